Source: an optimization exercise on an open RTL-to-GDS flow (aim: small area, a short achievable clock period and few clock cycles). Production flows keep margins and buffers that such runs may drop. At most, simulation tests tie the RTL to the original design; equivalence was not proved. Order is by start time. A run may have started before the one above it ended, and the first run may already hold edits. Not every run is shown, and edits may drop behaviour that the tests do not exercise. No functional check of the RTL was part of runs 3 to 8, 10 to 12, 15, 18 and 19.

<file path="flow/config.mk">
export PLATFORM = sky130hd
export DESIGN_NAME = coin_wallet
export DESIGN_NICKNAME = coin_wallet
export VERILOG_FILES = /design/flow/design.v
export SDC_FILE = /design/flow/constraint.sdc
export NUM_CORES = 4
export LEC_CHECK = 0
export CAP_MARGIN = 20
export CORE_MARGIN = 2
export CORE_UTILIZATION = 40
export SLEW_MARGIN = 20
</file>
<file path="flow/constraint.sdc">
create_clock -name core_clock -period 8.0 [get_ports {clk}]
set_input_delay 1.6000 -clock core_clock [delete_from_list [all_inputs] [get_ports {clk}]]
set_output_delay 1.6000 -clock core_clock [all_outputs]
set_load 0.01 [all_outputs]
</file>
<file path="flow/design.v">
module wallet_b2d (
    input  wire        clk,
    input  wire        rst,
    input  wire        start,
    input  wire [31:0] bin,
    output reg         done,
    output reg  [39:0] bcd,
    output reg  [3:0]  ndig
);
    reg [31:0] sh;
    reg [5:0]  left;
    reg        busy;
    function [39:0] adjust(input [39:0] v);
        integer k;
        begin
            for (k = 0; k < 10; k = k + 1)
                adjust[4*k +: 4] = (v[4*k +: 4] >= 4'd5) ? v[4*k +: 4] + 4'd3 : v[4*k +: 4];
        end
    endfunction
    function [3:0] digits(input [39:0] v);
        integer k;
        begin
            digits = 4'd1;
            for (k = 1; k < 10; k = k + 1)
                if (v[4*k +: 4] != 4'd0) digits = k[3:0] + 4'd1;
        end
    endfunction
    wire [39:0] adj = adjust(bcd);
    always @(posedge clk) begin
        if (rst) begin
            busy <= 1'b0;
            done <= 1'b0;
            bcd  <= 40'd0;
            sh   <= 32'd0;
            left <= 6'd0;
            ndig <= 4'd1;
        end else if (start) begin
            busy <= 1'b1;
            done <= 1'b0;
            bcd  <= 40'd0;
            sh   <= bin;
            left <= 6'd32;
        end else if (busy) begin
            bcd  <= {adj[38:0], sh[31]};
            sh   <= {sh[30:0], 1'b0};
            left <= left - 6'd1;
            if (left == 6'd1) begin
                busy <= 1'b0;
                done <= 1'b1;
                ndig <= digits({adj[38:0], sh[31]});
            end
        end
    end
endmodule
module coin_wallet (
    input  wire        clk,
    input  wire        rst,
    input  wire        in_valid,
    output wire        in_ready,
    input  wire [7:0]  in_data,
    output wire        out_valid,
    input  wire        out_ready,
    output reg  [7:0]  out_data,
    output wire        out_last,
    input  wire        coin_edge,
    input  wire        ms_tick,
    input  wire        restore_valid,
    input  wire [31:0] restore_bal,
    input  wire [31:0] restore_cnt,
    output wire [31:0] bal,
    output wire [31:0] cnt,
    output wire        zind,
    output reg         save_req
);
    localparam [6:0] DEBOUNCE_WINDOW_MS = 7'd100;
    localparam [2:0] S_LEN  = 3'd0,
                     S_PAY  = 3'd1,
                     S_EXEC = 3'd2,
                     S_CONV = 3'd3,
                     S_EMIT = 3'd4;
    localparam [2:0] M_BAL = 3'd0,    
                     M_CNT = 3'd1,    
                     M_OK  = 3'd2,
                     M_OVF = 3'd3,
                     M_INS = 3'd4,
                     M_RCA = 3'd5,
                     M_INV = 3'd6,
                     M_UNK = 3'd7;
    localparam [8*11-1:0] K_GB  = "GET_BALANCE";
    localparam [8*10-1:0] K_GS  = "GET_STATUS";
    localparam [8*14-1:0] K_GC  = "GET_COIN_COUNT";
    localparam [8*13-1:0] K_RB  = "RESET_BALANCE";
    localparam [8*11-1:0] K_RC  = "RESET_COUNT";
    localparam [8*12-1:0] K_ADD = "ADD_BALANCE=";
    localparam [8*12-1:0] K_SUB = "SUB_BALANCE=";
    reg [31:0] bal_r, cnt_r;
    reg [6:0]  elapsed;      
    reg        has_last;
    assign bal  = bal_r;
    assign cnt  = cnt_r;
    assign zind = (bal_r == 32'd0);
    reg [2:0]  state;
    reg [7:0]  remain;       
    reg        started;      
    reg [8:0]  pos;          
    reg [8:0]  pend;         
    reg        m_gb, m_gs, m_gc, m_rb, m_rc, m_add, m_sub;
    reg        amt_any, amt_bad, amt_ovf;
    reg [31:0] amt_val;
    function is_ws(input [7:0] b);
        is_ws = (b == 8'h20) || (b >= 8'h09 && b <= 8'h0d);
    endfunction
    function [7:0] kch(input [8*14-1:0] s, input integer n, input [8:0] p);
        kch = s[8*(n-1-p) +: 8];
    endfunction
    assign in_ready = (state == S_LEN) || (state == S_PAY);
    wire in_fire = in_valid && in_ready;
    reg        n_started;
    reg [8:0]  n_pos, n_pend, p;
    reg        n_gb, n_gs, n_gc, n_rb, n_rc, n_add, n_sub;
    reg        n_any, n_bad, n_ovf;
    reg [31:0] n_val;
    reg [35:0] acc;
    reg [7:0]  b;
    always @* begin
        b         = in_data;
        n_started = started;
        n_pos     = pos;
        n_pend    = pend;
        n_gb = m_gb; n_gs = m_gs; n_gc = m_gc; n_rb = m_rb; n_rc = m_rc;
        n_add = m_add; n_sub = m_sub;
        n_any = amt_any; n_bad = amt_bad; n_ovf = amt_ovf; n_val = amt_val;
        acc = 36'd0;
        p   = pos;
        if (is_ws(b)) begin
            if (started) n_pend = pend + 9'd1;
        end else begin
            n_started = 1'b1;
            if (started && pend != 9'd0) begin
                n_gb = 1'b0; n_gs = 1'b0; n_gc = 1'b0; n_rb = 1'b0; n_rc = 1'b0;
                if (pos < 9'd12) begin
                    n_add = 1'b0;
                    n_sub = 1'b0;
                end else begin
                    n_bad = 1'b1;
                end
                p = pos + pend;
            end
            n_pend = 9'd0;
            n_gb = n_gb && (p < 9'd11) && (b == kch(K_GB, 11, p));
            n_gs = n_gs && (p < 9'd10) && (b == kch(K_GS, 10, p));
            n_gc = n_gc && (p < 9'd14) && (b == kch(K_GC, 14, p));
            n_rb = n_rb && (p < 9'd13) && (b == kch(K_RB, 13, p));
            n_rc = n_rc && (p < 9'd11) && (b == kch(K_RC, 11, p));
            if (p < 9'd12) begin
                n_add = n_add && (b == kch(K_ADD, 12, p));
                n_sub = n_sub && (b == kch(K_SUB, 12, p));
            end else if (b >= 8'h30 && b <= 8'h39) begin
                n_any = 1'b1;
                acc   = {4'd0, n_val} * 36'd10 + {32'd0, b[3:0]};
                n_val = acc[31:0];
                if (acc[35:32] != 4'd0) n_ovf = 1'b1;
            end else begin
                n_bad = 1'b1;
            end
            n_pos = p + 9'd1;
        end
    end
    wire is_gb  = m_gb  && (pos == 9'd11);
    wire is_gs  = m_gs  && (pos == 9'd10);
    wire is_gc  = m_gc  && (pos == 9'd14);
    wire is_rb  = m_rb  && (pos == 9'd13);
    wire is_rc  = m_rc  && (pos == 9'd11);
    wire is_add = m_add && (pos >= 9'd12);
    wire is_sub = m_sub && (pos >= 9'd12);
    wire amt_ok = amt_any && !amt_bad && !amt_ovf;
    wire [32:0] add_sum = {1'b0, bal_r} + {1'b0, amt_val};
    wire        sub_ok  = (bal_r >= amt_val);
    reg        x_ok, x_changed;
    reg [2:0]  x_msg;
    reg [31:0] x_bal, x_cnt, x_amt;
    always @* begin
        x_ok = 1'b0; x_changed = 1'b0; x_msg = M_UNK;
        x_bal = bal_r; x_cnt = cnt_r; x_amt = 32'd0;
        if (is_gb) begin
            x_ok = 1'b1; x_msg = M_BAL;
        end else if (is_gs) begin
            x_ok = 1'b1; x_msg = M_OK;
        end else if (is_gc) begin
            x_ok = 1'b1; x_msg = M_CNT;
        end else if (is_rb) begin
            x_ok = 1'b1; x_msg = M_BAL; x_changed = 1'b1; x_bal = 32'd0;
        end else if (is_rc) begin
            x_ok = 1'b1; x_msg = M_RCA; x_changed = 1'b1; x_cnt = 32'd0;
        end else if ((is_add || is_sub) && !amt_ok) begin
            x_msg = M_INV;
        end else if (is_add) begin
            x_amt = amt_val;
            if (add_sum[32]) begin
                x_msg = M_OVF;
            end else begin
                x_ok = 1'b1; x_msg = M_BAL; x_changed = 1'b1; x_bal = add_sum[31:0];
            end
        end else if (is_sub) begin
            x_amt = amt_val;
            if (!sub_ok) begin
                x_msg = M_INS;
            end else begin
                x_ok = 1'b1; x_msg = M_BAL; x_changed = 1'b1; x_bal = bal_r - amt_val;
            end
        end
    end
    reg        r_ok, r_changed;
    reg [2:0]  r_msg;
    wire        conv_start = (state == S_EXEC);
    wire        d_bal_done, d_cnt_done, d_amt_done;
    wire [39:0] d_bal, d_cnt, d_amt;
    wire [3:0]  n_bal, n_cnt, n_amt;
    wallet_b2d u_dbal (.clk(clk), .rst(rst), .start(conv_start), .bin(x_bal),
                       .done(d_bal_done), .bcd(d_bal), .ndig(n_bal));
    wallet_b2d u_dcnt (.clk(clk), .rst(rst), .start(conv_start), .bin(x_cnt),
                       .done(d_cnt_done), .bcd(d_cnt), .ndig(n_cnt));
    wallet_b2d u_damt (.clk(clk), .rst(rst), .start(conv_start), .bin(x_amt),
                       .done(d_amt_done), .bcd(d_amt), .ndig(n_amt));
    wire conv_done = d_bal_done && d_cnt_done && d_amt_done;
    localparam [8*11-1:0] T0  = "{\"status\":\"";
    localparam [8*17-1:0] T2  = "\",\"coin_balance\":";
    localparam [8*23-1:0] T4  = ",\"coin_acceptor_count\":";
    localparam [8*13-1:0] T6  = ",\"response\":\"";
    localparam [8*17-1:0] T8  = "\",\"data_changed\":";
    localparam [8*10-1:0] T10 = ",\"amount\":";
    localparam [8*7-1:0]  T_SUCCESS = "success";
    localparam [8*5-1:0]  T_ERROR   = "error";
    localparam [8*4-1:0]  T_TRUE    = "true";
    localparam [8*5-1:0]  T_FALSE   = "false";
    localparam [8*2-1:0]  T_OK  = "OK";
    localparam [8*16-1:0] T_OVF = "balance overflow";
    localparam [8*20-1:0] T_INS = "insufficient balance";
    localparam [8*11-1:0] T_RCA = "count reset";
    localparam [8*14-1:0] T_INV = "invalid amount";
    localparam [8*15-1:0] T_UNK = "unknown command";
    function [7:0] sch(input [8*23-1:0] s, input integer n, input [4:0] i);
        sch = s[8*(n-1-i) +: 8];
    endfunction
    function [7:0] dch(input [39:0] v, input [3:0] nd, input [4:0] i);
        reg [3:0] k;
        begin
            k   = nd - 4'd1 - i[3:0];
            dch = {4'h3, v[4*k +: 4]};
        end
    endfunction
    function [4:0] msg_len(input [2:0] m, input [3:0] nb, input [3:0] nc);
        case (m)
            M_BAL:   msg_len = {1'b0, nb};
            M_CNT:   msg_len = {1'b0, nc};
            M_OK:    msg_len = 5'd2;
            M_OVF:   msg_len = 5'd16;
            M_INS:   msg_len = 5'd20;
            M_RCA:   msg_len = 5'd11;
            M_INV:   msg_len = 5'd14;
            default: msg_len = 5'd15;
        endcase
    endfunction
    reg [1:0] ph;           
    reg [3:0] seg;
    reg [4:0] idx;
    reg [7:0] plen;
    reg [7:0] csum;
    reg [4:0] seg_len;
    always @* begin
        case (seg)
            4'd0:  seg_len = 5'd11;
            4'd1:  seg_len = r_ok ? 5'd7 : 5'd5;
            4'd2:  seg_len = 5'd17;
            4'd3:  seg_len = {1'b0, n_bal};
            4'd4:  seg_len = 5'd23;
            4'd5:  seg_len = {1'b0, n_cnt};
            4'd6:  seg_len = 5'd13;
            4'd7:  seg_len = msg_len(r_msg, n_bal, n_cnt);
            4'd8:  seg_len = 5'd17;
            4'd9:  seg_len = r_changed ? 5'd4 : 5'd5;
            4'd10: seg_len = 5'd10;
            4'd11: seg_len = {1'b0, n_amt};
            default: seg_len = 5'd1;
        endcase
    end
    reg [7:0] msg_ch;
    always @* begin
        case (r_msg)
            M_BAL:   msg_ch = dch(d_bal, n_bal, idx);
            M_CNT:   msg_ch = dch(d_cnt, n_cnt, idx);
            M_OK:    msg_ch = sch(T_OK, 2, idx);
            M_OVF:   msg_ch = sch(T_OVF, 16, idx);
            M_INS:   msg_ch = sch(T_INS, 20, idx);
            M_RCA:   msg_ch = sch(T_RCA, 11, idx);
            M_INV:   msg_ch = sch(T_INV, 14, idx);
            default: msg_ch = sch(T_UNK, 15, idx);
        endcase
    end
    reg [7:0] pay_ch;
    always @* begin
        case (seg)
            4'd0:  pay_ch = sch(T0, 11, idx);
            4'd1:  pay_ch = r_ok ? sch(T_SUCCESS, 7, idx) : sch(T_ERROR, 5, idx);
            4'd2:  pay_ch = sch(T2, 17, idx);
            4'd3:  pay_ch = dch(d_bal, n_bal, idx);
            4'd4:  pay_ch = sch(T4, 23, idx);
            4'd5:  pay_ch = dch(d_cnt, n_cnt, idx);
            4'd6:  pay_ch = sch(T6, 13, idx);
            4'd7:  pay_ch = msg_ch;
            4'd8:  pay_ch = sch(T8, 17, idx);
            4'd9:  pay_ch = r_changed ? sch(T_TRUE, 4, idx) : sch(T_FALSE, 5, idx);
            4'd10: pay_ch = sch(T10, 10, idx);
            4'd11: pay_ch = dch(d_amt, n_amt, idx);
            default: pay_ch = 8'h7d;    
        endcase
    end
    always @* begin
        case (ph)
            2'd0:    out_data = 8'h7e;
            2'd1:    out_data = plen;
            2'd2:    out_data = pay_ch;
            default: out_data = csum;
        endcase
    end
    assign out_valid = (state == S_EMIT);
    assign out_last  = (ph == 2'd3);
    wire   out_fire  = out_valid && out_ready;
    wire [7:0] len_total = 8'd92
                         + (r_ok ? 8'd7 : 8'd5)
                         + {4'd0, n_bal}
                         + {4'd0, n_cnt}
                         + {3'd0, msg_len(r_msg, n_bal, n_cnt)}
                         + (r_changed ? 8'd4 : 8'd5)
                         + {4'd0, n_amt};
    always @(posedge clk) begin
        if (rst) begin
            state   <= S_LEN;
            remain  <= 8'd0;
            started <= 1'b0;
            pos     <= 9'd0;
            pend    <= 9'd0;
            m_gb <= 1'b1; m_gs <= 1'b1; m_gc <= 1'b1; m_rb <= 1'b1; m_rc <= 1'b1;
            m_add <= 1'b1; m_sub <= 1'b1;
            amt_any <= 1'b0; amt_bad <= 1'b0; amt_ovf <= 1'b0;
            amt_val <= 32'd0;
            r_ok <= 1'b0; r_changed <= 1'b0; r_msg <= M_UNK;
            ph <= 2'd0; seg <= 4'd0; idx <= 5'd0; plen <= 8'd0; csum <= 8'd0;
            save_req <= 1'b0;
        end else begin
            save_req <= 1'b0;
            case (state)
                S_LEN: if (in_fire) begin
                    remain  <= in_data;
                    started <= 1'b0;
                    pos     <= 9'd0;
                    pend    <= 9'd0;
                    m_gb <= 1'b1; m_gs <= 1'b1; m_gc <= 1'b1; m_rb <= 1'b1; m_rc <= 1'b1;
                    m_add <= 1'b1; m_sub <= 1'b1;
                    amt_any <= 1'b0; amt_bad <= 1'b0; amt_ovf <= 1'b0;
                    amt_val <= 32'd0;
                    state <= (in_data == 8'd0) ? S_EXEC : S_PAY;
                end
                S_PAY: if (in_fire) begin
                    started <= n_started;
                    pos     <= n_pos;
                    pend    <= n_pend;
                    m_gb <= n_gb; m_gs <= n_gs; m_gc <= n_gc; m_rb <= n_rb; m_rc <= n_rc;
                    m_add <= n_add; m_sub <= n_sub;
                    amt_any <= n_any; amt_bad <= n_bad; amt_ovf <= n_ovf;
                    amt_val <= n_val;
                    remain  <= remain - 8'd1;
                    if (remain == 8'd1) state <= S_EXEC;
                end
                S_EXEC: begin
                    r_ok      <= x_ok;
                    r_changed <= x_changed;
                    r_msg     <= x_msg;
                    save_req  <= x_changed;
                    state     <= S_CONV;
                end
                S_CONV: if (conv_done) begin
                    plen  <= len_total;
                    csum  <= len_total;
                    ph    <= 2'd0;
                    seg   <= 4'd0;
                    idx   <= 5'd0;
                    state <= S_EMIT;
                end
                S_EMIT: if (out_fire) begin
                    case (ph)
                        2'd0: ph <= 2'd1;
                        2'd1: ph <= 2'd2;
                        2'd2: begin
                            csum <= csum + pay_ch;
                            if (idx == seg_len - 5'd1) begin
                                idx <= 5'd0;
                                seg <= seg + 4'd1;
                                if (seg == 4'd12) ph <= 2'd3;
                            end else begin
                                idx <= idx + 5'd1;
                            end
                        end
                        default: state <= S_LEN;
                    endcase
                end
                default: state <= S_LEN;
            endcase
        end
    end
    wire accept = !has_last || (elapsed > DEBOUNCE_WINDOW_MS);
    always @(posedge clk) begin
        if (rst) begin
            bal_r    <= 32'd0;
            cnt_r    <= 32'd0;
            elapsed  <= 7'd0;
            has_last <= 1'b0;
        end else begin
            if (ms_tick && elapsed <= DEBOUNCE_WINDOW_MS)
                elapsed <= elapsed + 7'd1;
            if (state == S_EXEC) begin
                bal_r <= x_bal;
                cnt_r <= x_cnt;
            end else if (restore_valid) begin
                bal_r <= restore_bal;
                cnt_r <= restore_cnt;
            end else if (coin_edge) begin
                if (accept) begin
                    if (bal_r != 32'hffffffff) bal_r <= bal_r + 32'd1;
                    if (cnt_r != 32'hffffffff) cnt_r <= cnt_r + 32'd1;
                    has_last <= 1'b1;
                    elapsed  <= 7'd0;
                end else begin
                    bal_r <= 32'd0;
                    cnt_r <= 32'd0;
                end
            end
        end
    end
endmodule
</file>
<file path="flow/run.sh">
#!/bin/bash
# synth_recipe.tcl (not shown) runs the flow's synth.tcl, then flattens the netlist and writes it again
# the make line also repeats each setting of config.mk as NAME=value (left out here)
make -C /OpenROAD-flow-scripts/flow DESIGN_CONFIG=/design/flow/config.mk WORK_HOME=/design/flow/orfs CLKGATE_MAP_FILE= SYNTH_SCRIPT=/design/flow/synth_recipe.tcl finish
</file>
==> impl_metrics.prom, run 1 <==
# TYPE chip_impl_metric gauge
chip_impl_info{name="run_status",value="complete, no violations"} 1
chip_impl_metric{name="worst_slew_pin_slew",unit="ns"} 1.10
chip_impl_metric{name="die_width",unit="µm"} 312
chip_impl_metric{name="largest_net_degree_at_the_start_of_global_routing",unit=""} 157
chip_impl_info{name="timing.setup.critical_path_class",value="register to output port"} 1
chip_impl_metric{name="fillers",unit=""} 9720
chip_impl_metric{name="num_io_pins",unit=""} 156
chip_impl_metric{name="finalCoreUtilization",unit="%"} 44.5
chip_impl_metric{name="synthesis.yosys.warnings",unit=""} 2
chip_impl_metric{name="worst_r2r_path_depth",unit=""} 20
chip_impl_metric{name="layout.nets",unit=""} 5487
chip_impl_metric{name="design.core.area",unit="mm²"} 0.0946
chip_impl_metric{name="final_global_route_overflow_total",unit=""} 0
chip_impl_info{name="timing.hold.worst_endpoint",value="u_dbal.done"} 1
chip_impl_metric{name="arrival_time_reported_for_the_critical_path_endpoint",unit="ns"} 5.45
chip_impl_metric{name="synthesized_area_per_cell",unit="µm²"} 7.33
chip_impl_metric{name="netlist_instances",unit=""} 5177
chip_impl_metric{name="syn_area",unit="mm²"} 0.0380
chip_impl_metric{name="timing.final.ws_setup",unit="ns"} 0.948
chip_impl_metric{name="clock-sinks",unit=""} 429
chip_impl_metric{name="post-cts-setup-buffer-count",unit=""} 0
chip_impl_metric{name="multiInputGateArea",unit="mm²"} 0.0273
chip_impl_metric{name="final.hold.worst_slack",unit="ns"} 0.472
chip_impl_metric{name="placement_rows",unit=""} 113
chip_impl_metric{name="setup_failing_eps_final",unit=""} 0
chip_impl_metric{name="die_area",unit="mm²"} 0.0974
chip_impl_info{name="reg2reg_from",value="idx[0]"} 1
chip_impl_metric{name="final_layout_size_suffix_gt1_share",unit="%"} 4.81
chip_impl_metric{name="htreeDepth",unit=""} 2
chip_impl_info{name="worst_setup_path_end_kind",value="output port"} 1
chip_impl_metric{name="number_of_nets_still_failing_antenna_checks_after_routing",unit=""} 0
chip_impl_info{name="layout_common_cells",value="584 x nor2_1, 480 x nand2_1, 457 x a21oi_1"} 1
chip_impl_info{name="grt_setup_unrepaired",value="false"} 1
chip_impl_metric{name="vias_in_the_first_global_route",unit=""} 35748
chip_impl_metric{name="finalWorstPathRequiredPeriod",unit="ns"} 7.05
chip_impl_metric{name="drc",unit=""} 0
chip_impl_metric{name="ys_ff_latch",unit=""} 429
chip_impl_metric{name="setup_total_negative_slack",unit="ns"} 0
chip_impl_info{name="cts_tree",value="built"} 1
chip_impl_metric{name="synthArstFlopShare",unit="%"} 0
chip_impl_metric{name="gr-usage-all-layers",unit="%"} 26.2
chip_impl_metric{name="grt_first_pass_wirelength",unit="µm"} 208000
chip_impl_info{name="cts_root_buffer",value="clkbuf_16"} 1
chip_impl_info{name="synth_top_flop_cell",value="dfxtp_1"} 1
chip_impl_info{name="worstHoldStart",value="u_dbal.done"} 1
chip_impl_metric{name="dr_vias_cell",unit=""} 6.04
chip_impl_metric{name="portBuffers",unit=""} 155
chip_impl_metric{name="cts_hold_repair_buffers",unit=""} 0
chip_impl_metric{name="cts_buffer_count",unit=""} 50
chip_impl_metric{name="clock_tree.buffer_depth",unit=""} 3
chip_impl_metric{name="timing.max_cap.violations",unit=""} 0
chip_impl_metric{name="postCtsResizedCells",unit=""} 0
chip_impl_metric{name="antenna_found_initial",unit=""} 1
chip_impl_metric{name="finalCritPeriodShare",unit="%"} 88.1
chip_impl_info{name="global_route.peak_usage_layer",value="met2"} 1
chip_impl_metric{name="crit_path_max_fanout",unit=""} 15
chip_impl_metric{name="finalClockSkew",unit="ns"} 0.0245
chip_impl_info{name="critical_path.cell_chain",value="clkinv_1 -> ha_1 -> xnor2_1 -> o21bai_1 -> nor2_1 -> nor4_1 -> a21oi_1 -> or4_1 -> a221o_1 -> mux2_2 -> clkdlybuf4s50_1"} 1
chip_impl_info{name="critical_path.slowest_cell",value="ha_1"} 1
chip_impl_metric{name="detail_route.wirelength",unit="µm"} 134000
chip_impl_metric{name="timing.slew.headroom",unit="%"} 26.2
chip_impl_metric{name="worst_skew_pair.late_latency",unit="ns"} 0.63
chip_impl_info{name="critical_path.startpoint_type",value="register"} 1
chip_impl_metric{name="floorplan.die.height",unit="µm"} 312
chip_impl_metric{name="first_pass_iters",unit=""} 6
chip_impl_metric{name="final-hold-violation-count",unit=""} 0
chip_impl_info{name="r2r_end",value="csum[7]"} 1
chip_impl_metric{name="global_route.usage.met2",unit="%"} 41.2
chip_impl_metric{name="gr-usage-met3",unit="%"} 3.65
chip_impl_metric{name="wl_per_cell",unit="µm"} 20.8
chip_impl_metric{name="slew_viol_final",unit=""} 0
chip_impl_metric{name="yosys.cell_types.count",unit=""} 97
chip_impl_info{name="leading_registers_by_flop_count",value="u_damt.bcd: 40 flops, u_dbal.bcd: 40 flops, u_dcnt.bcd: 40 flops"} 1
chip_impl_metric{name="share_of_the_yosys_chip_area_belonging_to_registers",unit="%"} 22.6
chip_impl_metric{name="clk_transition_reported_paths",unit="ns"} 0.06
chip_impl_metric{name="required",unit="ns"} 6.40
chip_impl_metric{name="dpl_worst_slack",unit="ns"} 1.77
chip_impl_metric{name="synthToLayoutAreaGrowth",unit="%"} 10.9
chip_impl_metric{name="synth_edf_count",unit=""} 0
chip_impl_info{name="layout.cells.most_common",value="nor2_1"} 1
chip_impl_metric{name="register_area",unit="mm²"} 0.00860
chip_impl_metric{name="setup.reg_to_reg.worst_slack",unit="ns"} 2.43
chip_impl_metric{name="whs_path_depth",unit=""} 2
chip_impl_metric{name="globalRouteMet1Util",unit="%"} 36.5
chip_impl_info{name="min_path_type",value="register to register"} 1
chip_impl_metric{name="timing.critical_path.slowest_cell_delay",unit="ns"} 0.64
chip_impl_metric{name="detailroute.via_count",unit=""} 38807
chip_impl_metric{name="start_util",unit="%"} 40.1
chip_impl_metric{name="synthesis.nets",unit=""} 5543
chip_impl_metric{name="gp_congestion",unit=""} 1.00
chip_impl_metric{name="hpwl_after_dpl",unit="µm"} 99600
chip_impl_metric{name="dr.first_iter.drc_count",unit=""} 4008
chip_impl_metric{name="fmax",unit="MHz"} 142
final cells by class:
class,instances,area share [%]
sequential,429,20.4
tap,1265,3.76
inverter,230,2.05
timing repair buffer,218,4.85
antenna,1,0.00594
clock buffer,68,3.30
multi-input combinational,4192,64.9
clock inverter,20,0.734
cells by family after synthesis:
family          after synthesis  share of synthesized area [%]
simple gates               1809                           22.2
compound gates             1636                           27.6
buf+inv                     556                           5.58
flops                       429                           22.6
fa+ha+maj                   288                           9.86
xor+xnor                    256                           5.91
mux                         203                           6.25
routing by layer:
metal | vias to the layer above | share of wire [%]
met5 | - | 0
met4 | 0 | 3.6
met3 | 251 | 6.3
met2 | 1318 | 44
met1 | 18488 | 46
li1 | 18750 | -
cells in the mapped netlist, drive strengths merged, types with 15 or more instances:
cell | count | area, µm²
or2 | 16 | 100
nor3b | 52 | 390
and2 | 34 | 213
nor2 | 587 | 2200
a21oi | 457 | 2290
or3 | 23 | 144
a21boi | 17 | 131
a22oi | 77 | 578
nand4 | 49 | 307
buf | 42 | 189
mux2i | 146 | 1460
o41ai | 16 | 140
o21ai | 390 | 1960
o311ai | 15 | 131
nand3 | 189 | 946
mux2 | 33 | 372
a221oi | 28 | 251
nor4 | 36 | 231
nor2b | 46 | 288
nand2 | 482 | 1810
o211ai | 42 | 320
o22ai | 49 | 307
a31oi | 63 | 394
o31ai | 30 | 225
ha | 268 | 3350
mux4 | 24 | 541
inv | 225 | 845
a21o | 66 | 495
a32oi | 16 | 140
a211oi | 142 | 1070
o221ai | 31 | 272
nand2b | 76 | 475
dfxtp | 429 | 8590
fa | 19 | 380
nor3 | 118 | 591
a221o | 18 | 180
o21a | 27 | 203
and3 | 59 | 374
xnor2 | 175 | 1530
o21bai | 24 | 180
xor2 | 81 | 709
clkbuf | 284 | 1070
critical path: cells and delay by family, from the launching register on:
| kind | cells | cell delay (ns) |
|---|---|---|
| xor+xnor | 1 | 0.38 |
| buf+inv | 2 | 1.08 |
| mux | 1 | 0.28 |
| simple gates | 3 | 1.29 |
| flops | 1 | 0.33 |
| compound gates | 3 | 0.81 |
| fa+ha+maj | 1 | 0.64 |
through the flow:
step | cells | area, µm²
finish | 6423 | 42100
global route | 6422 | 42100
CTS | 6422 | 42100
detailed placement | 6334 | 40400
global placement | 6334 | 40400
floorplan | 5177 | 38000
worst max path at each step:
| stage | depth (start not counted) | endpoint | startpoint | slack [ns] |
|---|---|---|---|---|
| after floorplan | 14 | out_data[5] | idx[3] | 2.68 |
| after global placement | 11 | out_data[5] | idx[2] | 1.77 |
| after detailed placement | 13 | out_data[3] | idx[2] | 1.77 |
| after CTS | 13 | out_data[3] | idx[2] | 1.08 |
| after global routing | 12 | out_data[5] | idx[2] | 0.80 |
| final | 11 | out_data[5] | idx[2] | 0.95 |
Testbench counts, summed over its fixed seeds: cycles 216,054.
Power of run 1 is not shown: the default activity estimate is doubtful for this run.
==> inputs of run 2 (changes only) <==
==> flow/design.v (replaced) <==
module wallet_b2d (
    input  wire        clk,
    input  wire        en,
    input  wire        clr,
    input  wire        din,
    output reg  [38:0] bcd,
    output reg  [3:0]  ndig
);
    reg [38:0] adj;
    integer k;
    always @* begin
        adj = clr ? 39'd0 : bcd;
        for (k = 0; k < 9; k = k + 1)
            if (adj[4*k +: 4] >= 4'd5) adj[4*k +: 4] = adj[4*k +: 4] + 4'd3;
    end
    always @(posedge clk)
        if (en) bcd <= {adj[37:0], din};
    always @* begin
        ndig = 4'd1;
        for (k = 1; k < 9; k = k + 1)
            if (bcd[4*k +: 4] != 4'd0) ndig = k[3:0] + 4'd1;
        if (bcd[38:36] != 3'd0) ndig = 4'd10;
    end
endmodule
module coin_wallet (
    input  wire        clk,
    input  wire        rst,
    input  wire        in_valid,
    output wire        in_ready,
    input  wire [7:0]  in_data,
    output wire        out_valid,
    input  wire        out_ready,
    output reg  [7:0]  out_data,
    output wire        out_last,
    input  wire        coin_edge,
    input  wire        ms_tick,
    input  wire        restore_valid,
    input  wire [31:0] restore_bal,
    input  wire [31:0] restore_cnt,
    output wire [31:0] bal,
    output wire [31:0] cnt,
    output wire        zind,
    output reg         save_req
);
    localparam [6:0] DEBOUNCE_WINDOW_MS = 7'd100;
    localparam [2:0] M_BAL = 3'd0,    
                     M_CNT = 3'd1,    
                     M_OK  = 3'd2,
                     M_OVF = 3'd3,
                     M_INS = 3'd4,
                     M_RCA = 3'd5,
                     M_INV = 3'd6,
                     M_UNK = 3'd7;
    reg [31:0] bal_r, cnt_r;
    reg [6:0]  elapsed;      
    reg        has_last;
    assign bal  = bal_r;
    assign cnt  = cnt_r;
    assign zind = (bal_r == 32'd0);
    localparam [1:0] P_LEN = 2'd0,    
                     P_PAY = 2'd1,    
                     P_DON = 2'd2,    
                     P_EXD = 2'd3;    
    localparam [3:0] F_START = 4'd0, F_G  = 4'd1, F_R  = 4'd2, F_ADD = 4'd3,
                     F_SUB   = 4'd4, F_GB = 4'd5, F_GS = 4'd6, F_GC  = 4'd7,
                     F_RB    = 4'd8, F_RC = 4'd9, F_DEAD = 4'd15;
    reg [1:0]  pst;
    reg [7:0]  remain;       
    reg        started;      
    reg        wsp;          
    reg [3:0]  fam;
    reg [3:0]  pos;          
    reg        amt_any, amt_bad, amt_nz;
    reg [3:0]  amt_nd;       
    reg [31:0] amt_val;
    assign in_ready = ~pst[1];
    wire in_fire = in_valid & in_ready;
    wire [7:0] b = in_data;
    wire b_ws  = (b == 8'h20) || (b >= 8'h09 && b <= 8'h0d);
    wire b_dig = (b[7:4] == 4'h3) && (b[3:0] <= 4'd9);
    function [7:0] kexp(input [3:0] f, input [3:0] p);
        begin
            kexp = 8'h00;
            case (f)
                F_G:   case (p) 4'd1: kexp = "E"; 4'd2: kexp = "T"; 4'd3: kexp = "_"; default: ; endcase
                F_R:   case (p) 4'd1: kexp = "E"; 4'd2: kexp = "S"; 4'd3: kexp = "E";
                                4'd4: kexp = "T"; 4'd5: kexp = "_"; default: ; endcase
                F_ADD, F_SUB:
                       case (p) 4'd1: kexp = (f == F_ADD) ? "D" : "U";
                                4'd2: kexp = (f == F_ADD) ? "D" : "B";
                                4'd3: kexp = "_"; 4'd4: kexp = "B"; 4'd5: kexp = "A";
                                4'd6: kexp = "L"; 4'd7: kexp = "A"; 4'd8: kexp = "N";
                                4'd9: kexp = "C"; 4'd10: kexp = "E"; 4'd11: kexp = "=";
                                default: ; endcase
                F_GB:  case (p) 4'd5: kexp = "A"; 4'd6: kexp = "L"; 4'd7: kexp = "A";
                                4'd8: kexp = "N"; 4'd9: kexp = "C"; 4'd10: kexp = "E";
                                default: ; endcase
                F_GS:  case (p) 4'd5: kexp = "T"; 4'd6: kexp = "A"; 4'd7: kexp = "T";
                                4'd8: kexp = "U"; 4'd9: kexp = "S"; default: ; endcase
                F_GC:  case (p) 4'd5: kexp = "O"; 4'd6: kexp = "I"; 4'd7: kexp = "N";
                                4'd8: kexp = "_"; 4'd9: kexp = "C"; 4'd10: kexp = "O";
                                4'd11: kexp = "U"; 4'd12: kexp = "N"; 4'd13: kexp = "T";
                                default: ; endcase
                F_RB:  case (p) 4'd7: kexp = "A"; 4'd8: kexp = "L"; 4'd9: kexp = "A";
                                4'd10: kexp = "N"; 4'd11: kexp = "C"; 4'd12: kexp = "E";
                                default: ; endcase
                F_RC:  case (p) 4'd7: kexp = "O"; 4'd8: kexp = "U"; 4'd9: kexp = "N";
                                4'd10: kexp = "T"; default: ; endcase
                default: ;
            endcase
        end
    endfunction
    function [3:0] klen(input [3:0] f);
        case (f)
            F_GB: klen = 4'd11;
            F_GS: klen = 4'd10;
            F_GC: klen = 4'd14;
            F_RB: klen = 4'd13;
            F_RC: klen = 4'd11;
            default: klen = 4'd0;
        endcase
    endfunction
    wire in_amt = (fam == F_ADD || fam == F_SUB) && (pos == 4'd12);
    reg        n_started, n_wsp, n_any, n_bad, n_nz;
    reg [3:0]  n_fam, n_pos, n_nd;
    reg [31:0] n_val;
    reg [35:0] acc;
    always @* begin
        n_started = started;
        n_wsp     = wsp;
        n_fam     = fam;
        n_pos     = pos;
        n_any = amt_any; n_bad = amt_bad; n_nz = amt_nz; n_nd = amt_nd;
        n_val = amt_val;
        acc   = {4'd0, amt_val} * 36'd10 + {32'd0, b[3:0]};
        if (b_ws) begin
            if (started) n_wsp = 1'b1;
        end else begin
            n_started = 1'b1;
            n_wsp     = 1'b0;
            if (in_amt) begin
                if (wsp || !b_dig) n_bad = 1'b1;
                if (b_dig) begin
                    n_any = 1'b1;
                    n_val = acc[31:0];
                    if (acc[35:32] != 4'd0) n_bad = 1'b1;
                    if (b[3:0] != 4'd0) n_nz = 1'b1;
                    if (amt_nz || b[3:0] != 4'd0) n_nd = amt_nd + 4'd1;
                end
            end else begin
                n_pos = pos + 4'd1;
                if (started && wsp) begin
                    n_fam = F_DEAD;
                end else if (fam == F_START) begin
                    n_fam = (b == "G") ? F_G : (b == "R") ? F_R :
                            (b == "A") ? F_ADD : (b == "S") ? F_SUB : F_DEAD;
                end else if (fam == F_G && pos == 4'd4) begin
                    n_fam = (b == "B") ? F_GB : (b == "S") ? F_GS :
                            (b == "C") ? F_GC : F_DEAD;
                end else if (fam == F_R && pos == 4'd6) begin
                    n_fam = (b == "B") ? F_RB : (b == "C") ? F_RC : F_DEAD;
                end else if (pos == klen(fam) || b != kexp(fam, pos)) begin
                    n_fam = F_DEAD;
                end
            end
        end
    end
    wire is_gb  = (fam == F_GB)  && (pos == 4'd11);
    wire is_gs  = (fam == F_GS)  && (pos == 4'd10);
    wire is_gc  = (fam == F_GC)  && (pos == 4'd14);
    wire is_rb  = (fam == F_RB)  && (pos == 4'd13);
    wire is_rc  = (fam == F_RC)  && (pos == 4'd11);
    wire is_add = (fam == F_ADD) && (pos == 4'd12);
    wire is_sub = (fam == F_SUB) && (pos == 4'd12);
    wire amt_ok = amt_any && !amt_bad;
    wire [31:0] add_op  = coin_edge ? 32'd0 : (is_sub ? ~amt_val : amt_val);
    wire [32:0] add_sum = {1'b0, bal_r} + {1'b0, add_op} + {32'd0, (coin_edge | is_sub)};
    wire [32:0] cnt_inc = {1'b0, cnt_r} + 33'd1;
    reg        x_ok, x_changed, x_show;
    reg [2:0]  x_msg;
    reg [3:0]  x_nc;
    reg        e_ok, e_changed, e_show, e_bal0, e_cnt0, e_sum;
    reg [2:0]  e_msg;
    always @* begin
        e_ok = 1'b0; e_changed = 1'b0; e_msg = M_UNK; e_show = 1'b0;
        e_bal0 = 1'b0; e_cnt0 = 1'b0; e_sum = 1'b0;
        if (is_gb) begin
            e_ok = 1'b1; e_msg = M_BAL;
        end else if (is_gs) begin
            e_ok = 1'b1; e_msg = M_OK;
        end else if (is_gc) begin
            e_ok = 1'b1; e_msg = M_CNT;
        end else if (is_rb) begin
            e_ok = 1'b1; e_msg = M_BAL; e_changed = 1'b1; e_bal0 = 1'b1;
        end else if (is_rc) begin
            e_ok = 1'b1; e_msg = M_RCA; e_changed = 1'b1; e_cnt0 = 1'b1;
        end else if ((is_add || is_sub) && !amt_ok) begin
            e_msg = M_INV;
        end else if (is_add) begin
            e_show = 1'b1;
            if (add_sum[32]) begin
                e_msg = M_OVF;
            end else begin
                e_ok = 1'b1; e_msg = M_BAL; e_changed = 1'b1; e_sum = 1'b1;
            end
        end else if (is_sub) begin
            e_show = 1'b1;
            if (!add_sum[32]) begin
                e_msg = M_INS;
            end else begin
                e_ok = 1'b1; e_msg = M_BAL; e_changed = 1'b1; e_sum = 1'b1;
            end
        end
    end
    reg        x_valid;      
    reg        ab_done;      
    reg        cv_busy, cv_c;
    reg [4:0]  cv_cnt;
    wire        cv_ab  = cv_busy & ~cv_c;
    wire        cv_am  = cv_busy &  cv_c;
    wire        cv_clr = (cv_cnt == 5'd0);
    wire [38:0] d_a, d_b, d_c;
    wire [3:0]  n_a, n_b, n_c_unused;
    wallet_b2d u_da (.clk(clk), .en(cv_ab), .clr(cv_clr), .din(bal_r[31]),
                     .bcd(d_a), .ndig(n_a));
    wallet_b2d u_db (.clk(clk), .en(cv_ab), .clr(cv_clr), .din(cnt_r[31]),
                     .bcd(d_b), .ndig(n_b));
    wallet_b2d u_dc (.clk(clk), .en(cv_am), .clr(cv_clr), .din(amt_val[31] & x_show),
                     .bcd(d_c), .ndig(n_c_unused));
    reg        r_act;        
    reg [1:0]  ph;           
    reg [7:0]  tp;           
    reg        dmode;        
    reg [1:0]  dsrc;         
    reg [3:0]  dcnt;         
    reg        r_late;       
    reg        r_ok, r_changed;
    reg [2:0]  r_msg;
    reg [3:0]  r_nc;
    reg [7:0]  csum;
    reg [6:0] rom;
    always @* begin
        case (tp)
            8'd0: rom = 7'h7b;
            8'd1: rom = 7'h22;
            8'd2: rom = 7'h73;
            8'd3: rom = 7'h74;
            8'd4: rom = 7'h61;
            8'd5: rom = 7'h74;
            8'd6: rom = 7'h75;
            8'd7: rom = 7'h73;
            8'd8: rom = 7'h22;
            8'd9: rom = 7'h3a;
            8'd10: rom = 7'h22;
            8'd11: rom = 7'h73;
            8'd12: rom = 7'h75;
            8'd13: rom = 7'h63;
            8'd14: rom = 7'h63;
            8'd15: rom = 7'h65;
            8'd16: rom = 7'h73;
            8'd17: rom = 7'h73;
            8'd18: rom = 7'h65;
            8'd19: rom = 7'h72;
            8'd20: rom = 7'h72;
            8'd21: rom = 7'h6f;
            8'd22: rom = 7'h72;
            8'd23: rom = 7'h22;
            8'd24: rom = 7'h2c;
            8'd25: rom = 7'h22;
            8'd26: rom = 7'h63;
            8'd27: rom = 7'h6f;
            8'd28: rom = 7'h69;
            8'd29: rom = 7'h6e;
            8'd30: rom = 7'h5f;
            8'd31: rom = 7'h62;
            8'd32: rom = 7'h61;
            8'd33: rom = 7'h6c;
            8'd34: rom = 7'h61;
            8'd35: rom = 7'h6e;
            8'd36: rom = 7'h63;
            8'd37: rom = 7'h65;
            8'd38: rom = 7'h22;
            8'd39: rom = 7'h3a;
            8'd40: rom = 7'h2c;
            8'd41: rom = 7'h22;
            8'd42: rom = 7'h63;
            8'd43: rom = 7'h6f;
            8'd44: rom = 7'h69;
            8'd45: rom = 7'h6e;
            8'd46: rom = 7'h5f;
            8'd47: rom = 7'h61;
            8'd48: rom = 7'h63;
            8'd49: rom = 7'h63;
            8'd50: rom = 7'h65;
            8'd51: rom = 7'h70;
            8'd52: rom = 7'h74;
            8'd53: rom = 7'h6f;
            8'd54: rom = 7'h72;
            8'd55: rom = 7'h5f;
            8'd56: rom = 7'h63;
            8'd57: rom = 7'h6f;
            8'd58: rom = 7'h75;
            8'd59: rom = 7'h6e;
            8'd60: rom = 7'h74;
            8'd61: rom = 7'h22;
            8'd62: rom = 7'h3a;
            8'd63: rom = 7'h2c;
            8'd64: rom = 7'h22;
            8'd65: rom = 7'h72;
            8'd66: rom = 7'h65;
            8'd67: rom = 7'h73;
            8'd68: rom = 7'h70;
            8'd69: rom = 7'h6f;
            8'd70: rom = 7'h6e;
            8'd71: rom = 7'h73;
            8'd72: rom = 7'h65;
            8'd73: rom = 7'h22;
            8'd74: rom = 7'h3a;
            8'd75: rom = 7'h22;
            8'd76: rom = 7'h22;
            8'd77: rom = 7'h2c;
            8'd78: rom = 7'h22;
            8'd79: rom = 7'h64;
            8'd80: rom = 7'h61;
            8'd81: rom = 7'h74;
            8'd82: rom = 7'h61;
            8'd83: rom = 7'h5f;
            8'd84: rom = 7'h63;
            8'd85: rom = 7'h68;
            8'd86: rom = 7'h61;
            8'd87: rom = 7'h6e;
            8'd88: rom = 7'h67;
            8'd89: rom = 7'h65;
            8'd90: rom = 7'h64;
            8'd91: rom = 7'h22;
            8'd92: rom = 7'h3a;
            8'd93: rom = 7'h74;
            8'd94: rom = 7'h72;
            8'd95: rom = 7'h75;
            8'd96: rom = 7'h65;
            8'd97: rom = 7'h66;
            8'd98: rom = 7'h61;
            8'd99: rom = 7'h6c;
            8'd100: rom = 7'h73;
            8'd101: rom = 7'h65;
            8'd102: rom = 7'h2c;
            8'd103: rom = 7'h22;
            8'd104: rom = 7'h61;
            8'd105: rom = 7'h6d;
            8'd106: rom = 7'h6f;
            8'd107: rom = 7'h75;
            8'd108: rom = 7'h6e;
            8'd109: rom = 7'h74;
            8'd110: rom = 7'h22;
            8'd111: rom = 7'h3a;
            8'd112: rom = 7'h7d;
            8'd113: rom = 7'h4f;
            8'd114: rom = 7'h4b;
            8'd115: rom = 7'h62;
            8'd116: rom = 7'h61;
            8'd117: rom = 7'h6c;
            8'd118: rom = 7'h61;
            8'd119: rom = 7'h6e;
            8'd120: rom = 7'h63;
            8'd121: rom = 7'h65;
            8'd122: rom = 7'h20;
            8'd123: rom = 7'h6f;
            8'd124: rom = 7'h76;
            8'd125: rom = 7'h65;
            8'd126: rom = 7'h72;
            8'd127: rom = 7'h66;
            8'd128: rom = 7'h6c;
            8'd129: rom = 7'h6f;
            8'd130: rom = 7'h77;
            8'd131: rom = 7'h69;
            8'd132: rom = 7'h6e;
            8'd133: rom = 7'h73;
            8'd134: rom = 7'h75;
            8'd135: rom = 7'h66;
            8'd136: rom = 7'h66;
            8'd137: rom = 7'h69;
            8'd138: rom = 7'h63;
            8'd139: rom = 7'h69;
            8'd140: rom = 7'h65;
            8'd141: rom = 7'h6e;
            8'd142: rom = 7'h74;
            8'd143: rom = 7'h20;
            8'd144: rom = 7'h62;
            8'd145: rom = 7'h61;
            8'd146: rom = 7'h6c;
            8'd147: rom = 7'h61;
            8'd148: rom = 7'h6e;
            8'd149: rom = 7'h63;
            8'd150: rom = 7'h65;
            8'd151: rom = 7'h63;
            8'd152: rom = 7'h6f;
            8'd153: rom = 7'h75;
            8'd154: rom = 7'h6e;
            8'd155: rom = 7'h74;
            8'd156: rom = 7'h20;
            8'd157: rom = 7'h72;
            8'd158: rom = 7'h65;
            8'd159: rom = 7'h73;
            8'd160: rom = 7'h65;
            8'd161: rom = 7'h74;
            8'd162: rom = 7'h69;
            8'd163: rom = 7'h6e;
            8'd164: rom = 7'h76;
            8'd165: rom = 7'h61;
            8'd166: rom = 7'h6c;
            8'd167: rom = 7'h69;
            8'd168: rom = 7'h64;
            8'd169: rom = 7'h20;
            8'd170: rom = 7'h61;
            8'd171: rom = 7'h6d;
            8'd172: rom = 7'h6f;
            8'd173: rom = 7'h75;
            8'd174: rom = 7'h6e;
            8'd175: rom = 7'h74;
            8'd176: rom = 7'h75;
            8'd177: rom = 7'h6e;
            8'd178: rom = 7'h6b;
            8'd179: rom = 7'h6e;
            8'd180: rom = 7'h6f;
            8'd181: rom = 7'h77;
            8'd182: rom = 7'h6e;
            8'd183: rom = 7'h20;
            8'd184: rom = 7'h63;
            8'd185: rom = 7'h6f;
            8'd186: rom = 7'h6d;
            8'd187: rom = 7'h6d;
            8'd188: rom = 7'h61;
            8'd189: rom = 7'h6e;
            8'd190: rom = 7'h64;
            default: rom = 7'h7d;
        endcase
    end
    reg [38:0] dsel;
    always @* begin
        case (dsrc)
            2'd0:    dsel = d_a;
            2'd1:    dsel = d_b;
            default: dsel = d_c;
        endcase
    end
    wire [3:0] digit = dcnt[3] ? {1'b0, dsel[38:36] & {3{dcnt[0]}}} | (dcnt[0] ? 4'd0 : dsel[35:32])
                               : dsel[4*dcnt[2:0] +: 4];
    wire [7:0] pay_ch = dmode ? {4'h3, digit} : {1'b0, rom};
    always @* begin
        case (ph)
            2'd0:    out_data = 8'h7e;
            2'd2:    out_data = pay_ch;
            default: out_data = csum;
        endcase
    end
    assign out_valid = r_act;
    assign out_last  = (ph == 2'd3);
    wire   out_fire  = r_act && out_ready;
    wire   pay_fire  = out_fire && (ph == 2'd2);
    function [4:0] msg_len(input [2:0] m, input [3:0] na, input [3:0] nb);
        case (m)
            M_BAL:   msg_len = {1'b0, na};
            M_CNT:   msg_len = {1'b0, nb};
            M_OK:    msg_len = 5'd2;
            M_OVF:   msg_len = 5'd16;
            M_INS:   msg_len = 5'd20;
            M_RCA:   msg_len = 5'd11;
            M_INV:   msg_len = 5'd14;
            default: msg_len = 5'd15;
        endcase
    endfunction
    wire [7:0] len_next = 8'd92
                        + (x_ok ? 8'd7 : 8'd5)
                        + {4'd0, n_a}
                        + {4'd0, n_b}
                        + {3'd0, msg_len(x_msg, n_a, n_b)}
                        + (x_changed ? 8'd4 : 8'd5)
                        + {4'd0, x_nc};
    wire exec    = (pst == P_DON) && !x_valid;
    wire late_ev = pay_fire && !dmode && (tp == 8'd76);
    wire ab_go   = x_valid && !ab_done && !cv_busy && (!r_act || r_late || late_ev);
    wire r_start = x_valid && ab_done && (!r_act || (out_fire && ph == 2'd3));
    wire cv_last = cv_busy && (cv_cnt == 5'd31);
    always @(posedge clk) begin
        if (rst) begin
            pst      <= P_LEN;
            remain   <= 8'd0;
            started  <= 1'b0;
            wsp      <= 1'b0;
            fam      <= F_START;
            pos      <= 4'd0;
            amt_any  <= 1'b0; amt_bad <= 1'b0; amt_nz <= 1'b0; amt_nd <= 4'd0;
            amt_val  <= 32'd0;
            x_valid  <= 1'b0;
            x_ok <= 1'b0; x_changed <= 1'b0; x_show <= 1'b0; x_msg <= M_UNK; x_nc <= 4'd1;
            ab_done  <= 1'b0;
            cv_busy  <= 1'b0; cv_c <= 1'b0; cv_cnt <= 5'd0;
            r_act    <= 1'b0;
            ph <= 2'd0; tp <= 8'd0; dmode <= 1'b0; dsrc <= 2'd0; dcnt <= 4'd0;
            r_late   <= 1'b0;
            r_ok <= 1'b0; r_changed <= 1'b0; r_msg <= M_UNK; r_nc <= 4'd1;
            csum     <= 8'd0;
            save_req <= 1'b0;
        end else begin
            save_req <= 1'b0;
            case (pst)
                P_LEN: if (in_fire) begin
                    remain  <= in_data;
                    started <= 1'b0;
                    wsp     <= 1'b0;
                    fam     <= F_START;
                    pos     <= 4'd0;
                    amt_any <= 1'b0; amt_bad <= 1'b0; amt_nz <= 1'b0; amt_nd <= 4'd0;
                    amt_val <= 32'd0;
                    pst     <= (in_data == 8'd0) ? P_DON : P_PAY;
                end
                P_PAY: if (in_fire) begin
                    started <= n_started;
                    wsp     <= n_wsp;
                    fam     <= n_fam;
                    pos     <= n_pos;
                    amt_any <= n_any; amt_bad <= n_bad; amt_nz <= n_nz; amt_nd <= n_nd;
                    amt_val <= n_val;
                    remain  <= remain - 8'd1;
                    if (remain == 8'd1) pst <= P_DON;
                end
                P_DON: if (exec) pst <= P_EXD;
                default: begin
                    if (cv_am) amt_val <= {amt_val[30:0], 1'b0};
                    if (cv_am && cv_last) pst <= P_LEN;
                end
            endcase
            if (exec) begin
                x_valid   <= 1'b1;
                x_ok      <= e_ok;
                x_changed <= e_changed;
                x_show    <= e_show;
                x_msg     <= e_msg;
                x_nc      <= (e_show && amt_nd != 4'd0) ? amt_nd : 4'd1;
                save_req  <= e_changed;
            end
            if (ab_go) begin
                cv_busy <= 1'b1;
                cv_c    <= 1'b0;
                cv_cnt  <= 5'd0;
            end else if (r_start) begin
                cv_busy <= 1'b1;
                cv_c    <= 1'b1;
                cv_cnt  <= 5'd0;
            end else if (cv_busy) begin
                cv_cnt <= cv_cnt + 5'd1;
                if (cv_last) begin
                    cv_busy <= 1'b0;
                    if (!cv_c) ab_done <= 1'b1;
                end
            end
            if (r_start) begin
                x_valid   <= 1'b0;
                ab_done   <= 1'b0;
                r_act     <= 1'b1;
                ph        <= 2'd0;
                tp        <= 8'd0;
                dmode     <= 1'b0;
                r_late    <= 1'b0;
                r_ok      <= x_ok;
                r_changed <= x_changed;
                r_msg     <= x_msg;
                r_nc      <= x_nc;
                csum      <= len_next;
            end else if (out_fire) begin
                case (ph)
                    2'd0: ph <= 2'd1;
                    2'd1: ph <= 2'd2;
                    2'd2: begin
                        csum <= csum + pay_ch;
                        if (dmode) begin
                            if (dcnt == 4'd0) dmode <= 1'b0;
                            else dcnt <= dcnt - 4'd1;
                        end else begin
                            case (tp)
                                8'd10:  tp <= r_ok ? 8'd11 : 8'd18;
                                8'd17:  tp <= 8'd23;
                                8'd39:  begin dmode <= 1'b1; dsrc <= 2'd0; dcnt <= n_a - 4'd1; tp <= 8'd40; end
                                8'd62:  begin dmode <= 1'b1; dsrc <= 2'd1; dcnt <= n_b - 4'd1; tp <= 8'd63; end
                                8'd75:  case (r_msg)
                                            M_BAL: begin dmode <= 1'b1; dsrc <= 2'd0; dcnt <= n_a - 4'd1; tp <= 8'd76; end
                                            M_CNT: begin dmode <= 1'b1; dsrc <= 2'd1; dcnt <= n_b - 4'd1; tp <= 8'd76; end
                                            M_OK:  tp <= 8'd113;
                                            M_OVF: tp <= 8'd115;
                                            M_INS: tp <= 8'd131;
                                            M_RCA: tp <= 8'd151;
                                            M_INV: tp <= 8'd162;
                                            default: tp <= 8'd176;
                                        endcase
                                8'd76:  begin r_late <= 1'b1; tp <= 8'd77; end
                                8'd92:  tp <= r_changed ? 8'd93 : 8'd97;
                                8'd96:  tp <= 8'd102;
                                8'd111: begin dmode <= 1'b1; dsrc <= 2'd2; dcnt <= r_nc - 4'd1; tp <= 8'd112; end
                                8'd112: ph <= 2'd3;
                                8'd114, 8'd130, 8'd150, 8'd161, 8'd175, 8'd190: tp <= 8'd76;
                                default: tp <= tp + 8'd1;
                            endcase
                        end
                    end
                    default: r_act <= 1'b0;
                endcase
            end
        end
    end
    wire accept = !has_last || (elapsed > DEBOUNCE_WINDOW_MS);
    always @(posedge clk) begin
        if (rst) begin
            bal_r    <= 32'd0;
            cnt_r    <= 32'd0;
            elapsed  <= 7'd0;
            has_last <= 1'b0;
        end else begin
            if (ms_tick && elapsed <= DEBOUNCE_WINDOW_MS)
                elapsed <= elapsed + 7'd1;
            if (exec) begin
                if (e_bal0) bal_r <= 32'd0;
                else if (e_sum) bal_r <= add_sum[31:0];
                if (e_cnt0) cnt_r <= 32'd0;
            end else if (cv_ab) begin
                bal_r <= {bal_r[30:0], bal_r[31]};
                cnt_r <= {cnt_r[30:0], cnt_r[31]};
            end else if (restore_valid) begin
                bal_r <= restore_bal;
                cnt_r <= restore_cnt;
            end else if (coin_edge) begin
                if (accept) begin
                    if (!add_sum[32]) bal_r <= add_sum[31:0];
                    if (!cnt_inc[32]) cnt_r <= cnt_inc[31:0];
                    has_last <= 1'b1;
                    elapsed  <= 7'd0;
                end else begin
                    bal_r <= 32'd0;
                    cnt_r <= 32'd0;
                end
            end
        end
    end
endmodule
==> run 2 against run 1 <==
Against the previous run:
- still clean on timing, DRC and antenna
- clock skew is 0.0068 ns lower
- count of clock-buffer cells in the layout is 13 lower
- core utilization is 0.83 points higher
- wire length is 33% lower
- hold slack worse by 0.022 ns
- critical path depth is 6 higher
- critical path type is now input port to register
- global-route usage is 2.5 points lower
- maximum frequency is 13% higher
- via count is 30% lower
==> impl_metrics.prom, run 2 <==
# TYPE chip_impl_metric gauge
chip_impl_info{name="run_status",value="complete, no violations"} 1
chip_impl_metric{name="dr_vias_cell",unit=""} 5.88
chip_impl_metric{name="worst_slew_pin_slew",unit="ns"} 1.14
chip_impl_metric{name="synthToLayoutAreaGrowth",unit="%"} 12.1
chip_impl_metric{name="finalCritPeriodShare",unit="%"} 78.1
chip_impl_info{name="cts_root_buffer",value="clkbuf_16"} 1
chip_impl_metric{name="layout.nets",unit=""} 3987
chip_impl_info{name="synthMostInstantiatedCell",value="nor2_1"} 1
chip_impl_metric{name="wl_per_cell",unit="µm"} 19.3
chip_impl_metric{name="post-cts-setup-buffer-count",unit=""} 0
chip_impl_info{name="synth_commonest_cells",value="445 x nor2_1, 396 x a21oi_1, 392 x nand2_1, 219 x ha_1, 200 x dfxtp_1"} 1
chip_impl_metric{name="hpwl_after_dpl",unit="µm"} 63400
chip_impl_metric{name="placement_rows",unit=""} 97
chip_impl_metric{name="met2WireLength",unit="µm"} 41800
chip_impl_metric{name="clk_transition_reported_paths",unit="ns"} 0.06
chip_impl_info{name="crit_path_end",value="bal_r[30]"} 1
chip_impl_metric{name="num_io_pins",unit=""} 156
chip_impl_info{name="min_path_type",value="register to register"} 1
chip_impl_metric{name="final_global_route_overflow_total",unit=""} 0
chip_impl_info{name="dr.max_layer_used",value="met5"} 1
chip_impl_metric{name="route.met3.wl",unit="µm"} 4790
chip_impl_metric{name="portBuffers",unit=""} 155
chip_impl_metric{name="grt_first_pass_wirelength",unit="µm"} 143000
chip_impl_metric{name="dr.first_iter.drc_count",unit=""} 2622
chip_impl_metric{name="yosys.cell_types.count",unit=""} 104
chip_impl_metric{name="synthArstFlopShare",unit="%"} 0
chip_impl_metric{name="worst_r2r_path_depth",unit=""} 22
chip_impl_metric{name="number_of_nets_still_failing_antenna_checks_after_routing",unit=""} 0
chip_impl_info{name="cts_tree",value="built"} 1
chip_impl_metric{name="die_area",unit="mm²"} 0.0731
chip_impl_info{name="critical_path.slowest_cell",value="clkdlybuf4s50_1"} 1
chip_impl_metric{name="finalClockSkew",unit="ns"} 0.0177
chip_impl_metric{name="whs_path_depth",unit=""} 2
chip_impl_metric{name="drc",unit=""} 0
chip_impl_metric{name="setup.reg_to_reg.worst_slack",unit="ns"} 1.94
chip_impl_metric{name="antenna_found_initial",unit=""} 2
chip_impl_metric{name="crit_path_max_fanout",unit=""} 63
chip_impl_metric{name="detailroute.via_count",unit=""} 27297
chip_impl_info{name="leading_registers_by_flop_count",value="u_da.bcd: 39 flops, u_db.bcd: 39 flops, u_dc.bcd: 39 flops"} 1
chip_impl_metric{name="postCtsResizedCells",unit=""} 0
chip_impl_metric{name="clock-sinks",unit=""} 317
chip_impl_metric{name="cts_hold_repair_buffers",unit=""} 0
chip_impl_info{name="critical_path.cell_chain",value="clkdlybuf4s50_1 -> nor2_1 -> fa_1 -> inv_1 -> fa_1 -> nor2b_1 -> o31ai_2 -> a2111oi_0 -> or3_1 -> a2bb2oi_1 -> o21ai_1 -> a41o_1 -> a2bb2oi_1 -> nor4_4 -> buf_4 -> o21ai_0 -> o221a_2"} 1
chip_impl_metric{name="first_pass_iters",unit=""} 6
chip_impl_metric{name="ys_ff_latch",unit=""} 317
chip_impl_metric{name="final-hold-violation-count",unit=""} 0
chip_impl_metric{name="worst_skew_pair.late_latency",unit="ns"} 0.57
chip_impl_info{name="synthDominantAreaCellType",value="dfxtp_1"} 1
chip_impl_info{name="reg2reg_from",value="pos[0]"} 1
chip_impl_info{name="critical_path.startpoint_type",value="input port"} 1
chip_impl_metric{name="start_util",unit="%"} 40.4
chip_impl_metric{name="slew_viol_final",unit=""} 0
chip_impl_info{name="synth_top_flop_cell",value="dfxtp_1"} 1
chip_impl_metric{name="synth_top_cell_area_share",unit="%"} 14.1
chip_impl_metric{name="synthesis.nets",unit=""} 3982
chip_impl_info{name="r2r_end",value="bal_r[30]"} 1
chip_impl_metric{name="design.core.area",unit="mm²"} 0.0701
chip_impl_metric{name="share_of_the_yosys_chip_area_belonging_to_registers",unit="%"} 26.5
chip_impl_info{name="layout.cells.most_common",value="nor2_1"} 1
chip_impl_info{name="worst_setup_path_end_kind",value="register"} 1
chip_impl_metric{name="setup_total_negative_slack",unit="ns"} 0
chip_impl_metric{name="netlist_instances",unit=""} 3669
chip_impl_metric{name="floorplan.die.height",unit="µm"} 270
chip_impl_metric{name="gr-usage-all-layers",unit="%"} 23.7
chip_impl_metric{name="timing.max_cap.violations",unit=""} 0
chip_impl_metric{name="cts_buffer_count",unit=""} 41
chip_impl_metric{name="vias_in_the_first_global_route",unit=""} 25671
chip_impl_metric{name="fillers",unit=""} 7148
chip_impl_metric{name="htreeDepth",unit=""} 2
chip_impl_metric{name="metal_1_wl",unit="µm"} 41100
chip_impl_metric{name="required",unit="ns"} 8.47
chip_impl_info{name="worstSetupStartpoint",value="coin_edge"} 1
chip_impl_metric{name="largest_net_degree_at_the_start_of_global_routing",unit=""} 80
chip_impl_metric{name="die_width",unit="µm"} 270
chip_impl_info{name="synth.area.top_cells",value="dfxtp_1 14%, edfxtp_1 12%, ha_1 9.7%, a21oi_1 7.0%, nor2_1 5.9%"} 1
chip_impl_metric{name="arrival_time_reported_for_the_critical_path_endpoint",unit="ns"} 6.71
chip_impl_info{name="timing.setup.critical_path_class",value="input port to register"} 1
chip_impl_metric{name="timing.slew.headroom",unit="%"} 23.9
chip_impl_metric{name="synthesis.yosys.warnings",unit=""} 2
chip_impl_metric{name="gp_congestion",unit=""} 0.956
chip_impl_metric{name="synth_edf_count",unit=""} 117
chip_impl_info{name="layout_common_cells",value="443 x nor2_1, 395 x a21oi_1, 392 x nand2_1"} 1
chip_impl_metric{name="final_layout_size_suffix_gt1_share",unit="%"} 5.18
chip_impl_metric{name="setup_failing_eps_final",unit=""} 0
chip_impl_metric{name="finalWorstPathRequiredPeriod",unit="ns"} 6.25
chip_impl_metric{name="syn_area",unit="mm²"} 0.0284
chip_impl_metric{name="fmax",unit="MHz"} 160
chip_impl_info{name="grt_setup_unrepaired",value="false"} 1
chip_impl_metric{name="synthesized_area_per_cell",unit="µm²"} 7.73
chip_impl_metric{name="clock_tree.buffer_depth",unit=""} 3
chip_impl_metric{name="timing.critical_path.slowest_cell_delay",unit="ns"} 1.06
chip_impl_metric{name="detail_route.wirelength",unit="µm"} 89800
chip_impl_metric{name="finalCoreUtilization",unit="%"} 45.4
==> run 2: cell count changes after synthesis, moves of 53 or more <==
cell | before | now
dfxtp_1 | 429 | 200
xnor2_1 | 175 | 85
inv_1 | 224 | 127
a211oi_1 | 141 | 88
clkbuf_1 | 283 | 174
mux2i_1 | 146 | 45
o21ai_0 | 379 | 192
nand2_1 | 481 | 392
edfxtp_1 | 0 | 117
nand3_1 | 189 | 95
a21oi_1 | 457 | 396
nor2_1 | 587 | 445
==> run 2: cell type report <==
type	count	area [µm²]	share of cell area, %
Inverter	133	504	1.58
Multi-Input combinational cell	2988	19500	61.2
Timing Repair Buffer	193	1830	5.75
Tap cell	940	1180	3.70
Sequential cell	317	7520	23.6
Antenna cell	2	5.00	0.0157
Clock buffer	55	1120	3.52
Clock inverter	18	196	0.617
==> run 2: cells by family after synthesis <==
kind of cell	synth area share [%]
AO/OA/AOI/OAI	25.7
XOR/XNOR	5.90
adder cells (fa/ha/maj)	10.7
buffers and inverters	5.14
flip-flops	26.5
multiplexers	3.49
AND/OR/NAND/NOR	22.6
==> run 2: critical path: cells and delay by family <==
kind,cells,cell delay (ns)
AOI/OAI and AO/OA,8,1.77
adders and majority gates,2,0.68
buffers and inverters,3,1.72
and+or+nand+nor,4,0.91
==> run 2: through the flow <==
stage | instance area (µm²) | hold slack (ns) | setup slack, ns | std cells
floorplan | 28400 | 0.424 | 2.61 | 3669
global placement | 30500 | 0.433 | 1.24 | 4571
finish | 31800 | 0.450 | 1.75 | 4646
detailed placement | 30500 | 0.444 | 1.17 | 4571
global route | 31800 | 0.474 | 1.36 | 4645
CTS | 31800 | 0.453 | 1.76 | 4644
==> run 2: worst min path at each step <==
stage,slack [ns],end,startpoint
after floorplan,0.42,r_late,r_late
after global placement,0.43,r_late,r_late
after detailed placement,0.44,x_show,x_show
after CTS,0.45,x_show,x_show
after global routing,0.47,x_show,x_show
final,0.45,x_show,x_show
==> run 2: metal layers <==
metal	track usage, %	vias up
met5	0	-
met4	6.37	2
met3	2.52	138
met2	39.3	824
met1	32.7	12918
li1	-	13415
Testbench counts for the RTL of run 2, summed over its fixed seeds: cycles 154,968.
Power of run 2 is not shown: the default activity estimate is doubtful for this run.
==> inputs of run 3 (changes only) <==
--- a/flow/design.v
+++ b/flow/design.v
@@ -1,18 +1,23 @@
 module wallet_b2d (
-    input  wire        clk,
-    input  wire        en,
+    input  wire [38:0] v,
     input  wire        clr,
-    input  wire        din,
-    output reg  [38:0] bcd,
+    output reg  [38:0] adj,
     output reg  [3:0]  ndig
 );
-    reg [38:0] adj;
+    function [3:0] add3(input [3:0] d);
+        case (d)
+            4'd5: add3 = 4'd8;
+            4'd6: add3 = 4'd9;
+            4'd7: add3 = 4'd10;
+            4'd8: add3 = 4'd11;
+            4'd9: add3 = 4'd12;
+            default: add3 = d;
+        endcase
+    endfunction
     integer k;
     always @* begin
-        adj = clr ? 39'd0 : bcd;
+        adj = clr ? 39'd0 : v;
         for (k = 0; k < 9; k = k + 1)
-            if (adj[4*k +: 4] >= 4'd5) adj[4*k +: 4] = adj[4*k +: 4] + 4'd3;
+            adj[4*k +: 4] = add3(adj[4*k +: 4]);
     end
-    always @(posedge clk)
-        if (en) bcd <= {adj[37:0], din};
     always @* begin
@@ -20,5 +25,33 @@
         for (k = 1; k < 9; k = k + 1)
-            if (bcd[4*k +: 4] != 4'd0) ndig = k[3:0] + 4'd1;
-        if (bcd[38:36] != 3'd0) ndig = 4'd10;
+            if (v[4*k +: 4] != 4'd0) ndig = k[3:0] + 4'd1;
+        if (v[38:36] != 3'd0) ndig = 4'd10;
+    end
+endmodule
+module wallet_add #(parameter N = 32) (
+    input  wire [N-1:0] a,
+    input  wire [N-1:0] b,
+    input  wire         ci,
+    output wire [N:0]   s
+);
+    localparam integer M    = N + 1;
+    localparam integer TOPD = 1 << ($clog2(M) - 1);
+    reg [M-1:0] g, p, G, P;
+    integer i, d;
+    always @* begin
+        g = {a & b, ci};
+        p = {a ^ b, 1'b0};
+        G = g;
+        P = p;
+        for (d = 1; d < M; d = d * 2)
+            for (i = 2*d - 1; i < M; i = i + 2*d) begin
+                G[i] = G[i] | (P[i] & G[i-d]);
+                P[i] = P[i] & P[i-d];
+            end
+        for (d = TOPD / 2; d >= 1; d = d / 2)
+            for (i = 3*d - 1; i < M; i = i + 2*d) begin
+                G[i] = G[i] | (P[i] & G[i-d]);
+                P[i] = P[i] & P[i-d];
+            end
     end
+    assign s = {G[N], p[N:1] ^ G[N-1:0]};
 endmodule
@@ -32,3 +65,3 @@
     input  wire        out_ready,
-    output reg  [7:0]  out_data,
+    output wire [7:0]  out_data,
     output wire        out_last,
@@ -68,2 +101,5 @@
     reg [7:0]  remain;       
+    reg [7:0]  ib;           
+    reg        ibv;
+    reg        dstep;        
     reg        started;      
@@ -75,7 +111,12 @@
     reg [31:0] amt_val;
-    assign in_ready = ~pst[1];
+    reg        ib_dig;       
+    reg        in_amt;       
+    reg        ex1;          
+    reg        ex_co;        
+    reg        fsub;         
+    wire b_ws  = (ib == 8'h20) || (ib >= 8'h09 && ib <= 8'h0d);
+    wire d_dig = (in_data[7:4] == 4'h3) && (in_data[3:0] <= 4'd9);
+    wire dig_now = ibv && in_amt && ib_dig;
+    assign in_ready = ~pst[1] & ~(dig_now & ~dstep);
     wire in_fire = in_valid & in_ready;
-    wire [7:0] b = in_data;
-    wire b_ws  = (b == 8'h20) || (b >= 8'h09 && b <= 8'h0d);
-    wire b_dig = (b[7:4] == 4'h3) && (b[3:0] <= 4'd9);
     function [7:0] kexp(input [3:0] f, input [3:0] p);
@@ -122,7 +163,5 @@
     endfunction
-    wire in_amt = (fam == F_ADD || fam == F_SUB) && (pos == 4'd12);
-    reg        n_started, n_wsp, n_any, n_bad, n_nz;
-    reg [3:0]  n_fam, n_pos, n_nd;
-    reg [31:0] n_val;
-    reg [35:0] acc;
+    reg        n_started, n_wsp, n_bad;
+    reg [3:0]  n_fam, n_pos;
+    wire       n_amt = (n_fam == F_ADD || n_fam == F_SUB) && (n_pos == 4'd12);
     always @* begin
@@ -132,5 +171,3 @@
         n_pos     = pos;
-        n_any = amt_any; n_bad = amt_bad; n_nz = amt_nz; n_nd = amt_nd;
-        n_val = amt_val;
-        acc   = {4'd0, amt_val} * 36'd10 + {32'd0, b[3:0]};
+        n_bad     = amt_bad;
         if (b_ws) begin
@@ -141,10 +178,3 @@
             if (in_amt) begin
-                if (wsp || !b_dig) n_bad = 1'b1;
-                if (b_dig) begin
-                    n_any = 1'b1;
-                    n_val = acc[31:0];
-                    if (acc[35:32] != 4'd0) n_bad = 1'b1;
-                    if (b[3:0] != 4'd0) n_nz = 1'b1;
-                    if (amt_nz || b[3:0] != 4'd0) n_nd = amt_nd + 4'd1;
-                end
+                n_bad = 1'b1;
             end else begin
@@ -154,10 +184,10 @@
                 end else if (fam == F_START) begin
-                    n_fam = (b == "G") ? F_G : (b == "R") ? F_R :
-                            (b == "A") ? F_ADD : (b == "S") ? F_SUB : F_DEAD;
+                    n_fam = (ib == "G") ? F_G : (ib == "R") ? F_R :
+                            (ib == "A") ? F_ADD : (ib == "S") ? F_SUB : F_DEAD;
                 end else if (fam == F_G && pos == 4'd4) begin
-                    n_fam = (b == "B") ? F_GB : (b == "S") ? F_GS :
-                            (b == "C") ? F_GC : F_DEAD;
+                    n_fam = (ib == "B") ? F_GB : (ib == "S") ? F_GS :
+                            (ib == "C") ? F_GC : F_DEAD;
                 end else if (fam == F_R && pos == 4'd6) begin
-                    n_fam = (b == "B") ? F_RB : (b == "C") ? F_RC : F_DEAD;
-                end else if (pos == klen(fam) || b != kexp(fam, pos)) begin
+                    n_fam = (ib == "B") ? F_RB : (ib == "C") ? F_RC : F_DEAD;
+                end else if (pos == klen(fam) || ib != kexp(fam, pos)) begin
                     n_fam = F_DEAD;
@@ -175,8 +205,17 @@
     wire amt_ok = amt_any && !amt_bad;
-    wire [31:0] add_op  = coin_edge ? 32'd0 : (is_sub ? ~amt_val : amt_val);
-    wire [32:0] add_sum = {1'b0, bal_r} + {1'b0, add_op} + {32'd0, (coin_edge | is_sub)};
-    wire [32:0] cnt_inc = {1'b0, cnt_r} + 33'd1;
-    reg        x_ok, x_changed, x_show;
-    reg [2:0]  x_msg;
-    reg [3:0]  x_nc;
+    wire        st1   = dig_now & ~dstep;
+    wire        st2   = dig_now &  dstep;
+    wire        ex_md = ~dig_now & (pst == P_DON);
+    wire [31:0] add_x = st1 ? {amt_val[29:0], 2'b00} :
+                        st2 ? {amt_val[30:0], 1'b0} : bal_r;
+    wire [31:0] add_y = st1 ? amt_val :
+                        st2 ? {28'd0, ib[3:0]} :
+                        ex_md ? (fsub ? ~amt_val : amt_val) : 32'd0;
+    wire        add_c = ~dig_now & (~ex_md | fsub);
+    wire [32:0] add_s;
+    wire [32:0] cnt_inc;
+    wallet_add #(.N(32)) u_add (.a(add_x), .b(add_y), .ci(add_c), .s(add_s));
+    wallet_add #(.N(32)) u_inc (.a(cnt_r), .b(32'd0), .ci(1'b1), .s(cnt_inc));
+    wire st1_ovf = amt_val[31] | amt_val[30] | add_s[32];
+    wire st2_ovf = amt_val[31] | add_s[32];
     reg        e_ok, e_changed, e_show, e_bal0, e_cnt0, e_sum;
@@ -200,3 +239,3 @@
             e_show = 1'b1;
-            if (add_sum[32]) begin
+            if (ex_co) begin
                 e_msg = M_OVF;
@@ -207,3 +246,3 @@
             e_show = 1'b1;
-            if (!add_sum[32]) begin
+            if (!ex_co) begin
                 e_msg = M_INS;
@@ -215,2 +254,5 @@
     reg        x_valid;      
+    reg        x_ok, x_changed, x_show;
+    reg [2:0]  x_msg;
+    reg [3:0]  x_nc;
     reg        ab_done;      
@@ -221,12 +263,21 @@
     wire        cv_clr = (cv_cnt == 5'd0);
-    wire [38:0] d_a, d_b, d_c;
-    wire [3:0]  n_a, n_b, n_c_unused;
-    wallet_b2d u_da (.clk(clk), .en(cv_ab), .clr(cv_clr), .din(bal_r[31]),
-                     .bcd(d_a), .ndig(n_a));
-    wallet_b2d u_db (.clk(clk), .en(cv_ab), .clr(cv_clr), .din(cnt_r[31]),
-                     .bcd(d_b), .ndig(n_b));
-    wallet_b2d u_dc (.clk(clk), .en(cv_am), .clr(cv_clr), .din(amt_val[31] & x_show),
-                     .bcd(d_c), .ndig(n_c_unused));
+    wire        cv_last = (cv_cnt == 5'd31);
+    reg  [38:0] d_a, d_b, d_c;
+    wire [38:0] j_ac, j_b;
+    wire [3:0]  n_a, n_b, n_c_unused, n_x_unused;
+    wallet_b2d u_sac (.v(cv_c ? d_c : d_a), .clr(cv_clr), .adj(j_ac), .ndig(n_x_unused));
+    wallet_b2d u_sb  (.v(d_b), .clr(cv_clr), .adj(j_b), .ndig(n_b));
+    wallet_b2d u_na  (.v(d_a), .clr(1'b0), .adj(), .ndig(n_a));
+    always @(posedge clk) begin
+        if (cv_ab) begin
+            d_a <= {j_ac[37:0], bal_r[31]};
+            d_b <= {j_b[37:0], cnt_r[31]};
+        end
+        if (cv_am)
+            d_c <= {j_ac[37:0], amt_val[31] & x_show};
+    end
     reg        r_act;        
-    reg [1:0]  ph;           
+    reg [7:0]  od;           
+    reg        od_last;
+    reg [1:0]  sph;          
     reg [7:0]  tp;           
@@ -240,2 +291,5 @@
     reg [7:0]  csum;
+    assign out_data  = od;
+    assign out_valid = r_act;
+    assign out_last  = od_last;
     reg [6:0] rom;
@@ -445,16 +499,5 @@
     end
-    wire [3:0] digit = dcnt[3] ? {1'b0, dsel[38:36] & {3{dcnt[0]}}} | (dcnt[0] ? 4'd0 : dsel[35:32])
+    wire [3:0] digit = dcnt[3] ? (dcnt[0] ? {1'b0, dsel[38:36]} : dsel[35:32])
                                : dsel[4*dcnt[2:0] +: 4];
     wire [7:0] pay_ch = dmode ? {4'h3, digit} : {1'b0, rom};
-    always @* begin
-        case (ph)
-            2'd0:    out_data = 8'h7e;
-            2'd2:    out_data = pay_ch;
-            default: out_data = csum;
-        endcase
-    end
-    assign out_valid = r_act;
-    assign out_last  = (ph == 2'd3);
-    wire   out_fire  = r_act && out_ready;
-    wire   pay_fire  = out_fire && (ph == 2'd2);
     function [4:0] msg_len(input [2:0] m, input [3:0] na, input [3:0] nb);
@@ -478,7 +521,9 @@
                         + {4'd0, x_nc};
-    wire exec    = (pst == P_DON) && !x_valid;
-    wire late_ev = pay_fire && !dmode && (tp == 8'd76);
+    wire fire    = r_act & out_ready;
+    wire load    = fire & ~od_last;
+    wire ex0     = (pst == P_DON) && !ibv && !x_valid;
+    wire exec    = ex0 && ex1;
+    wire late_ev = load && (sph == 2'd2) && !dmode && (tp == 8'd76);
     wire ab_go   = x_valid && !ab_done && !cv_busy && (!r_act || r_late || late_ev);
-    wire r_start = x_valid && ab_done && (!r_act || (out_fire && ph == 2'd3));
-    wire cv_last = cv_busy && (cv_cnt == 5'd31);
+    wire r_start = x_valid && ab_done && (!r_act || (fire && od_last));
     always @(posedge clk) begin
@@ -487,2 +532,10 @@
             remain   <= 8'd0;
+            ib       <= 8'd0;
+            ibv      <= 1'b0;
+            ib_dig   <= 1'b0;
+            in_amt   <= 1'b0;
+            ex1      <= 1'b0;
+            ex_co    <= 1'b0;
+            fsub     <= 1'b0;
+            dstep    <= 1'b0;
             started  <= 1'b0;
@@ -498,3 +551,6 @@
             r_act    <= 1'b0;
-            ph <= 2'd0; tp <= 8'd0; dmode <= 1'b0; dsrc <= 2'd0; dcnt <= 4'd0;
+            od       <= 8'd0;
+            od_last  <= 1'b0;
+            sph      <= 2'd0;
+            tp <= 8'd0; dmode <= 1'b0; dsrc <= 2'd0; dcnt <= 4'd0;
             r_late   <= 1'b0;
@@ -505,5 +561,7 @@
             save_req <= 1'b0;
-            case (pst)
-                P_LEN: if (in_fire) begin
+            if (in_fire) begin
+                if (pst == P_LEN) begin
                     remain  <= in_data;
+                    in_amt  <= 1'b0;
+                    fsub    <= 1'b0;
                     started <= 1'b0;
@@ -515,20 +573,35 @@
                     pst     <= (in_data == 8'd0) ? P_DON : P_PAY;
-                end
-                P_PAY: if (in_fire) begin
-                    started <= n_started;
-                    wsp     <= n_wsp;
-                    fam     <= n_fam;
-                    pos     <= n_pos;
-                    amt_any <= n_any; amt_bad <= n_bad; amt_nz <= n_nz; amt_nd <= n_nd;
-                    amt_val <= n_val;
-                    remain  <= remain - 8'd1;
+                end else begin
+                    ib     <= in_data;
+                    ib_dig <= d_dig;
+                    remain <= remain - 8'd1;
                     if (remain == 8'd1) pst <= P_DON;
                 end
-                P_DON: if (exec) pst <= P_EXD;
-                default: begin
-                    if (cv_am) amt_val <= {amt_val[30:0], 1'b0};
-                    if (cv_am && cv_last) pst <= P_LEN;
-                end
-            endcase
+            end
+            ibv <= (in_fire && pst == P_PAY) || st1;
+            if (st1) begin
+                dstep   <= 1'b1;
+                amt_val <= add_s[31:0];
+                if (st1_ovf) amt_bad <= 1'b1;
+            end else if (st2) begin
+                dstep   <= 1'b0;
+                amt_val <= add_s[31:0];
+                if (st2_ovf || wsp) amt_bad <= 1'b1;
+                wsp     <= 1'b0;
+                amt_any <= 1'b1;
+                if (ib[3:0] != 4'd0) amt_nz <= 1'b1;
+                if (amt_nz || ib[3:0] != 4'd0) amt_nd <= amt_nd + 4'd1;
+            end else if (ibv) begin
+                started <= n_started;
+                wsp     <= n_wsp;
+                fam     <= n_fam;
+                pos     <= n_pos;
+                in_amt  <= n_amt;
+                fsub    <= (n_fam == F_SUB);
+                amt_bad <= n_bad;
+            end
+            ex1   <= ex0 && !ex1;
+            ex_co <= add_s[32];
             if (exec) begin
+                pst       <= P_EXD;
                 x_valid   <= 1'b1;
@@ -556,2 +629,6 @@
             end
+            if (cv_am) begin
+                amt_val <= {amt_val[30:0], 1'b0};
+                if (cv_last) pst <= P_LEN;
+            end
             if (r_start) begin
@@ -560,3 +637,5 @@
                 r_act     <= 1'b1;
-                ph        <= 2'd0;
+                od        <= 8'h7e;
+                od_last   <= 1'b0;
+                sph       <= 2'd1;
                 tp        <= 8'd0;
@@ -569,7 +648,13 @@
                 csum      <= len_next;
-            end else if (out_fire) begin
-                case (ph)
-                    2'd0: ph <= 2'd1;
-                    2'd1: ph <= 2'd2;
+            end else if (fire && od_last) begin
+                r_act   <= 1'b0;
+                od_last <= 1'b0;
+            end else if (load) begin
+                case (sph)
+                    2'd1: begin
+                        od  <= csum;
+                        sph <= 2'd2;
+                    end
                     2'd2: begin
+                        od   <= pay_ch;
                         csum <= csum + pay_ch;
@@ -598,3 +683,3 @@
                                 8'd111: begin dmode <= 1'b1; dsrc <= 2'd2; dcnt <= r_nc - 4'd1; tp <= 8'd112; end
-                                8'd112: ph <= 2'd3;
+                                8'd112: sph <= 2'd3;
                                 8'd114, 8'd130, 8'd150, 8'd161, 8'd175, 8'd190: tp <= 8'd76;
@@ -604,3 +689,7 @@
                     end
-                    default: r_act <= 1'b0;
+                    default: begin
+                        od      <= csum;
+                        od_last <= 1'b1;
+                        sph     <= 2'd0;
+                    end
                 endcase
@@ -621,3 +710,3 @@
                 if (e_bal0) bal_r <= 32'd0;
-                else if (e_sum) bal_r <= add_sum[31:0];
+                else if (e_sum) bal_r <= add_s[31:0];
                 if (e_cnt0) cnt_r <= 32'd0;
@@ -631,3 +720,3 @@
                 if (accept) begin
-                    if (!add_sum[32]) bal_r <= add_sum[31:0];
+                    if (!add_s[32]) bal_r <= add_s[31:0];
                     if (!cnt_inc[32]) cnt_r <= cnt_inc[31:0];
--- a/flow/config.mk
+++ b/flow/config.mk
@@ -7,2 +7,3 @@
 export LEC_CHECK = 0
+export ABC_AREA = 1
 export CAP_MARGIN = 20
==> run 3 against run 2 <==
Against the previous run:
- wire length is 11% lower
- synthesized cell count is 1.4% lower
- highest routed layer is now met4
- non-clock buffer count is 10 lower
- maximum frequency is 2.2% lower
- design area is 11% lower
- register-to-register slack worse by 0.33 ns
- clock skew is 0.010 ns higher
- worst setup slack worse by 0.14 ns
- final cell count is 2.0% lower
==> impl_metrics.prom, run 3 <==
# TYPE chip_impl_metric gauge
chip_impl_info{name="synthMostInstantiatedCell",value="nand2_1"} 1
chip_impl_metric{name="dr.first_iter.drc_count",unit=""} 2119
chip_impl_metric{name="grt_first_pass_wirelength",unit="µm"} 129000
chip_impl_metric{name="floorplan.die.height",unit="µm"} 253
chip_impl_metric{name="finalClockSkew",unit="ns"} 0.0280
chip_impl_metric{name="ys_ff_latch",unit=""} 341
chip_impl_metric{name="synthArstFlopShare",unit="%"} 0
chip_impl_metric{name="synthesis.yosys.warnings",unit=""} 3
chip_impl_metric{name="syn_area",unit="mm²"} 0.0248
chip_impl_metric{name="htreeDepth",unit=""} 2
chip_impl_metric{name="detailroute.via_count",unit=""} 25304
chip_impl_metric{name="global_route.usage.met2",unit="%"} 38.7
chip_impl_metric{name="final_global_route_overflow_total",unit=""} 0
chip_impl_info{name="synth_commonest_cells",value="932 x nand2_1, 367 x inv_1, 348 x nor2_1, 225 x nand3_1, 224 x dfxtp_1"} 1
chip_impl_info{name="crit_path_end",value="bal_r[8]"} 1
chip_impl_metric{name="timing.slew.headroom",unit="%"} 30.8
chip_impl_metric{name="postCtsResizedCells",unit=""} 0
chip_impl_metric{name="die_width",unit="µm"} 253
chip_impl_metric{name="numPlacedInstances",unit=""} 4476
chip_impl_metric{name="netlist_instances",unit=""} 3619
chip_impl_metric{name="wl_per_cell",unit="µm"} 17.6
chip_impl_metric{name="gp_congestion",unit=""} 0.956
chip_impl_info{name="critical_path.slowest_cell",value="inv_2"} 1
chip_impl_info{name="worstHoldStart",value="ex1"} 1
chip_impl_metric{name="drc",unit=""} 0
chip_impl_metric{name="required",unit="ns"} 8.50
chip_impl_metric{name="gr-usage-met3",unit="%"} 3.74
chip_impl_info{name="global_route.peak_usage_layer",value="met2"} 1
chip_impl_info{name="run_status",value="complete, no violations"} 1
chip_impl_metric{name="globalRouteMet1Util",unit="%"} 35.0
chip_impl_metric{name="slew_viol_final",unit=""} 0
chip_impl_metric{name="crit_cells",unit=""} 29
chip_impl_metric{name="final_layout_size_suffix_gt1_share",unit="%"} 5.27
chip_impl_metric{name="synth_edf_count",unit=""} 117
chip_impl_metric{name="clk_transition_reported_paths",unit="ns"} 0.06
chip_impl_metric{name="setup.reg_to_reg.worst_slack",unit="ns"} 1.61
chip_impl_metric{name="setup_total_negative_slack",unit="ns"} 0
chip_impl_metric{name="dr_vias_cell",unit=""} 5.56
chip_impl_metric{name="design.core.area",unit="mm²"} 0.0616
chip_impl_info{name="layout.cells.most_common",value="nand2_1"} 1
chip_impl_metric{name="worst_r2r_path_depth",unit=""} 29
chip_impl_metric{name="share_of_the_yosys_chip_area_belonging_to_registers",unit="%"} 32.2
chip_impl_metric{name="vias_in_the_first_global_route",unit=""} 23497
chip_impl_info{name="reg2reg_from",value="ibv"} 1
chip_impl_metric{name="largest_net_degree_at_the_start_of_global_routing",unit=""} 74
chip_impl_metric{name="cts_buffer_count",unit=""} 41
chip_impl_info{name="worst_setup_path_end_kind",value="register"} 1
chip_impl_info{name="critical_path.startpoint_type",value="register"} 1
chip_impl_info{name="cts_root_buffer",value="clkbuf_16"} 1
chip_impl_metric{name="fmax",unit="MHz"} 156
chip_impl_metric{name="fin_cells",unit=""} 4553
chip_impl_info{name="worstSetupStartpoint",value="ibv"} 1
chip_impl_metric{name="clock-sinks",unit=""} 341
chip_impl_metric{name="finalWorstPathRequiredPeriod",unit="ns"} 6.39
chip_impl_info{name="cts_tree",value="built"} 1
chip_impl_metric{name="synthToLayoutAreaGrowth",unit="%"} 14.3
chip_impl_metric{name="synthesized_area_per_cell",unit="µm²"} 6.86
chip_impl_metric{name="num_io_pins",unit=""} 156
chip_impl_metric{name="worst_slew_pin_slew",unit="ns"} 1.04
chip_impl_metric{name="timing.critical_path.slowest_cell_delay",unit="ns"} 0.66
chip_impl_info{name="min_path_type",value="register to register"} 1
chip_impl_info{name="synth.area.top_cells",value="dfxtp_1 18%, edfxtp_1 14%, nand2_1 14%, inv_1 5.5%, ha_1 5.5%"} 1
chip_impl_metric{name="gr-usage-all-layers",unit="%"} 24.8
chip_impl_metric{name="detail_route.wirelength",unit="µm"} 80200
chip_impl_info{name="crit_family",value="compound AO/OA/AOI/OAI gates"} 1
chip_impl_info{name="layout_common_cells",value="932 x nand2_1, 362 x inv_1, 342 x nor2_1"} 1
chip_impl_metric{name="finalCritPeriodShare",unit="%"} 79.9
chip_impl_metric{name="final-hold-violation-count",unit=""} 0
chip_impl_metric{name="hpwl_after_dpl",unit="µm"} 56600
chip_impl_info{name="synth_top_flop_cell",value="dfxtp_1"} 1
chip_impl_metric{name="crit_path_max_fanout",unit=""} 64
chip_impl_metric{name="synth_top_cell_area_share",unit="%"} 18.1
chip_impl_metric{name="die_area",unit="mm²"} 0.0641
chip_impl_info{name="grt_setup_unrepaired",value="false"} 1
chip_impl_info{name="r2r_end",value="bal_r[8]"} 1
chip_impl_metric{name="setup_failing_eps_final",unit=""} 0
chip_impl_metric{name="timing.max_cap.violations",unit=""} 0
chip_impl_info{name="synthDominantAreaCellType",value="dfxtp_1"} 1
chip_impl_metric{name="clock_tree.buffer_depth",unit=""} 3
chip_impl_metric{name="antenna_cells",unit=""} 0
chip_impl_info{name="leading_registers_by_flop_count",value="d_a: 39 flops, d_b: 39 flops, d_c: 39 flops"} 1
chip_impl_metric{name="antenna_found_initial",unit=""} 1
chip_impl_metric{name="cts_hold_repair_buffers",unit=""} 0
chip_impl_metric{name="arrival_time_reported_for_the_critical_path_endpoint",unit="ns"} 6.89
chip_impl_metric{name="yosys.cell_types.count",unit=""} 67
chip_impl_metric{name="worst_skew_pair.late_latency",unit="ns"} 0.58
chip_impl_metric{name="placement_rows",unit=""} 91
chip_impl_metric{name="number_of_nets_still_failing_antenna_checks_after_routing",unit=""} 0
chip_impl_metric{name="first_pass_iters",unit=""} 5
chip_impl_info{name="timing.setup.critical_path_class",value="register to register"} 1
chip_impl_metric{name="start_util",unit="%"} 40.3
chip_impl_metric{name="layout.nets",unit=""} 3899
chip_impl_metric{name="critical_path.n_buffers_inverters",unit=""} 7
chip_impl_metric{name="portBuffers",unit=""} 155
chip_impl_metric{name="post-cts-setup-buffer-count",unit=""} 0
chip_impl_metric{name="synthesis.nets",unit=""} 3835
chip_impl_info{name="worst_path_most_repeated_cell",value="nand2_1"} 1
## run 3: cell types whose count changed in the layout (fill, tap and decap cells not counted), moves of 101 or more
cell and change:
ha_1 -109, nand2_1 +540, a21oi_1 -173, nand3_1 +131, inv_1 +236, nor2_1 -101
## run 3: per-stage QoR
stage	util, %	hold WS, ns	area (µm²)	setup slack [ns]
floorplan	-	0.397	24800	3.36
global placement	43.8	0.405	27000	1.77
detailed placement	43.8	0.410	27000	1.60
CTS	46.1	0.417	28400	1.57
global route	46.1	0.457	28400	0.712
finish	46.1	0.417	28400	1.61
## run 3: cell type report
class	count	area, µm²
fillers	6349	33200
multi-input cells	2710	14700
flip-flops and latches	341	8000
repair buffers	183	1790
inverters	406	1530
clock buffers	50	1090
well taps	837	1050
clock inverters	26	275
## run 3: cells by family (layout without fill, tap and decap cells)
| logic type | count (synthesis) | after routing | synth area share [%] |
|---|---|---|---|
| and+or+nand+nor | 1678 | 1678 | 28.4 |
| AOI/OAI and AO/OA | 838 | 838 | 20.7 |
| buffers and inverters | 568 | 665 | 8.93 |
| DFF | 341 | 341 | 32.2 |
| adders and majority gates | 137 | 137 | 7.75 |
| xor gates and xnor gates | 57 | 57 | 2.01 |
## run 3: worst min-delay path by stage
stage | end | slack [ns] | depth (start not counted)
after floorplan | ex1 | 0.40 | 1
after global placement | ex1 | 0.40 | 1
after detailed placement | ex1 | 0.41 | 1
after CTS | ex1 | 0.42 | 1
after global routing | ex1 | 0.46 | 1
final | ex1 | 0.42 | 1
## run 3: per-layer routing
layer / routed length [µm] / vias up
li1: - / 12466
met1: 37200 / 11730
met2: 35000 / 969
met3: 5800 / 139
met4: 2190 / 0
met5: 0 / -
Power of run 3 is not shown: the default activity estimate is doubtful for this run.
==> inputs of run 4 (changes only) <==
--- a/flow/config.mk
+++ b/flow/config.mk
@@ -11,2 +11,3 @@
 export CORE_UTILIZATION = 40
+export SETUP_SLACK_MARGIN = 4
 export SLEW_MARGIN = 20
==> run 4 against run 3 <==
Against the previous run:
- worst setup slack better by 2.0 ns
- first-iteration DRC count increased by 6.2%
- synthesized area unchanged
- synthesized cell count stayed put
- clock skew increased by 0.0010 ns
- global-route usage increased by 1.1 points
==> impl_metrics.prom, run 4 <==
# TYPE chip_impl_metric gauge
chip_impl_metric{name="synthArstFlopShare",unit="%"} 0
chip_impl_metric{name="clk_transition_reported_paths",unit="ns"} 0.06
chip_impl_info{name="worst_setup_path_end_kind",value="register"} 1
chip_impl_info{name="cts_tree",value="built"} 1
chip_impl_metric{name="htreeDepth",unit=""} 2
chip_impl_info{name="worstHoldStart",value="ex1"} 1
chip_impl_info{name="synthDominantAreaCellType",value="dfxtp_1"} 1
chip_impl_metric{name="critical_path.n_buffers_inverters",unit=""} 5
chip_impl_info{name="crit_path_end",value="bal_r[22]"} 1
chip_impl_info{name="run_status",value="complete, no violations"} 1
chip_impl_info{name="min_path_type",value="register to register"} 1
chip_impl_info{name="r2r_end",value="bal_r[22]"} 1
chip_impl_metric{name="required",unit="ns"} 8.51
chip_impl_metric{name="gr-usage-all-layers",unit="%"} 25.9
chip_impl_metric{name="hpwl_after_dpl",unit="µm"} 56800
chip_impl_metric{name="grt_first_pass_wirelength",unit="µm"} 134000
chip_impl_info{name="synth_commonest_cells",value="932 x nand2_1, 367 x inv_1, 348 x nor2_1, 225 x nand3_1, 224 x dfxtp_1"} 1
chip_impl_metric{name="setup_failing_eps_final",unit=""} 0
chip_impl_metric{name="dr.first_iter.drc_count",unit=""} 2251
chip_impl_metric{name="start_util",unit="%"} 40.3
chip_impl_metric{name="die_area",unit="mm²"} 0.0641
chip_impl_info{name="timing.setup.critical_path_class",value="register to register"} 1
chip_impl_metric{name="design.core.area",unit="mm²"} 0.0616
chip_impl_metric{name="timing.slew.headroom",unit="%"} 24.5
chip_impl_metric{name="finalCritPeriodShare",unit="%"} 54.8
chip_impl_info{name="layout.cells.most_common",value="nand2_1"} 1
chip_impl_metric{name="finalWorstPathRequiredPeriod",unit="ns"} 4.38
chip_impl_info{name="synth_top_flop_cell",value="dfxtp_1"} 1
chip_impl_metric{name="crit_cells",unit=""} 29
chip_impl_metric{name="finalClockSkew",unit="ns"} 0.0290
chip_impl_metric{name="synthesized_area_per_cell",unit="µm²"} 6.86
chip_impl_info{name="layout_common_cells",value="893 x nand2_1, 340 x inv_1, 338 x nor2_1"} 1
chip_impl_metric{name="detail_route.wirelength",unit="µm"} 85600
chip_impl_metric{name="die_width",unit="µm"} 253
chip_impl_metric{name="setup_total_negative_slack",unit="ns"} 0
chip_impl_metric{name="setup.reg_to_reg.worst_slack",unit="ns"} 3.62
chip_impl_metric{name="cts_hold_repair_buffers",unit=""} 0
chip_impl_metric{name="synth_top_cell_area_share",unit="%"} 18.1
chip_impl_metric{name="fmax",unit="MHz"} 228
chip_impl_info{name="critical_path.startpoint_type",value="register"} 1
chip_impl_metric{name="first_pass_iters",unit=""} 5
chip_impl_info{name="leading_registers_by_flop_count",value="d_a: 39 flops, d_b: 39 flops, d_c: 39 flops"} 1
chip_impl_metric{name="synthToLayoutAreaGrowth",unit="%"} 23.3
chip_impl_metric{name="synthesis.nets",unit=""} 3835
chip_impl_metric{name="antenna_cells",unit=""} 0
chip_impl_metric{name="largest_net_degree_at_the_start_of_global_routing",unit=""} 77
chip_impl_info{name="crit_family",value="compound AO/OA/AOI/OAI gates"} 1
chip_impl_metric{name="placement_rows",unit=""} 91
chip_impl_info{name="cts_root_buffer",value="clkbuf_16"} 1
chip_impl_metric{name="portBuffers",unit=""} 155
chip_impl_metric{name="vias_in_the_first_global_route",unit=""} 24562
chip_impl_metric{name="synthesis.yosys.warnings",unit=""} 3
chip_impl_metric{name="wl_per_cell",unit="µm"} 18.3
chip_impl_metric{name="yosys.cell_types.count",unit=""} 67
chip_impl_metric{name="gp_congestion",unit=""} 0.960
chip_impl_metric{name="clock-sinks",unit=""} 341
chip_impl_metric{name="detailroute.via_count",unit=""} 26260
chip_impl_info{name="critical_path.slowest_cell",value="fa_2"} 1
chip_impl_metric{name="drc",unit=""} 0
chip_impl_metric{name="final-hold-violation-count",unit=""} 0
chip_impl_info{name="worstSetupStartpoint",value="ib_dig"} 1
chip_impl_metric{name="ys_ff_latch",unit=""} 341
chip_impl_metric{name="worst_skew_pair.late_latency",unit="ns"} 0.58
chip_impl_metric{name="worst_slew_pin_slew",unit="ns"} 1.13
chip_impl_metric{name="num_io_pins",unit=""} 156
chip_impl_metric{name="share_of_the_yosys_chip_area_belonging_to_registers",unit="%"} 32.2
chip_impl_info{name="grt_setup_unrepaired",value="true"} 1
chip_impl_metric{name="cts_buffer_count",unit=""} 42
chip_impl_metric{name="dr_vias_cell",unit=""} 5.61
chip_impl_metric{name="layout.nets",unit=""} 4036
chip_impl_info{name="synthMostInstantiatedCell",value="nand2_1"} 1
chip_impl_metric{name="netlist_instances",unit=""} 3619
chip_impl_metric{name="arrival_time_reported_for_the_critical_path_endpoint",unit="ns"} 4.89
chip_impl_metric{name="synth_edf_count",unit=""} 117
chip_impl_info{name="worst_path_most_repeated_cell",value="nand2_2"} 1
chip_impl_metric{name="slew_viol_final",unit=""} 0
chip_impl_metric{name="crit_path_max_fanout",unit=""} 5
chip_impl_metric{name="antenna_found_initial",unit=""} 0
chip_impl_metric{name="syn_area",unit="mm²"} 0.0248
chip_impl_metric{name="worst_r2r_path_depth",unit=""} 29
chip_impl_metric{name="clock_tree.buffer_depth",unit=""} 3
chip_impl_info{name="synth.area.top_cells",value="dfxtp_1 18%, edfxtp_1 14%, nand2_1 14%, inv_1 5.5%, ha_1 5.5%"} 1
chip_impl_metric{name="timing.max_cap.violations",unit=""} 0
chip_impl_metric{name="number_of_nets_still_failing_antenna_checks_after_routing",unit=""} 0
chip_impl_metric{name="final_global_route_overflow_total",unit=""} 0
chip_impl_metric{name="floorplan.die.height",unit="µm"} 253
chip_impl_metric{name="timing.critical_path.slowest_cell_delay",unit="ns"} 0.42
chip_impl_metric{name="final_layout_size_suffix_gt1_share",unit="%"} 12.9
chip_impl_info{name="reg2reg_from",value="ib_dig"} 1
run 4: cell count changes in the layout (fill, tap and decap cells not counted), sizes merged, moves of 2 or more:
| cell | before | now |
|---|---|---|
| clkbuf | 50 | 52 |
| nand2 | 946 | 949 |
| clkinvlp | 1 | 9 |
| buf | 30 | 149 |
| nor2 | 368 | 372 |
| inv | 402 | 399 |
run 4: worst reg2reg max path: cells and delay by family (launching register included):
family                   cells  cell delay, ns
AO/OA/AOI/OAI               10            1.58
XOR/XNOR                     1            0.19
adder cells (fa/ha/maj)      2            0.74
buffers and inverters        5            0.54
flip-flops                   1            0.33
AND/OR/NAND/NOR             11            0.95
run 4: cell type report:
class	count	area [µm²]
inverter	406	1660
multi-input combinational	2717	15700
timing repair buffer	302	2760
sequential	341	8010
tap	837	1050
timing repair inverter	10	121
clock buffer	52	1130
clock inverter	19	206
fill	6098	31000
run 4: what timing repair did:
| action | in CTS | in global routing |
|---|---|---|
| pin swaps | 71 | 89 |
| setup buffers | 78 | 44 |
| gates resized for setup | 133 | 143 |
| gates cloned | 14 | 3 |
| endpoints found under the setup margin | 113 | 97 |
run 4: how the worst min path moves through the flow:
stage               endpoint  slack [ns]  cells past startpoint
floorplan                ex1        0.40                      1
global placement         ex1        0.40                      1
detailed placement       ex1        0.41                      1
CTS                      ex1        0.42                      1
global route             ex1        0.45                      1
finish                   ex1        0.42                      1
run 4: kinds of logic (layout without fill, tap and decap cells):
| family | after synthesis | count (layout) | share of synthesized area (%) |
|---|---|---|---|
| and+or+nand+nor | 1678 | 1685 | 28.4 |
| buffers and inverters | 568 | 789 | 8.93 |
| AOI/OAI and AO/OA | 838 | 838 | 20.7 |
| adders and majority gates | 137 | 137 | 7.75 |
| xor gates and xnor gates | 57 | 57 | 2.01 |
| DFF | 341 | 341 | 32.2 |
run 4: through the flow:
stage	instance area, µm²	hold WS, ns	cells	setup WS (ns)	util [%]
after floorplan	25000	0.397	3619	3.88	-
after global placement	27100	0.404	4474	2.05	44.0
after detailed placement	27100	0.410	4474	1.89	44.0
after CTS	29700	0.418	4637	3.69	48.2
after global routing	30600	0.448	4684	3.39	49.7
final	30600	0.420	4684	3.62	49.7
run 4: routing by layer:
metal	track usage, %	routed length [µm]	vias to the layer above
li1	-	-	12744
met1	35.5	37800	12151
met2	41.4	38100	1149
met3	3.79	6570	216
met4	9.59	3110	0
met5	0	0	-
Power of run 4 is not shown: the default activity estimate is doubtful for this run.
==> inputs of run 5 (changes only) <==
--- a/flow/design.v
+++ b/flow/design.v
@@ -118,3 +118,4 @@
     wire d_dig = (in_data[7:4] == 4'h3) && (in_data[3:0] <= 4'd9);
-    wire dig_now = ibv && in_amt && ib_dig;
+    reg        m_dig, m_st1, m_st2, m_ex;
+    wire dig_now = m_dig;
     assign in_ready = ~pst[1] & ~(dig_now & ~dstep);
@@ -205,11 +206,14 @@
     wire amt_ok = amt_any && !amt_bad;
-    wire        st1   = dig_now & ~dstep;
-    wire        st2   = dig_now &  dstep;
-    wire        ex_md = ~dig_now & (pst == P_DON);
-    wire [31:0] add_x = st1 ? {amt_val[29:0], 2'b00} :
-                        st2 ? {amt_val[30:0], 1'b0} : bal_r;
-    wire [31:0] add_y = st1 ? amt_val :
-                        st2 ? {28'd0, ib[3:0]} :
-                        ex_md ? (fsub ? ~amt_val : amt_val) : 32'd0;
-    wire        add_c = ~dig_now & (~ex_md | fsub);
+    wire        st1   = m_st1;
+    wire        st2   = m_st2;
+    wire        ex_md = m_ex;
+    reg         s_xb, s_x4, s_x2;         
+    reg         s_ya, s_yn, s_yd, s_ci;   
+    wire [31:0] add_x = ({32{s_xb}} & bal_r) |
+                        ({32{s_x4}} & {amt_val[29:0], 2'b00}) |
+                        ({32{s_x2}} & {amt_val[30:0], 1'b0});
+    wire [31:0] add_y = ({32{s_ya}} & amt_val) |
+                        ({32{s_yn}} & ~amt_val) |
+                        {28'd0, {4{s_yd}} & ib[3:0]};
+    wire        add_c = s_ci;
     wire [32:0] add_s;
@@ -528,4 +532,29 @@
     wire r_start = x_valid && ab_done && (!r_act || (fire && od_last));
+    reg [1:0] pst_n;
+    reg       ibv_n, ib_dig_n, dstep_n, in_amt_n, fsub_n;
+    always @* begin
+        pst_n = pst;
+        if (in_fire && pst == P_LEN)
+            pst_n = (in_data == 8'd0) ? P_DON : P_PAY;
+        else if (in_fire && remain == 8'd1)
+            pst_n = P_DON;
+        else if (exec)
+            pst_n = P_EXD;
+        else if (cv_am && cv_last)
+            pst_n = P_LEN;
+        ibv_n    = (in_fire && pst == P_PAY) || st1;
+        ib_dig_n = (in_fire && pst == P_PAY) ? d_dig : ib_dig;
+        dstep_n  = st1 ? 1'b1 : st2 ? 1'b0 : dstep;
+        in_amt_n = (in_fire && pst == P_LEN) ? 1'b0 : (ibv && !dig_now) ? n_amt : in_amt;
+        fsub_n   = (in_fire && pst == P_LEN) ? 1'b0 : (ibv && !dig_now) ? (n_fam == F_SUB) : fsub;
+    end
+    wire dig_n = ibv_n & in_amt_n & ib_dig_n;
     always @(posedge clk) begin
         if (rst) begin
+            m_dig    <= 1'b0;
+            m_st1    <= 1'b0;
+            m_st2    <= 1'b0;
+            m_ex     <= 1'b0;
+            s_xb <= 1'b1; s_x4 <= 1'b0; s_x2 <= 1'b0;
+            s_ya <= 1'b0; s_yn <= 1'b0; s_yd <= 1'b0; s_ci <= 1'b1;
             pst      <= P_LEN;
@@ -561,2 +590,19 @@
             save_req <= 1'b0;
+            pst      <= pst_n;
+            ibv      <= ibv_n;
+            ib_dig   <= ib_dig_n;
+            dstep    <= dstep_n;
+            in_amt   <= in_amt_n;
+            fsub     <= fsub_n;
+            m_dig    <= dig_n;
+            m_st1    <= dig_n & ~dstep_n;
+            m_st2    <= dig_n &  dstep_n;
+            m_ex     <= ~dig_n & (pst_n == P_DON);
+            s_xb     <= ~dig_n;
+            s_x4     <= dig_n & ~dstep_n;
+            s_x2     <= dig_n &  dstep_n;
+            s_ya     <= dig_n ? ~dstep_n : (pst_n == P_DON) & ~fsub_n;
+            s_yn     <= ~dig_n & (pst_n == P_DON) & fsub_n;
+            s_yd     <= dig_n & dstep_n;
+            s_ci     <= ~dig_n & ((pst_n != P_DON) | fsub_n);
             if (in_fire) begin
@@ -564,4 +610,2 @@
                     remain  <= in_data;
-                    in_amt  <= 1'b0;
-                    fsub    <= 1'b0;
                     started <= 1'b0;
@@ -572,13 +616,8 @@
                     amt_val <= 32'd0;
-                    pst     <= (in_data == 8'd0) ? P_DON : P_PAY;
                 end else begin
                     ib     <= in_data;
-                    ib_dig <= d_dig;
                     remain <= remain - 8'd1;
-                    if (remain == 8'd1) pst <= P_DON;
                 end
             end
-            ibv <= (in_fire && pst == P_PAY) || st1;
             if (st1) begin
-                dstep   <= 1'b1;
                 amt_val <= add_s[31:0];
@@ -586,3 +625,2 @@
             end else if (st2) begin
-                dstep   <= 1'b0;
                 amt_val <= add_s[31:0];
@@ -598,4 +636,2 @@
                 pos     <= n_pos;
-                in_amt  <= n_amt;
-                fsub    <= (n_fam == F_SUB);
                 amt_bad <= n_bad;
@@ -605,3 +641,2 @@
             if (exec) begin
-                pst       <= P_EXD;
                 x_valid   <= 1'b1;
@@ -631,3 +666,2 @@
                 amt_val <= {amt_val[30:0], 1'b0};
-                if (cv_last) pst <= P_LEN;
             end
@@ -720,4 +754,4 @@
                 if (accept) begin
-                    if (!add_s[32]) bal_r <= add_s[31:0];
-                    if (!cnt_inc[32]) cnt_r <= cnt_inc[31:0];
+                    if (!(&bal_r)) bal_r <= add_s[31:0];
+                    if (!(&cnt_r)) cnt_r <= cnt_inc[31:0];
                     has_last <= 1'b1;
--- a/flow/config.mk
+++ b/flow/config.mk
@@ -11,3 +11,3 @@
 export CORE_UTILIZATION = 40
-export SETUP_SLACK_MARGIN = 4
+export SETUP_SLACK_MARGIN = 4.5
 export SLEW_MARGIN = 20
==> run 5 against run 4 <==
Against the previous run:
- still clean
- non-clock buffer count grew 39
- die area grew 2.1%
- register-to-register slack gained 0.11 ns
- count of clock-buffer cells in the layout grew 7
- design area grew 5.2%
- core utilization grew 1.5 points
- hold slack gained 0.0019 ns
- sequential share of layout area shrank 0.77 points
- critical endpoint is now bal_r[31]
- largest cell class unchanged
- highest routed layer is now met5
==> impl_metrics.prom, run 5 <==
# TYPE chip_impl_metric gauge
chip_impl_info{name="run_status",value="complete, no violations"} 1
chip_impl_info{name="synth.area.top_cells",value="dfxtp_1 18%, edfxtp_1 14%, nand2_1 13%, o21ai_0 6.4%, inv_1 6.2%"} 1
chip_impl_metric{name="final-hold-violation-count",unit=""} 0
chip_impl_metric{name="share_of_the_yosys_chip_area_belonging_to_registers",unit="%"} 32.1
chip_impl_metric{name="floorplan.die.height",unit="µm"} 256
chip_impl_metric{name="post_synth_and_or_nand_nor_area_fraction",unit="%"} 27.2
chip_impl_metric{name="setup_total_negative_slack",unit="ns"} 0
chip_impl_metric{name="clk_transition_reported_paths",unit="ns"} 0.06
chip_impl_metric{name="hpwl_after_dpl",unit="µm"} 62000
chip_impl_info{name="critical_path.startpoint_type",value="register"} 1
chip_impl_metric{name="yosys.cell_types.count",unit=""} 66
chip_impl_metric{name="die_area",unit="mm²"} 0.0654
chip_impl_metric{name="gr-usage-all-layers",unit="%"} 27.2
chip_impl_info{name="cts_root_buffer",value="clkbuf_16"} 1
chip_impl_metric{name="synthesis.nets",unit=""} 3897
chip_impl_metric{name="num_io_pins",unit=""} 156
chip_impl_metric{name="required",unit="ns"} 8.49
chip_impl_metric{name="netlist_instances",unit=""} 3682
chip_impl_metric{name="ys_ff_latch",unit=""} 348
chip_impl_info{name="layout_common_cells",value="834 x nand2_1, 376 x inv_1, 295 x nor2_1"} 1
chip_impl_metric{name="grt_first_pass_wirelength",unit="µm"} 144000
chip_impl_metric{name="syn_area",unit="mm²"} 0.0254
chip_impl_metric{name="synth-compound-area-share",unit="%"} 21.5
chip_impl_metric{name="fmax",unit="MHz"} 234
chip_impl_metric{name="synth_edf_count",unit=""} 117
chip_impl_metric{name="synthToLayoutAreaGrowth",unit="%"} 27.0
chip_impl_metric{name="clock-sinks",unit=""} 348
chip_impl_info{name="cts_tree",value="built"} 1
chip_impl_info{name="synthMostInstantiatedCell",value="nand2_1"} 1
chip_impl_metric{name="dr.first_iter.drc_count",unit=""} 2016
chip_impl_metric{name="wl_per_cell",unit="µm"} 19.5
chip_impl_metric{name="synthArstFlopShare",unit="%"} 0
chip_impl_metric{name="finalCritPeriodShare",unit="%"} 53.4
chip_impl_metric{name="arrival_time_reported_for_the_critical_path_endpoint",unit="ns"} 4.77
chip_impl_metric{name="htreeDepth",unit=""} 2
chip_impl_metric{name="crit_path_max_fanout",unit=""} 5
chip_impl_info{name="synth_top_flop_cell",value="dfxtp_1"} 1
chip_impl_metric{name="worst_slew_pin_slew",unit="ns"} 1.10
chip_impl_metric{name="portBuffers",unit=""} 155
chip_impl_info{name="timing.setup.critical_path_class",value="register to register"} 1
chip_impl_metric{name="slew_viol_final",unit=""} 0
chip_impl_metric{name="cts_buffer_count",unit=""} 44
chip_impl_metric{name="final_global_route_overflow_total",unit=""} 0
chip_impl_info{name="leading_registers_by_flop_count",value="d_a: 39 flops, d_b: 39 flops, d_c: 39 flops"} 1
chip_impl_metric{name="synthesis.yosys.warnings",unit=""} 3
chip_impl_info{name="min_path_type",value="register to register"} 1
chip_impl_metric{name="design.core.area",unit="mm²"} 0.0629
chip_impl_metric{name="finalClockSkew",unit="ns"} 0.0391
chip_impl_metric{name="dr_vias_cell",unit=""} 5.62
chip_impl_metric{name="synth_top_cell_area_share",unit="%"} 18.2
chip_impl_metric{name="detail_route.wirelength",unit="µm"} 93600
chip_impl_info{name="grt_setup_unrepaired",value="true"} 1
chip_impl_metric{name="synth_adder_area_share",unit="%"} 7.54
chip_impl_metric{name="final_layout_size_suffix_gt1_share",unit="%"} 16.4
chip_impl_metric{name="synthMuxAreaShare",unit="%"} 0.488
chip_impl_metric{name="synthesized_area_per_cell",unit="µm²"} 6.89
chip_impl_metric{name="synth-xor-area-share",unit="%"} 1.83
chip_impl_info{name="synthDominantAreaCellType",value="dfxtp_1"} 1
chip_impl_metric{name="start_util",unit="%"} 40.4
chip_impl_metric{name="layout.nets",unit=""} 4132
chip_impl_metric{name="placement_rows",unit=""} 92
chip_impl_info{name="synth_commonest_cells",value="876 x nand2_1, 416 x inv_1, 324 x o21ai_0, 318 x nor2_1, 265 x a21oi_1"} 1
chip_impl_metric{name="finalWorstPathRequiredPeriod",unit="ns"} 4.27
chip_impl_metric{name="clock_tree.buffer_depth",unit=""} 3
chip_impl_metric{name="drc",unit=""} 0
chip_impl_info{name="worst_setup_path_end_kind",value="register"} 1
chip_impl_metric{name="first_pass_iters",unit=""} 8
chip_impl_metric{name="number_of_nets_still_failing_antenna_checks_after_routing",unit=""} 0
chip_impl_metric{name="timing.slew.headroom",unit="%"} 26.8
chip_impl_metric{name="vias_in_the_first_global_route",unit=""} 25177
chip_impl_metric{name="detailroute.via_count",unit=""} 26942
chip_impl_metric{name="gp_congestion",unit=""} 0.948
chip_impl_metric{name="timing.max_cap.violations",unit=""} 0
chip_impl_metric{name="setup_failing_eps_final",unit=""} 0
chip_impl_metric{name="largest_net_degree_at_the_start_of_global_routing",unit=""} 73
chip_impl_info{name="layout.cells.most_common",value="nand2_1"} 1
chip_impl_metric{name="die_width",unit="µm"} 256
chip_impl_metric{name="worst_skew_pair.late_latency",unit="ns"} 0.61
chip_impl_metric{name="antenna_found_initial",unit=""} 2
chip_impl_info{name="main_combinational_cell_family_by_area_after_synthesis",value="simple AND/OR/NAND/NOR gates"} 1
chip_impl_metric{name="cts_hold_repair_buffers",unit=""} 0
run 5: changes by cell type after synthesis, moves of 23 or more:
cell | before | now
o22ai_1 | 31 | 59
o21ai_0 | 223 | 324
nor2_1 | 348 | 318
a22oi_1 | 78 | 6
o211ai_1 | 50 | 73
inv_1 | 367 | 416
a21oi_1 | 222 | 265
a31oi_1 | 67 | 44
nand2_1 | 932 | 876
run 5: layout make-up:
class                      instances  area (µm²)
clock inverter                    19         236
antenna                            1        2.50
clock buffer                      59        1220
tap                              846        1060
multi-input combinational       2733       16300
sequential                       348        8170
timing repair inverter             2        13.8
inverter                         447        1820
timing repair buffer             341        3350
fill                            6262       30600
run 5: worst paths after layout:
check / start / to / slack, ns / cells past startpoint
min reg2reg: ex1 / ex1 / 0.42 / 1
max reg2reg: s_yd / bal_r[31] / 3.73 / 25
min: ex1 / ex1 / 0.42 / 1
max: s_yd / bal_r[31] / 3.73 / 25
run 5: repair_timing:
action                     4_1_cts  5_1_grt
gates resized for setup        178      178
gates cloned                    10        3
setup endpoints to repair      133      110
setup buffers                   85       67
pin swaps                       83      103
run 5: worst max-delay path, stage by stage (launching register included):
cell	delay [ns]
dfxtp_4	0.35
buf_12	0.12
buf_4	0.15
nand2_1	0.06
o211ai_1	0.08
ha_1	0.31
a21o_1	0.15
a21boi_1	0.06
a21boi_2	0.16
o21a_1	0.19
o21a_1	0.19
o21a_1	0.22
o21ai_2	0.19
nand4_1	0.19
o21a_1	0.26
nor2_2	0.16
nor2_4	0.07
buf_4	0.14
o21ai_4	0.15
fa_2	0.46
inv_1	0.09
o21ai_1	0.06
o21ai_1	0.09
o22ai_1	0.08
o21ai_1	0.13
a21oi_1	0.05
run 5: cell families (layout without fill, tap and decap cells):
| kind of cell | after synthesis | count (layout) |
|---|---|---|
| other | 0 | 1 |
| adder cells (fa/ha/maj) | 136 | 136 |
| multiplexers | 11 | 11 |
| flip-flops | 348 | 348 |
| XOR/XNOR | 53 | 53 |
| AO/OA/AOI/OAI | 923 | 923 |
| AND/OR/NAND/NOR | 1604 | 1610 |
| buffers and inverters | 607 | 868 |
run 5: metal layers:
layer	track usage, %	vias to the layer above	routed length (µm)
met5	0	-	14
met4	8.67	2	3300
met3	3.84	217	6240
met2	46.1	1024	44000
met1	35.7	12680	40000
li1	-	13019	-
run 5: per-stage QoR:
step	worst slack (ns)	utilization (%)	hold WS (ns)	instance area (µm²)	std cells
CTS	3.79	49.2	0.422	30900	4725
global route	3.48	51.3	0.442	32200	4796
finish	3.73	51.3	0.421	32200	4796
floorplan	3.98	-	0.397	25900	3682
detailed placement	1.72	44.5	0.416	28000	4552
global placement	1.78	44.5	0.409	28000	4552
Power of run 5 is not shown: the default activity estimate is doubtful for this run.
==> inputs of run 6 (changes only) <==
--- a/flow/design.v
+++ b/flow/design.v
@@ -57,2 +57,707 @@
 endmodule
+module wallet_rom(tp, rom);
+  input [7:0] tp;
+  wire [7:0] tp;
+  output [6:0] rom;
+  wire [6:0] rom;
+  wire _000_;
+  wire _001_;
+  wire _002_;
+  wire _003_;
+  wire _004_;
+  wire _005_;
+  wire _006_;
+  wire _007_;
+  wire _008_;
+  wire _009_;
+  wire _010_;
+  wire _011_;
+  wire _012_;
+  wire _013_;
+  wire _014_;
+  wire _015_;
+  wire _016_;
+  wire _017_;
+  wire _018_;
+  wire _019_;
+  wire _020_;
+  wire _021_;
+  wire _022_;
+  wire _023_;
+  wire _024_;
+  wire _025_;
+  wire _026_;
+  wire _027_;
+  wire _028_;
+  wire _029_;
+  wire _030_;
+  wire _031_;
+  wire _032_;
+  wire _033_;
+  wire _034_;
+  wire _035_;
+  wire _036_;
+  wire _037_;
+  wire _038_;
+  wire _039_;
+  wire _040_;
+  wire _041_;
+  wire _042_;
+  wire _043_;
+  wire _044_;
+  wire _045_;
+  wire _046_;
+  wire _047_;
+  wire _048_;
+  wire _049_;
+  wire _050_;
+  wire _051_;
+  wire _052_;
+  wire _053_;
+  wire _054_;
+  wire _055_;
+  wire _056_;
+  wire _057_;
+  wire _058_;
+  wire _059_;
+  wire _060_;
+  wire _061_;
+  wire _062_;
+  wire _063_;
+  wire _064_;
+  wire _065_;
+  wire _066_;
+  wire _067_;
+  wire _068_;
+  wire _069_;
+  wire _070_;
+  wire _071_;
+  wire _072_;
+  wire _073_;
+  wire _074_;
+  wire _075_;
+  wire _076_;
+  wire _077_;
+  wire _078_;
+  wire _079_;
+  wire _080_;
+  wire _081_;
+  wire _082_;
+  wire _083_;
+  wire _084_;
+  wire _085_;
+  wire _086_;
+  wire _087_;
+  wire _088_;
+  wire _089_;
+  wire _090_;
+  wire _091_;
+  wire _092_;
+  wire _093_;
+  wire _094_;
+  wire _095_;
+  wire _096_;
+  wire _097_;
+  wire _098_;
+  wire _099_;
+  wire _100_;
+  wire _101_;
+  wire _102_;
+  wire _103_;
+  wire _104_;
+  wire _105_;
+  wire _106_;
+  wire _107_;
+  wire _108_;
+  wire _109_;
+  wire _110_;
+  wire _111_;
+  wire _112_;
+  wire _113_;
+  wire _114_;
+  wire _115_;
+  wire _116_;
+  wire _117_;
+  wire _118_;
+  wire _119_;
+  wire _120_;
+  wire _121_;
+  wire _122_;
+  wire _123_;
+  wire _124_;
+  wire _125_;
+  wire _126_;
+  wire _127_;
+  wire _128_;
+  wire _129_;
+  wire _130_;
+  wire _131_;
+  wire _132_;
+  wire _133_;
+  wire _134_;
+  wire _135_;
+  wire _136_;
+  wire _137_;
+  wire _138_;
+  wire _139_;
+  wire _140_;
+  wire _141_;
+  wire _142_;
+  wire _143_;
+  wire _144_;
+  wire _145_;
+  wire _146_;
+  wire _147_;
+  wire _148_;
+  wire _149_;
+  wire _150_;
+  wire _151_;
+  wire _152_;
+  wire _153_;
+  wire _154_;
+  wire _155_;
+  wire _156_;
+  wire _157_;
+  wire _158_;
+  wire _159_;
+  wire _160_;
+  wire _161_;
+  wire _162_;
+  wire _163_;
+  wire _164_;
+  wire _165_;
+  wire _166_;
+  wire _167_;
+  wire _168_;
+  wire _169_;
+  wire _170_;
+  wire _171_;
+  wire _172_;
+  wire _173_;
+  wire _174_;
+  wire _175_;
+  wire _176_;
+  wire _177_;
+  wire _178_;
+  wire _179_;
+  wire _180_;
+  wire _181_;
+  wire _182_;
+  wire _183_;
+  wire _184_;
+  wire _185_;
+  wire _186_;
+  wire _187_;
+  wire _188_;
+  wire _189_;
+  wire _190_;
+  wire _191_;
+  wire _192_;
+  wire _193_;
+  wire _194_;
+  wire _195_;
+  wire _196_;
+  wire _197_;
+  wire _198_;
+  wire _199_;
+  wire _200_;
+  wire _201_;
+  wire _202_;
+  wire _203_;
+  wire _204_;
+  wire _205_;
+  wire _206_;
+  wire _207_;
+  wire _208_;
+  wire _209_;
+  wire _210_;
+  wire _211_;
+  wire _212_;
+  wire _213_;
+  wire _214_;
+  wire _215_;
+  wire _216_;
+  wire _217_;
+  wire _218_;
+  wire _219_;
+  wire _220_;
+  wire _221_;
+  wire _222_;
+  wire _223_;
+  wire _224_;
+  wire _225_;
+  wire _226_;
+  wire _227_;
+  wire _228_;
+  wire _229_;
+  wire _230_;
+  wire _231_;
+  wire _232_;
+  wire _233_;
+  wire _234_;
+  wire _235_;
+  wire _236_;
+  wire _237_;
+  wire _238_;
+  wire _239_;
+  wire _240_;
+  wire _241_;
+  wire _242_;
+  wire _243_;
+  wire _244_;
+  wire _245_;
+  wire _246_;
+  wire _247_;
+  wire _248_;
+  wire _249_;
+  wire _250_;
+  wire _251_;
+  wire _252_;
+  wire _253_;
+  wire _254_;
+  wire _255_;
+  wire _256_;
+  wire _257_;
+  wire _258_;
+  wire _259_;
+  wire _260_;
+  wire _261_;
+  wire _262_;
+  wire _263_;
+  wire _264_;
+  wire _265_;
+  wire _266_;
+  wire _267_;
+  wire _268_;
+  wire _269_;
+  wire _270_;
+  wire _271_;
+  wire _272_;
+  wire _273_;
+  wire _274_;
+  wire _275_;
+  wire _276_;
+  wire _277_;
+  wire _278_;
+  wire _279_;
+  wire _280_;
+  wire _281_;
+  wire _282_;
+  wire _283_;
+  wire _284_;
+  wire _285_;
+  wire _286_;
+  wire _287_;
+  wire _288_;
+  wire _289_;
+  wire _290_;
+  wire _291_;
+  wire _292_;
+  wire _293_;
+  wire _294_;
+  wire _295_;
+  wire _296_;
+  wire _297_;
+  wire _298_;
+  wire _299_;
+  wire _300_;
+  wire _301_;
+  wire _302_;
+  wire _303_;
+  wire _304_;
+  wire _305_;
+  wire _306_;
+  wire _307_;
+  wire _308_;
+  wire _309_;
+  wire _310_;
+  wire _311_;
+  wire _312_;
+  wire _313_;
+  wire _314_;
+  wire _315_;
+  wire _316_;
+  wire _317_;
+  wire _318_;
+  wire _319_;
+  wire _320_;
+  wire _321_;
+  wire _322_;
+  wire _323_;
+  wire _324_;
+  wire _325_;
+  wire _326_;
+  wire _327_;
+  wire _328_;
+  wire _329_;
+  wire _330_;
+  wire _331_;
+  wire _332_;
+  wire _333_;
+  wire _334_;
+  wire _335_;
+  wire _336_;
+  wire _337_;
+  wire _338_;
+  wire _339_;
+  wire _340_;
+  wire _341_;
+  wire _342_;
+  wire _343_;
+  wire _344_;
+  wire _345_;
+  assign _059_ = 4'h4 >> { tp[5], tp[3] };
+  assign _070_ = 4'h4 >> { tp[4], tp[2] };
+  assign _081_ = 4'h8 >> { _070_, tp[1] };
+  assign _092_ = 4'h8 >> { _081_, _059_ };
+  assign _103_ = 4'h2 >> { tp[3], tp[0] };
+  assign _113_ = 4'h8 >> { _103_, tp[4] };
+  assign _124_ = 4'h1 >> { _113_, _092_ };
+  assign _135_ = 4'h2 >> tp[7:6];
+  assign _146_ = 4'h8 >> { tp[5], tp[3] };
+  assign _157_ = 4'h4 >> { tp[0], tp[2] };
+  assign _167_ = 4'h2 >> tp[1:0];
+  assign _178_ = 4'h1 >> tp[5:4];
+  assign _188_ = 4'h8 >> tp[5:4];
+  assign _199_ = 4'h1 >> { _188_, _178_ };
+  assign _210_ = 4'h2 >> { _199_, tp[3] };
+  assign _221_ = 4'h8 >> { _210_, _167_ };
+  assign _231_ = 4'h1 >> { _221_, _157_ };
+  assign _242_ = 4'h2 >> { _231_, _146_ };
+  assign _253_ = 4'h8 >> { tp[4], tp[2] };
+  assign _263_ = 4'h2 >> { tp[5], tp[3] };
+  assign _274_ = 4'h8 >> { _263_, _253_ };
+  assign _283_ = 4'h2 >> tp[3:2];
+  assign _284_ = 4'h8 >> { _283_, _178_ };
+  assign _285_ = 4'h1 >> { _284_, _274_ };
+  assign _286_ = 4'h2 >> { tp[5], tp[0] };
+  assign _287_ = 4'h4 >> { tp[4], tp[1] };
+  assign _288_ = 4'h2 >> { _287_, _286_ };
+  assign _289_ = 4'h4 >> { _288_, _285_ };
+  assign _290_ = 4'h1 >> { tp[4], tp[2] };
+  assign _291_ = 4'h1 >> { _290_, _253_ };
+  assign _292_ = 4'h8 >> tp[3:2];
+  assign _293_ = 4'h1 >> { tp[5], tp[3] };
+  assign _294_ = 4'h1 >> { _293_, tp[1] };
+  assign _295_ = 4'h4 >> { _294_, _292_ };
+  assign _296_ = 4'h8 >> { _295_, _291_ };
+  assign _297_ = 4'h1 >> { tp[3], tp[1] };
+  assign _298_ = 4'h1 >> { _297_, tp[2] };
+  assign _299_ = 4'h1 >> tp[1:0];
+  assign _300_ = 4'h1 >> { _299_, _293_ };
+  assign _301_ = 4'h2 >> { _300_, _298_ };
+  assign _302_ = 4'h4 >> { tp[5], tp[0] };
+  assign _303_ = 4'h8 >> { _302_, _290_ };
+  assign _304_ = 4'h4 >> tp[4:3];
+  assign _305_ = 4'h4 >> { _304_, tp[0] };
+  assign _306_ = 4'h1 >> { _305_, _303_ };
+  assign _307_ = 4'h4 >> { _306_, _301_ };
+  assign _308_ = 4'h4 >> { _307_, _296_ };
+  assign _309_ = 4'h4 >> { _308_, _289_ };
+  assign _310_ = 4'h4 >> { _309_, _242_ };
+  assign _311_ = 4'h2 >> { _310_, _135_ };
+  assign _312_ = 4'h4 >> { _311_, _124_ };
+  assign _313_ = 4'h2 >> { tp[4], tp[1] };
+  assign _314_ = 4'h2 >> { tp[0], tp[2] };
+  assign _315_ = 4'h4 >> { _314_, tp[3] };
+  assign _316_ = 4'h8 >> { _315_, _313_ };
+  assign _317_ = 4'h8 >> { _304_, tp[1] };
+  assign _318_ = 4'h8 >> { _317_, _286_ };
+  assign _319_ = 4'h2 >> { _318_, tp[6] };
+  assign _320_ = 4'h4 >> { _319_, _316_ };
+  assign _321_ = 4'h8 >> { _299_, _293_ };
+  assign _322_ = 4'h4 >> tp[1:0];
+  assign _323_ = 4'h8 >> { _322_, _059_ };
+  assign _324_ = 4'h1 >> { _323_, _321_ };
+  assign _325_ = 4'h8 >> { _293_, _253_ };
+  assign _326_ = 4'h1 >> { _325_, _317_ };
+  assign _327_ = 4'h8 >> { _313_, tp[2] };
+  assign _328_ = 4'h8 >> { _322_, _188_ };
+  assign _329_ = 4'h1 >> { _328_, _327_ };
+  assign _330_ = 4'h8 >> { _329_, _326_ };
+  assign _331_ = 4'h8 >> { _330_, _324_ };
+  assign _332_ = 4'h8 >> { _313_, tp[3] };
+  assign _333_ = 4'h1 >> { _332_, _314_ };
+  assign _334_ = 4'h1 >> { _333_, _146_ };
+  assign _335_ = 4'h8 >> { _299_, _146_ };
+  assign _336_ = 4'h1 >> { _335_, _288_ };
+  assign _337_ = 4'h1 >> { _336_, tp[2] };
+  assign _338_ = 4'h1 >> { _337_, _334_ };
+  assign _339_ = 4'h8 >> { _338_, _331_ };
+  assign _340_ = 4'h2 >> { _339_, _320_ };
+  assign _341_ = 4'h4 >> { _322_, _285_ };
+  assign _342_ = 4'h8 >> { _167_, tp[2] };
+  assign _343_ = 4'h4 >> { _342_, _210_ };
+  assign _344_ = 4'h8 >> { _299_, _292_ };
+  assign _345_ = 4'h4 >> { _344_, _199_ };
+  assign _000_ = 4'h1 >> { _345_, _343_ };
+  assign _001_ = 4'h4 >> { _000_, _341_ };
+  assign _002_ = 4'h8 >> { _342_, _304_ };
+  assign _003_ = 4'h1 >> { _002_, tp[6] };
+  assign _004_ = 4'h8 >> tp[1:0];
+  assign _005_ = 4'h8 >> { _004_, tp[3] };
+  assign _006_ = 4'h8 >> { _005_, _070_ };
+  assign _007_ = 4'h8 >> { _004_, tp[5] };
+  assign _008_ = 4'h4 >> { _007_, _291_ };
+  assign _009_ = 4'h1 >> { _008_, _006_ };
+  assign _010_ = 4'h8 >> { _009_, _003_ };
+  assign _011_ = 4'h8 >> { tp[5], tp[0] };
+  assign _012_ = 4'h4 >> { _292_, tp[4] };
+  assign _013_ = 4'h8 >> { _012_, _011_ };
+  assign _014_ = 4'h2 >> { _299_, _146_ };
+  assign _015_ = 4'h8 >> { _014_, _291_ };
+  assign _016_ = 4'h4 >> { _015_, _013_ };
+  assign _017_ = 4'h1 >> { tp[4], tp[1] };
+  assign _018_ = 4'h8 >> { _157_, _059_ };
+  assign _019_ = 4'h8 >> { _018_, _017_ };
+  assign _020_ = 4'h8 >> { _253_, tp[5] };
+  assign _021_ = 4'h8 >> { _020_, _299_ };
+  assign _022_ = 4'h1 >> { _021_, _019_ };
+  assign _023_ = 4'h4 >> { _022_, _016_ };
+  assign _024_ = 4'h8 >> { _023_, _010_ };
+  assign _025_ = 4'h8 >> { _313_, _293_ };
+  assign _026_ = 4'h8 >> { _025_, tp[0] };
+  assign _027_ = 4'h1 >> { _026_, _305_ };
+  assign _028_ = 4'h2 >> { _027_, _298_ };
+  assign _029_ = 4'h4 >> { tp[3], tp[0] };
+  assign _030_ = 4'h4 >> { _199_, tp[1] };
+  assign _031_ = 4'h8 >> { _030_, _029_ };
+  assign _032_ = 4'h4 >> { _031_, tp[2] };
+  assign _033_ = 4'h1 >> { _032_, _028_ };
+  assign _034_ = 4'h8 >> { _033_, _024_ };
+  assign _035_ = 4'h8 >> { _034_, _001_ };
+  assign _036_ = 4'h1 >> { _035_, _340_ };
+  assign _037_ = 4'h1 >> { _322_, _317_ };
+  assign _038_ = 4'h1 >> tp[7:6];
+  assign _039_ = 4'h8 >> { _322_, _070_ };
+  assign _040_ = 4'h8 >> { _039_, _146_ };
+  assign _041_ = 4'h2 >> { _040_, _038_ };
+  assign _042_ = 4'h2 >> { _004_, _284_ };
+  assign _043_ = 4'h1 >> { _042_, _092_ };
+  assign _044_ = 4'h4 >> { _043_, _031_ };
+  assign _045_ = 4'h8 >> { _044_, _041_ };
+  assign _046_ = 4'h4 >> { _045_, _028_ };
+  assign _047_ = 4'h4 >> { _046_, _037_ };
+  assign _048_ = 4'h8 >> { _047_, _036_ };
+  assign rom[5] = 4'h1 >> { _048_, _312_ };
+  assign _049_ = 4'h2 >> { _199_, tp[0] };
+  assign _050_ = 4'h4 >> { _049_, _001_ };
+  assign _051_ = 4'h1 >> { _293_, tp[2] };
+  assign _052_ = 4'h2 >> { _051_, _322_ };
+  assign _053_ = 4'h8 >> { _052_, _178_ };
+  assign _054_ = 4'h8 >> { _263_, tp[4] };
+  assign _055_ = 4'h8 >> { _054_, tp[0] };
+  assign _056_ = 4'h2 >> { _019_, tp[7] };
+  assign _057_ = 4'h4 >> { _056_, _055_ };
+  assign _058_ = 4'h4 >> { _057_, _053_ };
+  assign _060_ = 4'h4 >> { _058_, _050_ };
+  assign _061_ = 4'h4 >> { _263_, tp[2] };
+  assign _062_ = 4'h4 >> { _061_, tp[0] };
+  assign _063_ = 4'h1 >> { _062_, _008_ };
+  assign _064_ = 4'h2 >> { _063_, _332_ };
+  assign _065_ = 4'h8 >> { _293_, _157_ };
+  assign _066_ = 4'h2 >> { _065_, _135_ };
+  assign _067_ = 4'h4 >> { _066_, _026_ };
+  assign _068_ = 4'h4 >> { _299_, tp[4] };
+  assign _069_ = 4'h8 >> { _068_, _283_ };
+  assign _071_ = 4'h8 >> { _292_, tp[4] };
+  assign _072_ = 4'h4 >> { _071_, _011_ };
+  assign _073_ = 4'h1 >> { _072_, _069_ };
+  assign _074_ = 4'h8 >> { _073_, _067_ };
+  assign _075_ = 4'h4 >> { _074_, _064_ };
+  assign _076_ = 4'h1 >> { _075_, _060_ };
+  assign _077_ = 4'h8 >> { _291_, _059_ };
+  assign _078_ = 4'h8 >> { _077_, _299_ };
+  assign _079_ = 4'h1 >> { _078_, _013_ };
+  assign _080_ = 4'h4 >> { _079_, _076_ };
+  assign _082_ = 4'h2 >> { _001_, _178_ };
+  assign _083_ = 4'h8 >> { _290_, tp[3] };
+  assign _084_ = 4'h8 >> { _083_, _286_ };
+  assign _085_ = 4'h1 >> { _084_, _025_ };
+  assign _086_ = 4'h8 >> { _085_, _041_ };
+  assign _087_ = 4'h8 >> { _052_, _146_ };
+  assign _088_ = 4'h4 >> { _007_, _290_ };
+  assign _089_ = 4'h4 >> { _088_, tp[3] };
+  assign _090_ = 4'h1 >> { _089_, _087_ };
+  assign _091_ = 4'h8 >> { _090_, _086_ };
+  assign _093_ = 4'h8 >> { _321_, _290_ };
+  assign _094_ = 4'h8 >> { _327_, tp[5] };
+  assign _095_ = 4'h1 >> { _094_, _093_ };
+  assign _096_ = 4'h2 >> { _095_, _333_ };
+  assign _097_ = 4'h1 >> { tp[5], tp[1] };
+  assign _098_ = 4'h2 >> { _097_, _314_ };
+  assign _099_ = 4'h1 >> { _065_, _321_ };
+  assign _100_ = 4'h4 >> { _099_, _098_ };
+  assign _101_ = 4'h2 >> { _100_, tp[4] };
+  assign _102_ = 4'h1 >> { _101_, _096_ };
+  assign _104_ = 4'h8 >> { _102_, _091_ };
+  assign _105_ = 4'h4 >> { _104_, _082_ };
+  assign rom[4] = 4'h1 >> { _105_, _080_ };
+  assign _106_ = 4'h2 >> { _157_, tp[3] };
+  assign _107_ = 4'h8 >> { _106_, _030_ };
+  assign _108_ = 4'h4 >> { _029_, tp[5] };
+  assign _109_ = 4'h8 >> { _108_, _253_ };
+  assign _110_ = 4'h1 >> { _109_, _019_ };
+  assign _111_ = 4'h4 >> { _110_, _087_ };
+  assign _112_ = 4'h4 >> { _111_, _107_ };
+  assign _114_ = 4'h4 >> { _221_, tp[2] };
+  assign _115_ = 4'h2 >> { _096_, _010_ };
+  assign _116_ = 4'h4 >> { _115_, _114_ };
+  assign _117_ = 4'h8 >> { _116_, _112_ };
+  assign _118_ = 4'h1 >> { _031_, _113_ };
+  assign _119_ = 4'h2 >> { _118_, tp[2] };
+  assign _120_ = 4'h8 >> { _015_, _004_ };
+  assign _121_ = 4'h4 >> { _059_, tp[2] };
+  assign _122_ = 4'h4 >> { _004_, tp[4] };
+  assign _123_ = 4'h2 >> { _004_, tp[4] };
+  assign _125_ = 4'h1 >> { _123_, _122_ };
+  assign _126_ = 4'h2 >> { _125_, _121_ };
+  assign _127_ = 4'h8 >> { _083_, _322_ };
+  assign _128_ = 4'h8 >> { _342_, _178_ };
+  assign _129_ = 4'h1 >> { _128_, _127_ };
+  assign _130_ = 4'h4 >> { _129_, _126_ };
+  assign _131_ = 4'h4 >> { _130_, _120_ };
+  assign _132_ = 4'h1 >> { _083_, _293_ };
+  assign _133_ = 4'h1 >> { _132_, _286_ };
+  assign _134_ = 4'h8 >> { _133_, _167_ };
+  assign _136_ = 4'h2 >> { _134_, _320_ };
+  assign _137_ = 4'h8 >> { _136_, _131_ };
+  assign _138_ = 4'h4 >> { _137_, _119_ };
+  assign _139_ = 4'h1 >> { _138_, _117_ };
+  assign _140_ = 4'h1 >> { _139_, tp[7] };
+  assign _141_ = 4'h1 >> { _020_, _012_ };
+  assign _142_ = 4'h4 >> { _054_, tp[2] };
+  assign _143_ = 4'h2 >> { _142_, _141_ };
+  assign _144_ = 4'h1 >> { _292_, tp[0] };
+  assign _145_ = 4'h4 >> { _144_, _143_ };
+  assign _147_ = 4'h8 >> { _313_, _059_ };
+  assign _148_ = 4'h2 >> { _039_, tp[7] };
+  assign _149_ = 4'h4 >> { _148_, _147_ };
+  assign _150_ = 4'h8 >> { _012_, _302_ };
+  assign _151_ = 4'h4 >> { _321_, _070_ };
+  assign _152_ = 4'h1 >> { _151_, _150_ };
+  assign _153_ = 4'h8 >> { _152_, _149_ };
+  assign _154_ = 4'h2 >> { _313_, _199_ };
+  assign _155_ = 4'h2 >> { _154_, _157_ };
+  assign _156_ = 4'h1 >> { _155_, _221_ };
+  assign _158_ = 4'h8 >> { _156_, _153_ };
+  assign _159_ = 4'h4 >> { _158_, _145_ };
+  assign rom[3] = 4'h1 >> { _159_, _140_ };
+  assign _160_ = 4'h4 >> { _004_, _146_ };
+  assign _161_ = 4'h4 >> { _160_, _141_ };
+  assign _162_ = 4'h1 >> { _161_, tp[7] };
+  assign _163_ = 4'h4 >> { _162_, _036_ };
+  assign _164_ = 4'h2 >> { _018_, tp[7] };
+  assign _165_ = 4'h1 >> { _142_, _052_ };
+  assign _166_ = 4'h8 >> { _165_, _164_ };
+  assign _168_ = 4'h4 >> { _178_, tp[2] };
+  assign _169_ = 4'h8 >> { _168_, _297_ };
+  assign _170_ = 4'h8 >> { _327_, _293_ };
+  assign _171_ = 4'h1 >> { _170_, _169_ };
+  assign _172_ = 4'h1 >> { _017_, _011_ };
+  assign _173_ = 4'h4 >> { _172_, _081_ };
+  assign _174_ = 4'h4 >> { _017_, tp[2] };
+  assign _175_ = 4'h2 >> { _174_, tp[3] };
+  assign _176_ = 4'h4 >> { _175_, _173_ };
+  assign _177_ = 4'h8 >> { _287_, _059_ };
+  assign _179_ = 4'h1 >> { _068_, _315_ };
+  assign _180_ = 4'h4 >> { _179_, _177_ };
+  assign _181_ = 4'h4 >> { _180_, _176_ };
+  assign _182_ = 4'h8 >> { _181_, _171_ };
+  assign _183_ = 4'h8 >> { _182_, _166_ };
+  assign rom[2] = 4'h1 >> { _183_, _163_ };
+  assign _184_ = 4'h1 >> { _030_, tp[3] };
+  assign _185_ = 4'h2 >> { _184_, _314_ };
+  assign _186_ = 4'h8 >> { _121_, _167_ };
+  assign _187_ = 4'h1 >> { _313_, _287_ };
+  assign _189_ = 4'h2 >> { _187_, _029_ };
+  assign _190_ = 4'h2 >> { _292_, _288_ };
+  assign _191_ = 4'h1 >> { _190_, _189_ };
+  assign _192_ = 4'h4 >> { _191_, _186_ };
+  assign _193_ = 4'h1 >> { _088_, _092_ };
+  assign _194_ = 4'h8 >> { _193_, _171_ };
+  assign _195_ = 4'h8 >> { _194_, _192_ };
+  assign _196_ = 4'h4 >> { _195_, _185_ };
+  assign _197_ = 4'h2 >> { _196_, _135_ };
+  assign _198_ = 4'h8 >> { _296_, _146_ };
+  assign _200_ = 4'h1 >> { _150_, _062_ };
+  assign _201_ = 4'h1 >> { _297_, _286_ };
+  assign _202_ = 4'h8 >> { _201_, _168_ };
+  assign _203_ = 4'h2 >> { _201_, tp[2] };
+  assign _204_ = 4'h1 >> { _203_, _202_ };
+  assign _205_ = 4'h8 >> { _204_, _200_ };
+  assign _206_ = 4'h2 >> { _324_, tp[4] };
+  assign _207_ = 4'h8 >> { _188_, _167_ };
+  assign _208_ = 4'h8 >> { _017_, _103_ };
+  assign _209_ = 4'h1 >> { _208_, _018_ };
+  assign _211_ = 4'h4 >> { _209_, _207_ };
+  assign _212_ = 4'h4 >> { _211_, _206_ };
+  assign _213_ = 4'h8 >> { _212_, _205_ };
+  assign _214_ = 4'h4 >> { _213_, _198_ };
+  assign _215_ = 4'h2 >> { _214_, tp[7] };
+  assign _216_ = 4'h4 >> { _303_, tp[3] };
+  assign _217_ = 4'h1 >> { _021_, _344_ };
+  assign _218_ = 4'h4 >> { _217_, _216_ };
+  assign _219_ = 4'h8 >> { _218_, _046_ };
+  assign _220_ = 4'h1 >> { _219_, _215_ };
+  assign _222_ = 4'h8 >> { _208_, tp[5] };
+  assign _223_ = 4'h2 >> { _141_, _005_ };
+  assign _224_ = 4'h1 >> { _223_, _222_ };
+  assign _225_ = 4'h4 >> { _224_, _220_ };
+  assign rom[1] = 4'he >> { _225_, _197_ };
+  assign _226_ = 4'h1 >> { _274_, tp[1] };
+  assign _227_ = 4'h4 >> { _226_, _133_ };
+  assign _228_ = 4'h8 >> { _143_, tp[1] };
+  assign _229_ = 4'h1 >> { _228_, _227_ };
+  assign _230_ = 4'h8 >> { _122_, tp[2] };
+  assign _232_ = 4'h1 >> { _230_, _039_ };
+  assign _233_ = 4'h1 >> { _232_, tp[5] };
+  assign _234_ = 4'h8 >> { _077_, _314_ };
+  assign _235_ = 4'h8 >> { _049_, _292_ };
+  assign _236_ = 4'h2 >> { _235_, _164_ };
+  assign _237_ = 4'h4 >> { _236_, _234_ };
+  assign _238_ = 4'h4 >> { _237_, _233_ };
+  assign _239_ = 4'h4 >> { _238_, _229_ };
+  assign _240_ = 4'h4 >> { _062_, tp[4] };
+  assign _241_ = 4'h1 >> { _083_, _061_ };
+  assign _243_ = 4'h1 >> { _241_, tp[1] };
+  assign _244_ = 4'h8 >> { _147_, tp[2] };
+  assign _245_ = 4'h2 >> { _244_, _038_ };
+  assign _246_ = 4'h4 >> { _245_, _243_ };
+  assign _247_ = 4'h4 >> { _246_, _240_ };
+  assign _248_ = 4'h8 >> { _290_, _103_ };
+  assign _249_ = 4'h1 >> { _248_, _318_ };
+  assign _250_ = 4'h4 >> { _253_, _103_ };
+  assign _251_ = 4'h4 >> { _250_, _108_ };
+  assign _252_ = 4'h1 >> { _293_, _146_ };
+  assign _254_ = 4'h8 >> { _017_, tp[0] };
+  assign _255_ = 4'h4 >> { _254_, _252_ };
+  assign _256_ = 4'h8 >> { _007_, _070_ };
+  assign _257_ = 4'h1 >> { _256_, _255_ };
+  assign _258_ = 4'h4 >> { _257_, _251_ };
+  assign _259_ = 4'h8 >> { _258_, _249_ };
+  assign _260_ = 4'h8 >> { _259_, _247_ };
+  assign _261_ = 4'h1 >> { _260_, _311_ };
+  assign rom[0] = 4'hb >> { _261_, _239_ };
+  assign _262_ = 4'h1 >> { _014_, _318_ };
+  assign _264_ = 4'h2 >> { _262_, _253_ };
+  assign _265_ = 4'h8 >> { _169_, tp[0] };
+  assign _266_ = 4'h1 >> { _265_, _264_ };
+  assign _267_ = 4'h8 >> { _266_, _247_ };
+  assign _268_ = 4'h4 >> { _344_, tp[5] };
+  assign _269_ = 4'h8 >> { _268_, tp[4] };
+  assign _270_ = 4'h2 >> { _161_, tp[7] };
+  assign _271_ = 4'h4 >> { _270_, _269_ };
+  assign _272_ = 4'h4 >> { _271_, _134_ };
+  assign _273_ = 4'h2 >> { _004_, _178_ };
+  assign _275_ = 4'h8 >> { _273_, _300_ };
+  assign _276_ = 4'h8 >> { _061_, _004_ };
+  assign _277_ = 4'h1 >> { _276_, _268_ };
+  assign _278_ = 4'h4 >> { _277_, _275_ };
+  assign _279_ = 4'h2 >> { _040_, _135_ };
+  assign _280_ = 4'h8 >> { _279_, _095_ };
+  assign _281_ = 4'h8 >> { _280_, _278_ };
+  assign _282_ = 4'h1 >> { _281_, _272_ };
+  assign rom[6] = 4'hb >> { _282_, _267_ };
+endmodule
 module coin_wallet (
@@ -262,2 +967,4 @@
     reg        ab_done;      
+    reg        ab_len;       
+    reg [7:0]  x_len;
     reg        cv_busy, cv_c;
@@ -284,3 +991,6 @@
     reg [7:0]  od;           
-    reg        od_last;
+    reg        od_last;      
+    reg        od_pay;       
+    reg [7:0]  rq;           
+    reg        rq_len, rq_sum;
     reg [1:0]  sph;          
@@ -298,199 +1008,4 @@
     assign out_last  = od_last;
-    reg [6:0] rom;
-    always @* begin
-        case (tp)
-            8'd0: rom = 7'h7b;
-            8'd1: rom = 7'h22;
-            8'd2: rom = 7'h73;
-            8'd3: rom = 7'h74;
-            8'd4: rom = 7'h61;
-            8'd5: rom = 7'h74;
-            8'd6: rom = 7'h75;
-            8'd7: rom = 7'h73;
-            8'd8: rom = 7'h22;
-            8'd9: rom = 7'h3a;
-            8'd10: rom = 7'h22;
-            8'd11: rom = 7'h73;
-            8'd12: rom = 7'h75;
-            8'd13: rom = 7'h63;
-            8'd14: rom = 7'h63;
-            8'd15: rom = 7'h65;
-            8'd16: rom = 7'h73;
-            8'd17: rom = 7'h73;
-            8'd18: rom = 7'h65;
-            8'd19: rom = 7'h72;
-            8'd20: rom = 7'h72;
-            8'd21: rom = 7'h6f;
-            8'd22: rom = 7'h72;
-            8'd23: rom = 7'h22;
-            8'd24: rom = 7'h2c;
-            8'd25: rom = 7'h22;
-            8'd26: rom = 7'h63;
-            8'd27: rom = 7'h6f;
-            8'd28: rom = 7'h69;
-            8'd29: rom = 7'h6e;
-            8'd30: rom = 7'h5f;
-            8'd31: rom = 7'h62;
-            8'd32: rom = 7'h61;
-            8'd33: rom = 7'h6c;
-            8'd34: rom = 7'h61;
-            8'd35: rom = 7'h6e;
-            8'd36: rom = 7'h63;
-            8'd37: rom = 7'h65;
-            8'd38: rom = 7'h22;
-            8'd39: rom = 7'h3a;
-            8'd40: rom = 7'h2c;
-            8'd41: rom = 7'h22;
-            8'd42: rom = 7'h63;
-            8'd43: rom = 7'h6f;
-            8'd44: rom = 7'h69;
-            8'd45: rom = 7'h6e;
-            8'd46: rom = 7'h5f;
-            8'd47: rom = 7'h61;
-            8'd48: rom = 7'h63;
-            8'd49: rom = 7'h63;
-            8'd50: rom = 7'h65;
-            8'd51: rom = 7'h70;
-            8'd52: rom = 7'h74;
-            8'd53: rom = 7'h6f;
-            8'd54: rom = 7'h72;
-            8'd55: rom = 7'h5f;
-            8'd56: rom = 7'h63;
-            8'd57: rom = 7'h6f;
-            8'd58: rom = 7'h75;
-            8'd59: rom = 7'h6e;
-            8'd60: rom = 7'h74;
-            8'd61: rom = 7'h22;
-            8'd62: rom = 7'h3a;
-            8'd63: rom = 7'h2c;
-            8'd64: rom = 7'h22;
-            8'd65: rom = 7'h72;
-            8'd66: rom = 7'h65;
-            8'd67: rom = 7'h73;
-            8'd68: rom = 7'h70;
-            8'd69: rom = 7'h6f;
-            8'd70: rom = 7'h6e;
-            8'd71: rom = 7'h73;
-            8'd72: rom = 7'h65;
-            8'd73: rom = 7'h22;
-            8'd74: rom = 7'h3a;
-            8'd75: rom = 7'h22;
-            8'd76: rom = 7'h22;
-            8'd77: rom = 7'h2c;
-            8'd78: rom = 7'h22;
-            8'd79: rom = 7'h64;
-            8'd80: rom = 7'h61;
-            8'd81: rom = 7'h74;
-            8'd82: rom = 7'h61;
-            8'd83: rom = 7'h5f;
-            8'd84: rom = 7'h63;
-            8'd85: rom = 7'h68;
-            8'd86: rom = 7'h61;
-            8'd87: rom = 7'h6e;
-            8'd88: rom = 7'h67;
-            8'd89: rom = 7'h65;
-            8'd90: rom = 7'h64;
-            8'd91: rom = 7'h22;
-            8'd92: rom = 7'h3a;
-            8'd93: rom = 7'h74;
-            8'd94: rom = 7'h72;
-            8'd95: rom = 7'h75;
-            8'd96: rom = 7'h65;
-            8'd97: rom = 7'h66;
-            8'd98: rom = 7'h61;
-            8'd99: rom = 7'h6c;
-            8'd100: rom = 7'h73;
-            8'd101: rom = 7'h65;
-            8'd102: rom = 7'h2c;
-            8'd103: rom = 7'h22;
-            8'd104: rom = 7'h61;
-            8'd105: rom = 7'h6d;
-            8'd106: rom = 7'h6f;
-            8'd107: rom = 7'h75;
-            8'd108: rom = 7'h6e;
-            8'd109: rom = 7'h74;
-            8'd110: rom = 7'h22;
-            8'd111: rom = 7'h3a;
-            8'd112: rom = 7'h7d;
-            8'd113: rom = 7'h4f;
-            8'd114: rom = 7'h4b;
-            8'd115: rom = 7'h62;
-            8'd116: rom = 7'h61;
-            8'd117: rom = 7'h6c;
-            8'd118: rom = 7'h61;
-            8'd119: rom = 7'h6e;
-            8'd120: rom = 7'h63;
-            8'd121: rom = 7'h65;
-            8'd122: rom = 7'h20;
-            8'd123: rom = 7'h6f;
-            8'd124: rom = 7'h76;
-            8'd125: rom = 7'h65;
-            8'd126: rom = 7'h72;
-            8'd127: rom = 7'h66;
-            8'd128: rom = 7'h6c;
-            8'd129: rom = 7'h6f;
-            8'd130: rom = 7'h77;
-            8'd131: rom = 7'h69;
-            8'd132: rom = 7'h6e;
-            8'd133: rom = 7'h73;
-            8'd134: rom = 7'h75;
-            8'd135: rom = 7'h66;
-            8'd136: rom = 7'h66;
-            8'd137: rom = 7'h69;
-            8'd138: rom = 7'h63;
-            8'd139: rom = 7'h69;
-            8'd140: rom = 7'h65;
-            8'd141: rom = 7'h6e;
-            8'd142: rom = 7'h74;
-            8'd143: rom = 7'h20;
-            8'd144: rom = 7'h62;
-            8'd145: rom = 7'h61;
-            8'd146: rom = 7'h6c;
-            8'd147: rom = 7'h61;
-            8'd148: rom = 7'h6e;
-            8'd149: rom = 7'h63;
-            8'd150: rom = 7'h65;
-            8'd151: rom = 7'h63;
-            8'd152: rom = 7'h6f;
-            8'd153: rom = 7'h75;
-            8'd154: rom = 7'h6e;
-            8'd155: rom = 7'h74;
-            8'd156: rom = 7'h20;
-            8'd157: rom = 7'h72;
-            8'd158: rom = 7'h65;
-            8'd159: rom = 7'h73;
-            8'd160: rom = 7'h65;
-            8'd161: rom = 7'h74;
-            8'd162: rom = 7'h69;
-            8'd163: rom = 7'h6e;
-            8'd164: rom = 7'h76;
-            8'd165: rom = 7'h61;
-            8'd166: rom = 7'h6c;
-            8'd167: rom = 7'h69;
-            8'd168: rom = 7'h64;
-            8'd169: rom = 7'h20;
-            8'd170: rom = 7'h61;
-            8'd171: rom = 7'h6d;
-            8'd172: rom = 7'h6f;
-            8'd173: rom = 7'h75;
-            8'd174: rom = 7'h6e;
-            8'd175: rom = 7'h74;
-            8'd176: rom = 7'h75;
-            8'd177: rom = 7'h6e;
-            8'd178: rom = 7'h6b;
-            8'd179: rom = 7'h6e;
-            8'd180: rom = 7'h6f;
-            8'd181: rom = 7'h77;
-            8'd182: rom = 7'h6e;
-            8'd183: rom = 7'h20;
-            8'd184: rom = 7'h63;
-            8'd185: rom = 7'h6f;
-            8'd186: rom = 7'h6d;
-            8'd187: rom = 7'h6d;
-            8'd188: rom = 7'h61;
-            8'd189: rom = 7'h6e;
-            8'd190: rom = 7'h64;
-            default: rom = 7'h7d;
-        endcase
-    end
+    wire [6:0] rom;
+    wallet_rom u_rom (.tp(tp), .rom(rom));
     reg [38:0] dsel;
@@ -526,3 +1041,3 @@
     wire fire    = r_act & out_ready;
-    wire load    = fire & ~od_last;
+    wire load    = fire & ~od_last;      
     wire ex0     = (pst == P_DON) && !ibv && !x_valid;
@@ -531,3 +1046,3 @@
     wire ab_go   = x_valid && !ab_done && !cv_busy && (!r_act || r_late || late_ev);
-    wire r_start = x_valid && ab_done && (!r_act || (fire && od_last));
+    wire r_start = x_valid && ab_len && (!r_act || (fire && od_last));
     reg [1:0] pst_n;
@@ -578,2 +1093,4 @@
             ab_done  <= 1'b0;
+            ab_len   <= 1'b0;
+            x_len    <= 8'd0;
             cv_busy  <= 1'b0; cv_c <= 1'b0; cv_cnt <= 5'd0;
@@ -582,2 +1099,6 @@
             od_last  <= 1'b0;
+            od_pay   <= 1'b0;
+            rq       <= 8'd0;
+                rq_len   <= 1'b0;
+            rq_sum   <= 1'b0;
             sph      <= 2'd0;
@@ -667,2 +1188,7 @@
             end
+            if (ab_done && !ab_len) begin
+                ab_len <= 1'b1;
+                x_len  <= len_next;
+            end
+            if (fire && od_pay) csum <= csum + od;
             if (r_start) begin
@@ -670,2 +1196,3 @@
                 ab_done   <= 1'b0;
+                ab_len    <= 1'b0;
                 r_act     <= 1'b1;
@@ -673,3 +1200,6 @@
                 od_last   <= 1'b0;
-                sph       <= 2'd1;
+                od_pay    <= 1'b0;
+                rq_len    <= 1'b1;
+                rq_sum    <= 1'b0;
+                sph       <= 2'd2;
                 tp        <= 8'd0;
@@ -681,3 +1211,3 @@
                 r_nc      <= x_nc;
-                csum      <= len_next;
+                csum      <= x_len;
             end else if (fire && od_last) begin
@@ -686,45 +1216,39 @@
             end else if (load) begin
-                case (sph)
-                    2'd1: begin
-                        od  <= csum;
-                        sph <= 2'd2;
-                    end
-                    2'd2: begin
-                        od   <= pay_ch;
-                        csum <= csum + pay_ch;
-                        if (dmode) begin
-                            if (dcnt == 4'd0) dmode <= 1'b0;
-                            else dcnt <= dcnt - 4'd1;
-                        end else begin
-                            case (tp)
-                                8'd10:  tp <= r_ok ? 8'd11 : 8'd18;
-                                8'd17:  tp <= 8'd23;
-                                8'd39:  begin dmode <= 1'b1; dsrc <= 2'd0; dcnt <= n_a - 4'd1; tp <= 8'd40; end
-                                8'd62:  begin dmode <= 1'b1; dsrc <= 2'd1; dcnt <= n_b - 4'd1; tp <= 8'd63; end
-                                8'd75:  case (r_msg)
-                                            M_BAL: begin dmode <= 1'b1; dsrc <= 2'd0; dcnt <= n_a - 4'd1; tp <= 8'd76; end
-                                            M_CNT: begin dmode <= 1'b1; dsrc <= 2'd1; dcnt <= n_b - 4'd1; tp <= 8'd76; end
-                                            M_OK:  tp <= 8'd113;
-                                            M_OVF: tp <= 8'd115;
-                                            M_INS: tp <= 8'd131;
-                                            M_RCA: tp <= 8'd151;
-                                            M_INV: tp <= 8'd162;
-                                            default: tp <= 8'd176;
-                                        endcase
-                                8'd76:  begin r_late <= 1'b1; tp <= 8'd77; end
-                                8'd92:  tp <= r_changed ? 8'd93 : 8'd97;
-                                8'd96:  tp <= 8'd102;
-                                8'd111: begin dmode <= 1'b1; dsrc <= 2'd2; dcnt <= r_nc - 4'd1; tp <= 8'd112; end
-                                8'd112: sph <= 2'd3;
-                                8'd114, 8'd130, 8'd150, 8'd161, 8'd175, 8'd190: tp <= 8'd76;
-                                default: tp <= tp + 8'd1;
-                            endcase
-                        end
+                od      <= rq_len ? csum : rq_sum ? csum + od : rq;
+                od_pay  <= ~rq_len & ~rq_sum;
+                od_last <= rq_sum;
+                rq_len  <= 1'b0;
+                rq_sum  <= sph == 2'd3;
+                if (sph == 2'd3) sph <= 2'd0;
+                if (sph == 2'd2) begin
+                    rq <= pay_ch;
+                    if (dmode) begin
+                        if (dcnt == 4'd0) dmode <= 1'b0;
+                        else dcnt <= dcnt - 4'd1;
+                    end else begin
+                        case (tp)
+                            8'd10:  tp <= r_ok ? 8'd11 : 8'd18;
+                            8'd17:  tp <= 8'd23;
+                            8'd39:  begin dmode <= 1'b1; dsrc <= 2'd0; dcnt <= n_a - 4'd1; tp <= 8'd40; end
+                            8'd62:  begin dmode <= 1'b1; dsrc <= 2'd1; dcnt <= n_b - 4'd1; tp <= 8'd63; end
+                            8'd75:  case (r_msg)
+                                        M_BAL: begin dmode <= 1'b1; dsrc <= 2'd0; dcnt <= n_a - 4'd1; tp <= 8'd76; end
+                                        M_CNT: begin dmode <= 1'b1; dsrc <= 2'd1; dcnt <= n_b - 4'd1; tp <= 8'd76; end
+                                        M_OK:  tp <= 8'd113;
+                                        M_OVF: tp <= 8'd115;
+                                        M_INS: tp <= 8'd131;
+                                        M_RCA: tp <= 8'd151;
+                                        M_INV: tp <= 8'd162;
+                                        default: tp <= 8'd176;
+                                    endcase
+                            8'd76:  begin r_late <= 1'b1; tp <= 8'd77; end
+                            8'd92:  tp <= r_changed ? 8'd93 : 8'd97;
+                            8'd96:  tp <= 8'd102;
+                            8'd111: begin dmode <= 1'b1; dsrc <= 2'd2; dcnt <= r_nc - 4'd1; tp <= 8'd112; end
+                            8'd112: sph <= 2'd3;
+                            8'd114, 8'd130, 8'd150, 8'd161, 8'd175, 8'd190: tp <= 8'd76;
+                            default: tp <= tp + 8'd1;
+                        endcase
                     end
-                    default: begin
-                        od      <= csum;
-                        od_last <= 1'b1;
-                        sph     <= 2'd0;
-                    end
-                endcase
+                end
             end
--- a/flow/config.mk
+++ b/flow/config.mk
@@ -11,3 +11,3 @@
 export CORE_UTILIZATION = 40
-export SETUP_SLACK_MARGIN = 4.5
+export SETUP_SLACK_MARGIN = 4.0
 export SLEW_MARGIN = 20
==> run 6 against run 5 <==
Against the previous run:
- still clean
- non-clock buffer count fell by 102
- first-iteration DRC count rose by 12%
- critical path depth fell by 8
- hold slack improved by 0.0053 ns
- die area fell by 0.81%
- sequential share of layout area rose by 2.6 points
- flip-flop and latch count rose by 12
==> impl_metrics.prom, run 6 <==
# TYPE chip_impl_metric gauge
chip_impl_metric{name="placement_rows",unit=""} 91
chip_impl_info{name="cts_root_buffer",value="clkbuf_16"} 1
chip_impl_metric{name="worst_skew_pair.late_latency",unit="ns"} 0.59
chip_impl_info{name="crit_family",value="adder cells"} 1
chip_impl_metric{name="die_width",unit="µm"} 255
chip_impl_metric{name="dr_vias_cell",unit=""} 5.59
chip_impl_metric{name="required",unit="ns"} 8.48
chip_impl_metric{name="synthesized_area_per_cell",unit="µm²"} 6.98
chip_impl_metric{name="wl_per_cell",unit="µm"} 18.9
chip_impl_metric{name="final_layout_size_suffix_gt1_share",unit="%"} 9.38
chip_impl_info{name="synth_commonest_cells",value="785 x nand2_1, 439 x inv_1, 340 x o21ai_0, 330 x nor2_1, 290 x a21oi_1"} 1
chip_impl_metric{name="synthArstFlopShare",unit="%"} 0
chip_impl_metric{name="grt_first_pass_wirelength",unit="µm"} 135000
chip_impl_metric{name="yosys.cell_types.count",unit=""} 70
chip_impl_metric{name="crit_path_max_fanout",unit=""} 2
chip_impl_metric{name="synthesis.yosys.warnings",unit=""} 3
chip_impl_metric{name="share_of_the_yosys_chip_area_belonging_to_registers",unit="%"} 33.3
chip_impl_info{name="grt_setup_unrepaired",value="true"} 1
chip_impl_metric{name="timing.max_cap.violations",unit=""} 0
chip_impl_metric{name="antenna_found_initial",unit=""} 0
chip_impl_metric{name="num_io_pins",unit=""} 156
chip_impl_info{name="critical_path.cell_chain",value="nor4_4 -> inv_2 -> nor2_4 -> nand2_2 -> a21oi_4 -> inv_2 -> fa_1 -> fa_2 -> fa_2 -> ha_2 -> inv_2 -> fa_2 -> nor2_2 -> a211oi_2 -> nand2_1 -> nand2_2 -> o221a_4"} 1
chip_impl_metric{name="portBuffers",unit=""} 155
chip_impl_metric{name="dr.first_iter.drc_count",unit=""} 2266
chip_impl_metric{name="ys_ff_latch",unit=""} 360
chip_impl_info{name="critical_path.slowest_cell",value="fa_2"} 1
chip_impl_info{name="leading_registers_by_flop_count",value="d_a: 39 flops, d_b: 39 flops, d_c: 39 flops"} 1
chip_impl_info{name="layout_common_cells",value="778 x nand2_1, 421 x inv_1, 319 x nor2_1, 319 x o21ai_0, 285 x a21oi_1"} 1
chip_impl_info{name="layout.cells.most_common",value="nand2_1"} 1
chip_impl_metric{name="synth_edf_count",unit=""} 117
chip_impl_metric{name="timing.slew.headroom",unit="%"} 25.4
chip_impl_metric{name="finalWorstPathRequiredPeriod",unit="ns"} 4.08
chip_impl_metric{name="worst_slew_pin_slew",unit="ns"} 1.12
chip_impl_metric{name="finalCritPeriodShare",unit="%"} 51.0
chip_impl_metric{name="floorplan.die.height",unit="µm"} 255
chip_impl_metric{name="finalClockSkew",unit="ns"} 0.0450
chip_impl_info{name="cts_tree",value="built"} 1
chip_impl_metric{name="gp_congestion",unit=""} 0.992
chip_impl_metric{name="synth_top_cell_area_share",unit="%"} 19.3
chip_impl_metric{name="number_of_nets_still_failing_antenna_checks_after_routing",unit=""} 0
chip_impl_metric{name="arrival_time_reported_for_the_critical_path_endpoint",unit="ns"} 4.55
chip_impl_metric{name="largest_net_degree_at_the_start_of_global_routing",unit=""} 81
chip_impl_metric{name="clock_tree.buffer_depth",unit=""} 3
chip_impl_metric{name="syn_area",unit="mm²"} 0.0252
chip_impl_metric{name="layout.nets",unit=""} 3956
chip_impl_metric{name="hpwl_after_dpl",unit="µm"} 60100
chip_impl_metric{name="critical_path.n_buffers_inverters",unit=""} 3
chip_impl_info{name="timing.setup.critical_path_class",value="register to register"} 1
chip_impl_info{name="synthMostInstantiatedCell",value="nand2_1"} 1
chip_impl_metric{name="netlist_instances",unit=""} 3606
chip_impl_metric{name="clk_transition_reported_paths",unit="ns"} 0.06
chip_impl_metric{name="first_pass_iters",unit=""} 6
chip_impl_metric{name="synthesis.nets",unit=""} 3819
chip_impl_metric{name="final_global_route_overflow_total",unit=""} 0
chip_impl_metric{name="cts_buffer_count",unit=""} 44
chip_impl_metric{name="final-hold-violation-count",unit=""} 0
chip_impl_info{name="synth_top_flop_cell",value="dfxtp_1"} 1
chip_impl_info{name="synthDominantAreaCellType",value="dfxtp_1"} 1
chip_impl_metric{name="start_util",unit="%"} 40.6
chip_impl_metric{name="gr-usage-all-layers",unit="%"} 26.0
chip_impl_metric{name="slew_viol_final",unit=""} 0
chip_impl_metric{name="finalCoreUtilization",unit="%"} 48.6
chip_impl_metric{name="setup_failing_eps_final",unit=""} 0
chip_impl_metric{name="synthToLayoutAreaGrowth",unit="%"} 19.7
chip_impl_metric{name="detail_route.wirelength",unit="µm"} 87100
chip_impl_metric{name="setup_total_negative_slack",unit="ns"} 0
chip_impl_metric{name="fmax",unit="MHz"} 245
chip_impl_metric{name="clock-sinks",unit=""} 360
chip_impl_info{name="run_status",value="complete, no violations"} 1
chip_impl_info{name="min_path_type",value="register to register"} 1
chip_impl_metric{name="detailroute.via_count",unit=""} 25808
chip_impl_info{name="critical_path.startpoint_type",value="register"} 1
chip_impl_metric{name="die_area",unit="mm²"} 0.0649
chip_impl_metric{name="cts_hold_repair_buffers",unit=""} 0
chip_impl_metric{name="vias_in_the_first_global_route",unit=""} 24301
chip_impl_info{name="worst_setup_path_end_kind",value="register"} 1
chip_impl_info{name="synth.area.top_cells",value="dfxtp_1 19%, edfxtp_1 14%, nand2_1 12%, o21ai_0 6.8%, inv_1 6.6%"} 1
chip_impl_metric{name="timing.critical_path.slowest_cell_delay",unit="ns"} 0.54
chip_impl_metric{name="drc",unit=""} 0
chip_impl_metric{name="design.core.area",unit="mm²"} 0.0619
chip_impl_metric{name="htreeDepth",unit=""} 2
==> run 6: cell type report <==
cell class | count | area (µm²)
antenna | 1 | 2.50
clock buffer | 59 | 1290
clock inverter | 20 | 216
fill | 6190 | 31800
inverter | 467 | 1800
multi-input combinational | 2628 | 15000
sequential | 360 | 8400
tap | 837 | 1050
timing repair buffer | 239 | 2330
timing repair inverter | 3 | 20.0
==> run 6: repair_timing <==
item / in CTS / in global routing
endpoints found under the hold margin: 0 / 0
resized for setup: 84 / 95
endpoints found under the setup margin: 105 / 81
cloned: 3 / 4
setup buffers: 19 / 31
pin swaps: 22 / 59
==> run 6: path summary, 6_finish.rpt <==
path	startpoint	to	slack, ns	cells past startpoint
setup / recovery	d_a[21]	x_len[5]	3.92	17
hold / removal	ex1	ex1	0.43	1
setup reg to reg	d_a[21]	x_len[5]	3.92	17
hold reg to reg	ex1	ex1	0.43	1
==> run 6: layer usage <==
layer	wire length [µm]	share of wire [%]	vias to the layer above	track usage, %
met4	3360	3.9	0	10.0
li1	-	-	12599	-
met1	37500	43	11985	34.9
met5	0	0	-	0
met2	40900	47	1009	42.9
met3	5320	6.1	215	2.73
==> run 6: logic make-up (layout without fill, tap and decap cells) <==
family | Yosys count | in the layout | share of synthesized area (%)
other cells | 0 | 1 | 0
buf+inv | 618 | 788 | 9.33
flops | 360 | 360 | 33.3
fa+ha+maj | 134 | 134 | 7.50
xor+xnor | 57 | 57 | 1.98
compound gates | 984 | 984 | 23.2
simple gates | 1453 | 1453 | 24.7
==> run 6: worst reg2reg max path: stages, from the launching register on <==
cell and delay (ns):
edfxtp_1 0.43, nor4_4 0.38, inv_2 0.09, nor2_4 0.12, nand2_2 0.08, a21oi_4 0.14, inv_2 0.07, fa_1 0.47
fa_2 0.50, fa_2 0.54, ha_2 0.17, inv_2 0.05, fa_2 0.35, nor2_2 0.13, a211oi_2 0.05, nand2_1 0.08
nand2_2 0.07, o221a_4 0.26
==> run 6: through the flow <==
stage | hold slack, ns | area (µm²) | setup WS [ns] | cells
4_1_cts | 0.426 | 29500 | 3.83 | 4578
6_report | 0.427 | 30100 | 3.92 | 4614
3_3_place_gp | 0.406 | 27400 | 2.89 | 4477
5_1_grt | 0.458 | 30100 | 3.74 | 4613
2_1_floorplan | 0.397 | 25200 | 4.05 | 3606
3_5_place_dp | 0.409 | 27400 | 2.83 | 4477
Power of run 6 is not shown: the default activity estimate is doubtful for this run.
==> inputs of run 7 (changes only) <==
--- a/flow/config.mk
+++ b/flow/config.mk
@@ -11,3 +11,3 @@
 export CORE_UTILIZATION = 40
-export SETUP_SLACK_MARGIN = 4.0
+export SETUP_SLACK_MARGIN = 3.5
 export SLEW_MARGIN = 20
==> run 7 against run 6 <==
Against the previous run:
- register-to-register slack worse by 0.25 ns
- final cell count down 0.91%
- critical path depth down 11
- global-route usage is 0.28 points higher
- first-iteration DRC count fell by 3.3%
- synthesized cell count unchanged
- core utilization fell by 1.2 points
- sequential share of layout area up 0.68 points
- via count shrank 0.66%
- worst setup slack got worse by 0.34 ns
- die area unchanged
- maximum frequency down 7.7%
- critical endpoint is now zind
==> impl_metrics.prom, run 7 <==
# TYPE chip_impl_metric gauge
chip_impl_metric{name="layout.nets",unit=""} 3912
chip_impl_metric{name="final_global_route_overflow_total",unit=""} 0
chip_impl_metric{name="clock-sinks",unit=""} 360
chip_impl_metric{name="num_io_pins",unit=""} 156
chip_impl_metric{name="final-hold-violation-count",unit=""} 0
chip_impl_metric{name="dpl_worst_slack",unit="ns"} 2.69
chip_impl_info{name="run_status",value="complete, no violations"} 1
chip_impl_metric{name="wl_per_cell",unit="µm"} 19.0
chip_impl_metric{name="grt_first_pass_wirelength",unit="µm"} 136000
chip_impl_info{name="synthMostInstantiatedCell",value="nand2_1"} 1
chip_impl_metric{name="synthArstFlopShare",unit="%"} 0
chip_impl_metric{name="hpwl_after_dpl",unit="µm"} 61800
chip_impl_metric{name="synth_top_cell_area_share",unit="%"} 19.3
chip_impl_info{name="synth.area.top_cells",value="dfxtp_1 19%, edfxtp_1 14%, nand2_1 12%, o21ai_0 6.8%, inv_1 6.6%"} 1
chip_impl_metric{name="worst_skew_pair.late_latency",unit="ns"} 0.59
chip_impl_metric{name="drc",unit=""} 0
chip_impl_info{name="cts_tree",value="built"} 1
chip_impl_metric{name="portBuffers",unit=""} 155
chip_impl_metric{name="largest_net_degree_at_the_start_of_global_routing",unit=""} 70
chip_impl_metric{name="numPlacedInstances",unit=""} 4478
chip_impl_metric{name="slew_viol_final",unit=""} 0
chip_impl_metric{name="dr.first_iter.drc_count",unit=""} 2191
chip_impl_metric{name="ys_ff_latch",unit=""} 360
chip_impl_metric{name="antenna_found_initial",unit=""} 2
chip_impl_metric{name="finalClockSkew",unit="ns"} 0.0348
chip_impl_info{name="timing.setup.critical_path_class",value="register to output port"} 1
chip_impl_metric{name="htreeDepth",unit=""} 2
chip_impl_metric{name="gp_congestion",unit=""} 0.987
chip_impl_metric{name="floorplan.die.height",unit="µm"} 255
chip_impl_metric{name="setup_failing_eps_final",unit=""} 0
chip_impl_metric{name="timing.max_cap.violations",unit=""} 0
chip_impl_metric{name="synth_edf_count",unit=""} 117
chip_impl_metric{name="vias_in_the_first_global_route",unit=""} 24006
chip_impl_metric{name="fin_cells",unit=""} 4572
chip_impl_metric{name="final.hold.worst_slack",unit="ns"} 0.414
chip_impl_metric{name="placement_rows",unit=""} 91
chip_impl_info{name="leading_registers_by_flop_count",value="d_a: 39 flops, d_b: 39 flops, d_c: 39 flops"} 1
chip_impl_metric{name="netlist_instances",unit=""} 3606
chip_impl_metric{name="multiInputGateArea",unit="mm²"} 0.0146
chip_impl_metric{name="arrival_time_reported_for_the_critical_path_endpoint",unit="ns"} 2.82
chip_impl_info{name="synthDominantAreaCellType",value="dfxtp_1"} 1
chip_impl_metric{name="cts_buffer_count",unit=""} 45
chip_impl_info{name="grt_setup_unrepaired",value="true"} 1
chip_impl_metric{name="timing.slew.headroom",unit="%"} 32.5
chip_impl_metric{name="detailroute.via_count",unit=""} 25638
chip_impl_metric{name="worst_slew_pin_slew",unit="ns"} 1.01
chip_impl_metric{name="fmax",unit="MHz"} 226
chip_impl_metric{name="synthesized_area_per_cell",unit="µm²"} 6.98
chip_impl_metric{name="die_area",unit="mm²"} 0.0649
chip_impl_info{name="synth_commonest_cells",value="785 x nand2_1, 439 x inv_1, 340 x o21ai_0, 330 x nor2_1, 290 x a21oi_1"} 1
chip_impl_metric{name="synthToLayoutAreaGrowth",unit="%"} 16.7
chip_impl_info{name="synth_top_flop_cell",value="dfxtp_1"} 1
chip_impl_metric{name="crit_path_max_fanout",unit=""} 4
chip_impl_metric{name="syn_area",unit="mm²"} 0.0252
chip_impl_metric{name="register_area",unit="mm²"} 0.00839
chip_impl_metric{name="first_pass_iters",unit=""} 6
chip_impl_info{name="layout_common_cells",value="785 x nand2_1, 434 x inv_1, 337 x o21ai_0"} 1
chip_impl_metric{name="number_of_nets_still_failing_antenna_checks_after_routing",unit=""} 0
chip_impl_metric{name="start_util",unit="%"} 40.6
chip_impl_metric{name="share_of_the_yosys_chip_area_belonging_to_registers",unit="%"} 33.3
chip_impl_metric{name="gr-usage-all-layers",unit="%"} 26.3
chip_impl_metric{name="synthesis.nets",unit=""} 3819
chip_impl_metric{name="yosys.cell_types.count",unit=""} 70
chip_impl_info{name="worst_setup_path_end_kind",value="output port"} 1
chip_impl_metric{name="timing.final.ws_setup",unit="ns"} 3.58
chip_impl_metric{name="clk_transition_reported_paths",unit="ns"} 0.06
chip_impl_metric{name="dr_vias_cell",unit=""} 5.61
chip_impl_metric{name="die_width",unit="µm"} 255
chip_impl_metric{name="cts_hold_repair_buffers",unit=""} 0
chip_impl_metric{name="required",unit="ns"} 6.40
chip_impl_metric{name="final_layout_size_suffix_gt1_share",unit="%"} 6.30
chip_impl_info{name="layout.cells.most_common",value="nand2_1"} 1
chip_impl_metric{name="detail_route.wirelength",unit="µm"} 87000
chip_impl_metric{name="finalCritPeriodShare",unit="%"} 55.2
chip_impl_metric{name="finalWorstPathRequiredPeriod",unit="ns"} 4.42
chip_impl_metric{name="synthesis.yosys.warnings",unit=""} 3
chip_impl_info{name="critical_path.startpoint_type",value="register"} 1
chip_impl_metric{name="design.core.area",unit="mm²"} 0.0619
chip_impl_metric{name="setup_total_negative_slack",unit="ns"} 0
chip_impl_metric{name="clock_tree.buffer_depth",unit=""} 3
chip_impl_metric{name="fillers",unit=""} 6295
chip_impl_info{name="cts_root_buffer",value="clkbuf_16"} 1
chip_impl_info{name="min_path_type",value="register to register"} 1
## run 7: cell counts after synthesis
Identical to the previous run, type by type.
## run 7: worst paths after layout
| check | startpoint | end | slack [ns] | cells past startpoint |
|---|---|---|---|---|
| setup reg to reg | tp[5] | rq[1] | 3.67 | 13 |
| setup / recovery | bal_r[12] | zind | 3.58 | 6 |
| hold reg to reg | ex1 | ex1 | 0.41 | 1 |
| hold / removal | ex1 | ex1 | 0.41 | 1 |
## run 7: cell families after synthesis
logic type / after synthesis / share of synthesized area [%]
AOI/OAI and AO/OA: 984 / 23.2
xor gates and xnor gates: 57 / 1.98
buffers and inverters: 618 / 9.33
adders and majority gates: 134 / 7.50
and+or+nand+nor: 1453 / 24.7
DFF: 360 / 33.3
## run 7: area by class of cell
cell class                      instances  area share [%]
Multi-Input combinational cell       2628            49.6
Sequential cell                       360            28.6
Timing Repair Buffer                  196            6.59
Inverter                              467            6.07
Clock buffer                           67            4.70
Tap cell                              837            3.57
Clock inverter                         14           0.801
Timing Repair inverter                  1          0.0171
Antenna cell                            2          0.0171
## run 7: critical path, cell delays in order, from the launching register on
cell and delay (ns):
dfxtp_1 0.35, inv_1 0.14, nand2_1 0.07, nor3_1 0.29
nand4_1 0.18, nor4_1 0.54, clkdlybuf4s50_1 0.66
## run 7: stage by stage
stage,area (µm²),util [%]
2_1_floorplan,25200,-
3_3_place_gp,27400,44.2
3_5_place_dp,27400,44.2
4_1_cts,29100,46.9
5_1_grt,29300,47.4
6_report,29300,47.4
## run 7: routing by layer
layer / GRT usage (%) / vias up / share of wire, %
met4: 10.2 / 0 / 3.4
met2: 41.7 / 927 / 45
met3: 3.34 / 186 / 6.4
met1: 36.2 / 12007 / 45
li1: - / 12518 / -
met5: 0 / - / 0
## run 7: timing repair
action / in CTS / in global routing
gates cloned: 1 / 1
setup buffers: 3 / 5
pin swaps: 0 / 6
setup endpoints to repair: 38 / 60
endpoints found under the hold margin: 0 / 0
gates resized for setup: 9 / 42
Power of run 7 is not shown: the default activity estimate is doubtful for this run.
==> inputs of run 8 (changes only) <==
--- a/flow/design.v
+++ b/flow/design.v
@@ -1067,2 +1067,146 @@
     always @(posedge clk) begin
+        save_req <= 1'b0;
+        pst      <= pst_n;
+        ibv      <= ibv_n;
+        ib_dig   <= ib_dig_n;
+        dstep    <= dstep_n;
+        in_amt   <= in_amt_n;
+        fsub     <= fsub_n;
+        m_dig    <= dig_n;
+        m_st1    <= dig_n & ~dstep_n;
+        m_st2    <= dig_n &  dstep_n;
+        m_ex     <= ~dig_n & (pst_n == P_DON);
+        s_xb     <= ~dig_n;
+        s_x4     <= dig_n & ~dstep_n;
+        s_x2     <= dig_n &  dstep_n;
+        s_ya     <= dig_n ? ~dstep_n : (pst_n == P_DON) & ~fsub_n;
+        s_yn     <= ~dig_n & (pst_n == P_DON) & fsub_n;
+        s_yd     <= dig_n & dstep_n;
+        s_ci     <= ~dig_n & ((pst_n != P_DON) | fsub_n);
+        if (in_fire) begin
+            if (pst == P_LEN) begin
+                remain  <= in_data;
+                started <= 1'b0;
+                wsp     <= 1'b0;
+                fam     <= F_START;
+                pos     <= 4'd0;
+                amt_any <= 1'b0; amt_bad <= 1'b0; amt_nz <= 1'b0; amt_nd <= 4'd0;
+                amt_val <= 32'd0;
+            end else begin
+                ib     <= in_data;
+                remain <= remain - 8'd1;
+            end
+        end
+        if (st1) begin
+            amt_val <= add_s[31:0];
+            if (st1_ovf) amt_bad <= 1'b1;
+        end else if (st2) begin
+            amt_val <= add_s[31:0];
+            if (st2_ovf || wsp) amt_bad <= 1'b1;
+            wsp     <= 1'b0;
+            amt_any <= 1'b1;
+            if (ib[3:0] != 4'd0) amt_nz <= 1'b1;
+            if (amt_nz || ib[3:0] != 4'd0) amt_nd <= amt_nd + 4'd1;
+        end else if (ibv) begin
+            started <= n_started;
+            wsp     <= n_wsp;
+            fam     <= n_fam;
+            pos     <= n_pos;
+            amt_bad <= n_bad;
+        end
+        ex1   <= ex0 && !ex1;
+        ex_co <= add_s[32];
+        if (exec) begin
+            x_valid   <= 1'b1;
+            x_ok      <= e_ok;
+            x_changed <= e_changed;
+            x_show    <= e_show;
+            x_msg     <= e_msg;
+            x_nc      <= (e_show && amt_nd != 4'd0) ? amt_nd : 4'd1;
+            save_req  <= e_changed;
+        end
+        if (ab_go) begin
+            cv_busy <= 1'b1;
+            cv_c    <= 1'b0;
+            cv_cnt  <= 5'd0;
+        end else if (r_start) begin
+            cv_busy <= 1'b1;
+            cv_c    <= 1'b1;
+            cv_cnt  <= 5'd0;
+        end else if (cv_busy) begin
+            cv_cnt <= cv_cnt + 5'd1;
+            if (cv_last) begin
+                cv_busy <= 1'b0;
+                if (!cv_c) ab_done <= 1'b1;
+            end
+        end
+        if (cv_am) begin
+            amt_val <= {amt_val[30:0], 1'b0};
+        end
+        if (ab_done && !ab_len) begin
+            ab_len <= 1'b1;
+            x_len  <= len_next;
+        end
+        if (fire && od_pay) csum <= csum + od;
+        if (r_start) begin
+            x_valid   <= 1'b0;
+            ab_done   <= 1'b0;
+            ab_len    <= 1'b0;
+            r_act     <= 1'b1;
+            od        <= 8'h7e;
+            od_last   <= 1'b0;
+            od_pay    <= 1'b0;
+            rq_len    <= 1'b1;
+            rq_sum    <= 1'b0;
+            sph       <= 2'd2;
+            tp        <= 8'd0;
+            dmode     <= 1'b0;
+            r_late    <= 1'b0;
+            r_ok      <= x_ok;
+            r_changed <= x_changed;
+            r_msg     <= x_msg;
+            r_nc      <= x_nc;
+            csum      <= x_len;
+        end else if (fire && od_last) begin
+            r_act   <= 1'b0;
+            od_last <= 1'b0;
+        end else if (load) begin
+            od      <= rq_len ? csum : rq_sum ? csum + od : rq;
+            od_pay  <= ~rq_len & ~rq_sum;
+            od_last <= rq_sum;
+            rq_len  <= 1'b0;
+            rq_sum  <= sph == 2'd3;
+            if (sph == 2'd3) sph <= 2'd0;
+            if (sph == 2'd2) begin
+                rq <= pay_ch;
+                if (dmode) begin
+                    if (dcnt == 4'd0) dmode <= 1'b0;
+                    else dcnt <= dcnt - 4'd1;
+                end else begin
+                    case (tp)
+                        8'd10:  tp <= r_ok ? 8'd11 : 8'd18;
+                        8'd17:  tp <= 8'd23;
+                        8'd39:  begin dmode <= 1'b1; dsrc <= 2'd0; dcnt <= n_a - 4'd1; tp <= 8'd40; end
+                        8'd62:  begin dmode <= 1'b1; dsrc <= 2'd1; dcnt <= n_b - 4'd1; tp <= 8'd63; end
+                        8'd75:  case (r_msg)
+                                    M_BAL: begin dmode <= 1'b1; dsrc <= 2'd0; dcnt <= n_a - 4'd1; tp <= 8'd76; end
+                                    M_CNT: begin dmode <= 1'b1; dsrc <= 2'd1; dcnt <= n_b - 4'd1; tp <= 8'd76; end
+                                    M_OK:  tp <= 8'd113;
+                                    M_OVF: tp <= 8'd115;
+                                    M_INS: tp <= 8'd131;
+                                    M_RCA: tp <= 8'd151;
+                                    M_INV: tp <= 8'd162;
+                                    default: tp <= 8'd176;
+                                endcase
+                        8'd76:  begin r_late <= 1'b1; tp <= 8'd77; end
+                        8'd92:  tp <= r_changed ? 8'd93 : 8'd97;
+                        8'd96:  tp <= 8'd102;
+                        8'd111: begin dmode <= 1'b1; dsrc <= 2'd2; dcnt <= r_nc - 4'd1; tp <= 8'd112; end
+                        8'd112: sph <= 2'd3;
+                        8'd114, 8'd130, 8'd150, 8'd161, 8'd175, 8'd190: tp <= 8'd76;
+                        default: tp <= tp + 8'd1;
+                    endcase
+                end
+            end
+        end
         if (rst) begin
@@ -1075,181 +1219,12 @@
             pst      <= P_LEN;
-            remain   <= 8'd0;
-            ib       <= 8'd0;
             ibv      <= 1'b0;
-            ib_dig   <= 1'b0;
-            in_amt   <= 1'b0;
             ex1      <= 1'b0;
-            ex_co    <= 1'b0;
-            fsub     <= 1'b0;
             dstep    <= 1'b0;
-            started  <= 1'b0;
-            wsp      <= 1'b0;
-            fam      <= F_START;
-            pos      <= 4'd0;
-            amt_any  <= 1'b0; amt_bad <= 1'b0; amt_nz <= 1'b0; amt_nd <= 4'd0;
-            amt_val  <= 32'd0;
             x_valid  <= 1'b0;
-            x_ok <= 1'b0; x_changed <= 1'b0; x_show <= 1'b0; x_msg <= M_UNK; x_nc <= 4'd1;
             ab_done  <= 1'b0;
             ab_len   <= 1'b0;
-            x_len    <= 8'd0;
             cv_busy  <= 1'b0; cv_c <= 1'b0; cv_cnt <= 5'd0;
             r_act    <= 1'b0;
-            od       <= 8'd0;
             od_last  <= 1'b0;
-            od_pay   <= 1'b0;
-            rq       <= 8'd0;
-                rq_len   <= 1'b0;
-            rq_sum   <= 1'b0;
-            sph      <= 2'd0;
-            tp <= 8'd0; dmode <= 1'b0; dsrc <= 2'd0; dcnt <= 4'd0;
-            r_late   <= 1'b0;
-            r_ok <= 1'b0; r_changed <= 1'b0; r_msg <= M_UNK; r_nc <= 4'd1;
-            csum     <= 8'd0;
             save_req <= 1'b0;
-        end else begin
-            save_req <= 1'b0;
-            pst      <= pst_n;
-            ibv      <= ibv_n;
-            ib_dig   <= ib_dig_n;
-            dstep    <= dstep_n;
-            in_amt   <= in_amt_n;
-            fsub     <= fsub_n;
-            m_dig    <= dig_n;
-            m_st1    <= dig_n & ~dstep_n;
-            m_st2    <= dig_n &  dstep_n;
-            m_ex     <= ~dig_n & (pst_n == P_DON);
-            s_xb     <= ~dig_n;
-            s_x4     <= dig_n & ~dstep_n;
-            s_x2     <= dig_n &  dstep_n;
-            s_ya     <= dig_n ? ~dstep_n : (pst_n == P_DON) & ~fsub_n;
-            s_yn     <= ~dig_n & (pst_n == P_DON) & fsub_n;
-            s_yd     <= dig_n & dstep_n;
-            s_ci     <= ~dig_n & ((pst_n != P_DON) | fsub_n);
-            if (in_fire) begin
-                if (pst == P_LEN) begin
-                    remain  <= in_data;
-                    started <= 1'b0;
-                    wsp     <= 1'b0;
-                    fam     <= F_START;
-                    pos     <= 4'd0;
-                    amt_any <= 1'b0; amt_bad <= 1'b0; amt_nz <= 1'b0; amt_nd <= 4'd0;
-                    amt_val <= 32'd0;
-                end else begin
-                    ib     <= in_data;
-                    remain <= remain - 8'd1;
-                end
-            end
-            if (st1) begin
-                amt_val <= add_s[31:0];
-                if (st1_ovf) amt_bad <= 1'b1;
-            end else if (st2) begin
-                amt_val <= add_s[31:0];
-                if (st2_ovf || wsp) amt_bad <= 1'b1;
-                wsp     <= 1'b0;
-                amt_any <= 1'b1;
-                if (ib[3:0] != 4'd0) amt_nz <= 1'b1;
-                if (amt_nz || ib[3:0] != 4'd0) amt_nd <= amt_nd + 4'd1;
-            end else if (ibv) begin
-                started <= n_started;
-                wsp     <= n_wsp;
-                fam     <= n_fam;
-                pos     <= n_pos;
-                amt_bad <= n_bad;
-            end
-            ex1   <= ex0 && !ex1;
-            ex_co <= add_s[32];
-            if (exec) begin
-                x_valid   <= 1'b1;
-                x_ok      <= e_ok;
-                x_changed <= e_changed;
-                x_show    <= e_show;
-                x_msg     <= e_msg;
-                x_nc      <= (e_show && amt_nd != 4'd0) ? amt_nd : 4'd1;
-                save_req  <= e_changed;
-            end
-            if (ab_go) begin
-                cv_busy <= 1'b1;
-                cv_c    <= 1'b0;
-                cv_cnt  <= 5'd0;
-            end else if (r_start) begin
-                cv_busy <= 1'b1;
-                cv_c    <= 1'b1;
-                cv_cnt  <= 5'd0;
-            end else if (cv_busy) begin
-                cv_cnt <= cv_cnt + 5'd1;
-                if (cv_last) begin
-                    cv_busy <= 1'b0;
-                    if (!cv_c) ab_done <= 1'b1;
-                end
-            end
-            if (cv_am) begin
-                amt_val <= {amt_val[30:0], 1'b0};
-            end
-            if (ab_done && !ab_len) begin
-                ab_len <= 1'b1;
-                x_len  <= len_next;
-            end
-            if (fire && od_pay) csum <= csum + od;
-            if (r_start) begin
-                x_valid   <= 1'b0;
-                ab_done   <= 1'b0;
-                ab_len    <= 1'b0;
-                r_act     <= 1'b1;
-                od        <= 8'h7e;
-                od_last   <= 1'b0;
-                od_pay    <= 1'b0;
-                rq_len    <= 1'b1;
-                rq_sum    <= 1'b0;
-                sph       <= 2'd2;
-                tp        <= 8'd0;
-                dmode     <= 1'b0;
-                r_late    <= 1'b0;
-                r_ok      <= x_ok;
-                r_changed <= x_changed;
-                r_msg     <= x_msg;
-                r_nc      <= x_nc;
-                csum      <= x_len;
-            end else if (fire && od_last) begin
-                r_act   <= 1'b0;
-                od_last <= 1'b0;
-            end else if (load) begin
-                od      <= rq_len ? csum : rq_sum ? csum + od : rq;
-                od_pay  <= ~rq_len & ~rq_sum;
-                od_last <= rq_sum;
-                rq_len  <= 1'b0;
-                rq_sum  <= sph == 2'd3;
-                if (sph == 2'd3) sph <= 2'd0;
-                if (sph == 2'd2) begin
-                    rq <= pay_ch;
-                    if (dmode) begin
-                        if (dcnt == 4'd0) dmode <= 1'b0;
-                        else dcnt <= dcnt - 4'd1;
-                    end else begin
-                        case (tp)
-                            8'd10:  tp <= r_ok ? 8'd11 : 8'd18;
-                            8'd17:  tp <= 8'd23;
-                            8'd39:  begin dmode <= 1'b1; dsrc <= 2'd0; dcnt <= n_a - 4'd1; tp <= 8'd40; end
-                            8'd62:  begin dmode <= 1'b1; dsrc <= 2'd1; dcnt <= n_b - 4'd1; tp <= 8'd63; end
-                            8'd75:  case (r_msg)
-                                        M_BAL: begin dmode <= 1'b1; dsrc <= 2'd0; dcnt <= n_a - 4'd1; tp <= 8'd76; end
-                                        M_CNT: begin dmode <= 1'b1; dsrc <= 2'd1; dcnt <= n_b - 4'd1; tp <= 8'd76; end
-                                        M_OK:  tp <= 8'd113;
-                                        M_OVF: tp <= 8'd115;
-                                        M_INS: tp <= 8'd131;
-                                        M_RCA: tp <= 8'd151;
-                                        M_INV: tp <= 8'd162;
-                                        default: tp <= 8'd176;
-                                    endcase
-                            8'd76:  begin r_late <= 1'b1; tp <= 8'd77; end
-                            8'd92:  tp <= r_changed ? 8'd93 : 8'd97;
-                            8'd96:  tp <= 8'd102;
-                            8'd111: begin dmode <= 1'b1; dsrc <= 2'd2; dcnt <= r_nc - 4'd1; tp <= 8'd112; end
-                            8'd112: sph <= 2'd3;
-                            8'd114, 8'd130, 8'd150, 8'd161, 8'd175, 8'd190: tp <= 8'd76;
-                            default: tp <= tp + 8'd1;
-                        endcase
-                    end
-                end
-            end
         end
--- a/flow/config.mk
+++ b/flow/config.mk
@@ -11,3 +11,3 @@
 export CORE_UTILIZATION = 40
-export SETUP_SLACK_MARGIN = 3.5
+export SETUP_SLACK_MARGIN = 4.5
 export SLEW_MARGIN = 20
==> run 8 against run 7 <==
Against the previous run:
- global-route usage shrank 1.6 points
- final cell count shrank 3.9%
- critical endpoint is now x_len[5]
- maximum frequency grew 7.8%
- critical path depth grew 8
- hold slack gained 0.00088 ns
- register-to-register slack gained 0.23 ns
- wire length shrank 8.0%
- highest routed layer is now met5
- clock skew shrank 0.0028 ns
- first-iteration DRC count shrank 9.2%
==> impl_metrics.prom, run 8 <==
# TYPE chip_impl_metric gauge
chip_impl_info{name="run_status",value="complete, no violations"} 1
chip_impl_metric{name="num_io_pins",unit=""} 156
chip_impl_metric{name="final-hold-violation-count",unit=""} 0
chip_impl_metric{name="yosys.cell_types.count",unit=""} 66
chip_impl_info{name="synth_commonest_cells",value="719 x nand2_1, 442 x inv_1, 344 x o21ai_0, 283 x nor2_1"} 1
chip_impl_metric{name="fmax",unit="MHz"} 244
chip_impl_info{name="layout.cells.most_common",value="nand2_1"} 1
chip_impl_metric{name="die_width",unit="µm"} 253
chip_impl_metric{name="finalClockSkew",unit="ns"} 0.0320
chip_impl_metric{name="design.core.area",unit="mm²"} 0.0616
chip_impl_metric{name="detail_route.wirelength",unit="µm"} 80100
chip_impl_metric{name="antenna_cells",unit=""} 0
chip_impl_metric{name="synthArstFlopShare",unit="%"} 0
chip_impl_metric{name="clock_tree.buffer_depth",unit=""} 3
chip_impl_metric{name="final_global_route_overflow_total",unit=""} 0
chip_impl_metric{name="setup.reg_to_reg.worst_slack",unit="ns"} 3.90
chip_impl_metric{name="route.met3.wl",unit="µm"} 4980
chip_impl_metric{name="number_of_nets_still_failing_antenna_checks_after_routing",unit=""} 0
chip_impl_metric{name="start_util",unit="%"} 40.4
chip_impl_metric{name="timing.max_cap.violations",unit=""} 0
chip_impl_info{name="layout_common_cells",value="706 x nand2_1, 422 x inv_1, 290 x o21ai_0"} 1
chip_impl_metric{name="largest_net_degree_at_the_start_of_global_routing",unit=""} 145
chip_impl_info{name="cts_root_buffer",value="clkbuf_16"} 1
chip_impl_metric{name="floorplan.die.height",unit="µm"} 253
chip_impl_metric{name="synth-compound-area-share",unit="%"} 20.4
chip_impl_info{name="timing.setup.critical_path_class",value="register to register"} 1
chip_impl_metric{name="metal_1_wl",unit="µm"} 34800
chip_impl_metric{name="htreeDepth",unit=""} 2
chip_impl_info{name="synthDominantAreaCellType",value="edfxtp_1"} 1
chip_impl_metric{name="finalWorstPathRequiredPeriod",unit="ns"} 4.10
chip_impl_metric{name="synthesis.yosys.warnings",unit=""} 3
chip_impl_metric{name="first_pass_iters",unit=""} 6
chip_impl_info{name="leading_registers_by_flop_count",value="d_a: 39 flops, d_b: 39 flops, d_c: 39 flops"} 1
chip_impl_info{name="critical_path.slowest_cell",value="fa_2"} 1
chip_impl_metric{name="share_of_the_yosys_chip_area_belonging_to_registers",unit="%"} 37.6
chip_impl_metric{name="arrival_time_reported_for_the_critical_path_endpoint",unit="ns"} 4.42
chip_impl_metric{name="gr-usage-all-layers",unit="%"} 24.7
chip_impl_metric{name="vias_in_the_first_global_route",unit=""} 22886
chip_impl_metric{name="detailroute.via_count",unit=""} 24147
chip_impl_info{name="critical_path.cell_chain",value="nor4_4 -> and2_4 -> nand2_4 -> a21oi_4 -> inv_2 -> fa_2 -> fa_2 -> fa_2 -> ha_4 -> inv_2 -> fa_2 -> o21ai_2 -> or2_4 -> nand2_2"} 1
chip_impl_metric{name="grt_first_pass_wirelength",unit="µm"} 127000
chip_impl_info{name="main_combinational_cell_family_by_area_after_synthesis",value="simple AND/OR/NAND/NOR gates"} 1
chip_impl_metric{name="cts_hold_repair_buffers",unit=""} 0
chip_impl_metric{name="synth_top_cell_area_share",unit="%"} 25.9
chip_impl_info{name="critical_path.startpoint_type",value="register"} 1
chip_impl_metric{name="crit_path_max_fanout",unit=""} 2
chip_impl_metric{name="dr_vias_cell",unit=""} 5.50
chip_impl_metric{name="dr.first_iter.drc_count",unit=""} 1989
chip_impl_info{name="worst_path_most_repeated_cell",value="fa_2"} 1
chip_impl_metric{name="wl_per_cell",unit="µm"} 18.2
chip_impl_metric{name="synthMuxAreaShare",unit="%"} 0
chip_impl_metric{name="timing.critical_path.slowest_cell_delay",unit="ns"} 0.57
chip_impl_metric{name="clock-sinks",unit=""} 360
chip_impl_metric{name="hpwl_after_dpl",unit="µm"} 55800
chip_impl_metric{name="final_layout_size_suffix_gt1_share",unit="%"} 10.9
chip_impl_info{name="dr.max_layer_used",value="met5"} 1
chip_impl_metric{name="post_synth_and_or_nand_nor_area_fraction",unit="%"} 23.0
chip_impl_info{name="cts_tree",value="built"} 1
chip_impl_info{name="worst_setup_path_end_kind",value="register"} 1
chip_impl_metric{name="portBuffers",unit=""} 155
chip_impl_metric{name="clk_transition_reported_paths",unit="ns"} 0.06
chip_impl_metric{name="finalCritPeriodShare",unit="%"} 51.2
chip_impl_metric{name="syn_area",unit="mm²"} 0.0249
chip_impl_metric{name="worst_skew_pair.late_latency",unit="ns"} 0.59
chip_impl_metric{name="netlist_instances",unit=""} 3358
chip_impl_info{name="synth.area.top_cells",value="edfxtp_1 26%, dfxtp_1 12%, nand2_1 11%, o21ai_0 6.9%, inv_1 6.7%"} 1
chip_impl_metric{name="layout.nets",unit=""} 3735
chip_impl_metric{name="timing.slew.headroom",unit="%"} 34.3
chip_impl_metric{name="worst_slew_pin_slew",unit="ns"} 0.984
chip_impl_metric{name="synth_edf_count",unit=""} 215
chip_impl_metric{name="ys_ff_latch",unit=""} 360
chip_impl_info{name="grt_setup_unrepaired",value="true"} 1
chip_impl_metric{name="cts_buffer_count",unit=""} 43
chip_impl_metric{name="synth-xor-area-share",unit="%"} 2.29
chip_impl_metric{name="placement_rows",unit=""} 91
chip_impl_metric{name="synthesis.nets",unit=""} 3571
chip_impl_metric{name="final.hold.worst_slack",unit="ns"} 0.415
chip_impl_info{name="synth_top_flop_cell",value="edfxtp_1"} 1
chip_impl_metric{name="gp_congestion",unit=""} 1.01
chip_impl_info{name="synthMostInstantiatedCell",value="nand2_1"} 1
chip_impl_metric{name="drc",unit=""} 0
chip_impl_metric{name="synth_adder_area_share",unit="%"} 7.58
chip_impl_metric{name="required",unit="ns"} 8.32
chip_impl_info{name="min_path_type",value="register to register"} 1
chip_impl_metric{name="met2WireLength",unit="µm"} 37300
chip_impl_metric{name="antenna_found_initial",unit=""} 1
chip_impl_metric{name="synthToLayoutAreaGrowth",unit="%"} 20.7
chip_impl_metric{name="synthesized_area_per_cell",unit="µm²"} 7.41
chip_impl_metric{name="setup_total_negative_slack",unit="ns"} 0
chip_impl_metric{name="slew_viol_final",unit=""} 0
chip_impl_metric{name="setup_failing_eps_final",unit=""} 0
chip_impl_metric{name="die_area",unit="mm²"} 0.0642
-- run 8: cell types whose count changed after synthesis, moves of 10 or more --
cell and change:
dfxtp_1 -98, nand2_1 -66, a2bb2oi_1 -16, edfxtp_1 +98, nor3_1 -10, nor2_1 -47
nand3_1 +27, buf_1 -15, o211ai_1 +13, a21oi_1 -75, a31oi_1 -24, a211oi_1 -24
o221ai_1 +15
-- run 8: what timing repair did --
| action | CTS | global route |
|---|---|---|
| pin swaps | 54 | 64 |
| setup endpoints to repair | 117 | 78 |
| setup buffers | 40 | 23 |
| gates cloned | 2 | 0 |
| gates resized for setup | 132 | 106 |
-- run 8: worst paths after layout --
path	startpoint	to	cells after the start
min	ex1	ex1	1
max reg2reg	d_a[21]	x_len[5]	14
min reg2reg	ex1	ex1	1
max	d_a[21]	x_len[5]	14
-- run 8: per-layer routing --
layer	up-vias	global-route usage (%)
met4	2	9.48
met2	854	40.3
met1	11221	33.4
met5	-	0
met3	186	2.89
li1	11884	-
-- run 8: kinds of logic (layout without fill, tap and decap cells) --
family | after synthesis | count (layout)
AOI/OAI and AO/OA | 857 | 857
xor gates and xnor gates | 65 | 65
adders and majority gates | 134 | 134
buffers and inverters | 600 | 797
DFF | 360 | 360
and+or+nand+nor | 1342 | 1343
-- run 8: worst max-delay path, delay by kind of cell (launching register included) --
| kind | cells | cell delay, ns |
|---|---|---|
| compound gates | 2 | 0.33 |
| fa+ha+maj | 5 | 2.04 |
| buf+inv | 2 | 0.11 |
| flops | 1 | 0.43 |
| simple gates | 5 | 0.89 |
-- run 8: final cells by class --
type	count	area [µm²]
Clock buffer	61	1220
Sequential cell	360	9410
Fill cell	6063	31500
Clock inverter	18	151
Tap cell	837	1050
Inverter	468	1790
Timing Repair Buffer	250	2390
Multi-Input combinational cell	2399	14000
-- run 8: through the flow --
stage / cells / util [%] / worst slack [ns] / instance area [µm²]
CTS: 4370 / 47.9 / 3.93 / 29500
global route: 4393 / 48.8 / 3.79 / 30100
finish: 4393 / 48.8 / 3.90 / 30100
detailed placement: 4249 / 44.4 / 3.09 / 27300
floorplan: 3358 / - / 4.20 / 25100
global placement: 4249 / 44.4 / 3.18 / 27300
Power of run 8 is not shown: the default activity estimate is doubtful for this run.
==> inputs of run 9 (changes only) <==
--- a/flow/design.v
+++ b/flow/design.v
@@ -35,4 +35,12 @@
 );
+    function integer top_pow2(input integer m);
+        integer k;
+        begin
+            top_pow2 = 1;
+            for (k = 0; k < 31; k = k + 1)
+                if (2 * top_pow2 < m) top_pow2 = 2 * top_pow2;
+        end
+    endfunction
     localparam integer M    = N + 1;
-    localparam integer TOPD = 1 << ($clog2(M) - 1);
+    localparam integer TOPD = top_pow2(M);
     reg [M-1:0] g, p, G, P;
--- a/flow/config.mk
+++ b/flow/config.mk
@@ -11,3 +11,3 @@
 export CORE_UTILIZATION = 40
-export SETUP_SLACK_MARGIN = 4.5
+export SETUP_SLACK_MARGIN = 4.0
 export SLEW_MARGIN = 20
==> run 9 against run 8 <==
Against the previous run:
- final cell count is 0.73% lower
- register-to-register slack better by 0.09 ns
- hold slack worse by 0.0035 ns
- maximum frequency is 2.4% higher
- wire length hardly changed
- clock skew is 0.0033 ns lower
- sequential share of layout area is 0.55 points higher
- critical endpoint unchanged
- critical path depth stayed put
- critical path type unchanged
- worst setup slack better by 0.095 ns
- via count is 0.17% lower
- design area is 2.3% lower
==> impl_metrics.prom, run 9 <==
# TYPE chip_impl_metric gauge
chip_impl_info{name="run_status",value="complete, no violations"} 1
chip_impl_metric{name="netlist_instances",unit=""} 3358
chip_impl_metric{name="finalCritPeriodShare",unit="%"} 50.0
chip_impl_info{name="dr.max_layer_used",value="met4"} 1
chip_impl_metric{name="timing.max_cap.violations",unit=""} 0
chip_impl_metric{name="placedInstanceArea",unit="mm²"} 0.0272
chip_impl_info{name="cts_tree",value="built"} 1
chip_impl_metric{name="layout.nets",unit=""} 3703
chip_impl_info{name="worstSetupStartpoint",value="d_a[21]"} 1
chip_impl_info{name="grt_setup_unrepaired",value="true"} 1
chip_impl_metric{name="worst_slew_pin_slew",unit="ns"} 1.05
chip_impl_metric{name="cts_hold_repair_buffers",unit=""} 0
chip_impl_metric{name="met2WireLength",unit="µm"} 37300
chip_impl_info{name="min_path_type",value="register to register"} 1
chip_impl_metric{name="gp_congestion",unit=""} 0.977
chip_impl_metric{name="design.core.area",unit="mm²"} 0.0616
chip_impl_metric{name="synth_top_cell_area_share",unit="%"} 25.9
chip_impl_metric{name="clk_transition_reported_paths",unit="ns"} 0.05
chip_impl_metric{name="dpl_worst_slack",unit="ns"} 3.18
chip_impl_metric{name="portBuffers",unit=""} 155
chip_impl_metric{name="synth-xor-area-share",unit="%"} 2.29
chip_impl_info{name="cts_root_buffer",value="clkbuf_16"} 1
chip_impl_metric{name="dr.first_iter.drc_count",unit=""} 1841
chip_impl_metric{name="gr-usage-all-layers",unit="%"} 24.3
chip_impl_metric{name="synthesis.nets",unit=""} 3571
chip_impl_metric{name="final_layout_size_suffix_gt1_share",unit="%"} 7.69
chip_impl_metric{name="required",unit="ns"} 8.34
chip_impl_metric{name="vias_in_the_first_global_route",unit=""} 22786
chip_impl_metric{name="final_global_route_overflow_total",unit=""} 0
chip_impl_metric{name="setup_total_negative_slack",unit="ns"} 0
chip_impl_info{name="synth_commonest_cells",value="719 x nand2_1, 442 x inv_1, 344 x o21ai_0, 283 x nor2_1"} 1
chip_impl_metric{name="start_util",unit="%"} 40.4
chip_impl_metric{name="crit_path_max_fanout",unit=""} 3
chip_impl_metric{name="dr_vias_cell",unit=""} 5.53
chip_impl_metric{name="num_io_pins",unit=""} 156
chip_impl_metric{name="synthesis.yosys.warnings",unit=""} 3
chip_impl_info{name="synth_top_flop_cell",value="edfxtp_1"} 1
chip_impl_metric{name="hpwl_after_dpl",unit="µm"} 56200
chip_impl_info{name="critical_path.startpoint_type",value="register"} 1
chip_impl_metric{name="synthToLayoutAreaGrowth",unit="%"} 18.0
chip_impl_metric{name="post_synth_and_or_nand_nor_area_fraction",unit="%"} 23.0
chip_impl_metric{name="synth-compound-area-share",unit="%"} 20.4
chip_impl_metric{name="clock-sinks",unit=""} 360
chip_impl_metric{name="finalWorstPathRequiredPeriod",unit="ns"} 4.00
chip_impl_metric{name="antenna_found_initial",unit=""} 0
chip_impl_metric{name="cts_buffer_count",unit=""} 44
chip_impl_metric{name="final-hold-violation-count",unit=""} 0
chip_impl_info{name="reg2reg_from",value="d_a[21]"} 1
chip_impl_metric{name="synth_edf_count",unit=""} 215
chip_impl_metric{name="timing.slew.headroom",unit="%"} 29.7
chip_impl_metric{name="worst_skew_pair.late_latency",unit="ns"} 0.60
chip_impl_info{name="worst_setup_path_end_kind",value="register"} 1
chip_impl_metric{name="antenna_cells",unit=""} 0
chip_impl_metric{name="number_of_nets_still_failing_antenna_checks_after_routing",unit=""} 0
chip_impl_metric{name="syn_area",unit="mm²"} 0.0249
chip_impl_metric{name="htreeDepth",unit=""} 2
chip_impl_metric{name="synthesized_area_per_cell",unit="µm²"} 7.41
chip_impl_metric{name="wl_per_cell",unit="µm"} 18.4
chip_impl_metric{name="timing.final.ws_setup",unit="ns"} 4.00
chip_impl_info{name="synthMostInstantiatedCell",value="nand2_1"} 1
chip_impl_metric{name="first_pass_iters",unit=""} 6
chip_impl_metric{name="worst_r2r_path_depth",unit=""} 14
chip_impl_info{name="leading_registers_by_flop_count",value="d_a: 39 flops, d_b: 39 flops, d_c: 39 flops"} 1
chip_impl_metric{name="detail_route.wirelength",unit="µm"} 80100
chip_impl_metric{name="die_width",unit="µm"} 253
chip_impl_info{name="r2r_end",value="x_len[5]"} 1
chip_impl_metric{name="slew_viol_final",unit=""} 0
chip_impl_info{name="synthDominantAreaCellType",value="edfxtp_1"} 1
chip_impl_metric{name="postLayoutCellArea",unit="mm²"} 0.0294
chip_impl_metric{name="drc",unit=""} 0
chip_impl_metric{name="metal_1_wl",unit="µm"} 35300
chip_impl_metric{name="fmax",unit="MHz"} 250
chip_impl_metric{name="placement_rows",unit=""} 91
chip_impl_metric{name="setup_failing_eps_final",unit=""} 0
chip_impl_info{name="layout.cells.most_common",value="nand2_1"} 1
chip_impl_metric{name="grt_first_pass_wirelength",unit="µm"} 125000
chip_impl_metric{name="synthMuxAreaShare",unit="%"} 0
chip_impl_metric{name="synth_adder_area_share",unit="%"} 7.58
chip_impl_info{name="main_combinational_cell_family_by_area_after_synthesis",value="simple AND/OR/NAND/NOR gates"} 1
chip_impl_info{name="timing.setup.critical_path_class",value="register to register"} 1
chip_impl_info{name="layout_common_cells",value="708 x nand2_1, 431 x inv_1, 332 x o21ai_0"} 1
chip_impl_metric{name="finalClockSkew",unit="ns"} 0.0286
chip_impl_metric{name="largest_net_degree_at_the_start_of_global_routing",unit=""} 74
chip_impl_metric{name="detailroute.via_count",unit=""} 24107
chip_impl_metric{name="route.met3.wl",unit="µm"} 4520
chip_impl_metric{name="clock_tree.buffer_depth",unit=""} 3
chip_impl_metric{name="share_of_the_yosys_chip_area_belonging_to_registers",unit="%"} 37.6
chip_impl_info{name="crit_path_end",value="x_len[5]"} 1
chip_impl_metric{name="arrival_time_reported_for_the_critical_path_endpoint",unit="ns"} 4.34
chip_impl_metric{name="die_area",unit="mm²"} 0.0642
chip_impl_metric{name="floorplan.die.height",unit="µm"} 253
chip_impl_metric{name="synthArstFlopShare",unit="%"} 0
chip_impl_metric{name="fillers",unit=""} 6170
chip_impl_metric{name="yosys.cell_types.count",unit=""} 66
chip_impl_metric{name="ys_ff_latch",unit=""} 360
chip_impl_metric{name="setup.reg_to_reg.worst_slack",unit="ns"} 4.00
chip_impl_info{name="synth.area.top_cells",value="edfxtp_1 26%, dfxtp_1 12%, nand2_1 11%, o21ai_0 6.9%, inv_1 6.7%"} 1
-- run 9: final cells by class --
class                   count  area (µm²)  share of cell area (%)
inverters                 468        1780                    6.07
clock buffers              68        1280                    4.37
repair buffers            218        2070                    7.05
clock inverters            12         134                   0.456
flip-flops and latches    360        9360                    31.9
multi-input cells        2398       13700                    46.6
well taps                 837        1050                    3.57
-- run 9: repair_timing --
action / CTS / global route
setup endpoints to repair: 40 / 29
gates resized for setup: 61 / 61
hold endpoints to repair: 0 / 0
setup buffers: 10 / 20
pin swaps: 16 / 31
-- run 9: cell families (layout without fill, tap and decap cells) --
kind of cell / count (synthesis) / in the layout
xor gates and xnor gates: 65 / 65
buffers and inverters: 600 / 766
and+or+nand+nor: 1342 / 1342
adders and majority gates: 134 / 134
DFF: 360 / 360
AOI/OAI and AO/OA: 857 / 857
-- run 9: critical path: stages, from the launching register on --
cell	delay [ns]
edfxtp_1	0.42
nor4_4	0.39
and2_4	0.23
nand2_4	0.06
a21oi_4	0.13
inv_2	0.07
fa_2	0.54
fa_2	0.44
fa_2	0.60
ha_4	0.14
inv_4	0.04
fa_2	0.35
o21ai_2	0.16
or2_4	0.14
nand2_2	0.03
-- run 9: stage by stage --
stage | hold WS [ns] | instances | util [%]
2_1_floorplan | 0.390 | 3358 | -
3_3_place_gp | 0.402 | 4251 | 44.2
3_5_place_dp | 0.406 | 4251 | 44.2
4_1_cts | 0.413 | 4341 | 47.1
5_1_grt | 0.441 | 4361 | 47.7
6_report | 0.412 | 4361 | 47.7
-- run 9: worst min-delay path by stage --
stage	slack, ns	cells past startpoint	end	from
finish	0.41	1	ex1	ex1
floorplan	0.39	1	ex1	ex1
global placement	0.40	1	ex1	ex1
detailed placement	0.41	1	ex1	ex1
global route	0.44	1	ex1	ex1
CTS	0.41	1	ex1	ex1
-- run 9: layer usage --
metal  up-vias  GRT usage, %
met5         -             0
met3       171          3.25
met2       761          39.4
met1     11375          32.7
li1      11800             -
met4         0          9.96
Testbench counts for the RTL of run 9, summed over its fixed seeds: cycles 155,004.
Power of run 9 is not shown: the default activity estimate is doubtful for this run.
==> inputs of run 10 (changes only) <==
--- a/flow/design.v
+++ b/flow/design.v
@@ -65,2 +65,30 @@
 endmodule
+module wallet_adds #(parameter N = 16) (
+    input  wire [N-1:0] a,
+    input  wire [N-1:0] b,
+    input  wire         ci,
+    output wire [N:0]   s
+);
+    localparam integer M = N + 1;
+    reg [M-1:0] g, p, G, P, G2, P2;
+    integer i, d;
+    always @* begin
+        g = {a & b, ci};
+        p = {a ^ b, 1'b0};
+        G = g;
+        P = p;
+        for (d = 1; d < M; d = d * 2) begin
+            G2 = G;
+            P2 = P;
+            for (i = 0; i < M; i = i + 1)
+                if ((i / d) % 2 == 1) begin
+                    G2[i] = G[i] | (P[i] & G[(i / d) * d - 1]);
+                    P2[i] = P[i] & P[(i / d) * d - 1];
+                end
+            G = G2;
+            P = P2;
+        end
+    end
+    assign s = {G[N], p[N:1] ^ G[N-1:0]};
+endmodule
 module wallet_rom(tp, rom);
@@ -816,3 +844,6 @@
     reg        ibv;
-    reg        dstep;        
+    reg        ib_dig;       
+    reg        in_amt;       
+    reg        fsub;         
+    reg        m_dig;        
     reg        started;      
@@ -824,12 +855,15 @@
     reg [31:0] amt_val;
-    reg        ib_dig;       
-    reg        in_amt;       
-    reg        ex1;          
+    reg        al_d1l, al_d1h, al_d2l, al_d2h;    
+    reg        al_xcl, al_xch, al_xwl, al_xwh;
+    reg        al_c;         
+    reg [1:0]  al_sv;        
     reg        ex_co;        
-    reg        fsub;         
+    wire al_lo    = al_d1l | al_d2l | al_xcl | al_xwl;
+    wire al_idle  = ~(al_lo | al_d1h | al_d2h | al_xch | al_xwh);
+    wire dig_last = al_d2h;              
+    wire al_exl   = al_xcl | al_xwl;
+    wire al_exh   = al_xch | al_xwh;
     wire b_ws  = (ib == 8'h20) || (ib >= 8'h09 && ib <= 8'h0d);
     wire d_dig = (in_data[7:4] == 4'h3) && (in_data[3:0] <= 4'd9);
-    reg        m_dig, m_st1, m_st2, m_ex;
-    wire dig_now = m_dig;
-    assign in_ready = ~pst[1] & ~(dig_now & ~dstep);
+    assign in_ready = ~pst[1] & ~(m_dig & ~dig_last);
     wire in_fire = in_valid & in_ready;
@@ -919,20 +953,18 @@
     wire amt_ok = amt_any && !amt_bad;
-    wire        st1   = m_st1;
-    wire        st2   = m_st2;
-    wire        ex_md = m_ex;
-    reg         s_xb, s_x4, s_x2;         
-    reg         s_ya, s_yn, s_yd, s_ci;   
-    wire [31:0] add_x = ({32{s_xb}} & bal_r) |
-                        ({32{s_x4}} & {amt_val[29:0], 2'b00}) |
-                        ({32{s_x2}} & {amt_val[30:0], 1'b0});
-    wire [31:0] add_y = ({32{s_ya}} & amt_val) |
-                        ({32{s_yn}} & ~amt_val) |
-                        {28'd0, {4{s_yd}} & ib[3:0]};
-    wire        add_c = s_ci;
-    wire [32:0] add_s;
-    wire [32:0] cnt_inc;
-    wallet_add #(.N(32)) u_add (.a(add_x), .b(add_y), .ci(add_c), .s(add_s));
-    wallet_add #(.N(32)) u_inc (.a(cnt_r), .b(32'd0), .ci(1'b1), .s(cnt_inc));
-    wire st1_ovf = amt_val[31] | amt_val[30] | add_s[32];
-    wire st2_ovf = amt_val[31] | add_s[32];
+    wire [15:0] al_x = ({16{al_d1l}} & {amt_val[13:0], 2'b00}) |
+                       ({16{al_d1h}} & {amt_val[29:16], al_sv}) |
+                       ({16{al_d2l}} & {amt_val[14:0], 1'b0}) |
+                       ({16{al_d2h}} & {amt_val[30:16], al_sv[1]}) |
+                       ({16{al_exl}} & bal_r[15:0]) |
+                       ({16{al_exh}} & bal_r[31:16]);
+    wire [15:0] al_y = ((({16{al_d1l | al_exl}} & amt_val[15:0]) |
+                         ({16{al_d1h | al_exh}} & amt_val[31:16])) ^
+                        {16{fsub & (al_exl | al_exh)}}) |
+                       {12'd0, {4{al_d2l}} & ib[3:0]};
+    wire        al_ci = (al_lo & al_exl & fsub) | (~al_lo & al_c);
+    wire [16:0] al_s;
+    wire [32:0] bal_inc, cnt_inc;
+    wallet_adds #(.N(16)) u_add (.a(al_x), .b(al_y), .ci(al_ci), .s(al_s));
+    wallet_add #(.N(32)) u_binc (.a(bal_r), .b(32'd0), .ci(1'b1), .s(bal_inc));
+    wallet_add #(.N(32)) u_cinc (.a(cnt_r), .b(32'd0), .ci(1'b1), .s(cnt_inc));
     reg        e_ok, e_changed, e_show, e_bal0, e_cnt0, e_sum;
@@ -970,2 +1002,18 @@
     end
+    wire [3:0] e_nc = (e_show && amt_nd != 4'd0) ? amt_nd : 4'd1;
+    function [7:0] len_base(input ok, input ch, input [2:0] m, input [3:0] nc);
+        reg [7:0] t;
+        begin
+            case (m)
+                M_OK:    t = 8'd2;
+                M_OVF:   t = 8'd16;
+                M_INS:   t = 8'd20;
+                M_RCA:   t = 8'd11;
+                M_INV:   t = 8'd14;
+                M_UNK:   t = 8'd15;
+                default: t = 8'd0;
+            endcase
+            len_base = 8'd92 + (ok ? 8'd7 : 8'd5) + (ch ? 8'd4 : 8'd5) + t + {4'd0, nc};
+        end
+    endfunction
     reg        x_valid;      
@@ -974,2 +1022,3 @@
     reg [3:0]  x_nc;
+    reg [7:0]  x_lb;         
     reg        ab_done;      
@@ -985,3 +1034,3 @@
     wire [38:0] j_ac, j_b;
-    wire [3:0]  n_a, n_b, n_c_unused, n_x_unused;
+    wire [3:0]  n_a, n_b, n_x_unused;
     wallet_b2d u_sac (.v(cv_c ? d_c : d_a), .clr(cv_clr), .adj(j_ac), .ndig(n_x_unused));
@@ -997,2 +1046,4 @@
     end
+    wire [7:0] len_next = x_lb + ((x_msg == M_BAL) ? {3'd0, n_a, 1'b0} : {4'd0, n_a})
+                               + ((x_msg == M_CNT) ? {3'd0, n_b, 1'b0} : {4'd0, n_b});
     reg        r_act;        
@@ -1029,25 +1080,6 @@
     wire [7:0] pay_ch = dmode ? {4'h3, digit} : {1'b0, rom};
-    function [4:0] msg_len(input [2:0] m, input [3:0] na, input [3:0] nb);
-        case (m)
-            M_BAL:   msg_len = {1'b0, na};
-            M_CNT:   msg_len = {1'b0, nb};
-            M_OK:    msg_len = 5'd2;
-            M_OVF:   msg_len = 5'd16;
-            M_INS:   msg_len = 5'd20;
-            M_RCA:   msg_len = 5'd11;
-            M_INV:   msg_len = 5'd14;
-            default: msg_len = 5'd15;
-        endcase
-    endfunction
-    wire [7:0] len_next = 8'd92
-                        + (x_ok ? 8'd7 : 8'd5)
-                        + {4'd0, n_a}
-                        + {4'd0, n_b}
-                        + {3'd0, msg_len(x_msg, n_a, n_b)}
-                        + (x_changed ? 8'd4 : 8'd5)
-                        + {4'd0, x_nc};
     wire fire    = r_act & out_ready;
     wire load    = fire & ~od_last;      
-    wire ex0     = (pst == P_DON) && !ibv && !x_valid;
-    wire exec    = ex0 && ex1;
+    wire ex_go   = (pst == P_DON) && !ibv && !x_valid && al_idle;
+    wire ex_done = al_xwh;
     wire late_ev = load && (sph == 2'd2) && !dmode && (tp == 8'd76);
@@ -1056,3 +1088,3 @@
     reg [1:0] pst_n;
-    reg       ibv_n, ib_dig_n, dstep_n, in_amt_n, fsub_n;
+    reg       ibv_n, ib_dig_n, in_amt_n, fsub_n;
     always @* begin
@@ -1063,3 +1095,3 @@
             pst_n = P_DON;
-        else if (exec)
+        else if (ex_done)
             pst_n = P_EXD;
@@ -1067,7 +1099,6 @@
             pst_n = P_LEN;
-        ibv_n    = (in_fire && pst == P_PAY) || st1;
+        ibv_n    = (in_fire && pst == P_PAY) || (m_dig && !dig_last);
         ib_dig_n = (in_fire && pst == P_PAY) ? d_dig : ib_dig;
-        dstep_n  = st1 ? 1'b1 : st2 ? 1'b0 : dstep;
-        in_amt_n = (in_fire && pst == P_LEN) ? 1'b0 : (ibv && !dig_now) ? n_amt : in_amt;
-        fsub_n   = (in_fire && pst == P_LEN) ? 1'b0 : (ibv && !dig_now) ? (n_fam == F_SUB) : fsub;
+        in_amt_n = (in_fire && pst == P_LEN) ? 1'b0 : (ibv && !m_dig) ? n_amt : in_amt;
+        fsub_n   = (in_fire && pst == P_LEN) ? 1'b0 : (ibv && !m_dig) ? (n_fam == F_SUB) : fsub;
     end
@@ -1079,3 +1110,2 @@
         ib_dig   <= ib_dig_n;
-        dstep    <= dstep_n;
         in_amt   <= in_amt_n;
@@ -1083,12 +1113,2 @@
         m_dig    <= dig_n;
-        m_st1    <= dig_n & ~dstep_n;
-        m_st2    <= dig_n &  dstep_n;
-        m_ex     <= ~dig_n & (pst_n == P_DON);
-        s_xb     <= ~dig_n;
-        s_x4     <= dig_n & ~dstep_n;
-        s_x2     <= dig_n &  dstep_n;
-        s_ya     <= dig_n ? ~dstep_n : (pst_n == P_DON) & ~fsub_n;
-        s_yn     <= ~dig_n & (pst_n == P_DON) & fsub_n;
-        s_yd     <= dig_n & dstep_n;
-        s_ci     <= ~dig_n & ((pst_n != P_DON) | fsub_n);
         if (in_fire) begin
@@ -1107,13 +1127,3 @@
         end
-        if (st1) begin
-            amt_val <= add_s[31:0];
-            if (st1_ovf) amt_bad <= 1'b1;
-        end else if (st2) begin
-            amt_val <= add_s[31:0];
-            if (st2_ovf || wsp) amt_bad <= 1'b1;
-            wsp     <= 1'b0;
-            amt_any <= 1'b1;
-            if (ib[3:0] != 4'd0) amt_nz <= 1'b1;
-            if (amt_nz || ib[3:0] != 4'd0) amt_nd <= amt_nd + 4'd1;
-        end else if (ibv) begin
+        if (ibv && !m_dig) begin
             started <= n_started;
@@ -1124,5 +1134,26 @@
         end
-        ex1   <= ex0 && !ex1;
-        ex_co <= add_s[32];
-        if (exec) begin
+        al_d1l <= dig_n && (al_idle || dig_last);
+        al_d1h <= al_d1l;
+        al_d2l <= al_d1h;
+        al_d2h <= al_d2l;
+        al_xcl <= ex_go && !(dig_n && (al_idle || dig_last));
+        al_xch <= al_xcl;
+        al_xwl <= al_xch;
+        al_xwh <= al_xwl;
+        if (al_lo) begin
+            al_c  <= al_s[16];
+            al_sv <= amt_val[15:14];
+        end
+        if (al_d1l | al_d2l) amt_val[15:0] <= al_s[15:0];
+        if (al_d1h | al_d2h) amt_val[31:16] <= al_s[15:0];
+        if (al_d1h & (amt_val[31] | amt_val[30] | al_s[16])) amt_bad <= 1'b1;
+        if (al_xch) ex_co <= al_s[16];
+        if (dig_last) begin
+            if (amt_val[31] | al_s[16] | wsp) amt_bad <= 1'b1;
+            wsp     <= 1'b0;
+            amt_any <= 1'b1;
+            if (ib[3:0] != 4'd0) amt_nz <= 1'b1;
+            if (amt_nz || ib[3:0] != 4'd0) amt_nd <= amt_nd + 4'd1;
+        end
+        if (ex_done) begin
             x_valid   <= 1'b1;
@@ -1132,3 +1163,4 @@
             x_msg     <= e_msg;
-            x_nc      <= (e_show && amt_nd != 4'd0) ? amt_nd : 4'd1;
+            x_nc      <= e_nc;
+            x_lb      <= len_base(e_ok, e_changed, e_msg, e_nc);
             save_req  <= e_changed;
@@ -1150,5 +1182,4 @@
         end
-        if (cv_am) begin
+        if (cv_am)
             amt_val <= {amt_val[30:0], 1'b0};
-        end
         if (ab_done && !ab_len) begin
@@ -1220,12 +1251,7 @@
         if (rst) begin
-            m_dig    <= 1'b0;
-            m_st1    <= 1'b0;
-            m_st2    <= 1'b0;
-            m_ex     <= 1'b0;
-            s_xb <= 1'b1; s_x4 <= 1'b0; s_x2 <= 1'b0;
-            s_ya <= 1'b0; s_yn <= 1'b0; s_yd <= 1'b0; s_ci <= 1'b1;
             pst      <= P_LEN;
             ibv      <= 1'b0;
-            ex1      <= 1'b0;
-            dstep    <= 1'b0;
+            m_dig    <= 1'b0;
+            al_d1l <= 1'b0; al_d1h <= 1'b0; al_d2l <= 1'b0; al_d2h <= 1'b0;
+            al_xcl <= 1'b0; al_xch <= 1'b0; al_xwl <= 1'b0; al_xwh <= 1'b0;
             x_valid  <= 1'b0;
@@ -1233,3 +1259,3 @@
             ab_len   <= 1'b0;
-            cv_busy  <= 1'b0; cv_c <= 1'b0; cv_cnt <= 5'd0;
+            cv_busy  <= 1'b0;
             r_act    <= 1'b0;
@@ -1249,6 +1275,7 @@
                 elapsed <= elapsed + 7'd1;
-            if (exec) begin
-                if (e_bal0) bal_r <= 32'd0;
-                else if (e_sum) bal_r <= add_s[31:0];
-                if (e_cnt0) cnt_r <= 32'd0;
+            if (al_xwl | al_xwh) begin
+                if (e_sum && al_xwl) bal_r[15:0]  <= al_s[15:0];
+                if (e_sum && al_xwh) bal_r[31:16] <= al_s[15:0];
+                if (al_xwh && e_bal0) bal_r <= 32'd0;
+                if (al_xwh && e_cnt0) cnt_r <= 32'd0;
             end else if (cv_ab) begin
@@ -1261,3 +1288,3 @@
                 if (accept) begin
-                    if (!(&bal_r)) bal_r <= add_s[31:0];
+                    if (!(&bal_r)) bal_r <= bal_inc[31:0];
                     if (!(&cnt_r)) cnt_r <= cnt_inc[31:0];
==> run 10 against run 9 <==
Against the previous run:
- die area is essentially flat
- critical path depth is 13 higher
- hold slack improved by 0.0091 ns
- count of clock-buffer cells in the layout fell by 7
- final cell count fell by 1.8%
- maximum frequency fell by 1.1%
- design area shrank 0.31%
- sequential share of layout area increased by 1.5 points
- core utilization is 0.15 points lower
- global-route usage up 0.87 points
- synthesized cell count fell by 2.8%
- flip-flop and latch count rose by 11
- highest routed layer unchanged
==> impl_metrics.prom, run 10 <==
# TYPE chip_impl_metric gauge
chip_impl_metric{name="design.core.area",unit="mm²"} 0.0616
chip_impl_metric{name="timing.slew.headroom",unit="%"} 30.5
chip_impl_metric{name="floorplan.die.height",unit="µm"} 254
chip_impl_metric{name="setup.reg_to_reg.worst_slack",unit="ns"} 3.96
chip_impl_info{name="layout.cells.most_common",value="nand2_1"} 1
chip_impl_metric{name="die_width",unit="µm"} 254
chip_impl_metric{name="worst_slew_pin_slew",unit="ns"} 1.04
chip_impl_metric{name="yosys.cell_types.count",unit=""} 63
chip_impl_metric{name="dr_vias_cell",unit=""} 5.61
chip_impl_metric{name="dr.first_iter.drc_count",unit=""} 1953
chip_impl_metric{name="synth_top_cell_area_share",unit="%"} 28.1
chip_impl_metric{name="layout.nets",unit=""} 3613
chip_impl_metric{name="number_of_nets_still_failing_antenna_checks_after_routing",unit=""} 0
chip_impl_metric{name="start_util",unit="%"} 40.4
chip_impl_info{name="worst_path_most_repeated_cell",value="nand2_2"} 1
chip_impl_metric{name="antenna_cells",unit=""} 0
chip_impl_info{name="synth_top_flop_cell",value="edfxtp_1"} 1
chip_impl_metric{name="synthToLayoutAreaGrowth",unit="%"} 17.6
chip_impl_metric{name="finalClockSkew",unit="ns"} 0.0223
chip_impl_info{name="timing.setup.critical_path_class",value="register to register"} 1
chip_impl_metric{name="grt_first_pass_wirelength",unit="µm"} 128000
chip_impl_metric{name="htreeDepth",unit=""} 2
chip_impl_metric{name="synthesis.yosys.warnings",unit=""} 4
chip_impl_metric{name="synthArstFlopShare",unit="%"} 0
chip_impl_info{name="reg2reg_from",value="al_xwl"} 1
chip_impl_metric{name="final_layout_size_suffix_gt1_share",unit="%"} 7.34
chip_impl_metric{name="die_area",unit="mm²"} 0.0643
chip_impl_metric{name="finalCritPeriodShare",unit="%"} 50.5
chip_impl_metric{name="timing.critical_path.slowest_cell_delay",unit="ns"} 0.59
chip_impl_metric{name="register_area",unit="mm²"} 0.00978
chip_impl_metric{name="worst_r2r_path_depth",unit=""} 27
chip_impl_metric{name="setup_total_negative_slack",unit="ns"} 0
chip_impl_metric{name="finalWorstPathRequiredPeriod",unit="ns"} 4.04
chip_impl_info{name="cts_tree",value="built"} 1
chip_impl_info{name="synth_commonest_cells",value="641 x nand2_1, 429 x inv_1, 297 x nor2_1, 257 x o21ai_0, 233 x edfxtp_1"} 1
chip_impl_metric{name="hpwl_after_dpl",unit="µm"} 58900
chip_impl_metric{name="timing.max_cap.violations",unit=""} 0
chip_impl_info{name="worst_setup_path_end_kind",value="register"} 1
chip_impl_metric{name="required",unit="ns"} 8.51
chip_impl_metric{name="crit_path_max_fanout",unit=""} 5
chip_impl_metric{name="clk_transition_reported_paths",unit="ns"} 0.06
chip_impl_info{name="critical_path.slowest_cell",value="fa_2"} 1
chip_impl_info{name="synthDominantAreaCellType",value="edfxtp_1"} 1
chip_impl_metric{name="synth_edf_count",unit=""} 233
chip_impl_metric{name="detailroute.via_count",unit=""} 24035
chip_impl_info{name="cts_root_buffer",value="clkbuf_16"} 1
chip_impl_info{name="run_status",value="complete, no violations"} 1
chip_impl_metric{name="cts_buffer_count",unit=""} 44
chip_impl_metric{name="antenna_found_initial",unit=""} 0
chip_impl_metric{name="cts_hold_repair_buffers",unit=""} 0
chip_impl_metric{name="share_of_the_yosys_chip_area_belonging_to_registers",unit="%"} 39.2
chip_impl_info{name="critical_path.startpoint_type",value="register"} 1
chip_impl_metric{name="num_io_pins",unit=""} 156
chip_impl_metric{name="clock_tree.buffer_depth",unit=""} 3
chip_impl_metric{name="final_global_route_overflow_total",unit=""} 0
chip_impl_metric{name="multiInputGateArea",unit="mm²"} 0.0133
chip_impl_metric{name="final-hold-violation-count",unit=""} 0
chip_impl_info{name="timing.hold.worst_endpoint",value="r_nc[0]"} 1
chip_impl_metric{name="slew_viol_final",unit=""} 0
chip_impl_metric{name="synthesis.nets",unit=""} 3465
chip_impl_metric{name="fillers",unit=""} 6180
chip_impl_metric{name="synthesized_area_per_cell",unit="µm²"} 7.63
chip_impl_metric{name="setup_failing_eps_final",unit=""} 0
chip_impl_info{name="grt_setup_unrepaired",value="true"} 1
chip_impl_info{name="r2r_end",value="bal_r[15]"} 1
chip_impl_metric{name="vias_in_the_first_global_route",unit=""} 22899
chip_impl_metric{name="first_pass_iters",unit=""} 8
chip_impl_info{name="leading_registers_by_flop_count",value="d_a: 39 flops, d_b: 39 flops, d_c: 39 flops"} 1
chip_impl_metric{name="fmax",unit="MHz"} 247
chip_impl_metric{name="worst_skew_pair.late_latency",unit="ns"} 0.59
chip_impl_metric{name="portBuffers",unit=""} 155
chip_impl_metric{name="gr-usage-all-layers",unit="%"} 25.2
chip_impl_metric{name="arrival_time_reported_for_the_critical_path_endpoint",unit="ns"} 4.55
chip_impl_info{name="synthMostInstantiatedCell",value="nand2_1"} 1
chip_impl_info{name="worstHoldStart",value="x_nc[0]"} 1
chip_impl_info{name="synth.area.top_cells",value="edfxtp_1 28%, dfxtp_1 11%, nand2_1 9.7%, inv_1 6.5%, ha_1 5.5%"} 1
chip_impl_info{name="layout_common_cells",value="633 x nand2_1, 418 x inv_1, 289 x nor2_1"} 1
chip_impl_metric{name="largest_net_degree_at_the_start_of_global_routing",unit=""} 158
chip_impl_info{name="min_path_type",value="register to register"} 1
chip_impl_metric{name="gp_congestion",unit=""} 0.977
chip_impl_metric{name="syn_area",unit="mm²"} 0.0249
chip_impl_metric{name="placement_rows",unit=""} 91
chip_impl_metric{name="clock-sinks",unit=""} 371
chip_impl_metric{name="netlist_instances",unit=""} 3263
chip_impl_metric{name="drc",unit=""} 0
chip_impl_metric{name="detail_route.wirelength",unit="µm"} 82900
chip_impl_metric{name="whs_path_depth",unit=""} 0
chip_impl_metric{name="ys_ff_latch",unit=""} 371
chip_impl_metric{name="wl_per_cell",unit="µm"} 19.4
-- run 10: cell types whose count changed after synthesis, moves of 15 or more --
cell	delta
a31oi_1	+17
o22ai_1	+30
nor3_1	+28
edfxtp_1	+18
o311ai_0	+15
nand4_1	-15
nand2_1	-78
o21ai_0	-87
clkbuf_1	-19
o211ai_1	+17
o221ai_1	-17
nand3_1	-30
xnor2_1	+24
-- run 10: per-layer routing --
layer	routed length [µm]	track usage [%]	vias up	part of all wire (%)
li1	-	-	11672	-
met1	34900	32.9	11251	42
met2	40200	43.0	930	48
met3	5040	2.69	182	6.1
met4	2830	9.45	0	3.4
met5	0	0	-	0
-- run 10: what timing repair did --
item	in CTS	in global routing
gates cloned	1	0
endpoints found under the hold margin	0	0
resized for setup	37	45
endpoints found under the setup margin	57	83
pin swaps	13	21
setup buffers	26	19
-- run 10: worst max-delay path, delay by kind of cell, from the launching register on --
family,cells,cell delay [ns]
buffers and inverters,2,0.34
AO/OA/AOI/OAI,12,1.41
flip-flops,1,0.35
adder cells (fa/ha/maj),2,0.91
AND/OR/NAND/NOR,11,0.95
-- run 10: area by class of cell --
type / count / area share (%)
multi-input combinational: 2321 / 45.3
sequential: 371 / 33.4
timing repair buffer: 224 / 7.13
inverter: 448 / 5.86
clock buffer: 61 / 4.15
tap: 837 / 3.58
clock inverter: 20 / 0.555
timing repair inverter: 1 / 0.0256
-- run 10: worst max path at each step --
stage / from / endpoint / depth (start not counted)
global route: al_xwl / bal_r[15] / 27
detailed placement: al_xwh / amt_bad / 27
CTS: al_xwl / bal_r[15] / 26
global placement: al_xwh / bal_r[15] / 27
finish: al_xwl / bal_r[15] / 27
floorplan: al_xwh / bal_r[15] / 26
-- run 10: per-stage QoR --
stage / hold WS [ns] / util [%] / setup slack [ns] / cells / instance area (µm²)
2_1_floorplan: 0.400 / - / 4.01 / 3263 / 24900
3_3_place_gp: 0.408 / 44.2 / 2.70 / 4156 / 27200
3_5_place_dp: 0.409 / 44.2 / 2.66 / 4156 / 27300
4_1_cts: 0.427 / 47.0 / 3.95 / 4264 / 29000
5_1_grt: 0.437 / 47.5 / 3.76 / 4283 / 29300
6_report: 0.421 / 47.5 / 3.96 / 4283 / 29300
-- run 10: cell families (layout without fill, tap and decap cells) --
| logic type | after synthesis | after routing | share of synthesized area (%) |
|---|---|---|---|
| and+or+nand+nor | 1251 | 1251 | 21.2 |
| AOI/OAI and AO/OA | 856 | 856 | 21.1 |
| buffers and inverters | 571 | 754 | 8.72 |
| DFF | 371 | 371 | 39.2 |
| adders and majority gates | 123 | 123 | 6.60 |
| xor gates and xnor gates | 91 | 91 | 3.20 |
Power of run 10 is not shown: the default activity estimate is doubtful for this run.
==> inputs of run 11 (changes only) <==
--- a/flow/config.mk
+++ b/flow/config.mk
@@ -11,3 +11,3 @@
 export CORE_UTILIZATION = 40
-export SETUP_SLACK_MARGIN = 4.0
+export SETUP_SLACK_MARGIN = 4.5
 export SLEW_MARGIN = 20
==> run 11 against run 10 <==
Against the previous run:
- still clean
- clock skew increased by 0.0035 ns
- final cell count is 2.0% higher
- register-to-register slack better by 0.05 ns
- critical path depth down 6
- global-route usage grew 0.54 points
- critical path type unchanged
- largest cell class unchanged
==> impl_metrics.prom, run 11 <==
# TYPE chip_impl_metric gauge
chip_impl_info{name="run_status",value="complete, no violations"} 1
chip_impl_metric{name="placement_rows",unit=""} 91
chip_impl_metric{name="cts_buffer_count",unit=""} 45
chip_impl_metric{name="gp_congestion",unit=""} 0.985
chip_impl_metric{name="fmax",unit="MHz"} 250
chip_impl_metric{name="detail_route.wirelength",unit="µm"} 85500
chip_impl_metric{name="share_of_the_yosys_chip_area_belonging_to_registers",unit="%"} 39.2
chip_impl_metric{name="largest_net_degree_at_the_start_of_global_routing",unit=""} 86
chip_impl_metric{name="antenna_cells",unit=""} 0
chip_impl_metric{name="final_global_route_overflow_total",unit=""} 0
chip_impl_metric{name="final-hold-violation-count",unit=""} 0
chip_impl_info{name="reg2reg_from",value="al_xch"} 1
chip_impl_metric{name="dr_vias_cell",unit=""} 5.65
chip_impl_metric{name="worst_skew_pair.late_latency",unit="ns"} 0.59
chip_impl_metric{name="gr-usage-met3",unit="%"} 2.80
chip_impl_info{name="synth_top_flop_cell",value="edfxtp_1"} 1
chip_impl_info{name="worstSetupStartpoint",value="al_xch"} 1
chip_impl_metric{name="first_pass_iters",unit=""} 5
chip_impl_metric{name="slew_viol_final",unit=""} 0
chip_impl_metric{name="finalClockSkew",unit="ns"} 0.0259
chip_impl_info{name="critical_path.startpoint_type",value="register"} 1
chip_impl_metric{name="num_io_pins",unit=""} 156
chip_impl_metric{name="clock_tree.buffer_depth",unit=""} 3
chip_impl_metric{name="global_route.usage.met2",unit="%"} 44.3
chip_impl_metric{name="die_width",unit="µm"} 254
chip_impl_metric{name="detailroute.via_count",unit=""} 24699
chip_impl_info{name="worstHoldStart",value="x_nc[2]"} 1
chip_impl_metric{name="drc",unit=""} 0
chip_impl_info{name="leading_registers_by_flop_count",value="d_a: 39 flops, d_b: 39 flops, d_c: 39 flops"} 1
chip_impl_metric{name="arrival_time_reported_for_the_critical_path_endpoint",unit="ns"} 4.52
chip_impl_metric{name="floorplan.die.height",unit="µm"} 254
chip_impl_info{name="synthDominantAreaCellType",value="edfxtp_1"} 1
chip_impl_metric{name="synthArstFlopShare",unit="%"} 0
chip_impl_metric{name="synth_top_cell_area_share",unit="%"} 28.1
chip_impl_metric{name="number_of_nets_still_failing_antenna_checks_after_routing",unit=""} 0
chip_impl_info{name="synth_commonest_cells",value="641 x nand2_1, 429 x inv_1, 297 x nor2_1, 257 x o21ai_0, 233 x edfxtp_1"} 1
chip_impl_metric{name="finalCritPeriodShare",unit="%"} 50.0
chip_impl_metric{name="layout.nets",unit=""} 3697
chip_impl_metric{name="die_area",unit="mm²"} 0.0643
chip_impl_info{name="worst_setup_path_end_kind",value="register"} 1
chip_impl_metric{name="worst_r2r_path_depth",unit=""} 21
chip_impl_metric{name="worst_slew_pin_slew",unit="ns"} 1.05
chip_impl_metric{name="portBuffers",unit=""} 155
chip_impl_metric{name="synthesis.nets",unit=""} 3465
chip_impl_metric{name="grt_first_pass_wirelength",unit="µm"} 131000
chip_impl_metric{name="clock-sinks",unit=""} 371
chip_impl_metric{name="design.core.area",unit="mm²"} 0.0616
chip_impl_info{name="layout_common_cells",value="621 x nand2_1, 405 x inv_1, 274 x nor2_1"} 1
chip_impl_info{name="cts_root_buffer",value="clkbuf_16"} 1
chip_impl_metric{name="synthesized_area_per_cell",unit="µm²"} 7.63
chip_impl_info{name="layout.cells.most_common",value="nand2_1"} 1
chip_impl_info{name="global_route.peak_usage_layer",value="met2"} 1
chip_impl_metric{name="finalWorstPathRequiredPeriod",unit="ns"} 4.00
chip_impl_metric{name="antenna_found_initial",unit=""} 1
chip_impl_metric{name="syn_area",unit="mm²"} 0.0249
chip_impl_metric{name="vias_in_the_first_global_route",unit=""} 23488
chip_impl_metric{name="whs_path_depth",unit=""} 0
chip_impl_metric{name="gr-usage-all-layers",unit="%"} 25.8
chip_impl_metric{name="setup_failing_eps_final",unit=""} 0
chip_impl_metric{name="timing.slew.headroom",unit="%"} 29.3
chip_impl_metric{name="synthToLayoutAreaGrowth",unit="%"} 24.0
chip_impl_metric{name="required",unit="ns"} 8.52
chip_impl_info{name="cts_tree",value="built"} 1
chip_impl_metric{name="synth_edf_count",unit=""} 233
chip_impl_metric{name="synthesis.yosys.warnings",unit=""} 4
chip_impl_metric{name="netlist_instances",unit=""} 3263
chip_impl_metric{name="finalCoreUtilization",unit="%"} 50.1
chip_impl_metric{name="yosys.cell_types.count",unit=""} 63
chip_impl_metric{name="htreeDepth",unit=""} 2
chip_impl_info{name="synthMostInstantiatedCell",value="nand2_1"} 1
chip_impl_metric{name="setup_total_negative_slack",unit="ns"} 0
chip_impl_metric{name="ys_ff_latch",unit=""} 371
chip_impl_info{name="synth.area.top_cells",value="edfxtp_1 28%, dfxtp_1 11%, nand2_1 9.7%, inv_1 6.5%, ha_1 5.5%"} 1
chip_impl_metric{name="wl_per_cell",unit="µm"} 19.6
chip_impl_metric{name="hpwl_after_dpl",unit="µm"} 59000
chip_impl_metric{name="start_util",unit="%"} 40.4
chip_impl_metric{name="crit_path_max_fanout",unit=""} 8
chip_impl_metric{name="final_layout_size_suffix_gt1_share",unit="%"} 13.1
chip_impl_info{name="min_path_type",value="register to register"} 1
chip_impl_metric{name="fillers",unit=""} 5957
chip_impl_info{name="timing.setup.critical_path_class",value="register to register"} 1
chip_impl_metric{name="clk_transition_reported_paths",unit="ns"} 0.06
chip_impl_metric{name="dr.first_iter.drc_count",unit=""} 2056
chip_impl_info{name="grt_setup_unrepaired",value="true"} 1
chip_impl_metric{name="globalRouteMet1Util",unit="%"} 32.9
chip_impl_metric{name="timing.max_cap.violations",unit=""} 0
[run 11: cell counts after synthesis]
Identical to the previous run, type by type.
[run 11: final timing paths]
check | endpoint | slack, ns
min reg2reg | r_nc[2] | 0.42
max | bal_r[15] | 4.00
max reg2reg | bal_r[15] | 4.00
min | r_nc[2] | 0.42
[run 11: layout make-up]
cell class	count	area [µm²]	share of cell area [%]
multi-input cells	2322	13900	44.9
flip-flops and latches	371	9790	31.7
repair buffers	306	2790	9.04
inverters	448	1720	5.58
clock buffers	54	1230	4.00
well taps	837	1050	3.39
clock inverters	30	405	1.31
repair inverters	1	7.51	0.0243
[run 11: routing by layer]
metal / part of all wire [%] / up-vias
li1: - / 11857
met4: 4.0 / 0
met1: 42 / 11589
met2: 49 / 1018
met5: 0 / -
met3: 5.8 / 235
[run 11: per-stage QoR]
step	hold WS [ns]	setup slack (ns)	instances	instance area, µm²
detailed placement	0.405	3.13	4156	27300
CTS	0.423	4.15	4318	30000
global route	0.441	3.71	4369	30900
floorplan	0.400	4.23	3263	25000
finish	0.423	4.00	4369	30900
global placement	0.410	3.19	4155	27300
[run 11: logic make-up after synthesis]
group / after synthesis / share of synthesized area (%)
AO/OA/AOI/OAI: 856 / 21.1
buffers and inverters: 571 / 8.72
XOR/XNOR: 91 / 3.20
AND/OR/NAND/NOR: 1251 / 21.2
flip-flops: 371 / 39.2
adder cells (fa/ha/maj): 123 / 6.60
[run 11: critical path, stage by stage, from the launching register on]
cell and delay [ns]:
dfxtp_2 0.33, nor2_4 0.16, clkinvlp_4 0.21, o21ai_4 0.31, clkinvlp_4 0.22, buf_4 0.22, xor2_1 0.17, ha_1 0.35
a21oi_1 0.19, o31a_1 0.15, o21ai_2 0.06, nand2_1 0.06, nand2_1 0.07, nand2_2 0.08, nand2_2 0.07, a21o_1 0.18
a21o_1 0.18, fa_2 0.56, nand2_2 0.07, o21ai_0 0.09, o21ai_1 0.08, a21oi_1 0.12
[run 11: what timing repair did]
action | CTS | global route
hold buffers | 0 | 0
pin swaps | 33 | 57
endpoints found under the setup margin | 180 | 122
resized for setup | 124 | 133
endpoints found under the hold margin | 0 | 0
setup buffers | 76 | 51
cloned | 2 | 0
Power of run 11 is not shown: the default activity estimate is doubtful for this run.
## Run 12: large edit since run 11, in outline
flow/design.v: 1300 -> 7221 lines; modules unchanged: 0
  wallet_add32: new, 36 lines
  wallet_adds16: new, 28 lines
  coin_wallet: edited, 502 -> 7157 lines, shown in part
  removed: wallet_b2d, wallet_add, wallet_adds, wallet_rom
==> module wallet_add32 as of run 12 <==
module wallet_add32 #(parameter N = 32) (
    input  wire [N-1:0] a,
    input  wire [N-1:0] b,
    input  wire         ci,
    output wire [N:0]   s
);
    function integer top_pow2(input integer m);
        integer k;
        begin
            top_pow2 = 1;
            for (k = 0; k < 31; k = k + 1)
                if (2 * top_pow2 < m) top_pow2 = 2 * top_pow2;
        end
    endfunction
    localparam integer M    = N + 1;
    localparam integer TOPD = top_pow2(M);
    reg [M-1:0] g, p, G, P;
    integer i, d;
    always @* begin
        g = {a & b, ci};
        p = {a ^ b, 1'b0};
        G = g;
        P = p;
        for (d = 1; d < M; d = d * 2)
            for (i = 2*d - 1; i < M; i = i + 2*d) begin
                G[i] = G[i] | (P[i] & G[i-d]);
                P[i] = P[i] & P[i-d];
            end
        for (d = TOPD / 2; d >= 1; d = d / 2)
            for (i = 3*d - 1; i < M; i = i + 2*d) begin
                G[i] = G[i] | (P[i] & G[i-d]);
                P[i] = P[i] & P[i-d];
            end
    end
    assign s = {G[N], p[N:1] ^ G[N-1:0]};
endmodule
==> module wallet_adds16 as of run 12 <==
module wallet_adds16 #(parameter N = 16) (
    input  wire [N-1:0] a,
    input  wire [N-1:0] b,
    input  wire         ci,
    output wire [N:0]   s
);
    localparam integer M = N + 1;
    reg [M-1:0] g, p, G, P, G2, P2;
    integer i, d;
    always @* begin
        g = {a & b, ci};
        p = {a ^ b, 1'b0};
        G = g;
        P = p;
        for (d = 1; d < M; d = d * 2) begin
            G2 = G;
            P2 = P;
            for (i = 0; i < M; i = i + 1)
                if ((i / d) % 2 == 1) begin
                    G2[i] = G[i] | (P[i] & G[(i / d) * d - 1]);
                    P2[i] = P[i] & P[(i / d) * d - 1];
                end
            G = G2;
            P = P2;
        end
    end
    assign s = {G[N], p[N:1] ^ G[N-1:0]};
endmodule
==> module coin_wallet as of run 12, first 96 of 7157 lines <==
module coin_wallet(clk, rst, in_valid, in_ready, in_data, out_valid, out_ready, out_data, out_last, coin_edge, ms_tick, restore_valid, restore_bal, restore_cnt, bal, cnt, zind, save_req);
  input clk;
  wire clk;
  input rst;
  wire rst;
  input in_valid;
  wire in_valid;
  output in_ready;
  wire in_ready;
  input [7:0] in_data;
  wire [7:0] in_data;
  output out_valid;
  reg out_valid;
  input out_ready;
  wire out_ready;
  output [7:0] out_data;
  reg [7:0] out_data;
  output out_last;
  reg out_last;
  input coin_edge;
  wire coin_edge;
  input ms_tick;
  wire ms_tick;
  input restore_valid;
  wire restore_valid;
  input [31:0] restore_bal;
  wire [31:0] restore_bal;
  input [31:0] restore_cnt;
  wire [31:0] restore_cnt;
  output [31:0] bal;
  reg [31:0] bal;
  output [31:0] cnt;
  reg [31:0] cnt;
  output zind;
  wire zind;
  output save_req;
  reg save_req;
  wire [5:0] _0000_;
  wire _0001_;
  wire [3:0] _0002_;
  wire _0003_;
  wire [31:0] _0004_;
  wire [7:0] _0005_;
  wire [3:0] _0006_;
  wire _0007_;
  wire _0008_;
  wire _0009_;
  wire _0010_;
  wire _0011_;
  wire _0012_;
  wire _0013_;
  wire _0014_;
  wire _0015_;
  wire _0016_;
  wire _0017_;
  wire _0018_;
  wire _0019_;
  wire _0020_;
  wire _0021_;
  wire _0022_;
  wire _0023_;
  wire _0024_;
  wire _0025_;
  wire _0026_;
  wire _0027_;
  wire _0028_;
  wire _0029_;
  wire _0030_;
  wire _0031_;
  wire _0032_;
  wire _0033_;
  wire _0034_;
  wire _0035_;
  wire _0036_;
  wire _0037_;
  wire _0038_;
  wire _0039_;
  wire _0040_;
  wire _0041_;
  wire _0042_;
  wire _0043_;
  wire _0044_;
  wire _0045_;
  wire _0046_;
  wire _0047_;
  wire _0048_;
  wire _0049_;
  wire _0050_;
  wire _0051_;
  wire _0052_;
  wire _0053_;
  wire _0054_;
  wire _0055_;
  wire _0056_;
  wire _0057_;
  wire _0058_;
--- a/flow/config.mk
+++ b/flow/config.mk
@@ -11,3 +11,3 @@
 export CORE_UTILIZATION = 40
-export SETUP_SLACK_MARGIN = 4.5
+export SETUP_SLACK_MARGIN = 4.0
 export SLEW_MARGIN = 20
==> run 12 against run 11 <==
Against the previous run:
- via count decreased by 6.1%
- worst setup slack worse by 0.049 ns
- maximum frequency shrank 1.2%
- final cell count fell by 8.6%
- clock skew increased by 0.015 ns
- core utilization down 2.4 points
- critical path type unchanged
==> impl_metrics.prom, run 12 <==
# TYPE chip_impl_metric gauge
chip_impl_info{name="run_status",value="complete, no violations"} 1
chip_impl_metric{name="hpwl_after_dpl",unit="µm"} 59800
chip_impl_metric{name="start_util",unit="%"} 40.4
chip_impl_metric{name="final_global_route_overflow_total",unit=""} 0
chip_impl_metric{name="floorplan.die.height",unit="µm"} 248
chip_impl_metric{name="placement_rows",unit=""} 89
chip_impl_info{name="grt_setup_unrepaired",value="true"} 1
chip_impl_metric{name="antenna_cells",unit=""} 0
chip_impl_metric{name="setup_total_negative_slack",unit="ns"} 0
chip_impl_metric{name="num_io_pins",unit=""} 156
chip_impl_metric{name="timing.slew.headroom",unit="%"} 29.2
chip_impl_metric{name="setup.reg_to_reg.worst_slack",unit="ns"} 3.96
chip_impl_metric{name="arrival_time_reported_for_the_critical_path_endpoint",unit="ns"} 4.52
chip_impl_metric{name="required",unit="ns"} 8.48
chip_impl_metric{name="worst_slew_pin_slew",unit="ns"} 1.06
chip_impl_metric{name="die_area",unit="mm²"} 0.0617
chip_impl_metric{name="synth_edf_count",unit=""} 232
chip_impl_metric{name="synthesis.nets",unit=""} 3224
chip_impl_metric{name="finalWorstPathRequiredPeriod",unit="ns"} 4.04
chip_impl_metric{name="fmax",unit="MHz"} 247
chip_impl_info{name="layout_common_cells",value="521 x nand2_1, 375 x inv_1, 296 x nor2_1"} 1
chip_impl_metric{name="worst_skew_pair.late_latency",unit="ns"} 0.59
chip_impl_info{name="worst_setup_path_end_kind",value="register"} 1
chip_impl_info{name="synth.area.top_cells",value="edfxtp_1 29%, dfxtp_1 12%, nand2_1 8.3%, inv_1 6.1%, ha_1 5.4%"} 1
chip_impl_metric{name="finalCritPeriodShare",unit="%"} 50.6
chip_impl_metric{name="ys_ff_latch",unit=""} 370
chip_impl_metric{name="synthesis.yosys.warnings",unit=""} 3
chip_impl_metric{name="die_width",unit="µm"} 248
chip_impl_metric{name="syn_area",unit="mm²"} 0.0239
chip_impl_metric{name="dpl_worst_slack",unit="ns"} 2.49
chip_impl_metric{name="cts_hold_repair_buffers",unit=""} 0
chip_impl_metric{name="detailroute.via_count",unit=""} 23192
chip_impl_metric{name="largest_net_degree_at_the_start_of_global_routing",unit=""} 79
chip_impl_metric{name="timing.critical_path.slowest_cell_delay",unit="ns"} 0.41
chip_impl_metric{name="grt_first_pass_wirelength",unit="µm"} 127000
chip_impl_metric{name="synthesized_area_per_cell",unit="µm²"} 7.89
chip_impl_metric{name="gp_congestion",unit=""} 0.964
chip_impl_metric{name="finalClockSkew",unit="ns"} 0.0406
chip_impl_metric{name="timing.max_cap.violations",unit=""} 0
chip_impl_info{name="critical_path.startpoint_type",value="register"} 1
chip_impl_metric{name="gr-usage-all-layers",unit="%"} 26.1
chip_impl_metric{name="dr_vias_cell",unit=""} 5.81
chip_impl_metric{name="clock_tree.buffer_depth",unit=""} 3
chip_impl_info{name="synthDominantAreaCellType",value="edfxtp_1"} 1
chip_impl_metric{name="antenna_found_initial",unit=""} 0
chip_impl_metric{name="timing.final.ws_setup",unit="ns"} 3.96
chip_impl_info{name="layout.cells.most_common",value="nand2_1"} 1
chip_impl_metric{name="yosys.cell_types.count",unit=""} 71
chip_impl_info{name="timing.hold.worst_endpoint",value="r_nc[2]"} 1
chip_impl_metric{name="first_pass_iters",unit=""} 6
chip_impl_metric{name="design.core.area",unit="mm²"} 0.0590
chip_impl_metric{name="setup_failing_eps_final",unit=""} 0
chip_impl_metric{name="fin_cells",unit=""} 3995
chip_impl_info{name="worstHoldStart",value="x_nc[2]"} 1
chip_impl_metric{name="postLayoutCellArea",unit="mm²"} 0.0281
chip_impl_metric{name="synthArstFlopShare",unit="%"} 0
chip_impl_metric{name="cts_buffer_count",unit=""} 43
chip_impl_info{name="leading_registers_by_flop_count",value="d_a: 39 flops, d_b: 39 flops, d_c: 39 flops"} 1
chip_impl_info{name="min_path_type",value="register to register"} 1
chip_impl_metric{name="vias_in_the_first_global_route",unit=""} 22680
chip_impl_info{name="cts_tree",value="built"} 1
chip_impl_metric{name="number_of_nets_still_failing_antenna_checks_after_routing",unit=""} 0
chip_impl_metric{name="placedInstanceArea",unit="mm²"} 0.0261
chip_impl_metric{name="synth_top_cell_area_share",unit="%"} 29.2
chip_impl_metric{name="wl_per_cell",unit="µm"} 20.6
chip_impl_metric{name="layout.nets",unit=""} 3386
chip_impl_metric{name="drc",unit=""} 0
chip_impl_info{name="synth_commonest_cells",value="530 x nand2_1, 386 x inv_1, 305 x nor2_1, 232 x edfxtp_1, 227 x o21ai_0"} 1
chip_impl_info{name="synthMostInstantiatedCell",value="nand2_1"} 1
chip_impl_metric{name="worst_r2r_path_depth",unit=""} 25
chip_impl_metric{name="netlist_instances",unit=""} 3027
chip_impl_metric{name="final_layout_size_suffix_gt1_share",unit="%"} 8.63
chip_impl_metric{name="crit_path_max_fanout",unit=""} 4
chip_impl_metric{name="dr.first_iter.drc_count",unit=""} 2101
chip_impl_metric{name="clk_transition_reported_paths",unit="ns"} 0.06
chip_impl_info{name="r2r_end",value="amt_bad"} 1
chip_impl_info{name="cts_root_buffer",value="clkbuf_16"} 1
chip_impl_metric{name="clock-sinks",unit=""} 370
chip_impl_metric{name="detail_route.wirelength",unit="µm"} 82400
chip_impl_metric{name="share_of_the_yosys_chip_area_belonging_to_registers",unit="%"} 40.8
chip_impl_metric{name="htreeDepth",unit=""} 2
chip_impl_info{name="reg2reg_from",value="al_xwh"} 1
chip_impl_metric{name="final-hold-violation-count",unit=""} 0
chip_impl_metric{name="synthToLayoutAreaGrowth",unit="%"} 17.9
chip_impl_metric{name="slew_viol_final",unit=""} 0
chip_impl_info{name="synth_top_flop_cell",value="edfxtp_1"} 1
chip_impl_metric{name="numPlacedInstances",unit=""} 3873
chip_impl_info{name="critical_path.slowest_cell",value="fa_2"} 1
chip_impl_metric{name="portBuffers",unit=""} 155
chip_impl_metric{name="whs_path_depth",unit=""} 0
chip_impl_info{name="timing.setup.critical_path_class",value="register to register"} 1
[run 12: metal layers]
metal / up-vias / wire length (µm) / GRT usage [%]
met1: 11079 / 34500 / 33.4
met2: 985 / 39500 / 44.4
met5: - / 0 / 0
li1: 10947 / - / -
met3: 181 / 5490 / 4.08
met4: 0 / 2970 / 10.0
[run 12: worst max-delay path: cells and delay by family, from the launching register on]
| family | cells | cell delay, ns |
|---|---|---|
| compound gates | 11 | 1.67 |
| fa+ha+maj | 2 | 0.76 |
| simple gates | 8 | 0.72 |
| buf+inv | 4 | 0.44 |
| flops | 1 | 0.35 |
[run 12: metrics by stage]
| step | utilization, % | hold slack [ns] |
|---|---|---|
| after floorplan | - | 0.400 |
| after global routing | 47.7 | 0.420 |
| final | 47.7 | 0.414 |
| after CTS | 47.1 | 0.413 |
| after detailed placement | 44.3 | 0.405 |
| after global placement | 44.3 | 0.410 |
[run 12: cell families after synthesis]
kind of cell             count (synthesis)  share of synthesized area (%)
AND/OR/NAND/NOR                       1152                           20.8
AO/OA/AOI/OAI                          808                           21.2
buffers and inverters                  518                           8.34
flip-flops                             370                           40.8
adder cells (fa/ha/maj)                118                           6.66
XOR/XNOR                                56                           2.05
multiplexers                             5                          0.210
[run 12: final cells by class]
class	instances	area (µm²)
Fill cell	5738	30900
Inverter	417	1610
Clock inverter	24	288
Sequential cell	370	9740
Multi-Input combinational cell	2140	12400
Timing Repair Buffer	217	2020
Clock buffer	54	1140
Tap cell	773	967
[run 12: worst max-delay path by stage]
stage	startpoint	to	slack [ns]	depth (start not counted)
5_1_grt	al_xwh	amt_bad	3.69	25
6_report	al_xwh	amt_bad	3.96	25
3_3_place_gp	al_xwh	amt_bad	2.68	25
4_1_cts	al_xcl	amt_bad	3.89	24
2_1_floorplan	al_xwh	amt_bad	4.02	25
3_5_place_dp	al_xwh	amt_bad	2.49	25
[run 12: what timing repair did]
action | CTS | global route
pin swaps | 5 | 21
resized for setup | 37 | 37
setup endpoints to repair | 78 | 57
setup buffers | 15 | 28
gates cloned | 1 | 0
Power of run 12 is not shown: the default activity estimate is doubtful for this run.
--- run 13: outline of the changes from run 12 ---
flow/design.v: 7221 -> 7005 lines; modules unchanged: 1
  coin_wallet: edited, 7157 -> 6969 lines, shown in part
  removed: wallet_adds16
==> module coin_wallet, changes in run 13, first 108 of 7386 lines <==
@@ -39,9 +39,9 @@
   wire _0001_;
-  wire [3:0] _0002_;
-  wire _0003_;
-  wire [31:0] _0004_;
-  wire [7:0] _0005_;
-  wire [3:0] _0006_;
-  wire _0007_;
-  wire _0008_;
+  wire _0002_;
+  wire [3:0] _0003_;
+  wire _0004_;
+  wire [31:0] _0005_;
+  wire [7:0] _0006_;
+  wire [3:0] _0007_;
+  wire [3:0] _0008_;
   wire _0009_;
@@ -2867,124 +2867,16 @@
   wire _2829_;
-  wire _2830_;
-  wire _2831_;
-  wire _2832_;
-  wire _2833_;
-  wire _2834_;
-  wire _2835_;
-  wire _2836_;
-  wire _2837_;
-  wire _2838_;
-  wire _2839_;
-  wire _2840_;
-  wire _2841_;
-  wire _2842_;
-  wire _2843_;
-  wire _2844_;
-  wire _2845_;
-  wire _2846_;
-  wire _2847_;
-  wire _2848_;
-  wire _2849_;
-  wire _2850_;
-  wire _2851_;
-  wire _2852_;
-  wire _2853_;
-  wire _2854_;
-  wire _2855_;
-  wire _2856_;
-  wire _2857_;
-  wire _2858_;
-  wire _2859_;
-  wire _2860_;
-  wire _2861_;
-  wire _2862_;
-  wire _2863_;
-  wire _2864_;
-  wire _2865_;
-  wire _2866_;
-  wire _2867_;
-  wire _2868_;
-  wire _2869_;
-  wire _2870_;
-  wire _2871_;
-  wire _2872_;
-  wire _2873_;
-  wire _2874_;
-  wire _2875_;
-  wire _2876_;
-  wire _2877_;
-  wire _2878_;
-  wire _2879_;
-  wire _2880_;
-  wire _2881_;
-  wire _2882_;
-  wire _2883_;
-  wire _2884_;
-  wire _2885_;
-  wire _2886_;
-  wire _2887_;
-  wire _2888_;
-  wire _2889_;
-  wire _2890_;
-  wire _2891_;
-  wire _2892_;
-  wire _2893_;
-  wire _2894_;
-  wire _2895_;
-  wire _2896_;
-  wire _2897_;
-  wire _2898_;
-  wire _2899_;
-  wire _2900_;
-  wire _2901_;
-  wire _2902_;
-  wire _2903_;
-  wire _2904_;
-  wire _2905_;
-  wire _2906_;
-  wire _2907_;
-  wire _2908_;
-  wire _2909_;
-  wire _2910_;
-  wire _2911_;
-  wire _2912_;
-  wire _2913_;
-  wire _2914_;
-  wire _2915_;
-  wire _2916_;
-  wire _2917_;
-  wire _2918_;
==> run 13 against run 12 <==
Against the previous run:
- final cell count up 1.6%
- critical endpoint is now tp[0]
- worst setup slack improved by 0.16 ns
- die area is 0.12% higher
- flip-flop and latch count fell by 3
==> impl_metrics.prom, run 13 <==
# TYPE chip_impl_metric gauge
chip_impl_metric{name="synthArstFlopShare",unit="%"} 0
chip_impl_metric{name="antenna_cells",unit=""} 0
chip_impl_metric{name="share_of_the_yosys_chip_area_belonging_to_registers",unit="%"} 40.0
chip_impl_metric{name="num_io_pins",unit=""} 156
chip_impl_metric{name="setup_total_negative_slack",unit="ns"} 0
chip_impl_metric{name="whs_path_depth",unit=""} 0
chip_impl_info{name="grt_setup_unrepaired",value="true"} 1
chip_impl_metric{name="timing.critical_path.slowest_cell_delay",unit="ns"} 0.56
chip_impl_info{name="layout.cells.most_common",value="nand2_1"} 1
chip_impl_metric{name="dr.first_iter.drc_count",unit=""} 2057
chip_impl_metric{name="syn_area",unit="mm²"} 0.0239
chip_impl_metric{name="wl_per_cell",unit="µm"} 20.2
chip_impl_metric{name="arrival_time_reported_for_the_critical_path_endpoint",unit="ns"} 4.41
chip_impl_metric{name="antenna_found_initial",unit=""} 1
chip_impl_metric{name="setup.reg_to_reg.worst_slack",unit="ns"} 4.11
chip_impl_metric{name="dpl_worst_slack",unit="ns"} 2.36
chip_impl_metric{name="synthToLayoutAreaGrowth",unit="%"} 18.4
chip_impl_metric{name="post_synth_and_or_nand_nor_area_fraction",unit="%"} 22.4
chip_impl_metric{name="final_layout_size_suffix_gt1_share",unit="%"} 8.46
chip_impl_metric{name="gp_congestion",unit=""} 0.963
chip_impl_metric{name="die_width",unit="µm"} 248
chip_impl_info{name="timing.setup.critical_path_class",value="register to register"} 1
chip_impl_metric{name="worst_skew_pair.late_latency",unit="ns"} 0.60
chip_impl_metric{name="synth_adder_area_share",unit="%"} 6.86
chip_impl_metric{name="setup_failing_eps_final",unit=""} 0
chip_impl_metric{name="portBuffers",unit=""} 155
chip_impl_metric{name="first_pass_iters",unit=""} 6
chip_impl_metric{name="register_area",unit="mm²"} 0.00959
chip_impl_info{name="leading_registers_by_flop_count",value="d_a: 39 flops, d_b: 39 flops, d_c: 39 flops"} 1
chip_impl_metric{name="synthesized_area_per_cell",unit="µm²"} 7.67
chip_impl_metric{name="synth-compound-area-share",unit="%"} 20.1
chip_impl_metric{name="worst_r2r_path_depth",unit=""} 13
chip_impl_metric{name="required",unit="ns"} 8.52
chip_impl_metric{name="finalCoreUtilization",unit="%"} 48.0
chip_impl_metric{name="synthesis.yosys.warnings",unit=""} 2
chip_impl_info{name="cts_root_buffer",value="clkbuf_16"} 1
chip_impl_metric{name="number_of_nets_still_failing_antenna_checks_after_routing",unit=""} 0
chip_impl_metric{name="gr-usage-all-layers",unit="%"} 25.6
chip_impl_info{name="min_path_type",value="register to register"} 1
chip_impl_info{name="main_combinational_cell_family_by_area_after_synthesis",value="simple AND/OR/NAND/NOR gates"} 1
chip_impl_metric{name="finalWorstPathRequiredPeriod",unit="ns"} 3.89
chip_impl_metric{name="finalCritPeriodShare",unit="%"} 48.6
chip_impl_metric{name="slew_viol_final",unit=""} 0
chip_impl_metric{name="timing.final.ws_setup",unit="ns"} 4.11
chip_impl_metric{name="hpwl_after_dpl",unit="µm"} 58200
chip_impl_metric{name="final_global_route_overflow_total",unit=""} 0
chip_impl_metric{name="htreeDepth",unit=""} 2
chip_impl_metric{name="worst_slew_pin_slew",unit="ns"} 1.05
chip_impl_info{name="timing.hold.worst_endpoint",value="r_changed"} 1
chip_impl_metric{name="netlist_instances",unit=""} 3117
chip_impl_metric{name="synth_top_cell_area_share",unit="%"} 27.9
chip_impl_info{name="r2r_end",value="tp[0]"} 1
chip_impl_info{name="layout_common_cells",value="612 x nand2_1, 421 x inv_1, 282 x nor2_1"} 1
chip_impl_info{name="run_status",value="complete, no violations"} 1
chip_impl_info{name="synth_top_flop_cell",value="edfxtp_1"} 1
chip_impl_metric{name="ys_ff_latch",unit=""} 367
chip_impl_info{name="worst_setup_path_end_kind",value="register"} 1
chip_impl_info{name="critical_path.startpoint_type",value="register"} 1
chip_impl_info{name="reg2reg_from",value="tp[0]"} 1
chip_impl_metric{name="start_util",unit="%"} 40.5
chip_impl_metric{name="vias_in_the_first_global_route",unit=""} 22878
chip_impl_metric{name="synthMuxAreaShare",unit="%"} 0.0419
chip_impl_metric{name="dr_vias_cell",unit=""} 5.78
chip_impl_metric{name="clock_tree.buffer_depth",unit=""} 3
chip_impl_metric{name="die_area",unit="mm²"} 0.0617
chip_impl_metric{name="crit_path_max_fanout",unit=""} 15
chip_impl_info{name="worst_path_most_repeated_cell",value="inv_1"} 1
chip_impl_metric{name="critical_path.n_buffers_inverters",unit=""} 4
chip_impl_metric{name="synth_edf_count",unit=""} 222
chip_impl_metric{name="finalClockSkew",unit="ns"} 0.0325
chip_impl_metric{name="detail_route.wirelength",unit="µm"} 82000
chip_impl_metric{name="drc",unit=""} 0
chip_impl_metric{name="grt_first_pass_wirelength",unit="µm"} 129000
chip_impl_metric{name="yosys.cell_types.count",unit=""} 70
chip_impl_info{name="worstHoldStart",value="x_changed"} 1
chip_impl_metric{name="design.core.area",unit="mm²"} 0.0590
chip_impl_metric{name="clk_transition_reported_paths",unit="ns"} 0.06
chip_impl_metric{name="fmax",unit="MHz"} 257
chip_impl_info{name="synth_commonest_cells",value="619 x nand2_1, 427 x inv_1, 297 x nor2_1, 280 x o21ai_0, 222 x edfxtp_1"} 1
chip_impl_metric{name="layout.nets",unit=""} 3446
chip_impl_metric{name="cts_buffer_count",unit=""} 44
chip_impl_info{name="critical_path.slowest_cell",value="a211oi_1"} 1
chip_impl_info{name="critical_path.cell_chain",value="buf_4 -> clkinv_1 -> ha_1 -> inv_1 -> nor3_1 -> a211oi_1 -> nand4_1 -> o31ai_1 -> nor3_2 -> a31o_2 -> nand3_1 -> nand2_1 -> inv_1"} 1
chip_impl_metric{name="placement_rows",unit=""} 89
chip_impl_metric{name="multiInputGateArea",unit="mm²"} 0.0125
chip_impl_metric{name="largest_net_degree_at_the_start_of_global_routing",unit=""} 74
chip_impl_metric{name="floorplan.die.height",unit="µm"} 248
chip_impl_metric{name="fillers",unit=""} 5764
chip_impl_metric{name="final-hold-violation-count",unit=""} 0
chip_impl_metric{name="timing.slew.headroom",unit="%"} 30.1
chip_impl_metric{name="detailroute.via_count",unit=""} 23486
chip_impl_info{name="cts_tree",value="built"} 1
chip_impl_metric{name="clock-sinks",unit=""} 367
chip_impl_metric{name="final.hold.worst_slack",unit="ns"} 0.426
chip_impl_info{name="synthDominantAreaCellType",value="edfxtp_1"} 1
chip_impl_info{name="synthMostInstantiatedCell",value="nand2_1"} 1
chip_impl_info{name="synth.area.top_cells",value="edfxtp_1 28%, dfxtp_1 12%, nand2_1 9.7%, inv_1 6.7%, o21ai_0 5.9%"} 1
chip_impl_info{name="crit_family",value="compound AO/OA/AOI/OAI gates"} 1
chip_impl_metric{name="synthesis.nets",unit=""} 3312
chip_impl_metric{name="timing.max_cap.violations",unit=""} 0
chip_impl_metric{name="synth-xor-area-share",unit="%"} 1.53
-- run 13: metal layers --
layer / routed length (µm) / GRT usage, % / vias up
met5: 12 / 0 / -
met4: 2790 / 8.88 / 2
met3: 5750 / 4.10 / 170
met2: 38900 / 43.0 / 932
met1: 34600 / 33.5 / 11315
li1: - / - / 11067
-- run 13: worst register-to-register path, stage by stage (launching register included) --
cell and delay (ns):
dfxtp_1 0.32, buf_4 0.26, clkinv_1 0.49, ha_1 0.54
inv_1 0.23, nor3_1 0.08, a211oi_1 0.56, nand4_1 0.26
o31ai_1 0.48, nor3_2 0.18, a31o_2 0.25, nand3_1 0.08
nand2_1 0.05, inv_1 0.05
-- run 13: timing repair --
action,in CTS,in global routing
gates cloned,3,1
hold buffers,0,0
setup buffers,11,11
pin swaps,7,28
resized for setup,41,64
endpoints found under the setup margin,72,37
-- run 13: how the worst max path moves through the flow --
| stage | depth (start not counted) | endpoint | slack [ns] | from |
|---|---|---|---|---|
| 4_1_cts | 20 | x_len[7] | 4.01 | d_b[28] |
| 5_1_grt | 26 | bal[22] | 3.95 | s_ya |
| 6_report | 13 | tp[0] | 4.11 | tp[0] |
| 2_1_floorplan | 25 | bal[30] | 4.07 | m_st1 |
| 3_3_place_gp | 24 | amt_bad | 2.57 | m_st2 |
| 3_5_place_dp | 25 | bal[30] | 2.36 | m_st2 |
-- run 13: cell families after synthesis --
family	count (synthesis)
buffers and inverters	567
AOI/OAI and AO/OA	777
DFF	367
muxes	1
adders and majority gates	116
xor gates and xnor gates	41
and+or+nand+nor	1248
-- run 13: per-stage QoR --
stage	cells	instance area, µm²
after floorplan	3117	23900
after global placement	3952	26100
after detailed placement	3952	26100
after CTS	4048	28000
after global routing	4060	28300
final	4060	28300
-- run 13: layout make-up --
type                            count  area share, %
Multi-Input combinational cell   2183           44.3
Timing Repair inverter              3         0.0707
Sequential cell                   367           33.9
Clock inverter                     21          0.977
Inverter                          451           6.07
Clock buffer                       61           4.48
Tap cell                          773           3.42
Timing Repair Buffer              201           6.84
Testbench counts for the RTL of run 13, summed over its fixed seeds: cycles 155,004.
Power of run 13 is not shown: the default activity estimate is doubtful for this run.
==> inputs of run 14 (changes only) <==
--- a/flow/config.mk
+++ b/flow/config.mk
@@ -13 +13,2 @@
 export SLEW_MARGIN = 20
+export TNS_END_PERCENT = 5
==> run 14 against run 13 <==
Against the previous run:
- via count decreased by 0.17%
- flip-flop and latch count unchanged
- design area decreased by 0.89%
- critical path type unchanged
- hold slack got worse by 0.0029 ns
- largest cell class unchanged
==> impl_metrics.prom, run 14 <==
# TYPE chip_impl_metric gauge
chip_impl_metric{name="drc",unit=""} 0
chip_impl_metric{name="layout.nets",unit=""} 3435
chip_impl_metric{name="num_io_pins",unit=""} 156
chip_impl_info{name="critical_path.cell_chain",value="nor2_1 -> inv_1 -> nor2_1 -> inv_1 -> o22ai_1 -> nor2_1 -> o21ai_0 -> o41ai_1 -> nand2_1 -> nand2_1 -> o21ai_0 -> a21oi_1"} 1
chip_impl_metric{name="gr-usage-all-layers",unit="%"} 25.6
chip_impl_metric{name="setup_total_negative_slack",unit="ns"} 0
chip_impl_info{name="dr.max_layer_used",value="met4"} 1
chip_impl_metric{name="synthArstFlopShare",unit="%"} 0
chip_impl_metric{name="number_of_nets_still_failing_antenna_checks_after_routing",unit=""} 0
chip_impl_metric{name="ys_ff_latch",unit=""} 367
chip_impl_metric{name="die_area",unit="mm²"} 0.0617
chip_impl_info{name="synthDominantAreaCellType",value="edfxtp_1"} 1
chip_impl_info{name="grt_setup_unrepaired",value="true"} 1
chip_impl_metric{name="route.met3.wl",unit="µm"} 5890
chip_impl_info{name="cts_root_buffer",value="clkbuf_16"} 1
chip_impl_info{name="synth_top_flop_cell",value="edfxtp_1"} 1
chip_impl_metric{name="netlist_instances",unit=""} 3117
chip_impl_metric{name="dr_vias_cell",unit=""} 5.79
chip_impl_info{name="cts_tree",value="built"} 1
chip_impl_metric{name="final_global_route_overflow_total",unit=""} 0
chip_impl_metric{name="timing.critical_path.slowest_cell_delay",unit="ns"} 0.65
chip_impl_metric{name="timing.max_cap.violations",unit=""} 0
chip_impl_metric{name="yosys.cell_types.count",unit=""} 70
chip_impl_metric{name="arrival_time_reported_for_the_critical_path_endpoint",unit="ns"} 4.40
chip_impl_info{name="worst_path_most_repeated_cell",value="nor2_1"} 1
chip_impl_info{name="worstSetupStartpoint",value="dsrc[1]"} 1
chip_impl_metric{name="synthesis.nets",unit=""} 3312
chip_impl_info{name="worst_setup_path_end_kind",value="register"} 1
chip_impl_metric{name="synth_top_cell_area_share",unit="%"} 27.9
chip_impl_metric{name="detailroute.via_count",unit=""} 23446
chip_impl_metric{name="syn_area",unit="mm²"} 0.0239
chip_impl_metric{name="critical_path.n_buffers_inverters",unit=""} 2
chip_impl_metric{name="start_util",unit="%"} 40.5
chip_impl_metric{name="metal_1_wl",unit="µm"} 34300
chip_impl_metric{name="share_of_the_yosys_chip_area_belonging_to_registers",unit="%"} 40.0
chip_impl_metric{name="register_area",unit="mm²"} 0.00958
chip_impl_metric{name="design.core.area",unit="mm²"} 0.0590
chip_impl_metric{name="finalCritPeriodShare",unit="%"} 51.3
chip_impl_info{name="synth.area.top_cells",value="edfxtp_1 28%, dfxtp_1 12%, nand2_1 9.7%, inv_1 6.7%, o21ai_0 5.9%"} 1
chip_impl_metric{name="htreeDepth",unit=""} 2
chip_impl_metric{name="met2WireLength",unit="µm"} 38900
chip_impl_metric{name="synthToLayoutAreaGrowth",unit="%"} 17.4
chip_impl_metric{name="wl_per_cell",unit="µm"} 20.2
chip_impl_metric{name="dpl_worst_slack",unit="ns"} 2.36
chip_impl_info{name="critical_path.slowest_cell",value="nor2_1"} 1
chip_impl_info{name="reg2reg_from",value="dsrc[1]"} 1
chip_impl_metric{name="largest_net_degree_at_the_start_of_global_routing",unit=""} 74
chip_impl_metric{name="finalCoreUtilization",unit="%"} 47.5
chip_impl_metric{name="synth_edf_count",unit=""} 222
chip_impl_info{name="layout.cells.most_common",value="nand2_1"} 1
chip_impl_metric{name="slew_viol_final",unit=""} 0
chip_impl_metric{name="portBuffers",unit=""} 155
chip_impl_metric{name="vias_in_the_first_global_route",unit=""} 22861
chip_impl_metric{name="fmax",unit="MHz"} 244
chip_impl_info{name="run_status",value="complete, no violations"} 1
chip_impl_metric{name="die_width",unit="µm"} 248
chip_impl_info{name="layout_common_cells",value="615 x nand2_1, 423 x inv_1, 289 x nor2_1"} 1
chip_impl_metric{name="worst_skew_pair.late_latency",unit="ns"} 0.60
chip_impl_metric{name="synthesized_area_per_cell",unit="µm²"} 7.67
chip_impl_metric{name="finalWorstPathRequiredPeriod",unit="ns"} 4.10
chip_impl_info{name="min_path_type",value="register to register"} 1
chip_impl_metric{name="finalClockSkew",unit="ns"} 0.0343
chip_impl_metric{name="cts_buffer_count",unit=""} 44
chip_impl_metric{name="postLayoutCellArea",unit="mm²"} 0.0281
chip_impl_metric{name="synthesis.yosys.warnings",unit=""} 2
chip_impl_metric{name="placedInstanceArea",unit="mm²"} 0.0261
chip_impl_info{name="crit_family",value="simple AND/OR/NAND/NOR gates"} 1
chip_impl_metric{name="gp_congestion",unit=""} 0.963
chip_impl_metric{name="timing.slew.headroom",unit="%"} 30.3
chip_impl_metric{name="fillers",unit=""} 5777
chip_impl_info{name="leading_registers_by_flop_count",value="d_a: 39 flops, d_b: 39 flops, d_c: 39 flops"} 1
chip_impl_metric{name="hpwl_after_dpl",unit="µm"} 58200
chip_impl_metric{name="clock-sinks",unit=""} 367
chip_impl_metric{name="first_pass_iters",unit=""} 6
chip_impl_metric{name="crit_path_max_fanout",unit=""} 11
chip_impl_metric{name="clk_transition_reported_paths",unit="ns"} 0.06
chip_impl_metric{name="dr.first_iter.drc_count",unit=""} 2027
chip_impl_metric{name="cts_hold_repair_buffers",unit=""} 0
chip_impl_metric{name="placement_rows",unit=""} 89
chip_impl_info{name="synth_commonest_cells",value="619 x nand2_1, 427 x inv_1, 297 x nor2_1, 280 x o21ai_0, 222 x edfxtp_1"} 1
chip_impl_metric{name="setup_failing_eps_final",unit=""} 0
chip_impl_info{name="timing.setup.critical_path_class",value="register to register"} 1
chip_impl_info{name="worstHoldStart",value="x_changed"} 1
chip_impl_metric{name="detail_route.wirelength",unit="µm"} 81900
chip_impl_metric{name="clock_tree.buffer_depth",unit=""} 3
chip_impl_metric{name="final-hold-violation-count",unit=""} 0
chip_impl_metric{name="grt_first_pass_wirelength",unit="µm"} 128000
chip_impl_metric{name="required",unit="ns"} 8.30
chip_impl_metric{name="timing.final.ws_setup",unit="ns"} 3.90
chip_impl_metric{name="final_layout_size_suffix_gt1_share",unit="%"} 7.36
chip_impl_metric{name="multiInputGateArea",unit="mm²"} 0.0124
chip_impl_metric{name="floorplan.die.height",unit="µm"} 248
chip_impl_metric{name="worst_slew_pin_slew",unit="ns"} 1.04
chip_impl_info{name="critical_path.startpoint_type",value="register"} 1
chip_impl_metric{name="antenna_found_initial",unit=""} 1
chip_impl_info{name="synthMostInstantiatedCell",value="nand2_1"} 1
## run 14: cell counts after synthesis
Identical to the previous run, type by type.
## run 14: final timing paths
check	slack (ns)	endpoint	cells past startpoint
min reg2reg	0.42	r_changed	0
min	0.42	r_changed	0
max	3.90	rq_reg[3]	12
max reg2reg	3.90	rq_reg[3]	12
## run 14: final cells by class
cell class	count	area share [%]
repair inverters	3	0.0624
well taps	773	3.45
clock buffers	61	4.52
inverters	451	6.12
clock inverters	21	0.986
diodes	1	0.00892
repair buffers	190	6.51
flip-flops and latches	367	34.2
multi-input cells	2183	44.2
## run 14: kinds of logic after synthesis
family	after synthesis	share of synthesized area (%)
simple gates	1248	22.4
compound gates	777	20.1
buf+inv	567	9.04
flops	367	40.0
fa+ha+maj	116	6.86
xor+xnor	41	1.53
mux	1	0.0419
## run 14: worst register-to-register path: stages, from the launching register on
cell and delay [ns]:
edfxtp_1 0.61, nor2_1 0.54, inv_1 0.40, nor2_1 0.65
inv_1 0.39, o22ai_1 0.20, nor2_1 0.07, o21ai_0 0.10
o41ai_1 0.14, nand2_1 0.09, nand2_1 0.05, o21ai_0 0.46
a21oi_1 0.10
## run 14: routing by layer
| layer | global-route usage, % | vias up |
|---|---|---|
| met3 | 4.02 | 182 |
| met2 | 43.0 | 1020 |
| li1 | - | 11037 |
| met1 | 33.5 | 11207 |
| met5 | 0 | - |
| met4 | 8.79 | 0 |
## run 14: metrics by stage
step	hold slack, ns	cells
finish	0.423	4050
global route	0.443	4049
CTS	0.422	4045
detailed placement	0.406	3952
global placement	0.407	3952
floorplan	0.390	3117
## run 14: repair_timing
action,4_1_cts,5_1_grt
gates resized for setup,37,23
cloned,3,0
endpoints found under the setup margin,72,37
hold endpoints to repair,0,0
pin swaps,4,12
setup buffers,8,4
Power of run 14 is not shown: the default activity estimate is doubtful for this run.
--- run 15: outline of the changes from run 14 ---
flow/design.v: 7005 -> 7103 lines; modules unchanged: 1
  coin_wallet: edited, 6969 -> 7067 lines, shown in part
==> module coin_wallet, changes in run 15, first 84 of 6766 lines <==
@@ -34,3 +34,3 @@
   output zind;
-  wire zind;
+  reg zind;
   output save_req;
@@ -2867,10 +2867,58 @@
   wire _2829_;
-  wire [4:0] _2830_;
-  wire [4:0] _2831_;
-  wire [7:0] _2832_;
-  wire [7:0] _2833_;
-  wire [7:0] _2834_;
-  wire [1:0] _2835_;
-  wire [7:0] _2836_;
-  wire [55:0] _2837_;
+  wire _2830_;
+  wire _2831_;
+  wire _2832_;
+  wire _2833_;
+  wire _2834_;
+  wire _2835_;
+  wire _2836_;
+  wire _2837_;
+  wire _2838_;
+  wire _2839_;
+  wire _2840_;
+  wire _2841_;
+  wire _2842_;
+  wire _2843_;
+  wire _2844_;
+  wire _2845_;
+  wire _2846_;
+  wire _2847_;
+  wire _2848_;
+  wire _2849_;
+  wire _2850_;
+  wire _2851_;
+  wire _2852_;
+  wire _2853_;
+  wire _2854_;
+  wire _2855_;
+  wire _2856_;
+  wire _2857_;
+  wire _2858_;
+  wire _2859_;
+  wire _2860_;
+  wire _2861_;
+  wire _2862_;
+  wire _2863_;
+  wire _2864_;
+  wire _2865_;
+  wire _2866_;
+  wire _2867_;
+  wire _2868_;
+  wire _2869_;
+  wire _2870_;
+  wire _2871_;
+  wire _2872_;
+  wire _2873_;
+  wire _2874_;
+  wire _2875_;
+  wire _2876_;
+  wire _2877_;
+  wire [4:0] _2878_;
+  wire [4:0] _2879_;
+  wire [7:0] _2880_;
+  wire [7:0] _2881_;
+  wire [7:0] _2882_;
+  wire [1:0] _2883_;
+  wire [7:0] _2884_;
+  wire [55:0] _2885_;
   reg ab_done;
@@ -2961,3108 +3009,3155 @@
   reg x_valid;
-  assign _2638_ = 4'h1 >> { d_b[24], d_b[27] };
-  assign _2639_ = 4'h4 >> { d_b[24], d_b[25] };
-  assign _2640_ = 4'h1 >> { _2639_, d_b[26] };
-  assign _2641_ = 4'h2 >> { _2640_, _2638_ };
-  assign _2642_ = 4'h2 >> { _2641_, d_b[25] };
-  assign _2643_ = 4'h8 >> { _2640_, d_b[27] };
-  assign _2644_ = 4'h1 >> { _2643_, _2642_ };
-  assign _2645_ = 4'h1 >> { cv_cnt[0], cv_cnt[1] };
-  assign _2646_ = 4'h1 >> { cv_cnt[2], cv_cnt[4] };
-  assign _2647_ = 4'h4 >> { _2646_, cv_cnt[3] };
==> run 15 against run 14 <==
Against the previous run:
- global-route usage rose by 0.058 points
- maximum frequency rose by 1.8%
- first-iteration DRC count increased by 8.7%
- final cell count up 1.3%
- non-clock buffer count increased by 22
- still clean
- largest cell class unchanged
==> impl_metrics.prom, run 15 <==
# TYPE chip_impl_metric gauge
chip_impl_info{name="layout.cells.most_common",value="nand2_1"} 1
chip_impl_metric{name="timing.max_cap.violations",unit=""} 0
chip_impl_metric{name="drc",unit=""} 0
chip_impl_metric{name="slew_viol_final",unit=""} 0
chip_impl_info{name="synth.area.top_cells",value="edfxtp_1 28%, dfxtp_1 12%, nand2_1 9.2%, inv_1 7.0%, o21ai_0 5.9%"} 1
chip_impl_metric{name="clock-sinks",unit=""} 368
chip_impl_metric{name="synth_top_cell_area_share",unit="%"} 27.6
chip_impl_metric{name="wl_per_cell",unit="µm"} 20.0
chip_impl_metric{name="arrival_time_reported_for_the_critical_path_endpoint",unit="ns"} 4.49
chip_impl_metric{name="cts_buffer_count",unit=""} 43
chip_impl_metric{name="final-hold-violation-count",unit=""} 0
chip_impl_info{name="cts_root_buffer",value="clkbuf_16"} 1
chip_impl_metric{name="detailroute.via_count",unit=""} 23648
chip_impl_metric{name="finalCoreUtilization",unit="%"} 47.3
chip_impl_metric{name="synthesis.yosys.warnings",unit=""} 2
chip_impl_metric{name="fmax",unit="MHz"} 248
chip_impl_metric{name="clk_transition_reported_paths",unit="ns"} 0.06
chip_impl_metric{name="htreeDepth",unit=""} 2
chip_impl_metric{name="final_global_route_overflow_total",unit=""} 0
chip_impl_metric{name="timing.slew.headroom",unit="%"} 28.7
chip_impl_metric{name="ys_ff_latch",unit=""} 368
chip_impl_metric{name="yosys.cell_types.count",unit=""} 69
chip_impl_info{name="min_path_type",value="register to register"} 1
chip_impl_info{name="worstSetupStartpoint",value="restore_valid"} 1
chip_impl_metric{name="placement_rows",unit=""} 90
chip_impl_metric{name="antenna_found_initial",unit=""} 0
chip_impl_metric{name="required",unit="ns"} 8.46
chip_impl_metric{name="synthToLayoutAreaGrowth",unit="%"} 17.5
chip_impl_metric{name="portBuffers",unit=""} 155
chip_impl_metric{name="layout.nets",unit=""} 3484
chip_impl_info{name="synthMostInstantiatedCell",value="nand2_1"} 1
chip_impl_metric{name="num_io_pins",unit=""} 156
chip_impl_metric{name="netlist_instances",unit=""} 3137
chip_impl_metric{name="finalCritPeriodShare",unit="%"} 50.4
chip_impl_info{name="worst_setup_path_end_kind",value="register"} 1
chip_impl_info{name="leading_registers_by_flop_count",value="d_a: 39 flops, d_b: 39 flops, d_c: 39 flops"} 1
chip_impl_metric{name="synth_edf_count",unit=""} 222
chip_impl_metric{name="gr-usage-all-layers",unit="%"} 25.7
chip_impl_metric{name="start_util",unit="%"} 40.2
chip_impl_metric{name="clock_tree.buffer_depth",unit=""} 3
chip_impl_metric{name="met2WireLength",unit="µm"} 38600
chip_impl_metric{name="crit_path_max_fanout",unit=""} 23
chip_impl_metric{name="setup_failing_eps_final",unit=""} 0
chip_impl_info{name="worstHoldStart",value="x_nc[0]"} 1
chip_impl_metric{name="final_layout_size_suffix_gt1_share",unit="%"} 8.22
chip_impl_metric{name="synthesized_area_per_cell",unit="µm²"} 7.70
chip_impl_metric{name="detail_route.wirelength",unit="µm"} 82200
chip_impl_metric{name="synthArstFlopShare",unit="%"} 0
chip_impl_metric{name="register_area",unit="mm²"} 0.00962
chip_impl_info{name="grt_setup_unrepaired",value="true"} 1
chip_impl_metric{name="multiInputGateArea",unit="mm²"} 0.0124
chip_impl_metric{name="share_of_the_yosys_chip_area_belonging_to_registers",unit="%"} 39.7
chip_impl_metric{name="vias_in_the_first_global_route",unit=""} 23056
chip_impl_metric{name="die_width",unit="µm"} 250
chip_impl_info{name="dr.max_layer_used",value="met4"} 1
chip_impl_info{name="run_status",value="complete, no violations"} 1
chip_impl_info{name="critical_path.startpoint_type",value="input port"} 1
chip_impl_metric{name="floorplan.die.height",unit="µm"} 250
chip_impl_metric{name="antenna_cells",unit=""} 0
chip_impl_metric{name="die_area",unit="mm²"} 0.0623
chip_impl_metric{name="number_of_nets_still_failing_antenna_checks_after_routing",unit=""} 0
chip_impl_metric{name="finalWorstPathRequiredPeriod",unit="ns"} 4.03
chip_impl_metric{name="syn_area",unit="mm²"} 0.0241
chip_impl_metric{name="setup_total_negative_slack",unit="ns"} 0
chip_impl_metric{name="gp_congestion",unit=""} 1.00
chip_impl_metric{name="dr_vias_cell",unit=""} 5.76
chip_impl_info{name="synth_commonest_cells",value="594 x nand2_1, 452 x inv_1, 288 x nor2_1, 284 x o21ai_0, 222 x edfxtp_1"} 1
chip_impl_metric{name="largest_net_degree_at_the_start_of_global_routing",unit=""} 75
chip_impl_metric{name="first_pass_iters",unit=""} 6
chip_impl_info{name="synth_top_flop_cell",value="edfxtp_1"} 1
chip_impl_metric{name="worst_skew_pair.late_latency",unit="ns"} 0.58
chip_impl_info{name="synthDominantAreaCellType",value="edfxtp_1"} 1
chip_impl_metric{name="fillers",unit=""} 5800
chip_impl_info{name="cts_tree",value="built"} 1
chip_impl_metric{name="grt_first_pass_wirelength",unit="µm"} 128000
chip_impl_metric{name="metal_1_wl",unit="µm"} 34300
chip_impl_metric{name="route.met3.wl",unit="µm"} 5610
chip_impl_info{name="layout_common_cells",value="592 x nand2_1, 441 x inv_1, 282 x nor2_1"} 1
chip_impl_metric{name="dr.first_iter.drc_count",unit=""} 2204
chip_impl_metric{name="worst_slew_pin_slew",unit="ns"} 1.06
chip_impl_info{name="timing.setup.critical_path_class",value="input port to register"} 1
chip_impl_metric{name="hpwl_after_dpl",unit="µm"} 59600
chip_impl_info{name="reg2reg_from",value="s_yn"} 1
chip_impl_metric{name="finalClockSkew",unit="ns"} 0.0143
chip_impl_metric{name="synthesis.nets",unit=""} 3334
chip_impl_metric{name="design.core.area",unit="mm²"} 0.0600
-- run 15: cell types whose count changed in the layout (fill, tap and decap cells not counted), moves of 9 or more --
cell	change
o22ai_1	+45
nand2_1	-23
nand3_1	+23
a221oi_1	-22
a21oi_1	-21
buf_4	+18
inv_1	+18
a31oi_1	-14
clkinv_1	+11
xnor2_1	+11
or2_2	-10
a211oi_2	+9
-- run 15: final timing paths --
kind | end | slack [ns] | depth (start not counted)
worst max-delay path | bal[13] | 3.97 | 9
worst min-delay path | r_nc[0] | 0.42 | 0
worst max register to register | amt_bad | 4.04 | 24
worst min register to register | r_nc[0] | 0.42 | 0
-- run 15: area by class of cell --
type                    instances  share of cell area (%)
clock buffers                  51                    4.20
clock inverters                28                   0.847
inverters                     477                    6.39
multi-input cells            2182                    43.8
flip-flops and latches        368                    33.9
well taps                     782                    3.45
repair buffers                212                    7.32
repair inverters                3                  0.0529
-- run 15: per-stage QoR --
step	std cells	setup slack (ns)	area, µm²	hold slack [ns]
floorplan	3137	4.04	24100	0.390
detailed placement	3991	2.97	26400	0.411
global route	4103	3.77	28400	0.445
global placement	3991	3.13	26400	0.399
finish	4103	3.97	28400	0.420
CTS	4082	3.80	28100	0.427
-- run 15: what timing repair did --
| action | 4_1_cts | 5_1_grt |
|---|---|---|
| endpoints found under the setup margin | 79 | 109 |
| gates resized for setup | 28 | 41 |
| pin swaps | 6 | 18 |
| gates cloned | 3 | 3 |
| hold buffers | 0 | 0 |
| endpoints found under the hold margin | 0 | 0 |
| setup buffers | 9 | 18 |
-- run 15: critical path, stage by stage --
cell and delay, ns:
clkdlybuf4s50_1 0.54, nor2_1 0.10, nand2_1 0.32, clkinvlp_4 0.46
a21oi_2 0.22, buf_4 0.34, clkinv_1 0.51, a21oi_1 0.28
a21oi_1 0.09
-- run 15: routing by layer --
| metal | global-route usage (%) | vias to the layer above |
|---|---|---|
| li1 | - | 11172 |
| met1 | 33.6 | 11215 |
| met2 | 42.6 | 1049 |
| met3 | 3.30 | 212 |
| met4 | 11.2 | 0 |
| met5 | 0 | - |
-- run 15: cells by family after synthesis --
family | after synthesis | synth area share, %
flops | 368 | 39.7
xor+xnor | 45 | 1.63
simple gates | 1245 | 22.4
mux | 3 | 0.124
buf+inv | 587 | 9.27
compound gates | 771 | 19.8
fa+ha+maj | 118 | 6.99
Power of run 15 is not shown: the default activity estimate is doubtful for this run.
==> inputs of run 16 (changes only) <==
==> flow/design.v: back to that of run 13 <==
--- a/flow/config.mk
+++ b/flow/config.mk
@@ -10,5 +10,4 @@
 export CORE_MARGIN = 2
-export CORE_UTILIZATION = 40
+export CORE_UTILIZATION = 60
 export SETUP_SLACK_MARGIN = 4.0
 export SLEW_MARGIN = 20
-export TNS_END_PERCENT = 5
==> run 16 against run 15 <==
Against the previous run:
- via count is 4.2% higher
- non-clock buffer count up 12
- highest routed layer unchanged
- register-to-register slack improved by 0.04 ns
- critical endpoint is now bal[30]
- sequential share of layout area up 0.48 points
- die area shrank 34%
- design area decreased by 1.7%
- first-iteration DRC count up 42%
- critical path depth up 14
- final cell count fell by 6.7%
- largest cell class unchanged
- global-route usage up 11 points
- hold slack worse by 0.015 ns
- flip-flop and latch count is 1 lower
==> impl_metrics.prom, run 16 <==
# TYPE chip_impl_metric gauge
chip_impl_metric{name="final.hold.worst_slack",unit="ns"} 0.404
chip_impl_metric{name="final_global_route_overflow_total",unit=""} 0
chip_impl_metric{name="worst_skew_pair.late_latency",unit="ns"} 0.58
chip_impl_metric{name="layout.nets",unit=""} 3467
chip_impl_info{name="main_combinational_cell_family_by_area_after_synthesis",value="simple AND/OR/NAND/NOR gates"} 1
chip_impl_info{name="synthDominantAreaCellType",value="edfxtp_1"} 1
chip_impl_metric{name="detailroute.via_count",unit=""} 24632
chip_impl_metric{name="finalWorstPathRequiredPeriod",unit="ns"} 3.92
chip_impl_metric{name="vias_in_the_first_global_route",unit=""} 23474
chip_impl_metric{name="clk_transition_reported_paths",unit="ns"} 0.06
chip_impl_metric{name="wl_per_cell",unit="µm"} 20.5
chip_impl_info{name="synth_commonest_cells",value="619 x nand2_1, 427 x inv_1, 297 x nor2_1, 280 x o21ai_0, 222 x edfxtp_1"} 1
chip_impl_metric{name="setup_total_negative_slack",unit="ns"} 0
chip_impl_metric{name="final_layout_size_suffix_gt1_share",unit="%"} 8.75
chip_impl_metric{name="synthesis.nets",unit=""} 3312
chip_impl_metric{name="arrival_time_reported_for_the_critical_path_endpoint",unit="ns"} 4.34
chip_impl_metric{name="number_of_nets_still_failing_antenna_checks_after_routing",unit=""} 0
chip_impl_metric{name="synthMuxAreaShare",unit="%"} 0.0419
chip_impl_metric{name="timing.max_cap.violations",unit=""} 0
chip_impl_metric{name="placedInstanceArea",unit="mm²"} 0.0258
chip_impl_metric{name="detail_route.wirelength",unit="µm"} 78600
chip_impl_info{name="synth.area.top_cells",value="edfxtp_1 28%, dfxtp_1 12%, nand2_1 9.7%, inv_1 6.7%, o21ai_0 5.9%"} 1
chip_impl_metric{name="synth_adder_area_share",unit="%"} 6.86
chip_impl_metric{name="design.core.area",unit="mm²"} 0.0395
chip_impl_info{name="layout_common_cells",value="610 x nand2_1, 419 x inv_1, 282 x nor2_1"} 1
chip_impl_metric{name="dr.first_iter.drc_count",unit=""} 3134
chip_impl_info{name="synthMostInstantiatedCell",value="nand2_1"} 1
chip_impl_metric{name="worst_slew_pin_slew",unit="ns"} 1.03
chip_impl_metric{name="hpwl_after_dpl",unit="µm"} 53600
chip_impl_metric{name="synth_edf_count",unit=""} 222
chip_impl_metric{name="fmax",unit="MHz"} 255
chip_impl_metric{name="dr_vias_cell",unit=""} 6.43
chip_impl_metric{name="synth_top_cell_area_share",unit="%"} 27.9
chip_impl_info{name="min_path_type",value="register to register"} 1
chip_impl_metric{name="synthArstFlopShare",unit="%"} 0
chip_impl_metric{name="register_area",unit="mm²"} 0.00958
chip_impl_metric{name="synthesis.yosys.warnings",unit=""} 2
chip_impl_info{name="layout.cells.most_common",value="nand2_1"} 1
chip_impl_metric{name="final-hold-violation-count",unit=""} 0
chip_impl_metric{name="grt_first_pass_wirelength",unit="µm"} 123000
chip_impl_metric{name="synthToLayoutAreaGrowth",unit="%"} 16.6
chip_impl_metric{name="ys_ff_latch",unit=""} 367
chip_impl_metric{name="die_area",unit="mm²"} 0.0415
chip_impl_metric{name="antenna_found_initial",unit=""} 0
chip_impl_metric{name="clock_tree.buffer_depth",unit=""} 3
chip_impl_metric{name="timing.slew.headroom",unit="%"} 31.3
chip_impl_metric{name="clock-sinks",unit=""} 367
chip_impl_metric{name="yosys.cell_types.count",unit=""} 70
chip_impl_metric{name="gp_congestion",unit=""} 1.03
chip_impl_metric{name="finalClockSkew",unit="ns"} 0.0332
chip_impl_metric{name="cts_buffer_count",unit=""} 41
chip_impl_metric{name="num_io_pins",unit=""} 156
chip_impl_metric{name="start_util",unit="%"} 60.4
chip_impl_metric{name="share_of_the_yosys_chip_area_belonging_to_registers",unit="%"} 40.0
chip_impl_metric{name="synth-xor-area-share",unit="%"} 1.53
chip_impl_metric{name="largest_net_degree_at_the_start_of_global_routing",unit=""} 68
chip_impl_metric{name="placement_rows",unit=""} 73
chip_impl_metric{name="first_pass_iters",unit=""} 15
chip_impl_metric{name="post_synth_and_or_nand_nor_area_fraction",unit="%"} 22.4
chip_impl_info{name="timing.setup.critical_path_class",value="register to register"} 1
chip_impl_metric{name="required",unit="ns"} 8.41
chip_impl_metric{name="htreeDepth",unit=""} 2
chip_impl_info{name="leading_registers_by_flop_count",value="d_a: 39 flops, d_b: 39 flops, d_c: 39 flops"} 1
chip_impl_metric{name="finalCritPeriodShare",unit="%"} 49.0
chip_impl_info{name="cts_root_buffer",value="clkbuf_16"} 1
chip_impl_metric{name="setup_failing_eps_final",unit=""} 0
chip_impl_metric{name="netlist_instances",unit=""} 3117
chip_impl_metric{name="floorplan.die.height",unit="µm"} 204
chip_impl_info{name="critical_path.startpoint_type",value="register"} 1
chip_impl_metric{name="antenna_cells",unit=""} 0
chip_impl_metric{name="fillers",unit=""} 3068
chip_impl_info{name="grt_setup_unrepaired",value="true"} 1
chip_impl_metric{name="postLayoutCellArea",unit="mm²"} 0.0279
chip_impl_info{name="synth_top_flop_cell",value="edfxtp_1"} 1
chip_impl_metric{name="synthesized_area_per_cell",unit="µm²"} 7.67
chip_impl_metric{name="synth-compound-area-share",unit="%"} 20.1
chip_impl_info{name="worst_setup_path_end_kind",value="register"} 1
chip_impl_metric{name="crit_path_max_fanout",unit=""} 9
chip_impl_info{name="cts_tree",value="built"} 1
chip_impl_info{name="run_status",value="complete, no violations"} 1
chip_impl_metric{name="slew_viol_final",unit=""} 0
chip_impl_metric{name="syn_area",unit="mm²"} 0.0239
chip_impl_metric{name="drc",unit=""} 0
chip_impl_metric{name="multiInputGateArea",unit="mm²"} 0.0125
chip_impl_metric{name="portBuffers",unit=""} 155
chip_impl_metric{name="die_width",unit="µm"} 204
chip_impl_metric{name="gr-usage-all-layers",unit="%"} 36.8
==> run 16: kinds of logic (layout without fill, tap and decap cells) <==
logic type,after synthesis,in the layout
compound gates,777,777
xor+xnor,41,41
fa+ha+maj,116,116
buf+inv,567,754
flops,367,367
mux,1,1
simple gates,1248,1248
==> run 16: through the flow <==
stage | worst slack [ns] | cells | util, %
2_1_floorplan | 4.07 | 3117 | -
3_3_place_gp | 2.99 | 3705 | 65.4
3_5_place_dp | 2.77 | 3705 | 65.4
4_1_cts | 4.00 | 3788 | 69.1
5_1_grt | 3.84 | 3829 | 70.5
6_report | 4.08 | 3829 | 70.5
==> run 16: area by class of cell <==
type                    count  share of cell area [%]
multi-input cells        2183                    44.7
flip-flops and latches    367                    34.4
repair buffers            224                    7.55
inverters                 451                    6.17
clock buffers              55                    3.98
well taps                 525                    2.36
clock inverters            20                   0.777
repair inverters            4                  0.0718
==> run 16: metal layers <==
layer  up-vias  routed length [µm]  part of all wire [%]  global-route usage (%)
li1      11104                   -                     -                       -
met1     11454               29800                    38                    48.4
met2      1742               36200                    46                    60.3
met3       332                8840                    11                    5.34
met4         0                3760                   4.8                    17.0
met5         -                   0                     0                       0
==> run 16: worst max-delay path: stages (launching register included) <==
cell and delay, ns:
dfxtp_4 0.42, clkinvlp_4 0.13, buf_4 0.16, o221ai_1 0.21
ha_1 0.32, a21o_1 0.21, nand3_1 0.09, o311ai_2 0.13
nand3_1 0.12, nand2_2 0.07, nand2_1 0.06, nand2_1 0.08
nand3_1 0.10, nand2_2 0.09, a21oi_4 0.23, o21ai_4 0.09
nand2_1 0.08, nand2_2 0.08, nand3_2 0.09, nand2_1 0.07
fa_1 0.39, xor2_1 0.19, a221oi_1 0.27, a21oi_1 0.10
==> run 16: path summary, 6_finish.rpt <==
path                            slack [ns]       to    start  depth (start not counted)
worst max-delay path                  4.08  bal[30]    m_st1                         23
worst min-delay path                  0.40  r_nc[0]  x_nc[0]                          0
worst max register to register        4.08  bal[30]    m_st1                         23
worst min register to register        0.40  r_nc[0]  x_nc[0]                          0
==> run 16: timing repair <==
| action | in CTS | in global routing |
|---|---|---|
| endpoints found under the hold margin | 0 | 0 |
| setup buffers | 5 | 39 |
| gates cloned | 3 | 2 |
| pin swaps | 1 | 24 |
| hold buffers | 0 | 0 |
| endpoints found under the setup margin | 100 | 111 |
| gates resized for setup | 29 | 58 |
Testbench counts for the RTL of run 16, summed over its fixed seeds: cycles 155,004.
Power of run 16 is not shown: the default activity estimate is doubtful for this run.
==> inputs of run 17 (changes only) <==
--- a/flow/config.mk
+++ b/flow/config.mk
@@ -10,4 +10,4 @@
 export CORE_MARGIN = 2
-export CORE_UTILIZATION = 60
-export SETUP_SLACK_MARGIN = 4.0
+export CORE_UTILIZATION = 40
+export SETUP_SLACK_MARGIN = 4.2
 export SLEW_MARGIN = 20
==> run 17 against run 16 <==
Against the previous run:
- largest cell class unchanged
- synthesized cell count is the same
- first-iteration DRC count shrank 31%
- core utilization shrank 21 points
- die area grew 49%
- flip-flop and latch count is the same
- hold slack gained 0.014 ns
- still clean
- clock skew shrank 0.0031 ns
==> impl_metrics.prom, run 17 <==
# TYPE chip_impl_metric gauge
chip_impl_metric{name="final.hold.worst_slack",unit="ns"} 0.418
chip_impl_metric{name="yosys.cell_types.count",unit=""} 70
chip_impl_metric{name="multiInputGateArea",unit="mm²"} 0.0127
chip_impl_info{name="run_status",value="complete, no violations"} 1
chip_impl_metric{name="cts_buffer_count",unit=""} 43
chip_impl_metric{name="final-hold-violation-count",unit=""} 0
chip_impl_metric{name="ys_ff_latch",unit=""} 367
chip_impl_metric{name="timing.critical_path.slowest_cell_delay",unit="ns"} 0.43
chip_impl_metric{name="postLayoutCellArea",unit="mm²"} 0.0290
chip_impl_metric{name="worst_slew_pin_slew",unit="ns"} 1.02
chip_impl_metric{name="setup_total_negative_slack",unit="ns"} 0
chip_impl_metric{name="antenna_cells",unit=""} 0
chip_impl_metric{name="synthArstFlopShare",unit="%"} 0
chip_impl_info{name="synthMostInstantiatedCell",value="nand2_1"} 1
chip_impl_metric{name="register_area",unit="mm²"} 0.00960
chip_impl_metric{name="layout.nets",unit=""} 3514
chip_impl_metric{name="die_width",unit="µm"} 248
chip_impl_metric{name="cts_hold_repair_buffers",unit=""} 0
chip_impl_metric{name="number_of_nets_still_failing_antenna_checks_after_routing",unit=""} 0
chip_impl_metric{name="drc",unit=""} 0
chip_impl_metric{name="clock-sinks",unit=""} 367
chip_impl_metric{name="finalWorstPathRequiredPeriod",unit="ns"} 3.86
chip_impl_metric{name="synthesized_area_per_cell",unit="µm²"} 7.67
chip_impl_metric{name="crit_path_max_fanout",unit=""} 3
chip_impl_info{name="synthDominantAreaCellType",value="edfxtp_1"} 1
chip_impl_info{name="layout.cells.most_common",value="nand2_1"} 1
chip_impl_info{name="grt_setup_unrepaired",value="true"} 1
chip_impl_metric{name="detail_route.wirelength",unit="µm"} 82400
chip_impl_metric{name="required",unit="ns"} 8.33
chip_impl_metric{name="arrival_time_reported_for_the_critical_path_endpoint",unit="ns"} 4.20
chip_impl_metric{name="largest_net_degree_at_the_start_of_global_routing",unit=""} 75
chip_impl_metric{name="gr-usage-all-layers",unit="%"} 25.5
chip_impl_info{name="synth_commonest_cells",value="619 x nand2_1, 427 x inv_1, 297 x nor2_1, 280 x o21ai_0, 222 x edfxtp_1"} 1
chip_impl_metric{name="synthToLayoutAreaGrowth",unit="%"} 21.3
chip_impl_metric{name="num_io_pins",unit=""} 156
chip_impl_metric{name="synthesis.nets",unit=""} 3312
chip_impl_metric{name="wl_per_cell",unit="µm"} 20.0
chip_impl_metric{name="dr_vias_cell",unit=""} 5.79
chip_impl_metric{name="timing.max_cap.violations",unit=""} 0
chip_impl_info{name="min_path_type",value="register to register"} 1
chip_impl_metric{name="clock_tree.buffer_depth",unit=""} 3
chip_impl_metric{name="placement_rows",unit=""} 89
chip_impl_metric{name="numPlacedInstances",unit=""} 3953
chip_impl_metric{name="clk_transition_reported_paths",unit="ns"} 0.06
chip_impl_metric{name="detailroute.via_count",unit=""} 23868
chip_impl_metric{name="fillers",unit=""} 5633
chip_impl_metric{name="placedInstanceArea",unit="mm²"} 0.0262
chip_impl_metric{name="fin_cells",unit=""} 4125
chip_impl_info{name="timing.setup.critical_path_class",value="register to register"} 1
chip_impl_metric{name="start_util",unit="%"} 40.5
chip_impl_info{name="cts_tree",value="built"} 1
chip_impl_metric{name="finalCritPeriodShare",unit="%"} 48.3
chip_impl_info{name="layout_common_cells",value="606 x nand2_1, 419 x inv_1, 282 x nor2_1"} 1
chip_impl_metric{name="grt_first_pass_wirelength",unit="µm"} 128000
chip_impl_info{name="worst_path_most_repeated_cell",value="buf_6"} 1
chip_impl_metric{name="timing.slew.headroom",unit="%"} 31.4
chip_impl_metric{name="design.core.area",unit="mm²"} 0.0590
chip_impl_metric{name="netlist_instances",unit=""} 3117
chip_impl_metric{name="gp_congestion",unit=""} 0.972
chip_impl_metric{name="final_layout_size_suffix_gt1_share",unit="%"} 11.5
chip_impl_metric{name="finalClockSkew",unit="ns"} 0.0301
chip_impl_metric{name="die_area",unit="mm²"} 0.0617
chip_impl_metric{name="synth_top_cell_area_share",unit="%"} 27.9
chip_impl_info{name="cts_root_buffer",value="clkbuf_16"} 1
chip_impl_metric{name="first_pass_iters",unit=""} 6
chip_impl_info{name="worst_setup_path_end_kind",value="register"} 1
chip_impl_metric{name="synthesis.yosys.warnings",unit=""} 2
chip_impl_metric{name="hpwl_after_dpl",unit="µm"} 57400
chip_impl_info{name="critical_path.slowest_cell",value="edfxtp_1"} 1
chip_impl_metric{name="portBuffers",unit=""} 155
chip_impl_metric{name="htreeDepth",unit=""} 2
chip_impl_info{name="synth_top_flop_cell",value="edfxtp_1"} 1
chip_impl_metric{name="vias_in_the_first_global_route",unit=""} 23373
chip_impl_metric{name="synth_edf_count",unit=""} 222
chip_impl_metric{name="final_global_route_overflow_total",unit=""} 0
chip_impl_metric{name="floorplan.die.height",unit="µm"} 248
chip_impl_metric{name="dr.first_iter.drc_count",unit=""} 2168
chip_impl_info{name="synth.area.top_cells",value="edfxtp_1 28%, dfxtp_1 12%, nand2_1 9.7%, inv_1 6.7%, o21ai_0 5.9%"} 1
chip_impl_metric{name="slew_viol_final",unit=""} 0
chip_impl_metric{name="share_of_the_yosys_chip_area_belonging_to_registers",unit="%"} 40.0
chip_impl_metric{name="setup_failing_eps_final",unit=""} 0
chip_impl_metric{name="fmax",unit="MHz"} 259
chip_impl_info{name="leading_registers_by_flop_count",value="d_a: 39 flops, d_b: 39 flops, d_c: 39 flops"} 1
chip_impl_info{name="critical_path.startpoint_type",value="register"} 1
chip_impl_metric{name="syn_area",unit="mm²"} 0.0239
chip_impl_metric{name="worst_skew_pair.late_latency",unit="ns"} 0.59
chip_impl_metric{name="antenna_found_initial",unit=""} 0
[run 17: cell types whose count changed in the layout (fill, tap and decap cells not counted), moves of 4 or more]
cell,before,now
o21ai_2,3,7
o221ai_2,0,5
dfxtp_1,138,134
nand2_1,610,606
o221ai_1,46,40
buf_4,66,90
o21ai_0,275,262
o21ai_1,9,18
buf_6,1,19
clkbuf_16,42,46
clkinvlp_2,4,0
[run 17: cell type report]
cell class | instances | share of cell area [%]
Clock buffer | 59 | 4.20
Clock inverter | 19 | 0.557
Inverter | 451 | 5.92
Multi-Input combinational cell | 2183 | 44.0
Sequential cell | 367 | 33.1
Tap cell | 773 | 3.34
Timing Repair Buffer | 270 | 8.86
Timing Repair inverter | 3 | 0.0690
[run 17: final timing paths]
path | from | cells after the start | slack [ns] | to
worst min-delay path | x_nc[2] | 0 | 0.42 | r_nc[2]
worst max-delay path | d_a[4] | 29 | 4.14 | dcnt[2]
worst min register to register | x_nc[2] | 0 | 0.42 | r_nc[2]
worst max register to register | d_a[4] | 29 | 4.14 | dcnt[2]
[run 17: critical path, delay by kind of cell (launching register included)]
kind,cells,cell delay [ns]
simple gates,7,0.86
flops,1,0.43
buf+inv,18,1.83
compound gates,3,0.37
xor+xnor,1,0.11
[run 17: repair_timing]
item | in CTS | in global routing
hold endpoints to repair | 0 | 0
setup endpoints to repair | 89 | 92
gates cloned | 4 | 1
setup buffers | 46 | 43
gates resized for setup | 77 | 108
pin swaps | 30 | 52
[run 17: metrics by stage]
step                utilization, %  worst slack, ns
floorplan                        -             4.22
global placement              44.3             2.85
detailed placement            44.3             2.65
CTS                           47.8             4.20
global route                  49.1             3.99
finish                        49.1             4.14
[run 17: kinds of logic (layout without fill, tap and decap cells)]
logic type | Yosys count | count (layout) | share of synthesized area (%)
xor gates and xnor gates | 41 | 41 | 1.53
and+or+nand+nor | 1248 | 1248 | 22.4
AOI/OAI and AO/OA | 777 | 777 | 20.1
adders and majority gates | 116 | 116 | 6.86
buffers and inverters | 567 | 802 | 9.04
muxes | 1 | 1 | 0.0419
DFF | 367 | 367 | 40.0
[run 17: per-layer routing]
layer | share of wire (%) | GRT usage, % | wire length [µm] | vias up
met3 | 6.4 | 2.92 | 5310 | 222
met1 | 42 | 32.7 | 34300 | 11431
met5 | 0 | 0 | 0 | -
met4 | 4.6 | 12.4 | 3830 | 0
li1 | - | - | - | 11208
met2 | 47 | 42.8 | 39000 | 1007
Power of run 17 is not shown: the default activity estimate is doubtful for this run.
==> run 18: too many edits to list; what changed since run 17 <==
flow/design.v: 7005 -> 7249 lines; modules unchanged: 1
  coin_wallet: edited, 6969 -> 7213 lines, shown in part
==> module coin_wallet, changes in run 18, first 106 of 7364 lines <==
@@ -34,3 +34,3 @@
   output zind;
-  wire zind;
+  reg zind;
   output save_req;
@@ -2867,12 +2867,99 @@
   wire _2829_;
-  wire [4:0] _2830_;
-  wire [4:0] _2831_;
-  wire [7:0] _2832_;
-  wire [7:0] _2833_;
-  wire [7:0] _2834_;
-  wire [1:0] _2835_;
-  wire [7:0] _2836_;
-  wire [55:0] _2837_;
+  wire _2830_;
+  wire _2831_;
+  wire _2832_;
+  wire _2833_;
+  wire _2834_;
+  wire _2835_;
+  wire _2836_;
+  wire _2837_;
+  wire _2838_;
+  wire _2839_;
+  wire _2840_;
+  wire _2841_;
+  wire _2842_;
+  wire _2843_;
+  wire _2844_;
+  wire _2845_;
+  wire _2846_;
+  wire _2847_;
+  wire _2848_;
+  wire _2849_;
+  wire _2850_;
+  wire _2851_;
+  wire _2852_;
+  wire _2853_;
+  wire _2854_;
+  wire _2855_;
+  wire _2856_;
+  wire _2857_;
+  wire _2858_;
+  wire _2859_;
+  wire _2860_;
+  wire _2861_;
+  wire _2862_;
+  wire _2863_;
+  wire _2864_;
+  wire _2865_;
+  wire _2866_;
+  wire _2867_;
+  wire _2868_;
+  wire _2869_;
+  wire _2870_;
+  wire _2871_;
+  wire _2872_;
+  wire _2873_;
+  wire _2874_;
+  wire _2875_;
+  wire _2876_;
+  wire _2877_;
+  wire _2878_;
+  wire _2879_;
+  wire _2880_;
+  wire _2881_;
+  wire _2882_;
+  wire _2883_;
+  wire _2884_;
+  wire _2885_;
+  wire _2886_;
+  wire _2887_;
+  wire _2888_;
+  wire _2889_;
+  wire _2890_;
+  wire _2891_;
+  wire _2892_;
+  wire _2893_;
+  wire _2894_;
+  wire _2895_;
+  wire _2896_;
+  wire _2897_;
+  wire _2898_;
+  wire _2899_;
+  wire _2900_;
+  wire _2901_;
+  wire _2902_;
+  wire _2903_;
+  wire _2904_;
+  wire _2905_;
+  wire _2906_;
+  wire _2907_;
+  wire _2908_;
+  wire _2909_;
+  wire _2910_;
+  wire _2911_;
+  wire _2912_;
+  wire _2913_;
+  wire _2914_;
+  wire [4:0] _2915_;
+  wire [4:0] _2916_;
+  wire [7:0] _2917_;
+  wire [7:0] _2918_;
+  wire [7:0] _2919_;
+  wire [1:0] _2920_;
--- a/flow/config.mk
+++ b/flow/config.mk
@@ -8,6 +8,6 @@
 export ABC_AREA = 1
-export CAP_MARGIN = 20
+export CAP_MARGIN = 0
 export CORE_MARGIN = 2
 export CORE_UTILIZATION = 40
-export SETUP_SLACK_MARGIN = 4.2
-export SLEW_MARGIN = 20
+export SETUP_SLACK_MARGIN = 4.0
+export SLEW_MARGIN = 0
==> run 18 against run 17 <==
Against the previous run:
- via count grew 0.67%
- hold slack worse by 0.0053 ns
- highest routed layer is now met5
- register-to-register slack got worse by 0.08 ns
- core utilization fell by 0.87 points
- final cell count up 0.61%
- worst setup slack lost 0.081 ns
- non-clock buffer count shrank 42
- clock skew grew 0.0069 ns
- die area increased by 2.6%
- sequential share of layout area up 1.3 points
- design area is 0.64% higher
==> impl_metrics.prom, run 18 <==
# TYPE chip_impl_metric gauge
chip_impl_info{name="critical_path.cell_chain",value="clkinvlp_4 -> buf_4 -> o221ai_1 -> ha_1 -> a21oi_1 -> o21ai_2 -> a21oi_2 -> o21bai_2 -> nand4_1 -> nand3_2 -> nand3_2 -> nand2_2 -> nand3_2 -> nand3b_1 -> buf_4 -> buf_6 -> nand2_4 -> nand3_4 -> a31o_4 -> fa_2 -> xnor2_2 -> o22ai_1"} 1
chip_impl_metric{name="dr.first_iter.drc_count",unit=""} 2322
chip_impl_metric{name="wl_per_cell",unit="µm"} 20.2
chip_impl_metric{name="final-hold-violation-count",unit=""} 0
chip_impl_metric{name="grt_first_pass_wirelength",unit="µm"} 130000
chip_impl_metric{name="synthToLayoutAreaGrowth",unit="%"} 18.9
chip_impl_metric{name="finalCoreUtilization",unit="%"} 48.3
chip_impl_info{name="timing.setup.critical_path_class",value="register to register"} 1
chip_impl_metric{name="vias_in_the_first_global_route",unit=""} 23367
chip_impl_info{name="synthMostInstantiatedCell",value="nand2_1"} 1
chip_impl_metric{name="start_util",unit="%"} 40.6
chip_impl_metric{name="ys_ff_latch",unit=""} 385
chip_impl_info{name="cts_root_buffer",value="clkbuf_16"} 1
chip_impl_metric{name="syn_area",unit="mm²"} 0.0245
chip_impl_info{name="crit_family",value="compound AO/OA/AOI/OAI gates"} 1
chip_impl_metric{name="worst_skew_pair.late_latency",unit="ns"} 0.60
chip_impl_metric{name="synth_top_cell_area_share",unit="%"} 28.1
chip_impl_info{name="synth_commonest_cells",value="616 x nand2_1, 411 x inv_1, 307 x nor2_1, 297 x o21ai_0, 230 x edfxtp_1"} 1
chip_impl_metric{name="layout.nets",unit=""} 3548
chip_impl_info{name="cts_tree",value="built"} 1
chip_impl_metric{name="synthesis.nets",unit=""} 3375
chip_impl_metric{name="yosys.cell_types.count",unit=""} 64
chip_impl_metric{name="dr_vias_cell",unit=""} 5.79
chip_impl_info{name="critical_path.startpoint_type",value="register"} 1
chip_impl_metric{name="largest_net_degree_at_the_start_of_global_routing",unit=""} 76
chip_impl_metric{name="worst_r2r_path_depth",unit=""} 22
chip_impl_metric{name="gr-usage-all-layers",unit="%"} 25.8
chip_impl_metric{name="clock_tree.buffer_depth",unit=""} 3
chip_impl_info{name="worst_setup_path_end_kind",value="register"} 1
chip_impl_metric{name="netlist_instances",unit=""} 3157
chip_impl_metric{name="fmax",unit="MHz"} 253
chip_impl_info{name="worstHoldStart",value="ex1"} 1
chip_impl_metric{name="placement_rows",unit=""} 90
chip_impl_metric{name="cts_hold_repair_buffers",unit=""} 0
chip_impl_metric{name="cts_buffer_count",unit=""} 47
chip_impl_metric{name="clk_transition_reported_paths",unit="ns"} 0.06
chip_impl_metric{name="final_layout_size_suffix_gt1_share",unit="%"} 8.97
chip_impl_info{name="layout.cells.most_common",value="nand2_1"} 1
chip_impl_info{name="layout_common_cells",value="608 x nand2_1, 401 x inv_1, 295 x nor2_1"} 1
chip_impl_metric{name="detail_route.wirelength",unit="µm"} 83600
chip_impl_metric{name="crit_path_max_fanout",unit=""} 12
chip_impl_metric{name="timing.max_cap.violations",unit=""} 0
chip_impl_metric{name="share_of_the_yosys_chip_area_belonging_to_registers",unit="%"} 40.8
chip_impl_metric{name="arrival_time_reported_for_the_critical_path_endpoint",unit="ns"} 4.24
chip_impl_metric{name="detailroute.via_count",unit=""} 24028
chip_impl_metric{name="clock-sinks",unit=""} 385
chip_impl_info{name="reg2reg_from",value="m_st1"} 1
chip_impl_metric{name="portBuffers",unit=""} 155
chip_impl_metric{name="critical_path.n_buffers_inverters",unit=""} 4
chip_impl_info{name="critical_path.slowest_cell",value="dfxtp_2"} 1
chip_impl_metric{name="whs_path_depth",unit=""} 1
chip_impl_metric{name="gp_congestion",unit=""} 0.938
chip_impl_info{name="synthDominantAreaCellType",value="edfxtp_1"} 1
chip_impl_metric{name="finalWorstPathRequiredPeriod",unit="ns"} 3.95
chip_impl_metric{name="num_io_pins",unit=""} 156
chip_impl_metric{name="setup_failing_eps_final",unit=""} 0
chip_impl_metric{name="synthArstFlopShare",unit="%"} 0
chip_impl_metric{name="htreeDepth",unit=""} 2
chip_impl_metric{name="timing.critical_path.slowest_cell_delay",unit="ns"} 0.40
chip_impl_metric{name="required",unit="ns"} 8.30
chip_impl_metric{name="postLayoutCellArea",unit="mm²"} 0.0292
chip_impl_metric{name="final.hold.worst_slack",unit="ns"} 0.413
chip_impl_info{name="min_path_type",value="register to register"} 1
chip_impl_metric{name="antenna_found_initial",unit=""} 1
chip_impl_metric{name="synthesized_area_per_cell",unit="µm²"} 7.77
chip_impl_metric{name="setup.reg_to_reg.worst_slack",unit="ns"} 4.05
chip_impl_info{name="grt_setup_unrepaired",value="true"} 1
chip_impl_info{name="r2r_end",value="amt_val[22]"} 1
chip_impl_info{name="leading_registers_by_flop_count",value="d_a: 39 flops, d_b: 39 flops, d_c: 39 flops"} 1
chip_impl_metric{name="hpwl_after_dpl",unit="µm"} 59400
chip_impl_metric{name="drc",unit=""} 0
chip_impl_metric{name="design.core.area",unit="mm²"} 0.0605
chip_impl_metric{name="slew_viol_final",unit=""} 0
chip_impl_info{name="timing.hold.worst_endpoint",value="ex1"} 1
chip_impl_metric{name="final_global_route_overflow_total",unit=""} 0
chip_impl_metric{name="worst_slew_pin_slew",unit="ns"} 1.08
chip_impl_metric{name="first_pass_iters",unit=""} 6
chip_impl_metric{name="floorplan.die.height",unit="µm"} 252
chip_impl_metric{name="finalClockSkew",unit="ns"} 0.0370
chip_impl_metric{name="setup_total_negative_slack",unit="ns"} 0
chip_impl_info{name="synth_top_flop_cell",value="edfxtp_1"} 1
chip_impl_info{name="run_status",value="complete, no violations"} 1
chip_impl_metric{name="timing.slew.headroom",unit="%"} 27.7
chip_impl_info{name="worst_path_most_repeated_cell",value="nand3_2"} 1
chip_impl_metric{name="die_area",unit="mm²"} 0.0634
chip_impl_info{name="synth.area.top_cells",value="edfxtp_1 28%, dfxtp_1 13%, nand2_1 9.4%, inv_1 6.3%, o21ai_0 6.1%"} 1
chip_impl_metric{name="number_of_nets_still_failing_antenna_checks_after_routing",unit=""} 0
chip_impl_metric{name="antenna_cells",unit=""} 0
chip_impl_metric{name="finalCritPeriodShare",unit="%"} 49.3
chip_impl_metric{name="synth_edf_count",unit=""} 230
chip_impl_metric{name="placedInstanceArea",unit="mm²"} 0.0269
chip_impl_metric{name="die_width",unit="µm"} 252
chip_impl_metric{name="synthesis.yosys.warnings",unit=""} 2
## run 18: changes by cell type in the layout (fill, tap and decap cells not counted), sizes merged, moves of 8 or more
cell,delta
a21oi,+55
buf,-41
clkbuf,+8
clkinv,+8
dfxtp,+10
edfxtp,+8
ha,+23
inv,-26
nand2,-9
nand3,-45
nor3,+11
o21ai,+18
or2,+9
## run 18: cell type report
type / count / area, µm²
flip-flops and latches: 385 / 10000
repair inverters: 2 / 12.5
clock inverters: 20 / 146
repair buffers: 228 / 2140
inverters: 428 / 1630
clock buffers: 67 / 1360
well taps: 782 / 978
multi-input cells: 2238 / 12900
fillers: 5832 / 31300
## run 18: through the flow
step / setup WS [ns] / cells
after global routing: 3.89 / 4150
after CTS: 3.98 / 4115
after global placement: 2.70 / 4010
final: 4.05 / 4150
after detailed placement: 2.53 / 4010
after floorplan: 4.12 / 3157
## run 18: how the worst max path moves through the flow
stage	slack [ns]	endpoint	from	cells past startpoint
floorplan	4.12	amt_val[30]	m_st2	24
global placement	2.70	cnt[2]	restore_valid	8
detailed placement	2.53	cnt[1]	restore_valid	8
CTS	3.98	bal[28]	s_ya	26
global route	3.89	x_len[7]	x_msg[2]	23
finish	4.05	amt_val[22]	m_st1	22
## run 18: per-layer routing
metal	global-route usage (%)	wire length (µm)
met5	0	14
met1	32.8	34600
met2	43.0	39300
met4	11.2	3540
met3	4.31	6120
## run 18: repair_timing
item | in CTS | in global routing
pin swaps | 16 | 38
gates cloned | 4 | 1
setup buffers | 14 | 34
resized for setup | 43 | 68
setup endpoints to repair | 103 | 55
## run 18: logic make-up (layout without fill, tap and decap cells)
kind of cell	after synthesis	in the layout	synth area share, %
and+or+nand+nor	1225	1225	21.2
xor gates and xnor gates	47	47	1.68
DFF	385	385	40.8
adders and majority gates	139	139	7.85
AOI/OAI and AO/OA	820	822	20.0
buffers and inverters	536	745	8.27
muxes	5	5	0.209
Power of run 18 is not shown: the default activity estimate is doubtful for this run.
==> inputs of run 19 (changes only) <==
--- a/flow/config.mk
+++ b/flow/config.mk
@@ -11,3 +11,3 @@
 export CORE_UTILIZATION = 40
-export SETUP_SLACK_MARGIN = 4.0
+export SETUP_SLACK_MARGIN = 4.2
 export SLEW_MARGIN = 0
==> run 19 against run 18 <==
Against the previous run:
- hold slack got worse by 0.00079 ns
- via count grew 1.2%
- maximum frequency down 0.11%
- global-route usage is 0.19 points higher
- critical path type unchanged
- non-clock buffer count is 38 higher
- design area grew 2.8%
- core utilization increased by 1.4 points
- die area unchanged
- still clean
- clock skew about the same
- wire length grew 1.5%
- worst setup slack got worse by 0.0043 ns
==> impl_metrics.prom, run 19 <==
# TYPE chip_impl_metric gauge
chip_impl_metric{name="detail_route.wirelength",unit="µm"} 84900
chip_impl_metric{name="final_global_route_overflow_total",unit=""} 0
chip_impl_info{name="timing.setup.critical_path_class",value="register to register"} 1
chip_impl_info{name="reg2reg_from",value="amt_val[1]"} 1
chip_impl_metric{name="netlist_instances",unit=""} 3157
chip_impl_metric{name="worst_skew_pair.late_latency",unit="ns"} 0.61
chip_impl_metric{name="htreeDepth",unit=""} 2
chip_impl_info{name="synth_top_flop_cell",value="edfxtp_1"} 1
chip_impl_metric{name="layout.nets",unit=""} 3586
chip_impl_metric{name="gp_congestion",unit=""} 0.911
chip_impl_metric{name="worst_r2r_path_depth",unit=""} 25
chip_impl_metric{name="start_util",unit="%"} 40.6
chip_impl_info{name="synthDominantAreaCellType",value="edfxtp_1"} 1
chip_impl_metric{name="placedInstanceArea",unit="mm²"} 0.0269
chip_impl_info{name="run_status",value="complete, no violations"} 1
chip_impl_metric{name="grt_first_pass_wirelength",unit="µm"} 131000
chip_impl_metric{name="design.core.area",unit="mm²"} 0.0605
chip_impl_info{name="critical_path.startpoint_type",value="register"} 1
chip_impl_metric{name="synth_top_cell_area_share",unit="%"} 28.1
chip_impl_metric{name="cts_hold_repair_buffers",unit=""} 0
chip_impl_info{name="timing.hold.worst_endpoint",value="ex1"} 1
chip_impl_metric{name="synth_adder_area_share",unit="%"} 7.85
chip_impl_info{name="layout_common_cells",value="601 x nand2_1, 396 x inv_1, 290 x nor2_1"} 1
chip_impl_metric{name="detailroute.via_count",unit=""} 24305
chip_impl_metric{name="numPlacedInstances",unit=""} 4008
chip_impl_metric{name="share_of_the_yosys_chip_area_belonging_to_registers",unit="%"} 40.8
chip_impl_metric{name="synth-compound-area-share",unit="%"} 20.0
chip_impl_metric{name="yosys.cell_types.count",unit=""} 64
chip_impl_metric{name="portBuffers",unit=""} 155
chip_impl_metric{name="dr.first_iter.drc_count",unit=""} 2187
chip_impl_metric{name="whs_path_depth",unit=""} 1
chip_impl_info{name="critical_path.slowest_cell",value="fa_2"} 1
chip_impl_metric{name="first_pass_iters",unit=""} 6
chip_impl_info{name="grt_setup_unrepaired",value="true"} 1
chip_impl_metric{name="hpwl_after_dpl",unit="µm"} 58500
chip_impl_info{name="synth_commonest_cells",value="616 x nand2_1, 411 x inv_1, 307 x nor2_1, 297 x o21ai_0, 230 x edfxtp_1"} 1
chip_impl_metric{name="wl_per_cell",unit="µm"} 20.3
chip_impl_metric{name="setup_failing_eps_final",unit=""} 0
chip_impl_metric{name="placement_rows",unit=""} 90
chip_impl_metric{name="finalClockSkew",unit="ns"} 0.0371
chip_impl_metric{name="postLayoutCellArea",unit="mm²"} 0.0300
chip_impl_metric{name="required",unit="ns"} 8.52
chip_impl_metric{name="dr_vias_cell",unit=""} 5.80
chip_impl_metric{name="num_io_pins",unit=""} 156
chip_impl_info{name="synth.area.top_cells",value="edfxtp_1 28%, dfxtp_1 13%, nand2_1 9.4%, inv_1 6.3%, o21ai_0 6.1%"} 1
chip_impl_metric{name="fillers",unit=""} 5641
chip_impl_metric{name="synthMuxAreaShare",unit="%"} 0.209
chip_impl_info{name="layout.cells.most_common",value="nand2_1"} 1
chip_impl_info{name="cts_tree",value="built"} 1
chip_impl_metric{name="clock_tree.buffer_depth",unit=""} 3
chip_impl_metric{name="clk_transition_reported_paths",unit="ns"} 0.06
chip_impl_info{name="min_path_type",value="register to register"} 1
chip_impl_info{name="worstHoldStart",value="ex1"} 1
chip_impl_metric{name="timing.critical_path.slowest_cell_delay",unit="ns"} 0.61
chip_impl_metric{name="fin_cells",unit=""} 4189
chip_impl_metric{name="syn_area",unit="mm²"} 0.0245
chip_impl_metric{name="ys_ff_latch",unit=""} 385
chip_impl_metric{name="critical_path.n_buffers_inverters",unit=""} 3
chip_impl_metric{name="timing.slew.headroom",unit="%"} 30.7
chip_impl_metric{name="finalCritPeriodShare",unit="%"} 49.4
chip_impl_metric{name="final_layout_size_suffix_gt1_share",unit="%"} 11.7
chip_impl_metric{name="worst_slew_pin_slew",unit="ns"} 1.04
chip_impl_metric{name="antenna_cells",unit=""} 0
chip_impl_metric{name="gr-usage-all-layers",unit="%"} 26.0
chip_impl_metric{name="vias_in_the_first_global_route",unit=""} 23763
chip_impl_info{name="crit_family",value="simple AND/OR/NAND/NOR gates"} 1
chip_impl_metric{name="synthesized_area_per_cell",unit="µm²"} 7.77
chip_impl_metric{name="post_synth_and_or_nand_nor_area_fraction",unit="%"} 21.2
chip_impl_info{name="synthMostInstantiatedCell",value="nand2_1"} 1
chip_impl_metric{name="number_of_nets_still_failing_antenna_checks_after_routing",unit=""} 0
chip_impl_metric{name="synth_edf_count",unit=""} 230
chip_impl_info{name="leading_registers_by_flop_count",value="d_a: 39 flops, d_b: 39 flops, d_c: 39 flops"} 1
chip_impl_metric{name="final-hold-violation-count",unit=""} 0
chip_impl_metric{name="finalWorstPathRequiredPeriod",unit="ns"} 3.95
chip_impl_info{name="worst_setup_path_end_kind",value="register"} 1
chip_impl_metric{name="antenna_found_initial",unit=""} 1
chip_impl_metric{name="die_area",unit="mm²"} 0.0634
chip_impl_metric{name="synth-xor-area-share",unit="%"} 1.68
chip_impl_metric{name="setup_total_negative_slack",unit="ns"} 0
chip_impl_info{name="cts_root_buffer",value="clkbuf_16"} 1
chip_impl_metric{name="clock-sinks",unit=""} 385
chip_impl_metric{name="synthesis.yosys.warnings",unit=""} 2
chip_impl_info{name="main_combinational_cell_family_by_area_after_synthesis",value="simple AND/OR/NAND/NOR gates"} 1
chip_impl_metric{name="synthesis.nets",unit=""} 3375
chip_impl_metric{name="crit_path_max_fanout",unit=""} 3
chip_impl_metric{name="largest_net_degree_at_the_start_of_global_routing",unit=""} 71
chip_impl_metric{name="drc",unit=""} 0
chip_impl_metric{name="fmax",unit="MHz"} 253
chip_impl_info{name="r2r_end",value="bal[31]"} 1
chip_impl_metric{name="die_width",unit="µm"} 252
chip_impl_metric{name="synthArstFlopShare",unit="%"} 0
chip_impl_metric{name="synthToLayoutAreaGrowth",unit="%"} 22.3
chip_impl_metric{name="timing.max_cap.violations",unit=""} 0
chip_impl_metric{name="floorplan.die.height",unit="µm"} 252
chip_impl_metric{name="cts_buffer_count",unit=""} 47
chip_impl_metric{name="setup.reg_to_reg.worst_slack",unit="ns"} 4.05
chip_impl_metric{name="slew_viol_final",unit=""} 0
chip_impl_metric{name="arrival_time_reported_for_the_critical_path_endpoint",unit="ns"} 4.47
[run 19: cell counts after synthesis]
Identical to the previous run, type by type.
[run 19: layout make-up]
| type | instances | area, µm² | share of cell area, % |
|---|---|---|---|
| clock buffer | 71 | 1430 | 4.76 |
| tap | 782 | 978 | 3.26 |
| multi-input combinational | 2238 | 13200 | 43.8 |
| timing repair buffer | 266 | 2540 | 8.46 |
| timing repair inverter | 2 | 12.5 | 0.0417 |
| sequential | 385 | 10000 | 33.5 |
| inverter | 428 | 1640 | 5.48 |
| clock inverter | 17 | 203 | 0.676 |
[run 19: metal layers]
| metal | global-route usage [%] | vias up | wire length, µm |
|---|---|---|---|
| met1 | 32.5 | 11522 | 34500 |
| met5 | 0 | - | 0 |
| met3 | 4.73 | 216 | 6620 |
| met2 | 43.4 | 1168 | 40100 |
| li1 | - | 11399 | - |
| met4 | 12.2 | 0 | 3620 |
[run 19: timing repair]
| item | 4_1_cts | 5_1_grt |
|---|---|---|
| gates cloned | 5 | 0 |
| resized for setup | 110 | 105 |
| pin swaps | 58 | 52 |
| endpoints found under the setup margin | 112 | 79 |
| setup buffers | 63 | 25 |
[run 19: worst reg2reg max path: cells and delay by family (launching register included)]
| family | cells | cell delay (ns) |
|---|---|---|
| AND/OR/NAND/NOR | 13 | 1.17 |
| AO/OA/AOI/OAI | 7 | 1.06 |
| buffers and inverters | 3 | 0.40 |
| adder cells (fa/ha/maj) | 2 | 0.83 |
| flip-flops | 1 | 0.40 |
[run 19: stage by stage]
stage	utilization [%]	hold slack, ns	worst slack, ns
finish	49.6	0.412	4.05
global route	49.6	0.427	3.90
CTS	48.6	0.410	4.03
detailed placement	44.4	0.403	2.46
global placement	44.4	0.397	2.64
floorplan	-	0.390	4.22
[run 19: kinds of logic (layout without fill, tap and decap cells)]
| family | count (synthesis) | count (layout) |
|---|---|---|
| AOI/OAI and AO/OA | 820 | 822 |
| DFF | 385 | 385 |
| muxes | 5 | 5 |
| adders and majority gates | 139 | 139 |
| xor gates and xnor gates | 47 | 47 |
| buffers and inverters | 536 | 784 |
| and+or+nand+nor | 1225 | 1225 |
[run 19: worst max-delay path by stage]
stage                  startpoint  endpoint  slack (ns)  cells after the start
CTS                         ib[1]   bal[31]        4.03                     25
finish                 amt_val[1]   bal[31]        4.05                     25
floorplan                x_msg[2]  x_len[7]        4.22                     23
global route                 s_yn   bal[31]        3.90                     24
detailed placement  restore_valid    cnt[2]        2.46                      8
global placement    restore_valid    cnt[2]        2.64                      8
Power of run 19 is not shown: the default activity estimate is doubtful for this run.
==> inputs of run 20 (changes only) <==
==> flow/design.v: back to that of run 13 <==
--- a/flow/config.mk
+++ b/flow/config.mk
@@ -11,3 +11,3 @@
 export CORE_UTILIZATION = 40
-export SETUP_SLACK_MARGIN = 4.2
+export SETUP_SLACK_MARGIN = 4.0
 export SLEW_MARGIN = 0
==> run 20 against run 19 <==
Against the previous run:
- wire length down 3.4%
- via count down 3.7%
- synthesized cell count down 1.3%
- hold slack better by 0.014 ns
- die area down 2.6%
- design area down 5.8%
- register-to-register slack better by 0.09 ns
==> impl_metrics.prom, run 20 <==
# TYPE chip_impl_metric gauge
chip_impl_info{name="run_status",value="complete, no violations"} 1
chip_impl_metric{name="drc",unit=""} 0
chip_impl_info{name="reg2reg_from",value="s_yn"} 1
chip_impl_metric{name="required",unit="ns"} 8.44
chip_impl_metric{name="gp_congestion",unit=""} 0.963
chip_impl_info{name="synthDominantAreaCellType",value="edfxtp_1"} 1
chip_impl_metric{name="synthToLayoutAreaGrowth",unit="%"} 18.2
chip_impl_metric{name="design.core.area",unit="mm²"} 0.0590
chip_impl_metric{name="num_io_pins",unit=""} 156
chip_impl_metric{name="finalCritPeriodShare",unit="%"} 48.2
chip_impl_info{name="r2r_end",value="bal[22]"} 1
chip_impl_info{name="cts_root_buffer",value="clkbuf_16"} 1
chip_impl_metric{name="synth_top_cell_area_share",unit="%"} 27.9
chip_impl_info{name="dr.max_layer_used",value="met5"} 1
chip_impl_info{name="min_path_type",value="register to register"} 1
chip_impl_metric{name="setup.reg_to_reg.worst_slack",unit="ns"} 4.14
chip_impl_info{name="layout_common_cells",value="612 x nand2_1, 422 x inv_1, 282 x nor2_1"} 1
chip_impl_metric{name="crit_path_max_fanout",unit=""} 13
chip_impl_metric{name="timing.slew.headroom",unit="%"} 30.6
chip_impl_info{name="timing.hold.worst_endpoint",value="r_changed"} 1
chip_impl_info{name="leading_registers_by_flop_count",value="d_a: 39 flops, d_b: 39 flops, d_c: 39 flops"} 1
chip_impl_metric{name="worst_skew_pair.late_latency",unit="ns"} 0.60
chip_impl_info{name="synthMostInstantiatedCell",value="nand2_1"} 1
chip_impl_metric{name="detailroute.via_count",unit=""} 23413
chip_impl_metric{name="finalWorstPathRequiredPeriod",unit="ns"} 3.86
chip_impl_info{name="cts_tree",value="built"} 1
chip_impl_metric{name="timing.max_cap.violations",unit=""} 0
chip_impl_metric{name="synthesis.yosys.warnings",unit=""} 2
chip_impl_metric{name="largest_net_degree_at_the_start_of_global_routing",unit=""} 74
chip_impl_metric{name="worst_r2r_path_depth",unit=""} 21
chip_impl_metric{name="fmax",unit="MHz"} 259
chip_impl_metric{name="dr.first_iter.drc_count",unit=""} 2122
chip_impl_metric{name="netlist_instances",unit=""} 3117
chip_impl_metric{name="first_pass_iters",unit=""} 6
chip_impl_metric{name="dr_vias_cell",unit=""} 5.77
chip_impl_metric{name="whs_path_depth",unit=""} 0
chip_impl_metric{name="clock_tree.buffer_depth",unit=""} 3
chip_impl_metric{name="grt_first_pass_wirelength",unit="µm"} 129000
chip_impl_metric{name="start_util",unit="%"} 40.5
chip_impl_metric{name="floorplan.die.height",unit="µm"} 248
chip_impl_metric{name="worst_slew_pin_slew",unit="ns"} 1.04
chip_impl_metric{name="dpl_worst_slack",unit="ns"} 2.36
chip_impl_metric{name="register_area",unit="mm²"} 0.00958
chip_impl_metric{name="final.hold.worst_slack",unit="ns"} 0.426
chip_impl_metric{name="placement_rows",unit=""} 89
chip_impl_metric{name="arrival_time_reported_for_the_critical_path_endpoint",unit="ns"} 4.29
chip_impl_metric{name="hpwl_after_dpl",unit="µm"} 58200
chip_impl_metric{name="portBuffers",unit=""} 155
chip_impl_metric{name="number_of_nets_still_failing_antenna_checks_after_routing",unit=""} 0
chip_impl_metric{name="clk_transition_reported_paths",unit="ns"} 0.06
chip_impl_metric{name="antenna_found_initial",unit=""} 1
chip_impl_metric{name="final-hold-violation-count",unit=""} 0
chip_impl_metric{name="met2WireLength",unit="µm"} 39100
chip_impl_info{name="grt_setup_unrepaired",value="true"} 1
chip_impl_metric{name="final_global_route_overflow_total",unit=""} 0
chip_impl_info{name="synth_commonest_cells",value="619 x nand2_1, 427 x inv_1, 297 x nor2_1, 280 x o21ai_0, 222 x edfxtp_1"} 1
chip_impl_metric{name="finalClockSkew",unit="ns"} 0.0327
chip_impl_metric{name="setup_total_negative_slack",unit="ns"} 0
chip_impl_metric{name="layout.nets",unit=""} 3443
chip_impl_info{name="synth_top_flop_cell",value="edfxtp_1"} 1
chip_impl_metric{name="cts_buffer_count",unit=""} 44
chip_impl_info{name="layout.cells.most_common",value="nand2_1"} 1
chip_impl_metric{name="yosys.cell_types.count",unit=""} 70
chip_impl_metric{name="share_of_the_yosys_chip_area_belonging_to_registers",unit="%"} 40.0
chip_impl_metric{name="metal_1_wl",unit="µm"} 34600
chip_impl_metric{name="die_width",unit="µm"} 248
chip_impl_metric{name="timing.final.ws_setup",unit="ns"} 4.14
chip_impl_info{name="timing.setup.critical_path_class",value="register to register"} 1
chip_impl_metric{name="synth_edf_count",unit=""} 222
chip_impl_metric{name="fillers",unit=""} 5763
chip_impl_metric{name="multiInputGateArea",unit="mm²"} 0.0125
chip_impl_info{name="worstHoldStart",value="x_changed"} 1
chip_impl_metric{name="synthArstFlopShare",unit="%"} 0
chip_impl_info{name="worstSetupStartpoint",value="s_yn"} 1
chip_impl_metric{name="setup_failing_eps_final",unit=""} 0
chip_impl_metric{name="syn_area",unit="mm²"} 0.0239
chip_impl_info{name="critical_path.startpoint_type",value="register"} 1
chip_impl_metric{name="route.met3.wl",unit="µm"} 5660
chip_impl_metric{name="ys_ff_latch",unit=""} 367
chip_impl_info{name="worst_setup_path_end_kind",value="register"} 1
chip_impl_metric{name="slew_viol_final",unit=""} 0
chip_impl_metric{name="finalCoreUtilization",unit="%"} 47.9
chip_impl_metric{name="synthesis.nets",unit=""} 3312
chip_impl_info{name="synth.area.top_cells",value="edfxtp_1 28%, dfxtp_1 12%, nand2_1 9.7%, inv_1 6.7%, o21ai_0 5.9%"} 1
chip_impl_metric{name="die_area",unit="mm²"} 0.0617
chip_impl_metric{name="vias_in_the_first_global_route",unit=""} 22878
chip_impl_metric{name="gr-usage-all-layers",unit="%"} 25.6
chip_impl_metric{name="synthesized_area_per_cell",unit="µm²"} 7.67
chip_impl_metric{name="htreeDepth",unit=""} 2
chip_impl_metric{name="final_layout_size_suffix_gt1_share",unit="%"} 8.25
chip_impl_metric{name="wl_per_cell",unit="µm"} 20.2
chip_impl_metric{name="clock-sinks",unit=""} 367
chip_impl_metric{name="detail_route.wirelength",unit="µm"} 82000
-- run 20: what timing repair did --
item | CTS | global route
pin swaps | 7 | 22
gates cloned | 3 | 1
hold buffers | 0 | 0
setup endpoints to repair | 72 | 59
gates resized for setup | 41 | 55
setup buffers | 11 | 8
-- run 20: cells by family (layout without fill, tap and decap cells) --
kind of cell               count (synthesis)  after routing  share of synthesized area, %
DFF                                      367            367                          40.0
buffers and inverters                    567            734                          9.04
and+or+nand+nor                         1248           1248                          22.4
other                                      0              1                             0
xor gates and xnor gates                  41             41                          1.53
muxes                                      1              1                        0.0419
adders and majority gates                116            116                          6.86
AOI/OAI and AO/OA                        777            777                          20.1
-- run 20: how the worst max path moves through the flow --
stage	end	slack (ns)	cells after the start
6_report	bal[22]	4.14	21
5_1_grt	bal[22]	3.93	25
4_1_cts	x_len[7]	4.01	20
3_5_place_dp	bal[30]	2.36	25
3_3_place_gp	amt_bad	2.57	24
2_1_floorplan	bal[30]	4.07	25
-- run 20: final cells by class --
class,count,share of cell area (%)
repair inverters,3,0.0620
clock inverters,21,0.978
repair buffers,198,6.76
clock buffers,61,4.49
flip-flops and latches,367,33.9
multi-input cells,2183,44.3
inverters,451,6.08
diodes,1,0.00886
well taps,773,3.42
-- run 20: through the flow --
step | area (µm²) | cells
2_1_floorplan | 23900 | 3117
3_5_place_dp | 26100 | 3952
6_report | 28300 | 4058
5_1_grt | 28300 | 4057
4_1_cts | 28000 | 4048
3_3_place_gp | 26100 | 3952
-- run 20: critical path, cell delays in order (launching register included) --
cell	delay, ns
dfxtp_2	0.42
clkinvlp_4	0.15
buf_4	0.21
o21ai_0	0.22
ha_1	0.31
a21oi_1	0.22
o311ai_2	0.15
nand3_1	0.09
nand2_1	0.08
nand2_1	0.08
nand2_2	0.07
nand3_2	0.07
nand2_2	0.08
a21oi_4	0.21
inv_1	0.12
a21oi_2	0.16
o21ai_0	0.11
fa_1	0.42
xnor2_2	0.16
inv_1	0.07
a221oi_2	0.22
a21oi_1	0.09
-- run 20: layer usage --
metal  vias up  global-route usage (%)
met3       168                    4.10
met1     11265                    33.5
met2       918                    43.0
li1      11060                       -
met5         -                       0
met4         2                    8.88
Testbench counts for the RTL of run 20, summed over its fixed seeds: cycles 155,004.
Power of run 20 is not shown: the default activity estimate is doubtful for this run.
==> inputs of run 21 (changes only) <==
--- a/flow/config.mk
+++ b/flow/config.mk
@@ -11,3 +11,3 @@
 export CORE_UTILIZATION = 40
-export SETUP_SLACK_MARGIN = 4.0
+export SETUP_SLACK_MARGIN = 4.1
 export SLEW_MARGIN = 0
==> run 21 against run 20 <==
Against the previous run:
- die area stayed put
- clock skew is 0.014 ns lower
- still clean on timing, DRC and antenna
- wire length is 0.85% lower
- global-route usage is 0.39 points lower
- critical endpoint is now tp[0]
- hold slack worse by 0.0083 ns
==> impl_metrics.prom, run 21 <==
# TYPE chip_impl_metric gauge
chip_impl_info{name="critical_path.startpoint_type",value="register"} 1
chip_impl_metric{name="layout.nets",unit=""} 3469
chip_impl_metric{name="floorplan.die.height",unit="µm"} 248
chip_impl_metric{name="wl_per_cell",unit="µm"} 19.9
chip_impl_metric{name="critical_path.n_buffers_inverters",unit=""} 4
chip_impl_metric{name="first_pass_iters",unit=""} 8
chip_impl_metric{name="clock-sinks",unit=""} 367
chip_impl_metric{name="detailroute.via_count",unit=""} 23426
chip_impl_metric{name="clock_tree.buffer_depth",unit=""} 3
chip_impl_metric{name="die_area",unit="mm²"} 0.0617
chip_impl_metric{name="synth_top_cell_area_share",unit="%"} 27.9
chip_impl_metric{name="portBuffers",unit=""} 155
chip_impl_metric{name="drc",unit=""} 0
chip_impl_metric{name="fillers",unit=""} 5793
chip_impl_metric{name="synthesis.yosys.warnings",unit=""} 2
chip_impl_metric{name="num_io_pins",unit=""} 156
chip_impl_metric{name="vias_in_the_first_global_route",unit=""} 22842
chip_impl_metric{name="crit_path_max_fanout",unit=""} 15
chip_impl_metric{name="slew_viol_final",unit=""} 0
chip_impl_metric{name="netlist_instances",unit=""} 3117
chip_impl_info{name="layout.cells.most_common",value="nand2_1"} 1
chip_impl_info{name="leading_registers_by_flop_count",value="d_a: 39 flops, d_b: 39 flops, d_c: 39 flops"} 1
chip_impl_metric{name="largest_net_degree_at_the_start_of_global_routing",unit=""} 74
chip_impl_metric{name="synthesis.nets",unit=""} 3312
chip_impl_metric{name="setup_failing_eps_final",unit=""} 0
chip_impl_metric{name="synthArstFlopShare",unit="%"} 0
chip_impl_info{name="worst_path_most_repeated_cell",value="inv_1"} 1
chip_impl_metric{name="numPlacedInstances",unit=""} 3951
chip_impl_metric{name="required",unit="ns"} 8.51
chip_impl_info{name="critical_path.slowest_cell",value="a211oi_1"} 1
chip_impl_metric{name="setup_total_negative_slack",unit="ns"} 0
chip_impl_metric{name="gp_congestion",unit=""} 0.969
chip_impl_info{name="synthDominantAreaCellType",value="edfxtp_1"} 1
chip_impl_metric{name="synthToLayoutAreaGrowth",unit="%"} 19.2
chip_impl_metric{name="postLayoutCellArea",unit="mm²"} 0.0285
chip_impl_metric{name="clk_transition_reported_paths",unit="ns"} 0.06
chip_impl_metric{name="final_global_route_overflow_total",unit=""} 0
chip_impl_info{name="critical_path.cell_chain",value="buf_4 -> clkinv_1 -> ha_1 -> inv_1 -> nor3_1 -> a211oi_1 -> nand4_1 -> o31ai_1 -> nor3_2 -> a31o_2 -> nand3_1 -> nand2_1 -> inv_1"} 1
chip_impl_metric{name="register_area",unit="mm²"} 0.00959
chip_impl_metric{name="dr_vias_cell",unit=""} 5.74
chip_impl_metric{name="yosys.cell_types.count",unit=""} 70
chip_impl_metric{name="final-hold-violation-count",unit=""} 0
chip_impl_metric{name="start_util",unit="%"} 40.5
chip_impl_metric{name="timing.slew.headroom",unit="%"} 30.2
chip_impl_info{name="synthMostInstantiatedCell",value="nand2_1"} 1
chip_impl_metric{name="antenna_found_initial",unit=""} 1
chip_impl_metric{name="timing.critical_path.slowest_cell_delay",unit="ns"} 0.58
chip_impl_metric{name="gr-usage-all-layers",unit="%"} 25.2
chip_impl_metric{name="finalCritPeriodShare",unit="%"} 48.0
chip_impl_metric{name="placedInstanceArea",unit="mm²"} 0.0261
chip_impl_metric{name="share_of_the_yosys_chip_area_belonging_to_registers",unit="%"} 40.0
chip_impl_info{name="grt_setup_unrepaired",value="true"} 1
chip_impl_info{name="crit_family",value="compound AO/OA/AOI/OAI gates"} 1
chip_impl_info{name="synth.area.top_cells",value="edfxtp_1 28%, dfxtp_1 12%, nand2_1 9.7%, inv_1 6.7%, o21ai_0 5.9%"} 1
chip_impl_info{name="cts_tree",value="built"} 1
chip_impl_metric{name="fmax",unit="MHz"} 260
chip_impl_metric{name="finalWorstPathRequiredPeriod",unit="ns"} 3.84
chip_impl_metric{name="worst_slew_pin_slew",unit="ns"} 1.05
chip_impl_metric{name="timing.max_cap.violations",unit=""} 0
chip_impl_metric{name="htreeDepth",unit=""} 2
chip_impl_info{name="layout_common_cells",value="602 x nand2_1, 419 x inv_1, 279 x nor2_1"} 1
chip_impl_metric{name="final_layout_size_suffix_gt1_share",unit="%"} 9.55
chip_impl_info{name="cts_root_buffer",value="clkbuf_16"} 1
chip_impl_metric{name="detail_route.wirelength",unit="µm"} 81300
chip_impl_metric{name="die_width",unit="µm"} 248
chip_impl_metric{name="antenna_cells",unit=""} 0
chip_impl_metric{name="finalClockSkew",unit="ns"} 0.0191
chip_impl_info{name="min_path_type",value="register to register"} 1
chip_impl_metric{name="ys_ff_latch",unit=""} 367
chip_impl_info{name="synth_top_flop_cell",value="edfxtp_1"} 1
chip_impl_metric{name="dr.first_iter.drc_count",unit=""} 2038
chip_impl_info{name="timing.setup.critical_path_class",value="register to register"} 1
chip_impl_metric{name="cts_buffer_count",unit=""} 44
chip_impl_metric{name="finalCoreUtilization",unit="%"} 48.3
chip_impl_metric{name="worst_skew_pair.late_latency",unit="ns"} 0.58
chip_impl_info{name="run_status",value="complete, no violations"} 1
chip_impl_metric{name="synth_edf_count",unit=""} 222
chip_impl_metric{name="synthesized_area_per_cell",unit="µm²"} 7.67
chip_impl_metric{name="cts_hold_repair_buffers",unit=""} 0
chip_impl_metric{name="design.core.area",unit="mm²"} 0.0590
chip_impl_metric{name="number_of_nets_still_failing_antenna_checks_after_routing",unit=""} 0
chip_impl_metric{name="multiInputGateArea",unit="mm²"} 0.0126
chip_impl_metric{name="syn_area",unit="mm²"} 0.0239
chip_impl_info{name="synth_commonest_cells",value="619 x nand2_1, 427 x inv_1, 297 x nor2_1, 280 x o21ai_0, 222 x edfxtp_1"} 1
chip_impl_metric{name="placement_rows",unit=""} 89
chip_impl_metric{name="arrival_time_reported_for_the_critical_path_endpoint",unit="ns"} 4.35
chip_impl_metric{name="fin_cells",unit=""} 4081
chip_impl_metric{name="grt_first_pass_wirelength",unit="µm"} 127000
chip_impl_info{name="worst_setup_path_end_kind",value="register"} 1
chip_impl_metric{name="hpwl_after_dpl",unit="µm"} 57400
run 21: final timing paths:
path,start,endpoint,slack (ns),cells past startpoint
worst max-delay path,tp[0],tp[0],4.16,13
worst min-delay path,x_nc[2],r_nc[2],0.42,0
worst max register to register,tp[0],tp[0],4.16,13
worst min register to register,x_nc[2],r_nc[2],0.42,0
run 21: worst reg2reg max path: stages (launching register included):
cell	delay, ns
dfxtp_1	0.32
buf_4	0.25
clkinv_1	0.49
ha_1	0.56
inv_1	0.24
nor3_1	0.09
a211oi_1	0.58
nand4_1	0.26
o31ai_1	0.45
nor3_2	0.16
a31o_2	0.24
nand3_1	0.06
nand2_1	0.05
inv_1	0.05
run 21: cell families (layout without fill, tap and decap cells):
family | after synthesis | after routing | synth area share (%)
xor+xnor | 41 | 41 | 1.53
flops | 367 | 367 | 40.0
simple gates | 1248 | 1248 | 22.4
compound gates | 777 | 777 | 20.1
buf+inv | 567 | 758 | 9.04
fa+ha+maj | 116 | 116 | 6.86
mux | 1 | 1 | 0.0419
run 21: layout make-up:
class / instances / share of cell area (%)
Tap cell: 773 / 3.39
Clock inverter: 21 / 0.786
Multi-Input combinational cell: 2183 / 44.2
Clock buffer: 59 / 4.31
Sequential cell: 367 / 33.7
Inverter: 451 / 6.05
Timing Repair inverter: 3 / 0.0615
Timing Repair Buffer: 224 / 7.49
run 21: repair_timing:
action                     in CTS  in global routing
cloned                          3                  2
gates resized for setup        56                 82
pin swaps                      12                 31
setup endpoints to repair      76                 87
setup buffers                  15                 30
run 21: per-stage QoR:
stage	hold slack, ns	setup slack [ns]
2_1_floorplan	0.390	4.11
3_3_place_gp	0.412	2.80
3_5_place_dp	0.405	2.56
4_1_cts	0.418	4.11
5_1_grt	0.428	3.97
6_report	0.417	4.16
run 21: metal layers:
metal  share of wire, %  wire length [µm]  GRT usage (%)
met2                 47             38400           42.2
met4                3.6              2890           9.73
met3                6.0              4860           3.12
met5                  0                 0              0
met1                 43             35100           33.3
Power of run 21 is not shown: the default activity estimate is doubtful for this run.
==> run 22: too many edits to list; what changed since run 21 <==
flow/design.v: 7005 -> 6962 lines; modules unchanged: 1
  coin_wallet: edited, 6969 -> 6926 lines, shown in part
==> module coin_wallet, changes in run 22, first 62 of 7034 lines <==
@@ -2867,10 +2867,16 @@
   wire _2829_;
-  wire [4:0] _2830_;
-  wire [4:0] _2831_;
-  wire [7:0] _2832_;
-  wire [7:0] _2833_;
-  wire [7:0] _2834_;
-  wire [1:0] _2835_;
-  wire [7:0] _2836_;
-  wire [55:0] _2837_;
+  wire _2830_;
+  wire _2831_;
+  wire _2832_;
+  wire _2833_;
+  wire _2834_;
+  wire _2835_;
+  wire [4:0] _2836_;
+  wire [4:0] _2837_;
+  wire [7:0] _2838_;
+  wire [7:0] _2839_;
+  wire [7:0] _2840_;
+  wire [1:0] _2841_;
+  wire [7:0] _2842_;
+  wire [55:0] _2843_;
   reg ab_done;
@@ -2927,3 +2933,2 @@
   wire [7:0] len_next;
-  wire load;
   reg m_st1;
@@ -2931,3 +2936,2 @@
   reg od_pay;
-  wire [3:0] pay_ch;
   reg [3:0] pos;
@@ -2942,6 +2946,2 @@
   reg [7:0] remain;
-  wire [6:0] rom;
-  wire [7:0] rq;
-  reg rq_len;
-  reg rq_sum;
   reg s_xb;
@@ -2961,3195 +2961,3112 @@
   reg x_valid;
-  assign _2638_ = 4'h1 >> { d_b[24], d_b[27] };
-  assign _2639_ = 4'h4 >> { d_b[24], d_b[25] };
-  assign _2640_ = 4'h1 >> { _2639_, d_b[26] };
-  assign _2641_ = 4'h2 >> { _2640_, _2638_ };
-  assign _2642_ = 4'h2 >> { _2641_, d_b[25] };
-  assign _2643_ = 4'h8 >> { _2640_, d_b[27] };
-  assign _2644_ = 4'h1 >> { _2643_, _2642_ };
-  assign _2645_ = 4'h1 >> { cv_cnt[0], cv_cnt[1] };
-  assign _2646_ = 4'h1 >> { cv_cnt[2], cv_cnt[4] };
-  assign _2647_ = 4'h4 >> { _2646_, cv_cnt[3] };
-  assign _0039_ = 4'h7 >> { _2647_, _2645_ };
-  assign j_b[25] = 4'h4 >> { _0039_, _2644_ };
-  assign _2648_ = 4'h4 >> { _2638_, d_b[25] };
-  assign _2649_ = 4'h2 >> { _2648_, _0039_ };
-  assign _2650_ = 4'h1 >> { d_b[26], d_b[27] };
-  assign j_b[27] = 4'h2 >> { _2650_, _2649_ };
-  assign _2651_ = 4'h4 >> { d_b[14], d_b[12] };
-  assign _2652_ = 4'h4 >> { _2651_, d_b[15] };
-  assign _2653_ = 4'h2 >> { _2652_, _0039_ };
-  assign _2654_ = 4'h8 >> { d_b[14], d_b[15] };
--- a/flow/config.mk
+++ b/flow/config.mk
@@ -11,3 +11,3 @@
 export CORE_UTILIZATION = 40
-export SETUP_SLACK_MARGIN = 4.1
+export SETUP_SLACK_MARGIN = 4.0
 export SLEW_MARGIN = 0
==> run 22 against run 21 <==
Against the previous run:
- die area decreased by 1.1%
- sequential share of layout area down 0.28 points
- still clean on timing, DRC and antenna
- maximum frequency decreased by 3.1%
- global-route usage up 0.74 points
- final cell count down 1.5%
- via count down 0.79%
- count of clock-buffer cells in the layout unchanged
- synthesized area fell by 1.1%
- design area decreased by 1.9%
==> impl_metrics.prom, run 22 <==
# TYPE chip_impl_metric gauge
chip_impl_info{name="run_status",value="complete, no violations"} 1
chip_impl_metric{name="cts_hold_repair_buffers",unit=""} 0
chip_impl_metric{name="number_of_nets_still_failing_antenna_checks_after_routing",unit=""} 0
chip_impl_info{name="critical_path.startpoint_type",value="register"} 1
chip_impl_info{name="crit_family",value="simple AND/OR/NAND/NOR gates"} 1
chip_impl_metric{name="gr-usage-all-layers",unit="%"} 26.0
chip_impl_info{name="worstHoldStart",value="x_nc[1]"} 1
chip_impl_info{name="worst_setup_path_end_kind",value="output port"} 1
chip_impl_metric{name="gp_congestion",unit=""} 0.960
chip_impl_info{name="min_path_type",value="register to register"} 1
chip_impl_metric{name="clock_tree.buffer_depth",unit=""} 3
chip_impl_info{name="cts_tree",value="built"} 1
chip_impl_metric{name="setup.reg_to_reg.worst_slack",unit="ns"} 4.14
chip_impl_metric{name="timing.max_cap.violations",unit=""} 0
chip_impl_metric{name="detailroute.via_count",unit=""} 23240
chip_impl_info{name="synth_commonest_cells",value="591 x nand2_1, 382 x inv_1, 296 x o21ai_0, 279 x nor2_1, 215 x edfxtp_1"} 1
chip_impl_metric{name="whs_path_depth",unit=""} 0
chip_impl_info{name="timing.setup.critical_path_class",value="register to output port"} 1
chip_impl_info{name="layout.cells.most_common",value="nand2_1"} 1
chip_impl_metric{name="placement_rows",unit=""} 89
chip_impl_metric{name="setup_failing_eps_final",unit=""} 0
chip_impl_metric{name="syn_area",unit="mm²"} 0.0236
chip_impl_metric{name="finalCritPeriodShare",unit="%"} 49.5
chip_impl_metric{name="numPlacedInstances",unit=""} 3904
chip_impl_metric{name="design.core.area",unit="mm²"} 0.0587
chip_impl_metric{name="fin_cells",unit=""} 4019
chip_impl_metric{name="fmax",unit="MHz"} 252
chip_impl_metric{name="multiInputGateArea",unit="mm²"} 0.0126
chip_impl_metric{name="final.hold.worst_slack",unit="ns"} 0.418
chip_impl_info{name="synthMostInstantiatedCell",value="nand2_1"} 1
chip_impl_metric{name="synthesis.yosys.warnings",unit=""} 2
chip_impl_metric{name="cts_buffer_count",unit=""} 42
chip_impl_metric{name="start_util",unit="%"} 40.3
chip_impl_metric{name="die_width",unit="µm"} 247
chip_impl_metric{name="final_layout_size_suffix_gt1_share",unit="%"} 8.88
chip_impl_metric{name="synthArstFlopShare",unit="%"} 0
chip_impl_metric{name="worst_skew_pair.late_latency",unit="ns"} 0.57
chip_impl_metric{name="required",unit="ns"} 6.40
chip_impl_metric{name="finalWorstPathRequiredPeriod",unit="ns"} 3.96
chip_impl_metric{name="ys_ff_latch",unit=""} 358
chip_impl_metric{name="register_area",unit="mm²"} 0.00934
chip_impl_metric{name="vias_in_the_first_global_route",unit=""} 22254
chip_impl_metric{name="finalClockSkew",unit="ns"} 0.0263
chip_impl_metric{name="timing.final.ws_setup",unit="ns"} 4.04
chip_impl_metric{name="drc",unit=""} 0
chip_impl_metric{name="fillers",unit=""} 5665
chip_impl_metric{name="wl_per_cell",unit="µm"} 20.4
chip_impl_metric{name="die_area",unit="mm²"} 0.0610
chip_impl_metric{name="synthesized_area_per_cell",unit="µm²"} 7.72
chip_impl_metric{name="grt_first_pass_wirelength",unit="µm"} 126000
chip_impl_info{name="reg2reg_from",value="ib[1]"} 1
chip_impl_metric{name="first_pass_iters",unit=""} 6
chip_impl_metric{name="timing.critical_path.slowest_cell_delay",unit="ns"} 0.56
chip_impl_metric{name="clk_transition_reported_paths",unit="ns"} 0.06
chip_impl_info{name="grt_setup_unrepaired",value="true"} 1
chip_impl_metric{name="dpl_worst_slack",unit="ns"} 3.17
chip_impl_metric{name="timing.slew.headroom",unit="%"} 25.1
chip_impl_metric{name="crit_cells",unit=""} 4
chip_impl_metric{name="final-hold-violation-count",unit=""} 0
chip_impl_info{name="synth_top_flop_cell",value="edfxtp_1"} 1
chip_impl_metric{name="share_of_the_yosys_chip_area_belonging_to_registers",unit="%"} 39.4
chip_impl_metric{name="htreeDepth",unit=""} 2
chip_impl_info{name="critical_path.cell_chain",value="nor4_1 -> nand4_1 -> nor2_1 -> clkdlybuf4s50_1"} 1
chip_impl_info{name="synthDominantAreaCellType",value="edfxtp_1"} 1
chip_impl_metric{name="yosys.cell_types.count",unit=""} 71
chip_impl_metric{name="synthesis.nets",unit=""} 3260
chip_impl_info{name="leading_registers_by_flop_count",value="d_a: 39 flops, d_b: 39 flops, d_c: 39 flops"} 1
chip_impl_metric{name="slew_viol_final",unit=""} 0
chip_impl_metric{name="hpwl_after_dpl",unit="µm"} 58700
chip_impl_info{name="timing.hold.worst_endpoint",value="r_nc[1]"} 1
chip_impl_metric{name="layout.nets",unit=""} 3410
chip_impl_metric{name="final_global_route_overflow_total",unit=""} 0
chip_impl_info{name="layout_common_cells",value="580 x nand2_1, 373 x inv_1, 291 x o21ai_0"} 1
chip_impl_metric{name="synth_top_cell_area_share",unit="%"} 27.3
chip_impl_metric{name="floorplan.die.height",unit="µm"} 247
chip_impl_metric{name="synth_edf_count",unit=""} 215
chip_impl_info{name="cts_root_buffer",value="clkbuf_16"} 1
chip_impl_metric{name="antenna_found_initial",unit=""} 1
chip_impl_metric{name="clock-sinks",unit=""} 358
chip_impl_metric{name="netlist_instances",unit=""} 3061
chip_impl_metric{name="crit_path_max_fanout",unit=""} 6
chip_impl_metric{name="critical_path.n_buffers_inverters",unit=""} 1
chip_impl_metric{name="detail_route.wirelength",unit="µm"} 81900
chip_impl_metric{name="worst_slew_pin_slew",unit="ns"} 1.12
chip_impl_metric{name="num_io_pins",unit=""} 156
chip_impl_metric{name="largest_net_degree_at_the_start_of_global_routing",unit=""} 69
chip_impl_metric{name="dr.first_iter.drc_count",unit=""} 2245
chip_impl_metric{name="setup_total_negative_slack",unit="ns"} 0
chip_impl_metric{name="worst_r2r_path_depth",unit=""} 28
chip_impl_metric{name="arrival_time_reported_for_the_critical_path_endpoint",unit="ns"} 2.36
chip_impl_metric{name="portBuffers",unit=""} 155
chip_impl_info{name="critical_path.slowest_cell",value="clkdlybuf4s50_1"} 1
chip_impl_info{name="r2r_end",value="bal[31]"} 1
chip_impl_info{name="synth.area.top_cells",value="edfxtp_1 27%, dfxtp_1 12%, nand2_1 9.4%, o21ai_0 6.3%, inv_1 6.1%"} 1
chip_impl_metric{name="synthToLayoutAreaGrowth",unit="%"} 18.4
chip_impl_metric{name="dr_vias_cell",unit=""} 5.78
==> run 22: cell count changes in the layout (fill, tap and decap cells not counted), sizes merged, moves of 12 or more <==
| cell | previous run | this run |
|---|---|---|
| o21ai | 289 | 306 |
| inv | 441 | 397 |
| nand2 | 630 | 613 |
| nand3 | 151 | 166 |
| a21oi | 167 | 155 |
| a221oi | 28 | 16 |
==> run 22: kinds of logic (layout without fill, tap and decap cells) <==
family / count (synthesis) / count (layout) / synth area share (%)
buffers and inverters: 523 / 706 / 8.43
other: 0 / 2 / 0
AOI/OAI and AO/OA: 770 / 770 / 20.1
xor gates and xnor gates: 43 / 43 / 1.59
muxes: 3 / 3 / 0.127
DFF: 358 / 358 / 39.4
and+or+nand+nor: 1244 / 1244 / 23.1
adders and majority gates: 120 / 120 / 7.18
==> run 22: how the worst max path moves through the flow <==
| stage | from | endpoint | slack (ns) |
|---|---|---|---|
| 2_1_floorplan | m_st1 | amt_val[30] | 4.10 |
| 3_3_place_gp | s_yn | amt_val[30] | 3.31 |
| 3_5_place_dp | m_st2 | bal[31] | 3.17 |
| 4_1_cts | m_st2 | bal[31] | 3.97 |
| 5_1_grt | ib[1] | bal[31] | 3.86 |
| 6_report | bal[26] | zind | 4.04 |
==> run 22: per-layer routing <==
| layer | part of all wire [%] | routed length, µm | GRT usage (%) |
|---|---|---|---|
| met1 | 44 | 36200 | 36.2 |
| met4 | 3.2 | 2640 | 8.35 |
| met3 | 6.8 | 5610 | 3.33 |
| met2 | 46 | 37400 | 41.8 |
| met5 | 0 | 0 | 0 |
==> run 22: cell type report <==
cell class / count / area share, %
Inverter: 410 / 5.56
Sequential cell: 358 / 33.4
Clock inverter: 18 / 0.684
Multi-Input combinational cell: 2180 / 45.0
Antenna cell: 2 / 0.0179
Tap cell: 773 / 3.46
Timing Repair Buffer: 218 / 7.68
Clock buffer: 59 / 4.24
Timing Repair inverter: 1 / 0.0268
==> run 22: worst reg2reg max path: cells and delay by family, from the launching register on <==
kind	cells	cell delay, ns
AOI/OAI and AO/OA	8	1.09
adders and majority gates	2	0.82
and+or+nand+nor	15	1.23
buffers and inverters	3	0.23
DFF	1	0.42
==> run 22: through the flow <==
| step | utilization [%] | cell area (µm²) |
|---|---|---|
| finish | 47.7 | 28000 |
| global route | 47.7 | 28000 |
| CTS | 46.9 | 27500 |
| detailed placement | 44.2 | 25900 |
| global placement | 44.2 | 25900 |
| floorplan | - | 23600 |
==> run 22: repair_timing <==
action	CTS	global route
setup endpoints to repair	43	44
setup buffers	14	17
pin swaps	5	18
hold endpoints to repair	0	0
gates cloned	2	3
gates resized for setup	29	61
Testbench counts for the RTL of run 22, summed over its fixed seeds: cycles 155,004.
Power of run 22 is not shown: the default activity estimate is doubtful for this run.
==> inputs of run 23 (changes only) <==
--- a/flow/config.mk
+++ b/flow/config.mk
@@ -11,2 +11,3 @@
 export CORE_UTILIZATION = 40
+export CTS_BUF_LIST = sky130_fd_sc_hd__clkbuf_8
 export SETUP_SLACK_MARGIN = 4.0
==> run 23 against run 22 <==
Against the previous run:
- still clean
- hold slack got worse by 0.011 ns
- count of clock-buffer cells in the layout rose by 20
- clock skew rose by 0.019 ns
- critical path type unchanged
- largest cell class unchanged
==> impl_metrics.prom, run 23 <==
# TYPE chip_impl_metric gauge
chip_impl_metric{name="cts_buffer_count",unit=""} 69
chip_impl_metric{name="hpwl_after_dpl",unit="µm"} 58700
chip_impl_metric{name="portBuffers",unit=""} 155
chip_impl_info{name="synth.area.top_cells",value="edfxtp_1 27%, dfxtp_1 12%, nand2_1 9.4%, o21ai_0 6.3%, inv_1 6.1%"} 1
chip_impl_metric{name="die_area",unit="mm²"} 0.0610
chip_impl_metric{name="antenna_found_initial",unit=""} 2
chip_impl_metric{name="final_layout_size_suffix_gt1_share",unit="%"} 10.3
chip_impl_info{name="min_path_type",value="register to register"} 1
chip_impl_metric{name="final_global_route_overflow_total",unit=""} 0
chip_impl_metric{name="finalCritPeriodShare",unit="%"} 49.7
chip_impl_metric{name="largest_net_degree_at_the_start_of_global_routing",unit=""} 69
chip_impl_info{name="timing.setup.critical_path_class",value="register to output port"} 1
chip_impl_metric{name="num_io_pins",unit=""} 156
chip_impl_info{name="synth_commonest_cells",value="591 x nand2_1, 382 x inv_1, 296 x o21ai_0, 279 x nor2_1, 215 x edfxtp_1"} 1
chip_impl_info{name="worstSetupStartpoint",value="bal[27]"} 1
chip_impl_metric{name="finalWorstPathRequiredPeriod",unit="ns"} 3.98
chip_impl_metric{name="synthToLayoutAreaGrowth",unit="%"} 18.7
chip_impl_metric{name="whs_path_depth",unit=""} 0
chip_impl_metric{name="dr.first_iter.drc_count",unit=""} 2123
chip_impl_info{name="reg2reg_from",value="d_b[15]"} 1
chip_impl_metric{name="setup_failing_eps_final",unit=""} 0
chip_impl_metric{name="setup.reg_to_reg.worst_slack",unit="ns"} 4.14
chip_impl_metric{name="layout.nets",unit=""} 3442
chip_impl_metric{name="dr_vias_cell",unit=""} 5.76
chip_impl_metric{name="setup_total_negative_slack",unit="ns"} 0
chip_impl_metric{name="slew_viol_final",unit=""} 0
chip_impl_info{name="cts_tree",value="built"} 1
chip_impl_metric{name="number_of_nets_still_failing_antenna_checks_after_routing",unit=""} 0
chip_impl_info{name="leading_registers_by_flop_count",value="d_a: 39 flops, d_b: 39 flops, d_c: 39 flops"} 1
chip_impl_info{name="synth_top_flop_cell",value="edfxtp_1"} 1
chip_impl_metric{name="synthesis.yosys.warnings",unit=""} 2
chip_impl_metric{name="syn_area",unit="mm²"} 0.0236
chip_impl_metric{name="yosys.cell_types.count",unit=""} 71
chip_impl_metric{name="worst_r2r_path_depth",unit=""} 21
chip_impl_metric{name="clock-sinks",unit=""} 358
chip_impl_metric{name="htreeDepth",unit=""} 3
chip_impl_metric{name="netlist_instances",unit=""} 3061
chip_impl_metric{name="timing.slew.headroom",unit="%"} 27.6
chip_impl_metric{name="vias_in_the_first_global_route",unit=""} 22505
chip_impl_metric{name="ys_ff_latch",unit=""} 358
chip_impl_metric{name="worst_skew_pair.late_latency",unit="ns"} 0.65
chip_impl_metric{name="gr-usage-all-layers",unit="%"} 26.2
chip_impl_info{name="layout_common_cells",value="578 x nand2_1, 396 x inv_1, 290 x o21ai_0"} 1
chip_impl_info{name="cts_root_buffer",value="clkbuf_8"} 1
chip_impl_metric{name="required",unit="ns"} 6.40
chip_impl_metric{name="synthArstFlopShare",unit="%"} 0
chip_impl_info{name="layout.cells.most_common",value="nand2_1"} 1
chip_impl_info{name="grt_setup_unrepaired",value="true"} 1
chip_impl_info{name="worst_setup_path_end_kind",value="output port"} 1
chip_impl_info{name="synthDominantAreaCellType",value="edfxtp_1"} 1
chip_impl_metric{name="synth_top_cell_area_share",unit="%"} 27.3
chip_impl_metric{name="cts_hold_repair_buffers",unit=""} 0
chip_impl_metric{name="worst_slew_pin_slew",unit="ns"} 1.08
chip_impl_metric{name="final.hold.worst_slack",unit="ns"} 0.407
chip_impl_metric{name="detail_route.wirelength",unit="µm"} 82200
chip_impl_metric{name="synth_edf_count",unit=""} 215
chip_impl_info{name="timing.hold.worst_endpoint",value="r_nc[2]"} 1
chip_impl_metric{name="synthesized_area_per_cell",unit="µm²"} 7.72
chip_impl_info{name="worstHoldStart",value="x_nc[2]"} 1
chip_impl_metric{name="clock_tree.buffer_depth",unit=""} 3
chip_impl_metric{name="first_pass_iters",unit=""} 6
chip_impl_metric{name="clk_transition_reported_paths",unit="ns"} 0.06
chip_impl_metric{name="fmax",unit="MHz"} 251
chip_impl_metric{name="design.core.area",unit="mm²"} 0.0587
chip_impl_metric{name="drc",unit=""} 0
chip_impl_metric{name="finalCoreUtilization",unit="%"} 47.8
chip_impl_info{name="r2r_end",value="x_len[7]"} 1
chip_impl_metric{name="synthesis.nets",unit=""} 3260
chip_impl_metric{name="floorplan.die.height",unit="µm"} 247
chip_impl_metric{name="gp_congestion",unit=""} 0.960
chip_impl_metric{name="detailroute.via_count",unit=""} 23454
chip_impl_metric{name="wl_per_cell",unit="µm"} 20.2
chip_impl_metric{name="start_util",unit="%"} 40.3
chip_impl_info{name="critical_path.startpoint_type",value="register"} 1
chip_impl_metric{name="finalClockSkew",unit="ns"} 0.0455
chip_impl_info{name="synthMostInstantiatedCell",value="nand2_1"} 1
chip_impl_metric{name="arrival_time_reported_for_the_critical_path_endpoint",unit="ns"} 2.38
chip_impl_metric{name="crit_path_max_fanout",unit=""} 6
chip_impl_metric{name="die_width",unit="µm"} 247
chip_impl_metric{name="share_of_the_yosys_chip_area_belonging_to_registers",unit="%"} 39.4
chip_impl_metric{name="grt_first_pass_wirelength",unit="µm"} 126000
chip_impl_metric{name="timing.max_cap.violations",unit=""} 0
chip_impl_info{name="run_status",value="complete, no violations"} 1
chip_impl_metric{name="placement_rows",unit=""} 89
chip_impl_metric{name="final-hold-violation-count",unit=""} 0
## run 23: repair_timing
| action | CTS | global route |
|---|---|---|
| cloned | 2 | 2 |
| setup endpoints to repair | 42 | 41 |
| resized for setup | 30 | 70 |
| pin swaps | 7 | 25 |
| setup buffers | 13 | 24 |
| endpoints found under the hold margin | 0 | 0 |
## run 23: critical path, cell delays in order, from the launching register on
cell and delay (ns):
dfxtp_1 0.41, nor4_2 0.34, nand4_1 0.23, nor2_1 0.19
clkdlybuf4s50_1 0.56
## run 23: cell type report
cell class                      count  area, µm²
Sequential cell                   358       9340
Inverter                          410       1560
Timing Repair inverter              1       7.51
Timing Repair Buffer              223       2180
Tap cell                          773        967
Antenna cell                        3       7.51
Clock buffer                       79       1090
Multi-Input combinational cell   2180      12600
Clock inverter                     48        275
Fill cell                        5684      30600
## run 23: cell families (layout without fill, tap and decap cells)
kind of cell	Yosys count	in the layout	share of synthesized area [%]
buffers and inverters	523	761	8.43
xor gates and xnor gates	43	43	1.59
muxes	3	3	0.127
adders and majority gates	120	120	7.18
and+or+nand+nor	1244	1244	23.1
AOI/OAI and AO/OA	770	770	20.1
other	0	3	0
DFF	358	358	39.4
## run 23: worst max path at each step
stage / endpoint / slack (ns) / depth (start not counted)
after detailed placement: bal[31] / 3.17 / 27
after global placement: amt_val[30] / 3.31 / 27
after global routing: x_len[7] / 3.93 / 20
after floorplan: amt_val[30] / 4.10 / 25
final: zind / 4.02 / 4
after CTS: bal[31] / 3.95 / 26
## run 23: routing by layer
metal / GRT usage (%) / share of wire [%] / vias to the layer above
met5: 0 / 0 / -
met2: 41.6 / 46 / 1040
met4: 9.25 / 3.2 / 0
met1: 36.0 / 44 / 11174
met3: 4.21 / 7.1 / 171
li1: - / - / 11069
## run 23: through the flow
stage / setup slack (ns) / instance area [µm²] / std cells
after detailed placement: 3.17 / 25900 / 3904
after global routing: 3.93 / 28000 / 4074
final: 4.02 / 28000 / 4075
after global placement: 3.31 / 25900 / 3904
after floorplan: 4.10 / 23600 / 3061
after CTS: 3.95 / 27500 / 4046
Power of run 23 is not shown: the default activity estimate is doubtful for this run.
==> inputs of run 24 (changes only) <==
--- a/flow/config.mk
+++ b/flow/config.mk
@@ -11,3 +11,4 @@
 export CORE_UTILIZATION = 40
-export CTS_BUF_LIST = sky130_fd_sc_hd__clkbuf_8
+export CTS_CLUSTER_DIAMETER = 100
+export CTS_CLUSTER_SIZE = 30
 export SETUP_SLACK_MARGIN = 4.0
==> run 24 against run 23 <==
Against the previous run:
- still clean
- global-route usage is 0.56 points lower
- first-iteration DRC count is 9.1% higher
- critical path depth stayed put
- synthesized cell count stayed put
- design area is 3.0% lower
- critical endpoint unchanged
- largest cell class unchanged
==> impl_metrics.prom, run 24 <==
# TYPE chip_impl_metric gauge
chip_impl_info{name="run_status",value="complete, no violations"} 1
chip_impl_metric{name="die_width",unit="µm"} 247
chip_impl_metric{name="placedInstanceArea",unit="mm²"} 0.0259
chip_impl_metric{name="fmax",unit="MHz"} 254
chip_impl_metric{name="setup_failing_eps_final",unit=""} 0
chip_impl_metric{name="timing.final.ws_setup",unit="ns"} 4.07
chip_impl_metric{name="synthMuxAreaShare",unit="%"} 0.127
chip_impl_metric{name="final_layout_size_suffix_gt1_share",unit="%"} 7.85
chip_impl_info{name="synth.area.top_cells",value="edfxtp_1 27%, dfxtp_1 12%, nand2_1 9.4%, o21ai_0 6.3%, inv_1 6.1%"} 1
chip_impl_metric{name="globalRouteMet1Util",unit="%"} 36.1
chip_impl_metric{name="ys_ff_latch",unit=""} 358
chip_impl_metric{name="dr_vias_cell",unit=""} 5.80
chip_impl_metric{name="syn_area",unit="mm²"} 0.0236
chip_impl_info{name="timing.setup.critical_path_class",value="register to output port"} 1
chip_impl_metric{name="postLayoutCellArea",unit="mm²"} 0.0272
chip_impl_metric{name="portBuffers",unit=""} 155
chip_impl_metric{name="largest_net_degree_at_the_start_of_global_routing",unit=""} 69
chip_impl_metric{name="floorplan.die.height",unit="µm"} 247
chip_impl_metric{name="placement_rows",unit=""} 89
chip_impl_metric{name="clock-sinks",unit=""} 358
chip_impl_metric{name="synthesis.yosys.warnings",unit=""} 2
chip_impl_metric{name="finalClockSkew",unit="ns"} 0.0318
chip_impl_metric{name="wl_per_cell",unit="µm"} 20.3
chip_impl_metric{name="vias_in_the_first_global_route",unit=""} 21903
chip_impl_metric{name="slew_viol_final",unit=""} 0
chip_impl_metric{name="grt_first_pass_wirelength",unit="µm"} 124000
chip_impl_metric{name="synthArstFlopShare",unit="%"} 0
chip_impl_metric{name="yosys.cell_types.count",unit=""} 71
chip_impl_info{name="cts_root_buffer",value="clkbuf_16"} 1
chip_impl_metric{name="cts_hold_repair_buffers",unit=""} 0
chip_impl_metric{name="first_pass_iters",unit=""} 6
chip_impl_metric{name="register_area",unit="mm²"} 0.00934
chip_impl_info{name="r2r_end",value="x_len[7]"} 1
chip_impl_info{name="main_combinational_cell_family_by_area_after_synthesis",value="simple AND/OR/NAND/NOR gates"} 1
chip_impl_metric{name="antenna_found_initial",unit=""} 1
chip_impl_metric{name="gr-usage-met3",unit="%"} 2.79
chip_impl_metric{name="finalCritPeriodShare",unit="%"} 49.1
chip_impl_metric{name="setup_total_negative_slack",unit="ns"} 0
chip_impl_metric{name="clock_tree.buffer_depth",unit=""} 3
chip_impl_metric{name="synth-xor-area-share",unit="%"} 1.59
chip_impl_metric{name="worst_skew_pair.late_latency",unit="ns"} 0.57
chip_impl_metric{name="synthToLayoutAreaGrowth",unit="%"} 15.1
chip_impl_info{name="global_route.peak_usage_layer",value="met2"} 1
chip_impl_metric{name="layout.nets",unit=""} 3385
chip_impl_metric{name="crit_path_max_fanout",unit=""} 6
chip_impl_metric{name="critical_path.n_buffers_inverters",unit=""} 1
chip_impl_metric{name="gr-usage-all-layers",unit="%"} 25.6
chip_impl_metric{name="synth_edf_count",unit=""} 215
chip_impl_metric{name="finalWorstPathRequiredPeriod",unit="ns"} 3.93
chip_impl_info{name="synth_commonest_cells",value="591 x nand2_1, 382 x inv_1, 296 x o21ai_0, 279 x nor2_1, 215 x edfxtp_1"} 1
chip_impl_metric{name="timing.critical_path.slowest_cell_delay",unit="ns"} 0.56
chip_impl_info{name="worstHoldStart",value="x_nc[2]"} 1
chip_impl_info{name="synthMostInstantiatedCell",value="nand2_1"} 1
chip_impl_info{name="layout.cells.most_common",value="nand2_1"} 1
chip_impl_metric{name="synthesis.nets",unit=""} 3260
chip_impl_metric{name="htreeDepth",unit=""} 1
chip_impl_metric{name="design.core.area",unit="mm²"} 0.0587
chip_impl_metric{name="required",unit="ns"} 6.40
chip_impl_metric{name="synth_adder_area_share",unit="%"} 7.18
chip_impl_info{name="worst_setup_path_end_kind",value="output port"} 1
chip_impl_metric{name="synth_top_cell_area_share",unit="%"} 27.3
chip_impl_metric{name="gp_congestion",unit=""} 0.960
chip_impl_metric{name="arrival_time_reported_for_the_critical_path_endpoint",unit="ns"} 2.33
chip_impl_info{name="critical_path.cell_chain",value="nor4_2 -> nand4_1 -> nor2_1 -> clkdlybuf4s50_1"} 1
chip_impl_info{name="cts_tree",value="built"} 1
chip_impl_metric{name="timing.slew.headroom",unit="%"} 27.2
chip_impl_metric{name="hpwl_after_dpl",unit="µm"} 58700
chip_impl_info{name="crit_family",value="simple AND/OR/NAND/NOR gates"} 1
chip_impl_metric{name="multiInputGateArea",unit="mm²"} 0.0126
chip_impl_metric{name="final-hold-violation-count",unit=""} 0
chip_impl_info{name="layout_common_cells",value="580 x nand2_1, 374 x inv_1, 290 x o21ai_0"} 1
chip_impl_info{name="min_path_type",value="register to register"} 1
chip_impl_info{name="reg2reg_from",value="d_a[22]"} 1
chip_impl_metric{name="dpl_worst_slack",unit="ns"} 3.17
chip_impl_metric{name="cts_buffer_count",unit=""} 19
chip_impl_metric{name="drc",unit=""} 0
chip_impl_metric{name="whs_path_depth",unit=""} 0
chip_impl_metric{name="finalCoreUtilization",unit="%"} 46.3
chip_impl_info{name="critical_path.slowest_cell",value="clkdlybuf4s50_1"} 1
chip_impl_metric{name="netlist_instances",unit=""} 3061
chip_impl_metric{name="setup.reg_to_reg.worst_slack",unit="ns"} 4.11
chip_impl_metric{name="detailroute.via_count",unit=""} 23063
chip_impl_metric{name="die_area",unit="mm²"} 0.0610
chip_impl_info{name="timing.hold.worst_endpoint",value="r_nc[2]"} 1
chip_impl_info{name="leading_registers_by_flop_count",value="d_a: 39 flops, d_b: 39 flops, d_c: 39 flops"} 1
chip_impl_metric{name="synthesized_area_per_cell",unit="µm²"} 7.72
chip_impl_metric{name="detail_route.wirelength",unit="µm"} 80700
chip_impl_metric{name="fillers",unit=""} 5743
chip_impl_info{name="critical_path.startpoint_type",value="register"} 1
chip_impl_metric{name="start_util",unit="%"} 40.3
chip_impl_metric{name="dr.first_iter.drc_count",unit=""} 2317
chip_impl_metric{name="worst_slew_pin_slew",unit="ns"} 1.09
chip_impl_info{name="synthDominantAreaCellType",value="edfxtp_1"} 1
chip_impl_metric{name="timing.max_cap.violations",unit=""} 0
chip_impl_metric{name="share_of_the_yosys_chip_area_belonging_to_registers",unit="%"} 39.4
chip_impl_metric{name="synth-compound-area-share",unit="%"} 20.1
chip_impl_metric{name="number_of_nets_still_failing_antenna_checks_after_routing",unit=""} 0
chip_impl_metric{name="global_route.usage.met2",unit="%"} 41.6
chip_impl_metric{name="worst_r2r_path_depth",unit=""} 15
chip_impl_info{name="grt_setup_unrepaired",value="true"} 1
chip_impl_metric{name="post_synth_and_or_nand_nor_area_fraction",unit="%"} 23.1
chip_impl_metric{name="final_global_route_overflow_total",unit=""} 0
chip_impl_metric{name="num_io_pins",unit=""} 156
chip_impl_metric{name="clk_transition_reported_paths",unit="ns"} 0.12
chip_impl_info{name="synth_top_flop_cell",value="edfxtp_1"} 1
-- run 24: stage by stage --
stage,cells,hold slack [ns]
4_1_cts,3957,0.434
2_1_floorplan,3061,0.390
3_3_place_gp,3904,0.404
6_report,3973,0.433
3_5_place_dp,3904,0.405
5_1_grt,3972,0.439
-- run 24: final cells by class --
type	count	area share, %
sequential	358	34.3
inverter	410	5.76
clock buffer	22	1.79
multi-input combinational	2180	46.2
timing repair inverter	1	0.0276
clock inverter	11	0.534
tap	773	3.56
timing repair buffer	216	7.79
antenna	2	0.0184
-- run 24: routing by layer --
metal	wire, µm	vias to the layer above
li1	-	10916
met1	35500	11008
met2	37300	1013
met3	5690	126
met4	2240	0
met5	0	-
-- run 24: worst max path at each step --
stage	startpoint	to	slack [ns]	depth (start not counted)
detailed placement	m_st2	bal[31]	3.17	27
floorplan	m_st1	amt_val[30]	4.10	25
finish	bal[26]	zind	4.07	4
global placement	s_yn	amt_val[30]	3.31	27
global route	amt_val[1]	bal[31]	3.92	28
CTS	m_st2	bal[31]	3.98	27
-- run 24: cell families (layout without fill, tap and decap cells) --
group / Yosys count / in the layout
fa+ha+maj: 120 / 120
buf+inv: 523 / 660
xor+xnor: 43 / 43
mux: 3 / 3
other cells: 0 / 2
simple gates: 1244 / 1244
flops: 358 / 358
compound gates: 770 / 770
-- run 24: what timing repair did --
action / CTS / global route
cloned: 3 / 1
resized for setup: 37 / 51
pin swaps: 9 / 18
endpoints found under the setup margin: 43 / 45
setup buffers: 17 / 13
hold endpoints to repair: 0 / 0
-- run 24: worst register-to-register path, stage by stage (launching register included) --
cell	delay (ns)
edfxtp_1	0.46
nor4_1	0.57
and2_1	0.24
nand2_1	0.10
nand2_1	0.10
nand2_1	0.10
o21ai_0	0.29
fa_1	0.48
ha_1	0.32
nand2_1	0.09
a31o_2	0.23
ha_4	0.27
nor2_1	0.05
o21bai_2	0.17
nand2_1	0.09
xnor2_1	0.12
Power of run 24 is not shown: the default activity estimate is doubtful for this run.
==> inputs of run 25 (changes only) <==
--- a/flow/config.mk
+++ b/flow/config.mk
@@ -12,3 +12,3 @@
 export CTS_CLUSTER_DIAMETER = 100
-export CTS_CLUSTER_SIZE = 30
+export CTS_CLUSTER_SIZE = 20
 export SETUP_SLACK_MARGIN = 4.0
==> run 25 against run 24 <==
Against the previous run:
- wire length increased by 0.42%
- critical path type unchanged
- count of clock-buffer cells in the layout increased by 14
- worst setup slack got worse by 0.040 ns
- sequential share of layout area decreased by 0.072 points
- synthesized cell count unchanged
- synthesized area unchanged
- largest cell class unchanged
==> impl_metrics.prom, run 25 <==
# TYPE chip_impl_metric gauge
chip_impl_metric{name="antenna_found_initial",unit=""} 1
chip_impl_info{name="critical_path.startpoint_type",value="register"} 1
chip_impl_metric{name="design.core.area",unit="mm²"} 0.0587
chip_impl_info{name="worst_setup_path_end_kind",value="output port"} 1
chip_impl_metric{name="synthesis.yosys.warnings",unit=""} 2
chip_impl_metric{name="num_io_pins",unit=""} 156
chip_impl_info{name="cts_root_buffer",value="clkbuf_16"} 1
chip_impl_metric{name="dr_vias_cell",unit=""} 5.80
chip_impl_metric{name="fmax",unit="MHz"} 252
chip_impl_metric{name="worst_slew_pin_slew",unit="ns"} 1.07
chip_impl_metric{name="synthArstFlopShare",unit="%"} 0
chip_impl_metric{name="finalWorstPathRequiredPeriod",unit="ns"} 3.97
chip_impl_metric{name="clock-sinks",unit=""} 358
chip_impl_info{name="synthMostInstantiatedCell",value="nand2_1"} 1
chip_impl_metric{name="htreeDepth",unit=""} 1
chip_impl_metric{name="fillers",unit=""} 5731
chip_impl_info{name="timing.setup.critical_path_class",value="register to output port"} 1
chip_impl_metric{name="final_global_route_overflow_total",unit=""} 0
chip_impl_metric{name="timing.max_cap.violations",unit=""} 0
chip_impl_metric{name="syn_area",unit="mm²"} 0.0236
chip_impl_metric{name="ys_ff_latch",unit=""} 358
chip_impl_metric{name="start_util",unit="%"} 40.3
chip_impl_metric{name="share_of_the_yosys_chip_area_belonging_to_registers",unit="%"} 39.4
chip_impl_metric{name="dr.first_iter.drc_count",unit=""} 2174
chip_impl_info{name="synth_top_flop_cell",value="edfxtp_1"} 1
chip_impl_metric{name="die_width",unit="µm"} 247
chip_impl_metric{name="setup_failing_eps_final",unit=""} 0
chip_impl_metric{name="detailroute.via_count",unit=""} 23098
chip_impl_metric{name="required",unit="ns"} 6.40
chip_impl_info{name="synth_commonest_cells",value="591 x nand2_1, 382 x inv_1, 296 x o21ai_0, 279 x nor2_1, 215 x edfxtp_1"} 1
chip_impl_info{name="grt_setup_unrepaired",value="true"} 1
chip_impl_metric{name="timing.slew.headroom",unit="%"} 28.7
chip_impl_metric{name="final-hold-violation-count",unit=""} 0
chip_impl_metric{name="synthToLayoutAreaGrowth",unit="%"} 15.3
chip_impl_info{name="min_path_type",value="register to register"} 1
chip_impl_metric{name="finalCritPeriodShare",unit="%"} 49.6
chip_impl_info{name="run_status",value="complete, no violations"} 1
chip_impl_info{name="layout_common_cells",value="579 x nand2_1, 376 x inv_1, 291 x o21ai_0"} 1
chip_impl_metric{name="gp_congestion",unit=""} 0.960
chip_impl_info{name="synth.area.top_cells",value="edfxtp_1 27%, dfxtp_1 12%, nand2_1 9.4%, o21ai_0 6.3%, inv_1 6.1%"} 1
chip_impl_metric{name="first_pass_iters",unit=""} 6
chip_impl_metric{name="slew_viol_final",unit=""} 0
chip_impl_metric{name="clock_tree.buffer_depth",unit=""} 3
chip_impl_metric{name="largest_net_degree_at_the_start_of_global_routing",unit=""} 69
chip_impl_metric{name="hpwl_after_dpl",unit="µm"} 58700
chip_impl_info{name="layout.cells.most_common",value="nand2_1"} 1
chip_impl_info{name="worstSetupStartpoint",value="bal[26]"} 1
chip_impl_info{name="worstHoldStart",value="x_nc[2]"} 1
chip_impl_metric{name="synthesis.nets",unit=""} 3260
chip_impl_info{name="leading_registers_by_flop_count",value="d_a: 39 flops, d_b: 39 flops, d_c: 39 flops"} 1
chip_impl_metric{name="placement_rows",unit=""} 89
chip_impl_metric{name="gr-usage-all-layers",unit="%"} 25.7
chip_impl_metric{name="finalClockSkew",unit="ns"} 0.0201
chip_impl_metric{name="cts_hold_repair_buffers",unit=""} 0
chip_impl_metric{name="final_layout_size_suffix_gt1_share",unit="%"} 7.83
chip_impl_metric{name="vias_in_the_first_global_route",unit=""} 21969
chip_impl_metric{name="floorplan.die.height",unit="µm"} 247
chip_impl_metric{name="layout.nets",unit=""} 3390
chip_impl_metric{name="grt_first_pass_wirelength",unit="µm"} 125000
chip_impl_metric{name="portBuffers",unit=""} 155
chip_impl_metric{name="synth_top_cell_area_share",unit="%"} 27.3
chip_impl_metric{name="setup_total_negative_slack",unit="ns"} 0
chip_impl_metric{name="register_area",unit="mm²"} 0.00934
chip_impl_metric{name="number_of_nets_still_failing_antenna_checks_after_routing",unit=""} 0
chip_impl_metric{name="netlist_instances",unit=""} 3061
chip_impl_metric{name="crit_path_max_fanout",unit=""} 6
chip_impl_metric{name="die_area",unit="mm²"} 0.0610
chip_impl_metric{name="arrival_time_reported_for_the_critical_path_endpoint",unit="ns"} 2.37
chip_impl_info{name="synthDominantAreaCellType",value="edfxtp_1"} 1
chip_impl_metric{name="synth_edf_count",unit=""} 215
chip_impl_info{name="reg2reg_from",value="d_b[11]"} 1
chip_impl_metric{name="clk_transition_reported_paths",unit="ns"} 0.09
chip_impl_metric{name="detail_route.wirelength",unit="µm"} 81000
chip_impl_metric{name="yosys.cell_types.count",unit=""} 71
chip_impl_info{name="cts_tree",value="built"} 1
chip_impl_metric{name="wl_per_cell",unit="µm"} 20.4
chip_impl_metric{name="cts_buffer_count",unit=""} 22
chip_impl_metric{name="worst_skew_pair.late_latency",unit="ns"} 0.55
chip_impl_metric{name="multiInputGateArea",unit="mm²"} 0.0126
chip_impl_metric{name="synthesized_area_per_cell",unit="µm²"} 7.72
chip_impl_metric{name="drc",unit=""} 0
[run 25: cell counts after synthesis]
No cell type changed its count.
[run 25: final timing paths]
kind         slack [ns]  cells past startpoint        to
min reg2reg        0.42                      0   r_nc[2]
max                4.03                      4      zind
min                0.42                      0   r_nc[2]
max reg2reg        4.11                     26  x_len[7]
[run 25: cell type report]
class                           instances  share of cell area (%)
Multi-Input combinational cell       2180                    46.1
Sequential cell                       358                    34.3
Timing Repair Buffer                  218                    7.85
Inverter                              410                    5.71
Tap cell                              773                    3.55
Clock buffer                           36                    2.37
Clock inverter                          2                  0.0735
Timing Repair inverter                  1                  0.0276
Antenna cell                            2                  0.0184
[run 25: kinds of logic after synthesis]
logic type | count (synthesis) | share of synthesized area (%)
buffers and inverters | 523 | 8.43
XOR/XNOR | 43 | 1.59
AND/OR/NAND/NOR | 1244 | 23.1
AO/OA/AOI/OAI | 770 | 20.1
flip-flops | 358 | 39.4
multiplexers | 3 | 0.127
adder cells (fa/ha/maj) | 120 | 7.18
[run 25: stage by stage]
| step | hold WS [ns] | util (%) | setup WS (ns) | instances | cell area [µm²] |
|---|---|---|---|---|---|
| 6_report | 0.421 | 46.4 | 4.03 | 3980 | 27200 |
| 5_1_grt | 0.431 | 46.4 | 3.86 | 3979 | 27200 |
| 4_1_cts | 0.417 | 45.7 | 3.96 | 3956 | 26800 |
| 3_5_place_dp | 0.405 | 44.2 | 3.17 | 3904 | 25900 |
| 3_3_place_gp | 0.404 | 44.2 | 3.31 | 3904 | 25900 |
| 2_1_floorplan | 0.390 | - | 4.10 | 3061 | 23600 |
[run 25: worst max-delay path: stages (launching register included)]
cell and delay (ns):
dfxtp_1 0.41, nor4_1 0.39, nand4_1 0.24, nor2_1 0.20, clkdlybuf4s50_1 0.57
[run 25: what timing repair did]
item                                    4_1_cts  5_1_grt
resized for setup                            29       58
cloned                                        2        2
setup buffers                                12       20
endpoints found under the setup margin       43       42
pin swaps                                     5       19
[run 25: routing by layer]
| layer | share of wire [%] | vias up | GRT usage (%) |
|---|---|---|---|
| met3 | 7.0 | 149 | 2.91 |
| met1 | 44 | 11011 | 36.2 |
| met4 | 2.8 | 0 | 6.95 |
| met5 | 0 | - | 0 |
| li1 | - | 10908 | - |
| met2 | 46 | 1030 | 41.6 |
Power of run 25 is not shown: the default activity estimate is doubtful for this run.
==> inputs of run 26 (changes only) <==
--- a/flow/config.mk
+++ b/flow/config.mk
@@ -12,3 +12,3 @@
 export CTS_CLUSTER_DIAMETER = 100
-export CTS_CLUSTER_SIZE = 20
+export CTS_CLUSTER_SIZE = 25
 export SETUP_SLACK_MARGIN = 4.0
==> run 26 against run 25 <==
Against the previous run:
- register-to-register slack gained 0.03 ns
- worst setup slack gained 0.036 ns
- via count shrank 0.59%
- design area shrank 0.35%
- hold slack lost 0.0025 ns
- global-route usage is essentially flat
- flip-flop and latch count is the same
- count of clock-buffer cells in the layout shrank 7
- clock skew grew 0.0090 ns
- critical endpoint unchanged
==> impl_metrics.prom, run 26 <==
# TYPE chip_impl_metric gauge
chip_impl_info{name="run_status",value="complete, no violations"} 1
chip_impl_metric{name="multiInputGateArea",unit="mm²"} 0.0126
chip_impl_metric{name="dr.first_iter.drc_count",unit=""} 2213
chip_impl_metric{name="final_layout_size_suffix_gt1_share",unit="%"} 7.70
chip_impl_info{name="critical_path.cell_chain",value="nor4_2 -> nand4_1 -> nor2_1 -> clkdlybuf4s50_1"} 1
chip_impl_metric{name="synthToLayoutAreaGrowth",unit="%"} 14.9
chip_impl_metric{name="number_of_nets_still_failing_antenna_checks_after_routing",unit=""} 0
chip_impl_info{name="synth_top_flop_cell",value="edfxtp_1"} 1
chip_impl_metric{name="detailroute.via_count",unit=""} 22962
chip_impl_metric{name="clock_tree.buffer_depth",unit=""} 3
chip_impl_metric{name="cts_buffer_count",unit=""} 19
chip_impl_metric{name="share_of_the_yosys_chip_area_belonging_to_registers",unit="%"} 39.4
chip_impl_metric{name="start_util",unit="%"} 40.3
chip_impl_metric{name="finalCritPeriodShare",unit="%"} 49.2
chip_impl_metric{name="final-hold-violation-count",unit=""} 0
chip_impl_info{name="crit_family",value="simple AND/OR/NAND/NOR gates"} 1
chip_impl_info{name="synthDominantAreaCellType",value="edfxtp_1"} 1
chip_impl_metric{name="yosys.cell_types.count",unit=""} 71
chip_impl_metric{name="vias_in_the_first_global_route",unit=""} 21956
chip_impl_metric{name="dr_vias_cell",unit=""} 5.78
chip_impl_metric{name="fillers",unit=""} 5746
chip_impl_metric{name="detail_route.wirelength",unit="µm"} 80800
chip_impl_metric{name="syn_area",unit="mm²"} 0.0236
chip_impl_metric{name="gr-usage-all-layers",unit="%"} 25.7
chip_impl_info{name="grt_setup_unrepaired",value="true"} 1
chip_impl_metric{name="layout.nets",unit=""} 3382
chip_impl_metric{name="placement_rows",unit=""} 89
chip_impl_metric{name="setup_failing_eps_final",unit=""} 0
chip_impl_metric{name="worst_slew_pin_slew",unit="ns"} 1.07
chip_impl_metric{name="hpwl_after_dpl",unit="µm"} 58700
chip_impl_info{name="timing.setup.critical_path_class",value="register to output port"} 1
chip_impl_info{name="worst_setup_path_end_kind",value="output port"} 1
chip_impl_metric{name="cts_hold_repair_buffers",unit=""} 0
chip_impl_metric{name="gp_congestion",unit=""} 0.960
chip_impl_info{name="layout.cells.most_common",value="nand2_1"} 1
chip_impl_metric{name="synth_edf_count",unit=""} 215
chip_impl_metric{name="grt_first_pass_wirelength",unit="µm"} 125000
chip_impl_metric{name="netlist_instances",unit=""} 3061
chip_impl_metric{name="timing.slew.headroom",unit="%"} 28.4
chip_impl_metric{name="crit_path_max_fanout",unit=""} 6
chip_impl_metric{name="clock-sinks",unit=""} 358
chip_impl_metric{name="synth_top_cell_area_share",unit="%"} 27.3
chip_impl_metric{name="placedInstanceArea",unit="mm²"} 0.0259
chip_impl_info{name="reg2reg_from",value="ib[1]"} 1
chip_impl_metric{name="required",unit="ns"} 6.40
chip_impl_metric{name="clk_transition_reported_paths",unit="ns"} 0.11
chip_impl_metric{name="design.core.area",unit="mm²"} 0.0587
chip_impl_metric{name="postLayoutCellArea",unit="mm²"} 0.0271
chip_impl_info{name="cts_root_buffer",value="clkbuf_16"} 1
chip_impl_metric{name="critical_path.n_buffers_inverters",unit=""} 1
chip_impl_metric{name="portBuffers",unit=""} 155
chip_impl_metric{name="synthesis.nets",unit=""} 3260
chip_impl_metric{name="final_global_route_overflow_total",unit=""} 0
chip_impl_info{name="worstHoldStart",value="x_nc[1]"} 1
chip_impl_metric{name="arrival_time_reported_for_the_critical_path_endpoint",unit="ns"} 2.33
chip_impl_metric{name="num_io_pins",unit=""} 156
chip_impl_metric{name="setup_total_negative_slack",unit="ns"} 0
chip_impl_metric{name="first_pass_iters",unit=""} 5
chip_impl_metric{name="finalClockSkew",unit="ns"} 0.0291
chip_impl_metric{name="synthesized_area_per_cell",unit="µm²"} 7.72
chip_impl_metric{name="timing.max_cap.violations",unit=""} 0
chip_impl_metric{name="finalWorstPathRequiredPeriod",unit="ns"} 3.93
chip_impl_metric{name="fmax",unit="MHz"} 254
chip_impl_metric{name="synthesis.yosys.warnings",unit=""} 2
chip_impl_metric{name="ys_ff_latch",unit=""} 358
chip_impl_metric{name="htreeDepth",unit=""} 1
chip_impl_info{name="synth_commonest_cells",value="591 x nand2_1, 382 x inv_1, 296 x o21ai_0, 279 x nor2_1, 215 x edfxtp_1"} 1
chip_impl_info{name="synthMostInstantiatedCell",value="nand2_1"} 1
chip_impl_metric{name="register_area",unit="mm²"} 0.00934
chip_impl_metric{name="drc",unit=""} 0
chip_impl_metric{name="floorplan.die.height",unit="µm"} 247
chip_impl_info{name="synth.area.top_cells",value="edfxtp_1 27%, dfxtp_1 12%, nand2_1 9.4%, o21ai_0 6.3%, inv_1 6.1%"} 1
chip_impl_metric{name="die_area",unit="mm²"} 0.0610
chip_impl_metric{name="wl_per_cell",unit="µm"} 20.4
chip_impl_metric{name="timing.critical_path.slowest_cell_delay",unit="ns"} 0.57
chip_impl_info{name="min_path_type",value="register to register"} 1
chip_impl_info{name="cts_tree",value="built"} 1
chip_impl_info{name="critical_path.startpoint_type",value="register"} 1
chip_impl_info{name="layout_common_cells",value="580 x nand2_1, 373 x inv_1, 289 x o21ai_0"} 1
chip_impl_info{name="worstSetupStartpoint",value="bal[26]"} 1
chip_impl_metric{name="synthArstFlopShare",unit="%"} 0
chip_impl_metric{name="largest_net_degree_at_the_start_of_global_routing",unit=""} 69
chip_impl_info{name="critical_path.slowest_cell",value="clkdlybuf4s50_1"} 1
chip_impl_metric{name="slew_viol_final",unit=""} 0
chip_impl_metric{name="worst_skew_pair.late_latency",unit="ns"} 0.56
chip_impl_info{name="leading_registers_by_flop_count",value="d_a: 39 flops, d_b: 39 flops, d_c: 39 flops"} 1
chip_impl_metric{name="antenna_found_initial",unit=""} 1
chip_impl_metric{name="die_width",unit="µm"} 247
## run 26: timing repair
action                                 CTS  global route
setup endpoints to repair               42            46
gates cloned                             3             1
pin swaps                                4            17
setup buffers                           11            16
gates resized for setup                 32            58
endpoints found under the hold margin    0             0
## run 26: final cells by class
class | instances | share of cell area [%]
multi-input combinational | 2180 | 46.3
sequential | 358 | 34.4
timing repair buffer | 213 | 7.72
inverter | 410 | 5.76
tap | 773 | 3.56
clock buffer | 29 | 2.08
clock inverter | 4 | 0.143
timing repair inverter | 1 | 0.0277
antenna | 2 | 0.0184
## run 26: worst reg2reg max path, delay by kind of cell, from the launching register on
family          cells  cell delay [ns]
compound gates      8             1.08
simple gates       15             1.21
buf+inv             3             0.25
fa+ha+maj           2             0.82
flops               1             0.46
## run 26: per-stage QoR
step	hold WS [ns]	util, %	worst slack, ns	cells
2_1_floorplan	0.390	-	4.10	3061
3_3_place_gp	0.404	44.2	3.31	3904
3_5_place_dp	0.405	44.2	3.17	3904
4_1_cts	0.421	45.7	3.95	3951
5_1_grt	0.428	46.3	3.87	3969
6_report	0.418	46.3	4.07	3970
## run 26: worst paths after layout
kind / slack, ns / end / depth (start not counted)
setup reg to reg: 4.14 / bal[31] / 28
setup / recovery: 4.07 / zind / 4
hold reg to reg: 0.42 / r_nc[1] / 0
hold / removal: 0.42 / r_nc[1] / 0
## run 26: logic make-up (layout without fill, tap and decap cells)
| logic type | Yosys count | count (layout) | synth area share [%] |
|---|---|---|---|
| muxes | 3 | 3 | 0.127 |
| DFF | 358 | 358 | 39.4 |
| other | 0 | 2 | 0 |
| AOI/OAI and AO/OA | 770 | 770 | 20.1 |
| and+or+nand+nor | 1244 | 1244 | 23.1 |
| buffers and inverters | 523 | 657 | 8.43 |
| xor gates and xnor gates | 43 | 43 | 1.59 |
| adders and majority gates | 120 | 120 | 7.18 |
## run 26: per-layer routing
layer / track usage, % / wire [µm] / vias up
li1: - / - / 10889
met1: 36.2 / 35500 / 10940
met2: 41.5 / 37100 / 988
met3: 2.70 / 5620 / 145
met4: 7.41 / 2570 / 0
met5: 0 / 0 / -
Power of run 26 is not shown: the default activity estimate is doubtful for this run.
==> inputs of run 27 (changes only) <==
--- a/flow/config.mk
+++ b/flow/config.mk
@@ -10,3 +10,3 @@
 export CORE_MARGIN = 2
-export CORE_UTILIZATION = 40
+export CORE_UTILIZATION = 50
 export CTS_CLUSTER_DIAMETER = 100
==> run 27 against run 26 <==
Against the previous run:
- still clean on timing, DRC and antenna
- wire length shrank 1.5%
- non-clock buffer count grew 2
- global-route usage grew 5.7 points
- sequential share of layout area grew 0.31 points
- flip-flop and latch count is the same
- synthesized cell count is the same
- worst setup slack is essentially flat
- critical path depth grew 21
- final cell count shrank 4.1%
- via count grew 1.4%
- design area shrank 0.89%
- die area shrank 20%
- critical path type is now register to register
==> impl_metrics.prom, run 27 <==
# TYPE chip_impl_metric gauge
chip_impl_info{name="run_status",value="complete, no violations"} 1
chip_impl_info{name="synth.area.top_cells",value="edfxtp_1 27%, dfxtp_1 12%, nand2_1 9.4%, o21ai_0 6.3%, inv_1 6.1%"} 1
chip_impl_metric{name="portBuffers",unit=""} 155
chip_impl_info{name="layout_common_cells",value="582 x nand2_1, 373 x inv_1, 289 x o21ai_0"} 1
chip_impl_info{name="r2r_end",value="bal[31]"} 1
chip_impl_metric{name="num_io_pins",unit=""} 156
chip_impl_metric{name="netlist_instances",unit=""} 3061
chip_impl_metric{name="clk_transition_reported_paths",unit="ns"} 0.10
chip_impl_metric{name="crit_path_max_fanout",unit=""} 14
chip_impl_metric{name="gp_congestion",unit=""} 0.973
chip_impl_metric{name="placement_rows",unit=""} 79
chip_impl_metric{name="arrival_time_reported_for_the_critical_path_endpoint",unit="ns"} 4.42
chip_impl_metric{name="layout.nets",unit=""} 3387
chip_impl_metric{name="gr-usage-all-layers",unit="%"} 31.3
chip_impl_info{name="synthDominantAreaCellType",value="edfxtp_1"} 1
chip_impl_metric{name="timing.max_cap.violations",unit=""} 0
chip_impl_metric{name="vias_in_the_first_global_route",unit=""} 22133
chip_impl_metric{name="synthesized_area_per_cell",unit="µm²"} 7.72
chip_impl_metric{name="synthesis.nets",unit=""} 3260
chip_impl_info{name="synthMostInstantiatedCell",value="nand2_1"} 1
chip_impl_metric{name="synth-compound-area-share",unit="%"} 20.1
chip_impl_metric{name="postLayoutCellArea",unit="mm²"} 0.0269
chip_impl_metric{name="setup.reg_to_reg.worst_slack",unit="ns"} 4.07
chip_impl_metric{name="antenna_cells",unit=""} 0
chip_impl_metric{name="yosys.cell_types.count",unit=""} 71
chip_impl_metric{name="synthesis.yosys.warnings",unit=""} 2
chip_impl_metric{name="synthMuxAreaShare",unit="%"} 0.127
chip_impl_metric{name="globalRouteMet1Util",unit="%"} 44.6
chip_impl_metric{name="synth_adder_area_share",unit="%"} 7.18
chip_impl_metric{name="start_util",unit="%"} 50.8
chip_impl_metric{name="fmax",unit="MHz"} 254
chip_impl_metric{name="setup_failing_eps_final",unit=""} 0
chip_impl_metric{name="drc",unit=""} 0
chip_impl_info{name="layout.cells.most_common",value="nand2_1"} 1
chip_impl_info{name="main_combinational_cell_family_by_area_after_synthesis",value="simple AND/OR/NAND/NOR gates"} 1
chip_impl_metric{name="worst_skew_pair.late_latency",unit="ns"} 0.56
chip_impl_info{name="synth_top_flop_cell",value="edfxtp_1"} 1
chip_impl_metric{name="placedInstanceArea",unit="mm²"} 0.0257
chip_impl_metric{name="worst_slew_pin_slew",unit="ns"} 1.07
chip_impl_metric{name="antenna_found_initial",unit=""} 0
chip_impl_metric{name="clock-sinks",unit=""} 358
chip_impl_metric{name="synthArstFlopShare",unit="%"} 0
chip_impl_metric{name="htreeDepth",unit=""} 1
chip_impl_metric{name="global_route.usage.met2",unit="%"} 49.8
chip_impl_metric{name="setup_total_negative_slack",unit="ns"} 0
chip_impl_metric{name="whs_path_depth",unit=""} 0
chip_impl_metric{name="final-hold-violation-count",unit=""} 0
chip_impl_metric{name="finalCoreUtilization",unit="%"} 57.8
chip_impl_info{name="critical_path.startpoint_type",value="register"} 1
chip_impl_metric{name="detail_route.wirelength",unit="µm"} 79700
chip_impl_metric{name="floorplan.die.height",unit="µm"} 221
chip_impl_metric{name="cts_buffer_count",unit=""} 19
chip_impl_metric{name="timing.slew.headroom",unit="%"} 28.8
chip_impl_metric{name="detailroute.via_count",unit=""} 23291
chip_impl_metric{name="required",unit="ns"} 8.49
chip_impl_metric{name="worst_r2r_path_depth",unit=""} 25
chip_impl_metric{name="design.core.area",unit="mm²"} 0.0466
chip_impl_info{name="grt_setup_unrepaired",value="true"} 1
chip_impl_metric{name="hpwl_after_dpl",unit="µm"} 57600
chip_impl_metric{name="synth_top_cell_area_share",unit="%"} 27.3
chip_impl_metric{name="synth-xor-area-share",unit="%"} 1.59
chip_impl_metric{name="syn_area",unit="mm²"} 0.0236
chip_impl_metric{name="gr-usage-met3",unit="%"} 4.12
chip_impl_metric{name="wl_per_cell",unit="µm"} 20.9
chip_impl_metric{name="largest_net_degree_at_the_start_of_global_routing",unit=""} 128
chip_impl_info{name="timing.setup.critical_path_class",value="register to register"} 1
chip_impl_metric{name="final_layout_size_suffix_gt1_share",unit="%"} 7.81
chip_impl_metric{name="dr_vias_cell",unit=""} 6.12
chip_impl_metric{name="first_pass_iters",unit=""} 6
chip_impl_info{name="leading_registers_by_flop_count",value="d_a: 39 flops, d_b: 39 flops, d_c: 39 flops"} 1
chip_impl_metric{name="finalWorstPathRequiredPeriod",unit="ns"} 3.93
chip_impl_metric{name="number_of_nets_still_failing_antenna_checks_after_routing",unit=""} 0
chip_impl_metric{name="dr.first_iter.drc_count",unit=""} 2458
chip_impl_info{name="cts_root_buffer",value="clkbuf_16"} 1
chip_impl_metric{name="die_area",unit="mm²"} 0.0490
chip_impl_metric{name="finalClockSkew",unit="ns"} 0.0294
chip_impl_metric{name="die_width",unit="µm"} 221
chip_impl_metric{name="synthToLayoutAreaGrowth",unit="%"} 13.8
chip_impl_info{name="cts_tree",value="built"} 1
chip_impl_info{name="worstHoldStart",value="x_changed"} 1
chip_impl_metric{name="synth_edf_count",unit=""} 215
chip_impl_info{name="critical_path.slowest_cell",value="fa_2"} 1
chip_impl_metric{name="share_of_the_yosys_chip_area_belonging_to_registers",unit="%"} 39.4
chip_impl_info{name="global_route.peak_usage_layer",value="met2"} 1
chip_impl_info{name="timing.hold.worst_endpoint",value="r_changed"} 1
chip_impl_metric{name="final.hold.worst_slack",unit="ns"} 0.427
chip_impl_info{name="worst_setup_path_end_kind",value="register"} 1
chip_impl_info{name="reg2reg_from",value="m_st1"} 1
chip_impl_metric{name="post_synth_and_or_nand_nor_area_fraction",unit="%"} 23.1
chip_impl_info{name="min_path_type",value="register to register"} 1
chip_impl_metric{name="final_global_route_overflow_total",unit=""} 0
chip_impl_metric{name="grt_first_pass_wirelength",unit="µm"} 125000
chip_impl_metric{name="finalCritPeriodShare",unit="%"} 49.2
chip_impl_metric{name="slew_viol_final",unit=""} 0
chip_impl_metric{name="timing.critical_path.slowest_cell_delay",unit="ns"} 0.53
chip_impl_metric{name="clock_tree.buffer_depth",unit=""} 3
chip_impl_metric{name="ys_ff_latch",unit=""} 358
chip_impl_info{name="synth_commonest_cells",value="591 x nand2_1, 382 x inv_1, 296 x o21ai_0, 279 x nor2_1, 215 x edfxtp_1"} 1
## run 27: cell counts after synthesis
No cell type changed its count.
## run 27: metrics by stage
step,std cells,setup slack (ns)
after floorplan,3061,4.10
after global placement,3735,3.03
after detailed placement,3735,2.88
after CTS,3785,3.99
after global routing,3807,3.83
final,3807,4.07
## run 27: kinds of logic (layout without fill, tap and decap cells)
kind of cell / count (synthesis) / count (layout)
AO/OA/AOI/OAI: 770 / 770
adder cells (fa/ha/maj): 120 / 120
XOR/XNOR: 43 / 43
buffers and inverters: 523 / 662
multiplexers: 3 / 3
AND/OR/NAND/NOR: 1244 / 1244
flip-flops: 358 / 358
## run 27: critical path: cells and delay by family (launching register included)
kind	cells	cell delay, ns
and+or+nand+nor	12	1.06
AOI/OAI and AO/OA	8	1.21
buffers and inverters	3	0.32
adders and majority gates	2	0.83
DFF	1	0.44
## run 27: routing by layer
layer / vias to the layer above / share of wire [%] / routed length (µm)
met5: - / 0 / 0
met4: 0 / 2.6 / 2110
met3: 147 / 8.2 / 6540
met2: 1085 / 46 / 36300
met1: 11169 / 44 / 34700
li1: 10890 / - / -
## run 27: how the worst max path moves through the flow
stage                from           to
floorplan           m_st1  amt_val[30]
global placement    m_st2      bal[31]
global route         s_ya      bal[31]
finish              m_st1      bal[31]
CTS                  s_ya      bal[31]
detailed placement  m_st2      bal[31]
## run 27: final cells by class
| type | instances | area (µm²) |
|---|---|---|
| clock inverter | 3 | 45.0 |
| fill | 4333 | 19700 |
| sequential | 358 | 9340 |
| multi-input combinational | 2180 | 12600 |
| clock buffer | 30 | 548 |
| tap | 607 | 759 |
| inverter | 410 | 1580 |
| timing repair buffer | 215 | 2050 |
| timing repair inverter | 4 | 25.0 |
## run 27: repair_timing
action | in CTS | in global routing
gates resized for setup | 37 | 52
hold buffers | 0 | 0
gates cloned | 3 | 1
pin swaps | 4 | 22
setup buffers | 14 | 21
setup endpoints to repair | 75 | 68
Power of run 27 is not shown: the default activity estimate is doubtful for this run.
==> inputs of run 28 (changes only) <==
--- a/flow/config.mk
+++ b/flow/config.mk
@@ -10,6 +10,6 @@
 export CORE_MARGIN = 2
-export CORE_UTILIZATION = 50
+export CORE_UTILIZATION = 40
 export CTS_CLUSTER_DIAMETER = 100
 export CTS_CLUSTER_SIZE = 25
-export SETUP_SLACK_MARGIN = 4.0
+export SETUP_SLACK_MARGIN = 4.1
 export SLEW_MARGIN = 0
==> run 28 against run 27 <==
Against the previous run:
- still clean on timing, DRC and antenna
- highest routed layer unchanged
- worst setup slack gained 0.063 ns
- critical endpoint is now x_len[7]
- critical path depth shrank 3
- non-clock buffer count grew 6
- synthesized cell count is the same
- final cell count grew 4.5%
- synthesized area is the same
==> impl_metrics.prom, run 28 <==
# TYPE chip_impl_metric gauge
chip_impl_metric{name="required",unit="ns"} 8.32
chip_impl_metric{name="synthesized_area_per_cell",unit="µm²"} 7.72
chip_impl_info{name="timing.setup.critical_path_class",value="register to register"} 1
chip_impl_metric{name="final-hold-violation-count",unit=""} 0
chip_impl_info{name="leading_registers_by_flop_count",value="d_a: 39 flops, d_b: 39 flops, d_c: 39 flops"} 1
chip_impl_metric{name="gp_congestion",unit=""} 0.981
chip_impl_metric{name="dr.first_iter.drc_count",unit=""} 2353
chip_impl_metric{name="detailroute.via_count",unit=""} 23195
chip_impl_metric{name="multiInputGateArea",unit="mm²"} 0.0127
chip_impl_metric{name="placement_rows",unit=""} 89
chip_impl_info{name="critical_path.slowest_cell",value="fa_1"} 1
chip_impl_info{name="synth.area.top_cells",value="edfxtp_1 27%, dfxtp_1 12%, nand2_1 9.4%, o21ai_0 6.3%, inv_1 6.1%"} 1
chip_impl_metric{name="setup_total_negative_slack",unit="ns"} 0
chip_impl_info{name="grt_setup_unrepaired",value="true"} 1
chip_impl_info{name="layout_common_cells",value="575 x nand2_1, 370 x inv_1, 291 x o21ai_0"} 1
chip_impl_metric{name="synthesis.nets",unit=""} 3260
chip_impl_metric{name="timing.slew.headroom",unit="%"} 30.7
chip_impl_info{name="cts_tree",value="built"} 1
chip_impl_metric{name="grt_first_pass_wirelength",unit="µm"} 126000
chip_impl_info{name="synth_top_flop_cell",value="edfxtp_1"} 1
chip_impl_metric{name="fmax",unit="MHz"} 258
chip_impl_metric{name="clock_tree.buffer_depth",unit=""} 3
chip_impl_metric{name="design.core.area",unit="mm²"} 0.0587
chip_impl_metric{name="cts_buffer_count",unit=""} 20
chip_impl_info{name="layout.cells.most_common",value="nand2_1"} 1
chip_impl_metric{name="layout.nets",unit=""} 3391
chip_impl_metric{name="finalWorstPathRequiredPeriod",unit="ns"} 3.87
chip_impl_info{name="run_status",value="complete, no violations"} 1
chip_impl_metric{name="first_pass_iters",unit=""} 5
chip_impl_info{name="min_path_type",value="register to register"} 1
chip_impl_metric{name="clock-sinks",unit=""} 358
chip_impl_metric{name="clk_transition_reported_paths",unit="ns"} 0.10
chip_impl_info{name="cts_root_buffer",value="clkbuf_16"} 1
chip_impl_metric{name="cts_hold_repair_buffers",unit=""} 0
chip_impl_metric{name="critical_path.n_buffers_inverters",unit=""} 3
chip_impl_metric{name="finalClockSkew",unit="ns"} 0.0332
chip_impl_metric{name="yosys.cell_types.count",unit=""} 71
chip_impl_metric{name="die_width",unit="µm"} 247
chip_impl_metric{name="setup_failing_eps_final",unit=""} 0
chip_impl_metric{name="detail_route.wirelength",unit="µm"} 80900
chip_impl_metric{name="fillers",unit=""} 5745
chip_impl_metric{name="dr_vias_cell",unit=""} 5.83
chip_impl_metric{name="netlist_instances",unit=""} 3061
chip_impl_metric{name="htreeDepth",unit=""} 1
chip_impl_info{name="worst_setup_path_end_kind",value="register"} 1
chip_impl_metric{name="largest_net_degree_at_the_start_of_global_routing",unit=""} 69
chip_impl_info{name="critical_path.startpoint_type",value="register"} 1
chip_impl_metric{name="num_io_pins",unit=""} 156
chip_impl_metric{name="vias_in_the_first_global_route",unit=""} 22080
chip_impl_metric{name="crit_path_max_fanout",unit=""} 4
chip_impl_info{name="worst_path_most_repeated_cell",value="nand2_2"} 1
chip_impl_metric{name="finalCritPeriodShare",unit="%"} 48.4
chip_impl_metric{name="syn_area",unit="mm²"} 0.0236
chip_impl_metric{name="timing.max_cap.violations",unit=""} 0
chip_impl_metric{name="number_of_nets_still_failing_antenna_checks_after_routing",unit=""} 0
chip_impl_metric{name="antenna_cells",unit=""} 0
chip_impl_metric{name="synthArstFlopShare",unit="%"} 0
chip_impl_metric{name="final_global_route_overflow_total",unit=""} 0
chip_impl_metric{name="start_util",unit="%"} 40.3
chip_impl_metric{name="share_of_the_yosys_chip_area_belonging_to_registers",unit="%"} 39.4
chip_impl_metric{name="final_layout_size_suffix_gt1_share",unit="%"} 8.98
chip_impl_metric{name="slew_viol_final",unit=""} 0
chip_impl_metric{name="portBuffers",unit=""} 155
chip_impl_metric{name="synthToLayoutAreaGrowth",unit="%"} 15.9
chip_impl_info{name="critical_path.cell_chain",value="inv_2 -> nand2_1 -> nor2_1 -> o21ai_0 -> inv_1 -> nand2_2 -> nor4_4 -> buf_4 -> o31ai_2 -> nand2_1 -> nand2_2 -> nand2_2 -> o21ai_2 -> fa_1 -> ha_4 -> nand2_2 -> a31o_4 -> ha_4 -> nor2_4 -> o21bai_4 -> nand2_2 -> xnor2_1"} 1
chip_impl_metric{name="gr-usage-all-layers",unit="%"} 25.8
chip_impl_info{name="synthDominantAreaCellType",value="edfxtp_1"} 1
chip_impl_info{name="crit_family",value="adder cells"} 1
chip_impl_metric{name="timing.critical_path.slowest_cell_delay",unit="ns"} 0.54
chip_impl_metric{name="worst_skew_pair.late_latency",unit="ns"} 0.58
chip_impl_metric{name="die_area",unit="mm²"} 0.0610
chip_impl_metric{name="worst_slew_pin_slew",unit="ns"} 1.04
chip_impl_info{name="synth_commonest_cells",value="591 x nand2_1, 382 x inv_1, 296 x o21ai_0, 279 x nor2_1, 215 x edfxtp_1"} 1
chip_impl_metric{name="drc",unit=""} 0
chip_impl_metric{name="arrival_time_reported_for_the_critical_path_endpoint",unit="ns"} 4.20
chip_impl_metric{name="wl_per_cell",unit="µm"} 20.3
chip_impl_metric{name="antenna_found_initial",unit=""} 0
chip_impl_info{name="synthMostInstantiatedCell",value="nand2_1"} 1
chip_impl_metric{name="synth_edf_count",unit=""} 215
chip_impl_metric{name="register_area",unit="mm²"} 0.00934
chip_impl_metric{name="ys_ff_latch",unit=""} 358
chip_impl_metric{name="floorplan.die.height",unit="µm"} 247
chip_impl_metric{name="synthesis.yosys.warnings",unit=""} 2
chip_impl_metric{name="synth_top_cell_area_share",unit="%"} 27.3
chip_impl_metric{name="hpwl_after_dpl",unit="µm"} 58500
==> run 28: cell counts after synthesis <==
Identical to the previous run, type by type.
==> run 28: cell families after synthesis <==
kind of cell | synth area share, %
simple gates | 23.1
compound gates | 20.1
buf+inv | 8.43
flops | 39.4
fa+ha+maj | 7.18
xor+xnor | 1.59
mux | 0.127
==> run 28: worst reg2reg max path, stage by stage, from the launching register on <==
cell and delay, ns:
edfxtp_1 0.44, inv_2 0.11, nand2_1 0.05, nor2_1 0.11, o21ai_0 0.09, inv_1 0.10, nand2_2 0.09, nor4_4 0.21
buf_4 0.19, o31ai_2 0.08, nand2_1 0.09, nand2_2 0.07, nand2_2 0.10, o21ai_2 0.08, fa_1 0.54, ha_4 0.30
nand2_2 0.06, a31o_4 0.24, ha_4 0.28, nor2_4 0.04, o21bai_4 0.16, nand2_2 0.08, xnor2_1 0.12
==> run 28: layout make-up <==
cell class / instances / share of cell area (%)
Multi-Input combinational cell: 2180 / 46.4
Timing Repair Buffer: 221 / 7.84
Inverter: 410 / 5.73
Sequential cell: 358 / 34.1
Timing Repair inverter: 1 / 0.0274
Clock inverter: 8 / 0.311
Tap cell: 773 / 3.53
Clock buffer: 28 / 2.05
==> run 28: worst paths after layout <==
check	cells past startpoint	to	start	slack, ns
worst min-delay path	0	r_ok	x_ok	0.42
worst max-delay path	22	x_len[7]	d_b[15]	4.13
worst max register to register	22	x_len[7]	d_b[15]	4.13
worst min register to register	0	r_ok	x_ok	0.42
==> run 28: what timing repair did <==
item                                    in CTS  in global routing
setup buffers                               21                 15
hold endpoints to repair                     0                  0
resized for setup                           49                 75
cloned                                       3                  1
pin swaps                                   10                 29
endpoints found under the setup margin      60                 93
==> run 28: metrics by stage <==
step	instance area [µm²]	hold slack [ns]	cells	setup slack (ns)	utilization (%)
2_1_floorplan	23600	0.390	3061	4.20	-
4_1_cts	27000	0.426	3963	4.08	46.0
3_3_place_gp	25900	0.405	3903	3.33	44.2
3_5_place_dp	25900	0.405	3903	3.18	44.2
6_report	27400	0.423	3979	4.13	46.7
5_1_grt	27400	0.435	3979	3.93	46.7
==> run 28: routing by layer <==
| layer | vias up | wire length (µm) | track usage (%) |
|---|---|---|---|
| met4 | 0 | 2120 | 6.91 |
| li1 | 10929 | - | - |
| met5 | - | 0 | 0 |
| met3 | 138 | 5360 | 2.98 |
| met1 | 11114 | 35600 | 36.0 |
| met2 | 1014 | 37900 | 42.1 |
Power of run 28 is not shown: the default activity estimate is doubtful for this run.

## afterwards: timing with drivers on the ports
Ports are ideal in the flow. The routed layouts listed here were re-timed in OpenROAD.
Step 1 sets driving cells, clkbuf_16 on the clock port and buf_2 on the other inputs (assumed; they add their load-dependent delay and slew).
Step 2 times the ports against the registers' clock, not the clock port: input delays grow and output delays shrink by t, the midpoint of the rising clock arrivals with the driver on.
Three values: ideal ports, drivers, drivers and shift; two values: the first two.
run	t, ns	slack for setup (ns)	worst register clock-pin slew, ns	cell pins on the clock port's net
run 1	0.680	0.948 / 0.886 / 1.566	0.07 / 0.07	1
run 2	0.628	1.752 / 1.795 / 1.167	0.06 / 0.06	1
run 3	0.625	1.609 / 1.609 / 1.609	0.06 / 0.06	1
run 4	0.625	3.617 / 3.617 / 3.617	0.06 / 0.06	1
run 5	0.655	3.726 / 3.726 / 3.633	0.07 / 0.07	1
run 6	0.633	3.922 / 3.922 / 3.524	0.07 / 0.07	1
run 7	0.641	3.584 / 3.518 / 3.152	0.06 / 0.06	1
run 8	0.639	3.904 / 3.904 / 3.904	0.07 / 0.07	1
run 9	0.655	3.999 / 3.999 / 3.685	0.07 / 0.07	1
run 10	0.643	3.956 / 3.956 / 3.662	0.07 / 0.07	1
run 11	0.641	4.004 / 4.004 / 4.004	0.07 / 0.07	1
run 12	0.627	3.955 / 3.955 / 3.652	0.07 / 0.07	1
run 13	0.646	4.113 / 4.113 / 3.619	0.06 / 0.06	1
run 14	0.645	3.898 / 3.898 / 3.466	0.06 / 0.06	1
run 15	0.635	3.969 / 4.004 / 3.368	0.07 / 0.07	1
run 16	0.621	4.078 / 4.076 / 3.667	0.06 / 0.06	1
run 17	0.641	4.136 / 4.136 / 3.771	0.07 / 0.07	1
run 18	0.649	4.055 / 4.055 / 3.689	0.06 / 0.06	1
run 19	0.657	4.051 / 4.051 / 3.733	0.06 / 0.06	1
run 20	0.644	4.142 / 4.142 / 3.613	0.06 / 0.06	1
run 21	0.629	4.160 / 4.160 / 3.689	0.06 / 0.06	1
run 22	0.617	4.038 / 3.979 / 3.608	0.06 / 0.06	1
run 23	0.688	4.020 / 3.961 / 3.575	0.07 / 0.07	1
run 24	0.615	4.071 / 4.007 / 3.601	0.12 / 0.12	1
run 25	0.611	4.031 / 3.969 / 3.623	0.10 / 0.10	1
run 26	0.611	4.067 / 4.004 / 3.605	0.11 / 0.11	1
run 27	0.613	4.067 / 4.028 / 3.594	0.12 / 0.12	1
run 28	0.621	4.129 / 4.127 / 3.743	0.12 / 0.12	1
After both steps every run listed still meets setup and hold. The setup slack of run 15, which loses most, moves by +0.035 ns with the drivers and by -0.601 ns with both steps.
